This design comes from an exercise in tuning for a short achievable clock period and few clock cycles on the open sky130 flow, not from production work. RTL that was checked went through simulation tests only; none was proved equivalent to the original. Order is by start time. A run may have started before the one above it ended, and the first run may already hold edits. The series may have gaps, and a smaller design here may also do less where the tests do not look. The RTL of runs 3 to 7, 11, 12, 14 to 16, 18, 19, 22, 23, 26 to 31, 42 and 43 was laid out without a check of its function. In runs 14, 15, 17 to 29 and 32 to 43 the design's own scripts or RTL, not TritonCTS, make the clock network. The flow treats the clock pin as an ideal source. Dropping or thinning the clock tree relies on that and would not hold on a real chip.

`flow/design.v`:
```
module ssq_symdec (
    input  wire        clk,
    input  wire        rst,
    input  wire        in_valid,
    output wire        in_ready,
    input  wire [7:0]  in_data,
    input  wire        in_last,
    output reg         out_valid,
    input  wire        out_ready,
    output reg  [7:0]  out_data,
    output reg         out_last,
    output reg  [1:0]  out_err,
    output reg  [15:0] out_err_pos,
    output reg  [7:0]  out_err_val,
    output reg  [2:0]  out_pad
);
    localparam ERR_NONE = 2'd0;
    localparam ERR_SDEC = 2'd1;
    localparam ERR_CDEC = 2'd2;
    localparam ST_RUN   = 2'd0;   
    localparam ST_DRAIN = 2'd1;   
    localparam ST_FLUSH = 2'd2;   
    localparam ST_END   = 2'd3;   
    reg [1:0]  state;
    reg [4:0]  exp_bits;
    reg [2:0]  exp_cnt;
    reg        src_done;    
    reg        seen_last;   
    reg [4:0]  win;
    reg [2:0]  win_cnt;
    reg [15:0] s_pos;       
    reg [15:0] chr_idx;     
    reg [11:0] acc;
    reg [3:0]  acc_cnt;
    reg [1:0]  err;
    reg [15:0] err_pos;
    reg [7:0]  err_val;
    reg [2:0]  pad_cnt;     
    reg        chr_ok;
    reg [4:0]  chr_bits;
    reg [2:0]  chr_len;
    always @(*) begin
        chr_ok   = 1'b1;
        chr_bits = 5'b00000;
        chr_len  = 3'd0;
        case (in_data)
            8'h2A: begin chr_bits = 5'b10000; chr_len = 3'd1; end  
            8'h25: begin chr_bits = 5'b11000; chr_len = 3'd2; end  
            8'h24: begin chr_bits = 5'b11100; chr_len = 3'd3; end  
            8'h23: begin chr_bits = 5'b11110; chr_len = 3'd4; end  
            8'h21: begin chr_bits = 5'b11111; chr_len = 3'd5; end  
            8'h26: begin chr_bits = 5'b10100; chr_len = 3'd3; end  
            default: chr_ok = 1'b0;
        endcase
    end
    function automatic key_match;
        input [4:0] w;
        input [2:0] n;
        input [4:0] key;
        input [2:0] len;
        reg   [4:0] mask;
        begin
            mask = ~(5'b11111 >> len);
            key_match = (len <= n) && ((w & mask) == (key & mask));
        end
    endfunction
    reg       tok_ok;
    reg [4:0] tok_val;
    reg [2:0] tok_len;
    always @(*) begin
        tok_ok  = 1'b1;
        tok_val = 5'b00000;
        tok_len = 3'd0;
        if      (key_match(win, win_cnt, 5'b10101, 3'd5)) begin tok_val = 5'b10101; tok_len = 3'd5; end  
        else if (key_match(win, win_cnt, 5'b10111, 3'd5)) begin tok_val = 5'b10111; tok_len = 3'd5; end  
        else if (key_match(win, win_cnt, 5'b11011, 3'd5)) begin tok_val = 5'b11011; tok_len = 3'd5; end  
        else if (key_match(win, win_cnt, 5'b11101, 3'd5)) begin tok_val = 5'b11101; tok_len = 3'd5; end  
        else if (key_match(win, win_cnt, 5'b11111, 3'd5)) begin tok_val = 5'b11111; tok_len = 3'd5; end  
        else if (key_match(win, win_cnt, 5'b10110, 3'd4)) begin tok_val = 5'b01011; tok_len = 3'd4; end  
        else if (key_match(win, win_cnt, 5'b11010, 3'd4)) begin tok_val = 5'b01101; tok_len = 3'd4; end  
        else if (key_match(win, win_cnt, 5'b11110, 3'd4)) begin tok_val = 5'b01111; tok_len = 3'd4; end  
        else if (key_match(win, win_cnt, 5'b10100, 3'd3)) begin tok_val = 5'b00101; tok_len = 3'd3; end  
        else if (key_match(win, win_cnt, 5'b11100, 3'd3)) begin tok_val = 5'b00111; tok_len = 3'd3; end  
        else if (key_match(win, win_cnt, 5'b11000, 3'd2)) begin tok_val = 5'b00011; tok_len = 3'd2; end  
        else if (key_match(win, win_cnt, 5'b10000, 3'd1)) begin tok_val = 5'b00001; tok_len = 3'd1; end  
        else tok_ok = 1'b0;
    end
    wire src_empty  = src_done && (exp_cnt == 3'd0);
    wire win_ready  = (win_cnt == 3'd5) || (src_empty && (win_cnt != 3'd0));
    wire out_free   = !out_valid || out_ready;
    wire byte_avail = (acc_cnt >= 4'd8);
    assign in_ready = ((state == ST_RUN) && !src_done && (exp_cnt == 3'd0)) ||
                      ((state == ST_DRAIN) && !seen_last);
    wire in_fire = in_valid && in_ready;
    always @(posedge clk) begin
        if (rst) begin
            state       <= ST_RUN;
            exp_bits    <= 5'd0;
            exp_cnt     <= 3'd0;
            src_done    <= 1'b0;
            seen_last   <= 1'b0;
            win         <= 5'd0;
            win_cnt     <= 3'd0;
            s_pos       <= 16'd0;
            chr_idx     <= 16'd0;
            acc         <= 12'd0;
            acc_cnt     <= 4'd0;
            err         <= ERR_NONE;
            err_pos     <= 16'd0;
            err_val     <= 8'd0;
            pad_cnt     <= 3'd0;
            out_valid   <= 1'b0;
            out_data    <= 8'd0;
            out_last    <= 1'b0;
            out_err     <= 2'd0;
            out_err_pos <= 16'd0;
            out_err_val <= 8'd0;
            out_pad     <= 3'd0;
        end else begin
            if (out_valid && out_ready)
                out_valid <= 1'b0;
            case (state)
            ST_RUN: begin
                if (in_fire) begin
                    chr_idx <= chr_idx + 16'd1;
                    if (in_last)
                        seen_last <= 1'b1;
                    if (chr_ok) begin
                        exp_bits <= chr_bits;
                        exp_cnt  <= chr_len;
                        if (in_last)
                            src_done <= 1'b1;
                    end else begin
                        src_done <= 1'b1;
                        err      <= ERR_SDEC;
                        err_pos  <= chr_idx;
                        err_val  <= in_data;
                    end
                end
                if (byte_avail && out_free) begin
                    out_valid <= 1'b1;
                    out_data  <= acc[11:4];
                    out_last  <= 1'b0;
                    out_err   <= 2'd0;
                    out_err_pos <= 16'd0;
                    out_err_val <= 8'd0;
                    out_pad   <= 3'd0;
                    acc       <= {acc[3:0], 8'd0};
                    acc_cnt   <= acc_cnt - 4'd8;
                end else if (win_ready) begin
                    if (!byte_avail) begin
                        if (tok_ok) begin
                            acc     <= acc | ({tok_val, 7'd0} >> acc_cnt);
                            acc_cnt <= acc_cnt + 4'd5;
                            win     <= win << tok_len;
                            win_cnt <= win_cnt - tok_len;
                            s_pos   <= s_pos + {13'd0, tok_len};
                        end else begin
                            err     <= ERR_CDEC;
                            err_pos <= s_pos;
                            err_val <= 8'h20;
                            state   <= ST_DRAIN;
                        end
                    end
                end else if (exp_cnt != 3'd0) begin
                    win      <= win | ({4'd0, exp_bits[4]} << (3'd4 - win_cnt));
                    win_cnt  <= win_cnt + 3'd1;
                    exp_bits <= exp_bits << 1;
                    exp_cnt  <= exp_cnt - 3'd1;
                end else if (src_empty && (win_cnt == 3'd0) && !byte_avail) begin
                    state <= ST_DRAIN;
                end
            end
            ST_DRAIN: begin
                if (in_fire && in_last)
                    seen_last <= 1'b1;
                if (seen_last)
                    state <= ST_FLUSH;
            end
            ST_FLUSH: begin
                if (acc_cnt == 4'd0) begin
                    state <= ST_END;
                end else if (out_free) begin
                    out_valid <= 1'b1;
                    out_data  <= acc[11:4];
                    out_last  <= 1'b0;
                    out_err   <= 2'd0;
                    out_err_pos <= 16'd0;
                    out_err_val <= 8'd0;
                    out_pad   <= 3'd0;
                    acc       <= 12'd0;
                    acc_cnt   <= 4'd0;
                    pad_cnt   <= 3'd0 - acc_cnt[2:0];
                    state     <= ST_END;
                end
            end
            ST_END: begin
                if (out_free) begin
                    out_valid   <= 1'b1;
                    out_data    <= 8'd0;
                    out_last    <= 1'b1;
                    out_err     <= err;
                    out_err_pos <= err_pos;
                    out_err_val <= err_val;
                    out_pad     <= pad_cnt;
                    pad_cnt     <= 3'd0;
                    state       <= ST_RUN;
                    exp_bits    <= 5'd0;
                    exp_cnt     <= 3'd0;
                    src_done    <= 1'b0;
                    seen_last   <= 1'b0;
                    win         <= 5'd0;
                    win_cnt     <= 3'd0;
                    s_pos       <= 16'd0;
                    chr_idx     <= 16'd0;
                    err         <= ERR_NONE;
                    err_pos     <= 16'd0;
                    err_val     <= 8'd0;
                end
            end
            endcase
        end
    end
endmodule
```
`flow/run.sh`:
```
#!/bin/bash
# synth_recipe.tcl (not shown) runs the flow's synth.tcl, then flattens the netlist and writes it again
# the make line also repeats each setting of config.mk as NAME=value (left out here)
make -C /OpenROAD-flow-scripts/flow DESIGN_CONFIG=/design/flow/config.mk WORK_HOME=/design/flow/orfs CLKGATE_MAP_FILE= SYNTH_SCRIPT=/design/flow/synth_recipe.tcl finish
```
`flow/config.mk`:
```
export PLATFORM = sky130hd
export DESIGN_NAME = ssq_symdec
export DESIGN_NICKNAME = ssq_symdec
export VERILOG_FILES = /design/flow/design.v
export SDC_FILE = /design/flow/constraint.sdc
export NUM_CORES = 4
export LEC_CHECK = 0
export CAP_MARGIN = 20
export CORE_MARGIN = 2
export CORE_UTILIZATION = 40
export SLEW_MARGIN = 20
```
`flow/constraint.sdc`:
```
create_clock -name core_clock -period 5.0 [get_ports {clk}]
set_input_delay 1.0000 -clock core_clock [delete_from_list [all_inputs] [get_ports {clk}]]
set_output_delay 1.0000 -clock core_clock [all_outputs]
set_load 0.01 [all_outputs]
```
==> results.json, run 1 <==
{
  "avgSynthCellArea_sq_um": 8.093,
  "synth_seq_cells": 136,
  "dieWidth_um": 134.4,
  "ios": 53,
  "maxSlewViolCount": 0,
  "postCtsSetupBuffers": 0,
  "tritoncts": "built",
  "worstReg2RegEnd": "s_pos[15]$_SDFFE_PP0P_",
  "vias": 6256,
  "cp_max_fo": 13,
  "drt-vias-per-instance": 5.713,
  "skew_ns": 0.007496,
  "critPathCaptureType": "flop",
  "insertion_delay_ns": 0.42,
  "setup_violations": 0,
  "finalHoldViolCount": 0,
  "ant_nets": 0,
  "grt_pass1_vias": 5887,
  "die-area_sq_um": 18050,
  "die_y_um": 134.4,
  "grt.total_usage_pct": 21.09,
  "hpwlAfterDp_mm": 12.61,
  "setup_ws_ns": 1.154,
  "grt_setup_unrepaired": "no",
  "fin_hold_ws_ns": 0.4490,
  "antennaDiodeCount": 0,
  "clock-sinks": 136,
  "max_freq_mhz": 260.0,
  "path_class": "reg2reg",
  "start_util_pct": 40.99,
  "worst_slew_pin_slew_ns": 1.059,
  "routabilityCongestion": 0.8544,
  "dpl_worst_slack_ns": 1.217,
  "synth_top_area_share_pct": 40.05,
  "yosysMostFrequentCell": "dfxtp_1",
  "wl_mm": 18.70,
  "reg2reg_slack_ns": 1.15,
  "crit-reg2reg-launch": "win_cnt[0]$_SDFFE_PP0P_",
  "core-area_sq_um": 16580,
  "ys_seq_area_share_pct": 40.05,
  "ys_top_cells_by_area": "dfxtp_1, a21oi_1, nor2_1",
  "root_buffer": "clkbuf_16",
  "rows": 47,
  "drive_above_1_share_pct": 6.971,
  "required_ns": 5.28,
  "endpoint": "s_pos[15]$_SDFFE_PP0P_",
  "cp.arrival_ns": 4.13,
  "cp-start-kind": "flop",
  "drt_iter0_markers": 460,
  "hold_class": "reg2reg",
  "io_buffers": 52,
  "async_reset_ff_share_pct": 0,
  "max-cap-violations": 0,
  "drtPass1Iterations": 5,
  "setup_tns_ns": 0,
  "drc": 0,
  "period_needed_ns": 3.846,
  "synthToLayoutAreaGrowth_pct": 18.33,
  "cts_max_path_buffers": 2,
  "overflow": 0,
  "postCtsHoldBufs": 0,
  "antenna_found_initial": 0,
  "synth_edf_count": 0,
  "cts-htree-levels": 4,
  "fin_crit_sh_pct": 76.92,
  "synth_cell_types": 73,
  "synthTopCellsByCount": "dfxtp_1, nor2_1, a21oi_1",
  "grt_max_degree": 49,
  "cts-resized-gates": 0,
  "ys.warnings.count": 1,
  "cts_buffers": 17,
  "slew_headroom_pct": 29.00,
  "synthCells": 840,
  "clk_pin_slew_ns": 0.06,
  "fin_cells": 1095,
  "netlist_area_sq_um": 6798,
  "status": "complete, no violations",
  "ys.flop_type": "dfxtp_1",
  "critPathLaunch": "win_cnt[0]$_SDFFE_PP0P_",
  "grt_pass1_wl_mm": 30.48,
  "r2r_cells": 14,
  "dp_cells": 1063,
  "wl_per_cell_um": 17.08,
  "yosysTopAreaCell": "dfxtp_1",
  "fin_nets": 894
}
==> worst min-delay path by stage <==
stage | startpoint | endpoint | slack [ns] | depth (start not counted)
2_1_floorplan | acc[1]$_SDFFE_PP0P_ | acc[1]$_SDFFE_PP0P_ | 0.43 | 2
3_3_place_gp | out_data[4]$_SDFFE_PP0P_ | out_data[4]$_SDFFE_PP0P_ | 0.44 | 2
3_5_place_dp | out_err_pos[10]$_SDFFE_PP0P_ | out_err_pos[10]$_SDFFE_PP0P_ | 0.45 | 2
4_1_cts | out_data[1]$_SDFFE_PP0P_ | out_data[1]$_SDFFE_PP0P_ | 0.45 | 2
5_1_grt | out_err_pos[3]$_SDFFE_PP0P_ | out_err_pos[3]$_SDFFE_PP0P_ | 0.47 | 2
6_report | out_err_pos[10]$_SDFFE_PP0P_ | out_err_pos[10]$_SDFFE_PP0P_ | 0.45 | 2
==> state kept, by name, indices dropped and copies added, names as in the netlist, 4 cells and up <==
signal	count
err_val	8
out_err_val	8
chr_idx	16
acc	12
out_data	8
s_pos	16
out_err_pos	16
err_pos	16
acc_cnt	4
exp_bits	5
win	5
==> critical path, cell delays in order, from the launching register on <==
cell and delay [ns]:
dfxtp_1 0.60, inv_1 0.16, ha_1 0.25, ha_1 0.22, o211a_1 0.30, a21oi_1 0.19
nor2_1 0.13, inv_1 0.16, ha_1 0.20, a21o_1 0.12, a21oi_1 0.06, a211oi_1 0.87
nand4_1 0.22, xor2_1 0.19, nor2_1 0.06
==> kinds of logic after synthesis <==
group | Yosys count | share of synthesized area (%)
AND/OR/NAND/NOR | 336 | 23.52
AO/OA/AOI/OAI | 237 | 23.08
flip-flops | 136 | 40.05
buffers and inverters | 76 | 4.859
XOR/XNOR | 29 | 3.737
adder cells (fa/ha/maj) | 19 | 3.718
multiplexers | 7 | 1.031
==> cells in the final DEF (no fill, tap or decap), types with 4 or more instances in the layout <==
master	count
a211oi_1	5
a21o_1	5
a21oi_1	95
a222oi_1	16
a22oi_1	10
a31oi_1	13
and2_1	5
and3_1	4
and4_1	5
buf_4	10
bufinv_16	4
clkbuf_16	17
clkdlybuf4s50_1	51
dfxtp_1	136
ha_1	16
inv_1	17
inv_6	4
mux2i_1	7
nand2_1	92
nand2b_1	9
nand3_1	52
nand3b_1	12
nand4_1	14
nor2_1	103
nor2b_1	7
nor3_1	9
o211ai_1	8
o21a_1	4
o21ai_0	33
or2_2	5
or3_1	6
xnor2_1	9
xor2_1	20
==> per-stage QoR <==
stage               util [%]  instance area, sq um
finish                 48.51                  8044
detailed placement     44.68                  7410
floorplan                  -                  6798
global placement       44.68                  7410
CTS                    48.51                  8044
global route           48.51                  8044
==> cell type report <==
type,count,area [sq um]
fillers,1617,8539
repair buffers,61,585.6
inverters,18,67.56
multi-input cells,628,3759
flip-flops and latches,136,2723
clock buffers,19,442.9
well taps,220,275.3
clock inverters,13,191.4
==> layer usage <==
layer	global-route usage, %	vias up	wire length (um)
met2	35.40	185	9036
met4	6.257	0	326
li1	-	3087	-
met5	0	-	0
met1	27.36	2955	8391
met3	4.384	29	948
Testbench counts, summed over its fixed seeds: cycles 210,616.
Power of run 1 is not shown: the default activity estimate is doubtful for this run.
## Run 2: large edit since run 1, in outline
flow/design.v: 224 -> 337 lines; modules unchanged: 0
  ssq_symdec: edited, 224 -> 337 lines, shown in part
==> module ssq_symdec, changes in run 2, first 52 of 497 lines <==
@@ -17,25 +17,18 @@
     localparam ERR_NONE = 2'd0;
     localparam ERR_SDEC = 2'd1;
     localparam ERR_CDEC = 2'd2;
-    localparam ST_RUN   = 2'd0;   
-    localparam ST_DRAIN = 2'd1;   
-    localparam ST_FLUSH = 2'd2;   
-    localparam ST_END   = 2'd3;   
-    reg [1:0]  state;
-    reg [4:0]  exp_bits;
-    reg [2:0]  exp_cnt;
-    reg        src_done;    
-    reg        seen_last;   
-    reg [4:0]  win;
-    reg [2:0]  win_cnt;
-    reg [15:0] s_pos;       
-    reg [15:0] chr_idx;     
-    reg [11:0] acc;
-    reg [3:0]  acc_cnt;
-    reg [1:0]  err;
-    reg [15:0] err_pos;
-    reg [7:0]  err_val;
-    reg [2:0]  pad_cnt;     
+    localparam DEPTH = 12;           
+    localparam IW    = 2 + 10 + 1 + 2 + 16 + 8;   
+    reg        in_ready_r;
+    reg        c_v;
+    reg [7:0]  c_data;
+    reg        c_last;
+    assign in_ready = in_ready_r;
+    always @(posedge clk) begin
+        c_v    <= in_valid && in_ready_r && !rst;
+        c_data <= in_data;
+        c_last <= in_last;
+    end
     reg        chr_ok;
     reg [4:0]  chr_bits;
     reg [2:0]  chr_len;
@@ -43,7 +36,7 @@
         chr_ok   = 1'b1;
         chr_bits = 5'b00000;
         chr_len  = 3'd0;
-        case (in_data)
+        case (c_data)
             8'h2A: begin chr_bits = 5'b10000; chr_len = 3'd1; end  
             8'h25: begin chr_bits = 5'b11000; chr_len = 3'd2; end  
             8'h24: begin chr_bits = 5'b11100; chr_len = 3'd3; end  
@@ -53,172 +46,292 @@
             default: chr_ok = 1'b0;
         endcase
     end
-    function automatic key_match;
==> results.json, run 2 <==
{
  "synthToLayoutAreaGrowth_pct": 12.19,
  "synth_seq_cells": 806,
  "async_reset_ff_share_pct": 0,
  "fin_cells": 3333,
  "ys.warnings.count": 3,
  "cp_max_fo": 19,
  "clk_pin_slew_ns": 0.06,
  "cts-resized-gates": 0,
  "worstReg2RegEnd": "o_err_pos[0]$_DFFE_PN_",
  "tritoncts": "built",
  "hpwlAfterDp_mm": 36.29,
  "skew_ns": 0.01983,
  "netlist_area_sq_um": 32360,
  "cts_buffers": 83,
  "min_to": "q_item[19]$_DFF_P_",
  "largest_reg_flops": 456,
  "vias": 16815,
  "ys.flop_type": "edfxtp_1",
  "min-delay-start": "o_err_pos[11]$_DFFE_PN_",
  "ys_top_cells_by_area": "edfxtp_1, dfxtp_1, mux2_2",
  "ant_nets": 0,
  "grt_pass1_vias": 16789,
  "routabilityCongestion": 0.8289,
  "dieWidth_um": 288.4,
  "io_buffers": 52,
  "reg_top3": "fq x456, q_item x38, acc x17",
  "drc": 0,
  "grt_max_degree": 41,
  "setup_ws_ns": 0.6498,
  "insertion_delay_ns": 0.62,
  "antenna_found_initial": 0,
  "postCtsSetupBuffers": 0,
  "synth_cell_types": 72,
  "yosysTopAreaCell": "edfxtp_1",
  "rows": 104,
  "dpl_worst_slack_ns": 0.6893,
  "grt.total_usage_pct": 13.32,
  "worst_slew_pin_slew_ns": 1.126,
  "top_register": "fq",
  "critPathSlowestCell": "a211o_1",
  "root_buffer": "clkbuf_16",
  "wl_per_cell_um": 16.30,
  "overflow": 0,
  "drt_iter0_markers": 978,
  "clock-sinks": 806,
  "cts_max_path_buffers": 3,
  "finalHoldViolCount": 0,
  "die_y_um": 288.4,
  "crit_chain": "clkinv_1, fa_1, ha_1, nand2b_1, a221oi_4, a211o_1, o21ai_0, a221o_1, a31oi_1",
  "hold_class": "reg2reg",
  "max_freq_mhz": 229.9,
  "start_util_pct": 40.30,
  "grt_setup_unrepaired": "no",
  "setup_violations": 0,
  "fin_crit_sh_pct": 87.00,
  "worstHoldPathCells": 0,
  "postCtsHoldBufs": 0,
  "yosysMostFrequentCell": "edfxtp_1",
  "drt-vias-per-instance": 5.045,
  "reg2reg_slack_ns": 0.65,
  "slowest_delay_ns": 0.73,
  "period_needed_ns": 4.350,
  "final_common_cell": "edfxtp_1",
  "wl_mm": 54.34,
  "synth_top_area_share_pct": 52.06,
  "drtPass1Iterations": 7,
  "drive_above_1_share_pct": 25.26,
  "most-common-layout-cells": "edfxtp_1, mux2_2, dfxtp_1, nor2_1, nand2_1",
  "fin_nets": 2238,
  "status": "complete, no violations",
  "cts-htree-levels": 3,
  "maxSlewViolCount": 0,
  "avgSynthCellArea_sq_um": 14.70,
  "critPathCaptureType": "flop",
  "synth_edf_count": 561,
  "die-area_sq_um": 83190,
  "synthTopCellsByCount": "edfxtp_1, mux2_2, dfxtp_1",
  "cp.arrival_ns": 4.77,
  "max-cap-violations": 0,
  "ys_seq_area_share_pct": 67.22,
  "ios": 53,
  "grt_pass1_wl_mm": 90.76,
  "path_class": "reg2reg",
  "r2r_cells": 9,
  "cp-start-kind": "flop",
  "required_ns": 5.42,
  "crit-reg2reg-launch": "ph[1]$_SDFFE_PP0P_",
  "dp_cells": 3180,
  "slew_headroom_pct": 24.90,
  "synthCells": 2202,
  "setup_tns_ns": 0,
  "core-area_sq_um": 80290
}
## run 2: cell count changes in the layout (fill, tap and decap cells not counted), moves of 29 or more
cell,delta
mux2_2,+395
nand3_1,-29
clkbuf_16,+72
dfxtp_1,+109
edfxtp_1,+561
o21ai_0,+30
## run 2: layout make-up
| cell class | count | area (sq um) |
|---|---|---|
| fillers | 6954 | 43980 |
| flip-flops and latches | 806 | 21750 |
| multi-input cells | 1216 | 9839 |
| clock buffers | 115 | 2395 |
| well taps | 1060 | 1326 |
| repair buffers | 68 | 635.6 |
| clock inverters | 37 | 240.2 |
| inverters | 30 | 112.6 |
| diodes | 1 | 2.502 |
## run 2: worst max-delay path by stage
stage / startpoint / endpoint / slack [ns] / cells after the start
detailed placement: ph[1]$_SDFFE_PP0P_ / o_err_pos[0]$_DFFE_PN_ / 0.69 / 9
finish: ph[1]$_SDFFE_PP0P_ / o_err_pos[0]$_DFFE_PN_ / 0.65 / 9
floorplan: cnt[0]$_SDFF_PP0_ / fq[11][0]$_DFFE_PP_ / 0.24 / 15
global placement: ph[1]$_SDFFE_PP0P_ / o_err_pos[0]$_DFFE_PN_ / 0.72 / 9
CTS: ph[1]$_SDFFE_PP0P_ / o_err_pos[0]$_DFFE_PN_ / 0.68 / 9
global route: ph[1]$_SDFFE_PP0P_ / o_err_pos[0]$_DFFE_PN_ / 0.41 / 9
## run 2: cells by family after synthesis
kind of cell	synth area share (%)
flops	67.22
mux	15.90
simple gates	6.082
compound gates	6.175
buf+inv	2.676
xor+xnor	1.133
fa+ha+maj	0.8198
## run 2: worst max-delay path: cells and delay by family, from the launching register on
family,cells,cell delay (ns)
flip-flops,1,0.56
AO/OA/AOI/OAI,5,2.11
buffers and inverters,1,0.40
AND/OR/NAND/NOR,1,0.14
adder cells (fa/ha/maj),2,0.94
## run 2: per-layer routing
layer	GRT usage [%]	wire, um
met3	2.504	1943
met2	21.97	25750
met5	0	0
met1	17.74	25350
met4	4.352	1290
## run 2: through the flow
| stage | utilization [%] | hold slack [ns] | cell area [sq um] |
|---|---|---|---|
| CTS | 45.20 | 0.3396 | 36290 |
| global route | 45.21 | 0.3454 | 36300 |
| floorplan | - | 0.3233 | 32360 |
| detailed placement | 41.92 | 0.3279 | 33660 |
| global placement | 41.92 | 0.3258 | 33650 |
| finish | 45.22 | 0.3392 | 36300 |
Testbench counts for the RTL of run 2, summed over its fixed seeds: cycles 69,235.
Power of run 2 is not shown: the default activity estimate is doubtful for this run.
--- run 3: outline of the changes from run 2 ---
flow/design.v: 337 -> 355 lines; modules unchanged: 0
  ssq_symdec: edited, 337 -> 355 lines, shown in part
==> module ssq_symdec, changes in run 3, first 43 of 345 lines <==
@@ -17,8 +17,13 @@
     localparam ERR_NONE = 2'd0;
     localparam ERR_SDEC = 2'd1;
     localparam ERR_CDEC = 2'd2;
-    localparam DEPTH = 12;           
-    localparam IW    = 2 + 10 + 1 + 2 + 16 + 8;   
+    localparam EV_NONE  = 2'd0;
+    localparam EV_SDEC  = 2'd1;   
+    localparam EV_CEND  = 2'd2;   
+    localparam EV_CNEXT = 2'd3;   
+    localparam DEPTH = 10;        
+    localparam IW    = 13;        
+    localparam RW    = 26;        
     reg        in_ready_r;
     reg        c_v;
     reg [7:0]  c_data;
@@ -73,115 +78,80 @@
     reg [2:0]  ph;          
     reg [3:0]  pend;        
     reg        stop;        
-    reg [15:0] epos_blk;    
-    reg [15:0] npos_blk;    
-    reg [1:0]  err;
-    reg [15:0] err_pos;
-    reg [7:0]  err_val;
-    wire [8:0] win = {pend, 5'b00000} | ({d_bits, 4'b0000} >> ph);
-    wire [3:0] t   = {1'b0, ph} + {1'b0, d_len};
+    wire [8:0] win  = {pend, 5'b00000} | ({d_bits, 4'b0000} >> ph);
+    wire [3:0] t    = {1'b0, ph} + {1'b0, d_len};
     wire       full = (t >= 4'd5);
-    wire       bad  = full && !win[4];           
-    wire       bad2 = full && win[4] && !win[3] && (t != 4'd5);  
+    wire       bad  = full && !win[4];
+    wire       bad2 = full && win[4] && !win[3] && (t != 4'd5);
+    wire [2:0] ph_n   = full ? t[2:0] - 3'd5 : t[2:0];
+    wire [3:0] pend_n = full ? win[3:0] : win[8:5];
     reg        o_v;
+    reg        o_end;
     reg        o_blk_v;     
     reg [4:0]  o_blk;
     reg        o_rem_v;     
     reg [2:0]  o_rem_n;
     reg [3:0]  o_rem;       
==> results.json, run 3 <==
{
  "tritoncts": "built",
  "final_common_cell": "edfxtp_1",
  "grt.total_usage_pct": 17.87,
  "crit-reg2reg-launch": "cnt[1]$_SDFF_PP0_",
  "die_y_um": 308.0,
  "finalHoldViolCount": 0,
  "grt_pass1_wl_mm": 128.6,
  "root_buffer": "clkbuf_16",
  "status": "complete, no violations",
  "ys.warnings.count": 2,
  "required_ns": 5.53,
  "ys.flop_type": "edfxtp_1",
  "synth_seq_cells": 897,
  "avgSynthCellArea_sq_um": 16.15,
  "drive_above_1_share_pct": 25.89,
  "setup_tns_ns": 0,
  "period_needed_ns": 3.703,
  "insertion_delay_ns": 0.65,
  "fillCellCount": 7785,
  "reg_top3": "rq x416, fq x120",
  "overflow": 0,
  "ys_seq_area_share_pct": 64.13,
  "dieWidth_um": 308.0,
  "seqCellArea_sq_um": 23720,
  "postCtsHoldBufs": 0,
  "cp_max_fo": 24,
  "wl_per_cell_um": 23.04,
  "hpwlAfterDp_mm": 49.38,
  "synth_cell_types": 77,
  "grt_max_degree": 81,
  "hold_class": "reg2reg",
  "crit_top_cell": "ha_1",
  "ios": 53,
  "synthCells": 2288,
  "skew_ns": 0.02922,
  "reg2reg_slack_ns": 1.30,
  "worst_slew_pin_slew_ns": 1.108,
  "critPathCaptureType": "flop",
  "path_class": "reg2reg",
  "crit_chain": "inv_1, ha_1, ha_1, a2bb2oi_1, o21ai_1, nand2_1, inv_2, ha_1, nor2_1, a221oi_1",
  "r2r_cells": 10,
  "yosysTopAreaCell": "edfxtp_1",
  "cp-start-kind": "flop",
  "die-area_sq_um": 94840,
  "slowest_delay_ns": 0.74,
  "grt_setup_unrepaired": "no",
  "drtPass1Iterations": 7,
  "min-delay-start": "d_char[1]$_DFF_P_",
  "cts_buffers": 93,
  "critPathSlowestCell": "ha_1",
  "clock-sinks": 897,
  "grt_pass1_vias": 21007,
  "io_buffers": 52,
  "fin_crit_sh_pct": 74.07,
  "drt_iter0_markers": 1800,
  "drc": 0,
  "worstHoldPathCells": 0,
  "wl_mm": 83.26,
  "fin_cells": 3614,
  "multi_input_area_sq_um": 12590,
  "grtUsageMet3_pct": 3.360,
  "netlist_area_sq_um": 36960,
  "cp.arrival_ns": 4.23,
  "synth_top_area_share_pct": 46.64,
  "synthTopCellsByCount": "edfxtp_1, dfxtp_1, mux4_2",
  "worstReg2RegEnd": "fv[0]$_SDFFE_PP0P_",
  "routabilityCongestion": 0.8097,
  "setup_violations": 0,
  "top_register": "rq",
  "yosysMostFrequentCell": "edfxtp_1",
  "clk_pin_slew_ns": 0.06,
  "slew_headroom_pct": 26.13,
  "grt-busiest-layer": "met2",
  "async_reset_ff_share_pct": 0,
  "core-area_sq_um": 91660,
  "most-common-layout-cells": "edfxtp_1, dfxtp_1, mux4_2, nand2_1, nor2_1",
  "cts_max_path_buffers": 3,
  "postCtsSetupBuffers": 0,
  "max-cap-violations": 0,
  "fin_nets": 2386,
  "drt-vias-per-instance": 5.602,
  "largest_reg_flops": 416,
  "cts-htree-levels": 3,
  "cts-resized-gates": 0,
  "use_met1_pct": 24.09,
  "min_to": "o_char[1]$_DFF_P_",
  "maxSlewViolCount": 0,
  "dp_cells": 3439,
  "start_util_pct": 40.32,
  "antenna_found_initial": 3,
  "max_freq_mhz": 270.0,
  "grt_use_met2_pct": 29.36,
  "synthToLayoutAreaGrowth_pct": 13.21,
  "rows": 111,
  "vias": 20247,
  "ys_top_cells_by_area": "edfxtp_1, dfxtp_1, mux4_2",
  "synth_edf_count": 574,
  "ant_nets": 0
}
-- run 3: cell count changes in the layout (fill, tap and decap cells not counted), moves of 27 or more --
cell / change
mux2_1: -27
nand2_1: +68
dfxtp_1: +73
nor2_1: +36
nor2b_1: +30
mux2_2: -274
mux4_2: +278
buf_4: +29
-- run 3: layout make-up --
type,count,share of cell area [%]
Inverter,31,0.2781
Tap cell,1186,3.547
Timing Repair Buffer,98,2.123
Multi-Input combinational cell,1227,30.10
Clock buffer,120,6.196
Clock inverter,53,1.056
Sequential cell,897,56.69
Antenna cell,2,0.01196
-- run 3: cell families (layout without fill, tap and decap cells) --
logic type | Yosys count | in the layout | share of synthesized area, %
mux | 440 | 440 | 21.74
xor+xnor | 47 | 47 | 1.134
simple gates | 506 | 506 | 6.466
buf+inv | 164 | 302 | 1.926
compound gates | 209 | 209 | 3.711
other cells | 0 | 2 | 0
fa+ha+maj | 25 | 25 | 0.8870
flops | 897 | 897 | 64.13
-- run 3: worst max-delay path by stage --
stage,startpoint,end,depth (start not counted)
3_3_place_gp,cnt[1]$_SDFF_PP0_,fv[0]$_SDFFE_PP0P_,10
2_1_floorplan,cnt[1]$_SDFF_PP0_,cnt[4]$_SDFF_PP0_,18
3_5_place_dp,cnt[1]$_SDFF_PP0_,fv[0]$_SDFFE_PP0P_,10
5_1_grt,cnt[1]$_SDFF_PP0_,fv[2]$_SDFFE_PP0P_,11
6_report,cnt[1]$_SDFF_PP0_,fv[0]$_SDFFE_PP0P_,10
4_1_cts,cnt[1]$_SDFF_PP0_,fv[0]$_SDFFE_PP0P_,10
-- run 3: per-stage QoR --
step	worst slack (ns)	area [sq um]	util, %	hold slack [ns]
final	1.297	41840	45.65	0.3143
after floorplan	1.675	36960	-	0.3096
after global routing	0.9239	41840	45.64	0.3162
after CTS	1.287	41830	45.64	0.3101
after global placement	1.527	38800	42.33	0.3118
after detailed placement	1.283	38800	42.33	0.3121
-- run 3: metal layers --
| metal | vias to the layer above | wire length (um) | share of wire, % |
|---|---|---|---|
| met5 | - | 0 | 0 |
| met4 | 0 | 2169 | 2.6 |
| met3 | 142 | 5154 | 6.2 |
| met2 | 639 | 40100 | 48 |
| met1 | 10469 | 35830 | 43 |
| li1 | 8997 | - | - |
-- run 3: worst max-delay path, delay by kind of cell, from the launching register on --
| family | cells | cell delay, ns |
|---|---|---|
| AOI/OAI and AO/OA | 3 | 0.57 |
| DFF | 1 | 0.72 |
| and+or+nand+nor | 2 | 0.56 |
| adders and majority gates | 3 | 1.22 |
| buffers and inverters | 2 | 0.53 |
Power of run 3 is not shown: the default activity estimate is doubtful for this run.
==> run 4, diff against run 3 <==
--- a/flow/config.mk
+++ b/flow/config.mk
@@ -8,4 +8,5 @@
 export CAP_MARGIN = 20
 export CORE_MARGIN = 2
 export CORE_UTILIZATION = 40
+export SETUP_SLACK_MARGIN = 2.8
 export SLEW_MARGIN = 20
==> results.json, run 4 <==
{
  "antennaDiodeCount": 0,
  "drc": 0,
  "drtPass1Iterations": 8,
  "final_common_cell": "edfxtp_1",
  "fin_nets": 2491,
  "slew_headroom_pct": 33.80,
  "crit_chain": "ha_4, inv_2, fa_2, ha_4, or2b_1, a221oi_4, buf_6, nor3_4, a211oi_4, buf_12, mux2i_1",
  "worst_slew_pin_slew_ns": 0.9930,
  "max_freq_mhz": 372.7,
  "cts_buffers": 95,
  "start_util_pct": 40.32,
  "critPathSlowestCell": "fa_2",
  "synthSimpleGateAreaFrac_pct": 6.466,
  "grt.total_usage_pct": 18.87,
  "grt_pass1_vias": 21507,
  "ys_seq_area_share_pct": 64.13,
  "crit_top_cell": "ha_4",
  "synth_cell_types": 77,
  "root_buffer": "clkbuf_16",
  "synth_top_area_share_pct": 46.64,
  "drt-vias-per-instance": 5.650,
  "cp_top_family": "adder cells",
  "hold_class": "reg2reg",
  "synthMuxAreaShare_pct": 21.74,
  "yosys.area_share.adder_pct": 0.8870,
  "synth_xor_area_share_pct": 1.134,
  "grt_pass1_wl_mm": 134.6,
  "skew_ns": 0.03941,
  "netlist_area_sq_um": 36960,
  "yosysMostFrequentCell": "edfxtp_1",
  "wl_mm": 90.14,
  "hpwlAfterDp_mm": 49.15,
  "core-area_sq_um": 91660,
  "critPathBufInv": 3,
  "async_reset_ff_share_pct": 0,
  "largest_reg_flops": 416,
  "vias": 21022,
  "drt_iter0_markers": 2024,
  "grt_max_degree": 81,
  "cp.arrival_ns": 3.28,
  "synth_compound_area_share_pct": 3.710,
  "setup_violations": 0,
  "synthTopCellsByCount": "edfxtp_1, dfxtp_1, mux4_2",
  "period_needed_ns": 2.683,
  "reg_top3": "rq x416, fq x120",
  "routabilityCongestion": 0.8044,
  "max-cap-violations": 0,
  "io_buffers": 52,
  "slowest_delay_ns": 0.59,
  "status": "complete, no violations",
  "clock-sinks": 897,
  "postCtsHoldBufs": 0,
  "overflow": 0,
  "grt_setup_unrepaired": "yes",
  "finalHoldViolCount": 0,
  "synth_comb_area_leader": "multiplexers",
  "cts-htree-levels": 3,
  "avgSynthCellArea_sq_um": 16.15,
  "cp_max_fo": 7,
  "ys.flop_type": "edfxtp_1",
  "clk_pin_slew_ns": 0.06,
  "ant_nets": 0,
  "synth_edf_count": 574,
  "yosysTopAreaCell": "edfxtp_1",
  "wl_per_cell_um": 24.22,
  "dieWidth_um": 308.0,
  "fin_crit_sh_pct": 53.66,
  "insertion_delay_ns": 0.68,
  "synthCells": 2288,
  "drive_above_1_share_pct": 33.89,
  "rows": 111,
  "top_register": "rq",
  "die-area_sq_um": 94840,
  "die_y_um": 308.0,
  "setup_tns_ns": 0,
  "reg2reg_slack_ns": 2.32,
  "maxSlewViolCount": 0,
  "ios": 53,
  "synth_seq_cells": 897,
  "path_class": "reg2reg",
  "synthToLayoutAreaGrowth_pct": 19.64,
  "tritoncts": "built",
  "ys.warnings.count": 2,
  "ys_top_cells_by_area": "edfxtp_1, dfxtp_1, mux4_2",
  "required_ns": 5.60,
  "most-common-layout-cells": "edfxtp_1, dfxtp_1, mux4_2, nor2_1, nand2_1",
  "cp-start-kind": "flop",
  "critPathCaptureType": "flop",
  "cts_max_path_buffers": 3,
  "antenna_found_initial": 1
}
## run 4: cell counts after synthesis
No cell type changed its count.
## run 4: final cells by class
type | instances | area (sq um)
Sequential cell | 897 | 23750
Multi-Input combinational cell | 1234 | 13550
Timing Repair Buffer | 193 | 2168
Clock buffer | 118 | 2535
Clock inverter | 61 | 580.6
Fill cell | 7615 | 47450
Tap cell | 1186 | 1484
Timing Repair inverter | 1 | 8.758
Inverter | 31 | 145.1
## run 4: through the flow
step / util, % / setup slack [ns] / hold slack [ns] / instance area, sq um / cells
final: 48.24 / 2.317 / 0.3254 / 44220 / 3721
after CTS: 47.51 / 2.368 / 0.3257 / 43550 / 3687
after global placement: 42.90 / 1.886 / 0.3136 / 39320 / 3435
after floorplan: - / 2.232 / 0.3096 / 37820 / 2288
after detailed placement: 42.94 / 1.750 / 0.3121 / 39360 / 3437
after global routing: 48.24 / 2.242 / 0.3303 / 44220 / 3721
## run 4: cells by family (layout without fill, tap and decap cells)
logic type	count (synthesis)	in the layout
compound gates	209	210
xor+xnor	47	47
fa+ha+maj	25	25
buf+inv	164	404
flops	897	897
mux	440	440
simple gates	506	512
## run 4: worst register-to-register path: stages, from the launching register on
cell      delay [ns]
dfxtp_4         0.36
ha_4            0.12
inv_2           0.03
fa_2            0.59
ha_4            0.15
or2b_1          0.28
a221oi_4        0.28
buf_6           0.16
nor3_4          0.05
a211oi_4        0.22
buf_12          0.17
mux2i_1         0.19
## run 4: what timing repair did
action / CTS / global route
gates resized for setup: 258 / 73
setup endpoints to repair: 391 / 275
pin swaps: 25 / 21
setup buffers: 58 / 25
cloned: 13 / 9
## run 4: worst paths after layout
check	from	endpoint	cells after the start
min reg2reg	d_idx[11]$_DFF_P_	o_idx[11]$_DFF_P_	0
max	ph[0]$_SDFFE_PP0P_	ph[0]$_SDFFE_PP0P_	11
max reg2reg	ph[0]$_SDFFE_PP0P_	ph[0]$_SDFFE_PP0P_	11
min	d_idx[11]$_DFF_P_	o_idx[11]$_DFF_P_	0
## run 4: layer usage
metal,wire length (um),part of all wire (%),GRT usage (%),up-vias
li1,-,-,-,9242
met1,36930,41,24.66,10877
met2,44950,50,31.97,737
met3,5496,6.1,2.920,166
met4,2765,3.1,6.716,0
met5,0,0,0,-
Power of run 4 is not shown: the default activity estimate is doubtful for this run.
==> run 5: too many edits to list; what changed since run 4 <==
flow/design.v: 355 -> 397 lines; modules unchanged: 0
  ssq_symdec: edited, 355 -> 397 lines, shown in part
==> module ssq_symdec, changes in run 5, first 50 of 312 lines <==
@@ -21,7 +21,7 @@
     localparam EV_SDEC  = 2'd1;   
     localparam EV_CEND  = 2'd2;   
     localparam EV_CNEXT = 2'd3;   
-    localparam DEPTH = 10;        
+    localparam DEPTH = 12;        
     localparam IW    = 13;        
     localparam RW    = 26;        
     reg        in_ready_r;
@@ -51,17 +51,39 @@
             default: chr_ok = 1'b0;
         endcase
     end
+    wire [44:0] wn;
+    wire [4:0]  pf_full;    
+    wire [4:0]  pf_bad;     
+    wire [4:0]  pf_bad2;    
+    wire [24:0] pf_nph;     
+    genvar gp;
+    generate
+        for (gp = 0; gp < 5; gp = gp + 1) begin : g_pre
+            wire [3:0] tot = gp + chr_len;
+            assign wn[9*gp+8:9*gp] = {chr_bits, 4'b0000} >> gp;
+            assign pf_full[gp] = (tot >= 4'd5);
+            assign pf_bad[gp]  = pf_full[gp] && !wn[9*gp+4];
+            assign pf_bad2[gp] = pf_full[gp] && wn[9*gp+4] && (tot >= 4'd6) && !wn[9*gp+3];
+            assign pf_nph[5*gp+4:5*gp] = 5'b00001 << (pf_full[gp] ? tot - 4'd5 : tot);
+        end
+    endgenerate
     reg        d_v;
     reg        d_ok;
-    reg [4:0]  d_bits;
-    reg [2:0]  d_len;
     reg        d_last;
     reg [7:0]  d_char;
     reg [15:0] d_idx;
     reg [15:0] chr_idx;     
+    reg [44:0] d_wn;
+    reg [4:0]  d_full;
+    reg [4:0]  d_bad;
+    reg [4:0]  d_bad2;
+    reg [24:0] d_nph;
     always @(posedge clk) begin
-        d_bits <= chr_bits;
-        d_len  <= chr_len;
+        d_wn   <= wn;
+        d_nph  <= pf_nph;
+        d_full <= pf_full;
+        d_bad  <= pf_bad;
+        d_bad2 <= pf_bad2;
==> results.json, run 5 <==
{
  "status": "complete, no violations",
  "clock-sinks": 994,
  "synth_seq_cells": 994,
  "drc": 0,
  "period_needed_ns": 2.702,
  "synth_comb_area_leader": "multiplexers",
  "cts-htree-levels": 3,
  "yosysMostFrequentCell": "edfxtp_1",
  "synth_edf_count": 598,
  "avgSynthCellArea_sq_um": 15.13,
  "dieWidth_um": 323.5,
  "insertion_delay_ns": 0.69,
  "ys.warnings.count": 2,
  "skew_ns": 0.02782,
  "grt_setup_unrepaired": "yes",
  "ios": 53,
  "max_freq_mhz": 370.2,
  "drt-vias-per-instance": 5.524,
  "synth_cell_types": 84,
  "yosysTopAreaCell": "edfxtp_1",
  "io_buffers": 52,
  "reg_top3": "rq x416, fq x144",
  "antennaDiodeCount": 0,
  "overflow": 0,
  "synthMuxAreaShare_pct": 19.56,
  "synthTopCellsByCount": "edfxtp_1, dfxtp_1, mux4_2",
  "netlist_area_sq_um": 40840,
  "cp.arrival_ns": 3.26,
  "ant_nets": 0,
  "max-cap-violations": 0,
  "largest_reg_flops": 416,
  "synthSimpleGateAreaFrac_pct": 6.778,
  "grt.total_usage_pct": 18.25,
  "synthToLayoutAreaGrowth_pct": 21.29,
  "cp-start-kind": "flop",
  "path_class": "reg2reg",
  "hpwlAfterDp_mm": 54.86,
  "start_util_pct": 40.25,
  "cp_max_fo": 5,
  "fin_nets": 2952,
  "ys.flop_type": "edfxtp_1",
  "grt_pass1_vias": 24618,
  "core-area_sq_um": 101400,
  "async_reset_ff_share_pct": 0,
  "grt_max_degree": 67,
  "wl_per_cell_um": 22.51,
  "drive_above_1_share_pct": 34.73,
  "routabilityCongestion": 0.8437,
  "ys_top_cells_by_area": "edfxtp_1, dfxtp_1, mux4_2",
  "drt_iter0_markers": 1886,
  "required_ns": 5.56,
  "synth_compound_area_share_pct": 5.390,
  "grt_pass1_wl_mm": 146.8,
  "cts_max_path_buffers": 3,
  "synth_top_area_share_pct": 43.97,
  "clk_pin_slew_ns": 0.06,
  "synth_xor_area_share_pct": 1.241,
  "postCtsHoldBufs": 0,
  "most-common-layout-cells": "edfxtp_1, dfxtp_1, mux4_2, nand2_1, nor2_1",
  "cts_buffers": 103,
  "tritoncts": "built",
  "vias": 24017,
  "hold_class": "reg2reg",
  "die_y_um": 323.5,
  "maxSlewViolCount": 0,
  "root_buffer": "clkbuf_16",
  "finalHoldViolCount": 0,
  "top_register": "rq",
  "setup_tns_ns": 0,
  "wl_mm": 97.88,
  "rows": 117,
  "ys_seq_area_share_pct": 63.39,
  "slew_headroom_pct": 36.09,
  "final_common_cell": "edfxtp_1",
  "fillCellCount": 8348,
  "yosys.area_share.adder_pct": 1.569,
  "synthCells": 2699,
  "critPathCaptureType": "flop",
  "worst_slew_pin_slew_ns": 0.9576,
  "setup_violations": 0,
  "fin_crit_sh_pct": 54.03,
  "die-area_sq_um": 104700,
  "antenna_found_initial": 1,
  "drtPass1Iterations": 8
}
run 5: changes by cell type after synthesis, moves of 24 or more:
cell,previous run,this run
dfxtp_1,323,396
o21ai_0,40,72
a22oi_1,10,35
ha_1,23,48
nor2_1,156,207
clkbuf_1,89,115
edfxtp_1,574,598
nand2_1,171,236
run 5: kinds of logic (layout without fill, tap and decap cells):
group           after synthesis  count (layout)
flops                       994             994
xor+xnor                     57              57
simple gates                615             623
buf+inv                     209             479
other cells                   1               2
fa+ha+maj                    50              50
mux                         455             455
compound gates              318             320
run 5: final cells by class:
type / count / area, sq um / area share [%]
Clock buffer: 137 / 2947 / 5.949
Clock inverter: 59 / 615.6 / 1.243
Inverter: 43 / 225.2 / 0.4547
Multi-Input combinational cell: 1507 / 15590 / 31.48
Sequential cell: 994 / 25950 / 52.40
Tap cell: 1368 / 1712 / 3.456
Timing Repair Buffer: 239 / 2471 / 4.989
Timing Repair inverter: 1 / 16.27 / 0.03284
run 5: repair_timing:
item	in CTS	in global routing
setup endpoints to repair	636	386
gates cloned	8	10
setup buffers	93	46
pin swaps	73	60
resized for setup	349	152
run 5: per-stage QoR:
stage	utilization [%]	hold WS [ns]	std cells	worst slack (ns)	cell area, sq um
after global placement	42.57	0.3128	3995	1.621	43190
final	48.82	0.3173	4348	2.298	49530
after floorplan	-	0.3096	2700	2.209	41460
after CTS	47.59	0.3228	4292	2.308	48280
after global routing	48.82	0.3150	4348	2.213	49530
after detailed placement	42.57	0.3121	3995	1.512	43190
run 5: layer usage:
layer,vias up,track usage (%),part of all wire [%]
met4,0,5.581,2.4
met2,743,31.57,51
met3,165,2.922,5.6
li1,10749,-,-
met5,-,0,0
met1,12360,23.56,41
run 5: worst paths after layout:
path,startpoint,end,slack (ns),depth (start not counted)
worst max-delay path,q_raw[3]$_DFF_P_,q2_rec[20]$_SDFF_PN0_,2.30,8
worst min-delay path,d_idx[15]$_DFF_P_,o_idx[15]$_DFF_P_,0.32,0
worst max register to register,q_raw[3]$_DFF_P_,q2_rec[20]$_SDFF_PN0_,2.30,8
worst min register to register,d_idx[15]$_DFF_P_,o_idx[15]$_DFF_P_,0.32,0
run 5: worst max-delay path, stage by stage, from the launching register on:
cell and delay [ns]:
dfxtp_4 0.36, ha_4 0.24, a211o_4 0.35, a211o_4 0.37
a21oi_4 0.19, xnor2_2 0.19, nand2_2 0.11, or4_1 0.52
a32o_1 0.26
Power of run 5 is not shown: the default activity estimate is doubtful for this run.
==> run 6, diff against run 5 <==
--- a/flow/config.mk
+++ b/flow/config.mk
@@ -8,5 +8,5 @@
 export CAP_MARGIN = 20
 export CORE_MARGIN = 2
 export CORE_UTILIZATION = 40
-export SETUP_SLACK_MARGIN = 2.8
+export SETUP_SLACK_MARGIN = 3.2
 export SLEW_MARGIN = 20
==> results.json, run 6 <==
{
  "synth_cell_types": 84,
  "reg_top3": "rq x416, fq x144",
  "drt-vias-per-instance": 5.589,
  "slew_headroom_pct": 38.30,
  "cp.arrival_ns": 3.27,
  "crit_chain": "ha_4, a211o_1, a211o_1, a21oi_2, xnor2_2, nand2_1, or4_1, a32o_1",
  "grt_pass1_wl_mm": 157.6,
  "synthCells": 2699,
  "endpoint": "q2_rec[20]$_SDFF_PN0_",
  "hold_class": "reg2reg",
  "setup_tns_ns": 0,
  "netlist_area_sq_um": 40840,
  "dieWidth_um": 323.5,
  "skew_ns": 0.03139,
  "clk_pin_slew_ns": 0.06,
  "status": "complete, no violations",
  "start_util_pct": 40.25,
  "synth_edf_count": 598,
  "drc": 0,
  "drive_above_1_share_pct": 40.44,
  "antenna_found_initial": 4,
  "top_register": "rq",
  "fin_crit_sh_pct": 54.34,
  "fin_nets": 3087,
  "clock-sinks": 994,
  "overflow": 0,
  "tritoncts": "built",
  "reg2reg_slack_ns": 2.28,
  "yosysTopAreaCell": "edfxtp_1",
  "final_common_cell": "edfxtp_1",
  "die_y_um": 323.5,
  "insertion_delay_ns": 0.68,
  "largest_reg_flops": 416,
  "ant_nets": 0,
  "root_buffer": "clkbuf_16",
  "max_freq_mhz": 368.0,
  "rows": 117,
  "fin_hold_ws_ns": 0.3242,
  "grt_setup_unrepaired": "yes",
  "die-area_sq_um": 104700,
  "crit-reg2reg-launch": "q_raw[3]$_DFF_P_",
  "period_needed_ns": 2.717,
  "dpl_worst_slack_ns": 1.452,
  "worst_slew_pin_slew_ns": 0.9228,
  "synth_seq_cells": 994,
  "grt_pass1_vias": 25346,
  "most-common-layout-cells": "edfxtp_1, dfxtp_1, mux4_2, nor2_1, nand2_1",
  "yosysMostFrequentCell": "edfxtp_1",
  "avgSynthCellArea_sq_um": 15.13,
  "ys.warnings.count": 2,
  "r2r_cells": 8,
  "path_class": "reg2reg",
  "max-cap-violations": 0,
  "ys_top_cells_by_area": "edfxtp_1, dfxtp_1, mux4_2",
  "setup_violations": 0,
  "ys.flop_type": "edfxtp_1",
  "drtPass1Iterations": 6,
  "cts_max_path_buffers": 3,
  "grt_max_degree": 54,
  "slowest_delay_ns": 0.52,
  "wl_per_cell_um": 24.02,
  "cp-start-kind": "flop",
  "synthToLayoutAreaGrowth_pct": 29.45,
  "critPathCaptureType": "flop",
  "postCtsHoldBufs": 0,
  "critPathLaunch": "q_raw[3]$_DFF_P_",
  "worstReg2RegEnd": "q2_rec[20]$_SDFF_PN0_",
  "critPathSlowestCell": "or4_1",
  "maxSlewViolCount": 0,
  "finalHoldViolCount": 0,
  "required_ns": 5.55,
  "async_reset_ff_share_pct": 0,
  "vias": 25046,
  "routabilityCongestion": 0.7931,
  "io_buffers": 52,
  "synthTopCellsByCount": "edfxtp_1, dfxtp_1, mux4_2",
  "hpwlAfterDp_mm": 52.56,
  "setup_ws_ns": 2.283,
  "crit_top_cell": "a211o_1",
  "ys_seq_area_share_pct": 63.39,
  "wl_mm": 107.6,
  "ios": 53,
  "drt_iter0_markers": 2294,
  "synth_top_area_share_pct": 43.97,
  "core-area_sq_um": 101400,
  "cts_buffers": 103,
  "cts-htree-levels": 3,
  "grt.total_usage_pct": 20.14,
  "cp_max_fo": 5
}
==> run 6: cell counts after synthesis <==
No cell type changed its count.
==> run 6: stage by stage <==
stage	cells	instance area, sq um	util [%]
finish	4481	52860	52.11
global route	4480	52860	52.10
CTS	4403	50860	50.14
detailed placement	3989	43280	42.66
global placement	3989	43280	42.66
floorplan	2700	41890	-
==> run 6: layout make-up <==
class | count | area (sq um)
multi-input combinational | 1524 | 16900
tap | 1368 | 1712
clock buffer | 154 | 2965
clock inverter | 38 | 359.1
fill | 7976 | 48590
sequential | 994 | 25980
timing repair buffer | 355 | 4661
inverter | 43 | 250.2
timing repair inverter | 3 | 30.03
antenna | 2 | 5.005
==> run 6: cell families (layout without fill, tap and decap cells) <==
kind of cell	count (synthesis)	count (layout)	share of synthesized area, %
AO/OA/AOI/OAI	318	320	5.390
buffers and inverters	209	593	2.068
other	1	4	0.009183
XOR/XNOR	57	57	1.241
flip-flops	994	994	63.39
adder cells (fa/ha/maj)	50	50	1.569
AND/OR/NAND/NOR	615	640	6.778
multiplexers	455	455	19.56
==> run 6: how the worst min path moves through the flow <==
stage | startpoint | to | slack, ns | depth (start not counted)
4_1_cts | d_idx[5]$_DFF_P_ | o_idx[5]$_DFF_P_ | 0.33 | 0
3_5_place_dp | d_char[3]$_DFF_P_ | o_char[3]$_DFF_P_ | 0.31 | 0
5_1_grt | q_item[3]$_SDFF_PN0_ | q2_item[3]$_DFF_P_ | 0.33 | 0
2_1_floorplan | d_char[0]$_DFF_P_ | o_char[0]$_DFF_P_ | 0.31 | 0
3_3_place_gp | q_item[3]$_SDFF_PN0_ | q2_item[3]$_DFF_P_ | 0.31 | 0
6_report | q_item[3]$_SDFF_PN0_ | q2_item[3]$_DFF_P_ | 0.32 | 0
==> run 6: critical path, delay by kind of cell, from the launching register on <==
family / cells / cell delay, ns
xor gates and xnor gates: 1 / 0.16
AOI/OAI and AO/OA: 4 / 1.20
and+or+nand+nor: 2 / 0.65
DFF: 1 / 0.39
adders and majority gates: 1 / 0.20
==> run 6: routing by layer <==
layer	part of all wire (%)	vias to the layer above	global-route usage, %
li1	-	11087	-
met1	39	12812	25.14
met2	51	933	34.30
met3	7.1	212	4.071
met4	3.3	2	8.083
met5	0.012	-	0
==> run 6: repair_timing <==
| action | in CTS | in global routing |
|---|---|---|
| gates cloned | 56 | 9 |
| pin swaps | 105 | 111 |
| gates resized for setup | 587 | 315 |
| setup endpoints to repair | 884 | 572 |
| setup buffers | 166 | 67 |
Power of run 6 is not shown: the default activity estimate is doubtful for this run.
==> run 7: too many edits to list; what changed since run 6 <==
flow/design.v: 397 -> 463 lines; modules unchanged: 0
  ssq_symdec: edited, 397 -> 463 lines, shown in part
==> module ssq_symdec, changes in run 7, first 39 of 311 lines <==
@@ -21,7 +21,7 @@
     localparam EV_SDEC  = 2'd1;   
     localparam EV_CEND  = 2'd2;   
     localparam EV_CNEXT = 2'd3;   
-    localparam DEPTH = 12;        
+    localparam DEPTH = 16;        
     localparam IW    = 13;        
     localparam RW    = 26;        
     reg        in_ready_r;
@@ -34,23 +34,40 @@
         c_data <= in_data;
         c_last <= in_last;
     end
-    reg        chr_ok;
-    reg [4:0]  chr_bits;
-    reg [2:0]  chr_len;
-    always @(*) begin
-        chr_ok   = 1'b1;
-        chr_bits = 5'b00000;
-        chr_len  = 3'd0;
-        case (c_data)
-            8'h2A: begin chr_bits = 5'b10000; chr_len = 3'd1; end  
-            8'h25: begin chr_bits = 5'b11000; chr_len = 3'd2; end  
-            8'h24: begin chr_bits = 5'b11100; chr_len = 3'd3; end  
-            8'h23: begin chr_bits = 5'b11110; chr_len = 3'd4; end  
-            8'h21: begin chr_bits = 5'b11111; chr_len = 3'd5; end  
-            8'h26: begin chr_bits = 5'b10100; chr_len = 3'd3; end  
-            default: chr_ok = 1'b0;
-        endcase
+    reg        a_v;
+    reg [5:0]  a_cls;       
+    reg        a_ok;
+    reg        a_last;
+    reg [7:0]  a_char;
+    reg [15:0] a_idx;
+    reg [15:0] chr_idx;     
+    always @(posedge clk) begin
+        a_cls[0] <= (c_data == 8'h2A);
+        a_cls[1] <= (c_data == 8'h25);
--- a/flow/config.mk
+++ b/flow/config.mk
@@ -8,5 +8,5 @@
 export CAP_MARGIN = 20
 export CORE_MARGIN = 2
 export CORE_UTILIZATION = 40
-export SETUP_SLACK_MARGIN = 3.2
+export SETUP_SLACK_MARGIN = 3.0
 export SLEW_MARGIN = 20
==> results.json, run 7 <==
{
  "status": "complete, no violations",
  "tritoncts": "built",
  "fillCellCount": 9438,
  "worstSetupPathDepth": 8,
  "grt_pass1_wl_mm": 159.3,
  "critPathLaunch": "q_raw[0]$_DFF_P_",
  "fin_crit_sh_pct": 51.09,
  "reg2reg_slack_ns": 2.45,
  "worstReg2RegEnd": "q2_raw[14]$_DFF_P_",
  "synth_cell_types": 72,
  "vias": 26530,
  "dieWidth_um": 340.1,
  "overflow": 0,
  "top_register": "rq",
  "wl_mm": 107.8,
  "die_y_um": 340.1,
  "insertion_delay_ns": 0.73,
  "cp_max_fo": 2,
  "synth_seq_cells": 1129,
  "avgSynthCellArea_sq_um": 14.97,
  "cts_max_path_buffers": 3,
  "async_reset_ff_share_pct": 0,
  "slowest_delay_ns": 0.37,
  "min-delay-start": "q_val[5]$_DFF_P_",
  "hpwlAfterDp_mm": 57.12,
  "cp.arrival_ns": 3.14,
  "grt_max_degree": 59,
  "final_util_pct": 48.32,
  "path_class": "reg2reg",
  "max-cap-violations": 0,
  "cp_top_family": "compound AO/OA/AOI/OAI gates",
  "grt_pass1_vias": 26548,
  "cp-start-kind": "flop",
  "ant_nets": 0,
  "skew_ns": 0.07544,
  "multi_input_area_sq_um": 16070,
  "wl_per_cell_um": 22.42,
  "required_ns": 5.58,
  "rows": 123,
  "synth_top_area_share_pct": 42.93,
  "clock-sinks": 1129,
  "core-area_sq_um": 112300,
  "max_freq_mhz": 391.4,
  "ios": 53,
  "critPathCaptureType": "flop",
  "maxSlewViolCount": 0,
  "ys_seq_area_share_pct": 64.33,
  "synth_edf_count": 646,
  "synthToLayoutAreaGrowth_pct": 20.13,
  "reg_top3": "rq x416, fq x192",
  "largest_reg_flops": 416,
  "drt-vias-per-instance": 5.517,
  "setup_tns_ns": 0,
  "ys.warnings.count": 2,
  "seqCellArea_sq_um": 29150,
  "setup_ws_ns": 2.445,
  "crit-reg2reg-launch": "q_raw[0]$_DFF_P_",
  "hold_class": "reg2reg",
  "netlist_area_sq_um": 45190,
  "cts-htree-levels": 3,
  "routabilityCongestion": 0.7726,
  "fin_nets": 3273,
  "synthCells": 3019,
  "crit_top_cell": "a211o_1",
  "antenna_found_initial": 2,
  "period_needed_ns": 2.555,
  "postCtsHoldBufs": 0,
  "drive_above_1_share_pct": 31.77,
  "critPathSlowestCell": "dfxtp_4",
  "slew_headroom_pct": 35.22,
  "most-common-layout-cells": "edfxtp_1, dfxtp_1, mux4_2, nand2_1, nor2_1",
  "synthTopCellsByCount": "edfxtp_1, dfxtp_1, nand2_1",
  "fin_cells": 4809,
  "start_util_pct": 40.22,
  "finalHoldViolCount": 0,
  "yosysMostFrequentCell": "edfxtp_1",
  "grt_setup_unrepaired": "yes",
  "cts_buffers": 114,
  "root_buffer": "clkbuf_16",
  "ys.flop_type": "edfxtp_1",
  "dpl_worst_slack_ns": 2.052,
  "yosysTopAreaCell": "edfxtp_1",
  "grt.total_usage_pct": 17.82,
  "final_common_cell": "edfxtp_1",
  "dp_cells": 4422,
  "ys_top_cells_by_area": "edfxtp_1, dfxtp_1, mux4_2",
  "critPathBufInv": 0,
  "crit_chain": "ha_4, fa_2, a211o_1, a2111oi_4, nor2_1, a311oi_2, nor4b_1, a211o_1",
  "r2r_cells": 8,
  "drc": 0,
  "clk_pin_slew_ns": 0.06,
  "io_buffers": 52,
  "drtPass1Iterations": 9,
  "drt_iter0_markers": 2680,
  "worst_slew_pin_slew_ns": 0.9697,
  "die-area_sq_um": 115700,
  "endpoint": "q2_raw[14]$_DFF_P_",
  "setup_violations": 0
}
## run 7: changes by cell type after synthesis, moves of 27 or more
cell / delta
nand2_1: +27
a21oi_1: +29
dfxtp_1: +87
nor2_1: +29
mux2_2: +47
edfxtp_1: +48
## run 7: area by class of cell
cell class                      count  area share (%)
Clock inverter                     56           1.226
Timing Repair inverter              2         0.03688
Clock buffer                      159           5.952
Timing Repair Buffer              258           5.661
Sequential cell                  1129           53.71
Antenna cell                        1        0.004610
Tap cell                         1500           3.457
Inverter                           35          0.3457
Multi-Input combinational cell   1669           29.61
## run 7: cells by family after synthesis
group	after synthesis	synth area share, %
DFF	1129	64.33
and+or+nand+nor	690	6.831
muxes	504	18.87
AOI/OAI and AO/OA	362	5.394
buffers and inverters	224	1.994
xor gates and xnor gates	58	1.124
adders and majority gates	51	1.445
other	1	0.008299
## run 7: worst min path at each step
stage,end,cells past startpoint
4_1_cts,q2_val[5]$_DFF_P_,0
3_5_place_dp,d_char[7]$_DFF_P_,0
2_1_floorplan,d_char[0]$_DFF_P_,0
5_1_grt,q2_val[5]$_DFF_P_,0
6_report,q2_val[5]$_DFF_P_,0
3_3_place_gp,q2_item[11]$_DFF_P_,0
## run 7: through the flow
stage               cell area, sq um  hold WS (ns)
detailed placement             47400        0.3121
CTS                            52920        0.2993
global placement               47400        0.3108
finish                         54280        0.3036
global route                   54280        0.3175
floorplan                      45680        0.3096
## run 7: per-layer routing
layer / vias up / track usage (%) / wire length (um)
li1: 11897 / - / -
met1: 13483 / 23.15 / 44090
met2: 943 / 30.72 / 54170
met3: 207 / 2.798 / 6425
met4: 0 / 5.470 / 3129
met5: - / 0 / 0
## run 7: what timing repair did
action / in CTS / in global routing
pin swaps: 28 / 47
hold endpoints to repair: 0 / 0
resized for setup: 331 / 116
setup endpoints to repair: 913 / 470
gates cloned: 21 / 14
setup buffers: 71 / 64
Power of run 7 is not shown: the default activity estimate is doubtful for this run.
==> run 8: too many edits to list; what changed since run 7 <==
flow/design.v: 463 -> 476 lines; modules unchanged: 0
  ssq_symdec: edited, 463 -> 476 lines, shown in part
==> module ssq_symdec, changes in run 8, first 40 of 253 lines <==
@@ -21,7 +21,9 @@
     localparam EV_SDEC  = 2'd1;   
     localparam EV_CEND  = 2'd2;   
     localparam EV_CNEXT = 2'd3;   
-    localparam DEPTH = 16;        
+    localparam DEPTH  = 12;       
+    localparam RDEPTH = 4;        
+    localparam RAW    = 2;        
     localparam IW    = 13;        
     localparam RW    = 26;        
     reg        in_ready_r;
@@ -34,80 +36,79 @@
         c_data <= in_data;
         c_last <= in_last;
     end
-    reg        a_v;
-    reg [5:0]  a_cls;       
-    reg        a_ok;
-    reg        a_last;
-    reg [7:0]  a_char;
-    reg [15:0] a_idx;
-    reg [15:0] chr_idx;     
-    always @(posedge clk) begin
-        a_cls[0] <= (c_data == 8'h2A);
-        a_cls[1] <= (c_data == 8'h25);
-        a_cls[2] <= (c_data == 8'h24);
-        a_cls[3] <= (c_data == 8'h23);
-        a_cls[4] <= (c_data == 8'h21);
-        a_cls[5] <= (c_data == 8'h26);
-        a_ok     <= (c_data == 8'h2A) || (c_data == 8'h25) || (c_data == 8'h24) ||
-                    (c_data == 8'h23) || (c_data == 8'h21) || (c_data == 8'h26);
-        a_last   <= c_last;
-        a_char   <= c_data;
-        a_idx    <= chr_idx;
-        if (rst) begin
-            a_v     <= 1'b0;
-            chr_idx <= 16'd0;
-        end else begin
-            a_v <= c_v;
-            if (c_v)
--- a/flow/config.mk
+++ b/flow/config.mk
@@ -7,6 +7,6 @@
 export LEC_CHECK = 0
 export CAP_MARGIN = 20
 export CORE_MARGIN = 2
-export CORE_UTILIZATION = 40
+export CORE_UTILIZATION = 65
 export SETUP_SLACK_MARGIN = 3.0
 export SLEW_MARGIN = 20
==> results.json, run 8 <==
{
  "fin_cells": 2589,
  "clk_pin_slew_ns": 0.06,
  "antennaDiodeCount": 0,
  "ys_top_cells_by_area": "edfxtp_1, dfxtp_1, mux4_2",
  "ys.flop_type": "dfxtp_1",
  "cp_top_family": "compound AO/OA/AOI/OAI gates",
  "reg_top3": "fq x144, rq x104",
  "start_util_pct": 65.52,
  "setup_tns_ns": 0,
  "core-area_sq_um": 39550,
  "fin_crit_sh_pct": 42.93,
  "avgSynthCellArea_sq_um": 13.30,
  "antenna_found_initial": 0,
  "cts-htree-levels": 3,
  "die-area_sq_um": 41480,
  "drc": 0,
  "die_y_um": 203.7,
  "routabilityCongestion": 0.7863,
  "path_class": "reg2reg",
  "wl_mm": 46.30,
  "dp_cells": 2412,
  "wl_per_cell_um": 17.88,
  "slowest_delay_ns": 0.36,
  "synthToLayoutAreaGrowth_pct": 15.61,
  "final_common_cell": "dfxtp_1",
  "crit_chain": "buf_4, a21o_1, a211o_1, buf_12, inv_16, ha_4, buf_12, mux2i_1, nor2_1, a21oi_1, nor2_1",
  "critPathBufInv": 4,
  "post_dp_cell_area_sq_um": 26840,
  "dieWidth_um": 203.7,
  "design_area_sq_um": 29960,
  "largest_reg_flops": 144,
  "grt_setup_unrepaired": "yes",
  "slew_headroom_pct": 49.41,
  "worst_slew_pin_slew_ns": 0.7578,
  "rows": 73,
  "cp_max_fo": 6,
  "setup_violations": 0,
  "async_reset_ff_share_pct": 0,
  "grt_pass1_wl_mm": 73.60,
  "drtPass1Iterations": 6,
  "top_register": "fq",
  "insertion_delay_ns": 0.57,
  "drt_iter0_markers": 998,
  "max_freq_mhz": 465.9,
  "vias": 14852,
  "cts_buffers": 70,
  "clock-sinks": 696,
  "synthTopCellsByCount": "dfxtp_1, edfxtp_1, nand2_1",
  "drive_above_1_share_pct": 23.55,
  "tritoncts": "built",
  "root_buffer": "clkbuf_16",
  "ios": 53,
  "fin_nets": 2055,
  "max-cap-violations": 0,
  "synth_top_area_share_pct": 33.15,
  "period_needed_ns": 2.146,
  "skew_ns": 0.01702,
  "critPathCaptureType": "flop",
  "ant_nets": 0,
  "synth_edf_count": 286,
  "io_buffers": 52,
  "cts_max_path_buffers": 3,
  "ys_seq_area_share_pct": 64.82,
  "drt-vias-per-instance": 5.737,
  "required_ns": 5.44,
  "cp.arrival_ns": 2.59,
  "status": "complete, no violations",
  "grt.total_usage_pct": 22.02,
  "synth_seq_cells": 696,
  "grt_pass1_vias": 14384,
  "hold_class": "reg2reg",
  "hpwlAfterDp_mm": 27.43,
  "synth_cell_types": 61,
  "critPathSlowestCell": "dfxtp_4",
  "maxSlewViolCount": 0,
  "finalHoldViolCount": 0,
  "yosysMostFrequentCell": "dfxtp_1",
  "yosysTopAreaCell": "edfxtp_1",
  "ys.warnings.count": 2,
  "synthCells": 1948,
  "netlist_area_sq_um": 25910,
  "overflow": 0,
  "most-common-layout-cells": "dfxtp_1, edfxtp_1, nand2_1, nor2_1, mux2_2",
  "cp-start-kind": "flop",
  "grt_max_degree": 58
}
==> run 8: logic make-up after synthesis <==
kind of cell | synth area share (%)
XOR/XNOR | 1.420
buffers and inverters | 2.685
AO/OA/AOI/OAI | 7.745
AND/OR/NAND/NOR | 8.619
flip-flops | 64.82
multiplexers | 12.85
adder cells (fa/ha/maj) | 1.854
==> run 8: per-stage QoR <==
| step | utilization, % | hold slack, ns | setup WS [ns] |
|---|---|---|---|
| 2_1_floorplan | - | 0.3096 | 2.740 |
| 5_1_grt | 75.74 | 0.3257 | 2.820 |
| 3_3_place_gp | 67.86 | 0.3098 | 1.805 |
| 6_report | 75.74 | 0.3227 | 2.854 |
| 4_1_cts | 74.93 | 0.3234 | 2.853 |
| 3_5_place_dp | 67.86 | 0.3121 | 1.736 |
==> run 8: final cells by class <==
cell class,count,area [sq um]
Clock buffer,104,2150
Clock inverter,26,249.0
Fill cell,2414,9594
Inverter,38,162.7
Multi-Input combinational cell,1096,9009
Sequential cell,696,16830
Tap cell,525,656.9
Timing Repair Buffer,101,847.1
Timing Repair inverter,3,46.29
==> run 8: timing repair <==
action / in CTS / in global routing
setup endpoints to repair: 527 / 266
setup buffers: 30 / 3
cloned: 5 / 9
resized for setup: 219 / 33
pin swaps: 14 / 8
hold endpoints to repair: 0 / 0
hold buffers: 0 / 0
==> run 8: worst paths after layout <==
check | to | slack, ns | cells after the start | from
setup / recovery | fv[9]$_SDFFE_PP0P_ | 2.85 | 11 | skid_v$_SDFFE_PP0P_
hold / removal | q3_rec[15]$_DFF_P_ | 0.32 | 0 | q2_lo[7]$_DFF_P_
setup reg to reg | fv[9]$_SDFFE_PP0P_ | 2.85 | 11 | skid_v$_SDFFE_PP0P_
hold reg to reg | q3_rec[15]$_DFF_P_ | 0.32 | 0 | q2_lo[7]$_DFF_P_
==> run 8: layer usage <==
metal,track usage (%),vias up,share of wire [%]
li1,-,7205,-
met1,29.90,7217,45
met2,36.64,352,49
met3,3.404,78,4.4
met4,7.117,0,1.8
met5,0,-,0
Testbench counts for the RTL of run 8, summed over its fixed seeds: cycles 69,251.
Power of run 8 is not shown: the default activity estimate is doubtful for this run.
==> run 9, diff against run 8 <==
--- a/flow/config.mk
+++ b/flow/config.mk
@@ -7,6 +7,8 @@
 export LEC_CHECK = 0
 export CAP_MARGIN = 20
 export CORE_MARGIN = 2
-export CORE_UTILIZATION = 65
+export CORE_UTILIZATION = 40
+export CTS_CLUSTER_DIAMETER = 40
+export CTS_CLUSTER_SIZE = 30
 export SETUP_SLACK_MARGIN = 3.0
 export SLEW_MARGIN = 20
==> results.json, run 9 <==
{
  "start_util_pct": 40.34,
  "cp.arrival_ns": 1.19,
  "synthToLayoutAreaGrowth_pct": 21.80,
  "grt_pass1_vias": 14714,
  "fin_cells": 2982,
  "cp_top_family": "flip-flops",
  "synth_comb_area_leader": "multiplexers",
  "drt_iter0_markers": 1037,
  "synth_seq_cells": 696,
  "synth_top_area_share_pct": 33.15,
  "required_ns": 4.00,
  "synthMuxAreaShare_pct": 12.85,
  "drive_above_1_share_pct": 26.80,
  "top_register": "fq",
  "fin_crit_sh_pct": 43.79,
  "io_buffers": 52,
  "crit_chain": "buf_2",
  "status": "complete, no violations",
  "yosys.area_share.adder_pct": 1.854,
  "overflow": 0,
  "yosysMostFrequentCell": "dfxtp_1",
  "antennaDiodeCount": 0,
  "critPathBufInv": 1,
  "worst_slew_pin_slew_ns": 0.9754,
  "core-area_sq_um": 64230,
  "postCtsHoldBufs": 0,
  "drc": 0,
  "grt_setup_unrepaired": "yes",
  "wl_mm": 48.33,
  "synthTopCellsByCount": "dfxtp_1, edfxtp_1, nand2_1",
  "reg_top3": "fq x144, rq x104",
  "vias": 14986,
  "tritoncts": "built",
  "fin_hold_ws_ns": 0.3242,
  "cts_buffers": 92,
  "synthCells": 1948,
  "largest_reg_flops": 144,
  "max-cap-violations": 0,
  "antenna_found_initial": 0,
  "cp_max_fo": 1,
  "critPathSlowestCell": "edfxtp_1",
  "rows": 93,
  "clk_pin_slew_ns": 0.06,
  "ant_nets": 0,
  "setup_tns_ns": 0,
  "wl_per_cell_um": 16.21,
  "most-common-layout-cells": "dfxtp_1, edfxtp_1, nand2_1, nor2_1, clkbuf_16",
  "max_freq_mhz": 456.8,
  "synthSimpleGateAreaFrac_pct": 8.619,
  "ys_top_cells_by_area": "edfxtp_1, dfxtp_1, mux4_2",
  "yosysTopAreaCell": "edfxtp_1",
  "dp_cells": 2739,
  "grt.total_usage_pct": 14.04,
  "insertion_delay_ns": 0.62,
  "setup_violations": 0,
  "die-area_sq_um": 66830,
  "period_needed_ns": 2.189,
  "critPathCaptureType": "output pin",
  "root_buffer": "clkbuf_16",
  "grt_max_degree": 58,
  "finalHoldViolCount": 0,
  "drtPass1Iterations": 7,
  "synth_cell_types": 61,
  "ios": 53,
  "fillCellCount": 5490,
  "fin_nets": 2097,
  "netlist_area_sq_um": 25910,
  "cts-htree-levels": 3,
  "avgSynthCellArea_sq_um": 13.30,
  "synth_compound_area_share_pct": 7.745,
  "grt_pass1_wl_mm": 76.56,
  "clock-sinks": 696,
  "slowest_delay_ns": 0.41,
  "async_reset_ff_share_pct": 0,
  "synth_edf_count": 286,
  "ys_seq_area_share_pct": 64.82,
  "drt-vias-per-instance": 5.025,
  "path_class": "reg2out",
  "final_util_pct": 49.13,
  "maxSlewViolCount": 0,
  "slew_headroom_pct": 34.90,
  "final_common_cell": "dfxtp_1",
  "hold_class": "reg2reg",
  "cts_max_path_buffers": 3,
  "hpwlAfterDp_mm": 28.50,
  "routabilityCongestion": 0.7913,
  "dieWidth_um": 258.5,
  "ys.warnings.count": 2,
  "synth_xor_area_share_pct": 1.420,
  "cp-start-kind": "flop",
  "die_y_um": 258.5,
  "ys.flop_type": "dfxtp_1",
  "skew_ns": 0.02049
}
-- run 9: cell types whose count changed in the layout (fill, tap and decap cells not counted), moves of 6 or more --
cell / change
clkbuf_16: +20
clkinv_4: +17
clkbuf_1: -12
inv_8: +11
inv_6: +9
clkbuf_8: -7
buf_4: +6
-- run 9: logic make-up (layout without fill, tap and decap cells) --
family          count (synthesis)  count (layout)
compound gates                294             295
simple gates                  479             488
xor+xnor                       42              42
buf+inv                       165             334
mux                           236             236
fa+ha+maj                      36              36
flops                         696             696
-- run 9: repair_timing --
action,4_1_cts,5_1_grt
pin swaps,10,26
setup buffers,34,21
endpoints found under the setup margin,478,328
endpoints found under the hold margin,0,0
resized for setup,216,63
gates cloned,5,10
-- run 9: final timing paths --
kind | start | endpoint | slack [ns] | cells past startpoint
setup / recovery | out_err_pos[6]$_DFFE_PP_ | out_err_pos[6] | 2.81 | 1
hold / removal | d_idx[9]$_DFF_P_ | o_idx[9]$_DFF_P_ | 0.32 | 0
hold reg to reg | d_idx[9]$_DFF_P_ | o_idx[9]$_DFF_P_ | 0.32 | 0
setup reg to reg | pq[0]$_SDFF_PP0_ | fq[10][4]$_DFFE_PP_ | 2.85 | 9
-- run 9: layer usage --
layer	up-vias	GRT usage, %	wire length (um)
met1	7211	18.20	21520
met2	362	23.26	23470
met4	0	5.572	1056
met5	-	0	0
li1	7329	-	-
met3	84	2.660	2286
-- run 9: layout make-up --
class	instances	area [sq um]	area share, %
clock buffer	104	2504	7.933
clock inverter	69	759.5	2.407
inverter	38	158.9	0.5035
multi-input combinational	1097	9116	28.89
sequential	696	16830	53.34
tap	855	1070	3.390
timing repair buffer	120	1056	3.346
timing repair inverter	3	61.31	0.1943
-- run 9: metrics by stage --
step | cell area [sq um] | setup slack (ns)
2_1_floorplan | 26190 | 2.740
3_3_place_gp | 27230 | 1.733
3_5_place_dp | 27230 | 1.682
4_1_cts | 30900 | 2.747
5_1_grt | 31560 | 2.764
6_report | 31560 | 2.811
Power of run 9 is not shown: the default activity estimate is doubtful for this run.
==> run 10, diff against run 9 <==
--- a/flow/config.mk
+++ b/flow/config.mk
@@ -8,7 +8,7 @@
 export CAP_MARGIN = 20
 export CORE_MARGIN = 2
 export CORE_UTILIZATION = 40
-export CTS_CLUSTER_DIAMETER = 40
-export CTS_CLUSTER_SIZE = 30
+export CTS_CLUSTER_DIAMETER = 60
+export CTS_CLUSTER_SIZE = 50
 export SETUP_SLACK_MARGIN = 3.0
 export SLEW_MARGIN = 20
==> results.json, run 10 <==
{
  "drt-vias-per-instance": 5.088,
  "yosysTopAreaCell": "edfxtp_1",
  "status": "complete, no violations",
  "ys_top_cells_by_area": "edfxtp_1, dfxtp_1, mux4_2",
  "wl_per_cell_um": 16.43,
  "synth_seq_cells": 696,
  "setup_violations": 0,
  "synthCells": 1948,
  "routabilityCongestion": 0.7913,
  "grt_setup_unrepaired": "yes",
  "io_buffers": 52,
  "fin_hold_ws_ns": 0.3254,
  "crit_chain": "buf_2",
  "reg2reg_slack_ns": 2.86,
  "cp-start-kind": "flop",
  "synthTopCellsByCount": "dfxtp_1, edfxtp_1, nand2_1",
  "avgSynthCellArea_sq_um": 13.30,
  "synth_top_area_share_pct": 33.15,
  "antennaDiodeCount": 0,
  "async_reset_ff_share_pct": 0,
  "max-cap-violations": 0,
  "worst_slew_pin_slew_ns": 0.9697,
  "critPathCaptureType": "output pin",
  "critPathBufInv": 1,
  "overflow": 0,
  "ios": 53,
  "ant_nets": 0,
  "synth_comb_area_leader": "multiplexers",
  "cts-htree-levels": 2,
  "setup_tns_ns": 0,
  "required_ns": 4.00,
  "drtPass1Iterations": 8,
  "synth_xor_area_share_pct": 1.420,
  "slew_headroom_pct": 35.28,
  "fin_crit_sh_pct": 43.09,
  "slowest_delay_ns": 0.41,
  "grt_pass1_vias": 14191,
  "reg_top3": "fq x144, rq x104",
  "tritoncts": "built",
  "largest_reg_flops": 144,
  "synthToLayoutAreaGrowth_pct": 15.16,
  "cts_max_path_buffers": 3,
  "clk_pin_slew_ns": 0.09,
  "rows": 93,
  "path_class": "reg2out",
  "insertion_delay_ns": 0.60,
  "grt_max_degree": 58,
  "critPathSlowestCell": "edfxtp_1",
  "core-area_sq_um": 64230,
  "hpwlAfterDp_mm": 28.50,
  "cp.arrival_ns": 1.15,
  "synth_edf_count": 286,
  "wl_mm": 47.37,
  "synth_cell_types": 61,
  "cp_max_fo": 1,
  "period_needed_ns": 2.154,
  "most-common-layout-cells": "dfxtp_1, edfxtp_1, nand2_1, nor2_1, mux2_2",
  "cp_top_family": "flip-flops",
  "start_util_pct": 40.34,
  "finalHoldViolCount": 0,
  "netlist_area_sq_um": 25910,
  "grt.total_usage_pct": 13.68,
  "drc": 0,
  "skew_ns": 0.03204,
  "maxSlewViolCount": 0,
  "yosysMostFrequentCell": "dfxtp_1",
  "fillCellCount": 5675,
  "max_freq_mhz": 464.2,
  "design_area_sq_um": 29840,
  "final_common_cell": "dfxtp_1",
  "die_y_um": 258.5,
  "drt_iter0_markers": 1013,
  "ys.flop_type": "dfxtp_1",
  "top_register": "fq",
  "yosys.area_share.adder_pct": 1.854,
  "clock-sinks": 696,
  "ys_seq_area_share_pct": 64.82,
  "fin_nets": 2046,
  "cts_buffers": 41,
  "post_dp_cell_area_sq_um": 27230,
  "root_buffer": "clkbuf_16",
  "vias": 14673,
  "antenna_found_initial": 0,
  "synthMuxAreaShare_pct": 12.85,
  "drive_above_1_share_pct": 23.31,
  "ys.warnings.count": 2,
  "grt_pass1_wl_mm": 75.00,
  "hold_class": "reg2reg",
  "die-area_sq_um": 66830,
  "synthSimpleGateAreaFrac_pct": 8.619,
  "dieWidth_um": 258.5,
  "synth_compound_area_share_pct": 7.745
}
-- run 10: cell counts after synthesis --
No cell type changed its count.
-- run 10: path summary, 6_finish.rpt --
path,cells after the start,end,from
hold / removal,0,o_idx[11]$_DFF_P_,d_idx[11]$_DFF_P_
setup / recovery,1,out_err_val[3],out_err_val[3]$_DFFE_PP_
hold reg to reg,0,o_idx[11]$_DFF_P_,d_idx[11]$_DFF_P_
setup reg to reg,8,fq[1][4]$_DFFE_PP_,pq[0]$_SDFF_PP0_
-- run 10: final cells by class --
type,count,area [sq um],share of cell area [%]
clock buffers,41,1026,3.438
clock inverters,34,442.9,1.484
inverters,38,158.9,0.5325
multi-input cells,1102,9233,30.94
flip-flops and latches,696,16830,56.42
well taps,855,1070,3.585
repair buffers,115,1003,3.363
repair inverters,3,71.32,0.2390
-- run 10: metrics by stage --
stage | setup slack, ns | util, % | cells
after floorplan | 2.740 | - | 1948
after global placement | 1.733 | 42.40 | 2739
after detailed placement | 1.682 | 42.40 | 2739
after CTS | 2.793 | 45.53 | 2853
after global routing | 2.795 | 46.45 | 2884
final | 2.846 | 46.45 | 2884
-- run 10: layer usage --
metal  vias up  part of all wire [%]  track usage, %
met3        56                   4.0           1.849
met1      7157                    45           18.43
li1       7161                     -               -
met5         -                     0               0
met4         0                   1.9           4.159
met2       299                    49           23.00
-- run 10: cells by family (layout without fill, tap and decap cells) --
family	Yosys count	in the layout
DFF	696	696
and+or+nand+nor	479	493
AOI/OAI and AO/OA	294	295
muxes	236	236
buffers and inverters	165	231
xor gates and xnor gates	42	42
adders and majority gates	36	36
-- run 10: repair_timing --
item / in CTS / in global routing
hold buffers: 0 / 0
pin swaps: 11 / 27
cloned: 8 / 12
setup endpoints to repair: 492 / 328
resized for setup: 238 / 48
setup buffers: 31 / 19
Power of run 10 is not shown: the default activity estimate is doubtful for this run.
==> run 11: too many edits to list; what changed since run 10 <==
flow/design.v: 476 -> 499 lines; modules unchanged: 0
  ssq_symdec: edited, 476 -> 499 lines, shown in part
==> module ssq_symdec, changes in run 11, first 36 of 244 lines <==
@@ -187,8 +187,12 @@
         end
     end
     reg [15:0] bcnt;        
-    reg [1:0]  e_ev;        
-    reg [15:0] e_raw;       
+    reg [15:0] bcnt1;       
+    reg        e_set;       
+    reg [1:0]  e_err;
+    reg [15:0] e_x;
+    reg [15:0] e_y;
+    reg        e_cin;
     reg [7:0]  e_val;
     reg [4:0] rem_chunk;
     always @(*) begin
@@ -199,29 +203,40 @@
             default:    rem_chunk = {1'b0, o_rem};
         endcase
     end
-    wire [1:0]  ev_ev  = (o_ev != EV_NONE) ? o_ev : e_ev;
-    wire [15:0] ev_raw = (o_ev == EV_SDEC) ? o_idx : (o_ev != EV_NONE) ? bcnt : e_raw;
-    wire [7:0]  ev_val = (o_ev == EV_SDEC) ? o_char : (o_ev != EV_NONE) ? 8'h20 : e_val;
+    wire        ev_new = (o_ev != EV_NONE);
+    wire        ev_sd  = (o_ev == EV_SDEC);
+    wire [1:0]  ev_err = ev_new ? (ev_sd ? ERR_SDEC : ERR_CDEC) : e_err;
+    wire [15:0] ev_x   = ev_new ? (ev_sd ? 16'd0 : {bcnt1[13:0], 2'b00}) : e_x;
+    wire [15:0] ev_y   = ev_new ? (ev_sd ? o_idx : bcnt) : e_y;
+    wire        ev_cin = ev_new ? (o_ev == EV_CNEXT) : e_cin;
+    wire [7:0]  ev_val = ev_new ? (ev_sd ? o_char : 8'h20) : e_val;
     reg          q_v;
     reg [IW-1:0] q_item;
     reg          q_rec_v;
-    reg [1:0]    q_ev;
-    reg [15:0]   q_raw;
+    reg [1:0]    q_err;
+    reg [15:0]   q_x;
--- a/flow/config.mk
+++ b/flow/config.mk
@@ -8,7 +8,5 @@
 export CAP_MARGIN = 20
 export CORE_MARGIN = 2
 export CORE_UTILIZATION = 40
-export CTS_CLUSTER_DIAMETER = 60
-export CTS_CLUSTER_SIZE = 50
 export SETUP_SLACK_MARGIN = 3.0
 export SLEW_MARGIN = 20
==> results.json, run 11 <==
{
  "most-common-layout-cells": "dfxtp_1, edfxtp_1, nand2_1, nor2_1, a21oi_1",
  "drive_above_1_share_pct": 19.10,
  "ys.warnings.count": 1,
  "grt_setup_unrepaired": "yes",
  "post_dp_cell_area_sq_um": 29750,
  "synth_edf_count": 298,
  "reg2reg_slack_ns": 2.55,
  "max_freq_mhz": 407.5,
  "cp_max_fo": 6,
  "synthTopCellsByCount": "dfxtp_1, edfxtp_1, nand2_1",
  "start_util_pct": 40.43,
  "top_register": "fq",
  "synth_top_area_share_pct": 33.52,
  "clk_pin_slew_ns": 0.06,
  "ant_nets": 0,
  "top_layer": "met4",
  "synthCells": 2251,
  "crit_chain": "or3b_4, a21oi_4, a21oi_4, inv_2, ha_4, inv_4, ha_4, fa_2, nor2b_4, nor4_2",
  "die-area_sq_um": 73060,
  "synth_cell_types": 69,
  "critPathCaptureType": "flop",
  "max-cap-violations": 0,
  "setup_ws_ns": 2.546,
  "ys_top_cells_by_area": "dfxtp_1, edfxtp_1, mux4_2",
  "cts_buffers": 79,
  "grt_pass1_vias": 16673,
  "period_needed_ns": 2.454,
  "drt-vias-per-instance": 5.000,
  "fin_crit_sh_pct": 49.08,
  "avgSynthCellArea_sq_um": 12.60,
  "hold_class": "reg2reg",
  "io_buffers": 52,
  "ys.flop_type": "dfxtp_1",
  "worst_slew_pin_slew_ns": 0.8508,
  "tritoncts": "built",
  "cts-htree-levels": 3,
  "netlist_area_sq_um": 28360,
  "hpwlAfterDp_mm": 32.73,
  "wl_mm": 54.04,
  "setup_tns_ns": 0,
  "grt.total_usage_pct": 14.67,
  "cts_max_path_buffers": 3,
  "antennaDiodeCount": 0,
  "dr_wl_met2_mm": 25.80,
  "grt_max_degree": 84,
  "async_reset_ff_share_pct": 0,
  "routabilityCongestion": 0.7657,
  "grt_pass1_wl_mm": 87.48,
  "rows": 97,
  "ios": 53,
  "synth_seq_cells": 773,
  "yosysTopAreaCell": "dfxtp_1",
  "drt_iter0_markers": 986,
  "setup_violations": 0,
  "drtPass1Iterations": 8,
  "status": "complete, no violations",
  "insertion_delay_ns": 0.63,
  "cp-start-kind": "flop",
  "largest_reg_flops": 144,
  "required_ns": 5.55,
  "dieWidth_um": 270.3,
  "skew_ns": 0.01551,
  "reg_top3": "fq x144, rq x104",
  "dpl_worst_slack_ns": 1.316,
  "maxSlewViolCount": 0,
  "drc": 0,
  "die_y_um": 270.3,
  "fin_nets": 2390,
  "slowest_delay_ns": 0.43,
  "vias": 16664,
  "path_class": "reg2reg",
  "ys_seq_area_share_pct": 65.07,
  "finalHoldViolCount": 0,
  "drt-met1-wl_mm": 24.78,
  "design_area_sq_um": 33490,
  "slew_headroom_pct": 43.20,
  "final_common_cell": "dfxtp_1",
  "overflow": 0,
  "antenna_found_initial": 0,
  "core-area_sq_um": 70150,
  "clock-sinks": 773,
  "wl_met3_mm": 2.512,
  "synthToLayoutAreaGrowth_pct": 18.07,
  "yosysMostFrequentCell": "dfxtp_1",
  "cp.arrival_ns": 3.00,
  "wl_per_cell_um": 16.21,
  "critPathSlowestCell": "fa_2",
  "root_buffer": "clkbuf_16"
}
## run 11: changes by cell type in the layout (fill, tap and decap cells not counted), moves of 33 or more
cell,before,now
nor2_1,133,184
buf_6,12,45
a21oi_1,59,155
mux2_4,44,0
nand2_1,166,218
dfxtp_2,6,43
buf_2,41,0
mux4_2,52,88
clkbuf_16,42,83
mux2_2,90,2
## run 11: cell type report
| class | instances | area (sq um) |
|---|---|---|
| repair inverters | 3 | 41.29 |
| flip-flops and latches | 773 | 18540 |
| fillers | 6103 | 36660 |
| repair buffers | 121 | 1299 |
| well taps | 940 | 1176 |
| inverters | 59 | 266.5 |
| clock buffers | 118 | 2356 |
| multi-input cells | 1290 | 9474 |
| clock inverters | 29 | 336.6 |
## run 11: worst paths after layout
| check | from | to | cells after the start |
|---|---|---|---|
| min reg2reg | q_x[11]$_DFF_P_ | q2_xh[3]$_DFF_P_ | 0 |
| max | pq[0]$_SDFF_PP0_ | f_mempty$_SDFF_PP1_ | 10 |
| min | q_x[11]$_DFF_P_ | q2_xh[3]$_DFF_P_ | 0 |
| max reg2reg | pq[0]$_SDFF_PP0_ | f_mempty$_SDFF_PP1_ | 10 |
## run 11: worst max-delay path: cells and delay by family, from the launching register on
| family | cells | cell delay, ns |
|---|---|---|
| adder cells (fa/ha/maj) | 3 | 0.76 |
| AO/OA/AOI/OAI | 2 | 0.28 |
| AND/OR/NAND/NOR | 3 | 0.81 |
| flip-flops | 1 | 0.37 |
| buffers and inverters | 2 | 0.14 |
## run 11: kinds of logic after synthesis
group,after synthesis,share of synthesized area [%]
simple gates,633,10.35
xor+xnor,48,1.482
flops,773,65.07
compound gates,405,8.602
buf+inv,190,2.845
fa+ha+maj,50,2.391
mux,152,9.255
## run 11: per-stage QoR
stage	hold slack, ns	cells	utilization (%)
after floorplan	0.3096	2251	-
after global placement	0.3106	3134	42.40
after detailed placement	0.3121	3134	42.41
after CTS	0.3123	3317	47.30
after global routing	0.3235	3333	47.74
final	0.3133	3333	47.74
## run 11: layer usage
| layer | up-vias | global-route usage, % |
|---|---|---|
| met1 | 8013 | 19.10 |
| met4 | 0 | 4.812 |
| li1 | 8213 | - |
| met2 | 371 | 24.64 |
| met5 | - | 0 |
| met3 | 67 | 2.800 |
## run 11: timing repair
item                                   in CTS  in global routing
cloned                                      5                  2
endpoints found under the hold margin       0                  0
setup buffers                              31                 14
pin swaps                                  15                 13
hold buffers                                0                  0
resized for setup                         311                 31
setup endpoints to repair                 451                186
Power of run 11 is not shown: the default activity estimate is doubtful for this run.
==> run 12, diff against run 11 <==
--- a/flow/design.v
+++ b/flow/design.v
@@ -23,7 +23,6 @@
     localparam EV_CNEXT = 2'd3;   
     localparam DEPTH  = 12;       
     localparam RDEPTH = 4;        
-    localparam RAW    = 2;        
     localparam IW    = 13;        
     localparam RW    = 26;        
     reg        in_ready_r;
@@ -300,75 +299,93 @@
             q3_rec_v <= q2_rec_v;
         end
     end
-    reg [IW-1:0] fq [0:DEPTH-1];
-    reg [3:0]    f_wp;
-    reg [3:0]    f_rp;
-    reg [3:0]    f_rp1;     
-    reg          f_mempty;  
-    reg [3:0]    f_mcnt;    
-    reg [4:0]    f_tot;     
-    reg [IW-1:0] h;         
-    reg          hv;
-    wire         pop;
-    wire to_h = q3_v && f_mempty && (!hv || pop);
-    wire to_m = q3_v && !to_h;
+    reg [IW-1:0]    fq [0:DEPTH-1];
+    reg [DEPTH-1:0] f_wp;       
+    reg [DEPTH-1:0] f_rp;       
+    reg [DEPTH-1:0] f_mcnt;     
+    reg [DEPTH:0]   f_tot;      
+    reg [IW-1:0]    h;          
+    reg             hv;
+    wire            pop;
+    wire f_mempty = !f_mcnt[0];
+    wire to_h   = q3_v && f_mempty && (!hv || pop);
+    wire to_m   = q3_v && !to_h;
     wire from_m = pop && !f_mempty;
+    reg [IW-1:0] f_out;         
+    integer j;
+    always @(*) begin
+        f_out = {IW{1'b0}};
+        for (j = 0; j < DEPTH; j = j + 1)
+            f_out = f_out | (fq[j] & {IW{f_rp[j]}});
+    end
     always @(posedge clk) begin
-        if (to_m)
-            fq[f_wp] <= q3_item;
+        for (j = 0; j < DEPTH; j = j + 1)
+            if (to_m && f_wp[j])
+                fq[j] <= q3_item;
         if (from_m)
-            h <= fq[f_rp];
+            h <= f_out;
         else if (to_h)
             h <= q3_item;
         if (rst) begin
-            f_wp     <= 4'd0;
-            f_rp     <= 4'd0;
-            f_rp1    <= 4'd1;
-            f_mempty <= 1'b1;
-            f_mcnt   <= 4'd0;
-            f_tot    <= 5'd0;
-            hv       <= 1'b0;
+            f_wp   <= {{(DEPTH-1){1'b0}}, 1'b1};
+            f_rp   <= {{(DEPTH-1){1'b0}}, 1'b1};
+            f_mcnt <= {DEPTH{1'b0}};
+            f_tot  <= {(DEPTH+1){1'b0}};
+            hv     <= 1'b0;
         end else begin
             if (to_m)
-                f_wp <= (f_wp == DEPTH-1) ? 4'd0 : f_wp + 4'd1;
-            if (from_m) begin
-                f_rp  <= f_rp1;
-                f_rp1 <= (f_rp1 == DEPTH-1) ? 4'd0 : f_rp1 + 4'd1;
-            end
-            f_mcnt   <= f_mcnt + {3'd0, to_m} - {3'd0, from_m};
-            f_mempty <= (f_mcnt + {3'd0, to_m} - {3'd0, from_m}) == 4'd0;
-            f_tot    <= f_tot + {4'd0, q3_v} - {4'd0, pop};
-            hv       <= pop ? (!f_mempty || q3_v) : (hv || q3_v);
+                f_wp <= {f_wp[DEPTH-2:0], f_wp[DEPTH-1]};
+            if (from_m)
+                f_rp <= {f_rp[DEPTH-2:0], f_rp[DEPTH-1]};
+            if (to_m && !from_m)
+                f_mcnt <= {f_mcnt[DEPTH-2:0], 1'b1};
+            else if (from_m && !to_m)
+                f_mcnt <= {1'b0, f_mcnt[DEPTH-1:1]};
+            if (q3_v && !pop)
+                f_tot <= {f_tot[DEPTH-1:0], 1'b1};
+            else if (pop && !q3_v)
+                f_tot <= {1'b0, f_tot[DEPTH:1]};
+            hv <= pop ? (!f_mempty || q3_v) : (hv || q3_v);
+        end
+    end
+    reg [RW-1:0]     rq [0:RDEPTH-1];
+    reg [RDEPTH-1:0] rq_wp;     
+    reg [RDEPTH-1:0] rq_rp;     
+    reg [RW-1:0]     r_head;    
+    wire             emit_end;
+    reg [RW-1:0] r_cur;
+    reg [RW-1:0] r_nxt;
+    always @(*) begin
+        r_cur = {RW{1'b0}};
+        r_nxt = {RW{1'b0}};
+        for (j = 0; j < RDEPTH; j = j + 1) begin
+            r_cur = r_cur | (rq[j] & {RW{rq_rp[j]}});
+            r_nxt = r_nxt | (rq[(j + 1) % RDEPTH] & {RW{rq_rp[j]}});
         end
     end
-    reg [RW-1:0] rq [0:RDEPTH-1];
-    reg [RAW-1:0] rq_wp;
-    reg [RAW-1:0] rq_rp;
-    reg [RAW-1:0] rq_rp1;   
-    reg [RW-1:0] r_head;    
-    wire         emit_end;
     always @(posedge clk) begin
-        if (q3_rec_v)
-            rq[rq_wp] <= q3_rec;
-        r_head <= emit_end ? rq[rq_rp1] : rq[rq_rp];
+        for (j = 0; j < RDEPTH; j = j + 1)
+            if (q3_rec_v && rq_wp[j])
+                rq[j] <= q3_rec;
+        r_head <= emit_end ? r_nxt : r_cur;
         if (rst) begin
-            rq_wp  <= {RAW{1'b0}};
-            rq_rp  <= {RAW{1'b0}};
-            rq_rp1 <= {{(RAW-1){1'b0}}, 1'b1};
+            rq_wp <= {{(RDEPTH-1){1'b0}}, 1'b1};
+            rq_rp <= {{(RDEPTH-1){1'b0}}, 1'b1};
         end else begin
             if (q3_rec_v)
-                rq_wp <= rq_wp + 1'b1;
-            if (emit_end) begin
-                rq_rp  <= rq_rp1;
-                rq_rp1 <= rq_rp1 + 1'b1;
-            end
+                rq_wp <= {rq_wp[RDEPTH-2:0], rq_wp[RDEPTH-1]};
+            if (emit_end)
+                rq_rp <= {rq_rp[RDEPTH-2:0], rq_rp[RDEPTH-1]};
         end
     end
-    reg [RAW:0] msgs;
-    wire [RAW:0] msgs_n = msgs + {{RAW{1'b0}}, c_v && c_last} - {{RAW{1'b0}}, emit_end};
+    reg [RDEPTH-1:0] msgs;
+    wire msg_in  = c_v && c_last;
+    wire msg_out = emit_end;
+    wire [RDEPTH-1:0] msgs_n = (msg_in && !msg_out) ? {msgs[RDEPTH-2:0], 1'b1} :
+                               (msg_out && !msg_in) ? {1'b0, msgs[RDEPTH-1:1]} : msgs;
     always @(posedge clk) begin
         if (rst)
-            msgs <= {(RAW+1){1'b0}};
+            msgs <= {RDEPTH{1'b0}};
         else
             msgs <= msgs_n;
     end
@@ -376,7 +393,7 @@
         if (rst)
             in_ready_r <= 1'b1;
         else
-            in_ready_r <= (f_tot <= DEPTH + 1 - 8) && (msgs_n <= RDEPTH - 2);
+            in_ready_r <= !f_tot[DEPTH + 1 - 8] && !msgs_n[RDEPTH - 2];
     end
     wire [1:0]  h_n    = h[12:11];
     wire [9:0]  h_bits = h[10:1];
==> results.json, run 12 <==
{
  "status": "complete, no violations",
  "tritoncts": "built",
  "maxSlewViolCount": 0,
  "yosysTopAreaCell": "dfxtp_1",
  "fin_nets": 2476,
  "vias": 18335,
  "die-area_sq_um": 73260,
  "critPathLaunch": "in_ready_r$_SDFF_PP1_",
  "critPathBufInv": 1,
  "routabilityCongestion": 0.7714,
  "rows": 97,
  "required_ns": 4.00,
  "fin_cells": 3441,
  "synth_seq_cells": 795,
  "finalHoldViolCount": 0,
  "wl_per_cell_um": 18.19,
  "slew_headroom_pct": 36.41,
  "grt_max_degree": 74,
  "worstReg2RegEnd": "fq[6][3]$_DFFE_PP_",
  "worstHoldPathCells": 0,
  "cp.arrival_ns": 1.14,
  "largest_reg_flops": 144,
  "min_to": "q2_xh[0]$_DFF_P_",
  "clk_pin_slew_ns": 0.06,
  "hold_class": "reg2reg",
  "drc": 0,
  "start_util_pct": 40.48,
  "synthToLayoutAreaGrowth_pct": 17.76,
  "avgSynthCellArea_sq_um": 11.98,
  "critPathSlowestCell": "dfxtp_4",
  "grt.total_usage_pct": 16.73,
  "ys_top_cells_by_area": "dfxtp_1, edfxtp_1, a22oi_1",
  "dieWidth_um": 270.7,
  "critPathCaptureType": "output pin",
  "antennaDiodeCount": 0,
  "hpwlAfterDp_mm": 35.47,
  "drtPass1Iterations": 10,
  "grt_setup_unrepaired": "yes",
  "synth_edf_count": 298,
  "period_needed_ns": 2.138,
  "max-cap-violations": 0,
  "synth_cell_types": 77,
  "ys_seq_area_share_pct": 66.44,
  "yosysMostFrequentCell": "dfxtp_1",
  "overflow": 0,
  "crit-reg2reg-launch": "pq[0]$_SDFF_PP0_",
  "drt_iter0_markers": 1382,
  "core-area_sq_um": 70270,
  "drive_above_1_share_pct": 15.47,
  "fillCellCount": 6096,
  "ys.warnings.count": 3,
  "synth_top_area_share_pct": 34.98,
  "slowest_delay_ns": 0.40,
  "reg_top3": "fq x144, rq x104",
  "reg2reg_slack_ns": 2.98,
  "clock-sinks": 795,
  "cp-start-kind": "flop",
  "netlist_area_sq_um": 28440,
  "path_class": "reg2out",
  "antenna_found_initial": 0,
  "cts_max_path_buffers": 3,
  "grt_pass1_vias": 18040,
  "async_reset_ff_share_pct": 0,
  "synthCells": 2375,
  "ant_nets": 0,
  "cp_top_family": "flip-flops",
  "postCtsHoldBufs": 0,
  "skew_ns": 0.01842,
  "fin_crit_sh_pct": 42.76,
  "insertion_delay_ns": 0.62,
  "die_y_um": 270.7,
  "fin_hold_ws_ns": 0.3103,
  "top_register": "fq",
  "dp_cells": 3222,
  "cts_buffers": 81,
  "cp_max_fo": 2,
  "drt-vias-per-instance": 5.328,
  "grt_pass1_wl_mm": 98.50,
  "dpl_worst_slack_ns": 1.822,
  "setup_tns_ns": 0,
  "min-delay-start": "q_x[8]$_DFF_P_",
  "max_freq_mhz": 467.7,
  "setup_ws_ns": 2.862,
  "wl_mm": 62.60,
  "crit_chain": "buf_6",
  "worst_slew_pin_slew_ns": 0.9538,
  "cts-htree-levels": 3,
  "setup_violations": 0,
  "ys.flop_type": "dfxtp_1",
  "ios": 53,
  "io_buffers": 52,
  "most-common-layout-cells": "dfxtp_1, edfxtp_1, nor2_1, nand2_1, a22oi_1",
  "synthTopCellsByCount": "dfxtp_1, edfxtp_1, nor2_1",
  "r2r_cells": 6,
  "final_common_cell": "dfxtp_1",
  "root_buffer": "clkbuf_16"
}
[run 12: cell types whose count changed after synthesis, moves of 26 or more]
cell	previous run	this run
a22oi_1	45	152
mux4_2	88	0
and3_1	15	90
nand2_1	221	153
a22o_1	4	43
clkbuf_1	86	121
a221oi_1	10	44
nor2_1	189	220
inv_1	56	30
[run 12: cell type report]
| type | count | area [sq um] | area share (%) |
|---|---|---|---|
| flip-flops and latches | 795 | 18990 | 56.70 |
| repair buffers | 129 | 1398 | 4.172 |
| well taps | 940 | 1176 | 3.511 |
| repair inverters | 2 | 17.52 | 0.05230 |
| multi-input cells | 1392 | 9066 | 27.07 |
| clock buffers | 113 | 2328 | 6.952 |
| clock inverters | 36 | 349.1 | 1.042 |
| inverters | 34 | 167.7 | 0.5005 |
[run 12: kinds of logic after synthesis]
group / after synthesis / synth area share, %
flops: 795 / 66.44
simple gates: 628 / 10.68
compound gates: 598 / 14.30
buf+inv: 193 / 2.749
mux: 89 / 3.145
xor+xnor: 44 / 1.355
fa+ha+maj: 28 / 1.337
[run 12: layer usage]
metal / global-route usage (%) / vias to the layer above / wire length (um)
li1: - / 8807 / -
met1: 22.16 / 8825 / 27740
met2: 27.12 / 582 / 29300
met3: 3.044 / 121 / 3858
met4: 6.703 / 0 / 1699
met5: 0 / - / 0
[run 12: metrics by stage]
step	util [%]	area, sq um
final	47.67	33500
after global routing	47.67	33500
after CTS	47.27	33220
after detailed placement	42.22	29670
after global placement	42.22	29670
after floorplan	-	28540
[run 12: worst max-delay path by stage]
stage | to | slack (ns) | cells past startpoint
after floorplan | bcnt[10]$_SDFFE_PP0P_ | 3.00 | 4
after global placement | acc[9]$_SDFF_PP0_ | 1.83 | 6
after detailed placement | acc[9]$_SDFF_PP0_ | 1.82 | 6
after CTS | in_ready | 2.83 | 1
after global routing | in_ready | 2.83 | 1
final | in_ready | 2.86 | 1
[run 12: what timing repair did]
| action | 4_1_cts | 5_1_grt |
|---|---|---|
| endpoints found under the setup margin | 467 | 157 |
| pin swaps | 11 | 11 |
| setup buffers | 39 | 20 |
| gates resized for setup | 313 | 32 |
| gates cloned | 9 | 2 |
Power of run 12 is not shown: the default activity estimate is doubtful for this run.
==> run 13, diff against run 12 <==
==> flow/design.v: back to that of run 8 <==
==> results.json, run 13 <==
{
  "status": "complete, no violations",
  "synth_top_area_share_pct": 33.15,
  "grt.total_usage_pct": 13.98,
  "largest_reg_flops": 144,
  "clk_pin_slew_ns": 0.06,
  "antenna_found_initial": 0,
  "ys_seq_area_share_pct": 64.82,
  "hold_class": "reg2reg",
  "cp_top_family": "flip-flops",
  "drc": 0,
  "fin_cells": 2936,
  "drt-vias-per-instance": 5.046,
  "synthToLayoutAreaGrowth_pct": 17.77,
  "cp.arrival_ns": 1.16,
  "start_util_pct": 40.34,
  "wl_per_cell_um": 16.36,
  "hpwlAfterDp_mm": 28.50,
  "tritoncts": "built",
  "critPathBufInv": 1,
  "worst_slew_pin_slew_ns": 0.9768,
  "yosysTopAreaCell": "edfxtp_1",
  "finalHoldViolCount": 0,
  "max_freq_mhz": 462.1,
  "fin_crit_sh_pct": 43.28,
  "multi_input_area_sq_um": 9133,
  "async_reset_ff_share_pct": 0,
  "cts-htree-levels": 3,
  "drive_above_1_share_pct": 23.74,
  "antennaDiodeCount": 0,
  "setup_tns_ns": 0,
  "maxSlewViolCount": 0,
  "overflow": 0,
  "netlist_area_sq_um": 25910,
  "critPathSlowestCell": "edfxtp_1",
  "insertion_delay_ns": 0.60,
  "synth_seq_cells": 696,
  "setup_violations": 0,
  "top_register": "fq",
  "grt_setup_unrepaired": "yes",
  "cts_buffers": 70,
  "min-delay-start": "q_item[12]$_DFF_P_",
  "synthTopCellsByCount": "dfxtp_1, edfxtp_1, nand2_1",
  "critPathLaunch": "out_err_pos[4]$_DFFE_PP_",
  "seqCellArea_sq_um": 16830,
  "dieWidth_um": 258.5,
  "crit-reg2reg-launch": "pq[0]$_SDFF_PP0_",
  "synthCells": 1948,
  "fin_nets": 2072,
  "wl_mm": 48.02,
  "fin_hold_ws_ns": 0.3197,
  "reg_top3": "fq x144, rq x104",
  "ys_top_cells_by_area": "edfxtp_1, dfxtp_1, mux4_2",
  "path_class": "reg2out",
  "grt_pass1_wl_mm": 76.05,
  "ant_nets": 0,
  "ys.warnings.count": 2,
  "slew_headroom_pct": 34.81,
  "drtPass1Iterations": 7,
  "final_common_cell": "dfxtp_1",
  "die_y_um": 258.5,
  "crit_chain": "buf_2",
  "ys.flop_type": "dfxtp_1",
  "post_dp_cell_area_sq_um": 27230,
  "design_area_sq_um": 30520,
  "vias": 14814,
  "die-area_sq_um": 66830,
  "required_ns": 4.00,
  "cts_max_path_buffers": 3,
  "max-cap-violations": 0,
  "synth_edf_count": 286,
  "most-common-layout-cells": "dfxtp_1, edfxtp_1, nand2_1, nor2_1, mux2_2",
  "core-area_sq_um": 64230,
  "critPathCaptureType": "output pin",
  "slowest_delay_ns": 0.40,
  "skew_ns": 0.01930,
  "grt_max_degree": 58,
  "cp_max_fo": 1,
  "io_buffers": 52,
  "dp_cells": 2739,
  "root_buffer": "clkbuf_16",
  "synth_cell_types": 61,
  "routabilityCongestion": 0.7913,
  "fillCellCount": 5613,
  "yosysMostFrequentCell": "dfxtp_1",
  "avgSynthCellArea_sq_um": 13.30,
  "clock-sinks": 696,
  "ios": 53,
  "drt_iter0_markers": 1012,
  "cp-start-kind": "flop",
  "grt_pass1_vias": 14503,
  "period_needed_ns": 2.164,
  "rows": 93
}
run 13: cell families after synthesis:
group | share of synthesized area [%]
DFF | 64.82
muxes | 12.85
adders and majority gates | 1.854
and+or+nand+nor | 8.619
buffers and inverters | 2.685
xor gates and xnor gates | 1.420
AOI/OAI and AO/OA | 7.745
run 13: final timing paths:
path                              end  slack (ns)  cells past startpoint
setup reg to reg   fq[4][4]$_DFFE_PP_        2.91                      9
setup / recovery       out_err_pos[4]        2.84                      1
hold reg to reg   q2_item[12]$_DFF_P_        0.32                      0
hold / removal    q2_item[12]$_DFF_P_        0.32                      0
run 13: what timing repair did:
item / CTS / global route
cloned: 6 / 10
endpoints found under the setup margin: 477 / 334
hold buffers: 0 / 0
pin swaps: 10 / 19
resized for setup: 225 / 55
setup buffers: 36 / 15
run 13: through the flow:
| stage | utilization [%] | setup WS (ns) |
|---|---|---|
| floorplan | - | 2.740 |
| global placement | 42.40 | 1.733 |
| detailed placement | 42.40 | 1.682 |
| CTS | 46.69 | 2.772 |
| global route | 47.51 | 2.778 |
| finish | 47.51 | 2.836 |
run 13: area by class of cell:
| cell class | instances | share of cell area [%] |
|---|---|---|
| inverter | 38 | 0.5207 |
| sequential | 696 | 55.16 |
| multi-input combinational | 1099 | 29.93 |
| timing repair inverter | 3 | 0.2337 |
| tap | 855 | 3.506 |
| clock inverter | 19 | 0.4633 |
| timing repair buffer | 115 | 3.190 |
| clock buffer | 111 | 6.995 |
run 13: routing by layer:
metal	vias up	global-route usage [%]	part of all wire, %
met5	-	0	0
met4	0	4.945	2.2
met3	85	2.748	4.3
met2	321	23.08	49
met1	7174	18.36	45
li1	7234	-	-
Testbench counts for the RTL of run 13, summed over its fixed seeds: cycles 69,251.
Power of run 13 is not shown: the default activity estimate is doubtful for this run.
==> run 14, diff against run 13 <==
==> flow/design.v: back to that of run 12 <==
==> flow/flow/run.sh (new file) <==
#!/bin/bash
# Standard layout, except that the clock tree is built by flow/tree.tcl (a
# two-level tree of clkbuf_16) in place of clock_tree_synthesis. Each step's
# output goes to a log file of its own in this folder.
set -euo pipefail
here=$(pwd)

bash standard.sh synth > log_1_synth.txt 2>&1
bash standard.sh place > log_2_place.txt 2>&1

# ORFS's scripts with cts.tcl swapped for ours, used for the CTS step only
rm -rf "$here/cts_scripts"
cp -r "$FLOW_HOME/scripts" "$here/cts_scripts"
cp "$here/flow/cts.tcl" "$here/cts_scripts/cts.tcl"
FLOW_TREE_TCL="$here/flow/tree.tcl" bash standard.sh do-4_1_cts do-4_cts \
  SCRIPTS_DIR="$here/cts_scripts" > log_3_cts.txt 2>&1

bash standard.sh finish > log_4_finish.txt 2>&1
==> flow/flow/cts.tcl (new file) <==
utl::set_metrics_stage "cts__{}"
source $::env(SCRIPTS_DIR)/load.tcl
source $::env(SCRIPTS_DIR)/lec_check.tcl
erase_non_stage_variables cts
load_design 3_place.odb 3_place.sdc
source_step_tcl PRE CTS

# Clone clock tree inverters next to register loads
# so cts does not try to buffer the inverted clocks.
repair_clock_inverters

proc save_progress { stage } {
  puts "Run 'make gui_$stage.odb' to load progress snapshot"
  orfs_write_db $::env(RESULTS_DIR)/$stage.odb
  orfs_write_sdc $::env(RESULTS_DIR)/$stage.sdc
}

# Run CTS
set cts_args [list \
  -sink_clustering_enable \
  -repair_clock_nets]

append_env_var cts_args CTS_BUF_DISTANCE -distance_between_buffers 1
append_env_var cts_args CTS_CLUSTER_SIZE -sink_clustering_size 1
append_env_var cts_args CTS_CLUSTER_DIAMETER -sink_clustering_max_diameter 1
append_env_var cts_args CTS_BUF_LIST -buf_list 1
append_env_var cts_args CTS_LIB_NAME -library 1


if { [env_var_exists_and_non_empty CTS_ARGS] } {
  set cts_args $::env(CTS_ARGS)
}

set_dont_use $::env(DONT_USE_CELLS)

# A two-level clock tree instead of clock_tree_synthesis: the clock port
# drives 4 root buffers, each drives the leaf buffers of its quarter of the
# die, and each leaf buffer drives about 25 flip-flops.
source $::env(FLOW_TREE_TCL)
build_clock_tree clk 4 25 sky130_fd_sc_hd__clkbuf_16

utl::push_metrics_stage "cts__{}__pre_repair_timing"
log_cmd estimate_parasitics -placement
if { $::env(DETAILED_METRICS) } {
  report_metrics 4 "cts pre-repair-timing"
}
utl::pop_metrics_stage

set_placement_padding -global \
  -left $::env(CELL_PAD_IN_SITES_DETAIL_PLACEMENT) \
  -right $::env(CELL_PAD_IN_SITES_DETAIL_PLACEMENT)

set result [catch { detailed_placement } msg]
if { $result != 0 } {
  save_progress 4_1_error
  error "Detailed placement failed in CTS: $msg"
}

log_cmd estimate_parasitics -placement

if { $::env(CTS_SNAPSHOTS) } {
  save_progress 4_1_pre_repair_hold_setup
}

if { !$::env(SKIP_CTS_REPAIR_TIMING) } {
  if { $::env(EQUIVALENCE_CHECK) } {
    write_eqy_verilog 4_before_rsz.v
  }
  if { $::env(LEC_CHECK) } {
    write_lec_verilog 4_before_rsz_lec.v
  }

  repair_timing_helper

  if { $::env(EQUIVALENCE_CHECK) } {
    run_equivalence_test
  }
  if { $::env(LEC_CHECK) } {
    write_lec_verilog 4_after_rsz_lec.v
    run_lec_test 4_rsz 4_before_rsz_lec.v 4_after_rsz_lec.v
  }

  set result [catch { detailed_placement } msg]
  if { $result != 0 } {
    save_progress 4_1_error
    error "Detailed placement failed in CTS: $msg"
  }

  check_placement -verbose
}

report_metrics 4 "cts final"

source_step_tcl POST CTS

orfs_write_db $::env(RESULTS_DIR)/4_1_cts.odb
orfs_write_sdc $::env(RESULTS_DIR)/4_cts.sdc
==> flow/flow/tree.tcl (new file) <==
# Two-level clock tree: the clock port drives NROOT root buffers, each root
# buffer drives the leaf buffers of its part of the die, and each leaf buffer
# drives a cluster of about LEAF_SIZE flip-flop clock pins.
proc build_clock_tree { clk_net_name nroot leaf_size buf_master } {
  set block [ord::get_db_block]
  set db [ord::get_db]
  set master [$db findMaster $buf_master]
  set clk_net [$block findNet $clk_net_name]

  # sinks: every clock pin on the clock net
  set sinks {}
  foreach it [$clk_net getITerms] {
    set inst [$it getInst]
    set bb [$inst getBBox]
    set x [expr {([$bb xMin] + [$bb xMax]) / 2}]
    set y [expr {([$bb yMin] + [$bb yMax]) / 2}]
    lappend sinks [list $it $x $y]
  }
  set n [llength $sinks]
  set k [expr {max(1, int(ceil(double($n) / $leaf_size)))}]
  # round the leaf count up to a multiple of the root count
  set k [expr {int(ceil(double($k) / $nroot)) * $nroot}]
  puts "clock tree: $n sinks, $k leaf buffers, $nroot root buffers"

  # k-means with capacity: seed on a grid sorted by x then y
  set sorted [lsort -real -index 1 $sinks]
  set cent {}
  for {set c 0} {$c < $k} {incr c} {
    set s [lindex $sorted [expr {int(($c + 0.5) * $n / $k)}]]
    lappend cent [list [lindex $s 1] [lindex $s 2]]
  }
  set cap [expr {int(ceil(double($n) / $k)) + 2}]
  for {set iter 0} {$iter < 30} {incr iter} {
    # assign: each sink to its nearest centre with room, sinks in order of
    # how much they lose by not getting their nearest centre
    set cnt [lrepeat $k 0]
    set assign [lrepeat $n -1]
    set order {}
    for {set i 0} {$i < $n} {incr i} {
      set s [lindex $sinks $i]
      set ds {}
      for {set c 0} {$c < $k} {incr c} {
        set ce [lindex $cent $c]
        lappend ds [list $c [expr {abs([lindex $s 1] - [lindex $ce 0]) + abs([lindex $s 2] - [lindex $ce 1])}]]
      }
      set ds [lsort -real -index 1 $ds]
      lappend order [list $i [expr {[lindex $ds end 1] - [lindex $ds 0 1]}] $ds]
    }
    foreach o [lsort -real -decreasing -index 1 $order] {
      set i [lindex $o 0]
      foreach d [lindex $o 2] {
        set c [lindex $d 0]
        if {[lindex $cnt $c] < $cap} {
          lset cnt $c [expr {[lindex $cnt $c] + 1}]
          lset assign $i $c
          break
        }
      }
    }
    set sx [lrepeat $k 0.0]
    set sy [lrepeat $k 0.0]
    for {set i 0} {$i < $n} {incr i} {
      set c [lindex $assign $i]
      set s [lindex $sinks $i]
      lset sx $c [expr {[lindex $sx $c] + [lindex $s 1]}]
      lset sy $c [expr {[lindex $sy $c] + [lindex $s 2]}]
    }
    for {set c 0} {$c < $k} {incr c} {
      if {[lindex $cnt $c] > 0} {
        lset cent $c [list [expr {[lindex $sx $c] / [lindex $cnt $c]}] [expr {[lindex $sy $c] / [lindex $cnt $c]}]]
      }
    }
  }

  # group leaf centres for the root buffers the same way: sort by x, split
  # into column halves, then by y
  set leaves {}
  for {set c 0} {$c < $k} {incr c} { lappend leaves [list $c {*}[lindex $cent $c]] }
  set groups {}
  if {$nroot == 4} {
    set byx [lsort -real -index 1 $leaves]
    set half [expr {$k / 2}]
    foreach part [list [lrange $byx 0 [expr {$half - 1}]] [lrange $byx $half end]] {
      set byy [lsort -real -index 2 $part]
      set h2 [expr {[llength $byy] / 2}]
      lappend groups [lrange $byy 0 [expr {$h2 - 1}]] [lrange $byy $h2 end]
    }
  } elseif {$nroot == 2} {
    set byx [lsort -real -index 1 $leaves]
    set half [expr {$k / 2}]
    lappend groups [lrange $byx 0 [expr {$half - 1}]] [lrange $byx $half end]
  } else {
    lappend groups $leaves
  }

  # build
  set r 0
  foreach g $groups {
    set gx 0.0; set gy 0.0
    foreach l $g { set gx [expr {$gx + [lindex $l 1]}]; set gy [expr {$gy + [lindex $l 2]}] }
    set gx [expr {int($gx / [llength $g])}]
    set gy [expr {int($gy / [llength $g])}]
    set rinst [odb::dbInst_create $block $master "clkroot_$r"]
    $rinst setLocation $gx $gy
    $rinst setPlacementStatus PLACED
    set rnet [odb::dbNet_create $block "clknet_root_$r"]
    $rnet setSigType CLOCK
    [$rinst findITerm A] connect $clk_net
    [$rinst findITerm X] connect $rnet
    foreach l $g {
      set c [lindex $l 0]
      set linst [odb::dbInst_create $block $master "clkleaf_$c"]
      $linst setLocation [expr {int([lindex $l 1])}] [expr {int([lindex $l 2])}]
      $linst setPlacementStatus PLACED
      set lnet [odb::dbNet_create $block "clknet_leaf_$c"]
      $lnet setSigType CLOCK
      [$linst findITerm A] connect $rnet
      [$linst findITerm X] connect $lnet
    }
    incr r
  }
  for {set i 0} {$i < $n} {incr i} {
    set it [lindex [lindex $sinks $i] 0]
    set c [lindex $assign $i]
    set lnet [$block findNet "clknet_leaf_$c"]
    $it disconnect
    $it connect $lnet
  }
}
==> flow/standard.sh (new file) <==
#!/bin/bash
# synth_recipe.tcl (not shown) runs the flow's synth.tcl, then flattens the netlist and writes it again
# the make line also repeats each setting of config.mk as NAME=value (left out here)
make -C /OpenROAD-flow-scripts/flow DESIGN_CONFIG=/design/flow/config.mk WORK_HOME=/design/flow/orfs CLKGATE_MAP_FILE= SYNTH_SCRIPT=/design/flow/synth_recipe.tcl "${@:-finish}"
removed: flow/run.sh
==> results.json, run 14 <==
{
  "vias": 18074,
  "routabilityCongestion": 0.7714,
  "die_y_um": 270.7,
  "async_reset_ff_share_pct": 0,
  "grt_setup_unrepaired": "yes",
  "reg_top3": "fq x144, rq x104",
  "ys_top_cells_by_area": "dfxtp_1, edfxtp_1, a22oi_1",
  "synth_edf_count": 298,
  "drt_iter0_markers": 1649,
  "wl_mm": 62.45,
  "rows": 97,
  "reg2reg_slack_ns": 2.98,
  "worstHoldPathCells": 0,
  "grt_pass1_wl_mm": 97.17,
  "fillCellCount": 6215,
  "postCtsHoldBufs": 0,
  "skew_ns": 0.02953,
  "ys.flop_type": "dfxtp_1",
  "dieWidth_um": 270.7,
  "setup_violations": 0,
  "critPathSlowestCell": "clkdlybuf4s50_1",
  "cp_max_fo": 6,
  "final_common_cell": "dfxtp_1",
  "grt_pass1_vias": 17568,
  "synthTopCellsByCount": "dfxtp_1, edfxtp_1, nor2_1",
  "overflow": 0,
  "ios": 53,
  "ys_seq_area_share_pct": 66.44,
  "critPathBufInv": 1,
  "antenna_found_initial": 0,
  "wl_per_cell_um": 18.77,
  "yosysTopAreaCell": "dfxtp_1",
  "grt_max_degree": 74,
  "slew_headroom_pct": 46.78,
  "synthCells": 2375,
  "setup_tns_ns": 0,
  "netlist_area_sq_um": 28440,
  "worst_slew_pin_slew_ns": 0.7983,
  "start_util_pct": 40.48,
  "max-cap-violations": 0,
  "r2r_cells": 6,
  "hold_class": "reg2reg",
  "drtPass1Iterations": 7,
  "clk_pin_slew_ns": 0.10,
  "avgSynthCellArea_sq_um": 11.98,
  "cp_top_family": "buffers and inverters",
  "fin_nets": 2431,
  "drive_above_1_share_pct": 9.296,
  "maxSlewViolCount": 0,
  "final_util_pct": 45.38,
  "hpwlAfterDp_mm": 35.47,
  "min_to": "q3_item[8]$_DFF_P_",
  "status": "complete, no violations",
  "ys.warnings.count": 3,
  "max_freq_mhz": 430.0,
  "required_ns": 4.00,
  "cp.arrival_ns": 1.33,
  "insertion_delay_ns": 0.40,
  "period_needed_ns": 2.326,
  "core-area_sq_um": 70270,
  "min-delay-start": "q2_item[8]$_DFF_P_",
  "largest_reg_flops": 144,
  "ant_nets": 0,
  "io_buffers": 52,
  "drt-vias-per-instance": 5.431,
  "fin_crit_sh_pct": 46.52,
  "crit_chain": "clkdlybuf4s50_1",
  "drc": 0,
  "antennaDiodeCount": 0,
  "die-area_sq_um": 73260,
  "finalHoldViolCount": 0,
  "synth_top_area_share_pct": 34.98,
  "cp-start-kind": "flop",
  "worstReg2RegEnd": "fq[6][9]$_DFFE_PP_",
  "slowest_delay_ns": 0.54,
  "crit-reg2reg-launch": "pq[0]$_SDFF_PP0_",
  "yosysMostFrequentCell": "dfxtp_1",
  "synthToLayoutAreaGrowth_pct": 12.10,
  "grt.total_usage_pct": 16.17,
  "critPathCaptureType": "output pin",
  "most-common-layout-cells": "dfxtp_1, edfxtp_1, nor2_1, nand2_1, a22oi_1",
  "path_class": "reg2out",
  "synth_seq_cells": 795,
  "synth_cell_types": 77,
  "top_register": "fq"
}
## run 14: cell type report
type | instances | area, sq um | area share, %
flip-flops and latches | 795 | 18960 | 59.46
multi-input cells | 1393 | 9087 | 28.50
repair buffers | 128 | 1572 | 4.929
well taps | 940 | 1176 | 3.689
inverters | 34 | 173.9 | 0.5454
repair inverters | 2 | 17.52 | 0.05494
plain buffers | 36 | 900.9 | 2.825
## run 14: routing by layer
| metal | track usage [%] | wire length (um) | vias to the layer above |
|---|---|---|---|
| met5 | 0 | 0 | - |
| met2 | 27.27 | 29680 | 538 |
| met4 | 4.289 | 1439 | 0 |
| met3 | 1.890 | 3438 | 92 |
| met1 | 22.06 | 27900 | 8803 |
| li1 | - | - | 8641 |
## run 14: stage by stage
step,cell area [sq um],setup WS (ns),hold slack (ns),std cells
2_1_floorplan,28540,2.999,0.3096,2375
3_3_place_gp,29670,1.831,0.3104,3222
3_5_place_dp,29670,1.822,0.3121,3222
4_1_cts,31470,2.888,0.3121,3307
5_1_grt,31890,2.633,0.3196,3328
6_report,31890,2.674,0.3093,3328
## run 14: worst max path at each step
stage | start | endpoint | slack (ns) | depth (start not counted)
final | out_valid$_SDFFE_PP0N_ | out_valid | 2.67 | 1
after global routing | out_valid$_SDFFE_PP0N_ | out_valid | 2.63 | 1
after CTS | skid_v$_SDFFE_PP0P_ | msgs[1]$_SDFFE_PP0P_ | 2.89 | 10
after detailed placement | rst | acc[9]$_SDFF_PP0_ | 1.82 | 6
after global placement | rst | acc[9]$_SDFF_PP0_ | 1.83 | 6
after floorplan | rst | bcnt[10]$_SDFFE_PP0P_ | 3.00 | 4
## run 14: cell families after synthesis
logic type / share of synthesized area, %
AO/OA/AOI/OAI: 14.30
XOR/XNOR: 1.355
adder cells (fa/ha/maj): 1.337
buffers and inverters: 2.749
flip-flops: 66.44
multiplexers: 3.145
AND/OR/NAND/NOR: 10.68
## run 14: timing repair
item                                    4_1_cts  5_1_grt
pin swaps                                    12       10
resized for setup                            86       78
setup buffers                                35       20
endpoints found under the hold margin         0        0
gates cloned                                 14        1
endpoints found under the setup margin      427      197
Power of run 14 is not shown: the default activity estimate is doubtful for this run.
==> run 15, diff against run 14 <==
--- a/flow/design.v
+++ b/flow/design.v
@@ -23,6 +23,8 @@
     localparam EV_CNEXT = 2'd3;   
     localparam DEPTH  = 12;       
     localparam RDEPTH = 4;        
+    localparam RS     = DEPTH + 1;
+    localparam RQS    = RDEPTH + 1;
     localparam IW    = 13;        
     localparam RW    = 26;        
     reg        in_ready_r;
@@ -299,9 +301,9 @@
             q3_rec_v <= q2_rec_v;
         end
     end
-    reg [IW-1:0]    fq [0:DEPTH-1];
-    reg [DEPTH-1:0] f_wp;       
-    reg [DEPTH-1:0] f_rp;       
+    reg [IW-1:0]    fq [0:RS-1];
+    reg [RS-1:0]    f_wp;       
+    reg [RS-1:0]    f_rp;       
     reg [DEPTH-1:0] f_mcnt;     
     reg [DEPTH:0]   f_tot;      
     reg [IW-1:0]    h;          
@@ -315,28 +317,28 @@
     integer j;
     always @(*) begin
         f_out = {IW{1'b0}};
-        for (j = 0; j < DEPTH; j = j + 1)
+        for (j = 0; j < RS; j = j + 1)
             f_out = f_out | (fq[j] & {IW{f_rp[j]}});
     end
     always @(posedge clk) begin
-        for (j = 0; j < DEPTH; j = j + 1)
-            if (to_m && f_wp[j])
+        for (j = 0; j < RS; j = j + 1)
+            if (f_wp[j])
                 fq[j] <= q3_item;
         if (from_m)
             h <= f_out;
         else if (to_h)
             h <= q3_item;
         if (rst) begin
-            f_wp   <= {{(DEPTH-1){1'b0}}, 1'b1};
-            f_rp   <= {{(DEPTH-1){1'b0}}, 1'b1};
+            f_wp   <= {{(RS-1){1'b0}}, 1'b1};
+            f_rp   <= {{(RS-1){1'b0}}, 1'b1};
             f_mcnt <= {DEPTH{1'b0}};
             f_tot  <= {(DEPTH+1){1'b0}};
             hv     <= 1'b0;
         end else begin
             if (to_m)
-                f_wp <= {f_wp[DEPTH-2:0], f_wp[DEPTH-1]};
+                f_wp <= {f_wp[RS-2:0], f_wp[RS-1]};
             if (from_m)
-                f_rp <= {f_rp[DEPTH-2:0], f_rp[DEPTH-1]};
+                f_rp <= {f_rp[RS-2:0], f_rp[RS-1]};
             if (to_m && !from_m)
                 f_mcnt <= {f_mcnt[DEPTH-2:0], 1'b1};
             else if (from_m && !to_m)
@@ -348,9 +350,9 @@
             hv <= pop ? (!f_mempty || q3_v) : (hv || q3_v);
         end
     end
-    reg [RW-1:0]     rq [0:RDEPTH-1];
-    reg [RDEPTH-1:0] rq_wp;     
-    reg [RDEPTH-1:0] rq_rp;     
+    reg [RW-1:0]     rq [0:RQS-1];
+    reg [RQS-1:0]    rq_wp;     
+    reg [RQS-1:0]    rq_rp;     
     reg [RW-1:0]     r_head;    
     wire             emit_end;
     reg [RW-1:0] r_cur;
@@ -358,24 +360,24 @@
     always @(*) begin
         r_cur = {RW{1'b0}};
         r_nxt = {RW{1'b0}};
-        for (j = 0; j < RDEPTH; j = j + 1) begin
+        for (j = 0; j < RQS; j = j + 1) begin
             r_cur = r_cur | (rq[j] & {RW{rq_rp[j]}});
-            r_nxt = r_nxt | (rq[(j + 1) % RDEPTH] & {RW{rq_rp[j]}});
+            r_nxt = r_nxt | (rq[(j + 1) % RQS] & {RW{rq_rp[j]}});
         end
     end
     always @(posedge clk) begin
-        for (j = 0; j < RDEPTH; j = j + 1)
-            if (q3_rec_v && rq_wp[j])
+        for (j = 0; j < RQS; j = j + 1)
+            if (rq_wp[j])
                 rq[j] <= q3_rec;
         r_head <= emit_end ? r_nxt : r_cur;
         if (rst) begin
-            rq_wp <= {{(RDEPTH-1){1'b0}}, 1'b1};
-            rq_rp <= {{(RDEPTH-1){1'b0}}, 1'b1};
+            rq_wp <= {{(RQS-1){1'b0}}, 1'b1};
+            rq_rp <= {{(RQS-1){1'b0}}, 1'b1};
         end else begin
             if (q3_rec_v)
-                rq_wp <= {rq_wp[RDEPTH-2:0], rq_wp[RDEPTH-1]};
+                rq_wp <= {rq_wp[RQS-2:0], rq_wp[RQS-1]};
             if (emit_end)
-                rq_rp <= {rq_rp[RDEPTH-2:0], rq_rp[RDEPTH-1]};
+                rq_rp <= {rq_rp[RQS-2:0], rq_rp[RQS-1]};
         end
     end
     reg [RDEPTH-1:0] msgs;
@@ -410,7 +412,8 @@
     wire emit_flush = emit_fe && !pr[0];
     assign emit_end = emit_fe && pr[0];
     wire emit       = emit_data || emit_fe;
-    assign pop = hv && (!end_pend || emit_end) && (emit_data ? (pq == 2'd1) : !big);
+    assign pop = hv && (((pq == 2'd0) && (!end_pend || (!skid_v && pr[0]))) ||
+                        ((pq == 2'd1) && !end_pend && !skid_v));
     reg [16:0] ins;
     integer k;
     always @(*) begin
==> flow/flow/run.sh (replaced) <==
#!/bin/bash
# Standard layout, except that:
#  - the port buffers are buf_4 (the resizer sizes them later), and
#  - the clock tree is built by flow/tree.tcl (a two-level tree of clkbuf_16)
#    in place of clock_tree_synthesis.
# Each step's output goes to a log file of its own in this folder.
set -euo pipefail
here=$(pwd)
ports="BUFFER_PORTS_ARGS=-buffer_cell sky130_fd_sc_hd__buf_4"

bash standard.sh synth > log_1_synth.txt 2>&1
bash standard.sh "$ports" place > log_2_place.txt 2>&1

# ORFS's scripts with cts.tcl swapped for ours, used for the CTS step only
rm -rf "$here/cts_scripts"
cp -r "$FLOW_HOME/scripts" "$here/cts_scripts"
cp "$here/flow/cts.tcl" "$here/cts_scripts/cts.tcl"
FLOW_TREE_TCL="$here/flow/tree.tcl" bash standard.sh "$ports" do-4_1_cts do-4_cts \
  SCRIPTS_DIR="$here/cts_scripts" > log_3_cts.txt 2>&1

bash standard.sh "$ports" finish > log_4_finish.txt 2>&1
--- a/flow/config.mk
+++ b/flow/config.mk
@@ -8,5 +8,5 @@
 export CAP_MARGIN = 20
 export CORE_MARGIN = 2
 export CORE_UTILIZATION = 40
-export SETUP_SLACK_MARGIN = 3.0
+export SETUP_SLACK_MARGIN = 3.3
 export SLEW_MARGIN = 20
==> results.json, run 15 <==
{
  "overflow": 0,
  "hpwlAfterDp_mm": 36.60,
  "start_util_pct": 40.37,
  "io_buffers": 52,
  "synth_seq_cells": 837,
  "grt_setup_unrepaired": "yes",
  "antenna_found_initial": 0,
  "synth_cell_types": 76,
  "die-area_sq_um": 77220,
  "core-area_sq_um": 74320,
  "clk_pin_slew_ns": 0.09,
  "dp_cells": 3325,
  "synthTopCellsByCount": "dfxtp_1, edfxtp_1, nor2_1",
  "synthToLayoutAreaGrowth_pct": 14.12,
  "ys.warnings.count": 3,
  "fin_cells": 3449,
  "fin_crit_sh_pct": 40.40,
  "rows": 100,
  "drtPass1Iterations": 7,
  "routabilityCongestion": 0.7904,
  "multi_input_area_sq_um": 9741,
  "cp-start-kind": "flop",
  "top_register": "fq",
  "avgSynthCellArea_sq_um": 12.20,
  "max-cap-violations": 0,
  "final_common_cell": "dfxtp_1",
  "async_reset_ff_share_pct": 0,
  "grt_pass1_vias": 18526,
  "fin_nets": 2523,
  "wl_per_cell_um": 19.28,
  "grt.total_usage_pct": 16.39,
  "drt_iter0_markers": 1693,
  "cp_max_fo": 6,
  "vias": 19008,
  "wl_mm": 66.49,
  "insertion_delay_ns": 0.41,
  "hold_class": "reg2reg",
  "antennaDiodeCount": 0,
  "crit-reg2reg-launch": "pq[0]$_SDFF_PP0_",
  "seqCellArea_sq_um": 20240,
  "cp_top_family": "flip-flops",
  "critPathBufInv": 1,
  "synthCells": 2459,
  "critPathSlowestCell": "dfxtp_4",
  "dieWidth_um": 277.9,
  "fillCellCount": 6478,
  "critPathLaunch": "out_valid$_SDFFE_PP0N_",
  "skew_ns": 0.03402,
  "fin_hold_ws_ns": 0.3276,
  "grt_pass1_wl_mm": 104.0,
  "ys_top_cells_by_area": "edfxtp_1, dfxtp_1, nor2_1",
  "ant_nets": 0,
  "ys.flop_type": "dfxtp_1",
  "ios": 53,
  "yosysTopAreaCell": "edfxtp_1",
  "status": "complete, no violations",
  "period_needed_ns": 2.020,
  "top_layer": "met4",
  "max_freq_mhz": 495.0,
  "grt_max_degree": 74,
  "drt-met1-wl_mm": 29.96,
  "min-delay-start": "q_x[10]$_DFF_P_",
  "critPathCaptureType": "output pin",
  "synth_edf_count": 336,
  "wl_met3_mm": 3.638,
  "most-common-layout-cells": "dfxtp_1, edfxtp_1, nor2_1, nand2_1, a22oi_1",
  "maxSlewViolCount": 0,
  "largest_reg_flops": 156,
  "cp.arrival_ns": 1.02,
  "final_util_pct": 46.07,
  "reg_top3": "fq x156, rq x130",
  "crit_chain": "buf_4",
  "finalHoldViolCount": 0,
  "postCtsHoldBufs": 0,
  "slowest_delay_ns": 0.46,
  "netlist_area_sq_um": 30000,
  "drive_above_1_share_pct": 16.57,
  "drc": 0,
  "ys_seq_area_share_pct": 67.06,
  "required_ns": 4.00,
  "yosysMostFrequentCell": "dfxtp_1",
  "die_y_um": 277.9,
  "path_class": "reg2out",
  "drt-vias-per-instance": 5.511,
  "worst_slew_pin_slew_ns": 0.9413,
  "dr_wl_met2_mm": 31.82,
  "synth_top_area_share_pct": 33.63,
  "worstSetupPathDepth": 1,
  "r2r_cells": 10,
  "setup_tns_ns": 0,
  "worstHoldPathCells": 0,
  "slew_headroom_pct": 37.16,
  "setup_violations": 0
}
-- run 15: kinds of logic after synthesis --
family	share of synthesized area, %
fa+ha+maj	1.268
xor+xnor	1.109
compound gates	13.84
flops	67.06
mux	3.044
simple gates	10.58
buf+inv	3.094
-- run 15: path summary, 6_finish.rpt --
check	endpoint	slack, ns
worst max-delay path	out_valid	2.98
worst min register to register	q2_xh[2]$_DFF_P_	0.33
worst max register to register	f_tot[4]$_SDFFE_PP0P_	3.04
worst min-delay path	q2_xh[2]$_DFF_P_	0.33
-- run 15: what timing repair did --
action,4_1_cts,5_1_grt
setup buffers,49,13
gates resized for setup,184,138
cloned,18,4
pin swaps,28,20
endpoints found under the hold margin,0,0
endpoints found under the setup margin,373,284
-- run 15: layer usage --
| metal | vias to the layer above | global-route usage [%] |
|---|---|---|
| met5 | - | 0 |
| met4 | 0 | 2.398 |
| met3 | 73 | 1.592 |
| met2 | 497 | 27.80 |
| met1 | 9387 | 23.23 |
| li1 | 9051 | - |
-- run 15: through the flow --
stage | worst slack, ns | cell area (sq um)
4_1_cts | 3.094 | 33610
2_1_floorplan | 3.130 | 30270
3_3_place_gp | 2.017 | 31040
6_report | 2.980 | 34240
3_5_place_dp | 1.958 | 31040
5_1_grt | 2.927 | 34240
-- run 15: layout make-up --
cell class	count	area share, %
Buffer	40	2.923
Inverter	34	0.5335
Timing Repair Buffer	144	5.287
Sequential cell	837	59.11
Multi-Input combinational cell	1422	28.45
Tap cell	969	3.541
Timing Repair inverter	3	0.1608
Power of run 15 is not shown: the default activity estimate is doubtful for this run.
==> run 16, diff against run 15 <==
==> flow/run.sh (new file) <==
#!/bin/bash
# synth_recipe.tcl (not shown) runs the flow's synth.tcl, then flattens the netlist and writes it again
# the make line also repeats each setting of config.mk as NAME=value (left out here)
make -C /OpenROAD-flow-scripts/flow DESIGN_CONFIG=/design/flow/config.mk WORK_HOME=/design/flow/orfs CLKGATE_MAP_FILE= SYNTH_SCRIPT=/design/flow/synth_recipe.tcl finish
removed: flow/flow/run.sh
removed: flow/flow/cts.tcl
removed: flow/flow/tree.tcl
removed: flow/standard.sh
==> results.json, run 16 <==
{
  "status": "complete, no violations",
  "ys.flop_type": "dfxtp_1",
  "fin_nets": 2565,
  "critPathBufInv": 1,
  "reg_top3": "fq x156, rq x130",
  "fillCellCount": 6352,
  "netlist_area_sq_um": 30000,
  "start_util_pct": 40.37,
  "synth_compound_area_share_pct": 13.84,
  "routabilityCongestion": 0.7879,
  "crit_chain": "buf_6",
  "rows": 100,
  "setup_violations": 0,
  "slowest_delay_ns": 0.39,
  "die-area_sq_um": 77220,
  "ys_top_cells_by_area": "edfxtp_1, dfxtp_1, nor2_1",
  "cts_max_path_buffers": 3,
  "setup_tns_ns": 0,
  "drtPass1Iterations": 7,
  "async_reset_ff_share_pct": 0,
  "cp.arrival_ns": 1.13,
  "wl_per_cell_um": 18.73,
  "r2r_cells": 11,
  "synthCells": 2459,
  "synth_seq_cells": 837,
  "synth_xor_area_share_pct": 1.109,
  "antenna_found_initial": 1,
  "ios": 53,
  "clock-sinks": 837,
  "slew_headroom_pct": 34.53,
  "worstSetupPathDepth": 1,
  "grt_pass1_vias": 19089,
  "ant_nets": 0,
  "cp_top_family": "flip-flops",
  "io_buffers": 52,
  "avgSynthCellArea_sq_um": 12.20,
  "critPathSlowestCell": "dfxtp_4",
  "yosysMostFrequentCell": "dfxtp_1",
  "top_register": "fq",
  "max_freq_mhz": 468.7,
  "final_common_cell": "dfxtp_1",
  "tritoncts": "built",
  "grt.total_usage_pct": 16.69,
  "synthMuxAreaShare_pct": 3.044,
  "hold_class": "reg2reg",
  "drc": 0,
  "synth_comb_area_leader": "compound AO/OA/AOI/OAI gates",
  "grt_pass1_wl_mm": 104.5,
  "hpwlAfterDp_mm": 36.38,
  "grt_max_degree": 74,
  "yosysTopAreaCell": "edfxtp_1",
  "dieWidth_um": 277.9,
  "most-common-layout-cells": "dfxtp_1, edfxtp_1, nor2_1, a22oi_1, a21oi_1",
  "clk_pin_slew_ns": 0.06,
  "synthSimpleGateAreaFrac_pct": 10.58,
  "vias": 19360,
  "cts-htree-levels": 3,
  "finalHoldViolCount": 0,
  "overflow": 0,
  "ys_seq_area_share_pct": 67.06,
  "drt_iter0_markers": 1829,
  "synthToLayoutAreaGrowth_pct": 20.59,
  "cp_max_fo": 2,
  "drt-vias-per-instance": 5.432,
  "yosys.area_share.adder_pct": 1.268,
  "synthTopCellsByCount": "dfxtp_1, edfxtp_1, nor2_1",
  "synth_cell_types": 76,
  "die_y_um": 277.9,
  "postCtsHoldBufs": 0,
  "cts_buffers": 83,
  "core-area_sq_um": 74320,
  "max-cap-violations": 0,
  "fin_crit_sh_pct": 42.67,
  "maxSlewViolCount": 0,
  "worstHoldPathCells": 0,
  "wl_mm": 66.74,
  "period_needed_ns": 2.133,
  "path_class": "reg2out",
  "drive_above_1_share_pct": 19.73,
  "antennaDiodeCount": 0,
  "ys.warnings.count": 3,
  "insertion_delay_ns": 0.64,
  "synth_edf_count": 336,
  "worst_slew_pin_slew_ns": 0.9807,
  "critPathCaptureType": "output pin",
  "largest_reg_flops": 156,
  "cp-start-kind": "flop",
  "skew_ns": 0.01984,
  "grt_setup_unrepaired": "yes",
  "root_buffer": "clkbuf_16",
  "synth_top_area_share_pct": 33.63,
  "required_ns": 4.00
}
==> run 16: cell counts after synthesis <==
No cell type changed its count.
==> run 16: layout make-up <==
type | count | area, sq um | share of cell area, %
clock inverter | 47 | 583.1 | 1.611
tap | 969 | 1212 | 3.351
timing repair inverter | 3 | 41.29 | 0.1141
inverter | 34 | 163.9 | 0.4530
timing repair buffer | 148 | 1831 | 5.059
sequential | 837 | 20240 | 55.94
multi-input combinational | 1417 | 9771 | 27.00
clock buffer | 109 | 2340 | 6.467
==> run 16: path summary, 6_finish.rpt <==
check / from / endpoint / slack, ns
max: in_ready_r$_SDFF_PP1_ / in_ready / 2.87
min: q_x[10]$_DFF_P_ / q2_xh[2]$_DFF_P_ / 0.31
max reg2reg: pq[0]$_SDFF_PP0_ / f_tot[2]$_SDFFE_PP0P_ / 3.05
min reg2reg: q_x[10]$_DFF_P_ / q2_xh[2]$_DFF_P_ / 0.31
==> run 16: per-stage QoR <==
stage / hold WS (ns) / cell area [sq um] / utilization [%] / setup slack (ns) / instances
after floorplan: 0.3096 / 30270 / - / 3.130 / 2459
after global placement: 0.3101 / 31160 / 41.93 / 2.136 / 3325
after detailed placement: 0.3121 / 31160 / 41.93 / 2.067 / 3325
after CTS: 0.3055 / 35200 / 47.37 / 2.831 / 3538
after global routing: 0.3016 / 36180 / 48.68 / 2.828 / 3564
final: 0.3101 / 36180 / 48.68 / 2.867 / 3564
==> run 16: worst reg2reg max path, delay by kind of cell, from the launching register on <==
kind	cells	cell delay [ns]
and+or+nand+nor	3	0.28
DFF	1	0.36
buffers and inverters	3	0.39
AOI/OAI and AO/OA	3	0.43
muxes	1	0.19
adders and majority gates	1	0.19
==> run 16: per-layer routing <==
metal / up-vias / GRT usage, % / part of all wire, %
met4: 0 / 5.114 / 1.8
li1: 9207 / - / -
met2: 612 / 27.24 / 47
met5: - / 0 / 0
met3: 90 / 2.948 / 6.1
met1: 9451 / 22.65 / 45
==> run 16: what timing repair did <==
item | 4_1_cts | 5_1_grt
hold endpoints to repair | 0 | 0
resized for setup | 353 | 156
gates cloned | 8 | 9
setup endpoints to repair | 398 | 276
pin swaps | 23 | 31
setup buffers | 49 | 17
==> run 16: cell families after synthesis <==
| kind of cell | after synthesis |
|---|---|
| multiplexers | 91 |
| AND/OR/NAND/NOR | 675 |
| AO/OA/AOI/OAI | 584 |
| buffers and inverters | 206 |
| adder cells (fa/ha/maj) | 28 |
| XOR/XNOR | 38 |
| flip-flops | 837 |
Power of run 16 is not shown: the default activity estimate is doubtful for this run.
==> run 17, diff against run 16 <==
--- a/flow/design.v
+++ b/flow/design.v
@@ -27,13 +27,14 @@
     localparam RQS    = RDEPTH + 1;
     localparam IW    = 13;        
     localparam RW    = 26;        
-    reg        in_ready_r;
+    reg        in_ready_r;  
+    reg        ir_n;        
     reg        c_v;
     reg [7:0]  c_data;
     reg        c_last;
     assign in_ready = in_ready_r;
     always @(posedge clk) begin
-        c_v    <= in_valid && in_ready_r && !rst;
+        c_v    <= in_valid && !ir_n && !rst;
         c_data <= in_data;
         c_last <= in_last;
     end
@@ -304,12 +305,12 @@
     reg [IW-1:0]    fq [0:RS-1];
     reg [RS-1:0]    f_wp;       
     reg [RS-1:0]    f_rp;       
-    reg [DEPTH-1:0] f_mcnt;     
     reg [DEPTH:0]   f_tot;      
+    reg             pop_d;      
     reg [IW-1:0]    h;          
     reg             hv;
     wire            pop;
-    wire f_mempty = !f_mcnt[0];
+    wire f_mempty = |(f_wp & f_rp);
     wire to_h   = q3_v && f_mempty && (!hv || pop);
     wire to_m   = q3_v && !to_h;
     wire from_m = pop && !f_mempty;
@@ -331,21 +332,18 @@
         if (rst) begin
             f_wp   <= {{(RS-1){1'b0}}, 1'b1};
             f_rp   <= {{(RS-1){1'b0}}, 1'b1};
-            f_mcnt <= {DEPTH{1'b0}};
             f_tot  <= {(DEPTH+1){1'b0}};
+            pop_d  <= 1'b0;
             hv     <= 1'b0;
         end else begin
             if (to_m)
                 f_wp <= {f_wp[RS-2:0], f_wp[RS-1]};
             if (from_m)
                 f_rp <= {f_rp[RS-2:0], f_rp[RS-1]};
-            if (to_m && !from_m)
-                f_mcnt <= {f_mcnt[DEPTH-2:0], 1'b1};
-            else if (from_m && !to_m)
-                f_mcnt <= {1'b0, f_mcnt[DEPTH-1:1]};
-            if (q3_v && !pop)
+            pop_d <= pop;
+            if (q3_v && !pop_d)
                 f_tot <= {f_tot[DEPTH-1:0], 1'b1};
-            else if (pop && !q3_v)
+            else if (pop_d && !q3_v)
                 f_tot <= {1'b0, f_tot[DEPTH:1]};
             hv <= pop ? (!f_mempty || q3_v) : (hv || q3_v);
         end
@@ -392,28 +390,31 @@
             msgs <= msgs_n;
     end
     always @(posedge clk) begin
-        if (rst)
+        if (rst) begin
             in_ready_r <= 1'b1;
-        else
+            ir_n       <= 1'b0;
+        end else begin
             in_ready_r <= !f_tot[DEPTH + 1 - 8] && !msgs_n[RDEPTH - 2];
+            ir_n       <= f_tot[DEPTH + 1 - 8] || msgs_n[RDEPTH - 2];
+        end
     end
     wire [1:0]  h_n    = h[12:11];
     wire [9:0]  h_bits = h[10:1];
     wire        h_end  = h[0];
     reg [16:0] acc;         
     reg [7:0]  pr;          
-    reg [1:0]  pq;          
+    reg [2:0]  pq;          
     reg        end_pend;    
     reg [2:0]  p_pad;
     reg        skid_v;
-    wire big        = (pq != 2'd0);
+    wire big        = !pq[0];
     wire emit_data  = !skid_v && big;
     wire emit_fe    = !skid_v && !big && end_pend;
     wire emit_flush = emit_fe && !pr[0];
     assign emit_end = emit_fe && pr[0];
     wire emit       = emit_data || emit_fe;
-    assign pop = hv && (((pq == 2'd0) && (!end_pend || (!skid_v && pr[0]))) ||
-                        ((pq == 2'd1) && !end_pend && !skid_v));
+    assign pop = hv && ((pq[0] && (!end_pend || (!skid_v && pr[0]))) ||
+                        (pq[1] && !end_pend && !skid_v));
     reg [16:0] ins;
     integer k;
     always @(*) begin
@@ -425,20 +426,21 @@
     wire       c5   = |pr[7:3];
     wire [7:0] pr10 = {pr[5:0], pr[7:6]};
     wire       c10  = |pr[7:6];
+    wire [2:0] pq_pop = h_n[1] ? (c10 ? 3'b100 : 3'b010) :
+                        h_n[0] ? (c5 ? 3'b010 : 3'b001) : 3'b001;
+    wire [7:0] pr_pop = h_n[1] ? pr10 : h_n[0] ? pr5 : pr;
     reg [7:0] pr_n;
-    reg [1:0] pq_n;
+    reg [2:0] pq_n;
     always @(*) begin
-        pr_n = pr;
-        pq_n = pq - {1'b0, emit_data};
         if (emit_flush) begin
             pr_n = 8'b00000001;
-            pq_n = 2'd0;
-        end else if (pop && h_n[1]) begin
-            pr_n = pr10;
-            pq_n = pq - {1'b0, emit_data} + 2'd1 + {1'b0, c10};
-        end else if (pop && h_n[0]) begin
-            pr_n = pr5;
-            pq_n = pq - {1'b0, emit_data} + {1'b0, c5};
+            pq_n = 3'b001;
+        end else if (pop) begin
+            pr_n = pr_pop;
+            pq_n = pq_pop;
+        end else begin
+            pr_n = pr;
+            pq_n = emit_data ? {1'b0, pq[2:1]} : pq;
         end
     end
     reg [2:0] pad_of;       
@@ -465,7 +467,7 @@
         if (rst) begin
             acc      <= 17'd0;
             pr       <= 8'b00000001;
-            pq       <= 2'd0;
+            pq       <= 3'b001;
             end_pend <= 1'b0;
             p_pad    <= 3'd0;
         end else begin
@@ -485,28 +487,32 @@
     reg [15:0] s_pos;
     reg [7:0]  s_val;
     reg [2:0]  s_pad;
-    wire out_free = !out_valid || out_ready;
+    reg        ov_n;        
+    reg [37:0] o_n;         
+    wire out_free = ov_n || out_ready;
     wire ld_s = out_free && skid_v;
     wire ld_b = out_free && !skid_v;
     wire hold = !out_free;
+    wire [37:0] o_cur  = ~o_n;
+    wire [37:0] o_skid = {s_last, s_data, s_err, s_pos, s_val, s_pad};
+    wire [37:0] o_beat = {b_last, b_data, b_err, b_pos, b_val, b_pad};
+    wire [37:0] o_next = ({38{hold}} & o_cur) | ({38{ld_s}} & o_skid) | ({38{ld_b}} & o_beat);
+    wire        ov_next = out_free ? (skid_v || emit) : 1'b1;
     always @(posedge clk) begin
         if (rst) begin
             out_valid <= 1'b0;
+            ov_n      <= 1'b1;
             skid_v    <= 1'b0;
         end else begin
-            if (out_free) begin
-                out_valid <= skid_v || emit;
-                skid_v    <= 1'b0;
-            end else if (emit) begin
-                skid_v    <= 1'b1;
-            end
+            out_valid <= ov_next;
+            ov_n      <= !ov_next;
+            if (out_free)
+                skid_v <= 1'b0;
+            else if (emit)
+                skid_v <= 1'b1;
         end
-        out_last    <= (hold & out_last)          | (ld_s & s_last)          | (ld_b & b_last);
-        out_data    <= ({8{hold}} & out_data)     | ({8{ld_s}} & s_data)     | ({8{ld_b}} & b_data);
-        out_err     <= ({2{hold}} & out_err)      | ({2{ld_s}} & s_err)      | ({2{ld_b}} & b_err);
-        out_err_pos <= ({16{hold}} & out_err_pos) | ({16{ld_s}} & s_pos)     | ({16{ld_b}} & b_pos);
-        out_err_val <= ({8{hold}} & out_err_val)  | ({8{ld_s}} & s_val)      | ({8{ld_b}} & b_val);
-        out_pad     <= ({3{hold}} & out_pad)      | ({3{ld_s}} & s_pad)      | ({3{ld_b}} & b_pad);
+        {out_last, out_data, out_err, out_err_pos, out_err_val, out_pad} <= o_next;
+        o_n <= ~o_next;
         if (!skid_v) begin
             s_last <= b_last;
             s_data <= b_data;
==> flow/flow/run.sh (new file) <==
#!/bin/bash
# Standard layout, except that:
#  - the port buffers are buf_4 (the resizer sizes them later), and
#  - the clock tree is built by flow/tree.tcl (a two-level tree of clkbuf_16)
#    in place of clock_tree_synthesis.
# Each step's output goes to a log file of its own in this folder.
set -euo pipefail
here=$(pwd)
ports="BUFFER_PORTS_ARGS=-buffer_cell sky130_fd_sc_hd__buf_4"

bash standard.sh synth > log_1_synth.txt 2>&1
bash standard.sh "$ports" place > log_2_place.txt 2>&1

# ORFS's scripts with cts.tcl swapped for ours, used for the CTS step only
rm -rf "$here/cts_scripts"
cp -r "$FLOW_HOME/scripts" "$here/cts_scripts"
cp "$here/flow/cts.tcl" "$here/cts_scripts/cts.tcl"
FLOW_TREE_TCL="$here/flow/tree.tcl" bash standard.sh "$ports" do-4_1_cts do-4_cts \
  SCRIPTS_DIR="$here/cts_scripts" > log_3_cts.txt 2>&1

bash standard.sh "$ports" finish > log_4_finish.txt 2>&1
==> flow/flow/cts.tcl: back to that of run 14 <==
==> flow/flow/tree.tcl: back to that of run 14 <==
==> flow/standard.sh (new file) <==
#!/bin/bash
# synth_recipe.tcl (not shown) runs the flow's synth.tcl, then flattens the netlist and writes it again
# the make line also repeats each setting of config.mk as NAME=value (left out here)
make -C /OpenROAD-flow-scripts/flow DESIGN_CONFIG=/design/flow/config.mk WORK_HOME=/design/flow/orfs CLKGATE_MAP_FILE= SYNTH_SCRIPT=/design/flow/synth_recipe.tcl "${@:-finish}"
removed: flow/run.sh
==> results.json, run 17 <==
{
  "status": "complete, no violations",
  "period_needed_ns": 2.011,
  "clk_pin_slew_ns": 0.10,
  "ant_nets": 0,
  "critPathBufInv": 2,
  "max-cap-violations": 0,
  "fin_hold_ws_ns": 0.3268,
  "fin_nets": 2535,
  "grt_max_degree": 74,
  "core-area_sq_um": 75700,
  "design_area_sq_um": 34970,
  "io_buffers": 52,
  "ys_top_cells_by_area": "dfxtp_1, edfxtp_1, a22oi_1",
  "die_y_um": 280.0,
  "cp-start-kind": "flop",
  "dpl_worst_slack_ns": 2.017,
  "netlist_area_sq_um": 30480,
  "worst_slew_pin_slew_ns": 0.8755,
  "drc": 0,
  "ys.warnings.count": 3,
  "drt_iter0_markers": 2185,
  "wl_per_cell_um": 20.21,
  "vias": 19282,
  "grt_setup_unrepaired": "yes",
  "max_freq_mhz": 497.3,
  "most-common-layout-cells": "dfxtp_1, edfxtp_1, nor2_1, a22oi_1, a21oi_1",
  "synth_edf_count": 336,
  "antennaDiodeCount": 0,
  "drive_above_1_share_pct": 18.43,
  "crit_chain": "a222oi_1, and3_4, o2111ai_4, buf_12, buf_16, a21o_1",
  "ys_seq_area_share_pct": 67.98,
  "maxSlewViolCount": 0,
  "path_class": "reg2reg",
  "synthTopCellsByCount": "dfxtp_1, edfxtp_1, nor2_1",
  "synthToLayoutAreaGrowth_pct": 14.74,
  "rows": 101,
  "start_util_pct": 40.26,
  "cp_max_fo": 7,
  "hpwlAfterDp_mm": 37.53,
  "finalHoldViolCount": 0,
  "critPathSlowestCell": "a222oi_1",
  "drt-vias-per-instance": 5.550,
  "slowest_delay_ns": 0.43,
  "grt.total_usage_pct": 16.89,
  "setup_tns_ns": 0,
  "async_reset_ff_share_pct": 0,
  "critPathCaptureType": "flop",
  "dieWidth_um": 280.0,
  "largest_reg_flops": 156,
  "die-area_sq_um": 78420,
  "drtPass1Iterations": 8,
  "fin_crit_sh_pct": 40.22,
  "wl_mm": 70.20,
  "post_dp_cell_area_sq_um": 31610,
  "antenna_found_initial": 0,
  "insertion_delay_ns": 0.40,
  "top_register": "fq",
  "ys.flop_type": "dfxtp_1",
  "hold_class": "reg2reg",
  "avgSynthCellArea_sq_um": 12.50,
  "slew_headroom_pct": 41.63,
  "synth_cell_types": 70,
  "required_ns": 5.17,
  "skew_ns": 0.03098,
  "yosysTopAreaCell": "dfxtp_1",
  "yosysMostFrequentCell": "dfxtp_1",
  "cp.arrival_ns": 2.18,
  "synthCells": 2438,
  "final_common_cell": "dfxtp_1",
  "grt_pass1_wl_mm": 106.9,
  "synth_seq_cells": 867,
  "synth_top_area_share_pct": 34.88,
  "overflow": 0,
  "setup_violations": 0,
  "ios": 53,
  "grt_pass1_vias": 18590,
  "cp_top_family": "compound AO/OA/AOI/OAI gates",
  "setup_ws_ns": 2.989,
  "routabilityCongestion": 0.8103,
  "reg_top3": "fq x156, rq x130, o_n x38"
}
run 17: changes by cell type after synthesis, moves of 10 or more:
cell      previous run  this run
buf_2               45        27
o21ai_0             50        98
dfxtp_1            501       531
a21oi_1            149       112
nand3_1             30        19
a21o_1              13        23
a22oi_1            139       128
a221oi_1            51        31
clkbuf_1           108       127
nand2_1            146       117
nor2_1             293       199
and2_1              45        74
o21a_1               6        41
o21ai_1              4        24
run 17: repair_timing:
action | 4_1_cts | 5_1_grt
pin swaps | 35 | 14
endpoints found under the setup margin | 419 | 184
resized for setup | 260 | 137
gates cloned | 25 | 5
hold buffers | 0 | 0
setup buffers | 48 | 39
run 17: routing by layer:
layer	wire [um]	global-route usage [%]	vias to the layer above
met5	0	0	-
met4	1340	2.852	0
met3	4106	1.715	94
met2	34090	29.46	624
met1	30670	23.05	9465
li1	-	-	9099
run 17: final timing paths:
path	from	endpoint	slack, ns	depth (start not counted)
setup / recovery	f_rp[3]$_SDFFE_PP0P_	h[0]$_DFFE_PP_	2.99	6
hold / removal	d_char[7]$_DFF_P_	o_char[7]$_DFF_P_	0.33	0
setup reg to reg	f_rp[3]$_SDFFE_PP0P_	h[0]$_DFFE_PP_	2.99	6
hold reg to reg	d_char[7]$_DFF_P_	o_char[7]$_DFF_P_	0.33	0
run 17: cell families (layout without fill, tap and decap cells):
logic type                 Yosys count  count (layout)  share of synthesized area (%)
adders and majority gates           24              24                          1.084
xor gates and xnor gates            37              37                          1.063
muxes                               94              94                          3.132
buffers and inverters              200             240                          2.664
and+or+nand+nor                    574             590                          9.360
AOI/OAI and AO/OA                  642             644                          14.71
DFF                                867             867                          67.98
run 17: through the flow:
stage / std cells / utilization (%)
after floorplan: 2438 / -
after global placement: 3317 / 41.76
after detailed placement: 3317 / 41.76
after CTS: 3430 / 45.07
after global routing: 3474 / 46.20
final: 3474 / 46.20
run 17: cell type report:
| cell class | count | area (sq um) |
|---|---|---|
| fill | 6616 | 40730 |
| sequential | 867 | 20910 |
| multi-input combinational | 1389 | 9779 |
| timing repair buffer | 165 | 1877 |
| tap | 978 | 1224 |
| buffer | 40 | 1001 |
| inverter | 33 | 158.9 |
| timing repair inverter | 2 | 20.02 |
Testbench counts for the RTL of run 17, summed over its fixed seeds: cycles 69,251.
Power of run 17 is not shown: the default activity estimate is doubtful for this run.
==> run 18, diff against run 17 <==
--- a/flow/design.v
+++ b/flow/design.v
@@ -325,10 +325,7 @@
         for (j = 0; j < RS; j = j + 1)
             if (f_wp[j])
                 fq[j] <= q3_item;
-        if (from_m)
-            h <= f_out;
-        else if (to_h)
-            h <= q3_item;
+        h <= ({IW{from_m}} & f_out) | ({IW{to_h}} & q3_item) | ({IW{!from_m && !to_h}} & h);
         if (rst) begin
             f_wp   <= {{(RS-1){1'b0}}, 1'b1};
             f_rp   <= {{(RS-1){1'b0}}, 1'b1};
--- a/flow/config.mk
+++ b/flow/config.mk
@@ -7,6 +7,6 @@
 export LEC_CHECK = 0
 export CAP_MARGIN = 20
 export CORE_MARGIN = 2
-export CORE_UTILIZATION = 40
-export SETUP_SLACK_MARGIN = 3.3
+export CORE_UTILIZATION = 55
+export SETUP_SLACK_MARGIN = 3.4
 export SLEW_MARGIN = 20
==> results.json, run 18 <==
{
  "clk_pin_slew_ns": 0.10,
  "finalHoldViolCount": 0,
  "wl_mm": 74.00,
  "largest_reg_flops": 156,
  "path_class": "reg2reg",
  "cp.arrival_ns": 2.29,
  "yosysMostFrequentCell": "dfxtp_1",
  "critPathLaunch": "f_rp[2]$_SDFFE_PP0P_",
  "top_register": "fq",
  "most-common-layout-cells": "dfxtp_1, edfxtp_1, nor2_1, a22oi_1, nand2_1",
  "fin_hold_ws_ns": 0.3300,
  "grt_pass1_wl_mm": 111.0,
  "status": "complete, no violations",
  "die_y_um": 239.1,
  "slew_headroom_pct": 41.92,
  "drtPass1Iterations": 9,
  "r2r_cells": 8,
  "io_buffers": 52,
  "reg_top3": "fq x156, rq x130, o_n x38",
  "grt_pass1_vias": 19160,
  "endpoint": "h[1]$_DFF_P_",
  "die-area_sq_um": 57190,
  "required_ns": 5.27,
  "worst_slew_pin_slew_ns": 0.8712,
  "maxSlewViolCount": 0,
  "drive_above_1_share_pct": 26.07,
  "synth_seq_cells": 868,
  "overflow": 0,
  "start_util_pct": 55.41,
  "synthCells": 2459,
  "cp_top_family": "compound AO/OA/AOI/OAI gates",
  "synth_edf_count": 324,
  "antenna_found_initial": 2,
  "vias": 19864,
  "cp_max_fo": 7,
  "synth_cell_types": 67,
  "crit_chain": "a222oi_1, nand3_2, buf_6, a2111oi_4, buf_6, buf_8, nand4_1, o221a_4",
  "postCtsHoldBufs": 0,
  "reg2reg_slack_ns": 2.98,
  "final_common_cell": "dfxtp_1",
  "insertion_delay_ns": 0.41,
  "critPathSlowestCell": "a222oi_1",
  "rows": 86,
  "ys_top_cells_by_area": "dfxtp_1, edfxtp_1, a22oi_1",
  "ys_seq_area_share_pct": 67.80,
  "antennaDiodeCount": 0,
  "synthTopCellsByCount": "dfxtp_1, edfxtp_1, nor2_1",
  "fin_nets": 2601,
  "period_needed_ns": 2.017,
  "crit-reg2reg-launch": "f_rp[2]$_SDFFE_PP0P_",
  "ant_nets": 0,
  "synthToLayoutAreaGrowth_pct": 19.63,
  "ys.flop_type": "dfxtp_1",
  "hpwlAfterDp_mm": 38.22,
  "worstSetupPathDepth": 8,
  "wl_per_cell_um": 22.66,
  "grt_max_degree": 74,
  "synth_top_area_share_pct": 35.81,
  "crit_top_cell": "buf_6",
  "setup_tns_ns": 0,
  "grt.total_usage_pct": 24.77,
  "ios": 53,
  "critPathBufInv": 3,
  "core-area_sq_um": 54880,
  "max-cap-violations": 0,
  "hold_class": "reg2reg",
  "cp-start-kind": "flop",
  "slowest_delay_ns": 0.37,
  "worstReg2RegEnd": "h[1]$_DFF_P_",
  "critPathCaptureType": "flop",
  "drt_iter0_markers": 2184,
  "grt_setup_unrepaired": "yes",
  "netlist_area_sq_um": 30410,
  "fin_crit_sh_pct": 40.34,
  "ys.warnings.count": 3,
  "avgSynthCellArea_sq_um": 12.37,
  "setup_violations": 0,
  "drc": 0,
  "min-delay-start": "q_item[12]$_DFF_P_",
  "dieWidth_um": 239.1,
  "routabilityCongestion": 0.8238,
  "async_reset_ff_share_pct": 0,
  "skew_ns": 0.03439,
  "drt-vias-per-instance": 6.082,
  "max_freq_mhz": 495.8,
  "yosysTopAreaCell": "dfxtp_1"
}
-- run 18: changes by cell type after synthesis, sizes merged, moves of 6 or more --
cell	before	now
a21o	23	9
a31oi	40	27
buf	39	24
clkbuf	128	142
dfxtp	531	544
edfxtp	336	324
mux2i	83	71
nand2	117	153
nand4	7	26
nor2b	52	58
nor3	13	7
o221a	1	12
-- run 18: cell type report --
cell class                      count  area, sq um
Timing Repair inverter              6        81.33
Timing Repair Buffer              205         2818
Sequential cell                   868        20830
Fill cell                        3991        18500
Tap cell                          704        880.8
Multi-Input combinational cell   1409        10590
Inverter                           34        175.2
Buffer                             40         1001
-- run 18: repair_timing --
action | in CTS | in global routing
setup buffers | 64 | 38
pin swaps | 94 | 76
gates cloned | 44 | 11
resized for setup | 320 | 307
setup endpoints to repair | 425 | 262
-- run 18: routing by layer --
layer	part of all wire, %	vias up	global-route usage, %
met2	48	733	41.38
met1	43	9718	35.35
li1	-	9298	-
met4	2.0	4	4.659
met5	0.031	-	0
met3	7.1	111	2.771
-- run 18: cell families (layout without fill, tap and decap cells) --
family          after synthesis  count (layout)  share of synthesized area, %
xor+xnor                     39              39                         1.123
simple gates                615             631                         9.821
mux                          84              84                         2.818
fa+ha+maj                    24              24                         1.086
compound gates              629             631                         14.73
buf+inv                     200             285                         2.617
flops                       868             868                         67.80
-- run 18: stage by stage --
stage / area, sq um / utilization (%) / instances / worst slack, ns
6_report: 36380 / 66.29 / 3266 / 2.983
3_3_place_gp: 31510 / 57.42 / 3069 / 2.151
3_5_place_dp: 31510 / 57.42 / 3069 / 2.074
2_1_floorplan: 31050 / - / 2459 / 3.070
4_1_cts: 34800 / 63.42 / 3217 / 3.021
5_1_grt: 36380 / 66.29 / 3266 / 2.912
-- run 18: worst min path at each step --
| stage | to | slack (ns) | cells past startpoint |
|---|---|---|---|
| 2_1_floorplan | o_char[0]$_DFF_P_ | 0.31 | 0 |
| 3_3_place_gp | q2_item[4]$_DFF_P_ | 0.31 | 0 |
| 3_5_place_dp | o_idx[15]$_DFF_P_ | 0.31 | 0 |
| 4_1_cts | o_idx[15]$_DFF_P_ | 0.31 | 0 |
| 5_1_grt | q3_item[10]$_DFF_P_ | 0.34 | 0 |
| 6_report | q2_item[12]$_DFF_P_ | 0.33 | 0 |
Power of run 18 is not shown: the default activity estimate is doubtful for this run.
==> run 19, diff against run 18 <==
--- a/flow/config.mk
+++ b/flow/config.mk
@@ -7,6 +7,6 @@
 export LEC_CHECK = 0
 export CAP_MARGIN = 20
 export CORE_MARGIN = 2
-export CORE_UTILIZATION = 55
-export SETUP_SLACK_MARGIN = 3.4
+export CORE_UTILIZATION = 65
+export SETUP_SLACK_MARGIN = 3.5
 export SLEW_MARGIN = 20
==> results.json, run 19 <==
{
  "status": "complete, no violations",
  "cp-start-kind": "flop",
  "synthTopCellsByCount": "dfxtp_1, edfxtp_1, nor2_1",
  "grt_pass1_vias": 19023,
  "period_needed_ns": 1.980,
  "wl_met3_mm": 6.164,
  "cp_max_fo": 15,
  "skew_ns": 0.03794,
  "fin_crit_sh_pct": 39.61,
  "rows": 79,
  "slew_headroom_pct": 42.90,
  "yosysTopAreaCell": "dfxtp_1",
  "largest_reg_flops": 156,
  "top_layer": "met4",
  "core-area_sq_um": 46360,
  "max-cap-violations": 0,
  "grt_setup_unrepaired": "yes",
  "min_to": "o_char[4]$_DFF_P_",
  "ant_nets": 0,
  "drive_above_1_share_pct": 28.18,
  "wl_per_cell_um": 23.22,
  "maxSlewViolCount": 0,
  "ys_seq_area_share_pct": 67.80,
  "synth_top_area_share_pct": 35.81,
  "grt_pass1_wl_mm": 106.5,
  "grt_max_degree": 74,
  "ys.warnings.count": 3,
  "antenna_found_initial": 0,
  "async_reset_ff_share_pct": 0,
  "reg2reg_slack_ns": 3.02,
  "die_y_um": 220.3,
  "ys.flop_type": "dfxtp_1",
  "worst_slew_pin_slew_ns": 0.8565,
  "routabilityCongestion": 0.8248,
  "dr_wl_met2_mm": 35.99,
  "vias": 20428,
  "final_common_cell": "dfxtp_1",
  "most-common-layout-cells": "dfxtp_1, edfxtp_1, nor2_1, a22oi_1, nand2_1",
  "ys_top_cells_by_area": "dfxtp_1, edfxtp_1, a22oi_1",
  "hpwlAfterDp_mm": 36.18,
  "cp.arrival_ns": 2.28,
  "reg_top3": "fq x156, rq x130, o_n x38",
  "antennaDiodeCount": 0,
  "clk_pin_slew_ns": 0.10,
  "synthToLayoutAreaGrowth_pct": 20.41,
  "r2r_cells": 7,
  "path_class": "reg2reg",
  "worstHoldPathCells": 0,
  "min-delay-start": "d_char[4]$_DFF_P_",
  "critPathCaptureType": "flop",
  "grt.total_usage_pct": 28.04,
  "overflow": 0,
  "synthCells": 2459,
  "wl_mm": 74.33,
  "top_register": "fq",
  "drc": 0,
  "crit-reg2reg-launch": "f_rp[6]$_SDFFE_PP0P_",
  "worstReg2RegEnd": "h[12]$_DFF_P_",
  "finalHoldViolCount": 0,
  "setup_violations": 0,
  "synth_cell_types": 67,
  "synth_edf_count": 324,
  "drt-vias-per-instance": 6.382,
  "drt_iter0_markers": 2653,
  "start_util_pct": 65.60,
  "max_freq_mhz": 504.9,
  "yosysMostFrequentCell": "dfxtp_1",
  "synth_seq_cells": 868,
  "insertion_delay_ns": 0.41,
  "drt-met1-wl_mm": 29.91,
  "fin_nets": 2633,
  "die-area_sq_um": 48530,
  "dieWidth_um": 220.3,
  "netlist_area_sq_um": 30410,
  "io_buffers": 52,
  "drtPass1Iterations": 9,
  "setup_tns_ns": 0,
  "hold_class": "reg2reg",
  "required_ns": 5.30,
  "avgSynthCellArea_sq_um": 12.37,
  "ios": 53
}
-- run 19: cell counts after synthesis --
No cell type changed its count.
-- run 19: critical path: stages, from the launching register on --
cell and delay, ns:
dfxtp_1 0.31, buf_4 0.20, a22oi_1 0.23, nand3_2 0.20, o22ai_4 0.38, buf_6 0.17, o21ai_4 0.11, o221a_2 0.26
-- run 19: worst max path at each step --
stage	startpoint	end	slack, ns	cells past startpoint
CTS	f_wp[2]$_SDFFE_PP0P_	h[12]$_DFF_P_	3.04	5
finish	f_rp[6]$_SDFFE_PP0P_	h[12]$_DFF_P_	3.02	7
global route	f_wp[2]$_SDFFE_PP0P_	h[5]$_DFF_P_	2.93	5
floorplan	out_ready	o_n[10]$_DFF_P_	3.07	5
global placement	rst	e_x[0]$_SDFFE_PP0P_	2.30	4
detailed placement	rst	e_x[0]$_SDFFE_PP0P_	2.27	4
-- run 19: final cells by class --
type                       count  area (sq um)
timing repair inverter         8         133.9
inverter                      34         176.4
sequential                   868         20860
timing repair buffer         232          2912
fill                        2681          9741
tap                          607         759.5
multi-input combinational   1412         10780
buffer                        40          1001
-- run 19: kinds of logic (layout without fill, tap and decap cells) --
kind of cell	Yosys count	in the layout	synth area share, %
simple gates	615	634	9.821
compound gates	629	631	14.73
xor+xnor	39	39	1.123
fa+ha+maj	24	24	1.086
flops	868	868	67.80
mux	84	84	2.818
buf+inv	200	314	2.617
-- run 19: stage by stage --
step | hold WS, ns | setup WS, ns | area [sq um] | cells | util (%)
finish | 0.3155 | 3.020 | 36620 | 3201 | 78.99
global route | 0.3220 | 2.935 | 36620 | 3201 | 78.99
CTS | 0.3121 | 3.041 | 34590 | 3112 | 74.61
detailed placement | 0.3121 | 2.269 | 31390 | 2971 | 67.71
global placement | 0.3100 | 2.295 | 31390 | 2971 | 67.71
floorplan | 0.3096 | 3.070 | 31100 | 2459 | -
-- run 19: timing repair --
| item | 4_1_cts | 5_1_grt |
|---|---|---|
| setup endpoints to repair | 461 | 382 |
| pin swaps | 64 | 109 |
| setup buffers | 63 | 74 |
| resized for setup | 371 | 316 |
| gates cloned | 38 | 15 |
| hold buffers | 0 | 0 |
-- run 19: layer usage --
metal | vias up | track usage, %
met5 | - | 0
met4 | 0 | 6.823
met3 | 157 | 4.605
met2 | 981 | 46.91
met1 | 9939 | 38.54
li1 | 9351 | -
Power of run 19 is not shown: the default activity estimate is doubtful for this run.
==> run 20, diff against run 19 <==
--- a/flow/design.v
+++ b/flow/design.v
@@ -325,7 +325,10 @@
         for (j = 0; j < RS; j = j + 1)
             if (f_wp[j])
                 fq[j] <= q3_item;
-        h <= ({IW{from_m}} & f_out) | ({IW{to_h}} & q3_item) | ({IW{!from_m && !to_h}} & h);
+        if (from_m)
+            h <= f_out;
+        else if (to_h)
+            h <= q3_item;
         if (rst) begin
             f_wp   <= {{(RS-1){1'b0}}, 1'b1};
             f_rp   <= {{(RS-1){1'b0}}, 1'b1};
--- a/flow/config.mk
+++ b/flow/config.mk
@@ -7,6 +7,6 @@
 export LEC_CHECK = 0
 export CAP_MARGIN = 20
 export CORE_MARGIN = 2
-export CORE_UTILIZATION = 65
-export SETUP_SLACK_MARGIN = 3.5
+export CORE_UTILIZATION = 55
+export SETUP_SLACK_MARGIN = 3.4
 export SLEW_MARGIN = 20
==> results.json, run 20 <==
{
  "hold_class": "reg2reg",
  "rows": 86,
  "insertion_delay_ns": 0.40,
  "period_needed_ns": 1.943,
  "fillCellCount": 4066,
  "setup_violations": 0,
  "synth_cell_types": 70,
  "cp_max_fo": 7,
  "ys_seq_area_share_pct": 67.98,
  "grt_max_degree": 74,
  "synth_top_area_share_pct": 34.88,
  "yosysMostFrequentCell": "dfxtp_1",
  "ys_top_cells_by_area": "dfxtp_1, edfxtp_1, a22oi_1",
  "drt_iter0_markers": 2073,
  "grt_pass1_vias": 18748,
  "fin_crit_sh_pct": 38.86,
  "io_buffers": 52,
  "slew_headroom_pct": 41.04,
  "grt_setup_unrepaired": "yes",
  "final_common_cell": "dfxtp_1",
  "drive_above_1_share_pct": 22.10,
  "path_class": "reg2reg",
  "drt-vias-per-instance": 5.961,
  "ant_nets": 0,
  "synth_seq_cells": 867,
  "ys.flop_type": "dfxtp_1",
  "critPathCaptureType": "flop",
  "die_y_um": 239.4,
  "avgSynthCellArea_sq_um": 12.50,
  "most-common-layout-cells": "dfxtp_1, edfxtp_1, nor2_1, a22oi_1, a21oi_1",
  "routabilityCongestion": 0.8027,
  "wl_per_cell_um": 21.58,
  "vias": 19617,
  "dieWidth_um": 239.4,
  "skew_ns": 0.02566,
  "yosysTopAreaCell": "dfxtp_1",
  "drtPass1Iterations": 8,
  "seqCellArea_sq_um": 20940,
  "cp-start-kind": "flop",
  "synth_edf_count": 336,
  "required_ns": 5.16,
  "fin_nets": 2582,
  "status": "complete, no violations",
  "ys.warnings.count": 3,
  "multi_input_area_sq_um": 10080,
  "wl_mm": 71.00,
  "largest_reg_flops": 156,
  "hpwlAfterDp_mm": 37.09,
  "synthTopCellsByCount": "dfxtp_1, edfxtp_1, nor2_1",
  "drc": 0,
  "maxSlewViolCount": 0,
  "start_util_pct": 55.43,
  "finalHoldViolCount": 0,
  "top_register": "fq",
  "setup_tns_ns": 0,
  "antenna_found_initial": 0,
  "async_reset_ff_share_pct": 0,
  "die-area_sq_um": 57310,
  "cp.arrival_ns": 2.10,
  "netlist_area_sq_um": 30480,
  "synthToLayoutAreaGrowth_pct": 17.28,
  "reg_top3": "fq x156, rq x130, o_n x38",
  "synthCells": 2438,
  "worst_slew_pin_slew_ns": 0.8844,
  "core-area_sq_um": 54990,
  "ios": 53,
  "overflow": 0,
  "grt.total_usage_pct": 23.83,
  "clk_pin_slew_ns": 0.10,
  "max_freq_mhz": 514.7,
  "grt_pass1_wl_mm": 108.0,
  "max-cap-violations": 0,
  "antennaDiodeCount": 0
}
run 20: cell types whose count changed in the layout (fill, tap and decap cells not counted), moves of 12 or more:
cell      delta
and2_4      -31
and2_1      +30
buf_6       -14
a21o_1      +14
a21oi_1     +22
mux2i_1     +15
edfxtp_1    +12
dfxtp_2     -23
a21oi_2     -20
nand4_1     -19
nand2_1     -27
a31oi_1     +19
run 20: cell type report:
type / count / share of cell area, %
inverter: 33 / 0.4375
multi-input combinational: 1389 / 28.21
timing repair buffer: 214 / 7.361
sequential: 867 / 58.57
buffer: 40 / 2.800
tap: 748 / 2.618
run 20: per-stage QoR:
step	hold WS (ns)	utilization, %	setup slack, ns	area, sq um	std cells
floorplan	0.3096	-	3.087	30840	2438
global placement	0.3102	57.05	1.899	31370	3087
detailed placement	0.3121	57.10	1.827	31400	3088
CTS	0.3121	63.08	3.145	34680	3235
global route	0.3226	65.01	2.974	35750	3291
finish	0.3027	65.01	3.057	35750	3291
run 20: final timing paths:
path                                            from                  to  slack, ns  cells past startpoint
worst min register to register  q_item[3]$_SDFF_PN0_  q2_item[3]$_DFF_P_       0.30                      0
worst max-delay path            f_wp[3]$_SDFFE_PP0P_      h[6]$_DFFE_PP_       3.06                      6
worst max register to register  f_wp[3]$_SDFFE_PP0P_      h[6]$_DFFE_PP_       3.06                      6
worst min-delay path            q_item[3]$_SDFF_PN0_  q2_item[3]$_DFF_P_       0.30                      0
run 20: layer usage:
| metal | share of wire, % | up-vias | wire length [um] | global-route usage [%] |
|---|---|---|---|---|
| met5 | 0 | - | 0 | 0 |
| met4 | 1.7 | 0 | 1173 | 3.504 |
| met3 | 6.3 | 92 | 4462 | 2.144 |
| met2 | 48 | 627 | 33890 | 40.72 |
| met1 | 44 | 9694 | 31480 | 33.94 |
| li1 | - | 9204 | - | - |
run 20: cells by family after synthesis:
family	after synthesis	synth area share, %
flops	867	67.98
compound gates	642	14.71
mux	94	3.132
fa+ha+maj	24	1.084
xor+xnor	37	1.063
buf+inv	200	2.664
simple gates	574	9.360
run 20: repair_timing:
action                                  4_1_cts  5_1_grt
endpoints found under the setup margin      444      244
setup buffers                                72       52
cloned                                       35        4
pin swaps                                    86       23
hold buffers                                  0        0
gates resized for setup                     335      183
run 20: critical path: stages (launching register included):
cell and delay, ns:
dfxtp_4 0.37, a222oi_1 0.37, and3_4 0.28, o2111ai_4 0.17, buf_6 0.17, buf_8 0.13
a21o_1 0.20
Testbench counts for the RTL of run 20, summed over its fixed seeds: cycles 69,251.
Power of run 20 is not shown: the default activity estimate is doubtful for this run.
==> run 21, diff against run 20 <==
--- a/flow/design.v
+++ b/flow/design.v
@@ -307,10 +307,11 @@
     reg [RS-1:0]    f_rp;       
     reg [DEPTH:0]   f_tot;      
     reg             pop_d;      
+    reg [DEPTH-1:0] f_mcnt;     
     reg [IW-1:0]    h;          
     reg             hv;
     wire            pop;
-    wire f_mempty = |(f_wp & f_rp);
+    wire f_mempty = !f_mcnt[0];
     wire to_h   = q3_v && f_mempty && (!hv || pop);
     wire to_m   = q3_v && !to_h;
     wire from_m = pop && !f_mempty;
@@ -325,14 +326,12 @@
         for (j = 0; j < RS; j = j + 1)
             if (f_wp[j])
                 fq[j] <= q3_item;
-        if (from_m)
-            h <= f_out;
-        else if (to_h)
-            h <= q3_item;
+        h <= ({IW{from_m}} & f_out) | ({IW{to_h}} & q3_item) | ({IW{!from_m && !to_h}} & h);
         if (rst) begin
             f_wp   <= {{(RS-1){1'b0}}, 1'b1};
             f_rp   <= {{(RS-1){1'b0}}, 1'b1};
             f_tot  <= {(DEPTH+1){1'b0}};
+            f_mcnt <= {DEPTH{1'b0}};
             pop_d  <= 1'b0;
             hv     <= 1'b0;
         end else begin
@@ -341,6 +340,10 @@
             if (from_m)
                 f_rp <= {f_rp[RS-2:0], f_rp[RS-1]};
             pop_d <= pop;
+            if (to_m && !from_m)
+                f_mcnt <= {f_mcnt[DEPTH-2:0], 1'b1};
+            else if (from_m && !to_m)
+                f_mcnt <= {1'b0, f_mcnt[DEPTH-1:1]};
             if (q3_v && !pop_d)
                 f_tot <= {f_tot[DEPTH-1:0], 1'b1};
             else if (pop_d && !q3_v)
--- a/flow/config.mk
+++ b/flow/config.mk
@@ -7,6 +7,6 @@
 export LEC_CHECK = 0
 export CAP_MARGIN = 20
 export CORE_MARGIN = 2
-export CORE_UTILIZATION = 55
-export SETUP_SLACK_MARGIN = 3.4
+export CORE_UTILIZATION = 65
+export SETUP_SLACK_MARGIN = 3.5
 export SLEW_MARGIN = 20
==> results.json, run 21 <==
{
  "ant_nets": 0,
  "status": "complete, no violations",
  "wl_mm": 75.61,
  "skew_ns": 0.03304,
  "grt_pass1_wl_mm": 109.1,
  "fin_hold_ws_ns": 0.3000,
  "netlist_area_sq_um": 30960,
  "core-area_sq_um": 46750,
  "clk_pin_slew_ns": 0.10,
  "setup_violations": 0,
  "fin_nets": 2659,
  "grt_setup_unrepaired": "yes",
  "reg2reg_slack_ns": 3.11,
  "path_class": "reg2reg",
  "postCtsHoldBufs": 0,
  "cp.arrival_ns": 2.20,
  "drive_above_1_share_pct": 26.19,
  "antennaDiodeCount": 0,
  "ys.flop_type": "dfxtp_1",
  "ios": 53,
  "largest_reg_flops": 156,
  "cp_max_fo": 6,
  "hpwlAfterDp_mm": 36.60,
  "crit_chain": "nand2b_4, a21oi_4, o211ai_4, buf_8, ha_4, buf_8, mux2i_1, nor2_1, a21oi_2, nor2_1",
  "cp_top_family": "compound AO/OA/AOI/OAI gates",
  "synthToLayoutAreaGrowth_pct": 19.51,
  "die-area_sq_um": 49400,
  "grt_pass1_vias": 19373,
  "critPathBufInv": 2,
  "drt_iter0_markers": 2646,
  "yosysMostFrequentCell": "dfxtp_1",
  "reg_top3": "fq x156, rq x130, o_n x38",
  "antenna_found_initial": 0,
  "r2r_cells": 10,
  "critPathSlowestCell": "dfxtp_4",
  "drc": 0,
  "dieWidth_um": 222.3,
  "synth_top_area_share_pct": 35.95,
  "dp_cells": 3004,
  "setup_tns_ns": 0,
  "synth_seq_cells": 880,
  "worstHoldPathCells": 0,
  "max_freq_mhz": 528.0,
  "synth_edf_count": 324,
  "worstSetupPathDepth": 10,
  "async_reset_ff_share_pct": 0,
  "crit-reg2reg-launch": "end_pend$_SDFF_PP0_",
  "final_util_pct": 79.14,
  "cp-start-kind": "flop",
  "synthTopCellsByCount": "dfxtp_1, edfxtp_1, nor2_1",
  "overflow": 0,
  "io_buffers": 52,
  "start_util_pct": 66.22,
  "fin_crit_sh_pct": 37.88,
  "top_register": "fq",
  "insertion_delay_ns": 0.41,
  "hold_class": "reg2reg",
  "slew_headroom_pct": 27.96,
  "min_to": "q2_item[9]$_DFF_P_",
  "routabilityCongestion": 0.8039,
  "ys.warnings.count": 3,
  "fin_cells": 3226,
  "die_y_um": 222.3,
  "maxSlewViolCount": 0,
  "wl_per_cell_um": 23.44,
  "rows": 79,
  "max-cap-violations": 0,
  "slowest_delay_ns": 0.39,
  "drt-vias-per-instance": 6.450,
  "required_ns": 5.31,
  "worstReg2RegEnd": "f_mcnt[6]$_SDFFE_PP0P_",
  "grt_max_degree": 70,
  "most-common-layout-cells": "dfxtp_1, edfxtp_1, nor2_1, a22oi_1, buf_4",
  "synthCells": 2500,
  "period_needed_ns": 1.894,
  "synth_cell_types": 78,
  "finalHoldViolCount": 0,
  "vias": 20809,
  "grt.total_usage_pct": 27.79,
  "critPathCaptureType": "flop",
  "ys_top_cells_by_area": "dfxtp_1, edfxtp_1, a22oi_1",
  "worst_slew_pin_slew_ns": 1.079,
  "avgSynthCellArea_sq_um": 12.38,
  "drtPass1Iterations": 8,
  "min-delay-start": "q_item[9]$_DFF_P_",
  "final_common_cell": "dfxtp_1",
  "yosysTopAreaCell": "dfxtp_1",
  "ys_seq_area_share_pct": 67.38
}
run 21: how the worst max path moves through the flow:
stage                        startpoint                endpoint  slack [ns]
global placement                    rst      o_ev[0]$_SDFF_PP0_        2.47
detailed placement                  rst      o_ev[0]$_SDFF_PP0_        2.40
finish              end_pend$_SDFF_PP0_  f_mcnt[6]$_SDFFE_PP0P_        3.11
CTS                                 rst  bcnt1[13]$_SDFFE_PP0P_        3.16
global route        end_pend$_SDFF_PP0_  f_mcnt[9]$_SDFFE_PP0P_        3.05
floorplan                     out_ready         o_n[10]$_DFF_P_        3.07
run 21: layout make-up:
| class | instances | area (sq um) |
|---|---|---|
| well taps | 607 | 759.5 |
| multi-input cells | 1435 | 11050 |
| fillers | 2685 | 9753 |
| inverters | 30 | 166.4 |
| repair buffers | 234 | 2970 |
| flip-flops and latches | 880 | 21050 |
| plain buffers | 40 | 1001 |
run 21: timing repair:
item                       CTS  global route
cloned                      37            10
setup buffers               60            75
setup endpoints to repair  426           412
pin swaps                   70           116
resized for setup          347           315
run 21: routing by layer:
metal	part of all wire [%]	track usage, %	vias up
met5	0	0	-
met4	2.8	6.473	0
met3	8.7	4.417	161
met2	48	46.13	992
met1	40	38.78	10201
li1	-	-	9455
run 21: through the flow:
step	area [sq um]	worst slack, ns
floorplan	31690	3.071
global placement	31870	2.466
detailed placement	31880	2.405
CTS	35070	3.159
global route	37000	3.046
finish	37000	3.106
run 21: cell families after synthesis:
kind of cell             after synthesis  synth area share [%]
flip-flops                           880                 67.38
AO/OA/AOI/OAI                        645                 14.67
AND/OR/NAND/NOR                      598                 9.497
buffers and inverters                205                 2.720
multiplexers                         107                 3.500
XOR/XNOR                              40                 1.132
adder cells (fa/ha/maj)               25                 1.107
run 21: worst register-to-register path: stages (launching register included):
cell and delay (ns):
dfxtp_4 0.39, nand2b_4 0.18, a21oi_4 0.09, o211ai_4 0.26
buf_8 0.15, ha_4 0.16, buf_8 0.14, mux2i_1 0.19
nor2_1 0.08, a21oi_2 0.11, nor2_1 0.04
Testbench counts for the RTL of run 21, summed over its fixed seeds: cycles 69,251.
Power of run 21 is not shown: the default activity estimate is doubtful for this run.
==> run 22, diff against run 21 <==
--- a/flow/design.v
+++ b/flow/design.v
@@ -23,7 +23,7 @@
     localparam EV_CNEXT = 2'd3;   
     localparam DEPTH  = 12;       
     localparam RDEPTH = 4;        
-    localparam RS     = DEPTH + 1;
+    localparam RS     = DEPTH + 2;
     localparam RQS    = RDEPTH + 1;
     localparam IW    = 13;        
     localparam RW    = 26;        
@@ -305,50 +305,33 @@
     reg [IW-1:0]    fq [0:RS-1];
     reg [RS-1:0]    f_wp;       
     reg [RS-1:0]    f_rp;       
-    reg [DEPTH:0]   f_tot;      
-    reg             pop_d;      
-    reg [DEPTH-1:0] f_mcnt;     
-    reg [IW-1:0]    h;          
-    reg             hv;
+    reg [DEPTH:0]   f_cnt;      
     wire            pop;
-    wire f_mempty = !f_mcnt[0];
-    wire to_h   = q3_v && f_mempty && (!hv || pop);
-    wire to_m   = q3_v && !to_h;
-    wire from_m = pop && !f_mempty;
-    reg [IW-1:0] f_out;         
+    wire hv = f_cnt[0];
+    reg [IW-1:0] h;             
     integer j;
     always @(*) begin
-        f_out = {IW{1'b0}};
+        h = {IW{1'b0}};
         for (j = 0; j < RS; j = j + 1)
-            f_out = f_out | (fq[j] & {IW{f_rp[j]}});
+            h = h | (fq[j] & {IW{f_rp[j]}});
     end
     always @(posedge clk) begin
         for (j = 0; j < RS; j = j + 1)
             if (f_wp[j])
                 fq[j] <= q3_item;
-        h <= ({IW{from_m}} & f_out) | ({IW{to_h}} & q3_item) | ({IW{!from_m && !to_h}} & h);
         if (rst) begin
-            f_wp   <= {{(RS-1){1'b0}}, 1'b1};
-            f_rp   <= {{(RS-1){1'b0}}, 1'b1};
-            f_tot  <= {(DEPTH+1){1'b0}};
-            f_mcnt <= {DEPTH{1'b0}};
-            pop_d  <= 1'b0;
-            hv     <= 1'b0;
+            f_wp  <= {{(RS-1){1'b0}}, 1'b1};
+            f_rp  <= {{(RS-1){1'b0}}, 1'b1};
+            f_cnt <= {(DEPTH+1){1'b0}};
         end else begin
-            if (to_m)
+            if (q3_v)
                 f_wp <= {f_wp[RS-2:0], f_wp[RS-1]};
-            if (from_m)
+            if (pop)
                 f_rp <= {f_rp[RS-2:0], f_rp[RS-1]};
-            pop_d <= pop;
-            if (to_m && !from_m)
-                f_mcnt <= {f_mcnt[DEPTH-2:0], 1'b1};
-            else if (from_m && !to_m)
-                f_mcnt <= {1'b0, f_mcnt[DEPTH-1:1]};
-            if (q3_v && !pop_d)
-                f_tot <= {f_tot[DEPTH-1:0], 1'b1};
-            else if (pop_d && !q3_v)
-                f_tot <= {1'b0, f_tot[DEPTH:1]};
-            hv <= pop ? (!f_mempty || q3_v) : (hv || q3_v);
+            if (q3_v && !pop)
+                f_cnt <= {f_cnt[DEPTH-1:0], 1'b1};
+            else if (pop && !q3_v)
+                f_cnt <= {1'b0, f_cnt[DEPTH:1]};
         end
     end
     reg [RW-1:0]     rq [0:RQS-1];
@@ -397,8 +380,8 @@
             in_ready_r <= 1'b1;
             ir_n       <= 1'b0;
         end else begin
-            in_ready_r <= !f_tot[DEPTH + 1 - 8] && !msgs_n[RDEPTH - 2];
-            ir_n       <= f_tot[DEPTH + 1 - 8] || msgs_n[RDEPTH - 2];
+            in_ready_r <= !f_cnt[DEPTH + 1 - 8] && !msgs_n[RDEPTH - 2];
+            ir_n       <= f_cnt[DEPTH + 1 - 8] || msgs_n[RDEPTH - 2];
         end
     end
     wire [1:0]  h_n    = h[12:11];
--- a/flow/config.mk
+++ b/flow/config.mk
@@ -7,6 +7,6 @@
 export LEC_CHECK = 0
 export CAP_MARGIN = 20
 export CORE_MARGIN = 2
-export CORE_UTILIZATION = 65
-export SETUP_SLACK_MARGIN = 3.5
+export CORE_UTILIZATION = 55
+export SETUP_SLACK_MARGIN = 3.4
 export SLEW_MARGIN = 20
==> results.json, run 22 <==
{
  "worst_slew_pin_slew_ns": 1.036,
  "die-area_sq_um": 57060,
  "overflow": 0,
  "required_ns": 5.29,
  "status": "complete, no violations",
  "routabilityCongestion": 0.7745,
  "ys_seq_area_share_pct": 68.29,
  "max-cap-violations": 0,
  "antenna_found_initial": 0,
  "cp_max_fo": 6,
  "grt_pass1_vias": 19047,
  "crit-reg2reg-launch": "f_rp[10]$_SDFFE_PP0P_",
  "cp-start-kind": "flop",
  "cp.arrival_ns": 2.34,
  "synthToLayoutAreaGrowth_pct": 21.56,
  "maxSlewViolCount": 0,
  "grt_setup_unrepaired": "yes",
  "critPathLaunch": "f_rp[10]$_SDFFE_PP0P_",
  "critPathCaptureType": "flop",
  "drc": 0,
  "top_register": "fq",
  "setup_tns_ns": 0,
  "synth_seq_cells": 867,
  "rows": 86,
  "period_needed_ns": 2.050,
  "ant_nets": 0,
  "synth_cell_types": 63,
  "fin_nets": 2625,
  "grt.total_usage_pct": 24.60,
  "die_y_um": 238.9,
  "most-common-layout-cells": "dfxtp_1, edfxtp_1, nor2_1, a22oi_1, nand2_1",
  "wl_per_cell_um": 22.28,
  "wl_mm": 73.29,
  "synthCells": 2438,
  "insertion_delay_ns": 0.41,
  "skew_ns": 0.03091,
  "antennaDiodeCount": 0,
  "yosysMostFrequentCell": "dfxtp_1",
  "clk_pin_slew_ns": 0.10,
  "drt_iter0_markers": 2001,
  "ys_top_cells_by_area": "dfxtp_1, edfxtp_1, a22oi_1",
  "async_reset_ff_share_pct": 0,
  "grt_pass1_wl_mm": 110.4,
  "largest_reg_flops": 168,
  "max_freq_mhz": 487.9,
  "core-area_sq_um": 54770,
  "min-delay-start": "d_char[0]$_DFF_P_",
  "drt-vias-per-instance": 6.019,
  "ys.warnings.count": 3,
  "final_common_cell": "dfxtp_1",
  "grt_max_degree": 64,
  "reg_top3": "fq x168, rq x130, o_n x38",
  "slew_headroom_pct": 30.82,
  "hpwlAfterDp_mm": 37.25,
  "drtPass1Iterations": 9,
  "drive_above_1_share_pct": 27.65,
  "synth_edf_count": 336,
  "io_buffers": 52,
  "finalHoldViolCount": 0,
  "ys.flop_type": "dfxtp_1",
  "synthTopCellsByCount": "dfxtp_1, edfxtp_1, nor2_1",
  "ios": 53,
  "dieWidth_um": 238.9,
  "start_util_pct": 55.39,
  "yosysTopAreaCell": "dfxtp_1",
  "vias": 19803,
  "setup_violations": 0,
  "path_class": "reg2reg",
  "netlist_area_sq_um": 30340,
  "hold_class": "reg2reg",
  "synth_top_area_share_pct": 35.04,
  "avgSynthCellArea_sq_um": 12.44,
  "fin_crit_sh_pct": 40.99
}
## run 22: layer usage
layer	part of all wire (%)	wire length (um)	track usage, %
met5	0	0	0
met4	2.2	1582	4.129
met3	5.9	4299	2.298
met2	48	35070	41.08
met1	44	32340	35.67
## run 22: final timing paths
| kind | end | slack, ns | cells past startpoint |
|---|---|---|---|
| worst max-delay path | acc[12]$_SDFF_PP0_ | 2.95 | 6 |
| worst min-delay path | o_char[0]$_DFF_P_ | 0.32 | 0 |
| worst max register to register | acc[12]$_SDFF_PP0_ | 2.95 | 6 |
| worst min register to register | o_char[0]$_DFF_P_ | 0.32 | 0 |
## run 22: repair_timing
item                                    CTS  global route
endpoints found under the setup margin  348           235
pin swaps                               148            88
setup buffers                           105            39
gates resized for setup                 413           280
hold buffers                              0             0
gates cloned                             38            10
hold endpoints to repair                  0             0
## run 22: area by class of cell
type | instances | area (sq um)
multi-input cells | 1404 | 10700
repair buffers | 241 | 3163
flip-flops and latches | 867 | 20890
repair inverters | 3 | 68.82
inverters | 31 | 180.2
fillers | 3970 | 17890
plain buffers | 40 | 1001
well taps | 704 | 880.8
## run 22: kinds of logic (layout without fill, tap and decap cells)
family	after synthesis	after routing	synth area share, %
multiplexers	87	87	2.924
adder cells (fa/ha/maj)	24	24	1.089
AND/OR/NAND/NOR	616	633	9.931
buffers and inverters	186	315	2.528
flip-flops	867	867	68.29
AO/OA/AOI/OAI	619	621	14.11
XOR/XNOR	39	39	1.126
## run 22: worst max-delay path: stages, from the launching register on
cell,delay [ns]
dfxtp_4,0.40
a22o_1,0.22
a221oi_2,0.25
nand4_4,0.24
a222oi_1,0.43
a21oi_1,0.11
a311o_1,0.27
## run 22: through the flow
stage	area [sq um]	utilization (%)	hold WS, ns	cells	worst slack [ns]
floorplan	31030	-	0.3096	2438	3.071
global placement	31420	57.36	0.3106	3058	2.349
detailed placement	31420	57.36	0.3121	3058	2.255
CTS	35330	64.50	0.3121	3241	3.029
global route	36880	67.34	0.3265	3290	2.904
finish	36880	67.34	0.3204	3290	2.950
Power of run 22 is not shown: the default activity estimate is doubtful for this run.
==> run 23, diff against run 22 <==
--- a/flow/flow/run.sh
+++ b/flow/flow/run.sh
@@ -1,7 +1,7 @@
 #!/bin/bash
 # Standard layout, except that:
 #  - the port buffers are buf_4 (the resizer sizes them later), and
-#  - the clock tree is built by flow/tree.tcl (a two-level tree of clkbuf_16)
+#  - the clock tree is built by flow/tree.tcl (a two-level tree of clkinv_16)
 #    in place of clock_tree_synthesis.
 # Each step's output goes to a log file of its own in this folder.
 set -euo pipefail
--- a/flow/flow/cts.tcl
+++ b/flow/flow/cts.tcl
@@ -34,10 +34,10 @@
 set_dont_use $::env(DONT_USE_CELLS)
 
 # A two-level clock tree instead of clock_tree_synthesis: the clock port
-# drives 4 root buffers, each drives the leaf buffers of its quarter of the
-# die, and each leaf buffer drives about 25 flip-flops.
+# drives 4 root inverters, each drives the leaf inverters of its quarter of
+# the die, and each leaf inverter drives about 35 flip-flops.
 source $::env(FLOW_TREE_TCL)
-build_clock_tree clk 4 25 sky130_fd_sc_hd__clkbuf_16
+build_clock_tree clk 4 35 sky130_fd_sc_hd__clkinv_16 sky130_fd_sc_hd__clkinv_16
 
 utl::push_metrics_stage "cts__{}__pre_repair_timing"
 log_cmd estimate_parasitics -placement
--- a/flow/flow/tree.tcl
+++ b/flow/flow/tree.tcl
@@ -1,10 +1,16 @@
-# Two-level clock tree: the clock port drives NROOT root buffers, each root
-# buffer drives the leaf buffers of its part of the die, and each leaf buffer
-# drives a cluster of about LEAF_SIZE flip-flop clock pins.
-proc build_clock_tree { clk_net_name nroot leaf_size buf_master } {
+# Two-level clock tree: the clock port drives NROOT root cells, each root
+# cell drives the leaf cells of its part of the die, and each leaf cell
+# drives a cluster of about LEAF_SIZE flip-flop clock pins. The cells are
+# buffers, or inverters (two levels of inverters keep the clock's polarity).
+proc build_clock_tree { clk_net_name nroot leaf_size buf_master {leaf_master ""} } {
   set block [ord::get_db_block]
   set db [ord::get_db]
   set master [$db findMaster $buf_master]
+  if {$leaf_master eq ""} { set leaf_master $buf_master }
+  set lmaster [$db findMaster $leaf_master]
+  # output pin: X for buffers, Y for inverters
+  set rout [expr {[string match *inv* $buf_master] ? "Y" : "X"}]
+  set lout [expr {[string match *inv* $leaf_master] ? "Y" : "X"}]
   set clk_net [$block findNet $clk_net_name]
 
   # sinks: every clock pin on the clock net
@@ -106,16 +112,16 @@
     set rnet [odb::dbNet_create $block "clknet_root_$r"]
     $rnet setSigType CLOCK
     [$rinst findITerm A] connect $clk_net
-    [$rinst findITerm X] connect $rnet
+    [$rinst findITerm $rout] connect $rnet
     foreach l $g {
       set c [lindex $l 0]
-      set linst [odb::dbInst_create $block $master "clkleaf_$c"]
+      set linst [odb::dbInst_create $block $lmaster "clkleaf_$c"]
       $linst setLocation [expr {int([lindex $l 1])}] [expr {int([lindex $l 2])}]
       $linst setPlacementStatus PLACED
       set lnet [odb::dbNet_create $block "clknet_leaf_$c"]
       $lnet setSigType CLOCK
       [$linst findITerm A] connect $rnet
-      [$linst findITerm X] connect $lnet
+      [$linst findITerm $lout] connect $lnet
     }
     incr r
   }
==> results.json, run 23 <==
{
  "status": "complete, no violations",
  "routabilityCongestion": 0.7745,
  "grt_pass1_vias": 19105,
  "top_register": "fq",
  "clk_pin_slew_ns": 0.09,
  "synth_top_area_share_pct": 35.04,
  "crit-reg2reg-launch": "f_rp[10]$_SDFFE_PP0P_",
  "hold_class": "reg2reg",
  "largest_reg_flops": 168,
  "yosysTopAreaCell": "dfxtp_1",
  "wl_per_cell_um": 22.39,
  "skew_ns": 0.02711,
  "synth_cell_types": 63,
  "antenna_found_initial": 1,
  "endpoint": "acc[12]$_SDFF_PP0_",
  "ant_nets": 0,
  "io_buffers": 52,
  "ys.warnings.count": 3,
  "wl_mm": 73.63,
  "die_y_um": 238.9,
  "drt-vias-per-instance": 6.023,
  "grt.total_usage_pct": 24.78,
  "ys_seq_area_share_pct": 68.29,
  "antennaDiodeCount": 0,
  "reg_top3": "fq x168, rq x130, o_n x38",
  "fin_crit_sh_pct": 40.95,
  "critPathLaunch": "f_rp[10]$_SDFFE_PP0P_",
  "r2r_cells": 6,
  "cp_max_fo": 6,
  "worstHoldPathCells": 0,
  "cp.arrival_ns": 2.23,
  "setup_tns_ns": 0,
  "path_class": "reg2reg",
  "drive_above_1_share_pct": 27.78,
  "core-area_sq_um": 54770,
  "die-area_sq_um": 57060,
  "dieWidth_um": 238.9,
  "final_util_pct": 67.29,
  "rows": 86,
  "final_common_cell": "dfxtp_1",
  "max-cap-violations": 0,
  "required_ns": 5.18,
  "drt_iter0_markers": 2028,
  "synth_seq_cells": 867,
  "hpwlAfterDp_mm": 37.25,
  "overflow": 0,
  "async_reset_ff_share_pct": 0,
  "fin_nets": 2624,
  "slew_headroom_pct": 30.19,
  "most-common-layout-cells": "dfxtp_1, edfxtp_1, nor2_1, a22oi_1, nand2_1",
  "ys.flop_type": "dfxtp_1",
  "grt_max_degree": 64,
  "drtPass1Iterations": 9,
  "drc": 0,
  "synth_edf_count": 336,
  "synthToLayoutAreaGrowth_pct": 21.48,
  "slowest_delay_ns": 0.41,
  "critPathSlowestCell": "a222oi_1",
  "worstReg2RegEnd": "acc[12]$_SDFF_PP0_",
  "grt_setup_unrepaired": "yes",
  "yosysMostFrequentCell": "dfxtp_1",
  "netlist_area_sq_um": 30340,
  "synthCells": 2438,
  "ys_top_cells_by_area": "dfxtp_1, edfxtp_1, a22oi_1",
  "setup_violations": 0,
  "vias": 19809,
  "fillCellCount": 3996,
  "grt_pass1_wl_mm": 111.2,
  "avgSynthCellArea_sq_um": 12.44,
  "cp-start-kind": "flop",
  "period_needed_ns": 2.047,
  "crit_chain": "a22o_1, a221oi_2, nand4_4, a222oi_1, a21oi_1, a311o_1",
  "max_freq_mhz": 488.5,
  "reg2reg_slack_ns": 2.95,
  "critPathCaptureType": "flop",
  "insertion_delay_ns": 0.32,
  "start_util_pct": 55.39,
  "ios": 53,
  "finalHoldViolCount": 0,
  "synthTopCellsByCount": "dfxtp_1, edfxtp_1, nor2_1",
  "maxSlewViolCount": 0,
  "worst_slew_pin_slew_ns": 1.046
}
run 23: changes by cell type in the layout (fill, tap and decap cells not counted), sizes merged:
cell	change
inv	+1
clkinv	+31
buf	+6
clkbuf	-40
nand2	+1
run 23: cells by family (layout without fill, tap and decap cells):
group	Yosys count	count (layout)	share of synthesized area (%)
simple gates	616	634	9.931
compound gates	619	621	14.11
mux	87	87	2.924
buf+inv	186	313	2.528
xor+xnor	39	39	1.126
flops	867	867	68.29
fa+ha+maj	24	24	1.089
run 23: repair_timing:
item / CTS / global route
cloned: 40 / 6
setup buffers: 108 / 45
gates resized for setup: 420 / 261
hold buffers: 0 / 0
pin swaps: 147 / 88
endpoints found under the setup margin: 348 / 215
run 23: how the worst min path moves through the flow:
stage                     endpoint             startpoint
2_1_floorplan    o_char[0]$_DFF_P_      d_char[0]$_DFF_P_
3_5_place_dp      o_idx[0]$_DFF_P_       d_idx[0]$_DFF_P_
5_1_grt           q2_xh[1]$_DFF_P_         q_x[9]$_DFF_P_
6_report          q2_xh[1]$_DFF_P_         q_x[9]$_DFF_P_
3_3_place_gp   q2_item[10]$_DFF_P_  q_item[10]$_SDFF_PN0_
4_1_cts           o_idx[0]$_DFF_P_       d_idx[0]$_DFF_P_
run 23: per-stage QoR:
| step | hold slack (ns) | setup WS [ns] | area (sq um) | instances |
|---|---|---|---|---|
| after floorplan | 0.3096 | 3.071 | 31030 | 2438 |
| after global placement | 0.3106 | 2.349 | 31420 | 3058 |
| after detailed placement | 0.3121 | 2.255 | 31420 | 3058 |
| after CTS | 0.3121 | 3.029 | 35390 | 3238 |
| after global routing | 0.3170 | 2.889 | 36860 | 3289 |
| final | 0.3153 | 2.953 | 36860 | 3289 |
run 23: critical path: cells and delay by family, from the launching register on:
kind,cells,cell delay (ns)
DFF,1,0.40
AOI/OAI and AO/OA,5,1.26
and+or+nand+nor,1,0.25
run 23: per-layer routing:
metal  vias to the layer above  GRT usage (%)  share of wire [%]
met5                         -              0                  0
met4                         0          3.845                1.8
met1                      9886          36.15                 44
met2                       635          41.69                 48
li1                       9198              -                  -
met3                        90          1.778                5.6
run 23: final cells by class:
type	count	area [sq um]	share of cell area, %
Inverter	63	1136	3.082
Multi-Input combinational cell	1405	10710	29.06
Sequential cell	867	20890	56.67
Timing Repair Buffer	247	3187	8.647
Tap cell	704	880.8	2.390
Timing Repair inverter	3	55.05	0.1494
Power of run 23 is not shown: the default activity estimate is doubtful for this run.
--- run 24: outline of the changes from run 23 ---
flow/design.v: 511 -> 547 lines; modules unchanged: 0
  ssq_symdec: edited, 511 -> 547 lines, shown in part
==> module ssq_symdec, changes in run 24, first 23 of 201 lines <==
@@ -21,9 +21,9 @@
     localparam EV_SDEC  = 2'd1;   
     localparam EV_CEND  = 2'd2;   
     localparam EV_CNEXT = 2'd3;   
-    localparam DEPTH  = 12;       
+    localparam DEPTH  = 14;       
     localparam RDEPTH = 4;        
-    localparam RS     = DEPTH + 2;
+    localparam RS     = DEPTH + 1;
     localparam RQS    = RDEPTH + 1;
     localparam IW    = 13;        
     localparam RW    = 26;        
@@ -266,72 +266,107 @@
             end
         end
     end
-    reg          q2_v;
-    reg [IW-1:0] q2_item;
-    reg          q2_rec_v;
-    reg [1:0]    q2_err;
-    reg [7:0]    q2_lo;
-    reg          q2_c;
-    reg [7:0]    q2_xh;
changed, not shown: flow/flow/tree.tcl
--- a/flow/flow/run.sh
+++ b/flow/flow/run.sh
@@ -1,7 +1,7 @@
 #!/bin/bash
 # Standard layout, except that:
 #  - the port buffers are buf_4 (the resizer sizes them later), and
-#  - the clock tree is built by flow/tree.tcl (a two-level tree of clkinv_16)
+#  - the clock tree is built by flow/tree.tcl (a two-level tree of clkbuf_16)
 #    in place of clock_tree_synthesis.
 # Each step's output goes to a log file of its own in this folder.
 set -euo pipefail
--- a/flow/flow/cts.tcl
+++ b/flow/flow/cts.tcl
@@ -34,10 +34,10 @@
 set_dont_use $::env(DONT_USE_CELLS)
 
 # A two-level clock tree instead of clock_tree_synthesis: the clock port
-# drives 4 root inverters, each drives the leaf inverters of its quarter of
-# the die, and each leaf inverter drives about 35 flip-flops.
+# drives 4 root buffers, each drives the leaf buffers of its quarter of the
+# die, and each leaf buffer drives about 25 flip-flops.
 source $::env(FLOW_TREE_TCL)
-build_clock_tree clk 4 35 sky130_fd_sc_hd__clkinv_16 sky130_fd_sc_hd__clkinv_16
+build_clock_tree clk 4 25 sky130_fd_sc_hd__clkbuf_16
 
 utl::push_metrics_stage "cts__{}__pre_repair_timing"
 log_cmd estimate_parasitics -placement
==> results.json, run 24 <==
{
  "cp-start-kind": "flop",
  "largest_reg_flops": 180,
  "ys_seq_area_share_pct": 68.99,
  "grt_setup_unrepaired": "yes",
  "required_ns": 5.32,
  "min-delay-start": "q3_err[1]$_DFF_P_",
  "finalHoldViolCount": 0,
  "drc": 0,
  "status": "complete, no violations",
  "postCtsHoldBufs": 0,
  "drive_above_1_share_pct": 22.94,
  "antenna_found_initial": 1,
  "cp_top_family": "compound AO/OA/AOI/OAI gates",
  "ant_nets": 0,
  "die_y_um": 253.9,
  "crit_chain": "nand2b_4, a221o_2, nor3_4, inv_2, ha_4, buf_6, nor2_1, a21oi_1, nor2_1",
  "max-cap-violations": 0,
  "drtPass1Iterations": 9,
  "hold_class": "reg2reg",
  "fin_nets": 2858,
  "netlist_area_sq_um": 34360,
  "vias": 21785,
  "critPathBufInv": 2,
  "ys.warnings.count": 3,
  "synth_seq_cells": 1010,
  "critPathCaptureType": "flop",
  "slew_headroom_pct": 26.96,
  "drt_iter0_markers": 2290,
  "ys_top_cells_by_area": "dfxtp_1, edfxtp_1, a22oi_1",
  "period_needed_ns": 1.939,
  "dieWidth_um": 253.9,
  "maxSlewViolCount": 0,
  "ys.flop_type": "dfxtp_1",
  "ios": 53,
  "overflow": 0,
  "cp.arrival_ns": 2.26,
  "setup_tns_ns": 0,
  "crit_top_cell": "nor2_1",
  "grt_pass1_wl_mm": 121.5,
  "wl_per_cell_um": 21.98,
  "skew_ns": 0.03535,
  "die-area_sq_um": 64480,
  "clk_pin_slew_ns": 0.09,
  "crit-reg2reg-launch": "end_pend$_SDFF_PP0_",
  "routabilityCongestion": 0.7991,
  "setup_violations": 0,
  "slowest_delay_ns": 0.40,
  "cp_max_fo": 7,
  "fin_crit_sh_pct": 38.77,
  "grt_pass1_vias": 20860,
  "top_register": "fq",
  "grt.total_usage_pct": 23.88,
  "start_util_pct": 55.67,
  "critPathLaunch": "end_pend$_SDFF_PP0_",
  "yosysMostFrequentCell": "dfxtp_1",
  "insertion_delay_ns": 0.44,
  "reg_top3": "fq x180, rq x130, o_n x38",
  "synth_top_area_share_pct": 38.58,
  "max_freq_mhz": 515.8,
  "hpwlAfterDp_mm": 42.65,
  "antennaDiodeCount": 0,
  "path_class": "reg2reg",
  "worst_slew_pin_slew_ns": 1.094,
  "synth_edf_count": 348,
  "async_reset_ff_share_pct": 0,
  "synthToLayoutAreaGrowth_pct": 19.03,
  "synth_cell_types": 77,
  "rows": 91,
  "yosysTopAreaCell": "dfxtp_1",
  "grt_max_degree": 61,
  "critPathSlowestCell": "a221o_2",
  "final_common_cell": "dfxtp_1",
  "synthTopCellsByCount": "dfxtp_1, edfxtp_1, nor2_1",
  "avgSynthCellArea_sq_um": 12.52,
  "core-area_sq_um": 61710,
  "wl_mm": 80.31,
  "most-common-layout-cells": "dfxtp_1, edfxtp_1, a22oi_1, nor2_1, a21oi_1",
  "synthCells": 2743,
  "io_buffers": 52,
  "drt-vias-per-instance": 5.964
}
run 24: cell count changes in the layout (fill, tap and decap cells not counted), moves of 35 or more:
cell,delta
o21a_1,-37
a22oi_1,+41
o21ai_2,-35
inv_1,+54
nand2_1,-36
clkbuf_16,+48
dfxtp_1,+114
run 24: cell families after synthesis:
| group | after synthesis | share of synthesized area, % |
|---|---|---|
| mux | 93 | 2.720 |
| compound gates | 676 | 13.91 |
| buf+inv | 268 | 3.041 |
| fa+ha+maj | 27 | 1.158 |
| flops | 1010 | 68.99 |
| simple gates | 637 | 9.360 |
| xor+xnor | 32 | 0.8158 |
run 24: through the flow:
step / hold slack (ns) / instance area, sq um / util (%) / setup WS [ns] / cells
after global placement: 0.3097 / 35990 / 58.32 / 1.801 / 3466
after CTS: 0.3121 / 39780 / 64.46 / 3.044 / 3618
after floorplan: 0.3096 / 35540 / - / 2.802 / 2743
after detailed placement: 0.3121 / 35990 / 58.32 / 1.723 / 3466
after global routing: 0.3171 / 40890 / 66.27 / 2.982 / 3653
final: 0.3086 / 40890 / 66.27 / 3.061 / 3653
run 24: final cells by class:
type	count	area (sq um)
Inverter	82	372.9
Sequential cell	1010	23880
Tap cell	837	1047
Fill cell	4489	20820
Timing Repair Buffer	200	2843
Multi-Input combinational cell	1468	11380
Timing Repair inverter	8	163.9
Buffer	48	1201
run 24: path summary, 6_finish.rpt:
kind / endpoint / slack [ns] / cells after the start
max: f_mcnt[6]$_SDFFE_PP0P_ / 3.06 / 9
min: q4_err[1]$_DFF_P_ / 0.31 / 0
max reg2reg: f_mcnt[6]$_SDFFE_PP0P_ / 3.06 / 9
min reg2reg: q4_err[1]$_DFF_P_ / 0.31 / 0
run 24: routing by layer:
metal / GRT usage [%] / up-vias / wire length, um
li1: - / 10164 / -
met1: 34.79 / 10740 / 35280
met2: 39.66 / 771 / 38150
met3: 2.079 / 110 / 5213
met4: 4.084 / 0 / 1665
met5: 0 / - / 0
run 24: worst register-to-register path, cell delays in order (launching register included):
cell and delay [ns]:
dfxtp_4 0.37, nand2b_4 0.16, a221o_2 0.40, nor3_4 0.17, inv_2 0.08, ha_4 0.31, buf_6 0.14, nor2_1 0.05
a21oi_1 0.11, nor2_1 0.05
run 24: what timing repair did:
action	in CTS	in global routing
cloned	32	8
endpoints found under the setup margin	439	301
gates resized for setup	307	220
pin swaps	99	48
setup buffers	72	27
Testbench counts for the RTL of run 24, summed over its fixed seeds: cycles 69,267.
Power of run 24 is not shown: the default activity estimate is doubtful for this run.
==> run 25, diff against run 24 <==
--- a/flow/flow/run.sh
+++ b/flow/flow/run.sh
@@ -1,7 +1,7 @@
 #!/bin/bash
 # Standard layout, except that:
 #  - the port buffers are buf_4 (the resizer sizes them later), and
-#  - the clock tree is built by flow/tree.tcl (a two-level tree of clkbuf_16)
+#  - the clock tree is built by flow/tree.tcl (a two-level tree of clkinv_16)
 #    in place of clock_tree_synthesis.
 # Each step's output goes to a log file of its own in this folder.
 set -euo pipefail
--- a/flow/flow/cts.tcl
+++ b/flow/flow/cts.tcl
@@ -34,10 +34,10 @@
 set_dont_use $::env(DONT_USE_CELLS)
 
 # A two-level clock tree instead of clock_tree_synthesis: the clock port
-# drives 4 root buffers, each drives the leaf buffers of its quarter of the
-# die, and each leaf buffer drives about 25 flip-flops.
+# drives 4 root inverters, each drives the leaf inverters of its quarter of
+# the die, and each leaf inverter drives about 35 flip-flops.
 source $::env(FLOW_TREE_TCL)
-build_clock_tree clk 4 25 sky130_fd_sc_hd__clkbuf_16
+build_clock_tree clk 4 35 sky130_fd_sc_hd__clkinv_16 sky130_fd_sc_hd__clkinv_16
 
 utl::push_metrics_stage "cts__{}__pre_repair_timing"
 log_cmd estimate_parasitics -placement
--- a/flow/flow/tree.tcl
+++ b/flow/flow/tree.tcl
@@ -1,10 +1,16 @@
-# Two-level clock tree: the clock port drives NROOT root buffers, each root
-# buffer drives the leaf buffers of its part of the die, and each leaf buffer
-# drives a cluster of about LEAF_SIZE flip-flop clock pins.
-proc build_clock_tree { clk_net_name nroot leaf_size buf_master } {
+# Two-level clock tree: the clock port drives NROOT root cells, each root
+# cell drives the leaf cells of its part of the die, and each leaf cell
+# drives a cluster of about LEAF_SIZE flip-flop clock pins. The cells are
+# buffers, or inverters (two levels of inverters keep the clock's polarity).
+proc build_clock_tree { clk_net_name nroot leaf_size buf_master {leaf_master ""} } {
   set block [ord::get_db_block]
   set db [ord::get_db]
   set master [$db findMaster $buf_master]
+  if {$leaf_master eq ""} { set leaf_master $buf_master }
+  set lmaster [$db findMaster $leaf_master]
+  # output pin: X for buffers, Y for inverters
+  set rout [expr {[string match *inv* $buf_master] ? "Y" : "X"}]
+  set lout [expr {[string match *inv* $leaf_master] ? "Y" : "X"}]
   set clk_net [$block findNet $clk_net_name]
 
   # sinks: every clock pin on the clock net
@@ -106,16 +112,16 @@
     set rnet [odb::dbNet_create $block "clknet_root_$r"]
     $rnet setSigType CLOCK
     [$rinst findITerm A] connect $clk_net
-    [$rinst findITerm X] connect $rnet
+    [$rinst findITerm $rout] connect $rnet
     foreach l $g {
       set c [lindex $l 0]
-      set linst [odb::dbInst_create $block $master "clkleaf_$c"]
+      set linst [odb::dbInst_create $block $lmaster "clkleaf_$c"]
       $linst setLocation [expr {int([lindex $l 1])}] [expr {int([lindex $l 2])}]
       $linst setPlacementStatus PLACED
       set lnet [odb::dbNet_create $block "clknet_leaf_$c"]
       $lnet setSigType CLOCK
       [$linst findITerm A] connect $rnet
-      [$linst findITerm X] connect $lnet
+      [$linst findITerm $lout] connect $lnet
     }
     incr r
   }
==> results.json, run 25 <==
{
  "avgSynthCellArea_sq_um": 12.52,
  "postCtsHoldBufs": 0,
  "synth_top_area_share_pct": 38.58,
  "fin_nets": 2855,
  "synthToLayoutAreaGrowth_pct": 19.80,
  "cp_max_fo": 9,
  "dieWidth_um": 253.9,
  "critPathSlowestCell": "dfxtp_4",
  "grt_max_degree": 61,
  "routabilityCongestion": 0.7991,
  "synth_cell_types": 77,
  "endpoint": "f_mcnt[8]$_SDFFE_PP0P_",
  "clk_pin_slew_ns": 0.10,
  "path_class": "reg2reg",
  "seqCellArea_sq_um": 23880,
  "drt-vias-per-instance": 5.970,
  "grt_pass1_wl_mm": 119.9,
  "drive_above_1_share_pct": 24.67,
  "cp-start-kind": "flop",
  "worstReg2RegEnd": "f_mcnt[8]$_SDFFE_PP0P_",
  "slew_headroom_pct": 25.14,
  "overflow": 0,
  "grt_pass1_vias": 20707,
  "antennaDiodeCount": 0,
  "ant_nets": 0,
  "ys_top_cells_by_area": "dfxtp_1, edfxtp_1, a22oi_1",
  "required_ns": 5.25,
  "drc": 0,
  "hpwlAfterDp_mm": 42.65,
  "antenna_found_initial": 1,
  "drtPass1Iterations": 6,
  "drt_iter0_markers": 2259,
  "cp_top_family": "flip-flops",
  "max-cap-violations": 0,
  "crit-reg2reg-launch": "pr[0]$_SDFFE_PP1P_",
  "io_buffers": 52,
  "critPathCaptureType": "flop",
  "start_util_pct": 55.67,
  "fin_crit_sh_pct": 38.72,
  "status": "complete, no violations",
  "async_reset_ff_share_pct": 0,
  "ys_seq_area_share_pct": 68.99,
  "synth_seq_cells": 1010,
  "die-area_sq_um": 64480,
  "setup_tns_ns": 0,
  "vias": 21791,
  "yosysMostFrequentCell": "dfxtp_1",
  "top_register": "fq",
  "critPathLaunch": "pr[0]$_SDFFE_PP1P_",
  "grt_setup_unrepaired": "yes",
  "core-area_sq_um": 61710,
  "ys.warnings.count": 3,
  "hold_class": "reg2reg",
  "grt.total_usage_pct": 23.65,
  "ios": 53,
  "synthCells": 2743,
  "most-common-layout-cells": "dfxtp_1, edfxtp_1, a22oi_1, nor2_1, a21oi_1",
  "reg_top3": "fq x180, rq x130, o_n x38",
  "reg2reg_slack_ns": 3.06,
  "largest_reg_flops": 180,
  "crit_chain": "nor2b_2, a221o_2, nor3_4, inv_2, ha_4, buf_6, nor2_1, a21oi_1, nor2_1",
  "cp.arrival_ns": 2.18,
  "ys.flop_type": "dfxtp_1",
  "finalHoldViolCount": 0,
  "synthTopCellsByCount": "dfxtp_1, edfxtp_1, nor2_1",
  "setup_violations": 0,
  "slowest_delay_ns": 0.47,
  "worstSetupPathDepth": 9,
  "max_freq_mhz": 516.6,
  "die_y_um": 253.9,
  "crit_top_cell": "nor2_1",
  "worst_slew_pin_slew_ns": 1.121,
  "wl_per_cell_um": 22.02,
  "skew_ns": 0.03338,
  "worstHoldPathCells": 0,
  "synth_edf_count": 348,
  "yosysTopAreaCell": "dfxtp_1",
  "maxSlewViolCount": 0,
  "period_needed_ns": 1.936,
  "multi_input_area_sq_um": 11690,
  "r2r_cells": 9,
  "fillCellCount": 4480,
  "wl_mm": 80.38,
  "insertion_delay_ns": 0.35,
  "critPathBufInv": 2,
  "rows": 91,
  "final_common_cell": "dfxtp_1",
  "netlist_area_sq_um": 34360
}
[run 25: cell count changes in the layout (fill, tap and decap cells not counted), sizes merged]
cell	change
buf	+4
inv	+1
clkinv	+35
clkbuf	-45
and3	+2
[run 25: cell type report]
| type | instances | share of cell area (%) |
|---|---|---|
| Timing Repair Buffer | 207 | 7.080 |
| Sequential cell | 1010 | 58.03 |
| Multi-Input combinational cell | 1470 | 28.39 |
| Tap cell | 837 | 2.544 |
| Timing Repair inverter | 8 | 0.4256 |
| Inverter | 118 | 3.532 |
[run 25: repair_timing]
action / 4_1_cts / 5_1_grt
gates resized for setup: 296 / 287
cloned: 30 / 13
setup buffers: 71 / 34
setup endpoints to repair: 439 / 329
pin swaps: 84 / 72
[run 25: cells by family after synthesis]
family	count (synthesis)	share of synthesized area, %
multiplexers	93	2.720
AO/OA/AOI/OAI	676	13.91
buffers and inverters	268	3.041
XOR/XNOR	32	0.8158
adder cells (fa/ha/maj)	27	1.158
flip-flops	1010	68.99
AND/OR/NAND/NOR	637	9.360
[run 25: how the worst min path moves through the flow]
stage,end,slack (ns),start
2_1_floorplan,o_char[0]$_DFF_P_,0.31,d_char[0]$_DFF_P_
3_3_place_gp,q3_err[1]$_DFF_P_,0.31,q2_err[1]$_DFF_P_
3_5_place_dp,o_idx[8]$_DFF_P_,0.31,d_idx[8]$_DFF_P_
5_1_grt,o_char[1]$_DFF_P_,0.33,d_char[1]$_DFF_P_
4_1_cts,o_idx[8]$_DFF_P_,0.31,d_idx[8]$_DFF_P_
6_report,o_char[1]$_DFF_P_,0.32,d_char[1]$_DFF_P_
[run 25: metal layers]
metal	track usage, %	up-vias	share of wire (%)
li1	-	10130	-
met1	34.24	10805	44
met2	38.76	739	48
met3	2.714	117	5.9
met4	4.689	0	2.5
met5	0	-	0
[run 25: per-stage QoR]
step	util [%]	area, sq um	hold slack [ns]	setup slack [ns]	std cells
2_1_floorplan	-	35540	0.3096	2.802	2743
3_3_place_gp	58.32	35990	0.3097	1.801	3466
5_1_grt	66.70	41160	0.3270	2.980	3650
3_5_place_dp	58.32	35990	0.3121	1.723	3466
4_1_cts	64.14	39580	0.3121	3.044	3603
6_report	66.70	41160	0.3203	3.064	3650
Power of run 25 is not shown: the default activity estimate is doubtful for this run.
==> run 26, diff against run 25 <==
==> flow/design.v (replaced) <==
module ssq_symdec (
    input  wire        clk,
    input  wire        rst,
    input  wire        in_valid,
    output wire        in_ready,
    input  wire [7:0]  in_data,
    input  wire        in_last,
    output reg         out_valid,
    input  wire        out_ready,
    output reg  [7:0]  out_data,
    output reg         out_last,
    output reg  [1:0]  out_err,
    output reg  [15:0] out_err_pos,
    output reg  [7:0]  out_err_val,
    output reg  [2:0]  out_pad
);
    localparam ERR_NONE = 2'd0;
    localparam ERR_SDEC = 2'd1;
    localparam ERR_CDEC = 2'd2;
    localparam EV_NONE  = 2'd0;
    localparam EV_SDEC  = 2'd1;   
    localparam EV_CEND  = 2'd2;   
    localparam EV_CNEXT = 2'd3;   
    localparam BN     = 24;       
    localparam RDEPTH = 6;        
    localparam RQS    = RDEPTH + 1;   
    localparam IW     = 13;       
    localparam RW     = 26;       
    reg        in_ready_r;  
    reg        ir_n;        
    reg        c_v;
    reg [7:0]  c_data;
    reg        c_last;
    assign in_ready = in_ready_r;
    always @(posedge clk) begin
        c_v    <= in_valid && !ir_n && !rst;
        c_data <= in_data;
        c_last <= in_last;
    end
    wire [5:0] cls;         
    assign cls[0] = (c_data == 8'h2A);
    assign cls[1] = (c_data == 8'h25);
    assign cls[2] = (c_data == 8'h24);
    assign cls[3] = (c_data == 8'h23);
    assign cls[4] = (c_data == 8'h21);
    assign cls[5] = (c_data == 8'h26);
    reg [44:0] wn;
    reg [4:0]  pf_full;     
    reg [4:0]  pf_bad;      
    reg [4:0]  pf_bad2;     
    reg [24:0] pf_nph;      
    function automatic [83:0] pre;
        input [4:0] bits;
        input integer len;
        integer pp;
        reg [8:0] w;
        reg f, b1, b2;
        reg [4:0] n;
        reg [44:0] wv;
        reg [4:0] fv_, b1v, b2v;
        reg [24:0] nv;
        begin
            wv = 45'd0; fv_ = 5'd0; b1v = 5'd0; b2v = 5'd0; nv = 25'd0;
            for (pp = 0; pp < 5; pp = pp + 1) begin
                w  = {bits, 4'b0000} >> pp;
                f  = (pp + len >= 5);
                b1 = f && !w[4];
                b2 = f && w[4] && (pp + len >= 6) && !w[3];
                n  = 5'b00001 << (f ? pp + len - 5 : pp + len);
                wv[9*pp +: 9] = w;
                fv_[pp] = f;
                b1v[pp] = b1;
                b2v[pp] = b2;
                nv[5*pp +: 5] = n;
            end
            pre = {wv, fv_, b1v, b2v, nv};
        end
    endfunction
    wire [83:0] pre0 = pre(5'b10000, 1);   
    wire [83:0] pre1 = pre(5'b11000, 2);   
    wire [83:0] pre2 = pre(5'b11100, 3);   
    wire [83:0] pre3 = pre(5'b11110, 4);   
    wire [83:0] pre4 = pre(5'b11111, 5);   
    wire [83:0] pre5 = pre(5'b10100, 3);   
    wire [83:0] pre_sel = ({84{cls[0]}} & pre0) | ({84{cls[1]}} & pre1) |
                          ({84{cls[2]}} & pre2) | ({84{cls[3]}} & pre3) |
                          ({84{cls[4]}} & pre4) | ({84{cls[5]}} & pre5);
    reg        d_v;
    reg        d_ok;
    reg        d_last;
    reg [7:0]  d_char;
    reg [15:0] d_idx;
    reg [15:0] chr_idx;     
    reg [44:0] d_wn;
    reg [4:0]  d_full;
    reg [4:0]  d_bad;
    reg [4:0]  d_bad2;
    reg [24:0] d_nph;
    always @(posedge clk) begin
        {d_wn, d_full, d_bad, d_bad2, d_nph} <= pre_sel;
        d_ok   <= |cls;
        d_last <= c_last;
        d_char <= c_data;
        d_idx  <= chr_idx;
        if (rst) begin
            d_v     <= 1'b0;
            chr_idx <= 16'd0;
        end else begin
            d_v <= c_v;
            if (c_v)
                chr_idx <= c_last ? 16'd0 : chr_idx + 16'd1;
        end
    end
    reg [4:0]  ph;          
    reg [3:0]  pend;        
    reg        stop;        
    wire [8:0] s_wn  = (d_wn[8:0]   & {9{ph[0]}}) | (d_wn[17:9]  & {9{ph[1]}}) |
                       (d_wn[26:18] & {9{ph[2]}}) | (d_wn[35:27] & {9{ph[3]}}) |
                       (d_wn[44:36] & {9{ph[4]}});
    wire [4:0] s_nph = (d_nph[4:0]   & {5{ph[0]}}) | (d_nph[9:5]   & {5{ph[1]}}) |
                       (d_nph[14:10] & {5{ph[2]}}) | (d_nph[19:15] & {5{ph[3]}}) |
                       (d_nph[24:20] & {5{ph[4]}});
    wire       full = |(d_full & ph);
    wire       bad  = |(d_bad  & ph);
    wire       bad2 = |(d_bad2 & ph);
    wire [8:0] win    = {pend, 5'b00000} | s_wn;
    wire [3:0] pend_n = full ? win[3:0] : win[8:5];
    reg        o_v;
    reg        o_end;
    reg        o_blk_v;     
    reg [4:0]  o_blk;
    reg        o_rem_v;     
    reg [4:0]  o_rem_n;     
    reg [3:0]  o_rem;       
    reg [1:0]  o_ev;
    reg [15:0] o_idx;
    reg [7:0]  o_char;
    always @(posedge clk) begin
        o_end   <= d_last;
        o_blk   <= bad ? {1'b0, win[8:5]} : win[8:4];
        o_idx   <= d_idx;
        o_char  <= d_char;
        if (d_ok) begin
            o_rem_n <= s_nph;
            o_rem   <= pend_n;
        end else begin
            o_rem_n <= ph;
            o_rem   <= pend;
        end
        if (rst) begin
            ph      <= 5'b00001;
            pend    <= 4'd0;
            stop    <= 1'b0;
            o_v     <= 1'b0;
            o_blk_v <= 1'b0;
            o_rem_v <= 1'b0;
            o_ev    <= EV_NONE;
        end else begin
            o_v     <= d_v;
            o_blk_v <= 1'b0;
            o_rem_v <= 1'b0;
            o_ev    <= EV_NONE;
            if (d_v && !stop) begin
                if (!d_ok) begin
                    o_rem_v <= !ph[0];
                    o_ev    <= EV_SDEC;
                    stop    <= 1'b1;
                end else begin
                    o_blk_v <= full;
                    if (bad) begin
                        o_ev <= EV_CEND;
                        stop <= 1'b1;
                    end else if (bad2) begin
                        o_ev <= EV_CNEXT;
                        stop <= 1'b1;
                    end else begin
                        ph      <= s_nph;
                        pend    <= pend_n;
                        o_rem_v <= d_last && !s_nph[0];
                    end
                end
            end
            if (d_v && d_last) begin
                ph   <= 5'b00001;
                pend <= 4'd0;
                stop <= 1'b0;
            end
        end
    end
    reg [15:0] bcnt;        
    reg [15:0] bcnt1;       
    reg [1:0]  e_err;
    reg [15:0] e_x;
    reg [15:0] e_y;
    reg        e_cin;
    reg [7:0]  e_val;
    reg [4:0] rem_chunk;
    always @(*) begin
        case (1'b1)
            o_rem_n[1]: rem_chunk = {4'b0000, o_rem[3]};
            o_rem_n[2]: rem_chunk = {3'b000, o_rem[3:2]};
            o_rem_n[3]: rem_chunk = {2'b00, o_rem[3:1]};
            default:    rem_chunk = {1'b0, o_rem};
        endcase
    end
    wire        ev_new = (o_ev != EV_NONE);
    wire        ev_sd  = (o_ev == EV_SDEC);
    wire [1:0]  ev_err = ev_new ? (ev_sd ? ERR_SDEC : ERR_CDEC) : e_err;
    wire [15:0] ev_x   = ev_new ? (ev_sd ? 16'd0 : {bcnt1[13:0], 2'b00}) : e_x;
    wire [15:0] ev_y   = ev_new ? (ev_sd ? o_idx : bcnt) : e_y;
    wire        ev_cin = ev_new ? (o_ev == EV_CNEXT) : e_cin;
    wire [7:0]  ev_val = ev_new ? (ev_sd ? o_char : 8'h20) : e_val;
    reg          q_v;
    reg [IW-1:0] q_item;
    reg          q_rec_v;
    reg [1:0]    q_err;
    reg [15:0]   q_x;
    reg [15:0]   q_y;
    reg          q_cin;
    reg [7:0]    q_val;
    always @(posedge clk) begin
        q_item[12:11] <= {1'b0, o_blk_v} + {1'b0, o_rem_v};
        q_item[10:1]  <= o_blk_v ? (o_rem_v ? {o_blk, rem_chunk} : {o_blk, 5'b00000})
                                 : (o_rem_v ? {rem_chunk, 5'b00000} : 10'd0);
        q_item[0]     <= o_end;
        q_err         <= ev_err;
        q_x           <= ev_x;
        q_y           <= ev_y;
        q_cin         <= ev_cin;
        q_val         <= ev_val;
        if (rst) begin
            q_v     <= 1'b0;
            q_rec_v <= 1'b0;
            bcnt    <= 16'd0;
            bcnt1   <= 16'd1;
            e_err   <= ERR_NONE;
            e_x     <= 16'd0;
            e_y     <= 16'd0;
            e_cin   <= 1'b0;
            e_val   <= 8'd0;
        end else begin
            q_v     <= o_v && (o_blk_v || o_rem_v || o_end);
            q_rec_v <= o_v && o_end;
            if (o_v) begin
                if (o_end) begin
                    bcnt  <= 16'd0;
                    bcnt1 <= 16'd1;
                    e_err <= ERR_NONE;
                    e_x   <= 16'd0;
                    e_y   <= 16'd0;
                    e_cin <= 1'b0;
                    e_val <= 8'd0;
                end else begin
                    if (o_blk_v) begin
                        bcnt  <= bcnt1;
                        bcnt1 <= bcnt1 + 16'd1;
                    end
                    e_err <= ev_err;
                    e_x   <= ev_x;
                    e_y   <= ev_y;
                    e_cin <= ev_cin;
                    e_val <= ev_val;
                end
            end
        end
    end
    reg [6:0] lb;           
    reg [7:0] lc;           
    wire [1:0] i_n    = q_v ? q_item[12:11] : 2'd0;
    wire [9:0] i_bits = q_v ? q_item[10:1] : 10'd0;
    wire       i_end  = q_v && q_item[0];
    reg [16:0] st;          
    integer k;
    always @(*) begin
        st = {lb, 10'd0};
        for (k = 0; k < 8; k = k + 1)
            st = st | (({i_bits, 7'd0} >> k) & {17{lc[k]}});
    end
    wire [2:0] sf = i_n[1] ? (|lc[7:6] ? 3'b100 : 3'b010) :
                    i_n[0] ? (|lc[7:3] ? 3'b010 : 3'b001) : 3'b001;
    wire [7:0] sr = i_n[1] ? {lc[5:0], lc[7:6]} :
                    i_n[0] ? {lc[2:0], lc[7:3]} : lc;
    wire [7:0] byte0 = st[16:9];
    wire [7:0] byte1 = st[8:1];
    wire [7:0] byte2 = {st[0], 7'd0};
    wire [7:0] part  = sf[0] ? byte0 : sf[1] ? byte1 : byte2;    
    wire [6:0] left  = sf[0] ? st[16:10] : sf[1] ? st[8:2] : {st[0], 6'd0};
    reg [2:0] pad;          
    always @(*) begin
        case (1'b1)
            sr[1]:   pad = 3'd7;
            sr[2]:   pad = 3'd6;
            sr[3]:   pad = 3'd5;
            sr[4]:   pad = 3'd4;
            sr[5]:   pad = 3'd3;
            sr[6]:   pad = 3'd2;
            sr[7]:   pad = 3'd1;
            default: pad = 3'd0;
        endcase
    end
    wire       has_part = i_end && !sr[0];
    wire [8:0] b_end    = {1'b1, 5'd0, pad};
    wire [8:0] b_part   = {1'b0, part};
    wire [8:0] bt0 = !sf[0] ? {1'b0, byte0} : has_part ? b_part : b_end;
    wire [8:0] bt1 = sf[2]  ? {1'b0, byte1} : (sf[1] && has_part) ? b_part : b_end;
    wire [8:0] bt2 = (sf[2] && has_part) ? b_part : b_end;
    wire [8:0] bt3 = b_end;
    wire [4:0] nb;
    assign nb[0] = sf[0] && !i_end;
    assign nb[1] = (sf[1] && !i_end) || (sf[0] && i_end && !has_part);
    assign nb[2] = (sf[2] && !i_end) || (sf[1] && i_end && !has_part) || (sf[0] && has_part);
    assign nb[3] = (sf[2] && i_end && !has_part) || (sf[1] && has_part);
    assign nb[4] = sf[2] && has_part;
    reg [8:0] w0, w1, w2, w3;
    reg [4:0] wcnt;         
    always @(posedge clk) begin
        w0 <= bt0;
        w1 <= bt1;
        w2 <= bt2;
        w3 <= bt3;
        if (rst)
            wcnt <= 5'b00001;
        else
            wcnt <= nb;
        if (rst) begin
            lb <= 7'd0;
            lc <= 8'b00000001;
        end else if (i_end) begin
            lb <= 7'd0;
            lc <= 8'b00000001;
        end else begin
            lb <= left;
            lc <= sr;
        end
    end
    reg [8:0]    bq [0:BN-1];
    reg [BN-1:0] b_wp;
    reg [BN-1:0] b_rp;
    reg [BN-1:0] b_cnt;     
    wire         b_rd;      
    integer m;
    always @(posedge clk) begin
        for (m = 0; m < BN; m = m + 1) begin
            if (!wcnt[0]) begin
                if (b_wp[m])
                    bq[m] <= w0;
                else if (b_wp[(m + BN - 1) % BN] && !wcnt[1])
                    bq[m] <= w1;
                else if (b_wp[(m + BN - 2) % BN] && (wcnt[3] | wcnt[4]))
                    bq[m] <= w2;
                else if (b_wp[(m + BN - 3) % BN] && wcnt[4])
                    bq[m] <= w3;
            end
        end
    end
    wire [BN-1:0] b_cnt_w = wcnt[1] ? {b_cnt[BN-2:0], 1'b1} :
                            wcnt[2] ? {b_cnt[BN-3:0], 2'b11} :
                            wcnt[3] ? {b_cnt[BN-4:0], 3'b111} :
                            wcnt[4] ? {b_cnt[BN-5:0], 4'b1111} : b_cnt;
    always @(posedge clk) begin
        if (rst) begin
            b_wp  <= {{(BN-1){1'b0}}, 1'b1};
            b_rp  <= {{(BN-1){1'b0}}, 1'b1};
            b_cnt <= {BN{1'b0}};
        end else begin
            b_wp <= wcnt[1] ? {b_wp[BN-2:0], b_wp[BN-1]} :
                    wcnt[2] ? {b_wp[BN-3:0], b_wp[BN-1:BN-2]} :
                    wcnt[3] ? {b_wp[BN-4:0], b_wp[BN-1:BN-3]} :
                    wcnt[4] ? {b_wp[BN-5:0], b_wp[BN-1:BN-4]} : b_wp;
            if (b_rd)
                b_rp <= {b_rp[BN-2:0], b_rp[BN-1]};
            b_cnt <= b_rd ? {1'b0, b_cnt_w[BN-1:1]} : b_cnt_w;
        end
    end
    reg [8:0] b_head;       
    always @(*) begin
        b_head = 9'd0;
        for (m = 0; m < BN; m = m + 1)
            b_head = b_head | (bq[m] & {9{b_rp[m]}});
    end
    reg          q2_rec_v;
    reg [1:0]    q2_err;
    reg [7:0]    q2_lo;
    reg          q2_c;
    reg [7:0]    q2_xh;
    reg [7:0]    q2_yh;
    reg [7:0]    q2_val;
    reg          q3_rec_v;
    reg [RW-1:0] q3_rec;
    wire [8:0] q_lo = {1'b0, q_x[7:0]} + {1'b0, q_y[7:0]} + {8'd0, q_cin};
    always @(posedge clk) begin
        q2_err  <= q_err;
        q2_lo   <= q_lo[7:0];
        q2_c    <= q_lo[8];
        q2_xh   <= q_x[15:8];
        q2_yh   <= q_y[15:8];
        q2_val  <= q_val;
        q3_rec  <= {q2_err, q2_xh + q2_yh + {7'd0, q2_c}, q2_lo, q2_val};
        if (rst) begin
            q2_rec_v <= 1'b0;
            q3_rec_v <= 1'b0;
        end else begin
            q2_rec_v <= q_rec_v;
            q3_rec_v <= q2_rec_v;
        end
    end
    reg [RW-1:0]  rq [0:RQS-1];
    reg [RQS-1:0] rq_wp;    
    reg [RQS-1:0] rq_rp;    
    reg [RW-1:0]  r_head;   
    reg [RDEPTH:0] r_cnt;   
    reg           r_w;      
    wire          r_rd;     
    reg [RW-1:0] r_cur;
    reg [RW-1:0] r_nxt;
    integer j;
    always @(*) begin
        r_cur = {RW{1'b0}};
        r_nxt = {RW{1'b0}};
        for (j = 0; j < RQS; j = j + 1) begin
            r_cur = r_cur | (rq[j] & {RW{rq_rp[j]}});
            r_nxt = r_nxt | (rq[(j + 1) % RQS] & {RW{rq_rp[j]}});
        end
    end
    always @(posedge clk) begin
        for (j = 0; j < RQS; j = j + 1)
            if (rq_wp[j])
                rq[j] <= q3_rec;
        r_head <= r_rd ? r_nxt : r_cur;
        if (rst) begin
            rq_wp <= {{(RQS-1){1'b0}}, 1'b1};
            rq_rp <= {{(RQS-1){1'b0}}, 1'b1};
            r_cnt <= {(RDEPTH+1){1'b0}};
            r_w   <= 1'b0;
        end else begin
            if (q3_rec_v)
                rq_wp <= {rq_wp[RQS-2:0], rq_wp[RQS-1]};
            if (r_rd)
                rq_rp <= {rq_rp[RQS-2:0], rq_rp[RQS-1]};
            r_w <= q3_rec_v;
            if (r_w && !r_rd)
                r_cnt <= {r_cnt[RDEPTH-1:0], 1'b1};
            else if (r_rd && !r_w)
                r_cnt <= {1'b0, r_cnt[RDEPTH:1]};
        end
    end
    reg [RDEPTH-1:0] msgs;
    wire msg_in = c_v && c_last;
    always @(posedge clk) begin
        if (rst)
            msgs <= {RDEPTH{1'b0}};
        else if (msg_in && !r_rd)
            msgs <= {msgs[RDEPTH-2:0], 1'b1};
        else if (r_rd && !msg_in)
            msgs <= {1'b0, msgs[RDEPTH-1:1]};
    end
    always @(posedge clk) begin
        if (rst) begin
            in_ready_r <= 1'b1;
            ir_n       <= 1'b0;
        end else begin
            in_ready_r <= !b_cnt[BN - 16] && !msgs[RDEPTH - 3];
            ir_n       <= b_cnt[BN - 16] || msgs[RDEPTH - 3];
        end
    end
    reg        ov_n;        
    reg [37:0] o_n;         
    wire out_free = ov_n || out_ready;
    wire can  = b_cnt[0] && (!b_head[8] || r_cnt[0]);
    assign b_rd = out_free && can;
    assign r_rd = b_rd && b_head[8];
    wire        h_last = b_head[8];
    wire [37:0] o_new  = {h_last,
                          h_last ? 8'd0 : b_head[7:0],
                          h_last ? r_head : {RW{1'b0}},
                          h_last ? b_head[2:0] : 3'd0};
    wire [37:0] o_next = out_free ? o_new : ~o_n;
    wire        ov_next = out_free ? can : 1'b1;
    always @(posedge clk) begin
        if (rst) begin
            out_valid <= 1'b0;
            ov_n      <= 1'b1;
        end else begin
            out_valid <= ov_next;
            ov_n      <= !ov_next;
        end
        {out_last, out_data, out_err, out_err_pos, out_err_val, out_pad} <= o_next;
        o_n <= ~o_next;
    end
endmodule
--- a/flow/flow/run.sh
+++ b/flow/flow/run.sh
@@ -1,7 +1,7 @@
 #!/bin/bash
 # Standard layout, except that:
 #  - the port buffers are buf_4 (the resizer sizes them later), and
-#  - the clock tree is built by flow/tree.tcl (a two-level tree of clkinv_16)
+#  - the clock tree is built by flow/tree.tcl (a two-level tree of clkbuf_16)
 #    in place of clock_tree_synthesis.
 # Each step's output goes to a log file of its own in this folder.
 set -euo pipefail
--- a/flow/flow/cts.tcl
+++ b/flow/flow/cts.tcl
@@ -34,10 +34,10 @@
 set_dont_use $::env(DONT_USE_CELLS)
 
 # A two-level clock tree instead of clock_tree_synthesis: the clock port
-# drives 4 root inverters, each drives the leaf inverters of its quarter of
-# the die, and each leaf inverter drives about 35 flip-flops.
+# drives 4 root buffers, each drives the leaf buffers of its quarter of the
+# die, and each leaf buffer drives about 25 flip-flops.
 source $::env(FLOW_TREE_TCL)
-build_clock_tree clk 4 35 sky130_fd_sc_hd__clkinv_16 sky130_fd_sc_hd__clkinv_16
+build_clock_tree clk 4 25 sky130_fd_sc_hd__clkbuf_16
 
 utl::push_metrics_stage "cts__{}__pre_repair_timing"
 log_cmd estimate_parasitics -placement
--- a/flow/flow/tree.tcl
+++ b/flow/flow/tree.tcl
@@ -1,16 +1,10 @@
-# Two-level clock tree: the clock port drives NROOT root cells, each root
-# cell drives the leaf cells of its part of the die, and each leaf cell
-# drives a cluster of about LEAF_SIZE flip-flop clock pins. The cells are
-# buffers, or inverters (two levels of inverters keep the clock's polarity).
-proc build_clock_tree { clk_net_name nroot leaf_size buf_master {leaf_master ""} } {
+# Two-level clock tree: the clock port drives NROOT root buffers, each root
+# buffer drives the leaf buffers of its part of the die, and each leaf buffer
+# drives a cluster of about LEAF_SIZE flip-flop clock pins.
+proc build_clock_tree { clk_net_name nroot leaf_size buf_master } {
   set block [ord::get_db_block]
   set db [ord::get_db]
   set master [$db findMaster $buf_master]
-  if {$leaf_master eq ""} { set leaf_master $buf_master }
-  set lmaster [$db findMaster $leaf_master]
-  # output pin: X for buffers, Y for inverters
-  set rout [expr {[string match *inv* $buf_master] ? "Y" : "X"}]
-  set lout [expr {[string match *inv* $leaf_master] ? "Y" : "X"}]
   set clk_net [$block findNet $clk_net_name]
 
   # sinks: every clock pin on the clock net
@@ -112,16 +106,16 @@
     set rnet [odb::dbNet_create $block "clknet_root_$r"]
     $rnet setSigType CLOCK
     [$rinst findITerm A] connect $clk_net
-    [$rinst findITerm $rout] connect $rnet
+    [$rinst findITerm X] connect $rnet
     foreach l $g {
       set c [lindex $l 0]
-      set linst [odb::dbInst_create $block $lmaster "clkleaf_$c"]
+      set linst [odb::dbInst_create $block $master "clkleaf_$c"]
       $linst setLocation [expr {int([lindex $l 1])}] [expr {int([lindex $l 2])}]
       $linst setPlacementStatus PLACED
       set lnet [odb::dbNet_create $block "clknet_leaf_$c"]
       $lnet setSigType CLOCK
       [$linst findITerm A] connect $rnet
-      [$linst findITerm $lout] connect $lnet
+      [$linst findITerm X] connect $lnet
     }
     incr r
   }
--- a/flow/config.mk
+++ b/flow/config.mk
@@ -7,6 +7,6 @@
 export LEC_CHECK = 0
 export CAP_MARGIN = 20
 export CORE_MARGIN = 2
-export CORE_UTILIZATION = 55
+export CORE_UTILIZATION = 50
 export SETUP_SLACK_MARGIN = 3.4
 export SLEW_MARGIN = 20
==> results.json, run 26 <==
{
  "status": "complete, no violations",
  "drtPass1Iterations": 9,
  "die_y_um": 292.7,
  "rows": 105,
  "synth_cell_types": 68,
  "die-area_sq_um": 85690,
  "crit_chain": "a22oi_2, nand2_2, nor4_4, buf_4, o211ai_1, buf_4, buf_4, clkbuf_16, mux2i_1",
  "grt_max_degree": 59,
  "min-delay-start": "d_idx[12]$_DFF_P_",
  "fillCellCount": 6310,
  "crit_top_cell": "buf_4",
  "grt_setup_unrepaired": "yes",
  "top_register": "bq",
  "antenna_found_initial": 6,
  "grt.total_usage_pct": 32.18,
  "cp.arrival_ns": 2.61,
  "r2r_cells": 9,
  "drt-vias-per-instance": 6.457,
  "wl_per_cell_um": 26.67,
  "slew_headroom_pct": 12.81,
  "required_ns": 5.33,
  "min_to": "o_idx[12]$_DFF_P_",
  "netlist_area_sq_um": 41680,
  "ios": 53,
  "clk_pin_slew_ns": 0.11,
  "synthTopCellsByCount": "nand2_1, dfxtp_1, a21oi_1",
  "final_common_cell": "nand2_1",
  "synthCells": 4367,
  "core-area_sq_um": 82370,
  "critPathSlowestCell": "dfxtp_4",
  "period_needed_ns": 2.280,
  "worst_slew_pin_slew_ns": 1.308,
  "hold_class": "reg2reg",
  "ys.flop_type": "dfxtp_1",
  "yosysMostFrequentCell": "nand2_1",
  "vias": 35487,
  "grt_pass1_vias": 32012,
  "worstReg2RegEnd": "b_cnt[13]$_SDFF_PP0_",
  "max_freq_mhz": 438.7,
  "crit-reg2reg-launch": "b_rp[5]$_SDFFE_PP0P_",
  "critPathCaptureType": "flop",
  "worstHoldPathCells": 0,
  "largest_reg_flops": 216,
  "postCtsHoldBufs": 0,
  "skew_ns": 0.06361,
  "drive_above_1_share_pct": 33.36,
  "reg2reg_slack_ns": 2.72,
  "cp-start-kind": "flop",
  "dieWidth_um": 292.7,
  "routabilityCongestion": 1.064,
  "wl_mm": 146.6,
  "synth_top_area_share_pct": 28.67,
  "ant_nets": 0,
  "maxSlewViolCount": 0,
  "ys_top_cells_by_area": "edfxtp_1, dfxtp_1, a21oi_1",
  "slowest_delay_ns": 0.42,
  "synth_seq_cells": 965,
  "io_buffers": 52,
  "synthToLayoutAreaGrowth_pct": 27.58,
  "start_util_pct": 50.60,
  "path_class": "reg2reg",
  "drt_iter0_markers": 4185,
  "yosysTopAreaCell": "edfxtp_1",
  "overflow": 0,
  "most-common-layout-cells": "nand2_1, dfxtp_1, edfxtp_1, nor2_1, a21oi_2",
  "hpwlAfterDp_mm": 77.30,
  "critPathBufInv": 4,
  "setup_tns_ns": 0,
  "ys_seq_area_share_pct": 55.90,
  "avgSynthCellArea_sq_um": 9.545,
  "setup_violations": 0,
  "ys.warnings.count": 3,
  "fin_crit_sh_pct": 45.59,
  "fin_nets": 4460,
  "async_reset_ff_share_pct": 0,
  "reg_top3": "bq x216, rq x182, o_n x38",
  "max-cap-violations": 0,
  "insertion_delay_ns": 0.47,
  "grt_pass1_wl_mm": 209.3,
  "synth_edf_count": 398,
  "cp_top_family": "buffers and inverters",
  "drc": 0,
  "finalHoldViolCount": 0,
  "cp_max_fo": 11
}
[run 26: changes by cell type in the layout (fill, tap and decap cells not counted), moves of 48 or more]
cell / before / now
a21oi_1: 91 / 216
a21oi_2: 65 / 259
and3_4: 21 / 120
buf_12: 23 / 71
buf_4: 61 / 153
buf_6: 73 / 123
dfxtp_1: 555 / 416
edfxtp_1: 348 / 398
nand2_1: 86 / 484
nand2_2: 6 / 80
nor2_1: 177 / 267
o21ai_1: 10 / 198
[run 26: stage by stage]
| stage | cell area [sq um] | std cells | worst slack, ns | hold WS (ns) | utilization, % |
|---|---|---|---|---|---|
| after detailed placement | 43030 | 5140 | 1.970 | 0.3121 | 52.23 |
| after floorplan | 42740 | 4370 | 2.935 | 0.3096 | - |
| final | 53180 | 5496 | 2.720 | 0.3168 | 64.56 |
| after global routing | 53170 | 5494 | 2.710 | 0.3206 | 64.55 |
| after CTS | 49510 | 5396 | 2.666 | 0.3121 | 60.11 |
| after global placement | 43000 | 5139 | 2.020 | 0.3098 | 52.21 |
[run 26: what timing repair did]
action / CTS / global route
hold endpoints to repair: 0 / 0
setup endpoints to repair: 836 / 780
resized for setup: 705 / 662
cloned: 48 / 12
setup buffers: 164 / 86
pin swaps: 247 / 360
[run 26: how the worst max path moves through the flow]
| stage | start | endpoint | slack, ns | cells past startpoint |
|---|---|---|---|---|
| final | b_rp[5]$_SDFFE_PP0P_ | b_cnt[13]$_SDFF_PP0_ | 2.72 | 9 |
| after global routing | bq[10][8]$_DFFE_PP_ | b_cnt[20]$_SDFF_PP0_ | 2.71 | 9 |
| after CTS | out_ready | msgs[4]$_SDFFE_PP0P_ | 2.67 | 7 |
| after detailed placement | out_ready | r_cnt[0]$_SDFFE_PP0P_ | 1.97 | 7 |
| after global placement | out_ready | r_cnt[0]$_SDFFE_PP0P_ | 2.02 | 7 |
| after floorplan | out_ready | b_cnt[10]$_SDFF_PP0_ | 2.93 | 6 |
[run 26: cells by family (layout without fill, tap and decap cells)]
kind of cell,after synthesis,after routing,synth area share (%)
flip-flops,965,965,55.90
multiplexers,143,143,3.452
XOR/XNOR,36,36,0.7564
other,1,6,0.008997
adder cells (fa/ha/maj),21,21,0.7024
AND/OR/NAND/NOR,1402,1410,15.29
buffers and inverters,502,545,4.713
AO/OA/AOI/OAI,1297,1300,19.18
[run 26: cell type report]
type	count	area (sq um)	area share (%)
Antenna cell	2	5.005	0.009411
Buffer	44	1101	2.070
Inverter	89	334.1	0.6282
Multi-Input combinational cell	2914	21230	39.92
Sequential cell	965	23590	44.35
Tap cell	1070	1339	2.517
Timing Repair Buffer	412	5585	10.50
[run 26: metal layers]
metal | share of wire (%) | global-route usage (%) | vias to the layer above
met1 | 40 | 45.42 | 16858
li1 | - | - | 15753
met5 | 0.029 | 0 | -
met2 | 43 | 48.33 | 2287
met3 | 12 | 7.178 | 583
met4 | 5.4 | 12.21 | 6
Power of run 26 is not shown: the default activity estimate is doubtful for this run.
==> run 27, diff against run 26 <==
--- a/flow/flow/run.sh
+++ b/flow/flow/run.sh
@@ -1,7 +1,7 @@
 #!/bin/bash
 # Standard layout, except that:
 #  - the port buffers are buf_4 (the resizer sizes them later), and
-#  - the clock tree is built by flow/tree.tcl (a two-level tree of clkbuf_16)
+#  - the clock tree is built by flow/tree.tcl (a two-level tree of clkinv_16)
 #    in place of clock_tree_synthesis.
 # Each step's output goes to a log file of its own in this folder.
 set -euo pipefail
--- a/flow/flow/cts.tcl
+++ b/flow/flow/cts.tcl
@@ -34,10 +34,10 @@
 set_dont_use $::env(DONT_USE_CELLS)
 
 # A two-level clock tree instead of clock_tree_synthesis: the clock port
-# drives 4 root buffers, each drives the leaf buffers of its quarter of the
-# die, and each leaf buffer drives about 25 flip-flops.
+# drives 4 root inverters, each drives the leaf inverters of its quarter of
+# the die, and each leaf inverter drives about 35 flip-flops.
 source $::env(FLOW_TREE_TCL)
-build_clock_tree clk 4 25 sky130_fd_sc_hd__clkbuf_16
+build_clock_tree clk 4 35 sky130_fd_sc_hd__clkinv_16 sky130_fd_sc_hd__clkinv_16
 
 utl::push_metrics_stage "cts__{}__pre_repair_timing"
 log_cmd estimate_parasitics -placement
--- a/flow/flow/tree.tcl
+++ b/flow/flow/tree.tcl
@@ -1,10 +1,16 @@
-# Two-level clock tree: the clock port drives NROOT root buffers, each root
-# buffer drives the leaf buffers of its part of the die, and each leaf buffer
-# drives a cluster of about LEAF_SIZE flip-flop clock pins.
-proc build_clock_tree { clk_net_name nroot leaf_size buf_master } {
+# Two-level clock tree: the clock port drives NROOT root cells, each root
+# cell drives the leaf cells of its part of the die, and each leaf cell
+# drives a cluster of about LEAF_SIZE flip-flop clock pins. The cells are
+# buffers, or inverters (two levels of inverters keep the clock's polarity).
+proc build_clock_tree { clk_net_name nroot leaf_size buf_master {leaf_master ""} } {
   set block [ord::get_db_block]
   set db [ord::get_db]
   set master [$db findMaster $buf_master]
+  if {$leaf_master eq ""} { set leaf_master $buf_master }
+  set lmaster [$db findMaster $leaf_master]
+  # output pin: X for buffers, Y for inverters
+  set rout [expr {[string match *inv* $buf_master] ? "Y" : "X"}]
+  set lout [expr {[string match *inv* $leaf_master] ? "Y" : "X"}]
   set clk_net [$block findNet $clk_net_name]
 
   # sinks: every clock pin on the clock net
@@ -106,16 +112,16 @@
     set rnet [odb::dbNet_create $block "clknet_root_$r"]
     $rnet setSigType CLOCK
     [$rinst findITerm A] connect $clk_net
-    [$rinst findITerm X] connect $rnet
+    [$rinst findITerm $rout] connect $rnet
     foreach l $g {
       set c [lindex $l 0]
-      set linst [odb::dbInst_create $block $master "clkleaf_$c"]
+      set linst [odb::dbInst_create $block $lmaster "clkleaf_$c"]
       $linst setLocation [expr {int([lindex $l 1])}] [expr {int([lindex $l 2])}]
       $linst setPlacementStatus PLACED
       set lnet [odb::dbNet_create $block "clknet_leaf_$c"]
       $lnet setSigType CLOCK
       [$linst findITerm A] connect $rnet
-      [$linst findITerm X] connect $lnet
+      [$linst findITerm $lout] connect $lnet
     }
     incr r
   }
==> results.json, run 27 <==
{
  "insertion_delay_ns": 0.34,
  "ys.warnings.count": 3,
  "grt_setup_unrepaired": "yes",
  "slew_headroom_pct": 12.58,
  "post_dp_cell_area_sq_um": 43030,
  "drtPass1Iterations": 6,
  "synth_cell_types": 68,
  "dieWidth_um": 292.7,
  "synthTopCellsByCount": "nand2_1, dfxtp_1, a21oi_1",
  "skew_ns": 0.03612,
  "synth_seq_cells": 965,
  "start_util_pct": 50.60,
  "path_class": "reg2reg",
  "wl_mm": 146.5,
  "yosysTopAreaCell": "edfxtp_1",
  "synth_edf_count": 398,
  "hpwlAfterDp_mm": 77.30,
  "overflow": 0,
  "drc": 0,
  "routabilityCongestion": 1.064,
  "cp_max_fo": 8,
  "grt_max_degree": 62,
  "core-area_sq_um": 82370,
  "required_ns": 5.27,
  "antenna_found_initial": 3,
  "io_buffers": 52,
  "setup_tns_ns": 0,
  "top_register": "bq",
  "largest_reg_flops": 216,
  "grt.total_usage_pct": 31.92,
  "synthToLayoutAreaGrowth_pct": 27.02,
  "fin_nets": 4455,
  "fin_hold_ws_ns": 0.3337,
  "reg_top3": "bq x216, rq x182, o_n x38",
  "drt_iter0_markers": 4655,
  "drive_above_1_share_pct": 33.38,
  "die_y_um": 292.7,
  "cp.arrival_ns": 2.56,
  "period_needed_ns": 2.288,
  "wl_per_cell_um": 26.68,
  "ys_seq_area_share_pct": 55.90,
  "ios": 53,
  "synthCells": 4367,
  "yosysMostFrequentCell": "nand2_1",
  "grt_pass1_wl_mm": 208.0,
  "async_reset_ff_share_pct": 0,
  "most-common-layout-cells": "nand2_1, dfxtp_1, edfxtp_1, nor2_1, a21oi_2",
  "ant_nets": 0,
  "hold_class": "reg2reg",
  "rows": 105,
  "finalHoldViolCount": 0,
  "grt_pass1_vias": 31938,
  "critPathCaptureType": "flop",
  "fin_crit_sh_pct": 45.76,
  "ys.flop_type": "dfxtp_1",
  "status": "complete, no violations",
  "avgSynthCellArea_sq_um": 9.545,
  "clk_pin_slew_ns": 0.11,
  "final_common_cell": "nand2_1",
  "netlist_area_sq_um": 41680,
  "synth_top_area_share_pct": 28.67,
  "design_area_sq_um": 52940,
  "drt-vias-per-instance": 6.462,
  "max-cap-violations": 0,
  "setup_violations": 0,
  "maxSlewViolCount": 0,
  "dp_cells": 5140,
  "die-area_sq_um": 85690,
  "fillCellCount": 6340,
  "ys_top_cells_by_area": "edfxtp_1, dfxtp_1, a21oi_1",
  "fin_cells": 5490,
  "postCtsHoldBufs": 0,
  "max_freq_mhz": 437.1,
  "cp-start-kind": "flop",
  "worst_slew_pin_slew_ns": 1.311,
  "vias": 35474
}
run 27: cell counts after synthesis:
Identical to the previous run, type by type.
run 27: area by class of cell:
type	count	area [sq um]	area share, %
inverters	121	1295	2.446
flip-flops and latches	965	23590	44.55
multi-input cells	2914	21150	39.94
repair buffers	419	5575	10.53
well taps	1070	1339	2.529
diodes	1	2.502	0.004726
run 27: repair_timing:
action                     in CTS  in global routing
pin swaps                     243                351
setup buffers                 163                 98
setup endpoints to repair     850                761
hold endpoints to repair        0                  0
cloned                         47                  9
gates resized for setup       705                652
run 27: routing by layer:
| layer | up-vias | global-route usage (%) | part of all wire (%) |
|---|---|---|---|
| met2 | 2289 | 47.62 | 42 |
| met4 | 2 | 13.10 | 6.0 |
| met1 | 16905 | 45.73 | 39 |
| met5 | - | 0 | 0.0096 |
| met3 | 561 | 5.949 | 12 |
| li1 | 15717 | - | - |
run 27: per-stage QoR:
step,worst slack (ns),utilization [%]
after floorplan,2.935,-
after global placement,2.020,52.21
after detailed placement,1.970,52.23
after CTS,2.666,59.90
after global routing,2.673,64.27
final,2.712,64.27
run 27: cells by family (layout without fill, tap and decap cells):
family	after synthesis	in the layout	share of synthesized area, %
xor gates and xnor gates	36	36	0.7564
other	1	5	0.008997
muxes	143	143	3.452
buffers and inverters	502	540	4.713
adders and majority gates	21	21	0.7024
DFF	965	965	55.90
AOI/OAI and AO/OA	1297	1300	19.18
and+or+nand+nor	1402	1410	15.29
run 27: path summary, 6_finish.rpt:
check | startpoint | end | slack [ns] | cells after the start
max | b_rp[2]$_SDFFE_PP0P_ | rq_rp[2]$_SDFFE_PP0P_ | 2.71 | 9
min | d_idx[8]$_DFF_P_ | o_idx[8]$_DFF_P_ | 0.33 | 0
max reg2reg | b_rp[2]$_SDFFE_PP0P_ | rq_rp[2]$_SDFFE_PP0P_ | 2.71 | 9
min reg2reg | d_idx[8]$_DFF_P_ | o_idx[8]$_DFF_P_ | 0.33 | 0
run 27: critical path, cell delays in order (launching register included):
cell,delay [ns]
dfxtp_2,0.34
buf_8,0.13
a22oi_2,0.21
nand2_2,0.13
buf_6,0.14
or4_4,0.67
buf_4,0.20
nand2_4,0.10
nand2_1,0.09
a21oi_2,0.18
Power of run 27 is not shown: the default activity estimate is doubtful for this run.
==> run 28, diff against run 27 <==
--- a/flow/design.v
+++ b/flow/design.v
@@ -187,12 +187,10 @@
             end
         end
     end
-    reg [15:0] bcnt;        
-    reg [15:0] bcnt1;       
-    reg [1:0]  e_err;
-    reg [15:0] e_x;
-    reg [15:0] e_y;
-    reg        e_cin;
+    reg [15:0] p4;
+    reg [15:0] p5;
+    reg [1:0]  e_err;       
+    reg [15:0] e_pos;
     reg [7:0]  e_val;
     reg [4:0] rem_chunk;
     always @(*) begin
@@ -203,62 +201,52 @@
             default:    rem_chunk = {1'b0, o_rem};
         endcase
     end
-    wire        ev_new = (o_ev != EV_NONE);
-    wire        ev_sd  = (o_ev == EV_SDEC);
-    wire [1:0]  ev_err = ev_new ? (ev_sd ? ERR_SDEC : ERR_CDEC) : e_err;
-    wire [15:0] ev_x   = ev_new ? (ev_sd ? 16'd0 : {bcnt1[13:0], 2'b00}) : e_x;
-    wire [15:0] ev_y   = ev_new ? (ev_sd ? o_idx : bcnt) : e_y;
-    wire        ev_cin = ev_new ? (o_ev == EV_CNEXT) : e_cin;
-    wire [7:0]  ev_val = ev_new ? (ev_sd ? o_char : 8'h20) : e_val;
+    reg [1:0]  ev_err;
+    reg [15:0] ev_pos;
+    reg [7:0]  ev_val;
+    always @(*) begin
+        case (o_ev)
+            EV_SDEC:  begin ev_err = ERR_SDEC; ev_pos = o_idx; ev_val = o_char; end
+            EV_CEND:  begin ev_err = ERR_CDEC; ev_pos = p4;    ev_val = 8'h20;  end
+            EV_CNEXT: begin ev_err = ERR_CDEC; ev_pos = p5;    ev_val = 8'h20;  end
+            default:  begin ev_err = e_err;    ev_pos = e_pos; ev_val = e_val;  end
+        endcase
+    end
     reg          q_v;
     reg [IW-1:0] q_item;
     reg          q_rec_v;
-    reg [1:0]    q_err;
-    reg [15:0]   q_x;
-    reg [15:0]   q_y;
-    reg          q_cin;
-    reg [7:0]    q_val;
+    reg [RW-1:0] q_rec;
     always @(posedge clk) begin
         q_item[12:11] <= {1'b0, o_blk_v} + {1'b0, o_rem_v};
         q_item[10:1]  <= o_blk_v ? (o_rem_v ? {o_blk, rem_chunk} : {o_blk, 5'b00000})
                                  : (o_rem_v ? {rem_chunk, 5'b00000} : 10'd0);
         q_item[0]     <= o_end;
-        q_err         <= ev_err;
-        q_x           <= ev_x;
-        q_y           <= ev_y;
-        q_cin         <= ev_cin;
-        q_val         <= ev_val;
+        q_rec         <= {ev_err, ev_pos, ev_val};
         if (rst) begin
             q_v     <= 1'b0;
             q_rec_v <= 1'b0;
-            bcnt    <= 16'd0;
-            bcnt1   <= 16'd1;
+            p4      <= 16'd4;
+            p5      <= 16'd5;
             e_err   <= ERR_NONE;
-            e_x     <= 16'd0;
-            e_y     <= 16'd0;
-            e_cin   <= 1'b0;
+            e_pos   <= 16'd0;
             e_val   <= 8'd0;
         end else begin
             q_v     <= o_v && (o_blk_v || o_rem_v || o_end);
             q_rec_v <= o_v && o_end;
             if (o_v) begin
                 if (o_end) begin
-                    bcnt  <= 16'd0;
-                    bcnt1 <= 16'd1;
+                    p4    <= 16'd4;
+                    p5    <= 16'd5;
                     e_err <= ERR_NONE;
-                    e_x   <= 16'd0;
-                    e_y   <= 16'd0;
-                    e_cin <= 1'b0;
+                    e_pos <= 16'd0;
                     e_val <= 8'd0;
                 end else begin
                     if (o_blk_v) begin
-                        bcnt  <= bcnt1;
-                        bcnt1 <= bcnt1 + 16'd1;
+                        p4 <= p4 + 16'd5;
+                        p5 <= p5 + 16'd5;
                     end
                     e_err <= ev_err;
-                    e_x   <= ev_x;
-                    e_y   <= ev_y;
-                    e_cin <= ev_cin;
+                    e_pos <= ev_pos;
                     e_val <= ev_val;
                 end
             end
@@ -378,38 +366,10 @@
         for (m = 0; m < BN; m = m + 1)
             b_head = b_head | (bq[m] & {9{b_rp[m]}});
     end
-    reg          q2_rec_v;
-    reg [1:0]    q2_err;
-    reg [7:0]    q2_lo;
-    reg          q2_c;
-    reg [7:0]    q2_xh;
-    reg [7:0]    q2_yh;
-    reg [7:0]    q2_val;
-    reg          q3_rec_v;
-    reg [RW-1:0] q3_rec;
-    wire [8:0] q_lo = {1'b0, q_x[7:0]} + {1'b0, q_y[7:0]} + {8'd0, q_cin};
-    always @(posedge clk) begin
-        q2_err  <= q_err;
-        q2_lo   <= q_lo[7:0];
-        q2_c    <= q_lo[8];
-        q2_xh   <= q_x[15:8];
-        q2_yh   <= q_y[15:8];
-        q2_val  <= q_val;
-        q3_rec  <= {q2_err, q2_xh + q2_yh + {7'd0, q2_c}, q2_lo, q2_val};
-        if (rst) begin
-            q2_rec_v <= 1'b0;
-            q3_rec_v <= 1'b0;
-        end else begin
-            q2_rec_v <= q_rec_v;
-            q3_rec_v <= q2_rec_v;
-        end
-    end
     reg [RW-1:0]  rq [0:RQS-1];
     reg [RQS-1:0] rq_wp;    
     reg [RQS-1:0] rq_rp;    
     reg [RW-1:0]  r_head;   
-    reg [RDEPTH:0] r_cnt;   
-    reg           r_w;      
     wire          r_rd;     
     reg [RW-1:0] r_cur;
     reg [RW-1:0] r_nxt;
@@ -425,23 +385,16 @@
     always @(posedge clk) begin
         for (j = 0; j < RQS; j = j + 1)
             if (rq_wp[j])
-                rq[j] <= q3_rec;
+                rq[j] <= q_rec;
         r_head <= r_rd ? r_nxt : r_cur;
         if (rst) begin
             rq_wp <= {{(RQS-1){1'b0}}, 1'b1};
             rq_rp <= {{(RQS-1){1'b0}}, 1'b1};
-            r_cnt <= {(RDEPTH+1){1'b0}};
-            r_w   <= 1'b0;
         end else begin
-            if (q3_rec_v)
+            if (q_rec_v)
                 rq_wp <= {rq_wp[RQS-2:0], rq_wp[RQS-1]};
             if (r_rd)
                 rq_rp <= {rq_rp[RQS-2:0], rq_rp[RQS-1]};
-            r_w <= q3_rec_v;
-            if (r_w && !r_rd)
-                r_cnt <= {r_cnt[RDEPTH-1:0], 1'b1};
-            else if (r_rd && !r_w)
-                r_cnt <= {1'b0, r_cnt[RDEPTH:1]};
         end
     end
     reg [RDEPTH-1:0] msgs;
@@ -466,7 +419,7 @@
     reg        ov_n;        
     reg [37:0] o_n;         
     wire out_free = ov_n || out_ready;
-    wire can  = b_cnt[0] && (!b_head[8] || r_cnt[0]);
+    wire can  = b_cnt[0];
     assign b_rd = out_free && can;
     assign r_rd = b_rd && b_head[8];
     wire        h_last = b_head[8];
==> results.json, run 28 <==
{
  "grt.total_usage_pct": 34.66,
  "core-area_sq_um": 77340,
  "reg2reg_slack_ns": 2.83,
  "drt_iter0_markers": 5682,
  "ios": 53,
  "top_register": "bq",
  "min-delay-start": "d_char[1]$_DFF_P_",
  "skew_ns": 0.04764,
  "yosysMostFrequentCell": "edfxtp_1",
  "cp_max_fo": 2,
  "cp.arrival_ns": 2.37,
  "clk_pin_slew_ns": 0.10,
  "status": "complete, no violations",
  "finalHoldViolCount": 0,
  "grt_pass1_wl_mm": 209.7,
  "synthCells": 3889,
  "insertion_delay_ns": 0.34,
  "ys_seq_area_share_pct": 55.28,
  "drive_above_1_share_pct": 33.16,
  "ys.warnings.count": 3,
  "hold_class": "reg2reg",
  "vias": 34365,
  "crit-reg2reg-launch": "bq[0][7]$_DFFE_PP_",
  "required_ns": 5.20,
  "grt_setup_unrepaired": "yes",
  "async_reset_ff_share_pct": 0,
  "path_class": "reg2reg",
  "ys_top_cells_by_area": "edfxtp_1, dfxtp_1, mux2i_1",
  "hpwlAfterDp_mm": 78.97,
  "drc": 0,
  "dieWidth_um": 283.4,
  "post_dp_cell_area_sq_um": 40360,
  "min_to": "o_char[1]$_DFF_P_",
  "worst_slew_pin_slew_ns": 1.427,
  "r2r_cells": 4,
  "worstHoldPathCells": 0,
  "rows": 102,
  "synth_edf_count": 435,
  "period_needed_ns": 2.171,
  "yosysTopAreaCell": "edfxtp_1",
  "grt_max_degree": 53,
  "die-area_sq_um": 80290,
  "cp-start-kind": "flop",
  "routabilityCongestion": 1.024,
  "synthToLayoutAreaGrowth_pct": 30.05,
  "ys.flop_type": "edfxtp_1",
  "synth_cell_types": 70,
  "fin_nets": 4073,
  "most-common-layout-cells": "edfxtp_1, nand2_1, dfxtp_1, o21ai_1, nor2_1",
  "design_area_sq_um": 50740,
  "avgSynthCellArea_sq_um": 10.03,
  "io_buffers": 52,
  "worstReg2RegEnd": "out_data[7]$_DFF_P_",
  "synth_top_area_share_pct": 33.48,
  "ant_nets": 0,
  "synth_seq_cells": 860,
  "overflow": 0,
  "fin_cells": 5095,
  "largest_reg_flops": 216,
  "antenna_found_initial": 3,
  "final_util_pct": 65.61,
  "slew_headroom_pct": 4.836,
  "setup_violations": 0,
  "wl_mm": 150.1,
  "drt-vias-per-instance": 6.745,
  "maxSlewViolCount": 0,
  "start_util_pct": 50.45,
  "grt_pass1_vias": 30870,
  "setup_tns_ns": 0,
  "dp_cells": 4672,
  "wl_per_cell_um": 29.46,
  "synthTopCellsByCount": "edfxtp_1, dfxtp_1, nand2_1",
  "fin_crit_sh_pct": 43.41,
  "drtPass1Iterations": 10,
  "max-cap-violations": 0,
  "reg_top3": "bq x216, rq x182",
  "die_y_um": 283.4,
  "final_common_cell": "edfxtp_1",
  "max_freq_mhz": 460.7,
  "netlist_area_sq_um": 39020,
  "critPathCaptureType": "flop"
}
[run 28: worst max-delay path, cell delays in order, from the launching register on]
cell and delay [ns]:
edfxtp_1 0.48, a22oi_1 0.62, nand4_1 0.44, o31ai_2 0.36, mux2i_1 0.15
[run 28: kinds of logic (layout without fill, tap and decap cells)]
family          count (synthesis)  after routing  share of synthesized area [%]
flops                         860            860                          55.28
mux                           216            216                          6.073
fa+ha+maj                       5              5                         0.1603
xor+xnor                       40             40                         0.8979
compound gates               1189           1191                          19.40
buf+inv                       406            542                          4.156
simple gates                 1172           1195                          14.02
other cells                     1              6                       0.009611
[run 28: worst max path at each step]
stage / cells past startpoint / slack, ns / end / from
6_report: 4 / 2.83 / out_data[7]$_DFF_P_ / bq[0][7]$_DFFE_PP_
5_1_grt: 10 / 2.83 / rq_rp[6]$_SDFFE_PP0P_ / b_rp[5]$_SDFFE_PP0P_
4_1_cts: 10 / 2.67 / rq_rp[5]$_SDFFE_PP0P_ / out_ready
3_5_place_dp: 8 / 2.08 / msgs[3]$_SDFFE_PP0P_ / out_ready
3_3_place_gp: 8 / 2.13 / msgs[3]$_SDFFE_PP0P_ / out_ready
2_1_floorplan: 8 / 2.94 / msgs[3]$_SDFFE_PP0P_ / out_ready
[run 28: layer usage]
metal	vias to the layer above	part of all wire [%]	GRT usage, %
met4	0	5.4	13.58
met2	2495	42	50.79
met1	16682	38	49.10
met5	-	0	0
li1	14676	-	-
met3	512	14	8.929
[run 28: through the flow]
stage          hold slack (ns)  setup WS (ns)
2_1_floorplan           0.3096          2.940
3_3_place_gp            0.3124          2.133
3_5_place_dp            0.3121          2.082
4_1_cts                 0.3121          2.673
5_1_grt                 0.3396          2.830
6_report                0.3107          2.829
[run 28: area by class of cell]
class / count / area (sq um)
tap: 1040 / 1301
inverter: 57 / 1094
sequential: 860 / 21830
timing repair buffer: 483 / 6661
timing repair inverter: 2 / 31.28
multi-input combinational: 2651 / 19820
antenna: 2 / 5.005
fill: 5724 / 26600
[run 28: timing repair]
item / 4_1_cts / 5_1_grt
gates resized for setup: 713 / 600
hold buffers: 0 / 0
gates cloned: 66 / 16
endpoints found under the setup margin: 829 / 781
setup buffers: 204 / 103
pin swaps: 278 / 292
hold endpoints to repair: 0 / 0
Power of run 28 is not shown: the default activity estimate is doubtful for this run.
==> run 29, diff against run 28 <==
--- a/flow/flow/run.sh
+++ b/flow/flow/run.sh
@@ -1,7 +1,7 @@
 #!/bin/bash
 # Standard layout, except that:
 #  - the port buffers are buf_4 (the resizer sizes them later), and
-#  - the clock tree is built by flow/tree.tcl (a two-level tree of clkinv_16)
+#  - the clock tree is built by flow/tree.tcl (a two-level tree of clkbuf_16)
 #    in place of clock_tree_synthesis.
 # Each step's output goes to a log file of its own in this folder.
 set -euo pipefail
--- a/flow/flow/cts.tcl
+++ b/flow/flow/cts.tcl
@@ -34,10 +34,10 @@
 set_dont_use $::env(DONT_USE_CELLS)
 
 # A two-level clock tree instead of clock_tree_synthesis: the clock port
-# drives 4 root inverters, each drives the leaf inverters of its quarter of
-# the die, and each leaf inverter drives about 35 flip-flops.
+# drives 4 root buffers, each drives the leaf buffers of its quarter of the
+# die, and each leaf buffer drives about 25 flip-flops.
 source $::env(FLOW_TREE_TCL)
-build_clock_tree clk 4 35 sky130_fd_sc_hd__clkinv_16 sky130_fd_sc_hd__clkinv_16
+build_clock_tree clk 4 25 sky130_fd_sc_hd__clkbuf_16
 
 utl::push_metrics_stage "cts__{}__pre_repair_timing"
 log_cmd estimate_parasitics -placement
--- a/flow/flow/tree.tcl
+++ b/flow/flow/tree.tcl
@@ -1,16 +1,10 @@
-# Two-level clock tree: the clock port drives NROOT root cells, each root
-# cell drives the leaf cells of its part of the die, and each leaf cell
-# drives a cluster of about LEAF_SIZE flip-flop clock pins. The cells are
-# buffers, or inverters (two levels of inverters keep the clock's polarity).
-proc build_clock_tree { clk_net_name nroot leaf_size buf_master {leaf_master ""} } {
+# Two-level clock tree: the clock port drives NROOT root buffers, each root
+# buffer drives the leaf buffers of its part of the die, and each leaf buffer
+# drives a cluster of about LEAF_SIZE flip-flop clock pins.
+proc build_clock_tree { clk_net_name nroot leaf_size buf_master } {
   set block [ord::get_db_block]
   set db [ord::get_db]
   set master [$db findMaster $buf_master]
-  if {$leaf_master eq ""} { set leaf_master $buf_master }
-  set lmaster [$db findMaster $leaf_master]
-  # output pin: X for buffers, Y for inverters
-  set rout [expr {[string match *inv* $buf_master] ? "Y" : "X"}]
-  set lout [expr {[string match *inv* $leaf_master] ? "Y" : "X"}]
   set clk_net [$block findNet $clk_net_name]
 
   # sinks: every clock pin on the clock net
@@ -112,16 +106,16 @@
     set rnet [odb::dbNet_create $block "clknet_root_$r"]
     $rnet setSigType CLOCK
     [$rinst findITerm A] connect $clk_net
-    [$rinst findITerm $rout] connect $rnet
+    [$rinst findITerm X] connect $rnet
     foreach l $g {
       set c [lindex $l 0]
-      set linst [odb::dbInst_create $block $lmaster "clkleaf_$c"]
+      set linst [odb::dbInst_create $block $master "clkleaf_$c"]
       $linst setLocation [expr {int([lindex $l 1])}] [expr {int([lindex $l 2])}]
       $linst setPlacementStatus PLACED
       set lnet [odb::dbNet_create $block "clknet_leaf_$c"]
       $lnet setSigType CLOCK
       [$linst findITerm A] connect $rnet
-      [$linst findITerm $lout] connect $lnet
+      [$linst findITerm X] connect $lnet
     }
     incr r
   }
==> results.json, run 29 <==
{
  "status": "complete, no violations",
  "synth_top_area_share_pct": 33.48,
  "synthToLayoutAreaGrowth_pct": 29.31,
  "grt_max_degree": 53,
  "synth_comb_area_leader": "compound AO/OA/AOI/OAI gates",
  "yosys.area_share.adder_pct": 0.1603,
  "grt_pass1_wl_mm": 210.4,
  "fin_crit_sh_pct": 42.68,
  "final_common_cell": "edfxtp_1",
  "wl_mm": 150.3,
  "design_area_sq_um": 50460,
  "drt_iter0_markers": 5565,
  "path_class": "reg2reg",
  "setup_violations": 0,
  "ys.warnings.count": 3,
  "async_reset_ff_share_pct": 0,
  "period_needed_ns": 2.134,
  "synth_compound_area_share_pct": 19.40,
  "max_freq_mhz": 468.6,
  "cp-start-kind": "flop",
  "routabilityCongestion": 1.024,
  "ys_seq_area_share_pct": 55.28,
  "clk_pin_slew_ns": 0.11,
  "slew_headroom_pct": 6.504,
  "most-common-layout-cells": "edfxtp_1, nand2_1, dfxtp_1, o21ai_1, nor2_1",
  "antennaDiodeCount": 0,
  "cp.arrival_ns": 2.42,
  "grt.total_usage_pct": 34.74,
  "synthSimpleGateAreaFrac_pct": 14.02,
  "drc": 0,
  "hold_class": "reg2reg",
  "synth_edf_count": 435,
  "synthTopCellsByCount": "edfxtp_1, dfxtp_1, nand2_1",
  "skew_ns": 0.06398,
  "insertion_delay_ns": 0.46,
  "setup_tns_ns": 0,
  "required_ns": 5.28,
  "setup_ws_ns": 2.866,
  "largest_reg_flops": 216,
  "ios": 53,
  "synthMuxAreaShare_pct": 6.073,
  "start_util_pct": 50.45,
  "drive_above_1_share_pct": 33.29,
  "drt-vias-per-instance": 6.756,
  "worst_slew_pin_slew_ns": 1.402,
  "wl_per_cell_um": 29.58,
  "yosysTopAreaCell": "edfxtp_1",
  "fillCellCount": 5773,
  "ys_top_cells_by_area": "edfxtp_1, dfxtp_1, mux2i_1",
  "grt_setup_unrepaired": "yes",
  "avgSynthCellArea_sq_um": 10.03,
  "synth_seq_cells": 860,
  "max-cap-violations": 0,
  "yosysMostFrequentCell": "edfxtp_1",
  "top_register": "bq",
  "vias": 34318,
  "maxSlewViolCount": 0,
  "synthCells": 3889,
  "die-area_sq_um": 80290,
  "post_dp_cell_area_sq_um": 40360,
  "ys.flop_type": "edfxtp_1",
  "die_y_um": 283.4,
  "hpwlAfterDp_mm": 78.97,
  "drtPass1Iterations": 9,
  "synth_cell_types": 70,
  "grt_pass1_vias": 31076,
  "synth_xor_area_share_pct": 0.8979,
  "grtUsageMet3_pct": 9.187,
  "cp_max_fo": 11,
  "fin_nets": 4060,
  "postCtsHoldBufs": 0,
  "dpl_worst_slack_ns": 2.082,
  "grt-busiest-layer": "met2",
  "critPathCaptureType": "flop",
  "grt_use_met2_pct": 50.91,
  "use_met1_pct": 48.93,
  "core-area_sq_um": 77340,
  "ant_nets": 0,
  "fin_hold_ws_ns": 0.3211,
  "rows": 102,
  "dieWidth_um": 283.4,
  "reg_top3": "bq x216, rq x182",
  "io_buffers": 52,
  "antenna_found_initial": 3,
  "finalHoldViolCount": 0,
  "netlist_area_sq_um": 39020,
  "overflow": 0
}
-- run 29: layout make-up --
| cell class | instances | area (sq um) | share of cell area (%) |
|---|---|---|---|
| sequential | 860 | 21830 | 43.26 |
| multi-input combinational | 2644 | 19730 | 39.10 |
| timing repair buffer | 469 | 6435 | 12.75 |
| tap | 1040 | 1301 | 2.579 |
| buffer | 40 | 1001 | 1.984 |
| inverter | 25 | 130.1 | 0.2579 |
| timing repair inverter | 2 | 31.28 | 0.06199 |
-- run 29: timing repair --
action                                  4_1_cts  5_1_grt
endpoints found under the setup margin      829      774
pin swaps                                   256      246
resized for setup                           713      591
setup buffers                               199       94
cloned                                       67        8
-- run 29: layer usage --
layer / up-vias / share of wire (%)
met1: 16515 / 38
met2: 2538 / 42
met4: 0 / 5.8
met5: - / 0
li1: 14686 / -
met3: 579 / 14
-- run 29: kinds of logic after synthesis --
kind of cell	after synthesis
xor gates and xnor gates	40
and+or+nand+nor	1172
adders and majority gates	5
other	1
AOI/OAI and AO/OA	1189
buffers and inverters	406
DFF	860
muxes	216
-- run 29: worst paths after layout --
check / startpoint / end / slack (ns) / depth (start not counted)
max: b_rp[4]$_SDFFE_PP0P_ / msgs[4]$_SDFFE_PP0P_ / 2.87 / 9
min: d_char[0]$_DFF_P_ / o_char[0]$_DFF_P_ / 0.32 / 0
max reg2reg: b_rp[4]$_SDFFE_PP0P_ / msgs[4]$_SDFFE_PP0P_ / 2.87 / 9
min reg2reg: d_char[0]$_DFF_P_ / o_char[0]$_DFF_P_ / 0.32 / 0
-- run 29: through the flow --
| step | cells | utilization [%] |
|---|---|---|
| floorplan | 3892 | - |
| global placement | 4672 | 52.18 |
| detailed placement | 4672 | 52.18 |
| CTS | 4978 | 61.23 |
| global route | 5080 | 65.24 |
| finish | 5080 | 65.24 |
-- run 29: critical path, stage by stage, from the launching register on --
cell,delay [ns]
dfxtp_1,0.33
buf_6,0.16
a22oi_2,0.28
nand4_1,0.15
buf_6,0.18
o31ai_4,0.22
buf_12,0.17
buf_12,0.14
mux2i_1,0.20
o311ai_1,0.12
Power of run 29 is not shown: the default activity estimate is doubtful for this run.
==> run 30, diff against run 29 <==
--- a/flow/design.v
+++ b/flow/design.v
@@ -326,21 +326,26 @@
     reg [BN-1:0] b_rp;
     reg [BN-1:0] b_cnt;     
     wire         b_rd;      
+    reg [9*BN-1:0] bq_next;   
     integer m;
-    always @(posedge clk) begin
+    always @(*) begin
         for (m = 0; m < BN; m = m + 1) begin
+            bq_next[9*m +: 9] = bq[m];
             if (!wcnt[0]) begin
                 if (b_wp[m])
-                    bq[m] <= w0;
+                    bq_next[9*m +: 9] = w0;
                 else if (b_wp[(m + BN - 1) % BN] && !wcnt[1])
-                    bq[m] <= w1;
+                    bq_next[9*m +: 9] = w1;
                 else if (b_wp[(m + BN - 2) % BN] && (wcnt[3] | wcnt[4]))
-                    bq[m] <= w2;
+                    bq_next[9*m +: 9] = w2;
                 else if (b_wp[(m + BN - 3) % BN] && wcnt[4])
-                    bq[m] <= w3;
+                    bq_next[9*m +: 9] = w3;
             end
         end
     end
+    always @(posedge clk)
+        for (m = 0; m < BN; m = m + 1)
+            bq[m] <= bq_next[9*m +: 9];
     wire [BN-1:0] b_cnt_w = wcnt[1] ? {b_cnt[BN-2:0], 1'b1} :
                             wcnt[2] ? {b_cnt[BN-3:0], 2'b11} :
                             wcnt[3] ? {b_cnt[BN-4:0], 3'b111} :
@@ -360,12 +365,19 @@
             b_cnt <= b_rd ? {1'b0, b_cnt_w[BN-1:1]} : b_cnt_w;
         end
     end
-    reg [8:0] b_head;       
+    reg [8:0] b_head;
+    reg [8:0] hd_stay;      
+    reg [8:0] hd_move;      
     always @(*) begin
-        b_head = 9'd0;
-        for (m = 0; m < BN; m = m + 1)
-            b_head = b_head | (bq[m] & {9{b_rp[m]}});
+        hd_stay = 9'd0;
+        hd_move = 9'd0;
+        for (m = 0; m < BN; m = m + 1) begin
+            hd_stay = hd_stay | (bq_next[9*m +: 9] & {9{b_rp[m]}});
+            hd_move = hd_move | (bq_next[9*((m + 1) % BN) +: 9] & {9{b_rp[m]}});
+        end
     end
+    always @(posedge clk)
+        b_head <= b_rd ? hd_move : hd_stay;
     reg [RW-1:0]  rq [0:RQS-1];
     reg [RQS-1:0] rq_wp;    
     reg [RQS-1:0] rq_rp;    
==> results.json, run 30 <==
{
  "status": "stopped before the end",
  "failed_stage": "5_1_grt",
  "firstError": "[ERROR GRT-0232] Routing congestion too high. Check the congestion heatmap in the GUI.",
  "netlist_area_sq_um": 46040,
  "io_buffers": 52,
  "ys_top_cells_by_area": "dfxtp_1, edfxtp_1, a21oi_1",
  "ios": 53,
  "die_y_um": 307.4,
  "ys_seq_area_share_pct": 41.74,
  "dp_cells": 6391,
  "synthCells": 5474,
  "start_util_pct": 50.30,
  "grt_max_degree": 67,
  "dieWidth_um": 307.4,
  "grt.total_usage_pct": 66.58,
  "routabilityCongestion": 1.239,
  "hpwlAfterDp_mm": 174.5,
  "synth_seq_cells": 869,
  "post_dp_cell_area_sq_um": 48830,
  "ys.flop_type": "dfxtp_1",
  "avgSynthCellArea_sq_um": 8.410,
  "overflow": 2,
  "synth_edf_count": 182,
  "rows": 111,
  "yosysTopAreaCell": "dfxtp_1",
  "yosysMostFrequentCell": "dfxtp_1",
  "synth_cell_types": 102,
  "postCtsHoldBufs": 0,
  "async_reset_ff_share_pct": 0,
  "ys.warnings.count": 3,
  "synth_top_area_share_pct": 29.87,
  "synthTopCellsByCount": "dfxtp_1, nand2_1, a21oi_1"
}
[run 30: cell types whose count changed after synthesis, moves of 85 or more]
| cell | previous run | this run |
|---|---|---|
| mux2i_1 | 194 | 78 |
| o21ai_1 | 183 | 11 |
| nand3_1 | 83 | 198 |
| edfxtp_1 | 435 | 182 |
| buf_2 | 35 | 120 |
| dfxtp_1 | 425 | 687 |
| and3_1 | 140 | 37 |
| a21oi_1 | 302 | 526 |
| a221oi_1 | 31 | 129 |
| inv_1 | 21 | 125 |
| o21ai_0 | 173 | 303 |
| nand2_1 | 412 | 562 |
| nor2_1 | 299 | 439 |
[run 30: how the worst max path moves through the flow]
stage               cells past startpoint      start  slack [ns]                 to
floorplan                               8  out_ready        2.09  b_head[1]$_DFF_P_
global placement                       10  out_ready        1.33  b_head[5]$_DFF_P_
detailed placement                     10  out_ready        1.38  b_head[5]$_DFF_P_
CTS                                     8  out_ready        1.91  b_head[1]$_DFF_P_
[run 30: cell families after synthesis]
| family | synth area share [%] |
|---|---|
| simple gates | 17.42 |
| flops | 41.74 |
| buf+inv | 6.281 |
| fa+ha+maj | 0.1631 |
| other cells | 0.008145 |
| mux | 3.237 |
| compound gates | 30.52 |
| xor+xnor | 0.6278 |
[run 30: per-stage QoR]
| stage | util, % | worst slack (ns) |
|---|---|---|
| after floorplan | - | 2.088 |
| after global placement | 53.34 | 1.331 |
| after detailed placement | 53.35 | 1.385 |
| after CTS | 66.67 | 1.908 |
[run 30: routing by layer]
metal	overflow	global-route usage, %
met1	0	73.06
met2	1	78.04
met3	0	53.39
met4	1	53.11
met5	0	37.67
[run 30: what timing repair did]
action                                   CTS
endpoints found under the setup margin   591
setup buffers                            493
gates resized for setup                 1283
pin swaps                                375
cloned                                    61
==> run 31, diff against run 30 <==
--- a/flow/flow/run.sh
+++ b/flow/flow/run.sh
@@ -1,7 +1,7 @@
 #!/bin/bash
 # Standard layout, except that:
 #  - the port buffers are buf_4 (the resizer sizes them later), and
-#  - the clock tree is built by flow/tree.tcl (a two-level tree of clkbuf_16)
+#  - the clock tree is built by flow/tree.tcl (a two-level tree of clkinv_16)
 #    in place of clock_tree_synthesis.
 # Each step's output goes to a log file of its own in this folder.
 set -euo pipefail
--- a/flow/flow/cts.tcl
+++ b/flow/flow/cts.tcl
@@ -34,10 +34,10 @@
 set_dont_use $::env(DONT_USE_CELLS)
 
 # A two-level clock tree instead of clock_tree_synthesis: the clock port
-# drives 4 root buffers, each drives the leaf buffers of its quarter of the
-# die, and each leaf buffer drives about 25 flip-flops.
+# drives 4 root inverters, each drives the leaf inverters of its quarter of
+# the die, and each leaf inverter drives about 35 flip-flops.
 source $::env(FLOW_TREE_TCL)
-build_clock_tree clk 4 25 sky130_fd_sc_hd__clkbuf_16
+build_clock_tree clk 4 35 sky130_fd_sc_hd__clkinv_16 sky130_fd_sc_hd__clkinv_16
 
 utl::push_metrics_stage "cts__{}__pre_repair_timing"
 log_cmd estimate_parasitics -placement
--- a/flow/flow/tree.tcl
+++ b/flow/flow/tree.tcl
@@ -1,10 +1,16 @@
-# Two-level clock tree: the clock port drives NROOT root buffers, each root
-# buffer drives the leaf buffers of its part of the die, and each leaf buffer
-# drives a cluster of about LEAF_SIZE flip-flop clock pins.
-proc build_clock_tree { clk_net_name nroot leaf_size buf_master } {
+# Two-level clock tree: the clock port drives NROOT root cells, each root
+# cell drives the leaf cells of its part of the die, and each leaf cell
+# drives a cluster of about LEAF_SIZE flip-flop clock pins. The cells are
+# buffers, or inverters (two levels of inverters keep the clock's polarity).
+proc build_clock_tree { clk_net_name nroot leaf_size buf_master {leaf_master ""} } {
   set block [ord::get_db_block]
   set db [ord::get_db]
   set master [$db findMaster $buf_master]
+  if {$leaf_master eq ""} { set leaf_master $buf_master }
+  set lmaster [$db findMaster $leaf_master]
+  # output pin: X for buffers, Y for inverters
+  set rout [expr {[string match *inv* $buf_master] ? "Y" : "X"}]
+  set lout [expr {[string match *inv* $leaf_master] ? "Y" : "X"}]
   set clk_net [$block findNet $clk_net_name]
 
   # sinks: every clock pin on the clock net
@@ -106,16 +112,16 @@
     set rnet [odb::dbNet_create $block "clknet_root_$r"]
     $rnet setSigType CLOCK
     [$rinst findITerm A] connect $clk_net
-    [$rinst findITerm X] connect $rnet
+    [$rinst findITerm $rout] connect $rnet
     foreach l $g {
       set c [lindex $l 0]
-      set linst [odb::dbInst_create $block $master "clkleaf_$c"]
+      set linst [odb::dbInst_create $block $lmaster "clkleaf_$c"]
       $linst setLocation [expr {int([lindex $l 1])}] [expr {int([lindex $l 2])}]
       $linst setPlacementStatus PLACED
       set lnet [odb::dbNet_create $block "clknet_leaf_$c"]
       $lnet setSigType CLOCK
       [$linst findITerm A] connect $rnet
-      [$linst findITerm X] connect $lnet
+      [$linst findITerm $lout] connect $lnet
     }
     incr r
   }
==> results.json, run 31 <==
{
  "rows": 111,
  "synth_edf_count": 182,
  "yosysTopAreaCell": "dfxtp_1",
  "dieWidth_um": 307.4,
  "ys.flop_type": "dfxtp_1",
  "synth_cell_types": 102,
  "dpl_worst_slack_ns": 1.385,
  "routabilityCongestion": 1.239,
  "failed_stage": "5_1_grt",
  "die_y_um": 307.4,
  "status": "stopped before the end",
  "yosysMostFrequentCell": "dfxtp_1",
  "synth_seq_cells": 869,
  "ys_top_cells_by_area": "dfxtp_1, edfxtp_1, a21oi_1",
  "ys_seq_area_share_pct": 41.74,
  "overflow": 2,
  "avgSynthCellArea_sq_um": 8.410,
  "grt_max_degree": 95,
  "ys.warnings.count": 3,
  "hpwlAfterDp_mm": 174.5,
  "firstError": "[ERROR GRT-0232] Routing congestion too high. Check the congestion heatmap in the GUI.",
  "start_util_pct": 50.30,
  "synth_top_area_share_pct": 29.87,
  "synthCells": 5474,
  "netlist_area_sq_um": 46040,
  "io_buffers": 52,
  "ios": 53,
  "synthTopCellsByCount": "dfxtp_1, nand2_1, a21oi_1",
  "async_reset_ff_share_pct": 0,
  "grt.total_usage_pct": 63.97
}
## run 31: logic make-up after synthesis
logic type      synth area share (%)
flops                          41.74
xor+xnor                      0.6278
mux                            3.237
compound gates                 30.52
other cells                 0.008145
buf+inv                        6.281
simple gates                   17.42
fa+ha+maj                     0.1631
## run 31: worst min-delay path by stage
stage / start / to / slack [ns] / depth (start not counted)
4_1_cts: d_char[4]$_DFF_P_ / o_char[4]$_DFF_P_ / 0.31 / 0
3_5_place_dp: d_char[4]$_DFF_P_ / o_char[4]$_DFF_P_ / 0.31 / 0
3_3_place_gp: d_idx[3]$_DFF_P_ / o_idx[3]$_DFF_P_ / 0.31 / 0
2_1_floorplan: d_char[0]$_DFF_P_ / o_char[0]$_DFF_P_ / 0.31 / 0
## run 31: per-stage QoR
stage          util [%]  area [sq um]  hold slack, ns  cells
2_1_floorplan         -         48300          0.3096   5477
3_3_place_gp      53.34         48820          0.3115   6391
3_5_place_dp      53.35         48830          0.3121   6391
4_1_cts           66.31         60690          0.3121   6964
## run 31: per-layer routing
metal / GRT overflow / global-route usage (%)
met1: 0 / 71.42
met3: 2 / 49.32
met4: 0 / 48.51
met5: 0 / 33.02
met2: 0 / 76.55
## run 31: repair_timing
action                      CTS
hold endpoints to repair      0
resized for setup          1211
pin swaps                   340
setup endpoints to repair   591
gates cloned                 63
setup buffers               478
hold buffers                  0
==> run 32, diff against run 31 <==
==> flow/design.v: back to that of run 21 <==
--- a/flow/flow/run.sh
+++ b/flow/flow/run.sh
@@ -1,7 +1,7 @@
 #!/bin/bash
 # Standard layout, except that:
 #  - the port buffers are buf_4 (the resizer sizes them later), and
-#  - the clock tree is built by flow/tree.tcl (a two-level tree of clkinv_16)
+#  - the clock tree is built by flow/tree.tcl (a two-level tree of clkbuf_16)
 #    in place of clock_tree_synthesis.
 # Each step's output goes to a log file of its own in this folder.
 set -euo pipefail
--- a/flow/flow/cts.tcl
+++ b/flow/flow/cts.tcl
@@ -34,10 +34,10 @@
 set_dont_use $::env(DONT_USE_CELLS)
 
 # A two-level clock tree instead of clock_tree_synthesis: the clock port
-# drives 4 root inverters, each drives the leaf inverters of its quarter of
-# the die, and each leaf inverter drives about 35 flip-flops.
+# drives 4 root buffers, each drives the leaf buffers of its quarter of the
+# die, and each leaf buffer drives about 25 flip-flops.
 source $::env(FLOW_TREE_TCL)
-build_clock_tree clk 4 35 sky130_fd_sc_hd__clkinv_16 sky130_fd_sc_hd__clkinv_16
+build_clock_tree clk 4 25 sky130_fd_sc_hd__clkbuf_16
 
 utl::push_metrics_stage "cts__{}__pre_repair_timing"
 log_cmd estimate_parasitics -placement
--- a/flow/flow/tree.tcl
+++ b/flow/flow/tree.tcl
@@ -1,16 +1,10 @@
-# Two-level clock tree: the clock port drives NROOT root cells, each root
-# cell drives the leaf cells of its part of the die, and each leaf cell
-# drives a cluster of about LEAF_SIZE flip-flop clock pins. The cells are
-# buffers, or inverters (two levels of inverters keep the clock's polarity).
-proc build_clock_tree { clk_net_name nroot leaf_size buf_master {leaf_master ""} } {
+# Two-level clock tree: the clock port drives NROOT root buffers, each root
+# buffer drives the leaf buffers of its part of the die, and each leaf buffer
+# drives a cluster of about LEAF_SIZE flip-flop clock pins.
+proc build_clock_tree { clk_net_name nroot leaf_size buf_master } {
   set block [ord::get_db_block]
   set db [ord::get_db]
   set master [$db findMaster $buf_master]
-  if {$leaf_master eq ""} { set leaf_master $buf_master }
-  set lmaster [$db findMaster $leaf_master]
-  # output pin: X for buffers, Y for inverters
-  set rout [expr {[string match *inv* $buf_master] ? "Y" : "X"}]
-  set lout [expr {[string match *inv* $leaf_master] ? "Y" : "X"}]
   set clk_net [$block findNet $clk_net_name]
 
   # sinks: every clock pin on the clock net
@@ -112,16 +106,16 @@
     set rnet [odb::dbNet_create $block "clknet_root_$r"]
     $rnet setSigType CLOCK
     [$rinst findITerm A] connect $clk_net
-    [$rinst findITerm $rout] connect $rnet
+    [$rinst findITerm X] connect $rnet
     foreach l $g {
       set c [lindex $l 0]
-      set linst [odb::dbInst_create $block $lmaster "clkleaf_$c"]
+      set linst [odb::dbInst_create $block $master "clkleaf_$c"]
       $linst setLocation [expr {int([lindex $l 1])}] [expr {int([lindex $l 2])}]
       $linst setPlacementStatus PLACED
       set lnet [odb::dbNet_create $block "clknet_leaf_$c"]
       $lnet setSigType CLOCK
       [$linst findITerm A] connect $rnet
-      [$linst findITerm $lout] connect $lnet
+      [$linst findITerm X] connect $lnet
     }
     incr r
   }
--- a/flow/config.mk
+++ b/flow/config.mk
@@ -7,6 +7,6 @@
 export LEC_CHECK = 0
 export CAP_MARGIN = 20
 export CORE_MARGIN = 2
-export CORE_UTILIZATION = 50
+export CORE_UTILIZATION = 55
 export SETUP_SLACK_MARGIN = 3.4
 export SLEW_MARGIN = 20
==> results.json, run 32 <==
{
  "max_freq_mhz": 527.1,
  "final_util_pct": 66.05,
  "wl_per_cell_um": 21.50,
  "grt.total_usage_pct": 23.44,
  "drt_iter0_markers": 1986,
  "insertion_delay_ns": 0.40,
  "reg_top3": "fq x156, rq x130, o_n x38",
  "routabilityCongestion": 0.7895,
  "hold_class": "reg2reg",
  "grt_pass1_wl_mm": 107.2,
  "grt_setup_unrepaired": "yes",
  "synth_edf_count": 324,
  "setup_violations": 0,
  "fin_nets": 2622,
  "synthSimpleGateAreaFrac_pct": 9.497,
  "worstHoldPathCells": 0,
  "skew_ns": 0.02303,
  "slowest_delay_ns": 0.37,
  "avgSynthCellArea_sq_um": 12.38,
  "min-delay-start": "q2_item[8]$_DFF_P_",
  "status": "complete, no violations",
  "rows": 86,
  "required_ns": 4.00,
  "core-area_sq_um": 55420,
  "final_common_cell": "dfxtp_1",
  "cp-start-kind": "flop",
  "synthTopCellsByCount": "dfxtp_1, edfxtp_1, nor2_1",
  "synth_xor_area_share_pct": 1.132,
  "die-area_sq_um": 58210,
  "period_needed_ns": 1.897,
  "synthToLayoutAreaGrowth_pct": 18.22,
  "drc": 0,
  "path_class": "reg2out",
  "drive_above_1_share_pct": 24.59,
  "largest_reg_flops": 156,
  "synthCells": 2500,
  "critPathSlowestCell": "dfxtp_4",
  "clk_pin_slew_ns": 0.09,
  "critPathBufInv": 1,
  "grt_max_degree": 55,
  "wl_mm": 71.60,
  "synth_comb_area_leader": "compound AO/OA/AOI/OAI gates",
  "cp.arrival_ns": 0.90,
  "ys_top_cells_by_area": "dfxtp_1, edfxtp_1, a22oi_1",
  "async_reset_ff_share_pct": 0,
  "ys_seq_area_share_pct": 67.38,
  "cp_top_family": "flip-flops",
  "synth_top_area_share_pct": 35.95,
  "io_buffers": 52,
  "fin_crit_sh_pct": 37.94,
  "dp_cells": 3146,
  "overflow": 0,
  "netlist_area_sq_um": 30960,
  "ys.warnings.count": 3,
  "vias": 19790,
  "start_util_pct": 55.87,
  "finalHoldViolCount": 0,
  "cp_max_fo": 1,
  "synth_seq_cells": 880,
  "synthMuxAreaShare_pct": 3.500,
  "worstSetupPathDepth": 1,
  "slew_headroom_pct": 33.38,
  "yosys.area_share.adder_pct": 1.107,
  "crit_chain": "buf_6",
  "synth_compound_area_share_pct": 14.67,
  "dieWidth_um": 241.3,
  "hpwlAfterDp_mm": 37.74,
  "postCtsHoldBufs": 0,
  "setup_tns_ns": 0,
  "worst_slew_pin_slew_ns": 0.9980,
  "critPathLaunch": "in_ready_r$_SDFF_PP1_",
  "r2r_cells": 10,
  "drtPass1Iterations": 7,
  "synth_cell_types": 78,
  "yosysTopAreaCell": "dfxtp_1",
  "die_y_um": 241.3,
  "grt_pass1_vias": 18796,
  "critPathCaptureType": "output pin",
  "max-cap-violations": 0,
  "drt-vias-per-instance": 5.941,
  "top_register": "fq",
  "fin_cells": 3331,
  "maxSlewViolCount": 0,
  "ant_nets": 0,
  "ys.flop_type": "dfxtp_1",
  "most-common-layout-cells": "dfxtp_1, edfxtp_1, nor2_1, a22oi_1, nand2_1",
  "crit-reg2reg-launch": "end_pend$_SDFF_PP0_",
  "ios": 53,
  "yosysMostFrequentCell": "dfxtp_1",
  "antenna_found_initial": 1
}
==> run 32: cell types whose count changed after synthesis, moves of 99 or more <==
cell	before	now
nand2_1	562	111
buf_2	120	21
dfxtp_1	687	556
nor2_1	439	226
edfxtp_1	182	324
clkbuf_1	353	133
a21oi_1	526	117
o21ai_0	303	113
nand3_1	198	24
==> run 32: area by class of cell <==
class | count | area [sq um]
fill | 4058 | 18810
multi-input combinational | 1431 | 10840
timing repair inverter | 1 | 16.27
timing repair buffer | 200 | 2586
tap | 748 | 935.9
sequential | 880 | 21050
inverter | 30 | 175.2
antenna | 1 | 2.502
buffer | 40 | 1001
==> run 32: cells by family after synthesis <==
logic type,after synthesis
adder cells (fa/ha/maj),25
flip-flops,880
AO/OA/AOI/OAI,645
AND/OR/NAND/NOR,598
multiplexers,107
XOR/XNOR,40
buffers and inverters,205
==> run 32: metal layers <==
metal	GRT usage [%]	routed length (um)	vias up
li1	-	-	9362
met1	34.22	31980	9775
met2	38.92	34250	553
met3	1.595	3815	100
met4	4.807	1558	0
met5	0	0	-
==> run 32: repair_timing <==
item                                    4_1_cts  5_1_grt
pin swaps                                    97       45
endpoints found under the setup margin      406      361
resized for setup                           322      318
setup buffers                                50       53
endpoints found under the hold margin         0        0
cloned                                       28       13
==> run 32: path summary, 6_finish.rpt <==
check,endpoint,slack [ns]
worst max-delay path,in_ready,3.10
worst min register to register,q3_item[8]$_DFF_P_,0.31
worst max register to register,f_mcnt[4]$_SDFFE_PP0P_,3.17
worst min-delay path,q3_item[8]$_DFF_P_,0.31
==> run 32: metrics by stage <==
| step | worst slack [ns] | area (sq um) | hold slack (ns) |
|---|---|---|---|
| after floorplan | 3.071 | 31540 | 0.3096 |
| after global placement | 2.421 | 31980 | 0.3100 |
| after detailed placement | 2.412 | 31980 | 0.3121 |
| after CTS | 3.163 | 34810 | 0.3121 |
| after global routing | 3.068 | 36600 | 0.3156 |
| final | 3.103 | 36600 | 0.3091 |
Testbench counts for the RTL of run 32, summed over its fixed seeds: cycles 69,251.
Power of run 32 is not shown: the default activity estimate is doubtful for this run.
==> run 33, diff against run 32 <==
--- a/flow/flow/run.sh
+++ b/flow/flow/run.sh
@@ -1,7 +1,7 @@
 #!/bin/bash
 # Standard layout, except that:
 #  - the port buffers are buf_4 (the resizer sizes them later), and
-#  - the clock tree is built by flow/tree.tcl (a two-level tree of clkbuf_16)
+#  - the clock tree is built by flow/tree.tcl (a two-level tree of clkinv_16)
 #    in place of clock_tree_synthesis.
 # Each step's output goes to a log file of its own in this folder.
 set -euo pipefail
--- a/flow/flow/cts.tcl
+++ b/flow/flow/cts.tcl
@@ -34,10 +34,10 @@
 set_dont_use $::env(DONT_USE_CELLS)
 
 # A two-level clock tree instead of clock_tree_synthesis: the clock port
-# drives 4 root buffers, each drives the leaf buffers of its quarter of the
-# die, and each leaf buffer drives about 25 flip-flops.
+# drives 4 root inverters, each drives the leaf inverters of its quarter of
+# the die, and each leaf inverter drives about 35 flip-flops.
 source $::env(FLOW_TREE_TCL)
-build_clock_tree clk 4 25 sky130_fd_sc_hd__clkbuf_16
+build_clock_tree clk 4 35 sky130_fd_sc_hd__clkinv_16 sky130_fd_sc_hd__clkinv_16
 
 utl::push_metrics_stage "cts__{}__pre_repair_timing"
 log_cmd estimate_parasitics -placement
--- a/flow/flow/tree.tcl
+++ b/flow/flow/tree.tcl
@@ -1,10 +1,16 @@
-# Two-level clock tree: the clock port drives NROOT root buffers, each root
-# buffer drives the leaf buffers of its part of the die, and each leaf buffer
-# drives a cluster of about LEAF_SIZE flip-flop clock pins.
-proc build_clock_tree { clk_net_name nroot leaf_size buf_master } {
+# Two-level clock tree: the clock port drives NROOT root cells, each root
+# cell drives the leaf cells of its part of the die, and each leaf cell
+# drives a cluster of about LEAF_SIZE flip-flop clock pins. The cells are
+# buffers, or inverters (two levels of inverters keep the clock's polarity).
+proc build_clock_tree { clk_net_name nroot leaf_size buf_master {leaf_master ""} } {
   set block [ord::get_db_block]
   set db [ord::get_db]
   set master [$db findMaster $buf_master]
+  if {$leaf_master eq ""} { set leaf_master $buf_master }
+  set lmaster [$db findMaster $leaf_master]
+  # output pin: X for buffers, Y for inverters
+  set rout [expr {[string match *inv* $buf_master] ? "Y" : "X"}]
+  set lout [expr {[string match *inv* $leaf_master] ? "Y" : "X"}]
   set clk_net [$block findNet $clk_net_name]
 
   # sinks: every clock pin on the clock net
@@ -106,16 +112,16 @@
     set rnet [odb::dbNet_create $block "clknet_root_$r"]
     $rnet setSigType CLOCK
     [$rinst findITerm A] connect $clk_net
-    [$rinst findITerm X] connect $rnet
+    [$rinst findITerm $rout] connect $rnet
     foreach l $g {
       set c [lindex $l 0]
-      set linst [odb::dbInst_create $block $master "clkleaf_$c"]
+      set linst [odb::dbInst_create $block $lmaster "clkleaf_$c"]
       $linst setLocation [expr {int([lindex $l 1])}] [expr {int([lindex $l 2])}]
       $linst setPlacementStatus PLACED
       set lnet [odb::dbNet_create $block "clknet_leaf_$c"]
       $lnet setSigType CLOCK
       [$linst findITerm A] connect $rnet
-      [$linst findITerm X] connect $lnet
+      [$linst findITerm $lout] connect $lnet
     }
     incr r
   }
==> results.json, run 33 <==
{
  "synth_seq_cells": 880,
  "cp.arrival_ns": 0.84,
  "design_area_sq_um": 36790,
  "required_ns": 4.00,
  "fin_nets": 2613,
  "overflow": 0,
  "grt_pass1_wl_mm": 108.5,
  "die_y_um": 241.3,
  "crit_chain": "buf_4",
  "hpwlAfterDp_mm": 37.74,
  "die-area_sq_um": 58210,
  "avgSynthCellArea_sq_um": 12.38,
  "antennaDiodeCount": 0,
  "largest_reg_flops": 156,
  "yosysTopAreaCell": "dfxtp_1",
  "synth_edf_count": 324,
  "critPathSlowestCell": "dfxtp_2",
  "vias": 19821,
  "cp-start-kind": "flop",
  "grt_setup_unrepaired": "yes",
  "netlist_area_sq_um": 30960,
  "drt-vias-per-instance": 5.968,
  "worst_slew_pin_slew_ns": 0.9933,
  "grt_max_degree": 55,
  "slowest_delay_ns": 0.39,
  "synthTopCellsByCount": "dfxtp_1, edfxtp_1, nor2_1",
  "ys_top_cells_by_area": "dfxtp_1, edfxtp_1, a22oi_1",
  "synthToLayoutAreaGrowth_pct": 18.81,
  "rows": 86,
  "ios": 53,
  "cp_max_fo": 1,
  "finalHoldViolCount": 0,
  "final_util_pct": 66.38,
  "max-cap-violations": 0,
  "ant_nets": 0,
  "hold_class": "reg2reg",
  "reg_top3": "fq x156, rq x130, o_n x38",
  "max_freq_mhz": 544.3,
  "wl_mm": 72.13,
  "setup_violations": 0,
  "async_reset_ff_share_pct": 0,
  "ys.flop_type": "dfxtp_1",
  "reg2reg_slack_ns": 3.17,
  "drtPass1Iterations": 8,
  "fin_crit_sh_pct": 36.75,
  "drt_iter0_markers": 2173,
  "postCtsHoldBufs": 0,
  "antenna_found_initial": 1,
  "ys.warnings.count": 3,
  "path_class": "reg2out",
  "critPathCaptureType": "output pin",
  "grt_pass1_vias": 18928,
  "cp_top_family": "flip-flops",
  "most-common-layout-cells": "dfxtp_1, edfxtp_1, nor2_1, a22oi_1, nand2_1",
  "drive_above_1_share_pct": 24.29,
  "dieWidth_um": 241.3,
  "status": "complete, no violations",
  "synth_top_area_share_pct": 35.95,
  "grt.total_usage_pct": 23.74,
  "post_dp_cell_area_sq_um": 31980,
  "skew_ns": 0.02887,
  "critPathBufInv": 1,
  "wl_per_cell_um": 21.72,
  "ys_seq_area_share_pct": 67.38,
  "insertion_delay_ns": 0.32,
  "io_buffers": 52,
  "synth_cell_types": 78,
  "setup_tns_ns": 0,
  "core-area_sq_um": 55420,
  "routabilityCongestion": 0.7895,
  "yosysMostFrequentCell": "dfxtp_1",
  "final_common_cell": "dfxtp_1",
  "clk_pin_slew_ns": 0.09,
  "drc": 0,
  "top_register": "fq",
  "slew_headroom_pct": 33.69,
  "maxSlewViolCount": 0,
  "synthCells": 2500,
  "start_util_pct": 55.87,
  "period_needed_ns": 1.837
}
-- run 33: repair_timing --
item / CTS / global route
gates cloned: 32 / 15
endpoints found under the setup margin: 406 / 389
setup buffers: 58 / 38
pin swaps: 112 / 70
endpoints found under the hold margin: 0 / 0
resized for setup: 346 / 300
-- run 33: worst register-to-register path: cells and delay by family, from the launching register on --
kind                     cells  cell delay [ns]
buffers and inverters        2             0.30
multiplexers                 1             0.14
flip-flops                   1             0.37
adder cells (fa/ha/maj)      1             0.17
AO/OA/AOI/OAI                3             0.49
AND/OR/NAND/NOR              3             0.28
-- run 33: kinds of logic (layout without fill, tap and decap cells) --
group / after synthesis / after routing / share of synthesized area, %
AOI/OAI and AO/OA: 645 / 646 / 14.67
xor gates and xnor gates: 40 / 40 / 1.132
adders and majority gates: 25 / 25 / 1.107
buffers and inverters: 205 / 262 / 2.720
DFF: 880 / 880 / 67.38
muxes: 107 / 107 / 3.500
and+or+nand+nor: 598 / 613 / 9.497
-- run 33: path summary, 6_finish.rpt --
kind / endpoint / start / depth (start not counted)
setup / recovery: in_ready / in_ready_r$_SDFF_PP1_ / 1
hold / removal: q2_err[0]$_DFF_P_ / q_err[0]$_DFF_P_ / 0
setup reg to reg: f_mcnt[4]$_SDFFE_PP0P_ / end_pend$_SDFF_PP0_ / 10
hold reg to reg: q2_err[0]$_DFF_P_ / q_err[0]$_DFF_P_ / 0
-- run 33: stage by stage --
step           hold slack (ns)  worst slack, ns  std cells
5_1_grt                 0.3290            3.078       3321
3_5_place_dp            0.3121            2.412       3146
3_3_place_gp            0.3100            2.421       3146
6_report                0.3197            3.163       3321
4_1_cts                 0.3121            3.161       3268
2_1_floorplan           0.3096            3.071       2500
-- run 33: layer usage --
layer  vias up  GRT usage [%]  wire, um
li1       9345              -         -
met1      9889          34.60     32880
met2       513          40.12     34910
met3        74          1.686      3199
met4         0          3.423      1143
met5         -              0         0
-- run 33: layout make-up --
| type | instances | area [sq um] |
|---|---|---|
| repair inverters | 2 | 25.02 |
| well taps | 748 | 935.9 |
| fillers | 4073 | 18630 |
| multi-input cells | 1431 | 10900 |
| flip-flops and latches | 880 | 21050 |
| repair buffers | 198 | 2749 |
| inverters | 62 | 1134 |
Power of run 33 is not shown: the default activity estimate is doubtful for this run.
==> run 34, diff against run 33 <==
--- a/flow/design.v
+++ b/flow/design.v
@@ -22,7 +22,7 @@
     localparam EV_CEND  = 2'd2;   
     localparam EV_CNEXT = 2'd3;   
     localparam DEPTH  = 12;       
-    localparam RDEPTH = 4;        
+    localparam RDEPTH = 5;        
     localparam RS     = DEPTH + 1;
     localparam RQS    = RDEPTH + 1;
     localparam IW    = 13;        
@@ -392,13 +392,16 @@
         else
             msgs <= msgs_n;
     end
+    reg ir_pre;
     always @(posedge clk) begin
         if (rst) begin
+            ir_pre     <= 1'b1;
             in_ready_r <= 1'b1;
             ir_n       <= 1'b0;
         end else begin
-            in_ready_r <= !f_tot[DEPTH + 1 - 8] && !msgs_n[RDEPTH - 2];
-            ir_n       <= f_tot[DEPTH + 1 - 8] || msgs_n[RDEPTH - 2];
+            ir_pre     <= !f_tot[DEPTH + 1 - 9] && !msgs_n[RDEPTH - 3];
+            in_ready_r <= ir_pre;
+            ir_n       <= !ir_pre;
         end
     end
     wire [1:0]  h_n    = h[12:11];
==> results.json, run 34 <==
{
  "period_needed_ns": 1.814,
  "worstReg2RegEnd": "f_mcnt[3]$_SDFFE_PP0P_",
  "start_util_pct": 55.77,
  "drt-vias-per-instance": 5.964,
  "antennaDiodeCount": 0,
  "rows": 88,
  "wl_mm": 75.12,
  "finalHoldViolCount": 0,
  "clk_pin_slew_ns": 0.09,
  "max-cap-violations": 0,
  "status": "complete, no violations",
  "fillCellCount": 4334,
  "hold_class": "reg2reg",
  "min_to": "q2_item[8]$_DFF_P_",
  "dr_wl_met2_mm": 36.65,
  "ys.warnings.count": 3,
  "fin_crit_sh_pct": 36.28,
  "synthToLayoutAreaGrowth_pct": 16.07,
  "skew_ns": 0.04571,
  "synth_top_area_share_pct": 34.71,
  "drtPass1Iterations": 6,
  "antenna_found_initial": 1,
  "min-delay-start": "q_item[8]$_DFF_P_",
  "wl_per_cell_um": 21.81,
  "cp.arrival_ns": 2.03,
  "crit_top_cell": "buf_12",
  "wl_met3_mm": 4.020,
  "insertion_delay_ns": 0.33,
  "final_util_pct": 64.73,
  "routabilityCongestion": 0.8242,
  "synth_cell_types": 76,
  "cp-start-kind": "flop",
  "reg2reg_slack_ns": 3.19,
  "maxSlewViolCount": 0,
  "top_layer": "met4",
  "yosysMostFrequentCell": "dfxtp_1",
  "async_reset_ff_share_pct": 0,
  "drt-met1-wl_mm": 33.06,
  "slowest_delay_ns": 0.37,
  "crit-reg2reg-launch": "end_pend$_SDFF_PP0_",
  "grt.total_usage_pct": 23.86,
  "avgSynthCellArea_sq_um": 12.25,
  "cp_max_fo": 6,
  "ys_top_cells_by_area": "dfxtp_1, edfxtp_1, a22oi_1",
  "vias": 20547,
  "drc": 0,
  "grt_setup_unrepaired": "yes",
  "hpwlAfterDp_mm": 39.54,
  "dp_cells": 3290,
  "worst_slew_pin_slew_ns": 0.9911,
  "setup_tns_ns": 0,
  "dieWidth_um": 246.3,
  "ant_nets": 0,
  "netlist_area_sq_um": 32300,
  "ys_seq_area_share_pct": 67.25,
  "critPathSlowestCell": "dfxtp_4",
  "yosysTopAreaCell": "dfxtp_1",
  "fin_nets": 2720,
  "cp_top_family": "compound AO/OA/AOI/OAI gates",
  "ys.flop_type": "dfxtp_1",
  "synth_seq_cells": 910,
  "critPathCaptureType": "flop",
  "most-common-layout-cells": "dfxtp_1, edfxtp_1, nor2_1, a22oi_1, nand2_1",
  "reg_top3": "fq x156, rq x156, o_n x38",
  "path_class": "reg2reg",
  "final_common_cell": "dfxtp_1",
  "critPathBufInv": 2,
  "drive_above_1_share_pct": 20.49,
  "worstHoldPathCells": 0,
  "core-area_sq_um": 57920,
  "die-area_sq_um": 60680,
  "fin_cells": 3445,
  "grt_pass1_vias": 19863,
  "required_ns": 5.22,
  "grt_max_degree": 70,
  "synthTopCellsByCount": "dfxtp_1, edfxtp_1, nor2_1",
  "r2r_cells": 10,
  "synth_edf_count": 350,
  "grt_pass1_wl_mm": 114.4,
  "io_buffers": 52,
  "crit_chain": "nand2b_4, a21oi_4, o211ai_4, buf_12, ha_4, buf_12, mux2i_1, nor2_1, a21oi_2, nor2_4",
  "overflow": 0,
  "slew_headroom_pct": 33.84,
  "drt_iter0_markers": 1835,
  "synthCells": 2637,
  "die_y_um": 246.3,
  "setup_violations": 0,
  "ios": 53,
  "max_freq_mhz": 551.2
}
==> run 34: routing by layer <==
metal  vias to the layer above  track usage [%]
li1                       9699                -
met1                     10184            33.77
met3                        94            2.505
met4                         0            4.748
met2                       570            40.15
met5                         -                0
==> run 34: area by class of cell <==
class	count	area (sq um)	share of cell area [%]
Sequential cell	910	21880	58.35
Multi-Input combinational cell	1520	10880	29.01
Timing Repair Buffer	185	2636	7.032
Inverter	64	1127	3.007
Tap cell	765	957.2	2.553
Timing Repair inverter	1	16.27	0.04339
==> run 34: worst max path at each step <==
stage / from / to / slack [ns] / depth (start not counted)
floorplan: out_ready / o_n[15]$_DFF_P_ / 3.03 / 5
global placement: rst / chr_idx[12]$_SDFFE_PP0P_ / 2.23 / 4
detailed placement: rst / chr_idx[12]$_SDFFE_PP0P_ / 2.19 / 4
CTS: out_ready / o_n[37]$_DFF_P_ / 3.06 / 5
global route: end_pend$_SDFF_PP0_ / f_mcnt[3]$_SDFFE_PP0P_ / 3.10 / 9
finish: end_pend$_SDFF_PP0_ / f_mcnt[3]$_SDFFE_PP0P_ / 3.19 / 10
==> run 34: what timing repair did <==
item                                    in CTS  in global routing
setup buffers                               54                 29
endpoints found under the setup margin     414                319
cloned                                      33                  7
pin swaps                                   79                106
hold buffers                                 0                  0
gates resized for setup                    248                282
==> run 34: worst reg2reg max path: stages (launching register included) <==
cell and delay (ns):
dfxtp_4 0.37, nand2b_4 0.17, a21oi_4 0.19, o211ai_4 0.11, buf_12 0.15, ha_4 0.16, buf_12 0.14, mux2i_1 0.14
nor2_1 0.07, a21oi_2 0.17, nor2_4 0.05
==> run 34: metrics by stage <==
stage,worst slack (ns),hold WS [ns],area (sq um)
finish,3.186,0.3158,37490
global route,3.104,0.3210,37490
CTS,3.062,0.3121,36230
detailed placement,2.190,0.3121,33210
global placement,2.231,0.3099,33210
floorplan,3.033,0.3096,32650
==> run 34: cells by family (layout without fill, tap and decap cells) <==
| logic type | after synthesis | after routing | synth area share [%] |
|---|---|---|---|
| flip-flops | 910 | 910 | 67.25 |
| XOR/XNOR | 40 | 40 | 1.085 |
| multiplexers | 109 | 109 | 3.417 |
| AO/OA/AOI/OAI | 687 | 687 | 14.87 |
| adder cells (fa/ha/maj) | 25 | 25 | 1.061 |
| buffers and inverters | 215 | 250 | 2.685 |
| AND/OR/NAND/NOR | 651 | 659 | 9.630 |
Testbench counts for the RTL of run 34, summed over its fixed seeds: cycles 69,251.
Power of run 34 is not shown: the default activity estimate is doubtful for this run.
==> run 35, diff against run 34 <==
--- a/flow/design.v
+++ b/flow/design.v
@@ -188,13 +188,10 @@
             end
         end
     end
-    reg [15:0] bcnt;        
-    reg [15:0] bcnt1;       
-    reg        e_set;       
-    reg [1:0]  e_err;
-    reg [15:0] e_x;
-    reg [15:0] e_y;
-    reg        e_cin;
+    reg [15:0] p4;
+    reg [15:0] p5;
+    reg [1:0]  e_err;       
+    reg [15:0] e_pos;
     reg [7:0]  e_val;
     reg [4:0] rem_chunk;
     always @(*) begin
@@ -205,103 +202,57 @@
             default:    rem_chunk = {1'b0, o_rem};
         endcase
     end
-    wire        ev_new = (o_ev != EV_NONE);
-    wire        ev_sd  = (o_ev == EV_SDEC);
-    wire [1:0]  ev_err = ev_new ? (ev_sd ? ERR_SDEC : ERR_CDEC) : e_err;
-    wire [15:0] ev_x   = ev_new ? (ev_sd ? 16'd0 : {bcnt1[13:0], 2'b00}) : e_x;
-    wire [15:0] ev_y   = ev_new ? (ev_sd ? o_idx : bcnt) : e_y;
-    wire        ev_cin = ev_new ? (o_ev == EV_CNEXT) : e_cin;
-    wire [7:0]  ev_val = ev_new ? (ev_sd ? o_char : 8'h20) : e_val;
+    reg [1:0]  ev_err;
+    reg [15:0] ev_pos;
+    reg [7:0]  ev_val;
+    always @(*) begin
+        case (o_ev)
+            EV_SDEC:  begin ev_err = ERR_SDEC; ev_pos = o_idx; ev_val = o_char; end
+            EV_CEND:  begin ev_err = ERR_CDEC; ev_pos = p4;    ev_val = 8'h20;  end
+            EV_CNEXT: begin ev_err = ERR_CDEC; ev_pos = p5;    ev_val = 8'h20;  end
+            default:  begin ev_err = e_err;    ev_pos = e_pos; ev_val = e_val;  end
+        endcase
+    end
     reg          q_v;
     reg [IW-1:0] q_item;
     reg          q_rec_v;
-    reg [1:0]    q_err;
-    reg [15:0]   q_x;
-    reg [15:0]   q_y;
-    reg          q_cin;
-    reg [7:0]    q_val;
+    reg [RW-1:0] q_rec;
     always @(posedge clk) begin
         q_item[12:11] <= {1'b0, o_blk_v} + {1'b0, o_rem_v};
         q_item[10:1]  <= o_blk_v ? (o_rem_v ? {o_blk, rem_chunk} : {o_blk, 5'b00000})
                                  : (o_rem_v ? {rem_chunk, 5'b00000} : 10'd0);
         q_item[0]     <= o_end;
-        q_err         <= ev_err;
-        q_x           <= ev_x;
-        q_y           <= ev_y;
-        q_cin         <= ev_cin;
-        q_val         <= ev_val;
+        q_rec         <= {ev_err, ev_pos, ev_val};
         if (rst) begin
             q_v     <= 1'b0;
             q_rec_v <= 1'b0;
-            bcnt    <= 16'd0;
-            bcnt1   <= 16'd1;
+            p4      <= 16'd4;
+            p5      <= 16'd5;
             e_err   <= ERR_NONE;
-            e_x     <= 16'd0;
-            e_y     <= 16'd0;
-            e_cin   <= 1'b0;
+            e_pos   <= 16'd0;
             e_val   <= 8'd0;
         end else begin
             q_v     <= o_v && (o_blk_v || o_rem_v || o_end);
             q_rec_v <= o_v && o_end;
             if (o_v) begin
                 if (o_end) begin
-                    bcnt  <= 16'd0;
-                    bcnt1 <= 16'd1;
+                    p4    <= 16'd4;
+                    p5    <= 16'd5;
                     e_err <= ERR_NONE;
-                    e_x   <= 16'd0;
-                    e_y   <= 16'd0;
-                    e_cin <= 1'b0;
+                    e_pos <= 16'd0;
                     e_val <= 8'd0;
                 end else begin
                     if (o_blk_v) begin
-                        bcnt  <= bcnt1;
-                        bcnt1 <= bcnt1 + 16'd1;
+                        p4 <= p4 + 16'd5;
+                        p5 <= p5 + 16'd5;
                     end
                     e_err <= ev_err;
-                    e_x   <= ev_x;
-                    e_y   <= ev_y;
-                    e_cin <= ev_cin;
+                    e_pos <= ev_pos;
                     e_val <= ev_val;
                 end
             end
         end
     end
-    reg          q2_v;
-    reg [IW-1:0] q2_item;
-    reg          q2_rec_v;
-    reg [1:0]    q2_err;
-    reg [7:0]    q2_lo;
-    reg          q2_c;
-    reg [7:0]    q2_xh;
-    reg [7:0]    q2_yh;
-    reg [7:0]    q2_val;
-    reg          q3_v;
-    reg [IW-1:0] q3_item;
-    reg          q3_rec_v;
-    reg [RW-1:0] q3_rec;
-    wire [8:0] q_lo = {1'b0, q_x[7:0]} + {1'b0, q_y[7:0]} + {8'd0, q_cin};
-    always @(posedge clk) begin
-        q2_item <= q_item;
-        q2_err  <= q_err;
-        q2_lo   <= q_lo[7:0];
-        q2_c    <= q_lo[8];
-        q2_xh   <= q_x[15:8];
-        q2_yh   <= q_y[15:8];
-        q2_val  <= q_val;
-        q3_item <= q2_item;
-        q3_rec  <= {q2_err, q2_xh + q2_yh + {7'd0, q2_c}, q2_lo, q2_val};
-        if (rst) begin
-            q2_v     <= 1'b0;
-            q2_rec_v <= 1'b0;
-            q3_v     <= 1'b0;
-            q3_rec_v <= 1'b0;
-        end else begin
-            q2_v     <= q_v;
-            q2_rec_v <= q_rec_v;
-            q3_v     <= q2_v;
-            q3_rec_v <= q2_rec_v;
-        end
-    end
     reg [IW-1:0]    fq [0:RS-1];
     reg [RS-1:0]    f_wp;       
     reg [RS-1:0]    f_rp;       
@@ -312,9 +263,15 @@
     reg             hv;
     wire            pop;
     wire f_mempty = !f_mcnt[0];
-    wire to_h   = q3_v && f_mempty && (!hv || pop);
-    wire to_m   = q3_v && !to_h;
+    wire to_h   = q_v && f_mempty && (!hv || pop);
     wire from_m = pop && !f_mempty;
+    wire to_m_pop   = q_v && !f_mempty;
+    wire to_m_nopop = q_v && !(f_mempty && !hv);
+    wire [DEPTH-1:0] mcnt_pop   = (!f_mempty && !q_v) ? {1'b0, f_mcnt[DEPTH-1:1]} : f_mcnt;
+    wire [DEPTH-1:0] mcnt_nopop = to_m_nopop ? {f_mcnt[DEPTH-2:0], 1'b1} : f_mcnt;
+    wire [RS-1:0]    wp_step    = {f_wp[RS-2:0], f_wp[RS-1]};
+    wire [RS-1:0]    wp_pop     = to_m_pop ? wp_step : f_wp;
+    wire [RS-1:0]    wp_nopop   = to_m_nopop ? wp_step : f_wp;
     reg [IW-1:0] f_out;         
     integer j;
     always @(*) begin
@@ -325,8 +282,8 @@
     always @(posedge clk) begin
         for (j = 0; j < RS; j = j + 1)
             if (f_wp[j])
-                fq[j] <= q3_item;
-        h <= ({IW{from_m}} & f_out) | ({IW{to_h}} & q3_item) | ({IW{!from_m && !to_h}} & h);
+                fq[j] <= q_item;
+        h <= ({IW{from_m}} & f_out) | ({IW{to_h}} & q_item) | ({IW{!from_m && !to_h}} & h);
         if (rst) begin
             f_wp   <= {{(RS-1){1'b0}}, 1'b1};
             f_rp   <= {{(RS-1){1'b0}}, 1'b1};
@@ -335,20 +292,16 @@
             pop_d  <= 1'b0;
             hv     <= 1'b0;
         end else begin
-            if (to_m)
-                f_wp <= {f_wp[RS-2:0], f_wp[RS-1]};
+            f_wp <= pop ? wp_pop : wp_nopop;
             if (from_m)
                 f_rp <= {f_rp[RS-2:0], f_rp[RS-1]};
             pop_d <= pop;
-            if (to_m && !from_m)
-                f_mcnt <= {f_mcnt[DEPTH-2:0], 1'b1};
-            else if (from_m && !to_m)
-                f_mcnt <= {1'b0, f_mcnt[DEPTH-1:1]};
-            if (q3_v && !pop_d)
+            f_mcnt <= pop ? mcnt_pop : mcnt_nopop;
+            if (q_v && !pop_d)
                 f_tot <= {f_tot[DEPTH-1:0], 1'b1};
-            else if (pop_d && !q3_v)
+            else if (pop_d && !q_v)
                 f_tot <= {1'b0, f_tot[DEPTH:1]};
-            hv <= pop ? (!f_mempty || q3_v) : (hv || q3_v);
+            hv <= pop ? (!f_mempty || q_v) : (hv || q_v);
         end
     end
     reg [RW-1:0]     rq [0:RQS-1];
@@ -369,13 +322,13 @@
     always @(posedge clk) begin
         for (j = 0; j < RQS; j = j + 1)
             if (rq_wp[j])
-                rq[j] <= q3_rec;
+                rq[j] <= q_rec;
         r_head <= emit_end ? r_nxt : r_cur;
         if (rst) begin
             rq_wp <= {{(RQS-1){1'b0}}, 1'b1};
             rq_rp <= {{(RQS-1){1'b0}}, 1'b1};
         end else begin
-            if (q3_rec_v)
+            if (q_rec_v)
                 rq_wp <= {rq_wp[RQS-2:0], rq_wp[RQS-1]};
             if (emit_end)
                 rq_rp <= {rq_rp[RQS-2:0], rq_rp[RQS-1]};
@@ -399,7 +352,7 @@
             in_ready_r <= 1'b1;
             ir_n       <= 1'b0;
         end else begin
-            ir_pre     <= !f_tot[DEPTH + 1 - 9] && !msgs_n[RDEPTH - 3];
+            ir_pre     <= !f_tot[DEPTH + 1 - 7] && !msgs_n[RDEPTH - 3];
             in_ready_r <= ir_pre;
             ir_n       <= !ir_pre;
         end
==> results.json, run 35 <==
{
  "rows": 83,
  "ys_seq_area_share_pct": 66.79,
  "drive_above_1_share_pct": 25.39,
  "worst_slew_pin_slew_ns": 1.067,
  "synthToLayoutAreaGrowth_pct": 17.97,
  "insertion_delay_ns": 0.29,
  "skew_ns": 0.02325,
  "yosysTopAreaCell": "edfxtp_1",
  "setup_violations": 0,
  "grt_setup_unrepaired": "yes",
  "start_util_pct": 55.86,
  "synthTopCellsByCount": "dfxtp_1, edfxtp_1, nor2_1",
  "setup_tns_ns": 0,
  "grt-busiest-layer": "met2",
  "overflow": 0,
  "hpwlAfterDp_mm": 36.35,
  "wl_mm": 71.54,
  "setup_ws_ns": 3.243,
  "finalHoldViolCount": 0,
  "grt_pass1_vias": 18068,
  "ys.flop_type": "dfxtp_1",
  "ant_nets": 0,
  "grtUsageMet3_pct": 2.194,
  "required_ns": 5.19,
  "grt.total_usage_pct": 25.02,
  "grt_pass1_wl_mm": 105.7,
  "status": "complete, no violations",
  "use_met1_pct": 36.36,
  "dpl_worst_slack_ns": 2.211,
  "netlist_area_sq_um": 28830,
  "drt_iter0_markers": 1922,
  "yosysMostFrequentCell": "dfxtp_1",
  "clk_pin_slew_ns": 0.09,
  "routabilityCongestion": 0.8089,
  "period_needed_ns": 1.757,
  "critPathSlowestCell": "dfxtp_4",
  "design_area_sq_um": 34010,
  "max_freq_mhz": 569.2,
  "maxSlewViolCount": 0,
  "grt_use_met2_pct": 41.53,
  "drt-vias-per-instance": 6.222,
  "async_reset_ff_share_pct": 0,
  "drc": 0,
  "die-area_sq_um": 54270,
  "synth_seq_cells": 787,
  "synthCells": 2322,
  "max-cap-violations": 0,
  "antennaDiodeCount": 0,
  "crit_top_cell": "buf_6",
  "synth_top_area_share_pct": 36.45,
  "grt_max_degree": 55,
  "reg_top3": "fq x156, rq x156, o_n x38",
  "synth_cell_types": 62,
  "final_util_pct": 65.90,
  "vias": 19132,
  "most-common-layout-cells": "edfxtp_1, dfxtp_1, nor2_1, a22oi_1, nand2_1",
  "postCtsHoldBufs": 0,
  "final_common_cell": "edfxtp_1",
  "post_dp_cell_area_sq_um": 29660,
  "dieWidth_um": 233.0,
  "ys_top_cells_by_area": "edfxtp_1, dfxtp_1, a22oi_1",
  "io_buffers": 52,
  "ios": 53,
  "wl_per_cell_um": 23.26,
  "slowest_delay_ns": 0.37,
  "synth_edf_count": 350,
  "core-area_sq_um": 51610,
  "hold_class": "reg2reg",
  "slew_headroom_pct": 28.77,
  "critPathCaptureType": "flop",
  "die_y_um": 233.0,
  "path_class": "reg2reg",
  "cp.arrival_ns": 1.95,
  "antenna_found_initial": 0,
  "fin_nets": 2418,
  "cp-start-kind": "flop",
  "avgSynthCellArea_sq_um": 12.42,
  "crit_chain": "nand2b_4, a21o_1, buf_6, a21oi_4, buf_6, buf_6, nand2_1, a311oi_2",
  "ys.warnings.count": 3,
  "fin_crit_sh_pct": 35.14,
  "drtPass1Iterations": 8,
  "cp_max_fo": 6,
  "fillCellCount": 3749
}
run 35: repair_timing:
item / 4_1_cts / 5_1_grt
cloned: 34 / 10
setup buffers: 39 / 59
endpoints found under the setup margin: 380 / 274
gates resized for setup: 303 / 312
pin swaps: 97 / 89
run 35: routing by layer:
layer,wire [um],part of all wire (%)
met4,1598,2.2
met3,4017,5.6
met1,32050,45
met2,33880,47
met5,0,0
run 35: cells by family after synthesis:
| logic type | after synthesis | synth area share, % |
|---|---|---|
| compound gates | 629 | 15.44 |
| xor+xnor | 39 | 1.185 |
| fa+ha+maj | 8 | 0.3472 |
| buf+inv | 188 | 2.560 |
| flops | 787 | 66.79 |
| mux | 97 | 4.105 |
| simple gates | 574 | 9.573 |
run 35: final cells by class:
type                    instances  area, sq um  share of cell area (%)
flip-flops and latches        787        19430                   57.13
repair inverters                3        43.79                  0.1288
repair buffers                183         2311                   6.794
inverters                      52        980.9                   2.884
well taps                     680        850.8                   2.501
multi-input cells            1370        10400                   30.57
run 35: worst paths after layout:
path | start | slack [ns] | depth (start not counted) | endpoint
max | end_pend$_SDFF_PP0_ | 3.24 | 8 | f_mcnt[8]$_SDFFE_PP0P_
min | d_char[0]$_DFF_P_ | 0.33 | 0 | o_char[0]$_DFF_P_
max reg2reg | end_pend$_SDFF_PP0_ | 3.24 | 8 | f_mcnt[8]$_SDFFE_PP0P_
min reg2reg | d_char[0]$_DFF_P_ | 0.33 | 0 | o_char[0]$_DFF_P_
run 35: critical path: cells and delay by family (launching register included):
family | cells | cell delay, ns
simple gates | 2 | 0.24
flops | 1 | 0.37
compound gates | 3 | 0.65
buf+inv | 3 | 0.40
run 35: metrics by stage:
stage | std cells | hold WS [ns]
2_1_floorplan | 2322 | 0.3096
3_3_place_gp | 2905 | 0.3103
3_5_place_dp | 2905 | 0.3121
4_1_cts | 3006 | 0.3121
5_1_grt | 3075 | 0.3334
6_report | 3075 | 0.3281
Testbench counts for the RTL of run 35, summed over its fixed seeds: cycles 69,235.
Power of run 35 is not shown: the default activity estimate is doubtful for this run.
==> run 36, diff against run 35 <==
--- a/flow/config.mk
+++ b/flow/config.mk
@@ -8,5 +8,5 @@
 export CAP_MARGIN = 20
 export CORE_MARGIN = 2
 export CORE_UTILIZATION = 55
-export SETUP_SLACK_MARGIN = 3.4
+export SETUP_SLACK_MARGIN = 3.6
 export SLEW_MARGIN = 20
==> results.json, run 36 <==
{
  "yosysTopAreaCell": "edfxtp_1",
  "antennaDiodeCount": 0,
  "cp-start-kind": "flop",
  "crit_chain": "buf_6, nand4b_1, buf_6, buf_4, buf_6, buf_8, buf_16, buf_6, nor2_4, a31oi_4",
  "antenna_found_initial": 0,
  "cp.arrival_ns": 1.97,
  "drtPass1Iterations": 6,
  "wl_per_cell_um": 23.75,
  "start_util_pct": 55.86,
  "max-cap-violations": 0,
  "avgSynthCellArea_sq_um": 12.42,
  "maxSlewViolCount": 0,
  "synth_top_area_share_pct": 36.45,
  "most-common-layout-cells": "edfxtp_1, dfxtp_1, a22oi_1, nor2_1, buf_6",
  "drt_iter0_markers": 1827,
  "overflow": 0,
  "slew_headroom_pct": 30.50,
  "required_ns": 5.16,
  "dieWidth_um": 233.0,
  "ys_seq_area_share_pct": 66.79,
  "synth_cell_types": 62,
  "die-area_sq_um": 54270,
  "fin_crit_sh_pct": 36.20,
  "reg_top3": "fq x156, rq x156, o_n x38",
  "critPathCaptureType": "flop",
  "worst_slew_pin_slew_ns": 1.041,
  "async_reset_ff_share_pct": 0,
  "ys_top_cells_by_area": "edfxtp_1, dfxtp_1, a22oi_1",
  "min_to": "o_char[2]$_DFF_P_",
  "drive_above_1_share_pct": 33.40,
  "grt.total_usage_pct": 25.67,
  "cp_max_fo": 8,
  "worstReg2RegEnd": "r_head[18]$_DFF_P_",
  "reg2reg_slack_ns": 3.19,
  "period_needed_ns": 1.810,
  "grt_pass1_vias": 18598,
  "ys.warnings.count": 3,
  "hpwlAfterDp_mm": 36.87,
  "synth_seq_cells": 787,
  "final_common_cell": "edfxtp_1",
  "setup_violations": 0,
  "slowest_delay_ns": 0.37,
  "netlist_area_sq_um": 28830,
  "grt_pass1_wl_mm": 109.2,
  "grt_setup_unrepaired": "yes",
  "min-delay-start": "d_char[2]$_DFF_P_",
  "insertion_delay_ns": 0.29,
  "crit-reg2reg-launch": "pr[0]$_SDFFE_PP1P_",
  "synth_edf_count": 350,
  "ios": 53,
  "io_buffers": 52,
  "r2r_cells": 10,
  "skew_ns": 0.02106,
  "finalHoldViolCount": 0,
  "die_y_um": 233.0,
  "max_freq_mhz": 552.5,
  "rows": 83,
  "worstHoldPathCells": 0,
  "ys.flop_type": "dfxtp_1",
  "hold_class": "reg2reg",
  "core-area_sq_um": 51610,
  "synthTopCellsByCount": "dfxtp_1, edfxtp_1, nor2_1",
  "setup_tns_ns": 0,
  "yosysMostFrequentCell": "dfxtp_1",
  "clk_pin_slew_ns": 0.09,
  "synthCells": 2322,
  "fin_nets": 2502,
  "status": "complete, no violations",
  "wl_mm": 75.02,
  "routabilityCongestion": 0.8095,
  "path_class": "reg2reg",
  "crit_top_cell": "buf_6",
  "grt_max_degree": 55,
  "critPathSlowestCell": "dfxtp_4",
  "drt-vias-per-instance": 6.234,
  "synthToLayoutAreaGrowth_pct": 25.42,
  "ant_nets": 0,
  "vias": 19692,
  "drc": 0
}
-- run 36: cell counts after synthesis --
No cell type changed its count.
-- run 36: cell families (layout without fill, tap and decap cells) --
logic type | Yosys count | count (layout) | synth area share, %
DFF | 787 | 787 | 66.79
AOI/OAI and AO/OA | 629 | 634 | 15.44
and+or+nand+nor | 574 | 588 | 9.573
buffers and inverters | 188 | 326 | 2.560
muxes | 97 | 97 | 4.105
xor gates and xnor gates | 39 | 39 | 1.185
adders and majority gates | 8 | 8 | 0.3472
-- run 36: how the worst max path moves through the flow --
stage | end | slack, ns | startpoint
after floorplan | o_n[10]$_DFF_P_ | 3.07 | out_ready
after global placement | ir_pre$_SDFF_PP1_ | 2.35 | rst
after detailed placement | ir_pre$_SDFF_PP1_ | 2.28 | rst
after CTS | out_err_pos[0]$_DFF_P_ | 3.03 | out_ready
after global routing | ir_pre$_SDFF_PP1_ | 3.12 | pr[0]$_SDFFE_PP1P_
final | r_head[18]$_DFF_P_ | 3.19 | pr[0]$_SDFFE_PP1P_
-- run 36: layout make-up --
cell class | instances | area (sq um)
sequential | 787 | 19460
fill | 3546 | 15450
timing repair buffer | 269 | 3487
tap | 680 | 850.8
timing repair inverter | 5 | 63.81
multi-input combinational | 1366 | 11320
inverter | 52 | 984.7
-- run 36: worst max-delay path: cells and delay by family, from the launching register on --
kind / cells / cell delay [ns]
buffers and inverters: 7 / 0.94
DFF: 1 / 0.37
and+or+nand+nor: 2 / 0.29
AOI/OAI and AO/OA: 1 / 0.05
-- run 36: per-stage QoR --
stage          setup WS [ns]  util (%)  instance area (sq um)  hold WS [ns]  instances
3_5_place_dp           2.283     58.08                  29980        0.3121       2902
2_1_floorplan          3.071         -                  29730        0.3096       2322
5_1_grt                3.122     70.06                  36160        0.3382       3159
4_1_cts                3.027     65.91                  34020        0.3121       3066
3_3_place_gp           2.347     58.08                  29980        0.3104       2902
6_report               3.190     70.06                  36160        0.3275       3159
-- run 36: what timing repair did --
| action | in CTS | in global routing |
|---|---|---|
| cloned | 37 | 13 |
| setup buffers | 99 | 80 |
| pin swaps | 90 | 135 |
| endpoints found under the setup margin | 469 | 419 |
| hold buffers | 0 | 0 |
| gates resized for setup | 431 | 386 |
-- run 36: per-layer routing --
metal	vias up	wire (um)	GRT usage [%]
li1	9001	-	-
met4	0	1638	4.916
met1	9896	32810	37.61
met3	113	4062	1.875
met2	682	36520	42.49
met5	-	0	0
Power of run 36 is not shown: the default activity estimate is doubtful for this run.
==> run 37, diff against run 36 <==
--- a/flow/config.mk
+++ b/flow/config.mk
@@ -7,6 +7,6 @@
 export LEC_CHECK = 0
 export CAP_MARGIN = 20
 export CORE_MARGIN = 2
-export CORE_UTILIZATION = 55
-export SETUP_SLACK_MARGIN = 3.6
+export CORE_UTILIZATION = 45
+export SETUP_SLACK_MARGIN = 3.5
 export SLEW_MARGIN = 20
==> results.json, run 37 <==
{
  "r2r_cells": 10,
  "critPathCaptureType": "flop",
  "setup_violations": 0,
  "hold_class": "reg2reg",
  "overflow": 0,
  "synthToLayoutAreaGrowth_pct": 23.77,
  "finalHoldViolCount": 0,
  "crit_top_cell": "buf_6",
  "cp-start-kind": "flop",
  "crit_chain": "buf_6, nand2_4, a211oi_4, buf_6, buf_6, o21ai_4, buf_12, buf_16, a31oi_1, a221o_1",
  "drt_iter0_markers": 2074,
  "ys.warnings.count": 3,
  "synth_top_area_share_pct": 36.45,
  "io_buffers": 52,
  "cp.arrival_ns": 1.99,
  "max_freq_mhz": 551.3,
  "maxSlewViolCount": 0,
  "drt-vias-per-instance": 5.981,
  "yosysTopAreaCell": "edfxtp_1",
  "final_common_cell": "edfxtp_1",
  "ys.flop_type": "dfxtp_1",
  "seqCellArea_sq_um": 19440,
  "path_class": "reg2reg",
  "grt_max_degree": 55,
  "cp_max_fo": 6,
  "routabilityCongestion": 0.7887,
  "clk_pin_slew_ns": 0.09,
  "worstHoldPathCells": 0,
  "synth_seq_cells": 787,
  "required_ns": 5.18,
  "yosysMostFrequentCell": "dfxtp_1",
  "rows": 92,
  "post_dp_cell_area_sq_um": 29930,
  "antenna_found_initial": 0,
  "drc": 0,
  "worstSetupPathDepth": 10,
  "fin_crit_sh_pct": 36.28,
  "synthMuxAreaShare_pct": 4.105,
  "fillCellCount": 4922,
  "synth_cell_types": 62,
  "start_util_pct": 45.62,
  "synthCells": 2322,
  "design_area_sq_um": 35690,
  "critPathBufInv": 5,
  "slew_headroom_pct": 26.59,
  "dieWidth_um": 257.1,
  "yosys.area_share.adder_pct": 0.3472,
  "drtPass1Iterations": 7,
  "setup_tns_ns": 0,
  "ant_nets": 0,
  "grt_pass1_wl_mm": 111.5,
  "synth_xor_area_share_pct": 1.185,
  "async_reset_ff_share_pct": 0,
  "fin_nets": 2471,
  "synthTopCellsByCount": "dfxtp_1, edfxtp_1, nor2_1",
  "synthSimpleGateAreaFrac_pct": 9.573,
  "vias": 19707,
  "wl_per_cell_um": 22.91,
  "hpwlAfterDp_mm": 36.33,
  "synth_edf_count": 350,
  "synth_comb_area_leader": "compound AO/OA/AOI/OAI gates",
  "max-cap-violations": 0,
  "drive_above_1_share_pct": 30.39,
  "reg_top3": "fq x156, rq x156, o_n x38",
  "cp_top_family": "buffers and inverters",
  "worst_slew_pin_slew_ns": 1.100,
  "critPathSlowestCell": "dfxtp_4",
  "multi_input_area_sq_um": 11120,
  "ys_top_cells_by_area": "edfxtp_1, dfxtp_1, a22oi_1",
  "insertion_delay_ns": 0.30,
  "period_needed_ns": 1.814,
  "avgSynthCellArea_sq_um": 12.42,
  "grt.total_usage_pct": 21.21,
  "die_y_um": 257.1,
  "ios": 53,
  "grt_setup_unrepaired": "yes",
  "die-area_sq_um": 66110,
  "most-common-layout-cells": "edfxtp_1, dfxtp_1, a22oi_1, nor2_1, buf_4",
  "netlist_area_sq_um": 28830,
  "skew_ns": 0.04052,
  "status": "complete, no violations",
  "wl_mm": 75.50,
  "ys_seq_area_share_pct": 66.79,
  "core-area_sq_um": 63200,
  "synth_compound_area_share_pct": 15.44,
  "slowest_delay_ns": 0.37,
  "grt_pass1_vias": 18615
}
[run 37: cell types whose count changed in the layout (fill, tap and decap cells not counted), sizes merged, moves of 3 or more]
cell / delta
bufbuf: +4
clkbuf: +3
or2: +7
buf: -44
[run 37: metrics by stage]
| stage | hold slack (ns) | worst slack [ns] | util (%) | std cells |
|---|---|---|---|---|
| 2_1_floorplan | 0.3096 | 3.071 | - | 2322 |
| 3_3_place_gp | 0.3104 | 2.105 | 47.35 | 3068 |
| 3_5_place_dp | 0.3121 | 2.071 | 47.35 | 3068 |
| 4_1_cts | 0.3121 | 3.155 | 52.99 | 3210 |
| 5_1_grt | 0.3402 | 3.142 | 56.47 | 3294 |
| 6_report | 0.3323 | 3.186 | 56.47 | 3295 |
[run 37: kinds of logic (layout without fill, tap and decap cells)]
family                     count (synthesis)  after routing
xor gates and xnor gates                  39             39
other                                      0              1
AOI/OAI and AO/OA                        629            635
and+or+nand+nor                          574            594
muxes                                     97             97
buffers and inverters                    188            288
DFF                                      787            787
adders and majority gates                  8              8
[run 37: worst register-to-register path, cell delays in order (launching register included)]
cell	delay, ns
dfxtp_4	0.37
buf_6	0.12
nand2_4	0.09
a211oi_4	0.07
buf_6	0.13
buf_6	0.11
o21ai_4	0.21
buf_12	0.15
buf_16	0.13
a31oi_1	0.05
a221o_1	0.27
[run 37: final cells by class]
cell class	count	share of cell area, %
sequential	787	54.48
multi-input combinational	1373	31.16
timing repair buffer	232	8.509
tap	846	2.966
inverter	52	2.717
timing repair inverter	4	0.1683
antenna	1	0.007012
[run 37: final timing paths]
| kind | start | to | slack (ns) |
|---|---|---|---|
| worst min-delay path | d_char[5]$_DFF_P_ | o_char[5]$_DFF_P_ | 0.33 |
| worst min register to register | d_char[5]$_DFF_P_ | o_char[5]$_DFF_P_ | 0.33 |
| worst max register to register | pq[0]$_SDFFE_PP1P_ | h[3]$_DFF_P_ | 3.19 |
| worst max-delay path | pq[0]$_SDFFE_PP1P_ | h[3]$_DFF_P_ | 3.19 |
[run 37: repair_timing]
action / CTS / global route
setup buffers: 69 / 70
endpoints found under the setup margin: 412 / 352
gates cloned: 45 / 14
hold buffers: 0 / 0
pin swaps: 100 / 138
gates resized for setup: 400 / 378
[run 37: metal layers]
layer  GRT usage, %  up-vias  share of wire, %
met1          29.80     9877                42
met4          4.683        0               2.5
li1               -     8960                 -
met3          2.078      116               6.1
met2          35.68      754                49
met5              0        -                 0
Power of run 37 is not shown: the default activity estimate is doubtful for this run.
==> run 38, diff against run 37 <==
--- a/flow/design.v
+++ b/flow/design.v
@@ -23,7 +23,7 @@
     localparam EV_CNEXT = 2'd3;   
     localparam DEPTH  = 12;       
     localparam RDEPTH = 5;        
-    localparam RS     = DEPTH + 1;
+    localparam RS     = DEPTH + 2;
     localparam RQS    = RDEPTH + 1;
     localparam IW    = 13;        
     localparam RW    = 26;        
@@ -258,20 +258,17 @@
     reg [RS-1:0]    f_rp;       
     reg [DEPTH:0]   f_tot;      
     reg             pop_d;      
-    reg [DEPTH-1:0] f_mcnt;     
+    reg [DEPTH:0]   f_mcnt;     
     reg [IW-1:0]    h;          
     reg             hv;
     wire            pop;
     wire f_mempty = !f_mcnt[0];
-    wire to_h   = q_v && f_mempty && (!hv || pop);
-    wire from_m = pop && !f_mempty;
-    wire to_m_pop   = q_v && !f_mempty;
-    wire to_m_nopop = q_v && !(f_mempty && !hv);
-    wire [DEPTH-1:0] mcnt_pop   = (!f_mempty && !q_v) ? {1'b0, f_mcnt[DEPTH-1:1]} : f_mcnt;
-    wire [DEPTH-1:0] mcnt_nopop = to_m_nopop ? {f_mcnt[DEPTH-2:0], 1'b1} : f_mcnt;
-    wire [RS-1:0]    wp_step    = {f_wp[RS-2:0], f_wp[RS-1]};
-    wire [RS-1:0]    wp_pop     = to_m_pop ? wp_step : f_wp;
-    wire [RS-1:0]    wp_nopop   = to_m_nopop ? wp_step : f_wp;
+    wire from_m = (pop || !hv) && !f_mempty;
+    wire [DEPTH:0] mc_up   = {f_mcnt[DEPTH-1:0], 1'b1};
+    wire [DEPTH:0] mc_down = {1'b0, f_mcnt[DEPTH:1]};
+    wire [DEPTH:0] mcnt_pop   = (q_v && f_mempty) ? mc_up : (!q_v && !f_mempty) ? mc_down : f_mcnt;
+    wire           fill_nopop = !hv && !f_mempty;
+    wire [DEPTH:0] mcnt_nopop = (q_v && !fill_nopop) ? mc_up : (!q_v && fill_nopop) ? mc_down : f_mcnt;
     reg [IW-1:0] f_out;         
     integer j;
     always @(*) begin
@@ -283,16 +280,17 @@
         for (j = 0; j < RS; j = j + 1)
             if (f_wp[j])
                 fq[j] <= q_item;
-        h <= ({IW{from_m}} & f_out) | ({IW{to_h}} & q_item) | ({IW{!from_m && !to_h}} & h);
+        h <= ({IW{from_m}} & f_out) | ({IW{!from_m}} & h);
         if (rst) begin
             f_wp   <= {{(RS-1){1'b0}}, 1'b1};
             f_rp   <= {{(RS-1){1'b0}}, 1'b1};
             f_tot  <= {(DEPTH+1){1'b0}};
-            f_mcnt <= {DEPTH{1'b0}};
+            f_mcnt <= {(DEPTH+1){1'b0}};
             pop_d  <= 1'b0;
             hv     <= 1'b0;
         end else begin
-            f_wp <= pop ? wp_pop : wp_nopop;
+            if (q_v)
+                f_wp <= {f_wp[RS-2:0], f_wp[RS-1]};
             if (from_m)
                 f_rp <= {f_rp[RS-2:0], f_rp[RS-1]};
             pop_d <= pop;
@@ -301,7 +299,7 @@
                 f_tot <= {f_tot[DEPTH-1:0], 1'b1};
             else if (pop_d && !q_v)
                 f_tot <= {1'b0, f_tot[DEPTH:1]};
-            hv <= pop ? (!f_mempty || q_v) : (hv || q_v);
+            hv <= from_m || (hv && !pop);
         end
     end
     reg [RW-1:0]     rq [0:RQS-1];
--- a/flow/config.mk
+++ b/flow/config.mk
@@ -7,6 +7,6 @@
 export LEC_CHECK = 0
 export CAP_MARGIN = 20
 export CORE_MARGIN = 2
-export CORE_UTILIZATION = 45
-export SETUP_SLACK_MARGIN = 3.5
+export CORE_UTILIZATION = 60
+export SETUP_SLACK_MARGIN = 3.3
 export SLEW_MARGIN = 20
==> results.json, run 38 <==
{
  "rows": 81,
  "ios": 53,
  "vias": 19926,
  "period_needed_ns": 1.761,
  "ys_top_cells_by_area": "edfxtp_1, dfxtp_1, a22oi_1",
  "drt_iter0_markers": 2090,
  "grt_setup_unrepaired": "yes",
  "reg2reg_slack_ns": 3.32,
  "top_register": "fq",
  "ys.flop_type": "dfxtp_1",
  "insertion_delay_ns": 0.29,
  "dieWidth_um": 227.6,
  "grt.total_usage_pct": 26.38,
  "grt_pass1_wl_mm": 106.9,
  "yosysTopAreaCell": "edfxtp_1",
  "clk_pin_slew_ns": 0.09,
  "netlist_area_sq_um": 29990,
  "synthSimpleGateAreaFrac_pct": 10.11,
  "most-common-layout-cells": "edfxtp_1, dfxtp_1, a22oi_1, nor2_1, a21oi_1",
  "critPathBufInv": 1,
  "setup_tns_ns": 0,
  "synth_edf_count": 374,
  "required_ns": 4.00,
  "status": "complete, no violations",
  "drtPass1Iterations": 7,
  "largest_reg_flops": 168,
  "overflow": 0,
  "worst_slew_pin_slew_ns": 0.9864,
  "die-area_sq_um": 51790,
  "wl_mm": 70.09,
  "drive_above_1_share_pct": 18.28,
  "reg_top3": "fq x168, rq x156, o_n x38",
  "synth_comb_area_leader": "compound AO/OA/AOI/OAI gates",
  "maxSlewViolCount": 0,
  "synthTopCellsByCount": "dfxtp_1, edfxtp_1, nor2_1",
  "wl_per_cell_um": 22.23,
  "slowest_delay_ns": 0.36,
  "synthCells": 2455,
  "drc": 0,
  "core-area_sq_um": 49150,
  "yosys.area_share.adder_pct": 0.3338,
  "synth_xor_area_share_pct": 0.7593,
  "io_buffers": 52,
  "routabilityCongestion": 0.8211,
  "final_common_cell": "edfxtp_1",
  "cp.arrival_ns": 0.76,
  "ys.warnings.count": 3,
  "synthMuxAreaShare_pct": 3.304,
  "finalHoldViolCount": 0,
  "antenna_found_initial": 1,
  "synth_seq_cells": 802,
  "crit_chain": "buf_6",
  "ys_seq_area_share_pct": 66.02,
  "path_class": "reg2out",
  "fin_crit_sh_pct": 35.21,
  "start_util_pct": 61.01,
  "max-cap-violations": 0,
  "die_y_um": 227.6,
  "ant_nets": 0,
  "drt-vias-per-instance": 6.320,
  "synth_compound_area_share_pct": 16.49,
  "cp_top_family": "flip-flops",
  "fin_nets": 2512,
  "cp_max_fo": 1,
  "skew_ns": 0.01645,
  "avgSynthCellArea_sq_um": 12.22,
  "synth_top_area_share_pct": 37.45,
  "setup_violations": 0,
  "hold_class": "reg2reg",
  "grt_max_degree": 55,
  "antennaDiodeCount": 0,
  "final_util_pct": 68.75,
  "slew_headroom_pct": 34.15,
  "max_freq_mhz": 568.0,
  "cp-start-kind": "flop",
  "critPathSlowestCell": "dfxtp_2",
  "yosysMostFrequentCell": "dfxtp_1",
  "grt_pass1_vias": 18667,
  "async_reset_ff_share_pct": 0,
  "hpwlAfterDp_mm": 38.49,
  "critPathCaptureType": "output pin",
  "synth_cell_types": 74,
  "synthToLayoutAreaGrowth_pct": 12.68
}
==> run 38: metrics by stage <==
stage	hold slack (ns)	instance area (sq um)	std cells	setup WS, ns
floorplan	0.3096	30550	2455	3.044
global placement	0.3106	30930	3007	2.020
detailed placement	0.3121	30930	3007	1.946
CTS	0.3121	32990	3103	3.031
global route	0.3378	33790	3153	3.202
finish	0.3268	33790	3153	3.239
==> run 38: final timing paths <==
kind / start / end / depth (start not counted)
max: out_err_val[6]$_DFF_P_ / out_err_val[6] / 1
min reg2reg: d_char[5]$_DFF_P_ / o_char[5]$_DFF_P_ / 0
min: d_char[5]$_DFF_P_ / o_char[5]$_DFF_P_ / 0
max reg2reg: p5[0]$_SDFFE_PP1P_ / p5[12]$_SDFFE_PP0P_ / 5
==> run 38: repair_timing <==
action	CTS	global route
pin swaps	31	18
gates cloned	25	3
hold endpoints to repair	0	0
gates resized for setup	139	150
hold buffers	0	0
endpoints found under the setup margin	376	168
setup buffers	43	47
==> run 38: layout make-up <==
cell class | count | area [sq um]
Multi-Input combinational cell | 1440 | 9993
Timing Repair inverter | 10 | 127.6
Timing Repair Buffer | 171 | 1836
Sequential cell | 802 | 19970
Inverter | 66 | 1032
Tap cell | 664 | 830.8
Fill cell | 3543 | 15360
==> run 38: logic make-up (layout without fill, tap and decap cells) <==
family | Yosys count | count (layout)
xor gates and xnor gates | 26 | 26
muxes | 78 | 78
and+or+nand+nor | 615 | 623
AOI/OAI and AO/OA | 704 | 705
buffers and inverters | 222 | 247
DFF | 802 | 802
adders and majority gates | 8 | 8
==> run 38: routing by layer <==
layer | global-route usage [%] | wire [um] | up-vias
met1 | 39.16 | 31320 | 9867
li1 | - | - | 9286
met3 | 2.801 | 4405 | 77
met4 | 4.913 | 1437 | 0
met2 | 42.69 | 32930 | 696
met5 | 0 | 0 | -
Testbench counts for the RTL of run 38, summed over its fixed seeds: cycles 69,243.
Power of run 38 is not shown: the default activity estimate is doubtful for this run.
==> run 39, diff against run 38 <==
--- a/flow/config.mk
+++ b/flow/config.mk
@@ -7,6 +7,6 @@
 export LEC_CHECK = 0
 export CAP_MARGIN = 20
 export CORE_MARGIN = 2
-export CORE_UTILIZATION = 60
-export SETUP_SLACK_MARGIN = 3.3
+export CORE_UTILIZATION = 55
+export SETUP_SLACK_MARGIN = 3.4
 export SLEW_MARGIN = 20
==> results.json, run 39 <==
{
  "status": "complete, no violations",
  "synth_cell_types": 74,
  "cp_top_family": "flip-flops",
  "die_y_um": 237.5,
  "dieWidth_um": 237.5,
  "fin_cells": 3230,
  "period_needed_ns": 1.733,
  "insertion_delay_ns": 0.30,
  "grt_setup_unrepaired": "yes",
  "grt_max_degree": 55,
  "ys_seq_area_share_pct": 66.02,
  "avgSynthCellArea_sq_um": 12.22,
  "final_common_cell": "edfxtp_1",
  "crit-reg2reg-launch": "pr[0]$_SDFFE_PP1P_",
  "yosysTopAreaCell": "edfxtp_1",
  "fin_crit_sh_pct": 34.67,
  "io_buffers": 52,
  "worstHoldPathCells": 0,
  "min_to": "o_char[1]$_DFF_P_",
  "vias": 20266,
  "worst_slew_pin_slew_ns": 1.022,
  "multi_input_area_sq_um": 10610,
  "top_register": "fq",
  "fillCellCount": 3959,
  "ys.flop_type": "dfxtp_1",
  "drc": 0,
  "drt-vias-per-instance": 6.274,
  "wl_per_cell_um": 22.89,
  "hold_class": "reg2reg",
  "synthCells": 2455,
  "ios": 53,
  "max-cap-violations": 0,
  "grt_pass1_vias": 18934,
  "reg_top3": "fq x168, rq x156, o_n x38",
  "start_util_pct": 55.73,
  "skew_ns": 0.03356,
  "slew_headroom_pct": 31.78,
  "drt_iter0_markers": 1682,
  "critPathCaptureType": "output pin",
  "rows": 85,
  "yosysMostFrequentCell": "dfxtp_1",
  "cp_max_fo": 1,
  "overflow": 0,
  "grt_pass1_wl_mm": 109.2,
  "core-area_sq_um": 53810,
  "drtPass1Iterations": 5,
  "drive_above_1_share_pct": 23.53,
  "crit_chain": "buf_6",
  "required_ns": 4.00,
  "maxSlewViolCount": 0,
  "netlist_area_sq_um": 29990,
  "synthTopCellsByCount": "dfxtp_1, edfxtp_1, nor2_1",
  "path_class": "reg2out",
  "fin_nets": 2556,
  "critPathBufInv": 1,
  "synth_top_area_share_pct": 37.45,
  "die-area_sq_um": 56410,
  "setup_violations": 0,
  "max_freq_mhz": 576.9,
  "critPathSlowestCell": "dfxtp_2",
  "wl_mm": 73.94,
  "synth_seq_cells": 802,
  "setup_ws_ns": 3.267,
  "cp-start-kind": "flop",
  "largest_reg_flops": 168,
  "dp_cells": 3045,
  "antenna_found_initial": 1,
  "ant_nets": 0,
  "finalHoldViolCount": 0,
  "seqCellArea_sq_um": 19990,
  "slowest_delay_ns": 0.33,
  "cp.arrival_ns": 0.73,
  "ys_top_cells_by_area": "edfxtp_1, dfxtp_1, a22oi_1",
  "ys.warnings.count": 3,
  "reg2reg_slack_ns": 3.29,
  "min-delay-start": "d_char[1]$_DFF_P_",
  "most-common-layout-cells": "edfxtp_1, dfxtp_1, a22oi_1, nor2_1, nand2_1",
  "clk_pin_slew_ns": 0.10,
  "synth_edf_count": 374,
  "worstReg2RegEnd": "f_mcnt[12]$_SDFFE_PP0P_",
  "r2r_cells": 8,
  "async_reset_ff_share_pct": 0,
  "dpl_worst_slack_ns": 2.318,
  "grt.total_usage_pct": 24.27,
  "synthToLayoutAreaGrowth_pct": 17.66,
  "hpwlAfterDp_mm": 39.45,
  "setup_tns_ns": 0,
  "routabilityCongestion": 0.8475
}
[run 39: metal layers]
layer / GRT usage (%) / up-vias / share of wire [%]
met2: 39.98 / 626 / 48
met5: 0 / - / 0
li1: - / 9373 / -
met4: 3.678 / 0 / 1.8
met3: 1.486 / 70 / 5.5
met1: 36.45 / 10197 / 45
[run 39: timing repair]
item	in CTS	in global routing
pin swaps	41	54
resized for setup	189	294
setup buffers	42	71
gates cloned	24	19
hold buffers	0	0
endpoints found under the setup margin	365	247
[run 39: kinds of logic after synthesis]
| logic type | after synthesis | share of synthesized area, % |
|---|---|---|
| DFF | 802 | 66.02 |
| muxes | 78 | 3.304 |
| xor gates and xnor gates | 26 | 0.7594 |
| buffers and inverters | 222 | 2.983 |
| adders and majority gates | 8 | 0.3338 |
| and+or+nand+nor | 615 | 10.11 |
| AOI/OAI and AO/OA | 704 | 16.49 |
[run 39: worst max-delay path by stage]
| stage | from | to | depth (start not counted) |
|---|---|---|---|
| after floorplan | out_ready | o_n[10]$_DFF_P_ | 5 |
| after global placement | out_ready | o_n[12]$_DFF_P_ | 5 |
| after detailed placement | out_ready | o_n[26]$_DFF_P_ | 5 |
| after CTS | rst | p5[11]$_SDFFE_PP0P_ | 6 |
| after global routing | pr[0]$_SDFFE_PP1P_ | f_mcnt[12]$_SDFFE_PP0P_ | 8 |
| final | out_err[0]$_DFF_P_ | out_err[0] | 1 |
[run 39: area by class of cell]
type                    count  area share, %
inverters                  66          2.911
diodes                      1       0.007092
repair inverters            7         0.2482
flip-flops and latches    802          56.65
well taps                 696          2.468
multi-input cells        1441          30.07
repair buffers            217          7.638
[run 39: per-stage QoR]
step                util [%]  area [sq um]  hold slack, ns
floorplan                  -         30720          0.3096
global placement       57.77         31090          0.3099
detailed placement     57.77         31090          0.3121
CTS                    61.92         33320          0.3121
global route           65.56         35280          0.3220
finish                 65.57         35280          0.3224
Power of run 39 is not shown: the default activity estimate is doubtful for this run.
==> run 40, diff against run 39 <==
--- a/flow/flow/cts.tcl
+++ b/flow/flow/cts.tcl
@@ -35,9 +35,9 @@
 
 # A two-level clock tree instead of clock_tree_synthesis: the clock port
 # drives 4 root inverters, each drives the leaf inverters of its quarter of
-# the die, and each leaf inverter drives about 35 flip-flops.
+# the die, and each leaf inverter drives about 28 flip-flops.
 source $::env(FLOW_TREE_TCL)
-build_clock_tree clk 4 35 sky130_fd_sc_hd__clkinv_16 sky130_fd_sc_hd__clkinv_16
+build_clock_tree clk 4 28 sky130_fd_sc_hd__clkinv_16 sky130_fd_sc_hd__clkinv_16
 
 utl::push_metrics_stage "cts__{}__pre_repair_timing"
 log_cmd estimate_parasitics -placement
==> results.json, run 40 <==
{
  "grt_max_degree": 55,
  "drive_above_1_share_pct": 24.75,
  "worst_slew_pin_slew_ns": 1.011,
  "critPathLaunch": "out_err_val[7]$_DFF_P_",
  "io_buffers": 52,
  "hold_class": "reg2reg",
  "die_y_um": 237.5,
  "ys_top_cells_by_area": "edfxtp_1, dfxtp_1, a22oi_1",
  "setup_violations": 0,
  "period_needed_ns": 1.784,
  "wl_per_cell_um": 23.17,
  "final_common_cell": "edfxtp_1",
  "status": "complete, no violations",
  "reg2reg_slack_ns": 3.30,
  "start_util_pct": 55.73,
  "drt_iter0_markers": 1940,
  "ant_nets": 0,
  "max-cap-violations": 0,
  "rows": 85,
  "hpwlAfterDp_mm": 39.45,
  "grt.total_usage_pct": 24.88,
  "synth_cell_types": 74,
  "wl_mm": 75.20,
  "worstReg2RegEnd": "f_mcnt[12]$_SDFFE_PP0P_",
  "grt-busiest-layer": "met2",
  "critPathBufInv": 1,
  "crit_chain": "buf_6",
  "postCtsHoldBufs": 0,
  "insertion_delay_ns": 0.33,
  "fin_crit_sh_pct": 35.69,
  "grt_setup_unrepaired": "yes",
  "setup_tns_ns": 0,
  "antennaDiodeCount": 0,
  "async_reset_ff_share_pct": 0,
  "top_register": "fq",
  "use_met1_pct": 37.44,
  "multi_input_area_sq_um": 10700,
  "drc": 0,
  "overflow": 0,
  "yosysMostFrequentCell": "dfxtp_1",
  "ios": 53,
  "reg_top3": "fq x168, rq x156, o_n x38",
  "critPathCaptureType": "output pin",
  "skew_ns": 0.02835,
  "seqCellArea_sq_um": 19990,
  "endpoint": "out_err_val[7]",
  "ys_seq_area_share_pct": 66.02,
  "crit-reg2reg-launch": "pr[0]$_SDFFE_PP1P_",
  "grt_use_met2_pct": 40.95,
  "cp_top_family": "flip-flops",
  "fillCellCount": 3875,
  "synth_top_area_share_pct": 37.45,
  "netlist_area_sq_um": 29990,
  "die-area_sq_um": 56410,
  "cp.arrival_ns": 0.78,
  "grt_pass1_wl_mm": 111.5,
  "synthTopCellsByCount": "dfxtp_1, edfxtp_1, nor2_1",
  "cp_max_fo": 1,
  "synth_seq_cells": 802,
  "synthCells": 2455,
  "avgSynthCellArea_sq_um": 12.22,
  "r2r_cells": 7,
  "most-common-layout-cells": "edfxtp_1, dfxtp_1, a22oi_1, nor2_1, nand2_1",
  "clk_pin_slew_ns": 0.09,
  "maxSlewViolCount": 0,
  "finalHoldViolCount": 0,
  "ys.flop_type": "dfxtp_1",
  "worstSetupPathDepth": 1,
  "drtPass1Iterations": 8,
  "slew_headroom_pct": 32.52,
  "yosysTopAreaCell": "edfxtp_1",
  "grtUsageMet3_pct": 1.719,
  "antenna_found_initial": 0,
  "fin_nets": 2572,
  "cp-start-kind": "flop",
  "routabilityCongestion": 0.8475,
  "critPathSlowestCell": "dfxtp_2",
  "dieWidth_um": 237.5,
  "synth_edf_count": 374,
  "max_freq_mhz": 560.4,
  "path_class": "reg2out",
  "drt-vias-per-instance": 6.319,
  "ys.warnings.count": 3,
  "core-area_sq_um": 53810,
  "slowest_delay_ns": 0.34,
  "largest_reg_flops": 168,
  "required_ns": 4.00,
  "synthToLayoutAreaGrowth_pct": 19.26,
  "vias": 20506,
  "grt_pass1_vias": 19142
}
run 40: cell counts after synthesis:
Identical to the previous run, type by type.
run 40: cells by family after synthesis:
kind of cell / share of synthesized area [%]
fa+ha+maj: 0.3338
mux: 3.304
flops: 66.02
compound gates: 16.49
simple gates: 10.11
buf+inv: 2.983
xor+xnor: 0.7594
run 40: routing by layer:
metal / part of all wire (%) / vias up
li1: - / 9415
met1: 44 / 10253
met2: 48 / 751
met3: 6.5 / 87
met4: 1.7 / 0
met5: 0 / -
run 40: worst min path at each step:
| stage | end | depth (start not counted) | start |
|---|---|---|---|
| 2_1_floorplan | o_char[0]$_DFF_P_ | 0 | d_char[0]$_DFF_P_ |
| 3_3_place_gp | o_idx[15]$_DFF_P_ | 0 | d_idx[15]$_DFF_P_ |
| 4_1_cts | o_char[0]$_DFF_P_ | 0 | d_char[0]$_DFF_P_ |
| 5_1_grt | o_idx[5]$_DFF_P_ | 0 | d_idx[5]$_DFF_P_ |
| 3_5_place_dp | o_char[0]$_DFF_P_ | 0 | d_char[0]$_DFF_P_ |
| 6_report | o_idx[5]$_DFF_P_ | 0 | d_idx[5]$_DFF_P_ |
run 40: area by class of cell:
type	instances	share of cell area, %
multi-input cells	1443	29.92
well taps	696	2.435
flip-flops and latches	802	55.89
repair inverters	10	0.3638
inverters	74	3.544
repair buffers	220	7.854
run 40: stage by stage:
stage,setup slack [ns],hold WS (ns),std cells,util [%],cell area (sq um)
floorplan,3.044,0.3096,2455,-,30720
global placement,2.364,0.3099,3045,57.77,31090
detailed placement,2.318,0.3121,3045,57.77,31090
CTS,3.030,0.3121,3162,63.02,33920
global route,3.180,0.3384,3245,66.46,35760
finish,3.216,0.3306,3245,66.46,35760
run 40: what timing repair did:
| item | in CTS | in global routing |
|---|---|---|
| endpoints found under the setup margin | 365 | 231 |
| gates resized for setup | 225 | 291 |
| setup buffers | 47 | 68 |
| gates cloned | 34 | 15 |
| pin swaps | 55 | 56 |
Power of run 40 is not shown: the default activity estimate is doubtful for this run.
==> run 41, diff against run 40 <==
--- a/flow/flow/cts.tcl
+++ b/flow/flow/cts.tcl
@@ -35,9 +35,9 @@
 
 # A two-level clock tree instead of clock_tree_synthesis: the clock port
 # drives 4 root inverters, each drives the leaf inverters of its quarter of
-# the die, and each leaf inverter drives about 28 flip-flops.
+# the die, and each leaf inverter drives about 45 flip-flops.
 source $::env(FLOW_TREE_TCL)
-build_clock_tree clk 4 28 sky130_fd_sc_hd__clkinv_16 sky130_fd_sc_hd__clkinv_16
+build_clock_tree clk 4 45 sky130_fd_sc_hd__clkinv_16 sky130_fd_sc_hd__clkinv_16
 
 utl::push_metrics_stage "cts__{}__pre_repair_timing"
 log_cmd estimate_parasitics -placement
==> results.json, run 41 <==
{
  "drc": 0,
  "grt_setup_unrepaired": "yes",
  "rows": 85,
  "ios": 53,
  "dieWidth_um": 237.5,
  "vias": 20266,
  "ys_seq_area_share_pct": 66.02,
  "slew_headroom_pct": 32.59,
  "grt.total_usage_pct": 24.54,
  "worstSetupPathDepth": 1,
  "antennaDiodeCount": 0,
  "worstReg2RegEnd": "f_mcnt[12]$_SDFFE_PP0P_",
  "yosysTopAreaCell": "edfxtp_1",
  "path_class": "reg2out",
  "reg_top3": "fq x168, rq x156, o_n x38",
  "synth_seq_cells": 802,
  "synthTopCellsByCount": "dfxtp_1, edfxtp_1, nor2_1",
  "die-area_sq_um": 56410,
  "fin_nets": 2546,
  "cp-start-kind": "flop",
  "critPathBufInv": 1,
  "die_y_um": 237.5,
  "clk_pin_slew_ns": 0.10,
  "critPathCaptureType": "output pin",
  "final_common_cell": "edfxtp_1",
  "hpwlAfterDp_mm": 39.45,
  "wl_mm": 73.76,
  "grt_pass1_wl_mm": 110.3,
  "period_needed_ns": 1.730,
  "fin_crit_sh_pct": 34.60,
  "synthToLayoutAreaGrowth_pct": 16.72,
  "required_ns": 4.00,
  "cp_top_family": "flip-flops",
  "critPathLaunch": "out_err_pos[2]$_DFF_P_",
  "yosysMostFrequentCell": "dfxtp_1",
  "max_freq_mhz": 578.0,
  "grt_max_degree": 55,
  "ys.warnings.count": 3,
  "avgSynthCellArea_sq_um": 12.22,
  "top_register": "fq",
  "drtPass1Iterations": 6,
  "crit-reg2reg-launch": "pr[0]$_SDFFE_PP1P_",
  "synth_top_area_share_pct": 37.45,
  "setup_tns_ns": 0,
  "crit_chain": "buf_6",
  "r2r_cells": 7,
  "drt_iter0_markers": 1985,
  "insertion_delay_ns": 0.27,
  "async_reset_ff_share_pct": 0,
  "drt-vias-per-instance": 6.296,
  "most-common-layout-cells": "edfxtp_1, dfxtp_1, a22oi_1, nor2_1, nand2_1",
  "maxSlewViolCount": 0,
  "cp_max_fo": 1,
  "synth_edf_count": 374,
  "synth_cell_types": 74,
  "hold_class": "reg2reg",
  "ys.flop_type": "dfxtp_1",
  "reg2reg_slack_ns": 3.30,
  "status": "complete, no violations",
  "core-area_sq_um": 53810,
  "max-cap-violations": 0,
  "critPathSlowestCell": "dfxtp_2",
  "overflow": 0,
  "cp.arrival_ns": 0.73,
  "io_buffers": 52,
  "wl_per_cell_um": 22.91,
  "routabilityCongestion": 0.8475,
  "slowest_delay_ns": 0.34,
  "synthCells": 2455,
  "worst_slew_pin_slew_ns": 1.010,
  "skew_ns": 0.02622,
  "ant_nets": 0,
  "antenna_found_initial": 0,
  "start_util_pct": 55.73,
  "netlist_area_sq_um": 29990,
  "finalHoldViolCount": 0,
  "drive_above_1_share_pct": 22.67,
  "grt_pass1_vias": 18937,
  "setup_violations": 0,
  "largest_reg_flops": 168,
  "endpoint": "out_err_pos[2]",
  "ys_top_cells_by_area": "edfxtp_1, dfxtp_1, a22oi_1"
}
run 41: cell families (layout without fill, tap and decap cells):
group,after synthesis,count (layout),synth area share (%)
AOI/OAI and AO/OA,704,704,16.49
and+or+nand+nor,615,626,10.11
DFF,802,802,66.02
muxes,78,78,3.304
buffers and inverters,222,279,2.983
adders and majority gates,8,8,0.3338
xor gates and xnor gates,26,26,0.7594
run 41: area by class of cell:
cell class | count | area [sq um]
fill | 3994 | 18810
inverter | 62 | 907.1
multi-input combinational | 1442 | 10550
sequential | 802 | 19980
tap | 696 | 870.8
timing repair buffer | 208 | 2591
timing repair inverter | 9 | 101.3
run 41: worst min-delay path by stage:
stage / startpoint / end / slack (ns) / depth (start not counted)
2_1_floorplan: d_char[0]$_DFF_P_ / o_char[0]$_DFF_P_ / 0.31 / 0
3_3_place_gp: d_idx[15]$_DFF_P_ / o_idx[15]$_DFF_P_ / 0.31 / 0
3_5_place_dp: d_char[0]$_DFF_P_ / o_char[0]$_DFF_P_ / 0.31 / 0
4_1_cts: d_char[0]$_DFF_P_ / o_char[0]$_DFF_P_ / 0.31 / 0
5_1_grt: d_char[7]$_DFF_P_ / o_char[7]$_DFF_P_ / 0.34 / 0
6_report: d_idx[11]$_DFF_P_ / o_idx[11]$_DFF_P_ / 0.33 / 0
run 41: stage by stage:
step / cell area, sq um / worst slack (ns) / instances / hold slack, ns / utilization, %
2_1_floorplan: 30720 / 3.044 / 2455 / 0.3096 / -
3_3_place_gp: 31090 / 2.364 / 3045 / 0.3099 / 57.77
3_5_place_dp: 31090 / 2.318 / 3045 / 0.3121 / 57.77
4_1_cts: 33360 / 3.052 / 3145 / 0.3121 / 61.99
5_1_grt: 35000 / 3.231 / 3219 / 0.3429 / 65.05
6_report: 35000 / 3.270 / 3219 / 0.3344 / 65.05
run 41: timing repair:
action / 4_1_cts / 5_1_grt
endpoints found under the setup margin: 365 / 261
resized for setup: 188 / 269
setup buffers: 47 / 60
cloned: 29 / 14
hold buffers: 0 / 0
pin swaps: 45 / 55
run 41: metal layers:
metal	wire length, um	vias to the layer above	global-route usage (%)
li1	-	9349	-
met4	1185	0	3.335
met2	35230	601	40.30
met3	4172	83	1.707
met5	0	-	0
met1	33180	10233	36.97
run 41: worst register-to-register path: cells and delay by family, from the launching register on:
kind,cells,cell delay [ns]
simple gates,2,0.20
buf+inv,3,0.46
compound gates,2,0.57
flops,1,0.36
Power of run 41 is not shown: the default activity estimate is doubtful for this run.
==> run 42, diff against run 41 <==
--- a/flow/design.v
+++ b/flow/design.v
@@ -258,17 +258,11 @@
     reg [RS-1:0]    f_rp;       
     reg [DEPTH:0]   f_tot;      
     reg             pop_d;      
-    reg [DEPTH:0]   f_mcnt;     
     reg [IW-1:0]    h;          
     reg             hv;
     wire            pop;
-    wire f_mempty = !f_mcnt[0];
-    wire from_m = (pop || !hv) && !f_mempty;
-    wire [DEPTH:0] mc_up   = {f_mcnt[DEPTH-1:0], 1'b1};
-    wire [DEPTH:0] mc_down = {1'b0, f_mcnt[DEPTH:1]};
-    wire [DEPTH:0] mcnt_pop   = (q_v && f_mempty) ? mc_up : (!q_v && !f_mempty) ? mc_down : f_mcnt;
-    wire           fill_nopop = !hv && !f_mempty;
-    wire [DEPTH:0] mcnt_nopop = (q_v && !fill_nopop) ? mc_up : (!q_v && fill_nopop) ? mc_down : f_mcnt;
+    wire f_mempty_p = |(f_wp & f_rp);
+    wire from_m = (pop || !hv) && !f_mempty_p;
     reg [IW-1:0] f_out;         
     integer j;
     always @(*) begin
@@ -285,7 +279,6 @@
             f_wp   <= {{(RS-1){1'b0}}, 1'b1};
             f_rp   <= {{(RS-1){1'b0}}, 1'b1};
             f_tot  <= {(DEPTH+1){1'b0}};
-            f_mcnt <= {(DEPTH+1){1'b0}};
             pop_d  <= 1'b0;
             hv     <= 1'b0;
         end else begin
@@ -294,7 +287,6 @@
             if (from_m)
                 f_rp <= {f_rp[RS-2:0], f_rp[RS-1]};
             pop_d <= pop;
-            f_mcnt <= pop ? mcnt_pop : mcnt_nopop;
             if (q_v && !pop_d)
                 f_tot <= {f_tot[DEPTH-1:0], 1'b1};
             else if (pop_d && !q_v)
--- a/flow/flow/cts.tcl
+++ b/flow/flow/cts.tcl
@@ -35,9 +35,9 @@
 
 # A two-level clock tree instead of clock_tree_synthesis: the clock port
 # drives 4 root inverters, each drives the leaf inverters of its quarter of
-# the die, and each leaf inverter drives about 45 flip-flops.
+# the die, and each leaf inverter drives about 35 flip-flops.
 source $::env(FLOW_TREE_TCL)
-build_clock_tree clk 4 45 sky130_fd_sc_hd__clkinv_16 sky130_fd_sc_hd__clkinv_16
+build_clock_tree clk 4 35 sky130_fd_sc_hd__clkinv_16 sky130_fd_sc_hd__clkinv_16
 
 utl::push_metrics_stage "cts__{}__pre_repair_timing"
 log_cmd estimate_parasitics -placement
==> results.json, run 42 <==
{
  "ys_top_cells_by_area": "edfxtp_1, dfxtp_1, a22oi_1",
  "cp.arrival_ns": 1.90,
  "r2r_cells": 8,
  "dieWidth_um": 232.8,
  "synthToLayoutAreaGrowth_pct": 17.32,
  "overflow": 0,
  "ys.flop_type": "dfxtp_1",
  "vias": 18759,
  "drtPass1Iterations": 9,
  "critPathCaptureType": "flop",
  "grt_pass1_vias": 17679,
  "setup_violations": 0,
  "synthMuxAreaShare_pct": 4.220,
  "grt_max_degree": 55,
  "synthTopCellsByCount": "dfxtp_1, edfxtp_1, nor2_1",
  "worst_slew_pin_slew_ns": 0.9512,
  "drt_iter0_markers": 1649,
  "synthCells": 2272,
  "min_to": "o_idx[7]$_DFF_P_",
  "ys_seq_area_share_pct": 67.87,
  "most-common-layout-cells": "edfxtp_1, dfxtp_1, nor2_1, a22oi_1, buf_4",
  "dpl_worst_slack_ns": 2.307,
  "slew_headroom_pct": 36.59,
  "top_register": "fq",
  "die_y_um": 232.8,
  "largest_reg_flops": 168,
  "rows": 83,
  "yosysTopAreaCell": "edfxtp_1",
  "fin_nets": 2408,
  "io_buffers": 52,
  "fillCellCount": 3836,
  "drive_above_1_share_pct": 24.53,
  "fin_crit_sh_pct": 37.79,
  "die-area_sq_um": 54190,
  "cp_max_fo": 7,
  "hpwlAfterDp_mm": 36.34,
  "yosysMostFrequentCell": "dfxtp_1",
  "critPathBufInv": 4,
  "slowest_delay_ns": 0.34,
  "grt.total_usage_pct": 24.89,
  "min-delay-start": "d_idx[7]$_DFF_P_",
  "period_needed_ns": 1.889,
  "hold_class": "reg2reg",
  "final_util_pct": 65.57,
  "synth_compound_area_share_pct": 14.77,
  "max_freq_mhz": 529.3,
  "synth_top_area_share_pct": 39.01,
  "wl_mm": 70.00,
  "synth_xor_area_share_pct": 1.126,
  "antennaDiodeCount": 0,
  "cp_top_family": "buffers and inverters",
  "maxSlewViolCount": 0,
  "netlist_area_sq_um": 28790,
  "avgSynthCellArea_sq_um": 12.67,
  "ys.warnings.count": 3,
  "crit-reg2reg-launch": "f_rp[12]$_SDFFE_PP0P_",
  "status": "complete, no violations",
  "critPathSlowestCell": "dfxtp_2",
  "drc": 0,
  "skew_ns": 0.02814,
  "synth_seq_cells": 789,
  "synth_edf_count": 374,
  "final_common_cell": "edfxtp_1",
  "wl_per_cell_um": 22.84,
  "routabilityCongestion": 0.7996,
  "ios": 53,
  "reg_top3": "fq x168, rq x156, o_n x38",
  "antenna_found_initial": 0,
  "finalHoldViolCount": 0,
  "reg2reg_slack_ns": 3.11,
  "clk_pin_slew_ns": 0.09,
  "synthSimpleGateAreaFrac_pct": 9.201,
  "path_class": "reg2reg",
  "setup_ws_ns": 3.111,
  "required_ns": 5.01,
  "insertion_delay_ns": 0.29,
  "crit_chain": "buf_12, a22oi_2, nand2_1, nor3_4, a21boi_4, buf_4, buf_6, buf_16",
  "grt_setup_unrepaired": "yes",
  "async_reset_ff_share_pct": 0,
  "max-cap-violations": 0,
  "setup_tns_ns": 0,
  "cp-start-kind": "flop",
  "start_util_pct": 55.89,
  "yosys.area_share.adder_pct": 0.3477,
  "ant_nets": 0,
  "synth_cell_types": 59,
  "grt_pass1_wl_mm": 104.9,
  "synth_comb_area_leader": "compound AO/OA/AOI/OAI gates",
  "worstHoldPathCells": 0,
  "core-area_sq_um": 51510,
  "drt-vias-per-instance": 6.120
}
run 42: changes by cell type after synthesis, moves of 15 or more:
cell,delta
buf_2,-16
inv_1,-16
and3_1,-21
nand3_1,-24
clkbuf_1,-15
mux2i_1,+19
a21oi_1,-17
o211ai_1,-48
run 42: kinds of logic (layout without fill, tap and decap cells):
group | after synthesis | after routing
mux | 100 | 100
compound gates | 605 | 605
fa+ha+maj | 8 | 8
simple gates | 554 | 569
buf+inv | 179 | 277
xor+xnor | 37 | 37
flops | 789 | 789
run 42: final cells by class:
cell class	instances	area [sq um]	area share [%]
multi-input combinational	1319	9595	28.41
inverter	49	962.2	2.849
sequential	789	19780	58.57
tap	680	850.8	2.519
timing repair buffer	225	2541	7.524
timing repair inverter	3	42.54	0.1260
run 42: worst reg2reg max path: stages (launching register included):
cell and delay (ns):
dfxtp_2 0.34, buf_12 0.13, a22oi_2 0.15, nand2_1 0.13
nor3_4 0.25, a21boi_4 0.25, buf_4 0.14, buf_6 0.11
buf_16 0.12
run 42: per-layer routing:
metal / global-route usage, % / vias to the layer above / share of wire [%]
met1: 37.14 / 9318 / 45
met3: 2.206 / 100 / 5.8
met5: 0 / - / 0
li1: - / 8697 / -
met4: 4.877 / 0 / 2.2
met2: 40.18 / 644 / 47
run 42: timing repair:
| action | CTS | global route |
|---|---|---|
| endpoints found under the hold margin | 0 | 0 |
| endpoints found under the setup margin | 384 | 250 |
| hold buffers | 0 | 0 |
| gates cloned | 29 | 4 |
| resized for setup | 317 | 209 |
| pin swaps | 54 | 45 |
| setup buffers | 57 | 84 |
run 42: worst max path at each step:
stage / depth (start not counted) / to / from / slack [ns]
2_1_floorplan: 5 / o_n[10]$_DFF_P_ / out_ready / 3.07
3_3_place_gp: 5 / o_blk_v$_SDFF_PP0_ / rst / 2.37
3_5_place_dp: 5 / o_ev[0]$_SDFF_PP0_ / rst / 2.31
4_1_cts: 6 / acc[12]$_SDFF_PP0_ / rst / 3.16
5_1_grt: 9 / f_rp[5]$_SDFFE_PP0P_ / f_rp[12]$_SDFFE_PP0P_ / 3.04
6_report: 8 / flop / f_rp[12]$_SDFFE_PP0P_ / 3.11
run 42: through the flow:
step	area, sq um	hold WS [ns]	std cells
global placement	29640	0.3114	2863
CTS	32370	0.3121	2977
global route	33770	0.3354	3065
finish	33770	0.3275	3065
detailed placement	29640	0.3121	2863
floorplan	29100	0.3096	2272
Power of run 42 is not shown: the default activity estimate is doubtful for this run.
==> run 43, diff against run 42 <==
--- a/flow/flow/cts.tcl
+++ b/flow/flow/cts.tcl
@@ -35,9 +35,9 @@
 
 # A two-level clock tree instead of clock_tree_synthesis: the clock port
 # drives 4 root inverters, each drives the leaf inverters of its quarter of
-# the die, and each leaf inverter drives about 35 flip-flops.
+# the die, and each leaf inverter drives about 45 flip-flops.
 source $::env(FLOW_TREE_TCL)
-build_clock_tree clk 4 35 sky130_fd_sc_hd__clkinv_16 sky130_fd_sc_hd__clkinv_16
+build_clock_tree clk 4 45 sky130_fd_sc_hd__clkinv_16 sky130_fd_sc_hd__clkinv_16
 
 utl::push_metrics_stage "cts__{}__pre_repair_timing"
 log_cmd estimate_parasitics -placement
==> results.json, run 43 <==
{
  "status": "complete, no violations",
  "fin_nets": 2382,
  "synthTopCellsByCount": "dfxtp_1, edfxtp_1, nor2_1",
  "maxSlewViolCount": 0,
  "skew_ns": 0.02619,
  "top_register": "fq",
  "r2r_cells": 7,
  "critPathSlowestCell": "dfxtp_2",
  "worstHoldPathCells": 0,
  "routabilityCongestion": 0.7996,
  "dieWidth_um": 232.8,
  "fillCellCount": 3877,
  "setup_violations": 0,
  "multi_input_area_sq_um": 9625,
  "grt_max_degree": 55,
  "min_to": "o_idx[3]$_DFF_P_",
  "required_ns": 4.99,
  "largest_reg_flops": 168,
  "drtPass1Iterations": 5,
  "reg_top3": "fq x168, rq x156, o_n x38",
  "grt_setup_unrepaired": "yes",
  "drt-vias-per-instance": 6.166,
  "min-delay-start": "d_idx[3]$_DFF_P_",
  "netlist_area_sq_um": 28790,
  "ys_top_cells_by_area": "edfxtp_1, dfxtp_1, a22oi_1",
  "rows": 83,
  "grt_pass1_wl_mm": 104.9,
  "cp-start-kind": "flop",
  "synth_top_area_share_pct": 39.01,
  "ys.flop_type": "dfxtp_1",
  "ys_seq_area_share_pct": 67.87,
  "max-cap-violations": 0,
  "vias": 18737,
  "max_freq_mhz": 542.1,
  "core-area_sq_um": 51510,
  "start_util_pct": 55.89,
  "insertion_delay_ns": 0.28,
  "yosysMostFrequentCell": "dfxtp_1",
  "ios": 53,
  "wl_mm": 69.83,
  "synthToLayoutAreaGrowth_pct": 16.12,
  "synthCells": 2272,
  "synth_seq_cells": 789,
  "seqCellArea_sq_um": 19770,
  "crit_chain": "buf_12, a22oi_2, nand2_1, nor3_4, a21boi_4, buf_6, buf_16",
  "wl_per_cell_um": 22.98,
  "crit-reg2reg-launch": "f_rp[12]$_SDFFE_PP0P_",
  "drt_iter0_markers": 1649,
  "most-common-layout-cells": "edfxtp_1, dfxtp_1, nor2_1, a22oi_1, buf_4",
  "critPathBufInv": 3,
  "avgSynthCellArea_sq_um": 12.67,
  "worst_slew_pin_slew_ns": 0.9386,
  "reg2reg_slack_ns": 3.16,
  "grt_pass1_vias": 17581,
  "antennaDiodeCount": 0,
  "slew_headroom_pct": 37.42,
  "drc": 0,
  "clk_pin_slew_ns": 0.10,
  "finalHoldViolCount": 0,
  "cp_top_family": "compound AO/OA/AOI/OAI gates",
  "ant_nets": 0,
  "antenna_found_initial": 0,
  "drive_above_1_share_pct": 23.78,
  "hold_class": "reg2reg",
  "cp.arrival_ns": 1.83,
  "ys.warnings.count": 3,
  "slowest_delay_ns": 0.34,
  "fin_crit_sh_pct": 36.90,
  "die_y_um": 232.8,
  "synth_cell_types": 59,
  "io_buffers": 52,
  "yosysTopAreaCell": "edfxtp_1",
  "period_needed_ns": 1.845,
  "final_common_cell": "edfxtp_1",
  "hpwlAfterDp_mm": 36.34,
  "die-area_sq_um": 54190,
  "async_reset_ff_share_pct": 0,
  "grt.total_usage_pct": 24.88,
  "setup_tns_ns": 0,
  "overflow": 0,
  "synth_edf_count": 374,
  "critPathCaptureType": "flop",
  "cp_max_fo": 7,
  "path_class": "reg2reg"
}
==> run 43: how the worst max path moves through the flow <==
stage / end / depth (start not counted) / from / slack [ns]
after global routing: f_rp[10]$_SDFFE_PP0P_ / 8 / f_rp[12]$_SDFFE_PP0P_ / 3.11
final: flop / 7 / f_rp[12]$_SDFFE_PP0P_ / 3.16
after floorplan: o_n[10]$_DFF_P_ / 5 / out_ready / 3.07
after detailed placement: o_ev[0]$_SDFF_PP0_ / 5 / rst / 2.31
after global placement: o_blk_v$_SDFF_PP0_ / 5 / rst / 2.37
after CTS: acc[12]$_SDFF_PP0_ / 6 / rst / 3.16
==> run 43: metal layers <==
metal	share of wire [%]	GRT usage, %
met5	0	0
met4	2.2	5.115
met3	5.6	1.998
met2	47	40.23
met1	45	37.09
==> run 43: repair_timing <==
action | 4_1_cts | 5_1_grt
cloned | 28 | 4
pin swaps | 53 | 39
endpoints found under the setup margin | 384 | 291
hold buffers | 0 | 0
endpoints found under the hold margin | 0 | 0
gates resized for setup | 311 | 213
setup buffers | 54 | 66
==> run 43: cells by family (layout without fill, tap and decap cells) <==
logic type / after synthesis / after routing / share of synthesized area (%)
buf+inv: 179 / 250 / 2.464
fa+ha+maj: 8 / 8 / 0.3477
compound gates: 605 / 606 / 14.77
mux: 100 / 100 / 4.220
xor+xnor: 37 / 37 / 1.126
simple gates: 554 / 569 / 9.201
flops: 789 / 789 / 67.87
==> run 43: layout make-up <==
| class | instances | share of cell area, % |
|---|---|---|
| inverter | 45 | 2.504 |
| sequential | 789 | 59.16 |
| timing repair inverter | 3 | 0.1422 |
| multi-input combinational | 1320 | 28.80 |
| timing repair buffer | 202 | 6.857 |
| tap | 680 | 2.545 |
==> run 43: through the flow <==
| step | hold WS (ns) | worst slack [ns] | area (sq um) | util (%) | cells |
|---|---|---|---|---|---|
| 2_1_floorplan | 0.3096 | 3.070 | 29100 | - | 2272 |
| 3_3_place_gp | 0.3114 | 2.368 | 29640 | 57.54 | 2863 |
| 3_5_place_dp | 0.3121 | 2.307 | 29640 | 57.54 | 2863 |
| 4_1_cts | 0.3121 | 3.161 | 32190 | 62.49 | 2969 |
| 5_1_grt | 0.3378 | 3.110 | 33430 | 64.90 | 3039 |
| 6_report | 0.3312 | 3.155 | 33430 | 64.90 | 3039 |
Power of run 43 is not shown: the default activity estimate is doubtful for this run.

==> what the ideal ports hide <==
The results above use ideal ports. As a check the final layouts listed here were re-extracted and re-timed, cells and wires unchanged.
Step 1: set_driving_cell puts a clkbuf_16 on clk and a buf_2 on each other input, an assumption about the parent block.
Step 2 times the ports against the registers' clock, not the clock port: input delays grow and output delays shrink by t, the midpoint of the rising clock arrivals with the driver on.
a / b / c = ideal / step 1 / step 2; a / b = the first two.
run	t (ns)	setup WS [ns]	hold slack, ns	worst register clock-pin slew, ns	cell pins on the clock port's net
run 1	0.457	1.154 / 1.154 / 1.154	0.449 / 0.449 / 0.449	0.06 / 0.06	1
run 2	0.669	0.650 / 0.650 / 0.650	0.339 / 0.339 / 0.339	0.06 / 0.06	1
run 3	0.704	1.297 / 1.297 / 1.297	0.314 / 0.314 / 0.314	0.06 / 0.06	1
run 4	0.726	2.317 / 2.317 / 2.317	0.325 / 0.325 / 0.325	0.06 / 0.06	1
run 5	0.738	2.298 / 2.298 / 2.298	0.317 / 0.317 / 0.317	0.07 / 0.07	1
run 6	0.736	2.283 / 2.283 / 2.283	0.324 / 0.324 / 0.324	0.07 / 0.07	1
run 7	0.762	2.445 / 2.445 / 2.403	0.304 / 0.304 / 0.304	0.07 / 0.07	1
run 8	0.623	2.854 / 2.824 / 2.542	0.323 / 0.323 / 0.323	0.06 / 0.06	1
run 9	0.674	2.811 / 2.751 / 2.509	0.324 / 0.324 / 0.324	0.07 / 0.07	1
run 10	0.643	2.846 / 2.785 / 2.529	0.325 / 0.325 / 0.325	0.12 / 0.12	1
run 11	0.680	2.546 / 2.546 / 2.461	0.313 / 0.313 / 0.313	0.06 / 0.06	1
run 12	0.675	2.862 / 2.803 / 2.399	0.310 / 0.310 / 0.310	0.06 / 0.06	1
run 13	0.653	2.836 / 2.775 / 2.533	0.320 / 0.320 / 0.320	0.06 / 0.06	1
run 14	0.506	2.674 / 2.549 / 2.774	0.309 / 0.309 / 0.309	0.11 / 0.11	4
run 15	0.524	2.980 / 2.849 / 3.013	0.328 / 0.328 / 0.328	0.10 / 0.10	4
run 16	0.692	2.867 / 2.806 / 2.665	0.310 / 0.310 / 0.310	0.06 / 0.06	1
run 17	0.526	2.989 / 2.959 / 2.892	0.327 / 0.327 / 0.327	0.10 / 0.10	4
run 18	0.524	2.983 / 2.977 / 2.828	0.330 / 0.330 / 0.330	0.10 / 0.10	4
run 19	0.520	3.020 / 3.001 / 2.877	0.315 / 0.315 / 0.315	0.10 / 0.10	4
run 20	0.522	3.057 / 3.001 / 2.951	0.303 / 0.303 / 0.303	0.10 / 0.10	4
run 21	0.517	3.106 / 2.995 / 3.048	0.300 / 0.300 / 0.300	0.10 / 0.10	4
run 22	0.532	2.950 / 2.950 / 2.940	0.320 / 0.320 / 0.320	0.10 / 0.10	4
run 23	0.569	2.953 / 2.928 / 2.893	0.315 / 0.315 / 0.315	0.10 / 0.10	4
run 24	0.549	3.061 / 2.943 / 2.949	0.309 / 0.309 / 0.309	0.10 / 0.10	4
run 25	0.593	3.064 / 2.900 / 2.960	0.320 / 0.320 / 0.320	0.11 / 0.11	4
run 26	0.583	2.720 / 2.721 / 2.580	0.317 / 0.317 / 0.317	0.12 / 0.12	4
run 27	0.615	2.712 / 2.711 / 2.578	0.334 / 0.335 / 0.335	0.12 / 0.12	4
run 28	0.600	2.829 / 2.828 / 2.567	0.311 / 0.311 / 0.311	0.11 / 0.11	4
run 29	0.574	2.866 / 2.866 / 2.602	0.321 / 0.321 / 0.321	0.11 / 0.11	4
run 32	0.519	3.103 / 2.977 / 2.981	0.309 / 0.309 / 0.309	0.10 / 0.10	4
run 33	0.549	3.163 / 2.913 / 2.985	0.320 / 0.320 / 0.320	0.10 / 0.10	4
run 34	0.550	3.186 / 2.986 / 2.973	0.316 / 0.316 / 0.316	0.11 / 0.11	4
run 35	0.532	3.243 / 3.013 / 2.996	0.328 / 0.328 / 0.328	0.09 / 0.10	4
run 36	0.536	3.190 / 3.015 / 2.909	0.327 / 0.328 / 0.328	0.10 / 0.10	4
run 37	0.543	3.186 / 2.996 / 2.887	0.332 / 0.333 / 0.333	0.10 / 0.10	4
run 38	0.528	3.239 / 2.989 / 2.829	0.327 / 0.328 / 0.328	0.09 / 0.10	4
run 39	0.541	3.267 / 3.008 / 2.700	0.322 / 0.323 / 0.323	0.11 / 0.11	4
run 40	0.576	3.216 / 2.955 / 2.735	0.331 / 0.331 / 0.331	0.09 / 0.09	4
run 41	0.520	3.270 / 3.012 / 2.735	0.334 / 0.335 / 0.335	0.11 / 0.12	4
run 42	0.528	3.111 / 3.013 / 2.959	0.327 / 0.328 / 0.328	0.09 / 0.09	4
run 43	0.512	3.155 / 3.001 / 2.966	0.331 / 0.332 / 0.332	0.10 / 0.11	4
After both steps setup and hold are still met in every run listed. The setup slack of run 39, which loses most, moves by -0.259 ns with the drivers and by -0.567 ns with both steps.
